What follows belongs to an exercise in optimizing a design on an open flow for small area; a production flow would make more cautious choices.
RTL that was checked went through simulation tests only; none was proved equivalent to the original.
The runs stand in the order in which they began. Some may have run side by side, so a run need not build on the results above it, and the first need not be the original design.
The series may have gaps, and a smaller design here may also do less where the tests do not look.
The RTL of runs 2 to 9, 19 and 23 was laid out without a check of its function.
Power figures rest on the tool's default switching activity, not on a simulated workload.

$ cat design.v
module inv16_core (
    input  wire         clk,
    input  wire         rst,           
    input  wire         start,
    input  wire [15:0]  nsteps,
    output wire         busy,
    input  wire         hw_we,
    input  wire [4:0]   hw_sel,
    input  wire [15:0]  hw_data,
    output wire [255:0] regs,
    output wire [15:0]  pc_o,
    output wire         dir_o,
    output wire [1:0]   err_o,
    output wire         halted_o,
    output wire         brk_o,
    output wire         mem_req,
    output wire         mem_we,
    output wire [15:0]  mem_addr,
    output wire [15:0]  mem_wdata,
    input  wire         mem_ack,
    input  wire [15:0]  mem_rdata
);
    localparam S_IDLE = 4'd0,  S_PCQ = 4'd1,  S_FETCH = 4'd2, S_E0 = 4'd3;
    localparam S_E1   = 4'd4,  S_E2  = 4'd5,  S_E3    = 4'd6, S_E4 = 4'd7;
    localparam S_E5   = 4'd8,  S_IT  = 4'd9,  S_WB    = 4'd10, S_WB2 = 4'd11;
    localparam S_BK1  = 4'd12, S_BK2 = 4'd13, S_BK3   = 4'd14, S_BK4 = 4'd15;
    localparam OP_ADD = 4'h0, OP_SUB = 4'h1, OP_ROR = 4'h2, OP_ROL = 4'h3;
    localparam OP_SHR = 4'h4, OP_SHL = 4'h5, OP_AND = 4'h6, OP_ORA = 4'h7;
    localparam OP_MUL = 4'h8, OP_DIV = 4'h9, OP_CMP = 4'hA, OP_JEQ = 4'hB;
    localparam OP_XRI = 4'hC, OP_SRR = 4'hD, OP_SRM = 4'hE, OP_BRK = 4'hF;
    localparam F_A = 2'd0, F_B = 2'd1, F_C = 2'd2, F_H = 2'd3;
    localparam A_0 = 2'd0, A_P = 2'd1, A_SH = 2'd2, A_K = 2'd3;
    reg [15:0] x [0:15];
    reg [15:0] pc, steps, ir, P, Q;
    reg        dir, halted, brk_hit, m, ph;
    reg [1:0]  err;
    reg [3:0]  st, cnt;
    genvar gi;
    generate
        for (gi = 0; gi < 16; gi = gi + 1) begin : g_regs
            assign regs[16*gi +: 16] = x[gi];
        end
    endgenerate
    assign busy      = (st != S_IDLE);
    assign pc_o      = pc;
    assign dir_o     = dir;
    assign err_o     = err;
    assign halted_o  = halted;
    assign brk_o     = brk_hit;
    assign mem_addr  = Q;
    assign mem_wdata = P;
    wire [3:0] op = ir[7:4];
    wire [3:0] fa = ir[3:0];
    wire [3:0] fb = ir[15:12];
    wire [3:0] fc = ir[11:8];
    function [1:0] psel(input [2:0] c, input [1:0] k);
        reg [7:0] t;
        begin
            case (c)
                3'd0: t = {2'd3, 2'd2, 2'd1, 2'd0};
                3'd1: t = {2'd3, 2'd2, 2'd0, 2'd1};
                3'd2: t = {2'd2, 2'd3, 2'd1, 2'd0};
                3'd3: t = {2'd2, 2'd3, 2'd0, 2'd1};
                3'd4: t = {2'd1, 2'd0, 2'd3, 2'd2};
                3'd5: t = {2'd0, 2'd1, 2'd2, 2'd3};
                3'd6: t = {2'd3, 2'd1, 2'd2, 2'd0};
                default: t = {2'd0, 2'd2, 2'd1, 2'd3};
            endcase
            psel = t[2*k +: 2];
        end
    endfunction
    reg        rx;             
    reg [1:0]  rf;             
    reg        rpc, rst_s, rns, rhw, rrd, rimm;
    reg        xp, xq;         
    reg [1:0]  asel;
    reg [2:0]  kv;             
    reg        bm1, bmq, binv, cin;
    reg        pen, qen, qld;
    reg        wx;             
    reg [1:0]  wf;
    reg        wpc, wsteps;
    reg        req, wreq;
    reg [3:0]  nst;
    wire [1:0] pk = psel(fc[2:0], {ph, cnt[3]});
    wire [3:0] rfield = (rf == F_A) ? fa : (rf == F_B) ? fb : fc;
    reg  [15:0] R;
    integer i;
    always @(*) begin
        R = (pc & {16{rpc}}) | (steps & {16{rst_s}}) | (nsteps & {16{rns}}) |
            (hw_data & {16{rhw}}) | (mem_rdata & {16{rrd}}) |
            ({8'h00, fb, fc} & {16{rimm}});
        for (i = 0; i < 16; i = i + 1)
            R = R | (x[i] & {16{rx && rfield == i}});
    end
    wire [15:0] X = (P & {16{xp}}) | (Q & {16{xq}});
    wire [15:0] W = R ^ X;
    wire        wz = (W == 16'h0000);
    wire        shr_op = (op == OP_ROR) || (op == OP_SHR);
    wire        shl_op = (op == OP_ROL) || (op == OP_SHL);
    wire [3:0]  sh     = Q[3:0];
    wire [4:0]  isum   = {1'b0, cnt} + {1'b0, shl_op ? ~sh : sh} + {4'd0, shl_op};
    reg  [3:0]  idx;
    reg         ival;
    always @(*) begin
        idx  = cnt;
        ival = 1'b1;
        if (shr_op) begin idx = isum[3:0]; ival = ~isum[4]; end
        if (shl_op) begin idx = isum[3:0]; ival =  isum[4]; end
        if (op == OP_SRR) idx = {pk[0], cnt[2:0]};
    end
    wire rbit = R[idx];
    reg sbit;
    always @(*) begin
        case (op)
            OP_AND:  sbit = Q[15] & rbit;
            OP_ORA:  sbit = Q[15] | rbit;
            OP_DIV:  sbit = Q[15];
            OP_SRR:  sbit = rbit;
            OP_ROR, OP_SHR, OP_ROL, OP_SHL: sbit = ival & rbit;
            default: sbit = 1'b0;
        endcase
    end
    wire [15:0] K = {{14{kv[2]}}, kv[1], kv[0]};
    reg  [15:0] A;
    always @(*) begin
        case (asel)
            A_0:  A = 16'h0000;
            A_P:  A = P;
            A_SH: A = {P[14:0], sbit};
            default: A = K;
        endcase
    end
    wire        bm   = bm1 | (bmq & Q[15]);
    wire [15:0] B    = (R & {16{bm}}) ^ {16{binv}};
    wire [16:0] SUM  = {1'b0, A} + {1'b0, B} + {16'd0, cin};
    wire        cout = SUM[16];
    wire        qbit = (op == OP_DIV) ? (m | cout) : sbit;
    wire last = (cnt == 4'd0);
    wire two  = (op == OP_DIV) || (op == OP_SRR);
    always @(*) begin
        rx = 1'b0; rf = F_A; rpc = 1'b0; rst_s = 1'b0; rns = 1'b0; rhw = 1'b0;
        rrd = 1'b0; rimm = 1'b0; xp = 1'b0; xq = 1'b0;
        asel = A_0; kv = 3'b000; bm1 = 1'b0; bmq = 1'b0; binv = 1'b0; cin = 1'b0;
        pen = 1'b0; qen = 1'b0; qld = 1'b0;
        wx = 1'b0; wf = F_A; wpc = 1'b0; wsteps = 1'b0;
        req = 1'b0; wreq = 1'b0;
        nst = st;
        if (!rst) begin
            case (st)
                S_IDLE: begin
                    if (start) begin
                        rns = 1'b1; wsteps = 1'b1;
                        if (err == 2'd0 && !halted && !wz) nst = S_PCQ;
                    end else if (hw_we) begin
                        rhw = 1'b1;
                        wf  = F_H;
                        wx  = !hw_sel[4];
                        wpc = (hw_sel == 5'd16);
                    end
                end
                S_PCQ: begin
                    rpc = 1'b1; qen = 1'b1; qld = 1'b1;
                    nst = S_FETCH;
                end
                S_FETCH: begin
                    req = 1'b1; rrd = 1'b1; bm1 = 1'b1; pen = 1'b1;
                    if (mem_ack) nst = S_E0;
                end
                S_E0: begin
                    case (op)
                        OP_ADD, OP_SUB, OP_CMP: begin
                            rx = 1'b1; rf = F_B; bm1 = 1'b1; pen = 1'b1;
                            nst = S_E1;
                        end
                        OP_ROR, OP_ROL, OP_SHR, OP_SHL, OP_AND, OP_ORA, OP_MUL: begin
                            rx = 1'b1; rf = F_C; qen = 1'b1; qld = 1'b1;
                            nst = S_IT;
                        end
                        OP_DIV: begin
                            rx = 1'b1; rf = F_C;
                            nst = wz ? S_BK1 : S_E1;
                        end
                        OP_JEQ: begin
                            rx = 1'b1; rf = F_B; qen = 1'b1; qld = 1'b1;
                            nst = S_E1;
                        end
                        OP_XRI: begin
                            rimm = 1'b1; bm1 = 1'b1; pen = 1'b1;
                            nst = S_WB;
                        end
                        OP_SRR: begin
                            nst = fc[3] ? S_IDLE : S_IT;
                        end
                        OP_SRM: begin
                            rx = 1'b1; rf = F_A; bm1 = 1'b1; pen = 1'b1;
                            nst = S_E1;
                        end
                        default: begin  
                            nst = (fa == 4'hF && fb == 4'hF) ? S_IDLE : S_BK1;
                        end
                    endcase
                end
                S_E1: begin
                    case (op)
                        OP_ADD, OP_SUB: begin
                            rx = 1'b1; rf = F_C; asel = A_P; bm1 = 1'b1;
                            binv = (op == OP_SUB); cin = (op == OP_SUB); pen = 1'b1;
                            nst = S_WB;
                        end
                        OP_CMP: begin
                            rx = 1'b1; rf = F_C; asel = A_P; bm1 = 1'b1;
                            binv = 1'b1; cin = 1'b1; pen = 1'b1;
                            nst = S_E2;
                        end
                        OP_DIV: begin
                            rx = 1'b1; rf = F_B; qen = 1'b1; qld = 1'b1; pen = 1'b1;
                            nst = S_IT;
                        end
                        OP_JEQ: begin
                            rx = 1'b1; rf = F_C; xq = 1'b1;
                            nst = wz ? S_E2 : S_BK1;
                        end
                        default: begin  
                            rx = 1'b1; rf = F_B; qen = 1'b1; qld = 1'b1;
                            nst = S_E2;
                        end
                    endcase
                end
                S_E2: begin
                    case (op)
                        OP_CMP: begin
                            xp = 1'b1; asel = A_K; pen = 1'b1;
                            kv = wz ? 3'b000 : m ? 3'b001 : 3'b111;
                            nst = S_WB;
                        end
                        OP_JEQ: begin
                            rx = 1'b1; rf = F_A;
                            if (R[0]) nst = S_IDLE;
                            else begin qen = 1'b1; qld = 1'b1; nst = S_E3; end
                        end
                        default: begin  
                            req = 1'b1; rrd = 1'b1; wx = mem_ack;
                            if (mem_ack) nst = S_E3;
                        end
                    endcase
                end
                S_E3: begin
                    if (op == OP_JEQ) begin
                        req = 1'b1; rrd = 1'b1; xp = 1'b1;
                        if (mem_ack) nst = wz ? S_E4 : S_IDLE;
                    end else begin  
                        req = 1'b1; wreq = 1'b1;
                        if (mem_ack) nst = S_BK1;
                    end
                end
                S_E4: begin
                    rpc = 1'b1; wx = 1'b1;
                    nst = S_E5;
                end
                S_E5: begin
                    xq = 1'b1; wpc = 1'b1;
                    nst = S_BK3;
                end
                S_IT: begin
                    if (two && !ph) begin
                        if (op == OP_SRR) begin
                            rx = 1'b1; rf = pk[1] ? F_B : F_A;
                        end
                        asel = A_SH; pen = 1'b1;
                    end else if (two) begin
                        if (op == OP_SRR) begin
                            rx = 1'b1; rf = pk[1] ? F_B : F_A;
                            qen = 1'b1;
                        end else begin  
                            rx = 1'b1; rf = F_C; asel = A_P; bm1 = 1'b1;
                            binv = 1'b1; cin = 1'b1; pen = qbit; qen = 1'b1;
                        end
                        if (last) nst = S_WB;
                    end else begin
                        rx = 1'b1; rf = F_B; asel = A_SH; pen = 1'b1;
                        bmq = (op == OP_MUL);
                        qen = (op == OP_AND) || (op == OP_ORA) || (op == OP_MUL);
                        if (last) nst = S_WB;
                    end
                end
                S_WB: begin
                    wx = 1'b1;
                    if (op == OP_SRR) begin
                        xp = 1'b1; nst = S_WB2;
                    end else begin
                        rx = 1'b1; rf = F_A;
                        xq = (op == OP_DIV); xp = (op != OP_DIV);
                        nst = S_BK1;
                    end
                end
                S_WB2: begin
                    xq = 1'b1; wx = 1'b1; wf = F_B;
                    nst = S_BK1;
                end
                S_BK1: begin
                    rpc = 1'b1; asel = A_K; kv = {dir, 2'b10}; bm1 = 1'b1; pen = 1'b1;
                    nst = S_BK2;
                end
                S_BK2: begin
                    xp = 1'b1; wpc = 1'b1; qen = 1'b1; qld = 1'b1;
                    nst = S_BK3;
                end
                S_BK3: begin
                    rst_s = 1'b1; asel = A_K; kv = 3'b111; bm1 = 1'b1; pen = 1'b1;
                    nst = S_BK4;
                end
                default: begin  
                    xp = 1'b1; wsteps = 1'b1;
                    nst = (wz || brk_hit) ? S_IDLE : S_FETCH;
                end
            endcase
        end
    end
    assign mem_req = req;
    assign mem_we  = wreq;
    wire [3:0] wfield = (wf == F_A) ? fa : (wf == F_B) ? fb : hw_sel[3:0];
    always @(posedge clk) begin
        for (i = 0; i < 16; i = i + 1)
            if (rst || (wx && wfield == i)) x[i] <= W;
        if (rst || wpc) pc <= W;
        if (wsteps) steps <= W;
        if (st == S_FETCH) ir <= mem_rdata;
        if (pen) P <= SUM[15:0];
        if (qen) Q <= qld ? W : {Q[14:0], qbit};
    end
    always @(posedge clk) begin
        st  <= rst ? S_IDLE : nst;
        cnt <= (st == S_IT) ? ((two && !ph) ? cnt : cnt - 4'd1) : 4'd15;
        ph  <= (st == S_IT && two) ? ~ph : 1'b0;
        if (st == S_E1) m <= cout;                
        if (st == S_IT && !ph) m <= P[15];        
    end
    always @(posedge clk) begin
        if (rst) begin
            dir     <= 1'b0;
            err     <= 2'd0;
            halted  <= 1'b0;
            brk_hit <= 1'b0;
        end else begin
            case (st)
                S_IDLE: begin
                    if (start)
                        brk_hit <= 1'b0;
                    else if (hw_we) begin
                        if (hw_sel == 5'd17) dir <= hw_data[0];
                        if (hw_sel == 5'd18) err <= hw_data[1:0];
                    end
                end
                S_E0: begin
                    if (op == OP_SRR && fc[3]) err <= 2'd3;
                    if (op == OP_BRK) begin
                        brk_hit <= 1'b1;
                        if (fa == 4'hF && fb == 4'hF) halted <= 1'b1;
                    end
                end
                S_E2: if (op == OP_JEQ && R[0]) err <= 2'd1;
                S_E3: if (op == OP_JEQ && mem_ack && !wz) err <= 2'd2;
                default: ;
            endcase
        end
    end
endmodule
$ cat run.sh
#!/bin/bash
# synth_recipe.tcl (not shown) runs the flow's synth.tcl, then flattens the netlist and writes it again
# the make line also repeats each setting of config.mk as NAME=value (left out here)
make -C /OpenROAD-flow-scripts/flow DESIGN_CONFIG=/design/flow/config.mk WORK_HOME=/design/flow/orfs CLKGATE_MAP_FILE= SYNTH_SCRIPT=/design/flow/synth_recipe.tcl finish
$ cat config.mk
export PLATFORM = sky130hd
export DESIGN_NAME = inv16_core
export DESIGN_NICKNAME = inv16_core
export VERILOG_FILES = /design/flow/design.v
export SDC_FILE = /design/flow/constraint.sdc
export NUM_CORES = 4
export LEC_CHECK = 0
export CAP_MARGIN = 20
export CORE_MARGIN = 2
export CORE_UTILIZATION = 40
export SLEW_MARGIN = 20
$ cat constraint.sdc
create_clock -name core_clock -period 11.0 [get_ports {clk}]
set_input_delay 2.2000 -clock core_clock [delete_from_list [all_inputs] [get_ports {clk}]]
set_output_delay 2.2000 -clock core_clock [all_outputs]
set_load 0.01 [all_outputs]
==> Implementation_results.wiki, run 1 <==
{| class="wikitable"
! Metric !! Value
|-
| Synthesized area divided by synthesized cell count || 11.9 um^2
|-
| Share of synthesized registers carrying an async set or reset || 0
|-
| Number of port buffers || 369
|-
| Global placement routability congestion || 1.04
|-
| Dpl cell area || 23200 um^2
|-
| Netlist area before placement || 18100 um^2
|-
| Reported leakage power || 0.00881 uW
|-
| Effective utilization at floorplan || 0.402
|-
| Placed wire-length estimate after detailed placement || 66500 um
|-
| Final count of negative-setup-slack endpoints || 0
|-
| Worst hold-check path type || flip-flop to flip-flop
|-
| Critical path data arrival time || 10.59 ns
|-
| Largest clock skew in the final design || 0.0251 ns
|-
| Largest incremental delay on the critical path || 0.62 ns
|-
| Maximum level of the CTS H-tree || 2
|-
| Drt first-iter violations || 2342
|-
| Met3 Track Usage GR || 0.0728
|-
| Clock transition at path regs || 0.07 ns
|-
| Sort of element at the start of the critical path || input pin
|-
| Crit-path slowest cell || sky130_fd_sc_hd__or4_4
|-
| Final instance count without filler cells || 2587
|-
| DR DRC count || 0
|-
| Clock network fraction of design power || 0.238
|-
| Cell accounting for the most synthesized area || sky130_fd_sc_hd__edfxtp_1
|-
| Count of antenna diodes in the layout || 0
|-
| Die height || 217 um
|-
| Post-route worst hold slack || 0.507 ns
|-
| Outcome || timing/DRC/antenna clean
|-
| Hold Buf Count CTS || 0
|-
| Critical-path maximum fanout || 19
|-
| Die width || 217 um
|-
| Number of warnings reported in the yosys synthesis log || 2
|-
| Share of the core filled with cells || 0.546
|-
| Combinational share of power || 0.378
|-
| Pin count of the biggest net entering global routing || 30
|-
| Placed cells || 2518
|-
| Time the final worst path needs with I/O delays and setup || 10.28 ns
|-
| Routed wire length per instance || 34.6 um
|-
| Number of primary I/O pins || 370
|-
| Vias post-DR || 16900
|-
| Share of the clock period used by the worst path || 0.934
|-
| Unique masters post-synth || 106
|-
| Die outline area || 47100 um^2
|-
| Cell count after synthesis || 1527
|-
| Top cell type's share of synthesized area || 0.558
|-
| # clock sinks || 351
|-
| Worst-Skew Late Latency || 0.58 ns
|-
| Met1 routing resource usage after global routing || 0.499
|-
| Category of the critical setup timing path || input pin to flip-flop
|-
| Setup crit end || P[8]
|-
| Average via count per standard cell || 6.53
|-
| Sequential fraction of design power || 0.384
|-
| Worst Tran Pin Value || 1.15 ns
|-
| RSZ-0062 raised after global routing || no
|-
| Share of final-layout standard cells stronger than drive strength 1 || 0.139
|-
| Element type at the critical path end || flip-flop
|-
| First drt pass iteration count || 8
|-
| Global-route track usage on met2 || 0.597
|-
| Register-to-register path setup slack || 1.39 ns
|-
| Ratio of total power to cell area || 249 nW/um^2
|-
| Number of flip-flops and latches in the synthesized netlist || 351
|-
| Max-capacitance violation count || 0
|-
| Global-route wire length before repair || 124000 um
|-
| Number of global-route vias before repair || 16300
|-
| Start point of the worst hold path || err[1]
|-
| Total of cells resized after clock tree synthesis || 0
|-
| Overflow after GRT || 0
|-
| Nets || 2037
|-
| Number of flops mapped to enable cells by yosys || 337
|-
| Beginning of the worst register-to-register path || st[0]
|-
| Crit path launch || rst
|-
| Final Hold Viols || 0
|-
| Cell occurring most often along the worst timing path || sky130_fd_sc_hd__a21oi_1
|-
| Remaining number of nets flagged by the antenna check after routing || 0
|-
| Cell row count || 78
|-
| Capture point of the worst reg-to-reg path || P[8]
|-
| Most common flop cell mapped by yosys || sky130_fd_sc_hd__edfxtp_1
|-
| Total wirelength of the detailed-routed design || 89500 um
|-
| GR Util All Layers || 0.373
|-
| Post-CTS setup buffer count || 0
|-
| Highest-utilization routing layer at the global route stage || met2
|-
| Relative slew slack || 0.235
|-
| Proportion of synthesized chip area in sequential cells || 0.573
|-
| Number of buffers added by the clock tree synthesis step || 38
|-
| CTS tree || built
|-
| Internal power || 3810 uW
|-
| Maximum frequency from static timing analysis || 97.3 MHz
|-
| Setup TNS after final layout || 0 ns
|-
| Number of antenna violations at the first check in global routing || 1
|-
| Total of fill cells in the finished design || 3892
|-
| Post-Synthesis Net Count || 1606
|-
| Buffer cell driving the clock tree root || sky130_fd_sc_hd__clkbuf_16
|-
| VDD IR-drop max || 0.209 mV
|-
| Worst r2r path cells || 32
|-
| Worst endpoint required time || 11.31 ns
|-
| Switching power total || 2320 uW
|-
| Core footprint || 45100 um^2
|-
| Final Slew Violations || 0
|-
| Most area-consuming cells after synthesis || sky130_fd_sc_hd__edfxtp_1 56%, sky130_fd_sc_hd__o21ai_0 2.8%, sky130_fd_sc_hd__mux2i_1 2.7%, sky130_fd_sc_hd__nand2_1 2.3%, sky130_fd_sc_hd__a22oi_1 2.2%
|-
| Area delta synth->final || 35.7%
|-
| Fraction of power spent switching nets || 0.378
|-
| Max Buffers Root-to-Sink || 3
|-
| Final instance area || 24600 um^2
|}
layout make-up:
type	count	area (um^2)	area share
clock buffers	44	973	0.0395
multi-input cells	1048	7380	0.300
flip-flops and latches	351	10400	0.422
well taps	600	751	0.0305
inverters	34	128	0.00518
repair buffers	485	4560	0.185
clock inverters	25	424	0.0172
worst min path at each step:
stage / to / slack (ns) / cells after the start
CTS: err[1] / 0.51 / 2
detailed placement: err[1] / 0.50 / 2
global route: err[0] / 0.54 / 2
global placement: err[1] / 0.48 / 2
floorplan: err[1] / 0.50 / 2
finish: err[1] / 0.51 / 2
worst max-delay path: cells and delay by family:
family | cells | cell delay [ns]
simple gates | 6 | 1.87
compound gates | 19 | 4.06
xor+xnor | 1 | 0.17
fa+ha+maj | 1 | 0.30
mux | 1 | 0.39
buf+inv | 6 | 1.61
placed cells by master (no fill, tap or decap), types with 49 or more instances in the layout:
master                            netlist  layout
sky130_fd_sc_hd__nand3_1               71      71
sky130_fd_sc_hd__nand2_1              113     113
sky130_fd_sc_hd__buf_4                  5     116
sky130_fd_sc_hd__edfxtp_1             337     337
sky130_fd_sc_hd__a22oi_1               54      54
sky130_fd_sc_hd__mux2i_1               49      49
sky130_fd_sc_hd__clkdlybuf4s50_1        0     369
sky130_fd_sc_hd__a21oi_1               60      60
sky130_fd_sc_hd__o21ai_0              102      89
sky130_fd_sc_hd__nor2_1                76      75
synth_stat cells, types with 8 or more instances:
| cell type | count |
|---|---|
| sky130_fd_sc_hd__a2111oi_0 | 20 |
| sky130_fd_sc_hd__a211oi_1 | 27 |
| sky130_fd_sc_hd__a21o_1 | 8 |
| sky130_fd_sc_hd__a21oi_1 | 60 |
| sky130_fd_sc_hd__a221o_1 | 22 |
| sky130_fd_sc_hd__a221oi_1 | 15 |
| sky130_fd_sc_hd__a222oi_1 | 8 |
| sky130_fd_sc_hd__a22oi_1 | 54 |
| sky130_fd_sc_hd__a31oi_1 | 9 |
| sky130_fd_sc_hd__and3_1 | 19 |
| sky130_fd_sc_hd__buf_2 | 22 |
| sky130_fd_sc_hd__clkbuf_1 | 54 |
| sky130_fd_sc_hd__dfxtp_1 | 14 |
| sky130_fd_sc_hd__edfxtp_1 | 337 |
| sky130_fd_sc_hd__ha_1 | 19 |
| sky130_fd_sc_hd__inv_1 | 33 |
| sky130_fd_sc_hd__mux2_2 | 25 |
| sky130_fd_sc_hd__mux2i_1 | 49 |
| sky130_fd_sc_hd__nand2_1 | 113 |
| sky130_fd_sc_hd__nand2b_1 | 16 |
| sky130_fd_sc_hd__nand3_1 | 71 |
| sky130_fd_sc_hd__nand4_1 | 15 |
| sky130_fd_sc_hd__nor2_1 | 76 |
| sky130_fd_sc_hd__nor3_1 | 31 |
| sky130_fd_sc_hd__nor4_1 | 8 |
| sky130_fd_sc_hd__o2111ai_1 | 9 |
| sky130_fd_sc_hd__o211ai_1 | 13 |
| sky130_fd_sc_hd__o21a_1 | 9 |
| sky130_fd_sc_hd__o21ai_0 | 102 |
| sky130_fd_sc_hd__o22ai_1 | 10 |
| sky130_fd_sc_hd__o31ai_1 | 17 |
| sky130_fd_sc_hd__or2_2 | 11 |
| sky130_fd_sc_hd__or3_1 | 13 |
| sky130_fd_sc_hd__xnor2_1 | 26 |
metal layers:
metal  wire length (um)  share of wire
met3               8950           0.10
met5                  0              0
met2              41300           0.46
met4               4110          0.046
met1              35100           0.39
per-stage QoR:
| step | power, uW | setup WS, ns |
|---|---|---|
| finish | 6130 | 0.721 |
| global route | 6280 | 0.121 |
| CTS | 6090 | 0.776 |
| detailed placement | 4630 | 0.218 |
| global placement | 4650 | 0.434 |
| floorplan | 3150 | 0.605 |
flip-flops by register name, summed over array words and instances (netlist names):
name and cells:
x 256, P 16, Q 16, ir 16, pc 16, steps 16
cnt 4, st 4, err 2, brk_hit 1, dir 1, halted 1
m 1, ph 1
power groups by stage:
stage / registers, uW / logic [uW] / clock network [uW]
after detailed placement: 2350 / 2270 / 0
after CTS: 2330 / 2290 / 1460
after global placement: 2370 / 2280 / 0
after global routing: 2360 / 2400 / 1510
after floorplan: 2310 / 841 / 0
final: 2350 / 2320 / 1460
logic make-up (layout without fill, tap and decap cells):
logic type | after synthesis | in the layout | share of synthesized area
simple gates | 438 | 438 | 0.127
compound gates | 476 | 476 | 0.190
xor+xnor | 33 | 33 | 0.0159
fa+ha+maj | 22 | 22 | 0.0159
flops | 351 | 351 | 0.573
mux | 79 | 79 | 0.0463
buf+inv | 128 | 588 | 0.0315
==> run 2, diff against run 1 <==
==> design.v (replaced) <==
module inv16_core (
    input  wire         clk,
    input  wire         rst,           
    input  wire         start,
    input  wire [15:0]  nsteps,
    output wire         busy,
    input  wire         hw_we,
    input  wire [4:0]   hw_sel,
    input  wire [15:0]  hw_data,
    output wire [255:0] regs,
    output wire [15:0]  pc_o,
    output wire         dir_o,
    output wire [1:0]   err_o,
    output wire         halted_o,
    output wire         brk_o,
    output wire         mem_req,
    output wire         mem_we,
    output wire [15:0]  mem_addr,
    output wire [15:0]  mem_wdata,
    input  wire         mem_ack,
    input  wire [15:0]  mem_rdata
);
    reg [15:0] x [0:15];
    reg [15:0] pc, steps, ir, P, Q;
    reg        dir, halted, brk_hit, m, ph;
    reg [1:0]  err;
    reg [3:0]  st, cnt;
    genvar gi;
    wire [255:0] xflat;
    generate
        for (gi = 0; gi < 16; gi = gi + 1) begin : g_regs
            assign xflat[16*gi +: 16] = x[gi];
        end
    endgenerate
    assign regs      = xflat;
    assign busy      = (st != 4'd0);
    assign pc_o      = pc;
    assign dir_o     = dir;
    assign err_o     = err;
    assign halted_o  = halted;
    assign brk_o     = brk_hit;
    assign mem_addr  = Q;
    assign mem_wdata = P;
    wire [3:0] op = ir[7:4];
    wire [3:0] fa = ir[3:0];
    wire [3:0] fb = ir[15:12];
    wire [3:0] fc = ir[11:8];
    wire        rx, rpc, rsteps, rns, rhw, rrd, rimm;
    wire [1:0]  rf, wf, asel;
    wire        xp, xq, bm1, bmq, binv, cin, pen, qen, qld;
    wire [2:0]  kv;
    wire        wx, wpc, wsteps, ldir, lerr, sbrk, cbrk, shalt, mset;
    wire [1:0]  errv;
    wire [3:0]  nst;
    wire        wz, sbit, qbit, cout, pk1;
    wire [15:0] R, W;
    wire [16:0] SUM;
    inv16_ctl u_ctl (
        .rst(rst), .st(st), .op(op), .fa(fa), .fb(fb), .fc3(fc[3]),
        .start(start), .hw_we(hw_we), .hw_sel(hw_sel), .hwd(hw_data[1:0]),
        .err(err), .halted(halted), .brk_hit(brk_hit), .dir(dir),
        .wz(wz), .mem_ack(mem_ack), .r0(R[0]), .m(m), .cnt(cnt), .ph(ph),
        .qbit(qbit), .pk1(pk1),
        .rx(rx), .rf(rf), .rpc(rpc), .rsteps(rsteps), .rns(rns), .rhw(rhw),
        .rrd(rrd), .rimm(rimm), .xp(xp), .xq(xq), .asel(asel), .kv(kv),
        .bm1(bm1), .bmq(bmq), .binv(binv), .cin(cin), .pen(pen), .qen(qen),
        .qld(qld), .wx(wx), .wf(wf), .wpc(wpc), .wsteps(wsteps),
        .req(mem_req), .wreq(mem_we), .nst(nst),
        .ldir(ldir), .lerr(lerr), .errv(errv), .sbrk(sbrk), .cbrk(cbrk),
        .shalt(shalt), .mset(mset)
    );
    wire [15:0] roh, woh;
    inv16_dec u_rdec (.en(rx), .f(rf == 2'd0 ? fa : rf == 2'd1 ? fb : fc), .oh(roh));
    inv16_dec u_wdec (.en(wx), .f(wf == 2'd0 ? fa : wf == 2'd1 ? fb : hw_sel[3:0]), .oh(woh));
    inv16_rdmux u_rdmux (
        .xs(xflat), .oh(roh),
        .s_pc(pc), .s_steps(steps), .s_ns(nsteps), .s_hw(hw_data), .s_rd(mem_rdata),
        .s_imm(ir[15:8]),
        .e_pc(rpc), .e_steps(rsteps), .e_ns(rns), .e_hw(rhw), .e_rd(rrd), .e_imm(rimm),
        .R(R)
    );
    inv16_wpath u_wpath (.R(R), .P(P), .Q(Q), .xp(xp), .xq(xq), .W(W), .wz(wz));
    inv16_bitsel u_bitsel (
        .R(R), .cnt(cnt), .ph(ph), .op(op), .fc(fc[2:0]), .q15(Q[15]), .sh(Q[3:0]),
        .m(m), .cout(cout), .sbit(sbit), .qbit(qbit), .pk1(pk1)
    );
    inv16_alu u_alu (
        .P(P), .R(R), .sbit(sbit), .asel(asel), .kv(kv),
        .bm(bm1 | (bmq & Q[15])), .binv(binv), .cin(cin), .SUM(SUM)
    );
    assign cout = SUM[16];
    integer i;
    always @(posedge clk) begin
        for (i = 0; i < 16; i = i + 1)
            if (rst || woh[i]) x[i] <= W;
        if (rst || wpc) pc <= W;
        if (wsteps) steps <= W;
        if (st == 4'd2) ir <= mem_rdata;
        if (pen) P <= SUM[15:0];
        if (qen) Q <= qld ? W : {Q[14:0], qbit};
    end
    wire two = (op == 4'h9) || (op == 4'hD);
    always @(posedge clk) begin
        st  <= nst;
        cnt <= (st == 4'd9) ? ((two && !ph) ? cnt : cnt - 4'd1) : 4'd15;
        ph  <= (st == 4'd9 && two) ? ~ph : 1'b0;
        if (mset) m <= (st == 4'd9) ? P[15] : cout;
        if (rst) begin
            dir     <= 1'b0;
            err     <= 2'd0;
            halted  <= 1'b0;
            brk_hit <= 1'b0;
        end else begin
            if (ldir) dir <= hw_data[0];
            if (lerr) err <= errv;
            if (cbrk) brk_hit <= 1'b0;
            if (sbrk) brk_hit <= 1'b1;
            if (shalt) halted <= 1'b1;
        end
    end
endmodule
module inv16_ctl (
    input  wire       rst,
    input  wire [3:0] st, op, fa, fb,
    input  wire       fc3,
    input  wire       start, hw_we,
    input  wire [4:0] hw_sel,
    input  wire [1:0] hwd,
    input  wire [1:0] err,
    input  wire       halted, brk_hit, dir,
    input  wire       wz, mem_ack, r0, m,
    input  wire [3:0] cnt,
    input  wire       ph, qbit, pk1,
    output reg        rx,
    output reg  [1:0] rf,
    output reg        rpc, rsteps, rns, rhw, rrd, rimm,
    output reg        xp, xq,
    output reg  [1:0] asel,
    output reg  [2:0] kv,
    output reg        bm1, bmq, binv, cin, pen, qen, qld,
    output reg        wx,
    output reg  [1:0] wf,
    output reg        wpc, wsteps, req, wreq,
    output reg  [3:0] nst,
    output reg        ldir, lerr,
    output reg  [1:0] errv,
    output reg        sbrk, cbrk, shalt, mset
);
    localparam S_IDLE = 4'd0,  S_PCQ = 4'd1,  S_FETCH = 4'd2, S_E0 = 4'd3;
    localparam S_E1   = 4'd4,  S_E2  = 4'd5,  S_E3    = 4'd6, S_E4 = 4'd7;
    localparam S_E5   = 4'd8,  S_IT  = 4'd9,  S_WB    = 4'd10, S_WB2 = 4'd11;
    localparam S_BK1  = 4'd12, S_BK2 = 4'd13, S_BK3   = 4'd14, S_BK4 = 4'd15;
    localparam OP_ADD = 4'h0, OP_SUB = 4'h1, OP_ROR = 4'h2, OP_ROL = 4'h3;
    localparam OP_SHR = 4'h4, OP_SHL = 4'h5, OP_AND = 4'h6, OP_ORA = 4'h7;
    localparam OP_MUL = 4'h8, OP_DIV = 4'h9, OP_CMP = 4'hA, OP_JEQ = 4'hB;
    localparam OP_XRI = 4'hC, OP_SRR = 4'hD, OP_SRM = 4'hE, OP_BRK = 4'hF;
    localparam F_A = 2'd0, F_B = 2'd1, F_C = 2'd2, F_H = 2'd3;
    localparam A_0 = 2'd0, A_P = 2'd1, A_SH = 2'd2, A_K = 2'd3;
    wire last = (cnt == 4'd0);
    wire two  = (op == OP_DIV) || (op == OP_SRR);
    always @(*) begin
        rx = 1'b0; rf = F_A; rpc = 1'b0; rsteps = 1'b0; rns = 1'b0; rhw = 1'b0;
        rrd = 1'b0; rimm = 1'b0; xp = 1'b0; xq = 1'b0;
        asel = A_0; kv = 3'b000; bm1 = 1'b0; bmq = 1'b0; binv = 1'b0; cin = 1'b0;
        pen = 1'b0; qen = 1'b0; qld = 1'b0;
        wx = 1'b0; wf = F_A; wpc = 1'b0; wsteps = 1'b0;
        req = 1'b0; wreq = 1'b0;
        ldir = 1'b0; lerr = 1'b0; errv = 2'd0; sbrk = 1'b0; cbrk = 1'b0;
        shalt = 1'b0; mset = 1'b0;
        nst = st;
        if (rst) begin
            nst = S_IDLE;
        end else begin
            case (st)
                S_IDLE: begin
                    if (start) begin
                        rns = 1'b1; wsteps = 1'b1; cbrk = 1'b1;
                        if (err == 2'd0 && !halted && !wz) nst = S_PCQ;
                    end else if (hw_we) begin
                        rhw  = 1'b1;
                        wf   = F_H;
                        wx   = !hw_sel[4];
                        wpc  = (hw_sel == 5'd16);
                        ldir = (hw_sel == 5'd17);
                        lerr = (hw_sel == 5'd18);
                        errv = hwd;
                    end
                end
                S_PCQ: begin
                    rpc = 1'b1; qen = 1'b1; qld = 1'b1;
                    nst = S_FETCH;
                end
                S_FETCH: begin
                    req = 1'b1; rrd = 1'b1; bm1 = 1'b1; pen = 1'b1;
                    if (mem_ack) nst = S_E0;
                end
                S_E0: begin
                    case (op)
                        OP_ADD, OP_SUB, OP_CMP: begin
                            rx = 1'b1; rf = F_B; bm1 = 1'b1; pen = 1'b1;
                            nst = S_E1;
                        end
                        OP_ROR, OP_ROL, OP_SHR, OP_SHL, OP_AND, OP_ORA, OP_MUL: begin
                            rx = 1'b1; rf = F_C; qen = 1'b1; qld = 1'b1;
                            nst = S_IT;
                        end
                        OP_DIV: begin
                            rx = 1'b1; rf = F_C;
                            nst = wz ? S_BK1 : S_E1;
                        end
                        OP_JEQ: begin
                            rx = 1'b1; rf = F_B; qen = 1'b1; qld = 1'b1;
                            nst = S_E1;
                        end
                        OP_XRI: begin
                            rimm = 1'b1; bm1 = 1'b1; pen = 1'b1;
                            nst = S_WB;
                        end
                        OP_SRR: begin
                            if (fc3) begin
                                lerr = 1'b1; errv = 2'd3; nst = S_IDLE;
                            end else
                                nst = S_IT;
                        end
                        OP_SRM: begin
                            rx = 1'b1; rf = F_A; bm1 = 1'b1; pen = 1'b1;
                            nst = S_E1;
                        end
                        default: begin  
                            sbrk = 1'b1;
                            if (fa == 4'hF && fb == 4'hF) begin
                                shalt = 1'b1; nst = S_IDLE;
                            end else
                                nst = S_BK1;
                        end
                    endcase
                end
                S_E1: begin
                    case (op)
                        OP_ADD, OP_SUB: begin
                            rx = 1'b1; rf = F_C; asel = A_P; bm1 = 1'b1;
                            binv = (op == OP_SUB); cin = (op == OP_SUB); pen = 1'b1;
                            nst = S_WB;
                        end
                        OP_CMP: begin
                            rx = 1'b1; rf = F_C; asel = A_P; bm1 = 1'b1;
                            binv = 1'b1; cin = 1'b1; pen = 1'b1; mset = 1'b1;
                            nst = S_E2;
                        end
                        OP_DIV: begin
                            rx = 1'b1; rf = F_B; qen = 1'b1; qld = 1'b1; pen = 1'b1;
                            nst = S_IT;
                        end
                        OP_JEQ: begin
                            rx = 1'b1; rf = F_C; xq = 1'b1;
                            nst = wz ? S_E2 : S_BK1;
                        end
                        default: begin  
                            rx = 1'b1; rf = F_B; qen = 1'b1; qld = 1'b1;
                            nst = S_E2;
                        end
                    endcase
                end
                S_E2: begin
                    case (op)
                        OP_CMP: begin
                            xp = 1'b1; asel = A_K; pen = 1'b1;
                            kv = wz ? 3'b000 : m ? 3'b001 : 3'b111;
                            nst = S_WB;
                        end
                        OP_JEQ: begin
                            rx = 1'b1; rf = F_A;
                            if (r0) begin
                                lerr = 1'b1; errv = 2'd1; nst = S_IDLE;
                            end else begin
                                qen = 1'b1; qld = 1'b1; nst = S_E3;
                            end
                        end
                        default: begin  
                            req = 1'b1; rrd = 1'b1; wx = mem_ack;
                            if (mem_ack) nst = S_E3;
                        end
                    endcase
                end
                S_E3: begin
                    if (op == OP_JEQ) begin
                        req = 1'b1; rrd = 1'b1; xp = 1'b1;
                        if (mem_ack) begin
                            if (wz) nst = S_E4;
                            else begin
                                lerr = 1'b1; errv = 2'd2; nst = S_IDLE;
                            end
                        end
                    end else begin  
                        req = 1'b1; wreq = 1'b1;
                        if (mem_ack) nst = S_BK1;
                    end
                end
                S_E4: begin
                    rpc = 1'b1; wx = 1'b1;
                    nst = S_E5;
                end
                S_E5: begin
                    xq = 1'b1; wpc = 1'b1;
                    nst = S_BK3;
                end
                S_IT: begin
                    if (two && !ph) begin
                        if (op == OP_SRR) begin
                            rx = 1'b1; rf = pk1 ? F_B : F_A;
                        end
                        asel = A_SH; pen = 1'b1; mset = 1'b1;
                    end else if (two) begin
                        if (op == OP_SRR) begin
                            rx = 1'b1; rf = pk1 ? F_B : F_A;
                            qen = 1'b1;
                        end else begin  
                            rx = 1'b1; rf = F_C; asel = A_P; bm1 = 1'b1;
                            binv = 1'b1; cin = 1'b1; pen = qbit; qen = 1'b1;
                        end
                        if (last) nst = S_WB;
                    end else begin
                        rx = 1'b1; rf = F_B; asel = A_SH; pen = 1'b1;
                        bmq = (op == OP_MUL);
                        qen = (op == OP_AND) || (op == OP_ORA) || (op == OP_MUL);
                        if (last) nst = S_WB;
                    end
                end
                S_WB: begin
                    wx = 1'b1;
                    if (op == OP_SRR) begin
                        xp = 1'b1; nst = S_WB2;
                    end else begin
                        rx = 1'b1; rf = F_A;
                        xq = (op == OP_DIV); xp = (op != OP_DIV);
                        nst = S_BK1;
                    end
                end
                S_WB2: begin
                    xq = 1'b1; wx = 1'b1; wf = F_B;
                    nst = S_BK1;
                end
                S_BK1: begin
                    rpc = 1'b1; asel = A_K; kv = {dir, 2'b10}; bm1 = 1'b1; pen = 1'b1;
                    nst = S_BK2;
                end
                S_BK2: begin
                    xp = 1'b1; wpc = 1'b1; qen = 1'b1; qld = 1'b1;
                    nst = S_BK3;
                end
                S_BK3: begin
                    rsteps = 1'b1; asel = A_K; kv = 3'b111; bm1 = 1'b1; pen = 1'b1;
                    nst = S_BK4;
                end
                default: begin  
                    xp = 1'b1; wsteps = 1'b1;
                    nst = (wz || brk_hit) ? S_IDLE : S_FETCH;
                end
            endcase
        end
    end
endmodule
module inv16_dec (
    input  wire        en,
    input  wire [3:0]  f,
    output wire [15:0] oh
);
    genvar g;
    generate
        for (g = 0; g < 16; g = g + 1) begin : g_oh
            assign oh[g] = en && (f == g);
        end
    endgenerate
endmodule
module inv16_rdmux (
    input  wire [255:0] xs,
    input  wire [15:0]  oh,
    input  wire [15:0]  s_pc, s_steps, s_ns, s_hw, s_rd,
    input  wire [7:0]   s_imm,
    input  wire         e_pc, e_steps, e_ns, e_hw, e_rd, e_imm,
    output reg  [15:0]  R
);
    integer i;
    always @(*) begin
        R = (s_pc & {16{e_pc}}) | (s_steps & {16{e_steps}}) | (s_ns & {16{e_ns}}) |
            (s_hw & {16{e_hw}}) | (s_rd & {16{e_rd}}) | ({8'h00, s_imm} & {16{e_imm}});
        for (i = 0; i < 16; i = i + 1)
            R = R | (xs[16*i +: 16] & {16{oh[i]}});
    end
endmodule
module inv16_wpath (
    input  wire [15:0] R, P, Q,
    input  wire        xp, xq,
    output wire [15:0] W,
    output wire        wz
);
    assign W  = R ^ ((P & {16{xp}}) | (Q & {16{xq}}));
    assign wz = (W == 16'h0000);
endmodule
module inv16_bitsel (
    input  wire [15:0] R,
    input  wire [3:0]  cnt,
    input  wire        ph,
    input  wire [3:0]  op,
    input  wire [2:0]  fc,
    input  wire        q15,
    input  wire [3:0]  sh,
    input  wire        m, cout,
    output reg         sbit,
    output wire        qbit,
    output wire        pk1
);
    reg [7:0] t;
    always @(*) begin
        case (fc)
            3'd0: t = {2'd3, 2'd2, 2'd1, 2'd0};
            3'd1: t = {2'd3, 2'd2, 2'd0, 2'd1};
            3'd2: t = {2'd2, 2'd3, 2'd1, 2'd0};
            3'd3: t = {2'd2, 2'd3, 2'd0, 2'd1};
            3'd4: t = {2'd1, 2'd0, 2'd3, 2'd2};
            3'd5: t = {2'd0, 2'd1, 2'd2, 2'd3};
            3'd6: t = {2'd3, 2'd1, 2'd2, 2'd0};
            default: t = {2'd0, 2'd2, 2'd1, 2'd3};
        endcase
    end
    wire [1:0] pk = t[2*{ph, cnt[3]} +: 2];
    assign pk1 = pk[1];
    wire       shr_op = (op == 4'h2) || (op == 4'h4);
    wire       shl_op = (op == 4'h3) || (op == 4'h5);
    wire [4:0] isum   = {1'b0, cnt} + {1'b0, shl_op ? ~sh : sh} + {4'd0, shl_op};
    reg  [3:0] idx;
    reg        ival;
    always @(*) begin
        idx  = cnt;
        ival = 1'b1;
        if (shr_op) begin idx = isum[3:0]; ival = ~isum[4]; end
        if (shl_op) begin idx = isum[3:0]; ival =  isum[4]; end
        if (op == 4'hD) idx = {pk[0], cnt[2:0]};
    end
    wire rbit = R[idx];
    always @(*) begin
        case (op)
            4'h6:    sbit = q15 & rbit;
            4'h7:    sbit = q15 | rbit;
            4'h9:    sbit = q15;
            4'hD:    sbit = rbit;
            4'h2, 4'h3, 4'h4, 4'h5: sbit = ival & rbit;
            default: sbit = 1'b0;
        endcase
    end
    assign qbit = (op == 4'h9) ? (m | cout) : sbit;
endmodule
module inv16_alu (
    input  wire [15:0] P, R,
    input  wire        sbit,
    input  wire [1:0]  asel,
    input  wire [2:0]  kv,
    input  wire        bm, binv, cin,
    output wire [16:0] SUM
);
    wire [15:0] K = {{14{kv[2]}}, kv[1], kv[0]};
    reg  [15:0] A;
    always @(*) begin
        case (asel)
            2'd0:    A = 16'h0000;
            2'd1:    A = P;
            2'd2:    A = {P[14:0], sbit};
            default: A = K;
        endcase
    end
    wire [15:0] B = (R & {16{bm}}) ^ {16{binv}};
    wire [16:0] c;
    assign c[0] = cin;
    genvar g;
    generate
        for (g = 0; g < 16; g = g + 1) begin : g_fa
            assign SUM[g]  = A[g] ^ B[g] ^ c[g];
            assign c[g+1]  = (A[g] & B[g]) | (c[g] & (A[g] ^ B[g]));
        end
    endgenerate
    assign SUM[16] = c[16];
endmodule
--- a/config.mk
+++ b/config.mk
@@ -10,2 +10,5 @@
 export CORE_UTILIZATION = 40
+export CTS_BUF_LIST = sky130_fd_sc_hd__clkbuf_4
 export SLEW_MARGIN = 20
+export SYNTH_HIERARCHICAL = 1
+export SYNTH_MINIMUM_KEEP_SIZE = 0
==> run 2 against run 1 <==
  * Now fails the layout checks on negative setup slack
  * First-iteration DRC count decreased by 28%
  * Non-clock buffer count grew 148
  * Combinational power grew 12%
  * Worst hold slack lost 0.0038 ns
  * Sequential cell count unchanged
  * Count of clock-buffer cells in the layout rose by 89
  * Power is 0.26% lower
==> Implementation_results.wiki, run 2 <==
{| class="wikitable"
! Metric !! Value
|-
| Outcome || failed layout checks
|-
| Reasons for failing layout checks || negative setup slack
|-
| Most common flop cell mapped by yosys || sky130_fd_sc_hd__edfxtp_1
|-
| First drt pass iteration count || 6
|-
| RSZ-0062 raised after global routing || yes
|-
| Post-route worst hold slack || 0.503 ns
|-
| Average via count per standard cell || 5.98
|-
| # clock sinks || 351
|-
| Final setup slack of the worst path || -0.842 ns
|-
| Sequential cell area || 10400 um^2
|-
| Biggest register || x
|-
| Sort of element at the start of the critical path || input pin
|-
| VDD IR-drop max || 0.136 mV
|-
| Cell row count || 75
|-
| Critical path data arrival time || 12.36 ns
|-
| Most area-consuming cells after synthesis || sky130_fd_sc_hd__edfxtp_1 59%, sky130_fd_sc_hd__a22oi_1 4.8%, sky130_fd_sc_hd__fa_1 2.0%, sky130_fd_sc_hd__a22o_1 1.9%, sky130_fd_sc_hd__xnor2_1 1.8%
|-
| Most frequent cells in the layout || 368 x sky130_fd_sc_hd__clkdlybuf4s50_1, 337 x sky130_fd_sc_hd__edfxtp_1, 239 x sky130_fd_sc_hd__buf_4
|-
| Global placement routability congestion || 0.962
|-
| Maximum level of the CTS H-tree || 3
|-
| Share of final-layout standard cells stronger than drive strength 1 || 0.305
|-
| Remaining number of nets flagged by the antenna check after routing || 0
|-
| Relative slew slack || 0.213
|-
| Number of flops mapped to enable cells by yosys || 337
|-
| Global-route wire length before repair || 108000 um
|-
| Largest incremental delay on the critical path || 0.46 ns
|-
| Max-capacitance violation count || 0
|-
| Placed wire-length estimate after detailed placement || 57300 um
|-
| Synthesized area divided by synthesized cell count || 13.2 um^2
|-
| Post-layout total power || 6110 uW
|-
| Pin count of the biggest net entering global routing || 37
|-
| Top cell type's share of synthesized area || 0.590
|-
| Clock transition at path regs || 0.06 ns
|-
| Combined area of the multi-input logic cells || 6750 um^2
|-
| Category of the critical setup timing path || input pin to flip-flop
|-
| Critical-path maximum fanout || 8
|-
| Routed wire length per instance || 30.5 um
|-
| Proportion of synthesized chip area in sequential cells || 0.607
|-
| Number of flip-flops and latches in the synthesized netlist || 351
|-
| Post-Synthesis Net Count || 1375
|-
| Maximum frequency from static timing analysis || 84.4 MHz
|-
| Number of global-route vias before repair || 15300
|-
| Number of primary I/O pins || 370
|-
| Worst hold-check path type || flip-flop to flip-flop
|-
| Number of antenna violations at the first check in global routing || 6
|-
| Worst-Skew Late Latency || 0.84 ns
|-
| Netlist area before placement || 17100 um^2
|-
| GR Util All Layers || 0.343
|-
| Max Buffers Root-to-Sink || 3
|-
| Final count of negative-setup-slack endpoints || 18
|-
| Cell count after synthesis || 1296
|-
| CTS tree || built
|-
| Cell family with most CP delay || adder cells
|-
| Die height || 211 um
|-
| Reported leakage power || 0.00913 uW
|-
| Largest clock skew in the final design || 0.0610 ns
|-
| Hold Buf Count CTS || 0
|-
| Area delta synth->final || 45.8%
|-
| Time the final worst path needs with I/O delays and setup || 11.84 ns
|-
| Ratio of total power to cell area || 244 nW/um^2
|-
| Die outline area || 44500 um^2
|-
| Share of synthesized registers carrying an async set or reset || 0
|-
| Cell accounting for the most synthesized area || sky130_fd_sc_hd__edfxtp_1
|-
| Crit-path slowest cell || sky130_fd_sc_hd__mux4_2
|-
| Die width || 211 um
|-
| Nets || 2001
|-
| Buffer cell driving the clock tree root || sky130_fd_sc_hd__clkbuf_4
|-
| Total wirelength of the detailed-routed design || 77300 um
|-
| Number of buffers added by the clock tree synthesis step || 91
|-
| Core footprint || 42100 um^2
|-
| Most repeated cell in the gate-level netlist after synthesis || sky130_fd_sc_hd__edfxtp_1
|-
| Worst endpoint required time || 11.51 ns
|-
| DR DRC count || 0
|-
| Element type at the critical path end || flip-flop
|-
| Drt first-iter violations || 1690
|-
| Most common cell after layout, fill and taps aside || sky130_fd_sc_hd__clkdlybuf4s50_1
|-
| Cell occurring most often along the worst timing path || sky130_fd_sc_hd__fa_2
|-
| Share of the clock period used by the worst path || 1.08
|-
| Overflow after GRT || 0
|-
| Final Hold Viols || 0
|-
| Number of port buffers || 369
|-
| Number of warnings reported in the yosys synthesis log || 12
|-
| Total of fill cells in the finished design || 3435
|-
| Effective utilization at floorplan || 0.407
|-
| Unique masters post-synth || 89
|-
| Final Slew Violations || 0
|-
| WP buf/inv || 7
|-
| Vias post-DR || 15200
|-
| Largest register FFs || 256
|-
| Most numerous cell types in the synthesized netlist || 337 x sky130_fd_sc_hd__edfxtp_1, 110 x sky130_fd_sc_hd__a22oi_1, 72 x sky130_fd_sc_hd__nand2_1
|-
| Worst Tran Pin Value || 1.18 ns
|}
==> run 2: cell count changes in the layout (fill, tap and decap cells not counted), moves of 31 or more <==
cell	before	now
sky130_fd_sc_hd__clkbuf_4	0	133
sky130_fd_sc_hd__buf_4	116	239
sky130_fd_sc_hd__o21ai_0	89	25
sky130_fd_sc_hd__a22oi_1	54	106
sky130_fd_sc_hd__nand2_1	113	70
sky130_fd_sc_hd__mux2i_1	49	8
sky130_fd_sc_hd__clkbuf_16	38	0
sky130_fd_sc_hd__nand3_1	71	35
sky130_fd_sc_hd__a22o_1	7	38
==> run 2: repair_timing <==
action / CTS / global route
gates resized for setup: 77 / 29
setup endpoints to repair: 19 / 19
pin swaps: 28 / 26
setup buffers: 27 / 6
cloned: 3 / 0
==> run 2: worst paths after layout <==
kind	from	slack [ns]	to	cells after the start
max	rst	-0.84	P[2]	47
min	halted	0.50	halted	2
max reg2reg	ir[8]	-0.77	P[2]	54
min reg2reg	halted	0.50	halted	2
==> run 2: worst min-delay path, cell delays in order, from the launching register on <==
cell	delay, ns
sky130_fd_sc_hd__dfxtp_1	0.32
sky130_fd_sc_hd__nor2_1	0.10
sky130_fd_sc_hd__nor2_1	0.04
==> run 2: cell type report <==
class | instances | share of cell area
well taps | 539 | 0.0270
repair buffers | 633 | 0.237
flip-flops and latches | 351 | 0.416
clock buffers | 133 | 0.0399
diodes | 6 | 0.000601
inverters | 20 | 0.00300
multi-input cells | 825 | 0.270
clock inverters | 29 | 0.00626
==> run 2: per-stage QoR <==
step / cell area [um^2] / utilization / worst slack (ns) / TNS (ns) / instances
2_1_floorplan: 17300 / - / -1.07 / -18.32 / 1296
3_5_place_dp: 23000 / 0.546 / -2.13 / -39.44 / 2332
4_1_cts: 24800 / 0.588 / -0.594 / -9.78 / 2524
5_1_grt: 25000 / 0.593 / -1.12 / -18.84 / 2535
6_report: 25000 / 0.593 / -0.842 / -13.86 / 2536
3_3_place_gp: 23000 / 0.546 / -1.92 / -35.07 / 2332
==> run 2: modules after synthesis (local to each module, per instance) <==
module	copies in the design	cells
inv16_bitsel	1	127
inv16_wpath	1	41
inv16_core	1	451
inv16_ctl	1	272
inv16_alu	1	100
inv16_rdmux	1	259
inv16_dec	2	23
==> run 2: cell families (layout without fill, tap and decap cells) <==
group           count (synthesis)  count (layout)  share of synthesized area
flops                         351             351                      0.607
fa+ha+maj                      21              21                     0.0228
compound gates                340             341                      0.151
mux                            46              46                     0.0324
xor+xnor                       47              47                     0.0245
simple gates                  370             370                      0.122
other cells                     0               6                          0
buf+inv                       121             815                     0.0407
==> run 2: layer usage <==
metal	wire [um]	track usage	vias to the layer above
met5	8	0	-
met4	3000	0.129	2
met3	8080	0.0972	159
met2	36200	0.550	973
met1	30000	0.442	7578
li1	-	-	6464
==> run 2: power by group <==
group	switching, uW	internal, uW	total (uW)
logic	1420	1180	2590
clock network	572	580	1150
registers	304	2060	2370
total	2290	3820	6110
==> run 3, diff against run 2 <==
--- a/design.v
+++ b/design.v
@@ -49,3 +49,3 @@
     wire [1:0]  rf, wf, asel;
-    wire        xp, xq, bm1, bmq, binv, cin, pen, qen, qld;
+    wire        xp, xq, bm1, bmq, binv, cin,  qen, qld;
     wire [2:0]  kv;
@@ -54,3 +54,3 @@
     wire [3:0]  nst;
-    wire        wz, sbit, qbit, cout, pk1;
+    wire        wz, sbit, qbit, cout, pk1, sen;
     wire [15:0] R, W;
@@ -58,3 +58,3 @@
     inv16_ctl u_ctl (
-        .rst(rst), .st(st), .op(op), .fa(fa), .fb(fb), .fc3(fc[3]),
+        .st(st), .op(op), .fa(fa), .fb(fb), .fc3(fc[3]),
         .start(start), .hw_we(hw_we), .hw_sel(hw_sel), .hwd(hw_data[1:0]),
@@ -65,3 +65,3 @@
         .rrd(rrd), .rimm(rimm), .xp(xp), .xq(xq), .asel(asel), .kv(kv),
-        .bm1(bm1), .bmq(bmq), .binv(binv), .cin(cin), .pen(pen), .qen(qen),
+        .bm1(bm1), .bmq(bmq), .binv(binv), .cin(cin), .qen(qen),
         .qld(qld), .wx(wx), .wf(wf), .wpc(wpc), .wsteps(wsteps),
@@ -81,9 +81,9 @@
     );
-    inv16_wpath u_wpath (.R(R), .P(P), .Q(Q), .xp(xp), .xq(xq), .W(W), .wz(wz));
+    inv16_wpath u_wpath (.R(R), .P(P), .Q(Q), .xp(xp), .xq(xq), .clr(rst), .W(W), .wz(wz));
     inv16_bitsel u_bitsel (
         .R(R), .cnt(cnt), .ph(ph), .op(op), .fc(fc[2:0]), .q15(Q[15]), .sh(Q[3:0]),
-        .m(m), .cout(cout), .sbit(sbit), .qbit(qbit), .pk1(pk1)
+        .m(m), .cout(cout), .P15(P[15]), .sbit(sbit), .qbit(qbit), .pk1(pk1)
     );
     inv16_alu u_alu (
-        .P(P), .R(R), .sbit(sbit), .asel(asel), .kv(kv),
+        .P(P), .R(R), .a0(Q[15] && op == 4'h9), .asel(asel), .kv(kv),
         .bm(bm1 | (bmq & Q[15])), .binv(binv), .cin(cin), .SUM(SUM)
@@ -98,11 +98,12 @@
         if (st == 4'd2) ir <= mem_rdata;
-        if (pen) P <= SUM[15:0];
+        P <= {SUM[15:1], SUM[0] | (sbit && sen)};
         if (qen) Q <= qld ? W : {Q[14:0], qbit};
     end
-    wire two = (op == 4'h9) || (op == 4'hD);
+    wire two = (op == 4'hD);
+    assign sen = (st == 4'd9) && !(two && ph);
     always @(posedge clk) begin
-        st  <= nst;
+        st  <= rst ? 4'd0 : nst;
         cnt <= (st == 4'd9) ? ((two && !ph) ? cnt : cnt - 4'd1) : 4'd15;
         ph  <= (st == 4'd9 && two) ? ~ph : 1'b0;
-        if (mset) m <= (st == 4'd9) ? P[15] : cout;
+        if (mset) m <= (st == 4'd9) ? (P[15] ^ cout ^ ~m) : cout;
         if (rst) begin
@@ -122,3 +123,2 @@
 module inv16_ctl (
-    input  wire       rst,
     input  wire [3:0] st, op, fa, fb,
@@ -139,3 +139,3 @@
     output reg  [2:0] kv,
-    output reg        bm1, bmq, binv, cin, pen, qen, qld,
+    output reg        bm1, bmq, binv, cin,  qen, qld,
     output reg        wx,
@@ -159,3 +159,3 @@
     wire last = (cnt == 4'd0);
-    wire two  = (op == OP_DIV) || (op == OP_SRR);
+    wire two  = (op == OP_SRR);
     always @(*) begin
@@ -163,4 +163,4 @@
         rrd = 1'b0; rimm = 1'b0; xp = 1'b0; xq = 1'b0;
-        asel = A_0; kv = 3'b000; bm1 = 1'b0; bmq = 1'b0; binv = 1'b0; cin = 1'b0;
-        pen = 1'b0; qen = 1'b0; qld = 1'b0;
+        asel = A_P; kv = 3'b000; bm1 = 1'b0; bmq = 1'b0; binv = 1'b0; cin = 1'b0;
+        qen = 1'b0; qld = 1'b0;
         wx = 1'b0; wf = F_A; wpc = 1'b0; wsteps = 1'b0;
@@ -170,5 +170,3 @@
         nst = st;
-        if (rst) begin
-            nst = S_IDLE;
-        end else begin
+        begin
             case (st)
@@ -193,3 +191,3 @@
                 S_FETCH: begin
-                    req = 1'b1; rrd = 1'b1; bm1 = 1'b1; pen = 1'b1;
+                    req = 1'b1; rrd = 1'b1; asel = A_0; bm1 = 1'b1;
                     if (mem_ack) nst = S_E0;
@@ -199,3 +197,3 @@
                         OP_ADD, OP_SUB, OP_CMP: begin
-                            rx = 1'b1; rf = F_B; bm1 = 1'b1; pen = 1'b1;
+                            rx = 1'b1; rf = F_B; asel = A_0; bm1 = 1'b1;
                             nst = S_E1;
@@ -215,3 +213,3 @@
                         OP_XRI: begin
-                            rimm = 1'b1; bm1 = 1'b1; pen = 1'b1;
+                            rimm = 1'b1; asel = A_0; bm1 = 1'b1;
                             nst = S_WB;
@@ -225,3 +223,3 @@
                         OP_SRM: begin
-                            rx = 1'b1; rf = F_A; bm1 = 1'b1; pen = 1'b1;
+                            rx = 1'b1; rf = F_A; asel = A_0; bm1 = 1'b1;
                             nst = S_E1;
@@ -241,3 +239,3 @@
                             rx = 1'b1; rf = F_C; asel = A_P; bm1 = 1'b1;
-                            binv = (op == OP_SUB); cin = (op == OP_SUB); pen = 1'b1;
+                            binv = (op == OP_SUB); cin = (op == OP_SUB);
                             nst = S_WB;
@@ -246,3 +244,3 @@
                             rx = 1'b1; rf = F_C; asel = A_P; bm1 = 1'b1;
-                            binv = 1'b1; cin = 1'b1; pen = 1'b1; mset = 1'b1;
+                            binv = 1'b1; cin = 1'b1; mset = 1'b1;
                             nst = S_E2;
@@ -250,3 +248,4 @@
                         OP_DIV: begin
-                            rx = 1'b1; rf = F_B; qen = 1'b1; qld = 1'b1; pen = 1'b1;
+                            rx = 1'b1; rf = F_B; qen = 1'b1; qld = 1'b1;
+                            asel = A_0; mset = 1'b1;
                             nst = S_IT;
@@ -266,3 +265,3 @@
                         OP_CMP: begin
-                            xp = 1'b1; asel = A_K; pen = 1'b1;
+                            xp = 1'b1; asel = A_K;
                             kv = wz ? 3'b000 : m ? 3'b001 : 3'b111;
@@ -307,18 +306,15 @@
                 S_IT: begin
-                    if (two && !ph) begin
-                        if (op == OP_SRR) begin
-                            rx = 1'b1; rf = pk1 ? F_B : F_A;
-                        end
-                        asel = A_SH; pen = 1'b1; mset = 1'b1;
-                    end else if (two) begin
-                        if (op == OP_SRR) begin
-                            rx = 1'b1; rf = pk1 ? F_B : F_A;
-                            qen = 1'b1;
-                        end else begin  
-                            rx = 1'b1; rf = F_C; asel = A_P; bm1 = 1'b1;
-                            binv = 1'b1; cin = 1'b1; pen = qbit; qen = 1'b1;
-                        end
+                    if (two && !ph) begin  
+                        rx = 1'b1; rf = pk1 ? F_B : F_A;
+                        asel = A_SH;
+                    end else if (two) begin  
+                        rx = 1'b1; rf = pk1 ? F_B : F_A;
+                        qen = 1'b1;
+                        if (last) nst = S_WB;
+                    end else if (op == OP_DIV) begin
+                        rx = 1'b1; rf = F_C; asel = A_SH; bm1 = 1'b1;
+                        binv = !m; cin = !m; qen = 1'b1; mset = 1'b1;
                         if (last) nst = S_WB;
                     end else begin
-                        rx = 1'b1; rf = F_B; asel = A_SH; pen = 1'b1;
+                        rx = 1'b1; rf = F_B; asel = A_SH;
                         bmq = (op == OP_MUL);
@@ -343,3 +339,3 @@
                 S_BK1: begin
-                    rpc = 1'b1; asel = A_K; kv = {dir, 2'b10}; bm1 = 1'b1; pen = 1'b1;
+                    rpc = 1'b1; asel = A_K; kv = {dir, 2'b10}; bm1 = 1'b1;
                     nst = S_BK2;
@@ -351,3 +347,3 @@
                 S_BK3: begin
-                    rsteps = 1'b1; asel = A_K; kv = 3'b111; bm1 = 1'b1; pen = 1'b1;
+                    rsteps = 1'b1; asel = A_K; kv = 3'b111; bm1 = 1'b1;
                     nst = S_BK4;
@@ -392,3 +388,3 @@
     input  wire [15:0] R, P, Q,
-    input  wire        xp, xq,
+    input  wire        xp, xq, clr,
     output wire [15:0] W,
@@ -396,3 +392,3 @@
 );
-    assign W  = R ^ ((P & {16{xp}}) | (Q & {16{xq}}));
+    assign W  = (R ^ ((P & {16{xp}}) | (Q & {16{xq}}))) & {16{~clr}};
     assign wz = (W == 16'h0000);
@@ -407,3 +403,3 @@
     input  wire [3:0]  sh,
-    input  wire        m, cout,
+    input  wire        m, cout, P15,
     output reg         sbit,
@@ -444,3 +440,2 @@
             4'h7:    sbit = q15 | rbit;
-            4'h9:    sbit = q15;
             4'hD:    sbit = rbit;
@@ -450,3 +445,3 @@
     end
-    assign qbit = (op == 4'h9) ? (m | cout) : sbit;
+    assign qbit = (op == 4'h9) ? (P15 ^ cout ^ m) : sbit;
 endmodule
@@ -454,3 +449,3 @@
     input  wire [15:0] P, R,
-    input  wire        sbit,
+    input  wire        a0,
     input  wire [1:0]  asel,
@@ -466,3 +461,3 @@
             2'd1:    A = P;
-            2'd2:    A = {P[14:0], sbit};
+            2'd2:    A = {P[14:0], a0};
             default: A = K;
--- a/config.mk
+++ b/config.mk
@@ -10,5 +10,2 @@
 export CORE_UTILIZATION = 40
-export CTS_BUF_LIST = sky130_fd_sc_hd__clkbuf_4
 export SLEW_MARGIN = 20
-export SYNTH_HIERARCHICAL = 1
-export SYNTH_MINIMUM_KEEP_SIZE = 0
==> run 3 against run 2 <==
  * Now clean on timing, DRC and antenna
  * Non-clock buffer count fell by 41
  * Critical endpoint is now Q[0]
  * Synthesized area rose by 3.0%
  * Worst hold slack improved by 0.015 ns
  * Largest power group unchanged
  * Sequential share of layout area fell by 0.63 points
  * Clock power rose by about 20%
  * Clock skew fell by 0.023 ns
  * Worst setup slack improved by 1.1 ns
  * Critical path depth fell by 16
  * Final area barely moved
  * Combinational power rose by about 40%
==> Implementation_results.wiki, run 3 <==
{| class="wikitable"
! Metric !! Value
|-
| Critical-path maximum fanout || 7
|-
| Ratio of total power to cell area || 304 nW/um^2
|-
| Total of fill cells in the finished design || 3674
|-
| Die width || 214 um
|-
| Biggest register || x
|-
| Worst hold-check path type || flip-flop to flip-flop
|-
| Routed wire length per instance || 34.7 um
|-
| Final count of negative-setup-slack endpoints || 0
|-
| CTS tree || built
|-
| Final Hold Viols || 0
|-
| First drt pass iteration count || 6
|-
| Nets || 2074
|-
| Element type at the critical path end || flip-flop
|-
| Largest clock skew in the final design || 0.0378 ns
|-
| Sort of element at the start of the critical path || input pin
|-
| Worst Tran Pin Value || 1.19 ns
|-
| Area delta synth->final || 41.5%
|-
| Share of synthesized registers carrying an async set or reset || 0
|-
| Max-capacitance violation count || 0
|-
| Global placement routability congestion || 1.01
|-
| Post-layout total power || 7590 uW
|-
| Worst-Skew Late Latency || 0.59 ns
|-
| Outcome || timing/DRC/antenna clean
|-
| Reported leakage power || 0.00912 uW
|-
| Max Buffers Root-to-Sink || 3
|-
| Most area-consuming cells after synthesis || sky130_fd_sc_hd__edfxtp_1 55%, sky130_fd_sc_hd__dfxtp_1 3.4%, sky130_fd_sc_hd__nand2_1 2.6%, sky130_fd_sc_hd__a22oi_1 2.2%, sky130_fd_sc_hd__nor2_1 1.9%
|-
| Cell count after synthesis || 1459
|-
| Core footprint || 43400 um^2
|-
| Unique masters post-synth || 106
|-
| Netlist area before placement || 17700 um^2
|-
| Placed wire-length estimate after detailed placement || 68300 um
|-
| Remaining number of nets flagged by the antenna check after routing || 0
|-
| Total wirelength of the detailed-routed design || 90600 um
|-
| Share of the core filled with cells || 0.576
|-
| Clock transition at path regs || 0.05 ns
|-
| Number of flip-flops and latches in the synthesized netlist || 351
|-
| Top cell type's share of synthesized area || 0.546
|-
| Number of global-route vias before repair || 16400
|-
| RSZ-0062 raised after global routing || no
|-
| Most numerous cell types in the synthesized netlist || 321 x sky130_fd_sc_hd__edfxtp_1, 124 x sky130_fd_sc_hd__nand2_1, 89 x sky130_fd_sc_hd__nor2_1
|-
| Min-Delay Path Depth || 2
|-
| Cell accounting for the most synthesized area || sky130_fd_sc_hd__edfxtp_1
|-
| Post-Synthesis Net Count || 1537
|-
| Relative slew slack || 0.202
|-
| Share of final-layout standard cells stronger than drive strength 1 || 0.197
|-
| Cell family with most CP delay || adder cells
|-
| Crit-path slowest cell || sky130_fd_sc_hd__or4_4
|-
| Hold path endpoint || halted
|-
| Share of the clock period used by the worst path || 0.973
|-
| Most frequent cells in the layout || 368 x sky130_fd_sc_hd__clkdlybuf4s50_1, 321 x sky130_fd_sc_hd__edfxtp_1, 215 x sky130_fd_sc_hd__buf_4
|-
| Number of flops mapped to enable cells by yosys || 321
|-
| Number of buffers added by the clock tree synthesis step || 40
|-
| Proportion of synthesized chip area in sequential cells || 0.580
|-
| Largest incremental delay on the critical path || 0.57 ns
|-
| Most repeated cell in the gate-level netlist after synthesis || sky130_fd_sc_hd__edfxtp_1
|-
| Global-route wire length before repair || 126000 um
|-
| Effective utilization at floorplan || 0.407
|-
| Time the final worst path needs with I/O delays and setup || 10.71 ns
|-
| Final Slew Violations || 0
|-
| GR Util All Layers || 0.386
|-
| Synthesized area divided by synthesized cell count || 12.1 um^2
|-
| Buffer cell driving the clock tree root || sky130_fd_sc_hd__clkbuf_16
|-
| Final instance count without filler cells || 2611
|-
| Count of antenna diodes in the layout || 0
|-
| Largest register FFs || 256
|-
| Most common cell after layout, fill and taps aside || sky130_fd_sc_hd__clkdlybuf4s50_1
|-
| Worst r2r path cells || 35
|-
| Placed cells || 2536
|-
| Beginning of the worst register-to-register path || ir[7]
|-
| Average via count per standard cell || 6.49
|-
| Number of warnings reported in the yosys synthesis log || 6
|-
| DR DRC count || 0
|-
| Setup TNS after final layout || 0 ns
|-
| Critical path data arrival time || 11.02 ns
|-
| Number of port buffers || 369
|-
| Cell occurring most often along the worst timing path || sky130_fd_sc_hd__fa_2
|-
| Capture point of the worst reg-to-reg path || Q[0]
|-
| Maximum frequency from static timing analysis || 93.4 MHz
|-
| Register-to-register path setup slack || 0.30 ns
|-
| WP buf/inv || 2
|-
| Vias post-DR || 17000
|-
| Maximum level of the CTS H-tree || 2
|-
| Drt first-iter violations || 2782
|-
| Cell row count || 76
|-
| VDD IR-drop max || 0.158 mV
|-
| Pin count of the biggest net entering global routing || 29
|-
| Most common flop cell mapped by yosys || sky130_fd_sc_hd__edfxtp_1
|-
| Start point of the worst hold path || halted
|-
| Number of primary I/O pins || 370
|-
| # clock sinks || 351
|-
| Die outline area || 45800 um^2
|-
| Die height || 214 um
|-
| Overflow after GRT || 0
|-
| Category of the critical setup timing path || input pin to flip-flop
|-
| Number of antenna violations at the first check in global routing || 1
|-
| Worst endpoint required time || 11.31 ns
|}
## run 3: cell count changes after synthesis, moves of 17 or more
cell	change
sky130_fd_sc_hd__nand2_1	+52
sky130_fd_sc_hd__inv_1	+17
sky130_fd_sc_hd__nand3_1	+17
sky130_fd_sc_hd__nor2_1	+21
sky130_fd_sc_hd__nand4b_1	-17
sky130_fd_sc_hd__clkbuf_1	+27
sky130_fd_sc_hd__o2111ai_1	+17
sky130_fd_sc_hd__a22oi_1	-59
sky130_fd_sc_hd__a22o_1	-26
sky130_fd_sc_hd__o21ai_0	+27
## run 3: layout make-up
class,count,area [um^2],share of cell area
clock buffers,51,1080,0.0433
clock inverters,21,267,0.0107
inverters,38,143,0.00571
multi-input cells,973,7060,0.283
flip-flops and latches,351,10200,0.410
well taps,585,732,0.0293
repair buffers,592,5460,0.219
## run 3: report_power, final
| part | total [uW] | switching [uW] | leakage, uW | internal (uW) |
|---|---|---|---|---|
| clock network | 1380 | 582 | 0.000652 | 799 |
| registers | 2580 | 454 | 0.00350 | 2130 |
| logic | 3630 | 2070 | 0.00496 | 1560 |
| total | 7590 | 3100 | 0.00912 | 4490 |
## run 3: logic make-up (layout without fill, tap and decap cells)
logic type | Yosys count | after routing | synth area share
AND/OR/NAND/NOR | 440 | 440 | 0.127
AO/OA/AOI/OAI | 419 | 419 | 0.186
flip-flops | 351 | 351 | 0.580
buffers and inverters | 135 | 702 | 0.0324
multiplexers | 56 | 56 | 0.0348
XOR/XNOR | 38 | 38 | 0.0188
adder cells (fa/ha/maj) | 20 | 20 | 0.0210
## run 3: worst max path at each step
stage / endpoint / cells past startpoint / slack, ns / startpoint
global placement: Q[0] / 29 / -0.68 / start
CTS: Q[0] / 31 / 0.04 / hw_we
floorplan: Q[0] / 30 / 0.03 / start
detailed placement: Q[0] / 30 / -0.81 / start
global route: Q[0] / 32 / 0.02 / hw_we
finish: Q[0] / 31 / 0.29 / hw_we
## run 3: tightest hold or removal path, delay by kind of cell (launching register included)
kind             cells  cell delay [ns]
flip-flops           1             0.36
AND/OR/NAND/NOR      1             0.07
AO/OA/AOI/OAI        1             0.05
## run 3: metal layers
layer  global-route usage  routed length, um  vias up
met5                    0                  0        -
met4                0.166               4080        0
met3               0.0796              10500      226
met2                0.605              41300     1409
met1                0.521              34800     8433
li1                     -                  -     6883
## run 3: per-stage QoR
stage | hold WS (ns) | area (um^2) | worst slack (ns)
finish | 0.518 | 25000 | 0.292
global route | 0.554 | 25000 | 0.0220
CTS | 0.525 | 24900 | 0.0377
detailed placement | 0.511 | 23500 | -0.815
global placement | 0.487 | 23500 | -0.683
floorplan | 0.517 | 17700 | 0.0308
## run 3: repair_timing
action,4_1_cts,5_1_grt
cloned,0,0
setup endpoints to repair,2,3
pin swaps,2,6
hold buffers,0,0
gates resized for setup,11,10
setup buffers,1,1
==> run 4, diff against run 3 <==
--- a/config.mk
+++ b/config.mk
@@ -11 +11,3 @@
 export SLEW_MARGIN = 20
+export SYNTH_HIERARCHICAL = 1
+export SYNTH_MINIMUM_KEEP_SIZE = 0
==> run 4 against run 3 <==
  * Now fails the layout checks on negative setup slack
  * Routed wire length fell by 14%
  * Worst hold slack improved by 0.012 ns
  * Combinational power rose by 18%
==> Implementation_results.wiki, run 4 <==
{| class="wikitable"
! Metric !! Value
|-
| Area delta synth->final || 48.7%
|-
| Setup crit end || Q[0]
|-
| Biggest register || x
|-
| Crit path launch || start
|-
| Netlist area before placement || 16800 um^2
|-
| Vias post-DR || 15000
|-
| Number of port buffers || 369
|-
| Share of the clock period used by the worst path || 1.04
|-
| Post-route worst hold slack || 0.530 ns
|-
| Effective utilization at floorplan || 0.403
|-
| # clock sinks || 351
|-
| Critical-path maximum fanout || 3
|-
| Clock network fraction of design power || 0.157
|-
| Placed wire-length estimate after detailed placement || 56900 um
|-
| Most repeated cell in the gate-level netlist after synthesis || sky130_fd_sc_hd__edfxtp_1
|-
| Stages on worst setup path || 68
|-
| Worst Tran Pin Value || 1.03 ns
|-
| Unique masters post-synth || 94
|-
| Worst hold-check path type || flip-flop to flip-flop
|-
| Buffer cell driving the clock tree root || sky130_fd_sc_hd__clkbuf_16
|-
| DR DRC count || 0
|-
| Number of flops mapped to enable cells by yosys || 321
|-
| Number of flip-flops and latches in the synthesized netlist || 351
|-
| Number of antenna violations at the first check in global routing || 4
|-
| Maximum frequency from static timing analysis || 87.4 MHz
|-
| Capture point of the worst reg-to-reg path || Q[0]
|-
| WP buf/inv || 54
|-
| Global placement routability congestion || 0.948
|-
| RSZ-0062 raised after global routing || yes
|-
| Most numerous cell types in the synthesized netlist || 321 x sky130_fd_sc_hd__edfxtp_1, 114 x sky130_fd_sc_hd__a22oi_1, 85 x sky130_fd_sc_hd__nor2_1
|-
| Worst r2r path cells || 76
|-
| Remaining number of nets flagged by the antenna check after routing || 0
|-
| Most common flop cell mapped by yosys || sky130_fd_sc_hd__edfxtp_1
|-
| Clock transition at path regs || 0.06 ns
|-
| Setup TNS after final layout || -0.679 ns
|-
| Nets || 2007
|-
| Final setup slack of the worst path || -0.446 ns
|-
| Proportion of synthesized chip area in sequential cells || 0.608
|-
| CTS tree || built
|-
| Average via count per standard cell || 6.02
|-
| Number of warnings reported in the yosys synthesis log || 12
|-
| Share of the core filled with cells || 0.600
|-
| Hold Buf Count CTS || 0
|-
| Most frequent cells in the layout || 369 x sky130_fd_sc_hd__clkdlybuf4s50_1, 321 x sky130_fd_sc_hd__edfxtp_1, 321 x sky130_fd_sc_hd__buf_4
|-
| Synthesized area divided by synthesized cell count || 13.3 um^2
|-
| Time the final worst path needs with I/O delays and setup || 11.45 ns
|-
| Min-Delay Path Depth || 2
|-
| Reported leakage power || 0.00945 uW
|-
| Number of primary I/O pins || 370
|-
| Fraction of power spent switching nets || 0.388
|-
| Cell family with most CP delay || buffers and inverters
|-
| Die height || 209 um
|-
| Beginning of the worst register-to-register path || ir[8]
|-
| Cell count after synthesis || 1268
|-
| Core footprint || 41800 um^2
|-
| Register-to-register path setup slack || -0.44 ns
|-
| Largest clock skew in the final design || 0.0223 ns
|-
| Most common cell after layout, fill and taps aside || sky130_fd_sc_hd__clkdlybuf4s50_1
|-
| Element type at the critical path end || flip-flop
|-
| Cell accounting for the most synthesized area || sky130_fd_sc_hd__edfxtp_1
|-
| Reasons for failing layout checks || negative setup slack
|-
| Final Slew Violations || 0
|-
| Outcome || failed layout checks
|-
| Share of synthesized registers carrying an async set or reset || 0
|-
| Final Hold Viols || 0
|-
| Share of final-layout standard cells stronger than drive strength 1 || 0.294
|-
| Max-capacitance violation count || 0
|-
| Switching power total || 3170 uW
|-
| Critical path data arrival time || 11.77 ns
|-
| Drt first-iter violations || 1687
|-
| Sort of element at the start of the critical path || input pin
|-
| Internal power || 4980 uW
|-
| Top cell type's share of synthesized area || 0.572
|-
| Global-route wire length before repair || 109000 um
|-
| Cell occurring most often along the worst timing path || sky130_fd_sc_hd__buf_4
|-
| Total wirelength of the detailed-routed design || 77700 um
|-
| Most area-consuming cells after synthesis || sky130_fd_sc_hd__edfxtp_1 57%, sky130_fd_sc_hd__a22oi_1 5.1%, sky130_fd_sc_hd__dfxtp_1 3.6%, sky130_fd_sc_hd__fa_1 2.0%, sky130_fd_sc_hd__a22o_1 2.0%
|-
| Pin count of the biggest net entering global routing || 24
|-
| Worst-Skew Late Latency || 0.58 ns
|-
| Ratio of total power to cell area || 325 nW/um^2
|-
| Final count of negative-setup-slack endpoints || 2
|-
| Max Buffers Root-to-Sink || 3
|-
| Die outline area || 43800 um^2
|-
| Worst endpoint required time || 11.32 ns
|-
| Post-Synthesis Net Count || 1347
|-
| First drt pass iteration count || 6
|-
| Category of the critical setup timing path || input pin to flip-flop
|-
| Die width || 209 um
|-
| Combinational share of power || 0.524
|-
| VDD IR-drop max || 0.196 mV
|-
| Cell row count || 75
|-
| GR Util All Layers || 0.349
|-
| Maximum level of the CTS H-tree || 2
|-
| Number of global-route vias before repair || 14800
|-
| Crit-path slowest cell || sky130_fd_sc_hd__clkdlybuf4s50_1
|-
| Largest register FFs || 256
|-
| Sequential fraction of design power || 0.319
|-
| Number of buffers added by the clock tree synthesis step || 40
|-
| Largest incremental delay on the critical path || 0.48 ns
|-
| Relative slew slack || 0.310
|-
| Overflow after GRT || 0
|-
| Routed wire length per instance || 31.1 um
|}
==> run 4: changes by cell type after synthesis, moves of 14 or more <==
cell	delta
sky130_fd_sc_hd__a211oi_1	-16
sky130_fd_sc_hd__a21oi_1	-30
sky130_fd_sc_hd__a22o_1	+26
sky130_fd_sc_hd__a22oi_1	+63
sky130_fd_sc_hd__and3_1	-15
sky130_fd_sc_hd__clkbuf_1	-27
sky130_fd_sc_hd__nand2_1	-56
sky130_fd_sc_hd__nand3_1	-24
sky130_fd_sc_hd__nor3_1	-14
sky130_fd_sc_hd__o2111ai_1	-15
sky130_fd_sc_hd__o21ai_0	-20
sky130_fd_sc_hd__or2_2	+16
==> run 4: metrics by stage <==
stage | cells | setup WS [ns] | power (uW) | instance area, um^2
final | 2498 | -0.446 | 8150 | 25000
after global routing | 2498 | -0.767 | 8410 | 25000
after CTS | 2479 | -0.227 | 7920 | 24800
after detailed placement | 2313 | -0.885 | 6130 | 22600
after global placement | 2313 | -0.775 | 6130 | 22600
after floorplan | 1268 | -0.138 | 4010 | 17000
==> run 4: logic make-up (layout without fill, tap and decap cells) <==
logic type | after synthesis | after routing | share of synthesized area
XOR/XNOR | 41 | 41 | 0.0213
flip-flops | 351 | 351 | 0.608
other | 0 | 3 | 0
buffers and inverters | 118 | 806 | 0.0389
multiplexers | 60 | 60 | 0.0426
AND/OR/NAND/NOR | 333 | 333 | 0.106
AO/OA/AOI/OAI | 344 | 344 | 0.160
adder cells (fa/ha/maj) | 21 | 21 | 0.0232
==> run 4: cell type report <==
class / instances / area, um^2
diodes: 3 / 7.51
clock buffers: 51 / 1060
clock inverters: 19 / 163
fillers: 3347 / 16700
inverters: 24 / 92.6
multi-input cells: 799 / 6370
flip-flops and latches: 351 / 10200
well taps: 539 / 674
repair buffers: 712 / 6420
==> run 4: worst min-delay path: cells and delay by family, from the launching register on <==
kind / cells / cell delay [ns]
DFF: 1 / 0.33
and+or+nand+nor: 2 / 0.16
==> run 4: worst min-delay path by stage <==
stage | start | end | slack (ns)
final | halted | halted | 0.53
after global routing | err[1] | err[1] | 0.55
after CTS | err[1] | err[1] | 0.54
after detailed placement | err[1] | err[1] | 0.52
after global placement | halted | halted | 0.51
after floorplan | halted | halted | 0.51
==> run 4: power groups by stage <==
| stage | sequential [uW] | combinational, uW | clock, uW |
|---|---|---|---|
| 2_1_floorplan | 2670 | 1340 | 0 |
| 3_3_place_gp | 2590 | 3540 | 0 |
| 3_5_place_dp | 2590 | 3540 | 0 |
| 4_1_cts | 2590 | 4050 | 1290 |
| 5_1_grt | 2640 | 4440 | 1330 |
| 6_report | 2600 | 4270 | 1280 |
==> run 4: per-module statistics from Yosys (local to each module, per instance) <==
module        area [um^2]  flip-flops and latches  copies in the design  cells
inv16_dec             118                       0                     2     23
inv16_core          11100                     351                     1    463
inv16_rdmux          1950                       0                     1    259
inv16_wpath           512                       0                     1     67
inv16_ctl            1340                       0                     1    232
inv16_alu            1020                       0                     1    100
inv16_bitsel          738                       0                     1    101
==> run 4: layer usage <==
metal,vias to the layer above,global-route usage,part of all wire
li1,6355,-,-
met1,7670,0.457,0.40
met2,846,0.555,0.47
met5,-,0,0.00017
met4,2,0.150,0.043
met3,164,0.0861,0.092
==> run 4: timing repair <==
| item | CTS | global route |
|---|---|---|
| setup buffers | 96 | 17 |
| pin swaps | 22 | 12 |
| gates resized for setup | 57 | 40 |
| setup endpoints to repair | 2 | 4 |
==> run 5, diff against run 4 <==
--- a/config.mk
+++ b/config.mk
@@ -10,4 +10,3 @@
 export CORE_UTILIZATION = 40
+export GPL_TIMING_DRIVEN = 0
 export SLEW_MARGIN = 20
-export SYNTH_HIERARCHICAL = 1
-export SYNTH_MINIMUM_KEEP_SIZE = 0
==> run 5 against run 4 <==
  * Still fails the layout checks on negative setup slack
  * Via count is 12% higher
  * Sequential cell count unchanged
  * Non-clock buffer count down 189
  * Worst hold slack worse by 0.024 ns
  * Synthesized area increased by 4.8%
  * Highest routed layer is now met4
  * Clock power up 5%
  * Combinational power down 13%
  * Worst setup slack improved by 0.43 ns
  * Largest cell class unchanged
==> Implementation_results.wiki, run 5 <==
{| class="wikitable"
! Metric !! Value
|-
| Min-Delay Path Depth || 2
|-
| Number of flops mapped to enable cells by yosys || 321
|-
| Most repeated cell in the gate-level netlist after synthesis || sky130_fd_sc_hd__edfxtp_1
|-
| Relative slew slack || 0.217
|-
| Cell occurring most often along the worst timing path || sky130_fd_sc_hd__fa_2
|-
| Unique masters post-synth || 106
|-
| Number of antenna violations at the first check in global routing || 3
|-
| Vias post-DR || 16900
|-
| Post-Synthesis Net Count || 1537
|-
| Synthesized area divided by synthesized cell count || 12.1 um^2
|-
| Number of buffers added by the clock tree synthesis step || 38
|-
| Most frequent cells in the layout || 367 x sky130_fd_sc_hd__clkdlybuf4s50_1, 321 x sky130_fd_sc_hd__edfxtp_1, 114 x sky130_fd_sc_hd__nand2_1
|-
| Worst hold-check path type || flip-flop to flip-flop
|-
| Global-route wire length before repair || 122000 um
|-
| Worst endpoint required time || 11.29 ns
|-
| Element type at the critical path end || flip-flop
|-
| Final Hold Viols || 0
|-
| Nets || 2006
|-
| Core footprint || 43400 um^2
|-
| Top cell type's share of synthesized area || 0.546
|-
| Area delta synth->final || 40.2%
|-
| Sort of element at the start of the critical path || flip-flop
|-
| Number of port buffers || 369
|-
| Cell count after synthesis || 1459
|-
| Most numerous cell types in the synthesized netlist || 321 x sky130_fd_sc_hd__edfxtp_1, 124 x sky130_fd_sc_hd__nand2_1, 89 x sky130_fd_sc_hd__nor2_1
|-
| Final Slew Violations || 0
|-
| Critical-path maximum fanout || 20
|-
| Buffer cell driving the clock tree root || sky130_fd_sc_hd__clkbuf_16
|-
| Placed cells || 2430
|-
| Setup TNS after final layout || -0.0146 ns
|-
| Number of primary I/O pins || 370
|-
| Die height || 214 um
|-
| Worst Tran Pin Value || 1.17 ns
|-
| Largest incremental delay on the critical path || 0.68 ns
|-
| Die outline area || 45800 um^2
|-
| Pin count of the biggest net entering global routing || 21
|-
| Number of flip-flops and latches in the synthesized netlist || 351
|-
| Share of synthesized registers carrying an async set or reset || 0
|-
| Proportion of synthesized chip area in sequential cells || 0.580
|-
| Cell accounting for the most synthesized area || sky130_fd_sc_hd__edfxtp_1
|-
| Routed wire length per instance || 35.0 um
|-
| Reported leakage power || 0.00870 uW
|-
| CTS tree || built
|-
| Category of the critical setup timing path || flip-flop to flip-flop
|-
| Number of warnings reported in the yosys synthesis log || 6
|-
| Effective utilization at floorplan || 0.407
|-
| Time the final worst path needs with I/O delays and setup || 11.01 ns
|-
| Post-Place Worst Slack || -2.35 ns
|-
| # clock sinks || 351
|-
| Final count of negative-setup-slack endpoints || 1
|-
| Post-layout total power || 7610 uW
|-
| Final instance count without filler cells || 2542
|-
| Worst-Skew Late Latency || 0.58 ns
|-
| Crit-path slowest cell || sky130_fd_sc_hd__nor2_2
|-
| Worst r2r path cells || 34
|-
| Netlist area before placement || 17700 um^2
|-
| Final setup slack of the worst path || -0.0146 ns
|-
| Share of the clock period used by the worst path || 1.00
|-
| First drt pass iteration count || 5
|-
| Most common cell after layout, fill and taps aside || sky130_fd_sc_hd__clkdlybuf4s50_1
|-
| Largest register FFs || 256
|-
| Ratio of total power to cell area || 307 nW/um^2
|-
| Cell row count || 76
|-
| Max-capacitance violation count || 0
|-
| Remaining number of nets flagged by the antenna check after routing || 0
|-
| Global placement routability congestion || 0.968
|-
| GR Util All Layers || 0.372
|-
| Max Buffers Root-to-Sink || 3
|-
| Placed wire-length estimate after detailed placement || 64600 um
|-
| RSZ-0062 raised after global routing || yes
|-
| Drt first-iter violations || 2565
|-
| Overflow after GRT || 0
|-
| Die width || 214 um
|-
| Total of fill cells in the finished design || 3663
|-
| Clock transition at path regs || 0.06 ns
|-
| Average via count per standard cell || 6.65
|-
| Most area-consuming cells after synthesis || sky130_fd_sc_hd__edfxtp_1 55%, sky130_fd_sc_hd__dfxtp_1 3.4%, sky130_fd_sc_hd__nand2_1 2.6%, sky130_fd_sc_hd__a22oi_1 2.2%, sky130_fd_sc_hd__nor2_1 1.9%
|-
| Outcome || failed layout checks
|-
| Most common flop cell mapped by yosys || sky130_fd_sc_hd__edfxtp_1
|-
| Biggest register || x
|-
| Largest clock skew in the final design || 0.0284 ns
|-
| DR DRC count || 0
|-
| Maximum frequency from static timing analysis || 90.8 MHz
|-
| Share of final-layout standard cells stronger than drive strength 1 || 0.176
|-
| Maximum level of the CTS H-tree || 2
|-
| Number of global-route vias before repair || 16100
|-
| Total wirelength of the detailed-routed design || 89000 um
|-
| VDD IR-drop max || 0.143 mV
|-
| Critical path data arrival time || 11.30 ns
|-
| Reasons for failing layout checks || negative setup slack
|}
[run 5: cell types whose count changed in the layout (fill, tap and decap cells not counted), moves of 18 or more]
cell,change
sky130_fd_sc_hd__clkbuf_1,+33
sky130_fd_sc_hd__clkbuf_2,+18
sky130_fd_sc_hd__buf_2,+20
sky130_fd_sc_hd__o21ai_0,+19
sky130_fd_sc_hd__buf_4,-274
sky130_fd_sc_hd__nand3_1,+24
sky130_fd_sc_hd__a22oi_1,-58
sky130_fd_sc_hd__a22o_1,-23
sky130_fd_sc_hd__nand2_1,+50
sky130_fd_sc_hd__a21oi_1,+24
[run 5: routing by layer]
| metal | routed length, um | vias to the layer above | GRT usage |
|---|---|---|---|
| li1 | - | 6757 | - |
| met1 | 32700 | 8411 | 0.487 |
| met2 | 40200 | 1434 | 0.590 |
| met3 | 11200 | 295 | 0.0820 |
| met4 | 4960 | 0 | 0.175 |
| met5 | 0 | - | 0 |
[run 5: metrics by stage]
step / hold WS, ns / area, um^2 / util
after floorplan: 0.517 / 17700 / -
final: 0.506 / 24800 / 0.571
after detailed placement: 0.482 / 22600 / 0.521
after global placement: 0.479 / 22100 / 0.511
after CTS: 0.500 / 24400 / 0.562
after global routing: 0.549 / 24800 / 0.571
[run 5: power by group]
part	leakage (uW)	switching [uW]	total (uW)	internal, uW
clock	0.000615	570	1340	774
sequential	0.00350	430	2560	2130
combinational	0.00458	2190	3700	1510
total	0.00870	3190	7610	4410
[run 5: cells by family (layout without fill, tap and decap cells)]
family / after synthesis / after routing / share of synthesized area
buffers and inverters: 135 / 629 / 0.0324
other: 0 / 1 / 0
XOR/XNOR: 38 / 38 / 0.0188
multiplexers: 56 / 57 / 0.0348
AO/OA/AOI/OAI: 419 / 421 / 0.186
flip-flops: 351 / 351 / 0.580
AND/OR/NAND/NOR: 440 / 440 / 0.127
adder cells (fa/ha/maj): 20 / 20 / 0.0210
[run 5: final cells by class]
cell class	count	area, um^2	area share
inverter	38	146	0.00591
sequential	351	10200	0.414
clock buffer	48	1010	0.0408
buffer	92	527	0.0213
timing repair buffer	431	4340	0.175
tap	585	732	0.0296
multi-input combinational	976	7510	0.303
clock inverter	20	250	0.0101
antenna	1	2.50	0.000101
[run 5: path summary, 6_finish.rpt]
check / to / slack, ns / startpoint
setup reg to reg: Q[0] / -0.01 / st[1]
hold reg to reg: halted / 0.51 / halted
hold / removal: halted / 0.51 / halted
setup / recovery: Q[0] / -0.01 / st[1]
[run 5: timing repair]
item,4_1_cts,5_1_grt
hold buffers,0,0
endpoints found under the setup margin,6,3
pin swaps,20,12
gates resized for setup,81,82
cloned,3,1
setup buffers,26,15
[run 5: critical path, delay by kind of cell (launching register included)]
family                     cells  cell delay (ns)
DFF                            1             0.30
AOI/OAI and AO/OA              5             1.07
buffers and inverters          3             0.60
adders and majority gates     15             5.36
muxes                          1             0.53
and+or+nand+nor                9             2.65
xor gates and xnor gates       1             0.18
==> run 6, diff against run 5 <==
--- a/design.v
+++ b/design.v
@@ -49,3 +49,3 @@
     wire [1:0]  rf, wf, asel;
-    wire        xp, xq, bm1, bmq, binv, cin,  qen, qld;
+    wire        xp, xq, xi, bm1, bmq, binv, cin, qen, qld;
     wire [2:0]  kv;
@@ -64,3 +64,3 @@
         .rx(rx), .rf(rf), .rpc(rpc), .rsteps(rsteps), .rns(rns), .rhw(rhw),
-        .rrd(rrd), .rimm(rimm), .xp(xp), .xq(xq), .asel(asel), .kv(kv),
+        .rrd(rrd), .rimm(rimm), .xp(xp), .xq(xq), .xi(xi), .asel(asel), .kv(kv),
         .bm1(bm1), .bmq(bmq), .binv(binv), .cin(cin), .qen(qen),
@@ -76,8 +76,11 @@
         .xs(xflat), .oh(roh),
-        .s_pc(pc), .s_steps(steps), .s_ns(nsteps), .s_hw(hw_data), .s_rd(mem_rdata),
-        .s_imm(ir[15:8]),
-        .e_pc(rpc), .e_steps(rsteps), .e_ns(rns), .e_hw(rhw), .e_rd(rrd), .e_imm(rimm),
+        .s_pc(pc), .s_steps(steps), .s_imm(ir[15:8]),
+        .e_pc(rpc), .e_steps(rsteps), .e_imm(rimm),
         .R(R)
     );
-    inv16_wpath u_wpath (.R(R), .P(P), .Q(Q), .xp(xp), .xq(xq), .clr(rst), .W(W), .wz(wz));
+    inv16_wpath u_wpath (
+        .R(R), .s_ns(nsteps), .s_hw(hw_data), .s_rd(mem_rdata),
+        .e_ns(rns), .e_hw(rhw), .e_rd(rrd),
+        .P(P), .Q(Q), .I(ir), .xp(xp), .xq(xq), .xi(xi), .clr(rst), .W(W), .wz(wz)
+    );
     inv16_bitsel u_bitsel (
@@ -136,3 +139,3 @@
     output reg        rpc, rsteps, rns, rhw, rrd, rimm,
-    output reg        xp, xq,
+    output reg        xp, xq, xi,
     output reg  [1:0] asel,
@@ -162,3 +165,3 @@
         rx = 1'b0; rf = F_A; rpc = 1'b0; rsteps = 1'b0; rns = 1'b0; rhw = 1'b0;
-        rrd = 1'b0; rimm = 1'b0; xp = 1'b0; xq = 1'b0;
+        rrd = 1'b0; rimm = 1'b0; xp = 1'b0; xq = 1'b0; xi = 1'b0;
         asel = A_P; kv = 3'b000; bm1 = 1'b0; bmq = 1'b0; binv = 1'b0; cin = 1'b0;
@@ -191,3 +194,3 @@
                 S_FETCH: begin
-                    req = 1'b1; rrd = 1'b1; asel = A_0; bm1 = 1'b1;
+                    req = 1'b1;
                     if (mem_ack) nst = S_E0;
@@ -285,3 +288,3 @@
                     if (op == OP_JEQ) begin
-                        req = 1'b1; rrd = 1'b1; xp = 1'b1;
+                        req = 1'b1; rrd = 1'b1; xi = 1'b1;
                         if (mem_ack) begin
@@ -373,5 +376,5 @@
     input  wire [15:0]  oh,
-    input  wire [15:0]  s_pc, s_steps, s_ns, s_hw, s_rd,
+    input  wire [15:0]  s_pc, s_steps,
     input  wire [7:0]   s_imm,
-    input  wire         e_pc, e_steps, e_ns, e_hw, e_rd, e_imm,
+    input  wire         e_pc, e_steps, e_imm,
     output reg  [15:0]  R
@@ -380,4 +383,4 @@
     always @(*) begin
-        R = (s_pc & {16{e_pc}}) | (s_steps & {16{e_steps}}) | (s_ns & {16{e_ns}}) |
-            (s_hw & {16{e_hw}}) | (s_rd & {16{e_rd}}) | ({8'h00, s_imm} & {16{e_imm}});
+        R = (s_pc & {16{e_pc}}) | (s_steps & {16{e_steps}}) |
+            ({8'h00, s_imm} & {16{e_imm}});
         for (i = 0; i < 16; i = i + 1)
@@ -387,4 +390,6 @@
 module inv16_wpath (
-    input  wire [15:0] R, P, Q,
-    input  wire        xp, xq, clr,
+    input  wire [15:0] R, s_ns, s_hw, s_rd,
+    input  wire        e_ns, e_hw, e_rd,
+    input  wire [15:0] P, Q, I,
+    input  wire        xp, xq, xi, clr,
     output wire [15:0] W,
@@ -392,3 +397,5 @@
 );
-    assign W  = (R ^ ((P & {16{xp}}) | (Q & {16{xq}}))) & {16{~clr}};
+    wire [15:0] H = (s_ns & {16{e_ns}}) | (s_hw & {16{e_hw}}) | (s_rd & {16{e_rd}});
+    wire [15:0] X = (P & {16{xp}}) | (Q & {16{xq}}) | (I & {16{xi}});
+    assign W  = ((R | H) ^ X) & {16{~clr}};
     assign wz = (W == 16'h0000);
@@ -466,7 +473,11 @@
     wire [15:0] B = (R & {16{bm}}) ^ {16{binv}};
-    wire [16:0] c;
-    assign c[0] = cin;
+    wire [8:0]  c;
+    wire [8:0]  c0, c1;
+    wire [7:0]  s0, s1;
+    assign c[0]  = cin;
+    assign c0[0] = 1'b0;
+    assign c1[0] = 1'b1;
     genvar g;
     generate
-        for (g = 0; g < 16; g = g + 1) begin : g_fa
+        for (g = 0; g < 8; g = g + 1) begin : g_lo
             assign SUM[g]  = A[g] ^ B[g] ^ c[g];
@@ -474,4 +485,11 @@
         end
+        for (g = 0; g < 8; g = g + 1) begin : g_hi
+            assign s0[g]    = A[g+8] ^ B[g+8] ^ c0[g];
+            assign c0[g+1]  = (A[g+8] & B[g+8]) | (c0[g] & (A[g+8] ^ B[g+8]));
+            assign s1[g]    = A[g+8] ^ B[g+8] ^ c1[g];
+            assign c1[g+1]  = (A[g+8] & B[g+8]) | (c1[g] & (A[g+8] ^ B[g+8]));
+        end
     endgenerate
-    assign SUM[16] = c[16];
+    assign SUM[15:8] = c[8] ? s1 : s0;
+    assign SUM[16]   = c[8] ? c1[8] : c0[8];
 endmodule
==> flow/run.sh (new file) <==
#!/bin/bash
# Layout: the standard flow (standard.sh) unchanged, except that the
# buffer put on every input and output port is the platform's smallest
# buffer cell instead of the one buffer_ports picks by default.
set -euo pipefail
export BUFFER_PORTS_ARGS="-buffer_cell sky130_fd_sc_hd__buf_1"
bash standard.sh > standard.log 2>&1
==> standard.sh (new file) <==
#!/bin/bash
# synth_recipe.tcl (not shown) runs the flow's synth.tcl, then flattens the netlist and writes it again
# the make line also repeats each setting of config.mk as NAME=value (left out here)
make -C /OpenROAD-flow-scripts/flow DESIGN_CONFIG=/design/flow/config.mk WORK_HOME=/design/flow/orfs CLKGATE_MAP_FILE= SYNTH_SCRIPT=/design/flow/synth_recipe.tcl "${@:-finish}"
--- a/config.mk
+++ b/config.mk
@@ -10,3 +10,2 @@
 export CORE_UTILIZATION = 40
-export GPL_TIMING_DRIVEN = 0
 export SLEW_MARGIN = 20
removed: run.sh
==> run 6 against run 5 <==
  * The run now finishes clean
  * Critical path depth is 4 higher
  * Worst hold slack lost 0.023 ns
  * Global-route usage shrank 0.27 points
  * Clock skew decreased by 0.0064 ns
  * Routed wire length shrank 1.7%
  * Largest cell class unchanged
==> Implementation_results.wiki, run 6 <==
{| class="wikitable"
! Metric !! Value
|-
| Outcome || timing/DRC/antenna clean
|-
| Total wirelength of the detailed-routed design || 87500 um
|-
| Reported leakage power || 0.00803 uW
|-
| Post-Synthesis Net Count || 1540
|-
| Hold Buf Count CTS || 0
|-
| Final Slew Violations || 0
|-
| Worst-Skew Late Latency || 0.58 ns
|-
| Cell row count || 77
|-
| Maximum frequency from static timing analysis || 92.5 MHz
|-
| Maximum level of the CTS H-tree || 2
|-
| Global placement routability congestion || 1.04
|-
| Ratio of total power to cell area || 297 nW/um^2
|-
| Number of flip-flops and latches in the synthesized netlist || 351
|-
| Register-to-register path setup slack || 0.18 ns
|-
| Worst hold-check path type || flip-flop to flip-flop
|-
| Most frequent cells in the layout || 369 x sky130_fd_sc_hd__buf_1, 321 x sky130_fd_sc_hd__edfxtp_1, 204 x sky130_fd_sc_hd__buf_4
|-
| Unique masters post-synth || 110
|-
| Most common cell after layout, fill and taps aside || sky130_fd_sc_hd__buf_1
|-
| Max Buffers Root-to-Sink || 3
|-
| Average via count per standard cell || 6.52
|-
| Cell occurring most often along the worst timing path || sky130_fd_sc_hd__fa_1
|-
| Most repeated cell in the gate-level netlist after synthesis || sky130_fd_sc_hd__edfxtp_1
|-
| Largest register FFs || 256
|-
| Area delta synth->final || 28.0%
|-
| Vias post-DR || 17100
|-
| Cell count after synthesis || 1461
|-
| Buffer cell driving the clock tree root || sky130_fd_sc_hd__clkbuf_16
|-
| Category of the critical setup timing path || flip-flop to flip-flop
|-
| Biggest register || x
|-
| Min-Delay Path Depth || 2
|-
| Worst Tran Pin Value || 1.03 ns
|-
| Relative slew slack || 0.311
|-
| CTS tree || built
|-
| Dpl cell area || 21200 um^2
|-
| Most numerous cell types in the synthesized netlist || 321 x sky130_fd_sc_hd__edfxtp_1, 119 x sky130_fd_sc_hd__nand2_1, 88 x sky130_fd_sc_hd__nor2_1
|-
| Critical path data arrival time || 11.12 ns
|-
| Drt first-iter violations || 2779
|-
| Worst r2r path cells || 38
|-
| Clock transition at path regs || 0.06 ns
|-
| DR DRC count || 0
|-
| Global-route wire length before repair || 122000 um
|-
| Number of global-route vias before repair || 16200
|-
| Element type at the critical path end || flip-flop
|-
| Number of primary I/O pins || 370
|-
| Worst endpoint required time || 11.31 ns
|-
| Time the final worst path needs with I/O delays and setup || 10.82 ns
|-
| # clock sinks || 351
|-
| Proportion of synthesized chip area in sequential cells || 0.577
|-
| Die height || 215 um
|-
| Number of warnings reported in the yosys synthesis log || 6
|-
| Share of synthesized registers carrying an async set or reset || 0
|-
| Die outline area || 46100 um^2
|-
| Largest incremental delay on the critical path || 0.47 ns
|-
| Number of antenna violations at the first check in global routing || 1
|-
| Share of the core filled with cells || 0.516
|-
| Final instance count without filler cells || 2617
|-
| Nets || 2073
|-
| Share of final-layout standard cells stronger than drive strength 1 || 0.199
|-
| Final setup slack of the worst path || 0.184 ns
|-
| Netlist area before placement || 17800 um^2
|-
| Number of port buffers || 369
|-
| Most area-consuming cells after synthesis || sky130_fd_sc_hd__edfxtp_1 54%, sky130_fd_sc_hd__dfxtp_1 3.4%, sky130_fd_sc_hd__nand2_1 2.5%, sky130_fd_sc_hd__nand3_1 2.1%, sky130_fd_sc_hd__a222oi_1 2.0%
|-
| Core footprint || 44000 um^2
|-
| Die width || 215 um
|-
| VDD IR-drop max || 0.244 mV
|-
| Pin count of the biggest net entering global routing || 29
|-
| Number of buffers added by the clock tree synthesis step || 39
|-
| Final Hold Viols || 0
|-
| Placed wire-length estimate after detailed placement || 66600 um
|-
| Share of the clock period used by the worst path || 0.983
|-
| Synthesized area divided by synthesized cell count || 12.1 um^2
|-
| Remaining number of nets flagged by the antenna check after routing || 0
|-
| Placed cells || 2534
|-
| Routed wire length per instance || 33.5 um
|-
| Final count of negative-setup-slack endpoints || 0
|-
| Crit-path slowest cell || sky130_fd_sc_hd__edfxtp_1
|-
| Top cell type's share of synthesized area || 0.543
|-
| First drt pass iteration count || 8
|-
| Most common flop cell mapped by yosys || sky130_fd_sc_hd__edfxtp_1
|-
| Post-Place Worst Slack || -0.297 ns
|-
| Number of flops mapped to enable cells by yosys || 321
|-
| Critical-path maximum fanout || 7
|-
| Overflow after GRT || 0
|-
| Max-capacitance violation count || 0
|-
| Largest clock skew in the final design || 0.0220 ns
|-
| Cell accounting for the most synthesized area || sky130_fd_sc_hd__edfxtp_1
|-
| GR Util All Layers || 0.370
|-
| Final instance area || 22700 um^2
|-
| Sort of element at the start of the critical path || flip-flop
|-
| Effective utilization at floorplan || 0.403
|}
[run 6: cell types whose count changed in the layout (fill, tap and decap cells not counted), sizes merged, moves of 8 or more]
cell and change:
o211a -9, a22oi -29, clkdlybuf4s50 -367, a221oi -11, a211o +8, a222oi +25, nand3 +21, xor2 +11
a211oi +16, xnor2 -9, buf +493, clkbuf -66
[run 6: path summary, 6_finish.rpt]
kind	from	end
worst max-delay path	ir[5]	Q[0]
worst min-delay path	err[1]	err[1]
worst max register to register	ir[5]	Q[0]
worst min register to register	err[1]	err[1]
[run 6: timing repair]
item / in CTS / in global routing
pin swaps: 0 / 10
resized for setup: 2 / 23
setup endpoints to repair: 2 / 3
setup buffers: 0 / 10
[run 6: per-layer routing]
layer  part of all wire  track usage
met1               0.39        0.512
met2               0.45        0.571
met3               0.12       0.0850
met4              0.040        0.129
met5            0.00015            0
[run 6: where the power goes]
part	total, uW	internal [uW]	switching [uW]
clock network	1340	758	586
registers	2470	2050	417
logic	2930	999	1930
total	6750	3810	2940
[run 6: logic make-up (layout without fill, tap and decap cells)]
logic type / count (synthesis) / in the layout / share of synthesized area
simple gates: 440 / 440 / 0.129
compound gates: 419 / 419 / 0.185
xor+xnor: 40 / 40 / 0.0197
flops: 351 / 351 / 0.577
buf+inv: 135 / 698 / 0.0326
mux: 55 / 55 / 0.0353
fa+ha+maj: 21 / 21 / 0.0211
other cells: 0 / 1 / 0
[run 6: area by class of cell]
cell class / instances / area [um^2]
fill: 3978 / 21300
sequential: 351 / 10200
multi-input combinational: 975 / 7140
timing repair buffer: 587 / 3170
clock buffer: 43 / 991
tap: 592 / 741
clock inverter: 28 / 290
inverter: 40 / 150
antenna: 1 / 2.50
[run 6: through the flow]
stage | power [uW] | TNS [ns] | hold WS, ns
4_1_cts | 6620 | 0 | 0.498
5_1_grt | 6930 | -0.0631 | 0.521
3_3_place_gp | 5270 | -0.253 | 0.480
2_1_floorplan | 3700 | 0 | 0.490
3_5_place_dp | 5280 | -0.481 | 0.483
6_report | 6750 | 0 | 0.482
[run 6: critical path: cells and delay by family (launching register included)]
family / cells / cell delay (ns)
flip-flops: 1 / 0.47
buffers and inverters: 4 / 0.76
AND/OR/NAND/NOR: 6 / 1.11
XOR/XNOR: 2 / 0.35
AO/OA/AOI/OAI: 12 / 2.44
adder cells (fa/ha/maj): 14 / 5.41
==> run 7, diff against run 6 <==
--- a/config.mk
+++ b/config.mk
@@ -10,2 +10,3 @@
 export CORE_UTILIZATION = 40
+export GPL_TIMING_DRIVEN = 0
 export SLEW_MARGIN = 20
==> run 7 against run 6 <==
  * Still clean on timing, DRC and antenna
  * Fmax decreased by 0.26%
  * Sequential cell count unchanged
  * Register-to-register slack got worse by 0.03 ns
==> Implementation_results.wiki, run 7 <==
{| class="wikitable"
! Metric !! Value
|-
| Outcome || timing/DRC/antenna clean
|-
| Combinational family with the most area after synthesis || compound AO/OA/AOI/OAI gates
|-
| Number of antenna violations at the first check in global routing || 2
|-
| Crit-path slowest cell || sky130_fd_sc_hd__edfxtp_1
|-
| Average via count per standard cell || 6.70
|-
| Effective utilization at floorplan || 0.403
|-
| Number of flops mapped to enable cells by yosys || 321
|-
| Worst r2r path cells || 39
|-
| Buffer cell driving the clock tree root || sky130_fd_sc_hd__clkbuf_16
|-
| Die width || 215 um
|-
| Max Buffers Root-to-Sink || 3
|-
| Worst hold-check path type || flip-flop to flip-flop
|-
| Vias post-DR || 17600
|-
| First drt pass iteration count || 6
|-
| Global-route wire length before repair || 123000 um
|-
| Top cell type's share of synthesized area || 0.543
|-
| DR DRC count || 0
|-
| Post-Synthesis Net Count || 1540
|-
| Clock transition at path regs || 0.06 ns
|-
| Largest incremental delay on the critical path || 0.47 ns
|-
| Unique masters post-synth || 110
|-
| Number of primary I/O pins || 370
|-
| Sequential cell area || 10200 um^2
|-
| Cell occurring most often along the worst timing path || sky130_fd_sc_hd__fa_1
|-
| Most repeated cell in the gate-level netlist after synthesis || sky130_fd_sc_hd__edfxtp_1
|-
| Synthesized area divided by synthesized cell count || 12.1 um^2
|-
| Most frequent cells in the layout || 371 x sky130_fd_sc_hd__buf_1, 321 x sky130_fd_sc_hd__edfxtp_1, 115 x sky130_fd_sc_hd__buf_4
|-
| Combined area of the multi-input logic cells || 7820 um^2
|-
| Most common flop cell mapped by yosys || sky130_fd_sc_hd__edfxtp_1
|-
| Maximum frequency from static timing analysis || 92.2 MHz
|-
| GR Util All Layers || 0.376
|-
| Total of fill cells in the finished design || 3868
|-
| VDD IR-drop max || 0.130 mV
|-
| Final Slew Violations || 0
|-
| Post-synthesis share of cell area spent on xor and xnor gates || 0.0197
|-
| Critical path data arrival time || 11.16 ns
|-
| Area fraction in and, or, nand and nor cells after synthesis || 0.129
|-
| Number of buffers added by the clock tree synthesis step || 39
|-
| Total wirelength of the detailed-routed design || 90300 um
|-
| Capture point of the worst reg-to-reg path || Q[0]
|-
| Proportion of synthesized chip area in sequential cells || 0.577
|-
| Fraction of the mapped netlist area in compound gates || 0.185
|-
| Overflow after GRT || 0
|-
| Critical-path maximum fanout || 10
|-
| Ratio of total power to cell area || 298 nW/um^2
|-
| Setup TNS after final layout || 0 ns
|-
| Cell row count || 77
|-
| Element type at the critical path end || flip-flop
|-
| # clock sinks || 351
|-
| Number of port buffers || 369
|-
| Biggest register || x
|-
| Share of the clock period used by the worst path || 0.986
|-
| Setup crit end || Q[0]
|-
| Time the final worst path needs with I/O delays and setup || 10.84 ns
|-
| Largest register FFs || 256
|-
| Largest clock skew in the final design || 0.0280 ns
|-
| Category of the critical setup timing path || flip-flop to flip-flop
|-
| Share of final-layout standard cells stronger than drive strength 1 || 0.219
|-
| Number of global-route vias before repair || 16300
|-
| Number of flip-flops and latches in the synthesized netlist || 351
|-
| Maximum level of the CTS H-tree || 2
|-
| Crit path launch || ir[8]
|-
| Core footprint || 44000 um^2
|-
| Worst Tran Pin Value || 1.37 ns
|-
| Reported leakage power || 0.00816 uW
|-
| Netlist area before placement || 17800 um^2
|-
| Die outline area || 46100 um^2
|-
| Most common cell after layout, fill and taps aside || sky130_fd_sc_hd__buf_1
|-
| Arithmetic-cell share of the synthesized area counting full adders, half adders and majority gates || 0.0211
|-
| Max-capacitance violation count || 0
|-
| Routed wire length per instance || 34.4 um
|-
| Hold Buf Count CTS || 0
|-
| CTS tree || built
|-
| Most numerous cell types in the synthesized netlist || 321 x sky130_fd_sc_hd__edfxtp_1, 119 x sky130_fd_sc_hd__nand2_1, 88 x sky130_fd_sc_hd__nor2_1
|-
| Beginning of the worst register-to-register path || ir[8]
|-
| Number of warnings reported in the yosys synthesis log || 6
|-
| Pin count of the biggest net entering global routing || 21
|-
| Remaining number of nets flagged by the antenna check after routing || 0
|-
| Multiplexer share of the synthesized area || 0.0353
|-
| Most area-consuming cells after synthesis || sky130_fd_sc_hd__edfxtp_1 54%, sky130_fd_sc_hd__dfxtp_1 3.4%, sky130_fd_sc_hd__nand2_1 2.5%, sky130_fd_sc_hd__nand3_1 2.1%, sky130_fd_sc_hd__a222oi_1 2.0%
|-
| Drt first-iter violations || 3016
|-
| Worst endpoint required time || 11.31 ns
|-
| Worst-Skew Late Latency || 0.58 ns
|-
| Start point of the worst hold path || dir
|-
| Final count of negative-setup-slack endpoints || 0
|-
| Nets || 2078
|-
| Final Hold Viols || 0
|-
| Share of synthesized registers carrying an async set or reset || 0
|-
| Register-to-register path setup slack || 0.16 ns
|-
| Die height || 215 um
|-
| Cell accounting for the most synthesized area || sky130_fd_sc_hd__edfxtp_1
|-
| Global placement routability congestion || 0.999
|-
| Cell count after synthesis || 1461
|-
| Area delta synth->final || 32.3%
|-
| Final instance count without filler cells || 2623
|-
| Relative slew slack || 0.0889
|-
| Placed cells || 2451
|-
| Sort of element at the start of the critical path || flip-flop
|-
| Placed wire-length estimate after detailed placement || 65200 um
|}
-- run 7: cell counts after synthesis --
Identical to the previous run, type by type.
-- run 7: worst min-delay path by stage --
stage                     cells past startpoint     end
final                                         2     dir
after global routing                          2  err[0]
after CTS                                     2     dir
after detailed placement                      2     dir
after global placement                        2  halted
after floorplan                               2  err[0]
-- run 7: final cells by class --
| type | instances | area share |
|---|---|---|
| Sequential cell | 351 | 0.436 |
| Multi-Input combinational cell | 976 | 0.333 |
| Timing Repair Buffer | 500 | 0.113 |
| Clock buffer | 46 | 0.0427 |
| Tap cell | 592 | 0.0315 |
| Buffer | 91 | 0.0248 |
| Clock inverter | 25 | 0.0119 |
| Inverter | 40 | 0.00645 |
| Antenna cell | 2 | 0.000213 |
-- run 7: kinds of logic (layout without fill, tap and decap cells) --
group,Yosys count,after routing
AOI/OAI and AO/OA,419,420
xor gates and xnor gates,40,40
adders and majority gates,21,21
buffers and inverters,135,702
DFF,351,351
muxes,55,55
other,0,2
and+or+nand+nor,440,440
-- run 7: where the power goes --
| group | internal (uW) | switching, uW |
|---|---|---|
| clock network | 776 | 579 |
| registers | 2050 | 398 |
| logic | 1070 | 2120 |
| total | 3890 | 3100 |
-- run 7: critical path: cells and delay by family (launching register included) --
family          cells  cell delay (ns)
buf+inv             5             0.95
xor+xnor            1             0.14
flops               1             0.47
fa+ha+maj          14             5.35
simple gates        8             1.49
compound gates     11             2.14
-- run 7: timing repair --
action	in CTS	in global routing
setup buffers	63	39
setup endpoints to repair	5	3
pin swaps	32	36
gates resized for setup	121	87
cloned	1	1
-- run 7: routing by layer --
| metal | up-vias | GRT usage | share of wire |
|---|---|---|---|
| met4 | 0 | 0.180 | 0.064 |
| met5 | - | 0 | 0 |
| met1 | 8603 | 0.501 | 0.37 |
| met2 | 1614 | 0.557 | 0.43 |
| li1 | 6978 | - | - |
| met3 | 390 | 0.119 | 0.14 |
-- run 7: metrics by stage --
stage | hold WS (ns) | area [um^2] | util | total power, uW | setup WS [ns]
6_report | 0.485 | 23500 | 0.533 | 7000 | 0.155
5_1_grt | 0.519 | 23500 | 0.533 | 7140 | -0.0619
4_1_cts | 0.490 | 22900 | 0.519 | 6700 | 0.0292
3_5_place_dp | 0.480 | 20600 | 0.467 | 5080 | -1.27
3_3_place_gp | 0.475 | 19900 | 0.452 | 4950 | -3.34
2_1_floorplan | 0.490 | 17800 | - | 3700 | 0.00220
==> run 8, diff against run 7 <==
--- a/design.v
+++ b/design.v
@@ -23,6 +23,7 @@
     reg [15:0] x [0:15];
-    reg [15:0] pc, steps, ir, P, Q;
+    reg [15:0] pc, steps, ir, P, Q, Rq;
     reg        dir, halted, brk_hit, m, ph;
     reg [1:0]  err;
-    reg [3:0]  st, cnt;
+    reg [4:0]  st;
+    reg [3:0]  cnt;
     genvar gi;
@@ -35,3 +36,3 @@
     assign regs      = xflat;
-    assign busy      = (st != 4'd0);
+    assign busy      = (st != 5'd0);
     assign pc_o      = pc;
@@ -53,3 +54,3 @@
     wire [1:0]  errv;
-    wire [3:0]  nst;
+    wire [4:0]  nst;
     wire        wz, sbit, qbit, cout, pk1, sen;
@@ -90,3 +91,3 @@
     inv16_alu u_alu (
-        .P(P), .R(R), .a0(Q[15] && op == 4'h9), .asel(asel), .kv(kv),
+        .P(P), .R(Rq), .a0(Q[15] && op == 4'h9), .asel(asel), .kv(kv),
         .bm(bm1 | (bmq & Q[15])), .binv(binv), .cin(cin), .SUM(SUM)
@@ -100,4 +101,5 @@
         if (wsteps) steps <= W;
-        if (st == 4'd2) ir <= mem_rdata;
+        if (st == 5'd2) ir <= mem_rdata;
         P <= {SUM[15:1], SUM[0] | (sbit && sen)};
+        Rq <= R;
         if (qen) Q <= qld ? W : {Q[14:0], qbit};
@@ -105,8 +107,8 @@
     wire two = (op == 4'hD);
-    assign sen = (st == 4'd9) && !(two && ph);
+    assign sen = (st == 5'd9) && !(two && ph);
     always @(posedge clk) begin
-        st  <= rst ? 4'd0 : nst;
-        cnt <= (st == 4'd9) ? ((two && !ph) ? cnt : cnt - 4'd1) : 4'd15;
-        ph  <= (st == 4'd9 && two) ? ~ph : 1'b0;
-        if (mset) m <= (st == 4'd9) ? (P[15] ^ cout ^ ~m) : cout;
+        st  <= rst ? 5'd0 : nst;
+        cnt <= (st == 5'd9) ? ((two && !ph) ? cnt : cnt - 4'd1) : 4'd15;
+        ph  <= (st == 5'd9 && two) ? ~ph : 1'b0;
+        if (mset) m <= (st == 5'd9) ? (P[15] ^ cout ^ ~m) : cout;
         if (rst) begin
@@ -126,3 +128,4 @@
 module inv16_ctl (
-    input  wire [3:0] st, op, fa, fb,
+    input  wire [4:0] st,
+    input  wire [3:0] op, fa, fb,
     input  wire       fc3,
@@ -146,3 +149,3 @@
     output reg        wpc, wsteps, req, wreq,
-    output reg  [3:0] nst,
+    output reg  [4:0] nst,
     output reg        ldir, lerr,
@@ -151,6 +154,7 @@
 );
-    localparam S_IDLE = 4'd0,  S_PCQ = 4'd1,  S_FETCH = 4'd2, S_E0 = 4'd3;
-    localparam S_E1   = 4'd4,  S_E2  = 4'd5,  S_E3    = 4'd6, S_E4 = 4'd7;
-    localparam S_E5   = 4'd8,  S_IT  = 4'd9,  S_WB    = 4'd10, S_WB2 = 4'd11;
-    localparam S_BK1  = 4'd12, S_BK2 = 4'd13, S_BK3   = 4'd14, S_BK4 = 4'd15;
+    localparam S_IDLE = 5'd0,  S_PCQ = 5'd1,  S_FETCH = 5'd2, S_E0 = 5'd3;
+    localparam S_E1   = 5'd4,  S_E2  = 5'd5,  S_E3    = 5'd6, S_E4 = 5'd7;
+    localparam S_E5   = 5'd8,  S_IT  = 5'd9,  S_WB    = 5'd10, S_WB2 = 5'd11;
+    localparam S_BK1  = 5'd12, S_BK2 = 5'd13, S_BK3   = 5'd14, S_BK4 = 5'd15;
+    localparam S_E6   = 5'd16;
     localparam OP_ADD = 4'h0, OP_SUB = 4'h1, OP_ROR = 4'h2, OP_ROL = 4'h3;
@@ -200,3 +204,3 @@
                         OP_ADD, OP_SUB, OP_CMP: begin
-                            rx = 1'b1; rf = F_B; asel = A_0; bm1 = 1'b1;
+                            rx = 1'b1; rf = F_B;
                             nst = S_E1;
@@ -205,3 +209,3 @@
                             rx = 1'b1; rf = F_C; qen = 1'b1; qld = 1'b1;
-                            nst = S_IT;
+                            nst = S_E1;
                         end
@@ -216,4 +220,4 @@
                         OP_XRI: begin
-                            rimm = 1'b1; asel = A_0; bm1 = 1'b1;
-                            nst = S_WB;
+                            rimm = 1'b1;
+                            nst = S_E1;
                         end
@@ -226,3 +230,3 @@
                         OP_SRM: begin
-                            rx = 1'b1; rf = F_A; asel = A_0; bm1 = 1'b1;
+                            rx = 1'b1; rf = F_A;
                             nst = S_E1;
@@ -240,16 +244,10 @@
                     case (op)
-                        OP_ADD, OP_SUB: begin
-                            rx = 1'b1; rf = F_C; asel = A_P; bm1 = 1'b1;
-                            binv = (op == OP_SUB); cin = (op == OP_SUB);
-                            nst = S_WB;
-                        end
-                        OP_CMP: begin
-                            rx = 1'b1; rf = F_C; asel = A_P; bm1 = 1'b1;
-                            binv = 1'b1; cin = 1'b1; mset = 1'b1;
+                        OP_ADD, OP_SUB, OP_CMP: begin  
+                            rx = 1'b1; rf = F_C; asel = A_0; bm1 = 1'b1;
                             nst = S_E2;
                         end
-                        OP_DIV: begin
+                        OP_DIV: begin  
                             rx = 1'b1; rf = F_B; qen = 1'b1; qld = 1'b1;
                             asel = A_0; mset = 1'b1;
-                            nst = S_IT;
+                            nst = S_E2;
                         end
@@ -259,3 +257,8 @@
                         end
-                        default: begin  
+                        OP_XRI: begin  
+                            asel = A_0; bm1 = 1'b1;
+                            nst = S_WB;
+                        end
+                        OP_SRM: begin  
+                            asel = A_0; bm1 = 1'b1;
                             rx = 1'b1; rf = F_B; qen = 1'b1; qld = 1'b1;
@@ -263,2 +266,6 @@
                         end
+                        default: begin  
+                            rx = 1'b1; rf = F_B;
+                            nst = S_IT;
+                        end
                     endcase
@@ -267,8 +274,17 @@
                     case (op)
-                        OP_CMP: begin
-                            xp = 1'b1; asel = A_K;
-                            kv = wz ? 3'b000 : m ? 3'b001 : 3'b111;
+                        OP_ADD, OP_SUB: begin
+                            asel = A_P; bm1 = 1'b1;
+                            binv = (op == OP_SUB); cin = (op == OP_SUB);
                             nst = S_WB;
                         end
-                        OP_JEQ: begin
+                        OP_CMP: begin
+                            asel = A_P; bm1 = 1'b1;
+                            binv = 1'b1; cin = 1'b1; mset = 1'b1;
+                            nst = S_E3;
+                        end
+                        OP_DIV: begin  
+                            rx = 1'b1; rf = F_C;
+                            nst = S_IT;
+                        end
+                        OP_JEQ: begin  
                             rx = 1'b1; rf = F_A;
@@ -287,21 +303,33 @@
                 S_E3: begin
-                    if (op == OP_JEQ) begin
-                        req = 1'b1; rrd = 1'b1; xi = 1'b1;
-                        if (mem_ack) begin
-                            if (wz) nst = S_E4;
-                            else begin
-                                lerr = 1'b1; errv = 2'd2; nst = S_IDLE;
-                            end
+                    case (op)
+                        OP_CMP: begin
+                            xp = 1'b1; asel = A_K;
+                            kv = wz ? 3'b000 : m ? 3'b001 : 3'b111;
+                            nst = S_WB;
+                        end
+                        OP_JEQ: begin  
+                            asel = A_0; bm1 = 1'b1;
+                            nst = S_E4;
+                        end
+                        default: begin  
+                            req = 1'b1; wreq = 1'b1;
+                            if (mem_ack) nst = S_BK1;
+                        end
+                    endcase
+                end
+                S_E4: begin  
+                    req = 1'b1; rrd = 1'b1; xi = 1'b1;
+                    if (mem_ack) begin
+                        if (wz) nst = S_E5;
+                        else begin
+                            lerr = 1'b1; errv = 2'd2; nst = S_IDLE;
                         end
-                    end else begin  
-                        req = 1'b1; wreq = 1'b1;
-                        if (mem_ack) nst = S_BK1;
                     end
                 end
-                S_E4: begin
+                S_E5: begin  
                     rpc = 1'b1; wx = 1'b1;
-                    nst = S_E5;
+                    nst = S_E6;
                 end
-                S_E5: begin
-                    xq = 1'b1; wpc = 1'b1;
+                S_E6: begin  
+                    rsteps = 1'b1;
                     nst = S_BK3;
@@ -341,12 +369,13 @@
                 end
-                S_BK1: begin
-                    rpc = 1'b1; asel = A_K; kv = {dir, 2'b10}; bm1 = 1'b1;
+                S_BK1: begin  
+                    rpc = 1'b1;
                     nst = S_BK2;
                 end
-                S_BK2: begin
-                    xp = 1'b1; wpc = 1'b1; qen = 1'b1; qld = 1'b1;
+                S_BK2: begin  
+                    asel = A_K; kv = {dir, 2'b10}; bm1 = 1'b1; rsteps = 1'b1;
                     nst = S_BK3;
                 end
-                S_BK3: begin
-                    rsteps = 1'b1; asel = A_K; kv = 3'b111; bm1 = 1'b1;
+                S_BK3: begin  
+                    xp = 1'b1; wpc = 1'b1; qen = 1'b1; qld = 1'b1;
+                    asel = A_K; kv = 3'b111; bm1 = 1'b1;
                     nst = S_BK4;
@@ -473,11 +502,7 @@
     wire [15:0] B = (R & {16{bm}}) ^ {16{binv}};
-    wire [8:0]  c;
-    wire [8:0]  c0, c1;
-    wire [7:0]  s0, s1;
-    assign c[0]  = cin;
-    assign c0[0] = 1'b0;
-    assign c1[0] = 1'b1;
+    wire [16:0] c;
+    assign c[0] = cin;
     genvar g;
     generate
-        for (g = 0; g < 8; g = g + 1) begin : g_lo
+        for (g = 0; g < 16; g = g + 1) begin : g_fa
             assign SUM[g]  = A[g] ^ B[g] ^ c[g];
@@ -485,11 +510,4 @@
         end
-        for (g = 0; g < 8; g = g + 1) begin : g_hi
-            assign s0[g]    = A[g+8] ^ B[g+8] ^ c0[g];
-            assign c0[g+1]  = (A[g+8] & B[g+8]) | (c0[g] & (A[g+8] ^ B[g+8]));
-            assign s1[g]    = A[g+8] ^ B[g+8] ^ c1[g];
-            assign c1[g+1]  = (A[g+8] & B[g+8]) | (c1[g] & (A[g+8] ^ B[g+8]));
-        end
     endgenerate
-    assign SUM[15:8] = c[8] ? s1 : s0;
-    assign SUM[16]   = c[8] ? c1[8] : c0[8];
+    assign SUM[16] = c[16];
 endmodule
--- a/config.mk
+++ b/config.mk
@@ -10,3 +10,2 @@
 export CORE_UTILIZATION = 40
-export GPL_TIMING_DRIVEN = 0
 export SLEW_MARGIN = 20
==> run 8 against run 7 <==
  * Still clean on timing, DRC and antenna
  * Clock power barely moved
  * Count of clock-buffer cells in the layout decreased by 2
  * Die area up 2.3%
  * Worst hold slack better by 0.041 ns
  * Routed wire length down 2.9%
  * Final cell count increased by 2.6%
  * Critical path type unchanged
  * Largest power group unchanged
==> Implementation_results.wiki, run 8 <==
{| class="wikitable"
! Metric !! Value
|-
| Outcome || timing/DRC/antenna clean
|-
| Placed wire-length estimate after detailed placement || 66000 um
|-
| Biggest register || x
|-
| Maximum level of the CTS H-tree || 2
|-
| Category of the critical setup timing path || flip-flop to flip-flop
|-
| Number of port buffers || 369
|-
| Largest register FFs || 256
|-
| Post-Synthesis Net Count || 1525
|-
| Final Slew Violations || 0
|-
| Nets || 2140
|-
| DR DRC count || 0
|-
| Drt first-iter violations || 2674
|-
| Die height || 217 um
|-
| Most area-consuming cells after synthesis || sky130_fd_sc_hd__edfxtp_1 53%, sky130_fd_sc_hd__dfxtp_1 5.2%, sky130_fd_sc_hd__nand2_1 2.6%, sky130_fd_sc_hd__a222oi_1 2.5%, sky130_fd_sc_hd__mux2i_1 1.8%
|-
| Final Hold Viols || 0
|-
| Crit-path slowest cell || sky130_fd_sc_hd__or3_4
|-
| Share of the core filled with cells || 0.530
|-
| Clock transition at path regs || 0.06 ns
|-
| Critical-path maximum fanout || 5
|-
| # clock sinks || 368
|-
| First drt pass iteration count || 8
|-
| Post-Place Worst Slack || -0.401 ns
|-
| Largest incremental delay on the critical path || 0.43 ns
|-
| Worst-Skew Late Latency || 0.58 ns
|-
| Die outline area || 47100 um^2
|-
| Area delta synth->final || 31.6%
|-
| Relative slew slack || 0.265
|-
| Most frequent cells in the layout || 369 x sky130_fd_sc_hd__buf_1, 321 x sky130_fd_sc_hd__edfxtp_1, 276 x sky130_fd_sc_hd__buf_4
|-
| Share of synthesized registers carrying an async set or reset || 0
|-
| Unique masters post-synth || 107
|-
| VDD IR-drop max || 0.166 mV
|-
| Final setup slack of the worst path || 0.283 ns
|-
| Internal power || 3760 uW
|-
| Global placement routability congestion || 1.02
|-
| Count of antenna diodes in the layout || 0
|-
| Average via count per standard cell || 6.34
|-
| Switching power total || 2600 uW
|-
| Top cell type's share of synthesized area || 0.531
|-
| Most repeated cell in the gate-level netlist after synthesis || sky130_fd_sc_hd__edfxtp_1
|-
| Number of warnings reported in the yosys synthesis log || 6
|-
| Max Buffers Root-to-Sink || 3
|-
| Share of final-layout standard cells stronger than drive strength 1 || 0.249
|-
| Worst hold-check path type || flip-flop to flip-flop
|-
| Cell occurring most often along the worst timing path || sky130_fd_sc_hd__fa_1
|-
| Cell count after synthesis || 1447
|-
| GR Util All Layers || 0.359
|-
| Pin count of the biggest net entering global routing || 31
|-
| Combinational share of power || 0.412
|-
| Netlist area before placement || 18200 um^2
|-
| Overflow after GRT || 0
|-
| Hold Buf Count CTS || 0
|-
| Largest clock skew in the final design || 0.0191 ns
|-
| Clock network fraction of design power || 0.211
|-
| Global-route wire length before repair || 120000 um
|-
| Number of flops mapped to enable cells by yosys || 321
|-
| Post-layout total power || 6360 uW
|-
| Cell row count || 78
|-
| Sort of element at the start of the critical path || flip-flop
|-
| Synthesized area divided by synthesized cell count || 12.6 um^2
|-
| Reported leakage power || 0.00873 uW
|-
| Critical path data arrival time || 11.03 ns
|-
| Maximum frequency from static timing analysis || 93.3 MHz
|-
| Number of flip-flops and latches in the synthesized netlist || 368
|-
| Most common flop cell mapped by yosys || sky130_fd_sc_hd__edfxtp_1
|-
| Worst Tran Pin Value || 1.10 ns
|-
| Most common cell after layout, fill and taps aside || sky130_fd_sc_hd__buf_1
|-
| Sequential fraction of design power || 0.377
|-
| Placed cells || 2591
|-
| Routed wire length per instance || 32.6 um
|-
| Final count of negative-setup-slack endpoints || 0
|-
| Time the final worst path needs with I/O delays and setup || 10.72 ns
|-
| Number of buffers added by the clock tree synthesis step || 39
|-
| Vias post-DR || 17100
|-
| Proportion of synthesized chip area in sequential cells || 0.582
|-
| Element type at the critical path end || flip-flop
|-
| Buffer cell driving the clock tree root || sky130_fd_sc_hd__clkbuf_16
|-
| Cell accounting for the most synthesized area || sky130_fd_sc_hd__edfxtp_1
|-
| Worst endpoint required time || 11.31 ns
|-
| Setup TNS after final layout || 0 ns
|-
| RSZ-0062 raised after global routing || no
|-
| Number of primary I/O pins || 370
|-
| Most numerous cell types in the synthesized netlist || 321 x sky130_fd_sc_hd__edfxtp_1, 128 x sky130_fd_sc_hd__nand2_1, 79 x sky130_fd_sc_hd__nor2_1
|-
| CTS tree || built
|-
| Number of antenna violations at the first check in global routing || 1
|-
| Effective utilization at floorplan || 0.403
|-
| Remaining number of nets flagged by the antenna check after routing || 0
|-
| Die width || 217 um
|-
| Final instance count without filler cells || 2691
|-
| Total of fill cells in the finished design || 4047
|-
| Share of the clock period used by the worst path || 0.974
|-
| Ratio of total power to cell area || 266 nW/um^2
|-
| Number of global-route vias before repair || 16300
|-
| Max-capacitance violation count || 0
|-
| Core footprint || 45100 um^2
|-
| Total wirelength of the detailed-routed design || 87600 um
|-
| Fraction of power spent switching nets || 0.409
|}
[run 8: cell types whose count changed in the layout (fill, tap and decap cells not counted), moves of 13 or more]
cell / delta
sky130_fd_sc_hd__buf_4: +161
sky130_fd_sc_hd__clkbuf_1: -32
sky130_fd_sc_hd__nand3_1: -31
sky130_fd_sc_hd__a211oi_1: -19
sky130_fd_sc_hd__dfxtp_1: +18
sky130_fd_sc_hd__a221oi_2: +15
sky130_fd_sc_hd__mux2i_1: +15
sky130_fd_sc_hd__buf_2: -14
sky130_fd_sc_hd__buf_6: -14
sky130_fd_sc_hd__nand2b_1: +13
sky130_fd_sc_hd__o21ai_0: -13
sky130_fd_sc_hd__xor2_1: -13
[run 8: cell families (layout without fill, tap and decap cells)]
kind of cell | Yosys count | in the layout | share of synthesized area
multiplexers | 66 | 66 | 0.0415
AND/OR/NAND/NOR | 440 | 441 | 0.131
adder cells (fa/ha/maj) | 20 | 20 | 0.0204
AO/OA/AOI/OAI | 391 | 391 | 0.174
buffers and inverters | 125 | 768 | 0.0319
flip-flops | 368 | 368 | 0.582
XOR/XNOR | 37 | 37 | 0.0183
[run 8: worst paths after layout]
path              startpoint  depth (start not counted)  slack (ns)     end
setup / recovery       st[3]                         37        0.28    Q[0]
setup reg to reg       st[3]                         37        0.28    Q[0]
hold reg to reg       halted                          2        0.53  halted
hold / removal        halted                          2        0.53  halted
[run 8: stage by stage]
step	instance area [um^2]	hold WS, ns
4_1_cts	23400	0.526
3_5_place_dp	22000	0.509
6_report	23900	0.526
5_1_grt	23900	0.589
3_3_place_gp	22000	0.493
2_1_floorplan	18200	0.520
[run 8: routing by layer]
metal,part of all wire,vias to the layer above,track usage
met1,0.37,8446,0.467
met2,0.45,1388,0.565
met5,0,-,0
met3,0.13,258,0.0963
met4,0.054,0,0.155
li1,-,6981,-
[run 8: power by group through the flow]
stage	Combinational, uW	Clock, uW	Sequential (uW)
floorplan	1100	0	2380
global placement	2400	0	2400
detailed placement	2410	0	2400
CTS	2430	1340	2380
global route	2720	1390	2410
finish	2620	1340	2390
[run 8: what timing repair did]
item / 4_1_cts / 5_1_grt
pin swaps: 2 / 16
resized for setup: 12 / 60
cloned: 0 / 2
endpoints found under the setup margin: 2 / 3
setup buffers: 6 / 22
[run 8: critical path, delay by kind of cell, from the launching register on]
kind / cells / cell delay [ns]
AO/OA/AOI/OAI: 8 / 1.33
XOR/XNOR: 1 / 0.14
adder cells (fa/ha/maj): 15 / 5.70
AND/OR/NAND/NOR: 7 / 1.81
flip-flops: 1 / 0.33
buffers and inverters: 4 / 0.69
multiplexers: 2 / 0.46
[run 8: area by class of cell]
type	instances	area [um^2]	share of cell area
Sequential cell	368	10600	0.443
Multi-Input combinational cell	955	7410	0.310
Inverter	35	131	0.00550
Timing Repair Buffer	663	3760	0.157
Clock inverter	26	229	0.00958
Tap cell	600	751	0.0314
Clock buffer	44	1040	0.0434
==> run 9, diff against run 8 <==
--- a/config.mk
+++ b/config.mk
@@ -7,5 +7,5 @@
 export LEC_CHECK = 0
-export CAP_MARGIN = 20
+export CAP_MARGIN = 0
 export CORE_MARGIN = 2
 export CORE_UTILIZATION = 40
-export SLEW_MARGIN = 20
+export SLEW_MARGIN = 0
==> run 9 against run 8 <==
  * Power down 0.21%
  * Utilization fell by 0.11 points
  * Sequential power barely moved
  * Global-route usage shrank 0.13 points
  * Critical path type unchanged
==> Implementation_results.wiki, run 9 <==
{| class="wikitable"
! Metric !! Value
|-
| CTS tree || built
|-
| Relative slew slack || 0.159
|-
| Count of antenna diodes in the layout || 0
|-
| Post-Place Worst Slack || -0.394 ns
|-
| Setup TNS after final layout || 0 ns
|-
| DR DRC count || 0
|-
| Final setup slack of the worst path || 0.307 ns
|-
| Most common flop cell mapped by yosys || sky130_fd_sc_hd__edfxtp_1
|-
| GR Util All Layers || 0.358
|-
| Critical-path maximum fanout || 8
|-
| Biggest register || x
|-
| Number of antenna violations at the first check in global routing || 2
|-
| Worst Tran Pin Value || 1.26 ns
|-
| Cell count after synthesis || 1447
|-
| Largest incremental delay on the critical path || 0.44 ns
|-
| Area delta synth->final || 31.3%
|-
| Number of primary I/O pins || 370
|-
| RSZ-0062 raised after global routing || no
|-
| Placed wire-length estimate after detailed placement || 66100 um
|-
| Post-layout total power || 6350 uW
|-
| Largest clock skew in the final design || 0.0350 ns
|-
| Share of final-layout standard cells stronger than drive strength 1 || 0.241
|-
| Overflow after GRT || 0
|-
| Outcome || timing/DRC/antenna clean
|-
| Most frequent cells in the layout || 369 x sky130_fd_sc_hd__buf_1, 321 x sky130_fd_sc_hd__edfxtp_1, 272 x sky130_fd_sc_hd__buf_4
|-
| Final count of negative-setup-slack endpoints || 0
|-
| Effective utilization at floorplan || 0.403
|-
| # clock sinks || 368
|-
| Most area-consuming cells after synthesis || sky130_fd_sc_hd__edfxtp_1 53%, sky130_fd_sc_hd__dfxtp_1 5.2%, sky130_fd_sc_hd__nand2_1 2.6%, sky130_fd_sc_hd__a222oi_1 2.5%, sky130_fd_sc_hd__mux2i_1 1.8%
|-
| Cell row count || 78
|-
| Number of global-route vias before repair || 16400
|-
| Remaining number of nets flagged by the antenna check after routing || 0
|-
| Maximum frequency from static timing analysis || 93.5 MHz
|-
| Element type at the critical path end || flip-flop
|-
| Cell accounting for the most synthesized area || sky130_fd_sc_hd__edfxtp_1
|-
| Most numerous cell types in the synthesized netlist || 321 x sky130_fd_sc_hd__edfxtp_1, 128 x sky130_fd_sc_hd__nand2_1, 79 x sky130_fd_sc_hd__nor2_1
|-
| Die width || 217 um
|-
| Sort of element at the start of the critical path || flip-flop
|-
| Post-route worst hold slack || 0.529 ns
|-
| Die height || 217 um
|-
| Total wirelength of the detailed-routed design || 87200 um
|-
| Cell occurring most often along the worst timing path || sky130_fd_sc_hd__fa_1
|-
| Vias post-DR || 16900
|-
| Max Buffers Root-to-Sink || 3
|-
| Time the final worst path needs with I/O delays and setup || 10.69 ns
|-
| Crit-path slowest cell || sky130_fd_sc_hd__or4_4
|-
| Pin count of the biggest net entering global routing || 31
|-
| Global-route wire length before repair || 119000 um
|-
| Clock transition at path regs || 0.06 ns
|-
| Largest register FFs || 256
|-
| Total of fill cells in the finished design || 4057
|-
| Most common cell after layout, fill and taps aside || sky130_fd_sc_hd__buf_1
|-
| Number of flops mapped to enable cells by yosys || 321
|-
| Category of the critical setup timing path || flip-flop to flip-flop
|-
| Top cell type's share of synthesized area || 0.531
|-
| Critical path data arrival time || 11.02 ns
|-
| Netlist area before placement || 18200 um^2
|-
| Reported leakage power || 0.00868 uW
|-
| Final Slew Violations || 0
|-
| Core footprint || 45100 um^2
|-
| Average via count per standard cell || 6.28
|-
| First drt pass iteration count || 7
|-
| Nets || 2134
|-
| Proportion of synthesized chip area in sequential cells || 0.582
|-
| Worst endpoint required time || 11.32 ns
|-
| Share of synthesized registers carrying an async set or reset || 0
|-
| Global placement routability congestion || 1.02
|-
| Maximum level of the CTS H-tree || 2
|-
| Number of port buffers || 369
|-
| Final Hold Viols || 0
|-
| Drt first-iter violations || 2580
|-
| Max-capacitance violation count || 0
|-
| Share of the core filled with cells || 0.529
|-
| Share of the clock period used by the worst path || 0.972
|-
| Unique masters post-synth || 107
|-
| Ratio of total power to cell area || 266 nW/um^2
|-
| Most repeated cell in the gate-level netlist after synthesis || sky130_fd_sc_hd__edfxtp_1
|-
| Die outline area || 47100 um^2
|-
| Buffer cell driving the clock tree root || sky130_fd_sc_hd__clkbuf_16
|-
| Post-Synthesis Net Count || 1525
|-
| Routed wire length per instance || 32.4 um
|-
| Number of warnings reported in the yosys synthesis log || 6
|-
| Worst hold-check path type || flip-flop to flip-flop
|-
| Synthesized area divided by synthesized cell count || 12.6 um^2
|-
| VDD IR-drop max || 0.169 mV
|-
| Number of buffers added by the clock tree synthesis step || 40
|-
| Worst-Skew Late Latency || 0.60 ns
|-
| Number of flip-flops and latches in the synthesized netlist || 368
|}
run 9: cell counts after synthesis:
Identical to the previous run, type by type.
run 9: routing by layer:
metal  part of all wire  wire, um  vias up  global-route usage
li1                   -         -     6981                   -
met1               0.37     32300     8322               0.461
met2               0.45     39600     1348               0.561
met3               0.12     10800      225               0.102
met4              0.052      4500        2               0.160
met5            0.00015        13        -                   0
run 9: cell families (layout without fill, tap and decap cells):
family | Yosys count | in the layout | synth area share
multiplexers | 66 | 66 | 0.0415
adder cells (fa/ha/maj) | 20 | 20 | 0.0204
flip-flops | 368 | 368 | 0.582
XOR/XNOR | 37 | 37 | 0.0183
buffers and inverters | 125 | 763 | 0.0319
AND/OR/NAND/NOR | 440 | 441 | 0.131
AO/OA/AOI/OAI | 391 | 391 | 0.174
run 9: path summary, 6_finish.rpt:
| check | startpoint | endpoint | slack [ns] | depth (start not counted) |
|---|---|---|---|---|
| setup / recovery | ir[7] | Q[0] | 0.31 | 39 |
| hold / removal | halted | halted | 0.53 | 2 |
| setup reg to reg | ir[7] | Q[0] | 0.31 | 39 |
| hold reg to reg | halted | halted | 0.53 | 2 |
run 9: per-stage QoR:
| stage | area (um^2) | std cells |
|---|---|---|
| global placement | 22000 | 2591 |
| floorplan | 18200 | 1447 |
| CTS | 23400 | 2666 |
| detailed placement | 22000 | 2591 |
| finish | 23800 | 2686 |
| global route | 23800 | 2686 |
run 9: timing repair:
action	CTS	global route
setup endpoints to repair	2	3
hold buffers	0	0
resized for setup	15	55
gates cloned	1	1
pin swaps	4	23
setup buffers	2	19
run 9: cell type report:
cell class | count | area, um^2 | area share
multi-input cells | 955 | 7400 | 0.310
flip-flops and latches | 368 | 10600 | 0.444
well taps | 600 | 751 | 0.0315
repair buffers | 656 | 3710 | 0.155
clock inverters | 25 | 258 | 0.0108
clock buffers | 47 | 1030 | 0.0431
inverters | 35 | 131 | 0.00551
run 9: worst max-delay path, delay by kind of cell, from the launching register on:
family | cells | cell delay (ns)
adder cells (fa/ha/maj) | 15 | 5.71
AND/OR/NAND/NOR | 9 | 1.65
AO/OA/AOI/OAI | 7 | 1.23
buffers and inverters | 6 | 1.06
flip-flops | 1 | 0.41
multiplexers | 1 | 0.29
XOR/XNOR | 1 | 0.13
run 9: where the power goes:
part           internal (uW)  switching, uW
Sequential              2040            359
Clock                    749            602
Combinational            959           1640
==> run 10, diff against run 9 <==
--- a/design.v
+++ b/design.v
@@ -23,7 +23,6 @@
     reg [15:0] x [0:15];
-    reg [15:0] pc, steps, ir, P, Q, Rq;
+    reg [15:0] pc, steps, ir, P, Q;
     reg        dir, halted, brk_hit, m, ph;
     reg [1:0]  err;
-    reg [4:0]  st;
-    reg [3:0]  cnt;
+    reg [3:0]  st, cnt;
     genvar gi;
@@ -36,3 +35,3 @@
     assign regs      = xflat;
-    assign busy      = (st != 5'd0);
+    assign busy      = (st != 4'd0);
     assign pc_o      = pc;
@@ -54,3 +53,3 @@
     wire [1:0]  errv;
-    wire [4:0]  nst;
+    wire [3:0]  nst;
     wire        wz, sbit, qbit, cout, pk1, sen;
@@ -91,3 +90,3 @@
     inv16_alu u_alu (
-        .P(P), .R(Rq), .a0(Q[15] && op == 4'h9), .asel(asel), .kv(kv),
+        .P(P), .R(R), .a0(Q[15] && op == 4'h9), .asel(asel), .kv(kv),
         .bm(bm1 | (bmq & Q[15])), .binv(binv), .cin(cin), .SUM(SUM)
@@ -101,5 +100,4 @@
         if (wsteps) steps <= W;
-        if (st == 5'd2) ir <= mem_rdata;
+        if (st == 4'd2) ir <= mem_rdata;
         P <= {SUM[15:1], SUM[0] | (sbit && sen)};
-        Rq <= R;
         if (qen) Q <= qld ? W : {Q[14:0], qbit};
@@ -107,8 +105,8 @@
     wire two = (op == 4'hD);
-    assign sen = (st == 5'd9) && !(two && ph);
+    assign sen = (st == 4'd9) && !(two && ph);
     always @(posedge clk) begin
-        st  <= rst ? 5'd0 : nst;
-        cnt <= (st == 5'd9) ? ((two && !ph) ? cnt : cnt - 4'd1) : 4'd15;
-        ph  <= (st == 5'd9 && two) ? ~ph : 1'b0;
-        if (mset) m <= (st == 5'd9) ? (P[15] ^ cout ^ ~m) : cout;
+        st  <= rst ? 4'd0 : nst;
+        cnt <= (st == 4'd9) ? ((two && !ph) ? cnt : cnt - 4'd1) : 4'd15;
+        ph  <= (st == 4'd9 && two) ? ~ph : 1'b0;
+        if (mset) m <= (st == 4'd9) ? (P[15] ^ cout ^ ~m) : cout;
         if (rst) begin
@@ -128,4 +126,3 @@
 module inv16_ctl (
-    input  wire [4:0] st,
-    input  wire [3:0] op, fa, fb,
+    input  wire [3:0] st, op, fa, fb,
     input  wire       fc3,
@@ -149,3 +146,3 @@
     output reg        wpc, wsteps, req, wreq,
-    output reg  [4:0] nst,
+    output reg  [3:0] nst,
     output reg        ldir, lerr,
@@ -154,7 +151,6 @@
 );
-    localparam S_IDLE = 5'd0,  S_PCQ = 5'd1,  S_FETCH = 5'd2, S_E0 = 5'd3;
-    localparam S_E1   = 5'd4,  S_E2  = 5'd5,  S_E3    = 5'd6, S_E4 = 5'd7;
-    localparam S_E5   = 5'd8,  S_IT  = 5'd9,  S_WB    = 5'd10, S_WB2 = 5'd11;
-    localparam S_BK1  = 5'd12, S_BK2 = 5'd13, S_BK3   = 5'd14, S_BK4 = 5'd15;
-    localparam S_E6   = 5'd16;
+    localparam S_IDLE = 4'd0,  S_PCQ = 4'd1,  S_FETCH = 4'd2, S_E0 = 4'd3;
+    localparam S_E1   = 4'd4,  S_E2  = 4'd5,  S_E3    = 4'd6, S_E4 = 4'd7;
+    localparam S_E5   = 4'd8,  S_IT  = 4'd9,  S_WB    = 4'd10, S_WB2 = 4'd11;
+    localparam S_BK1  = 4'd12, S_BK2 = 4'd13, S_BK3   = 4'd14, S_BK4 = 4'd15;
     localparam OP_ADD = 4'h0, OP_SUB = 4'h1, OP_ROR = 4'h2, OP_ROL = 4'h3;
@@ -204,3 +200,3 @@
                         OP_ADD, OP_SUB, OP_CMP: begin
-                            rx = 1'b1; rf = F_B;
+                            rx = 1'b1; rf = F_B; asel = A_0; bm1 = 1'b1;
                             nst = S_E1;
@@ -209,3 +205,3 @@
                             rx = 1'b1; rf = F_C; qen = 1'b1; qld = 1'b1;
-                            nst = S_E1;
+                            nst = S_IT;
                         end
@@ -220,4 +216,4 @@
                         OP_XRI: begin
-                            rimm = 1'b1;
-                            nst = S_E1;
+                            rimm = 1'b1; asel = A_0; bm1 = 1'b1;
+                            nst = S_WB;
                         end
@@ -230,3 +226,3 @@
                         OP_SRM: begin
-                            rx = 1'b1; rf = F_A;
+                            rx = 1'b1; rf = F_A; asel = A_0; bm1 = 1'b1;
                             nst = S_E1;
@@ -244,10 +240,16 @@
                     case (op)
-                        OP_ADD, OP_SUB, OP_CMP: begin  
-                            rx = 1'b1; rf = F_C; asel = A_0; bm1 = 1'b1;
+                        OP_ADD, OP_SUB: begin
+                            rx = 1'b1; rf = F_C; asel = A_P; bm1 = 1'b1;
+                            binv = (op == OP_SUB); cin = (op == OP_SUB);
+                            nst = S_WB;
+                        end
+                        OP_CMP: begin
+                            rx = 1'b1; rf = F_C; asel = A_P; bm1 = 1'b1;
+                            binv = 1'b1; cin = 1'b1; mset = 1'b1;
                             nst = S_E2;
                         end
-                        OP_DIV: begin  
+                        OP_DIV: begin
                             rx = 1'b1; rf = F_B; qen = 1'b1; qld = 1'b1;
                             asel = A_0; mset = 1'b1;
-                            nst = S_E2;
+                            nst = S_IT;
                         end
@@ -257,8 +259,3 @@
                         end
-                        OP_XRI: begin  
-                            asel = A_0; bm1 = 1'b1;
-                            nst = S_WB;
-                        end
-                        OP_SRM: begin  
-                            asel = A_0; bm1 = 1'b1;
+                        default: begin  
                             rx = 1'b1; rf = F_B; qen = 1'b1; qld = 1'b1;
@@ -266,6 +263,2 @@
                         end
-                        default: begin  
-                            rx = 1'b1; rf = F_B;
-                            nst = S_IT;
-                        end
                     endcase
@@ -274,17 +267,8 @@
                     case (op)
-                        OP_ADD, OP_SUB: begin
-                            asel = A_P; bm1 = 1'b1;
-                            binv = (op == OP_SUB); cin = (op == OP_SUB);
-                            nst = S_WB;
-                        end
                         OP_CMP: begin
-                            asel = A_P; bm1 = 1'b1;
-                            binv = 1'b1; cin = 1'b1; mset = 1'b1;
-                            nst = S_E3;
-                        end
-                        OP_DIV: begin  
-                            rx = 1'b1; rf = F_C;
-                            nst = S_IT;
+                            xp = 1'b1; asel = A_K;
+                            kv = wz ? 3'b000 : m ? 3'b001 : 3'b111;
+                            nst = S_WB;
                         end
-                        OP_JEQ: begin  
+                        OP_JEQ: begin
                             rx = 1'b1; rf = F_A;
@@ -303,33 +287,21 @@
                 S_E3: begin
-                    case (op)
-                        OP_CMP: begin
-                            xp = 1'b1; asel = A_K;
-                            kv = wz ? 3'b000 : m ? 3'b001 : 3'b111;
-                            nst = S_WB;
-                        end
-                        OP_JEQ: begin  
-                            asel = A_0; bm1 = 1'b1;
-                            nst = S_E4;
-                        end
-                        default: begin  
-                            req = 1'b1; wreq = 1'b1;
-                            if (mem_ack) nst = S_BK1;
-                        end
-                    endcase
-                end
-                S_E4: begin  
-                    req = 1'b1; rrd = 1'b1; xi = 1'b1;
-                    if (mem_ack) begin
-                        if (wz) nst = S_E5;
-                        else begin
-                            lerr = 1'b1; errv = 2'd2; nst = S_IDLE;
+                    if (op == OP_JEQ) begin
+                        req = 1'b1; rrd = 1'b1; xi = 1'b1;
+                        if (mem_ack) begin
+                            if (wz) nst = S_E4;
+                            else begin
+                                lerr = 1'b1; errv = 2'd2; nst = S_IDLE;
+                            end
                         end
+                    end else begin  
+                        req = 1'b1; wreq = 1'b1;
+                        if (mem_ack) nst = S_BK1;
                     end
                 end
-                S_E5: begin  
+                S_E4: begin
                     rpc = 1'b1; wx = 1'b1;
-                    nst = S_E6;
+                    nst = S_E5;
                 end
-                S_E6: begin  
-                    rsteps = 1'b1;
+                S_E5: begin
+                    xq = 1'b1; wpc = 1'b1;
                     nst = S_BK3;
@@ -369,13 +341,12 @@
                 end
-                S_BK1: begin  
-                    rpc = 1'b1;
+                S_BK1: begin
+                    rpc = 1'b1; asel = A_K; kv = {dir, 2'b10}; bm1 = 1'b1;
                     nst = S_BK2;
                 end
-                S_BK2: begin  
-                    asel = A_K; kv = {dir, 2'b10}; bm1 = 1'b1; rsteps = 1'b1;
+                S_BK2: begin
+                    xp = 1'b1; wpc = 1'b1; qen = 1'b1; qld = 1'b1;
                     nst = S_BK3;
                 end
-                S_BK3: begin  
-                    xp = 1'b1; wpc = 1'b1; qen = 1'b1; qld = 1'b1;
-                    asel = A_K; kv = 3'b111; bm1 = 1'b1;
+                S_BK3: begin
+                    rsteps = 1'b1; asel = A_K; kv = 3'b111; bm1 = 1'b1;
                     nst = S_BK4;
@@ -502,12 +473,3 @@
     wire [15:0] B = (R & {16{bm}}) ^ {16{binv}};
-    wire [16:0] c;
-    assign c[0] = cin;
-    genvar g;
-    generate
-        for (g = 0; g < 16; g = g + 1) begin : g_fa
-            assign SUM[g]  = A[g] ^ B[g] ^ c[g];
-            assign c[g+1]  = (A[g] & B[g]) | (c[g] & (A[g] ^ B[g]));
-        end
-    endgenerate
-    assign SUM[16] = c[16];
+    assign SUM = {1'b0, A} + {1'b0, B} + {16'd0, cin};
 endmodule
--- a/config.mk
+++ b/config.mk
@@ -7,5 +7,6 @@
 export LEC_CHECK = 0
-export CAP_MARGIN = 0
+export CAP_MARGIN = 20
 export CORE_MARGIN = 2
 export CORE_UTILIZATION = 40
-export SLEW_MARGIN = 0
+export GPL_TIMING_DRIVEN = 0
+export SLEW_MARGIN = 20
==> run 10 against run 9 <==
  * Still clean on timing, DRC and antenna
  * Clock skew up 0.0044 ns
  * Synthesized area down 4.0%
  * Worst hold slack worse by 0.011 ns
  * First-iteration DRC count down 14%
  * Final cell count down 8.1%
  * Fmax up 0.92%
  * Sequential share of layout area up 3.7 points
  * Global-route usage down 2.5 points
  * Synthesized cell count down 1.2%
  * Largest cell class unchanged
  * Highest routed layer is now met4
==> Implementation_results.wiki, run 10 <==
{| class="wikitable"
! Metric !! Value
|-
| Outcome || timing/DRC/antenna clean
|-
| Most frequent cells in the layout || 379 x sky130_fd_sc_hd__buf_1, 321 x sky130_fd_sc_hd__edfxtp_1, 85 x sky130_fd_sc_hd__a21oi_1
|-
| Highest-utilization routing layer at the global route stage || met2
|-
| Sort of element at the start of the critical path || flip-flop
|-
| Top cell type's share of synthesized area || 0.553
|-
| VDD IR-drop max || 0.174 mV
|-
| Element type at the critical path end || flip-flop
|-
| WP buf/inv || 4
|-
| Die width || 213 um
|-
| Netlist area before placement || 17400 um^2
|-
| Biggest register || x
|-
| Beginning of the worst register-to-register path || ir[6]
|-
| Time the final worst path needs with I/O delays and setup || 10.60 ns
|-
| Global placement routability congestion || 0.936
|-
| Most repeated cell in the gate-level netlist after synthesis || sky130_fd_sc_hd__edfxtp_1
|-
| Cell accounting for the most synthesized area || sky130_fd_sc_hd__edfxtp_1
|-
| Most common flop cell mapped by yosys || sky130_fd_sc_hd__edfxtp_1
|-
| Total wirelength of the detailed-routed design || 77300 um
|-
| Clock transition at path regs || 0.07 ns
|-
| Min-Delay Path Depth || 2
|-
| Post-Synthesis Net Count || 1508
|-
| Number of warnings reported in the yosys synthesis log || 6
|-
| Share of synthesized registers carrying an async set or reset || 0
|-
| Synthesized area divided by synthesized cell count || 12.2 um^2
|-
| Unique masters post-synth || 92
|-
| Total of fill cells in the finished design || 3956
|-
| Capture point of the worst reg-to-reg path || Q[0]
|-
| Largest clock skew in the final design || 0.0394 ns
|-
| Largest incremental delay on the critical path || 0.75 ns
|-
| Post-route worst hold slack || 0.519 ns
|-
| Routed wire length per instance || 31.3 um
|-
| Global-route track usage on met2 || 0.527
|-
| Area delta synth->final || 22.1%
|-
| Die height || 213 um
|-
| Number of port buffers || 369
|-
| Final count of negative-setup-slack endpoints || 0
|-
| Remaining number of nets flagged by the antenna check after routing || 0
|-
| Final setup slack of the worst path || 0.404 ns
|-
| Met3 Track Usage GR || 0.0796
|-
| Share of the clock period used by the worst path || 0.963
|-
| Most common cell after layout, fill and taps aside || sky130_fd_sc_hd__buf_1
|-
| GR Util All Layers || 0.333
|-
| Cell count after synthesis || 1429
|-
| Average via count per standard cell || 6.43
|-
| Global-route wire length before repair || 107000 um
|-
| Max Buffers Root-to-Sink || 3
|-
| Worst r2r path cells || 36
|-
| Cell family with most CP delay || simple AND/OR/NAND/NOR gates
|-
| Most numerous cell types in the synthesized netlist || 321 x sky130_fd_sc_hd__edfxtp_1, 91 x sky130_fd_sc_hd__a21oi_1, 79 x sky130_fd_sc_hd__nand2_1
|-
| Pin count of the biggest net entering global routing || 21
|-
| Proportion of synthesized chip area in sequential cells || 0.587
|-
| Crit-path slowest cell || sky130_fd_sc_hd__or4_1
|-
| Number of buffers added by the clock tree synthesis step || 39
|-
| Maximum level of the CTS H-tree || 2
|-
| Number of antenna violations at the first check in global routing || 0
|-
| Category of the critical setup timing path || flip-flop to flip-flop
|-
| Reported leakage power || 0.00732 uW
|-
| Worst endpoint required time || 11.44 ns
|-
| Relative slew slack || 0.200
|-
| DR DRC count || 0
|-
| Final Hold Viols || 0
|-
| Hold Buf Count CTS || 0
|-
| First drt pass iteration count || 8
|-
| Worst-Skew Late Latency || 0.58 ns
|-
| Cell row count || 76
|-
| Met1 routing resource usage after global routing || 0.447
|-
| CTS tree || built
|-
| Critical-path maximum fanout || 20
|-
| # clock sinks || 351
|-
| Nets || 1935
|-
| Start point of the worst hold path || halted
|-
| Max-capacitance violation count || 0
|-
| Post-Place Worst Slack || 0.162 ns
|-
| Critical path data arrival time || 11.03 ns
|-
| Drt first-iter violations || 2226
|-
| Placed wire-length estimate after detailed placement || 58400 um
|-
| Hold path endpoint || halted
|-
| Die outline area || 45300 um^2
|-
| Post-layout total power || 5710 uW
|-
| RSZ-0062 raised after global routing || no
|-
| Core footprint || 43100 um^2
|-
| Buffer cell driving the clock tree root || sky130_fd_sc_hd__clkbuf_16
|-
| Number of global-route vias before repair || 14700
|-
| Share of final-layout standard cells stronger than drive strength 1 || 0.108
|-
| Worst Tran Pin Value || 1.20 ns
|-
| Cell occurring most often along the worst timing path || sky130_fd_sc_hd__a21oi_1
|-
| Vias post-DR || 15900
|-
| Worst hold-check path type || flip-flop to flip-flop
|-
| Number of flip-flops and latches in the synthesized netlist || 351
|-
| Ratio of total power to cell area || 268 nW/um^2
|-
| Number of flops mapped to enable cells by yosys || 321
|-
| Effective utilization at floorplan || 0.405
|-
| Maximum frequency from static timing analysis || 94.4 MHz
|-
| Number of primary I/O pins || 370
|-
| Most area-consuming cells after synthesis || sky130_fd_sc_hd__edfxtp_1 55%, sky130_fd_sc_hd__dfxtp_1 3.4%, sky130_fd_sc_hd__a21oi_1 2.6%, sky130_fd_sc_hd__o21ai_0 2.2%, sky130_fd_sc_hd__a222oi_1 2.0%
|-
| Overflow after GRT || 0
|-
| Final Slew Violations || 0
|-
| Register-to-register path setup slack || 0.40 ns
|-
| Largest register FFs || 256
|}
[run 10: timing repair]
action | CTS | global route
hold endpoints to repair | 0 | 0
resized for setup | 0 | 7
setup endpoints to repair | 0 | 2
setup buffers | 0 | 2
[run 10: power by group]
part	switching [uW]	internal [uW]
registers	314	1950
clock network	577	843
logic	1400	616
[run 10: metrics by stage]
stage | TNS, ns | utilization | area (um^2) | std cells
floorplan | 0 | - | 17400 | 1429
global placement | -0.658 | 0.454 | 19600 | 2383
detailed placement | 0 | 0.462 | 19900 | 2397
CTS | 0 | 0.494 | 21300 | 2465
global route | 0 | 0.495 | 21300 | 2468
finish | 0 | 0.495 | 21300 | 2469
[run 10: worst max-delay path by stage]
stage	from	end	slack, ns	depth (start not counted)
after global placement	ir[7]	Q[0]	-0.46	37
after global routing	ir[6]	Q[0]	0.01	36
after CTS	ir[7]	Q[0]	0.10	36
final	ir[6]	Q[0]	0.40	36
after detailed placement	ir[7]	Q[0]	0.16	36
after floorplan	st[1]	Q[0]	2.71	38
[run 10: logic make-up (layout without fill, tap and decap cells)]
| logic type | Yosys count | in the layout | synth area share |
|---|---|---|---|
| AO/OA/AOI/OAI | 489 | 489 | 0.208 |
| XOR/XNOR | 46 | 46 | 0.0231 |
| adder cells (fa/ha/maj) | 21 | 21 | 0.0159 |
| buffers and inverters | 124 | 578 | 0.0307 |
| flip-flops | 351 | 351 | 0.587 |
| multiplexers | 47 | 47 | 0.0307 |
| other | 0 | 1 | 0 |
| AND/OR/NAND/NOR | 351 | 351 | 0.105 |
[run 10: final cells by class]
cell class | count | area, um^2 | share of cell area
Antenna cell | 1 | 2.50 | 0.000117
Buffer | 94 | 425 | 0.0200
Clock buffer | 42 | 987 | 0.0463
Clock inverter | 26 | 362 | 0.0170
Inverter | 30 | 113 | 0.00529
Multi-Input combinational cell | 954 | 6870 | 0.323
Sequential cell | 351 | 10200 | 0.481
Tap cell | 585 | 732 | 0.0344
Timing Repair Buffer | 386 | 1570 | 0.0738
[run 10: routing by layer]
| metal | part of all wire | vias to the layer above |
|---|---|---|
| met2 | 0.46 | 1109 |
| li1 | - | 6617 |
| met5 | 0 | - |
| met1 | 0.39 | 7990 |
| met4 | 0.038 | 0 |
| met3 | 0.12 | 161 |
[run 10: worst register-to-register path: cells and delay by family (launching register included)]
kind | cells | cell delay, ns
and+or+nand+nor | 15 | 4.48
AOI/OAI and AO/OA | 14 | 3.08
buffers and inverters | 4 | 1.05
muxes | 2 | 1.00
adders and majority gates | 1 | 0.46
DFF | 1 | 0.40
==> run 11, diff against run 10 <==
--- a/config.mk
+++ b/config.mk
@@ -10,3 +10,2 @@
 export CORE_UTILIZATION = 40
-export GPL_TIMING_DRIVEN = 0
 export SLEW_MARGIN = 20
==> run 11 against run 10 <==
  * Utilization fell by 0.97 points
  * Count of clock-buffer cells in the layout grew 10
  * Worst hold slack got worse by 0.0092 ns
  * Final area is 2.0% lower
  * Clock skew is 0.0093 ns lower
  * Global-route usage decreased by 0.28 points
  * Power is 3.4% lower
  * Sequential cell count unchanged
  * First-iteration DRC count is 4.4% lower
  * Synthesized cell count unchanged
==> Implementation_results.wiki, run 11 <==
{| class="wikitable"
! Metric !! Value
|-
| Global-route wire length before repair || 106000 um
|-
| Most frequent cells in the layout || 368 x sky130_fd_sc_hd__buf_1, 321 x sky130_fd_sc_hd__edfxtp_1, 91 x sky130_fd_sc_hd__a21oi_1
|-
| Final count of negative-setup-slack endpoints || 0
|-
| Area fraction in and, or, nand and nor cells after synthesis || 0.105
|-
| # clock sinks || 351
|-
| DR DRC count || 0
|-
| Time the final worst path needs with I/O delays and setup || 10.18 ns
|-
| Pin count of the biggest net entering global routing || 43
|-
| Combined area of the multi-input logic cells || 6800 um^2
|-
| Reported leakage power || 0.00721 uW
|-
| Fraction of the mapped netlist area in compound gates || 0.208
|-
| Die height || 213 um
|-
| Outcome || timing/DRC/antenna clean
|-
| Relative slew slack || 0.220
|-
| Critical-path maximum fanout || 25
|-
| Post-Place Worst Slack || 0.968 ns
|-
| Met3 Track Usage GR || 0.0834
|-
| Sort of element at the start of the critical path || flip-flop
|-
| GR Util All Layers || 0.330
|-
| Largest incremental delay on the critical path || 0.87 ns
|-
| Average via count per standard cell || 6.49
|-
| Number of port buffers || 369
|-
| Element type at the critical path end || flip-flop
|-
| Total of cells resized after clock tree synthesis || 0
|-
| Crit-path slowest cell || sky130_fd_sc_hd__dfxtp_1
|-
| Cell count after synthesis || 1429
|-
| Number of buffers added by the clock tree synthesis step || 39
|-
| Number of flops mapped to enable cells by yosys || 321
|-
| Number of flip-flops and latches in the synthesized netlist || 351
|-
| Largest register FFs || 256
|-
| Clock transition at path regs || 0.06 ns
|-
| Cell accounting for the most synthesized area || sky130_fd_sc_hd__edfxtp_1
|-
| Ratio of total power to cell area || 264 nW/um^2
|-
| Met1 routing resource usage after global routing || 0.443
|-
| Drt first-iter violations || 2129
|-
| Arithmetic-cell share of the synthesized area counting full adders, half adders and majority gates || 0.0159
|-
| Proportion of synthesized chip area in sequential cells || 0.587
|-
| Start point of the worst hold path || halted
|-
| Global-route track usage on met2 || 0.517
|-
| Beginning of the worst register-to-register path || st[2]
|-
| Most repeated cell in the gate-level netlist after synthesis || sky130_fd_sc_hd__edfxtp_1
|-
| Share of the clock period used by the worst path || 0.925
|-
| Most area-consuming cells after synthesis || sky130_fd_sc_hd__edfxtp_1 55%, sky130_fd_sc_hd__dfxtp_1 3.4%, sky130_fd_sc_hd__a21oi_1 2.6%, sky130_fd_sc_hd__o21ai_0 2.2%, sky130_fd_sc_hd__a222oi_1 2.0%
|-
| Biggest register || x
|-
| Category of the critical setup timing path || flip-flop to flip-flop
|-
| Worst-Skew Late Latency || 0.57 ns
|-
| Crit path launch || st[2]
|-
| Hold Buf Count CTS || 0
|-
| Share of final-layout standard cells stronger than drive strength 1 || 0.106
|-
| Multiplexer share of the synthesized area || 0.0307
|-
| Maximum level of the CTS H-tree || 2
|-
| Synthesized area divided by synthesized cell count || 12.2 um^2
|-
| Final Slew Violations || 0
|-
| Die width || 213 um
|-
| Top cell type's share of synthesized area || 0.553
|-
| Area delta synth->final || 19.7%
|-
| Worst endpoint required time || 11.42 ns
|-
| Vias post-DR || 15700
|-
| Global placement routability congestion || 0.999
|-
| Total of fill cells in the finished design || 3907
|-
| Die outline area || 45300 um^2
|-
| Worst Tran Pin Value || 1.17 ns
|-
| Most common flop cell mapped by yosys || sky130_fd_sc_hd__edfxtp_1
|-
| Largest clock skew in the final design || 0.0301 ns
|-
| Final Hold Viols || 0
|-
| Nets || 1886
|-
| Post-route worst hold slack || 0.509 ns
|-
| VDD IR-drop max || 0.145 mV
|-
| Post-synthesis share of cell area spent on xor and xnor gates || 0.0231
|-
| Number of antenna violations at the first check in global routing || 0
|-
| Netlist area before placement || 17400 um^2
|-
| Worst hold-check path type || flip-flop to flip-flop
|-
| Remaining number of nets flagged by the antenna check after routing || 0
|-
| Unique masters post-synth || 92
|-
| Post-Synthesis Net Count || 1508
|-
| CTS tree || built
|-
| Routed wire length per instance || 31.7 um
|-
| Final setup slack of the worst path || 0.825 ns
|-
| Buffer cell driving the clock tree root || sky130_fd_sc_hd__clkbuf_16
|-
| Overflow after GRT || 0
|-
| Share of synthesized registers carrying an async set or reset || 0
|-
| Effective utilization at floorplan || 0.405
|-
| Number of global-route vias before repair || 14700
|-
| Cell row count || 76
|-
| First drt pass iteration count || 6
|-
| Post-CTS setup buffer count || 0
|-
| Most numerous cell types in the synthesized netlist || 321 x sky130_fd_sc_hd__edfxtp_1, 91 x sky130_fd_sc_hd__a21oi_1, 79 x sky130_fd_sc_hd__nand2_1
|-
| Max-capacitance violation count || 0
|-
| Number of warnings reported in the yosys synthesis log || 6
|-
| Max Buffers Root-to-Sink || 3
|-
| Highest-utilization routing layer at the global route stage || met2
|-
| Core footprint || 43100 um^2
|-
| Setup TNS after final layout || 0 ns
|-
| Combinational family with the most area after synthesis || compound AO/OA/AOI/OAI gates
|-
| Critical path data arrival time || 10.59 ns
|-
| Most common cell after layout, fill and taps aside || sky130_fd_sc_hd__buf_1
|-
| Maximum frequency from static timing analysis || 98.3 MHz
|-
| RSZ-0062 raised after global routing || no
|-
| Number of primary I/O pins || 370
|-
| Cell occurring most often along the worst timing path || sky130_fd_sc_hd__a21oi_1
|-
| Sequential cell area || 10200 um^2
|-
| Total wirelength of the detailed-routed design || 76700 um
|-
| Placed wire-length estimate after detailed placement || 57000 um
|}
==> run 11: power by group <==
part           switching [uW]  internal, uW
logic                    1330           618
registers                 385          1950
clock network             545           685
==> run 11: final timing paths <==
check,depth (start not counted),end,slack (ns)
worst min-delay path,2,halted,0.51
worst max-delay path,34,Q[0],0.82
worst max register to register,34,Q[0],0.82
worst min register to register,2,halted,0.51
==> run 11: logic make-up (layout without fill, tap and decap cells) <==
kind of cell,Yosys count,count (layout)
xor gates and xnor gates,46,46
and+or+nand+nor,351,351
buffers and inverters,124,528
other,0,1
AOI/OAI and AO/OA,489,489
DFF,351,351
adders and majority gates,21,21
muxes,47,47
==> run 11: cell type report <==
type	instances	area share
Sequential cell	351	0.490
Multi-Input combinational cell	954	0.326
Timing Repair Buffer	431	0.0887
Clock buffer	52	0.0495
Tap cell	585	0.0350
Clock inverter	15	0.00539
Inverter	30	0.00539
Antenna cell	1	0.000120
==> run 11: metal layers <==
layer | routed length [um] | share of wire
met1 | 29500 | 0.38
met2 | 35300 | 0.46
met3 | 8990 | 0.12
met4 | 3020 | 0.039
met5 | 0 | 0
==> run 11: stage by stage <==
stage	power, uW	util	cell area [um^2]	instances
2_1_floorplan	3280	-	17400	1429
3_3_place_gp	4230	0.458	19700	2351
3_5_place_dp	4240	0.458	19700	2351
4_1_cts	5460	0.485	20900	2418
5_1_grt	5690	0.485	20900	2418
6_report	5510	0.485	20900	2419
==> run 11: critical path: cells and delay by family (launching register included) <==
family / cells / cell delay (ns)
AO/OA/AOI/OAI: 19 / 4.64
multiplexers: 1 / 0.54
adder cells (fa/ha/maj): 1 / 0.44
AND/OR/NAND/NOR: 12 / 3.26
flip-flops: 1 / 0.87
buffers and inverters: 1 / 0.23
==> run 12, diff against run 11 <==
==> flow/run.sh (replaced) <==
#!/bin/bash
# Layout: the standard flow (standard.sh) unchanged, except that the
# buffer put on every input and output port is the platform's smallest
# buffer cell instead of the one buffer_ports picks by default, and that
# clock tree synthesis adds no dummy loads.
set -euo pipefail
export BUFFER_PORTS_ARGS="-buffer_cell sky130_fd_sc_hd__buf_1"
export CTS_ARGS="-sink_clustering_enable -repair_clock_nets -dont_use_dummy_load"
bash standard.sh > standard.log 2>&1
==> run 12 against run 11 <==
  * Still clean
  * Non-clock buffer count stayed put
  * Final cell count decreased by 1.1%
  * Sequential share of layout area rose by 0.40 points
  * Worst setup slack better by 0.0027 ns
  * Largest power group unchanged
  * Highest routed layer unchanged
==> Implementation_results.wiki, run 12 <==
{| class="wikitable"
! Metric !! Value
|-
| Fraction of the mapped netlist area in compound gates || 0.208
|-
| Post-CTS setup buffer count || 0
|-
| Cell accounting for the most synthesized area || sky130_fd_sc_hd__edfxtp_1
|-
| Worst hold-check path type || flip-flop to flip-flop
|-
| Number of primary I/O pins || 370
|-
| Proportion of synthesized chip area in sequential cells || 0.587
|-
| Number of global-route vias before repair || 14700
|-
| Unique masters post-synth || 92
|-
| Biggest register || x
|-
| Pin count of the biggest net entering global routing || 43
|-
| Dpl cell area || 19700 um^2
|-
| Share of the clock period used by the worst path || 0.925
|-
| Ratio of total power to cell area || 261 nW/um^2
|-
| Netlist area before placement || 17400 um^2
|-
| Share of final-layout standard cells stronger than drive strength 1 || 0.103
|-
| Most common cell after layout, fill and taps aside || sky130_fd_sc_hd__buf_1
|-
| Synthesized area divided by synthesized cell count || 12.2 um^2
|-
| Largest clock skew in the final design || 0.0480 ns
|-
| Worst-Skew Late Latency || 0.56 ns
|-
| Time the final worst path needs with I/O delays and setup || 10.17 ns
|-
| Number of warnings reported in the yosys synthesis log || 6
|-
| Reported leakage power || 0.00714 uW
|-
| Sequential fraction of design power || 0.433
|-
| Die width || 213 um
|-
| Final Slew Violations || 0
|-
| VDD IR-drop max || 0.141 mV
|-
| Largest incremental delay on the critical path || 0.87 ns
|-
| Vias post-DR || 15600
|-
| Die height || 213 um
|-
| Post-route worst hold slack || 0.508 ns
|-
| First drt pass iteration count || 9
|-
| Outcome || timing/DRC/antenna clean
|-
| Clock network fraction of design power || 0.207
|-
| Worst endpoint required time || 11.38 ns
|-
| Share of the core filled with cells || 0.481
|-
| Buffer cell driving the clock tree root || sky130_fd_sc_hd__clkbuf_16
|-
| Most repeated cell in the gate-level netlist after synthesis || sky130_fd_sc_hd__edfxtp_1
|-
| Combinational family with the most area after synthesis || compound AO/OA/AOI/OAI gates
|-
| DR DRC count || 0
|-
| # clock sinks || 351
|-
| Largest register FFs || 256
|-
| Combined area of the multi-input logic cells || 6800 um^2
|-
| Routed wire length per instance || 32.0 um
|-
| Area fraction in and, or, nand and nor cells after synthesis || 0.105
|-
| Multiplexer share of the synthesized area || 0.0307
|-
| Cell row count || 76
|-
| Max Buffers Root-to-Sink || 3
|-
| Top cell type's share of synthesized area || 0.553
|-
| Critical-path maximum fanout || 25
|-
| Sequential cell area || 10200 um^2
|-
| Global-route wire length before repair || 106000 um
|-
| GR Util All Layers || 0.330
|-
| Combinational share of power || 0.360
|-
| Category of the critical setup timing path || flip-flop to flip-flop
|-
| Cell occurring most often along the worst timing path || sky130_fd_sc_hd__a21oi_1
|-
| Element type at the critical path end || flip-flop
|-
| Final count of negative-setup-slack endpoints || 0
|-
| RSZ-0062 raised after global routing || no
|-
| Drt first-iter violations || 2091
|-
| Maximum frequency from static timing analysis || 98.3 MHz
|-
| CTS tree || built
|-
| Average via count per standard cell || 6.52
|-
| Remaining number of nets flagged by the antenna check after routing || 0
|-
| Core footprint || 43100 um^2
|-
| Switching power total || 2210 uW
|-
| Most common flop cell mapped by yosys || sky130_fd_sc_hd__edfxtp_1
|-
| Critical path data arrival time || 10.55 ns
|-
| Final instance area || 20700 um^2
|-
| Maximum level of the CTS H-tree || 2
|-
| Clock transition at path regs || 0.05 ns
|-
| Sort of element at the start of the critical path || flip-flop
|-
| Number of antenna violations at the first check in global routing || 1
|-
| Most area-consuming cells after synthesis || sky130_fd_sc_hd__edfxtp_1 55%, sky130_fd_sc_hd__dfxtp_1 3.4%, sky130_fd_sc_hd__a21oi_1 2.6%, sky130_fd_sc_hd__o21ai_0 2.2%, sky130_fd_sc_hd__a222oi_1 2.0%
|-
| Effective utilization at floorplan || 0.405
|-
| Area delta synth->final || 18.8%
|-
| Relative slew slack || 0.217
|-
| Internal power || 3190 uW
|-
| Most numerous cell types in the synthesized netlist || 321 x sky130_fd_sc_hd__edfxtp_1, 91 x sky130_fd_sc_hd__a21oi_1, 79 x sky130_fd_sc_hd__nand2_1
|-
| Number of port buffers || 369
|-
| Worst Tran Pin Value || 1.17 ns
|-
| Crit-path slowest cell || sky130_fd_sc_hd__dfxtp_1
|-
| Global placement routability congestion || 0.999
|-
| Number of buffers added by the clock tree synthesis step || 39
|-
| Die outline area || 45300 um^2
|-
| Total of fill cells in the finished design || 3919
|-
| Max-capacitance violation count || 0
|-
| Placed wire-length estimate after detailed placement || 57000 um
|-
| Nets || 1886
|-
| Share of synthesized registers carrying an async set or reset || 0
|-
| Total of cells resized after clock tree synthesis || 0
|-
| Most frequent cells in the layout || 368 x sky130_fd_sc_hd__buf_1, 321 x sky130_fd_sc_hd__edfxtp_1, 91 x sky130_fd_sc_hd__a21oi_1
|-
| Setup TNS after final layout || 0 ns
|-
| Overflow after GRT || 0
|-
| Fraction of power spent switching nets || 0.409
|-
| Post-synthesis share of cell area spent on xor and xnor gates || 0.0231
|-
| Number of flops mapped to enable cells by yosys || 321
|-
| Final Hold Viols || 0
|-
| Hold Buf Count CTS || 0
|-
| Cell count after synthesis || 1429
|-
| Total wirelength of the detailed-routed design || 76500 um
|-
| Arithmetic-cell share of the synthesized area counting full adders, half adders and majority gates || 0.0159
|-
| Post-Synthesis Net Count || 1508
|-
| Number of flip-flops and latches in the synthesized netlist || 351
|}
[run 12: cell counts after synthesis]
No cell type changed its count.
[run 12: metal layers]
| layer | wire length [um] | share of wire | vias up | GRT usage |
|---|---|---|---|---|
| met4 | 3130 | 0.041 | 0 | 0.132 |
| met2 | 35100 | 0.46 | 1144 | 0.517 |
| li1 | - | - | 6499 | - |
| met1 | 29500 | 0.39 | 7773 | 0.440 |
| met5 | 0 | 0 | - | 0 |
| met3 | 8780 | 0.11 | 179 | 0.0824 |
[run 12: cells by family after synthesis]
| logic type | count (synthesis) |
|---|---|
| mux | 47 |
| flops | 351 |
| simple gates | 351 |
| fa+ha+maj | 21 |
| xor+xnor | 46 |
| buf+inv | 124 |
| compound gates | 489 |
[run 12: final timing paths]
path / startpoint / endpoint / slack (ns) / depth (start not counted)
max: st[2] / Q[0] / 0.83 / 34
min: halted / halted / 0.51 / 2
max reg2reg: st[2] / Q[0] / 0.83 / 34
min reg2reg: halted / halted / 0.51 / 2
[run 12: cell type report]
| class | instances | area share |
|---|---|---|
| tap | 585 | 0.0353 |
| sequential | 351 | 0.494 |
| clock buffer | 39 | 0.0471 |
| antenna | 2 | 0.000242 |
| timing repair buffer | 431 | 0.0894 |
| inverter | 30 | 0.00544 |
| multi-input combinational | 954 | 0.328 |
[run 12: power groups by stage]
| stage | Combinational [uW] | Clock [uW] | Sequential, uW |
|---|---|---|---|
| 2_1_floorplan | 993 | 0 | 2280 |
| 3_3_place_gp | 1880 | 0 | 2350 |
| 3_5_place_dp | 1890 | 0 | 2340 |
| 4_1_cts | 1900 | 1120 | 2320 |
| 5_1_grt | 2060 | 1170 | 2350 |
| 6_report | 1940 | 1120 | 2340 |
[run 12: through the flow]
stage	worst slack, ns	instances	total power (uW)
after floorplan	2.71	1429	3280
after global placement	1.19	2351	4230
after detailed placement	0.968	2351	4240
after CTS	0.936	2390	5350
after global routing	0.117	2390	5580
final	0.827	2392	5400
[run 12: critical path, delay by kind of cell, from the launching register on]
kind                     cells  cell delay [ns]
AO/OA/AOI/OAI               19             4.62
AND/OR/NAND/NOR             12             3.29
adder cells (fa/ha/maj)      1             0.44
buffers and inverters        1             0.24
flip-flops                   1             0.87
multiplexers                 1             0.54
==> run 13, diff against run 12 <==
--- a/flow/run.sh
+++ b/flow/run.sh
@@ -7,3 +7,3 @@
 export BUFFER_PORTS_ARGS="-buffer_cell sky130_fd_sc_hd__buf_1"
-export CTS_ARGS="-sink_clustering_enable -repair_clock_nets -dont_use_dummy_load"
+export CTS_ARGS="-sink_clustering_enable -repair_clock_nets -dont_use_dummy_load -sink_clustering_size 25 -sink_clustering_max_diameter 80"
 bash standard.sh > standard.log 2>&1
==> run 13 against run 12 <==
  * Sequential power hardly changed
  * Non-clock buffer count stayed put
  * Via count is 0.83% lower
  * Sequential cell count unchanged
  * Final area decreased by 2.0%
  * Clock power is 27% lower
  * Routed wire length decreased by 0.65%
  * Synthesized area unchanged
==> Implementation_results.wiki, run 13 <==
{| class="wikitable"
! Metric !! Value
|-
| Outcome || timing/DRC/antenna clean
|-
| Switching power total || 2150 uW
|-
| Final Slew Violations || 0
|-
| Clock network fraction of design power || 0.160
|-
| Maximum level of the CTS H-tree || 1
|-
| Largest register FFs || 256
|-
| Final count of negative-setup-slack endpoints || 0
|-
| Total of fill cells in the finished design || 3972
|-
| Cell count after synthesis || 1429
|-
| Max Buffers Root-to-Sink || 3
|-
| Number of warnings reported in the yosys synthesis log || 6
|-
| Setup TNS after final layout || 0 ns
|-
| DR DRC count || 0
|-
| Most frequent cells in the layout || 368 x sky130_fd_sc_hd__buf_1, 321 x sky130_fd_sc_hd__edfxtp_1, 91 x sky130_fd_sc_hd__a21oi_1
|-
| Worst Tran Pin Value || 1.13 ns
|-
| Number of antenna violations at the first check in global routing || 1
|-
| Most repeated cell in the gate-level netlist after synthesis || sky130_fd_sc_hd__edfxtp_1
|-
| VDD IR-drop max || 0.132 mV
|-
| Cell occurring most often along the worst timing path || sky130_fd_sc_hd__a21oi_1
|-
| Average via count per standard cell || 6.51
|-
| Number of global-route vias before repair || 14600
|-
| Relative slew slack || 0.248
|-
| Global placement routability congestion || 0.999
|-
| RSZ-0062 raised after global routing || no
|-
| Element type at the critical path end || flip-flop
|-
| Most common cell after layout, fill and taps aside || sky130_fd_sc_hd__buf_1
|-
| Reported leakage power || 0.00694 uW
|-
| Hold Buf Count CTS || 0
|-
| Largest clock skew in the final design || 0.0946 ns
|-
| Drt first-iter violations || 2133
|-
| Final instance area || 20300 um^2
|-
| CTS tree || built
|-
| Max-capacitance violation count || 0
|-
| Nets || 1870
|-
| Cell family with most CP delay || compound AO/OA/AOI/OAI gates
|-
| Max Used Layer || met4
|-
| Critical path data arrival time || 10.54 ns
|-
| Remaining number of nets flagged by the antenna check after routing || 0
|-
| Internal power || 2940 uW
|-
| Pin count of the biggest net entering global routing || 43
|-
| Met2 wire len || 35100 um
|-
| Area delta synth->final || 16.4%
|-
| Top cell type's share of synthesized area || 0.553
|-
| Clock transition at path regs || 0.06 ns
|-
| # clock sinks || 351
|-
| First drt pass iteration count || 8
|-
| WP buf/inv || 1
|-
| Unique masters post-synth || 92
|-
| Total wirelength of the detailed-routed design || 76000 um
|-
| Routed wire length per instance || 32.0 um
|-
| Final Hold Viols || 0
|-
| Most numerous cell types in the synthesized netlist || 321 x sky130_fd_sc_hd__edfxtp_1, 91 x sky130_fd_sc_hd__a21oi_1, 79 x sky130_fd_sc_hd__nand2_1
|-
| Routed length on met3 || 8760 um
|-
| Number of primary I/O pins || 370
|-
| Effective utilization at floorplan || 0.405
|-
| Worst endpoint required time || 11.38 ns
|-
| Post-CTS setup buffer count || 0
|-
| Cell row count || 76
|-
| Post-Synthesis Net Count || 1508
|-
| Placed wire-length estimate after detailed placement || 57000 um
|-
| Proportion of synthesized chip area in sequential cells || 0.587
|-
| Share of the clock period used by the worst path || 0.923
|-
| Number of flip-flops and latches in the synthesized netlist || 351
|-
| Share of final-layout standard cells stronger than drive strength 1 || 0.0950
|-
| Synthesized area divided by synthesized cell count || 12.2 um^2
|-
| Most common flop cell mapped by yosys || sky130_fd_sc_hd__edfxtp_1
|-
| Number of port buffers || 369
|-
| Maximum frequency from static timing analysis || 98.5 MHz
|-
| Fraction of power spent switching nets || 0.422
|-
| Core footprint || 43100 um^2
|-
| Crit-path slowest cell || sky130_fd_sc_hd__dfxtp_1
|-
| Vias post-DR || 15500
|-
| Worst hold-check path type || flip-flop to flip-flop
|-
| Number of flops mapped to enable cells by yosys || 321
|-
| Netlist area before placement || 17400 um^2
|-
| Buffer cell driving the clock tree root || sky130_fd_sc_hd__clkbuf_16
|-
| Largest incremental delay on the critical path || 0.87 ns
|-
| Die outline area || 45300 um^2
|-
| Worst-Skew Late Latency || 0.60 ns
|-
| Total of cells resized after clock tree synthesis || 0
|-
| Combinational share of power || 0.381
|-
| Share of synthesized registers carrying an async set or reset || 0
|-
| Cell accounting for the most synthesized area || sky130_fd_sc_hd__edfxtp_1
|-
| Dpl cell area || 19700 um^2
|-
| Die height || 213 um
|-
| Sort of element at the start of the critical path || flip-flop
|-
| Number of buffers added by the clock tree synthesis step || 23
|-
| Category of the critical setup timing path || flip-flop to flip-flop
|-
| Die width || 213 um
|-
| Ratio of total power to cell area || 250 nW/um^2
|-
| Overflow after GRT || 0
|-
| Most area-consuming cells after synthesis || sky130_fd_sc_hd__edfxtp_1 55%, sky130_fd_sc_hd__dfxtp_1 3.4%, sky130_fd_sc_hd__a21oi_1 2.6%, sky130_fd_sc_hd__o21ai_0 2.2%, sky130_fd_sc_hd__a222oi_1 2.0%
|-
| Sequential fraction of design power || 0.459
|-
| Time the final worst path needs with I/O delays and setup || 10.16 ns
|-
| GR Util All Layers || 0.327
|-
| M1 WL || 29100 um
|-
| Biggest register || x
|-
| Count of antenna diodes in the layout || 0
|-
| Critical-path maximum fanout || 25
|-
| Global-route wire length before repair || 106000 um
|}
## run 13: cell counts after synthesis
No cell type changed its count.
## run 13: tightest hold or removal path, cell delays in order, from the launching register on
cell and delay, ns:
sky130_fd_sc_hd__dfxtp_1 0.35, sky130_fd_sc_hd__a21oi_1 0.05, sky130_fd_sc_hd__nor2_1 0.07
## run 13: path summary, 6_finish.rpt
check / startpoint / endpoint / slack, ns / cells past startpoint
worst max-delay path: st[2] / Q[0] / 0.84 / 34
worst min-delay path: halted / halted / 0.51 / 2
worst max register to register: st[2] / Q[0] / 0.84 / 34
worst min register to register: halted / halted / 0.51 / 2
## run 13: layout make-up
class | count | area (um^2) | share of cell area
Multi-Input combinational cell | 954 | 6800 | 0.335
Tap cell | 585 | 732 | 0.0360
Sequential cell | 351 | 10200 | 0.504
Clock buffer | 23 | 576 | 0.0283
Timing Repair Buffer | 431 | 1850 | 0.0912
Inverter | 30 | 113 | 0.00554
## run 13: cells by family after synthesis
kind of cell	count (synthesis)	share of synthesized area
AO/OA/AOI/OAI	489	0.208
multiplexers	47	0.0307
buffers and inverters	124	0.0307
XOR/XNOR	46	0.0231
flip-flops	351	0.587
adder cells (fa/ha/maj)	21	0.0159
AND/OR/NAND/NOR	351	0.105
## run 13: through the flow
stage	power, uW	worst slack, ns	hold WS (ns)	instances	util
after floorplan	3280	2.71	0.509	1429	-
after global placement	4230	1.19	0.497	2351	0.458
after detailed placement	4240	0.968	0.506	2351	0.458
after CTS	5030	0.942	0.518	2374	0.472
after global routing	5260	0.126	0.562	2374	0.472
final	5080	0.844	0.513	2374	0.472
## run 13: power groups by stage
stage          Clock [uW]  Combinational [uW]  Sequential (uW)
3_5_place_dp            0                1890             2340
4_1_cts               812                1900             2320
6_report              814                1940             2330
3_3_place_gp            0                1880             2350
2_1_floorplan           0                 993             2280
5_1_grt               856                2060             2350
## run 13: metal layers
metal	vias to the layer above	global-route usage
met3	149	0.0731
met1	7754	0.444
li1	6458	-
met4	0	0.115
met5	-	0
met2	1104	0.517
==> run 14, diff against run 13 <==
--- a/flow/run.sh
+++ b/flow/run.sh
@@ -7,3 +7,3 @@
 export BUFFER_PORTS_ARGS="-buffer_cell sky130_fd_sc_hd__buf_1"
-export CTS_ARGS="-sink_clustering_enable -repair_clock_nets -dont_use_dummy_load -sink_clustering_size 25 -sink_clustering_max_diameter 80"
+export CTS_ARGS="-sink_clustering_enable -repair_clock_nets -dont_use_dummy_load -sink_clustering_size 30 -sink_clustering_max_diameter 100"
 bash standard.sh > standard.log 2>&1
==> run 14 against run 13 <==
  * Still clean on timing, DRC and antenna
  * Clock skew rose by 0.035 ns
  * Global-route usage barely moved
  * Sequential cell count did not move
  * Final cell count fell by 0.17%
  * Critical path type unchanged
  * Largest power group unchanged
  * Highest routed layer unchanged
==> Implementation_results.wiki, run 14 <==
{| class="wikitable"
! Metric !! Value
|-
| Outcome || timing/DRC/antenna clean
|-
| Cell row count || 76
|-
| Hold Buf Count CTS || 0
|-
| First drt pass iteration count || 7
|-
| Register-to-register path setup slack || 0.89 ns
|-
| Clock network fraction of design power || 0.144
|-
| Average via count per standard cell || 6.49
|-
| Netlist area before placement || 17400 um^2
|-
| Most common flop cell mapped by yosys || sky130_fd_sc_hd__edfxtp_1
|-
| Max-capacitance violation count || 0
|-
| Die outline area || 45300 um^2
|-
| Max Buffers Root-to-Sink || 3
|-
| Most numerous cell types in the synthesized netlist || 321 x sky130_fd_sc_hd__edfxtp_1, 91 x sky130_fd_sc_hd__a21oi_1, 79 x sky130_fd_sc_hd__nand2_1
|-
| Share of the core filled with cells || 0.469
|-
| Number of flip-flops and latches in the synthesized netlist || 351
|-
| Sort of element at the start of the critical path || flip-flop
|-
| Most repeated cell in the gate-level netlist after synthesis || sky130_fd_sc_hd__edfxtp_1
|-
| Core footprint || 43100 um^2
|-
| Element type at the critical path end || flip-flop
|-
| Worst r2r path cells || 34
|-
| Total of cells resized after clock tree synthesis || 0
|-
| Critical-path maximum fanout || 25
|-
| Final instance count without filler cells || 2370
|-
| Remaining number of nets flagged by the antenna check after routing || 0
|-
| Post-Synthesis Net Count || 1508
|-
| CTS tree || built
|-
| VDD IR-drop max || 0.157 mV
|-
| Maximum level of the CTS H-tree || 1
|-
| Top cell type's share of synthesized area || 0.553
|-
| Hold path endpoint || halted
|-
| Clock transition at path regs || 0.08 ns
|-
| Met1 routing resource usage after global routing || 0.440
|-
| Worst hold-check path type || flip-flop to flip-flop
|-
| Relative slew slack || 0.244
|-
| Share of final-layout standard cells stronger than drive strength 1 || 0.0925
|-
| Buffer cell driving the clock tree root || sky130_fd_sc_hd__clkbuf_16
|-
| Switching power total || 2130 uW
|-
| Critical path data arrival time || 10.46 ns
|-
| Share of synthesized registers carrying an async set or reset || 0
|-
| Number of flops mapped to enable cells by yosys || 321
|-
| Unique masters post-synth || 92
|-
| Die height || 213 um
|-
| Worst Tran Pin Value || 1.13 ns
|-
| Cell accounting for the most synthesized area || sky130_fd_sc_hd__edfxtp_1
|-
| Cell count after synthesis || 1429
|-
| Post-CTS setup buffer count || 0
|-
| Synthesized area divided by synthesized cell count || 12.2 um^2
|-
| Setup TNS after final layout || 0 ns
|-
| Crit-path slowest cell || sky130_fd_sc_hd__dfxtp_1
|-
| Internal power || 2860 uW
|-
| Placed cells || 2351
|-
| Total wirelength of the detailed-routed design || 75800 um
|-
| Min-Delay Path Depth || 2
|-
| Beginning of the worst register-to-register path || st[2]
|-
| RSZ-0062 raised after global routing || no
|-
| Largest register FFs || 256
|-
| Final Hold Viols || 0
|-
| Pin count of the biggest net entering global routing || 43
|-
| Time the final worst path needs with I/O delays and setup || 10.11 ns
|-
| Routed wire length per instance || 32.0 um
|-
| DR DRC count || 0
|-
| Sequential fraction of design power || 0.467
|-
| Area delta synth->final || 15.7%
|-
| Total of fill cells in the finished design || 3974
|-
| Final count of negative-setup-slack endpoints || 0
|-
| # clock sinks || 351
|-
| Overflow after GRT || 0
|-
| GR Util All Layers || 0.327
|-
| Global-route track usage on met2 || 0.520
|-
| Maximum frequency from static timing analysis || 98.9 MHz
|-
| Reported leakage power || 0.00688 uW
|-
| Start point of the worst hold path || halted
|-
| Final Slew Violations || 0
|-
| Placed wire-length estimate after detailed placement || 57000 um
|-
| Fraction of power spent switching nets || 0.427
|-
| Most frequent cells in the layout || 368 x sky130_fd_sc_hd__buf_1, 321 x sky130_fd_sc_hd__edfxtp_1, 91 x sky130_fd_sc_hd__a21oi_1
|-
| Category of the critical setup timing path || flip-flop to flip-flop
|-
| Most common cell after layout, fill and taps aside || sky130_fd_sc_hd__buf_1
|-
| Share of the clock period used by the worst path || 0.919
|-
| Cell occurring most often along the worst timing path || sky130_fd_sc_hd__a21oi_1
|-
| Number of port buffers || 369
|-
| Capture point of the worst reg-to-reg path || Q[0]
|-
| Worst endpoint required time || 11.35 ns
|-
| Met3 Track Usage GR || 0.0753
|-
| Largest clock skew in the final design || 0.130 ns
|-
| Effective utilization at floorplan || 0.405
|-
| Number of warnings reported in the yosys synthesis log || 6
|-
| Number of buffers added by the clock tree synthesis step || 18
|-
| Post-layout total power || 4990 uW
|-
| Nets || 1865
|-
| Global-route wire length before repair || 106000 um
|-
| Worst-Skew Late Latency || 0.59 ns
|-
| Proportion of synthesized chip area in sequential cells || 0.587
|-
| Biggest register || x
|-
| Global placement routability congestion || 0.999
|-
| Ratio of total power to cell area || 247 nW/um^2
|-
| Combinational share of power || 0.388
|-
| Vias post-DR || 15400
|-
| Highest-utilization routing layer at the global route stage || met2
|-
| Die width || 213 um
|-
| Most area-consuming cells after synthesis || sky130_fd_sc_hd__edfxtp_1 55%, sky130_fd_sc_hd__dfxtp_1 3.4%, sky130_fd_sc_hd__a21oi_1 2.6%, sky130_fd_sc_hd__o21ai_0 2.2%, sky130_fd_sc_hd__a222oi_1 2.0%
|-
| Number of global-route vias before repair || 14500
|-
| Number of primary I/O pins || 370
|-
| Drt first-iter violations || 2036
|-
| Number of antenna violations at the first check in global routing || 1
|-
| Largest incremental delay on the critical path || 0.88 ns
|}
run 14: critical path, delay by kind of cell (launching register included):
kind            cells  cell delay [ns]
fa+ha+maj           1             0.44
buf+inv             1             0.23
simple gates       12             3.28
flops               1             0.88
compound gates     19             4.58
mux                 1             0.54
run 14: cell type report:
cell class | instances | area, um^2 | share of cell area
sequential | 351 | 10200 | 0.507
multi-input combinational | 954 | 6800 | 0.337
antenna | 1 | 2.50 | 0.000124
timing repair buffer | 431 | 1850 | 0.0917
tap | 585 | 732 | 0.0363
inverter | 30 | 113 | 0.00558
clock buffer | 18 | 450 | 0.0223
run 14: how the worst max path moves through the flow:
stage                     startpoint  slack, ns  endpoint
after global placement         st[2]       1.19      Q[0]
after detailed placement       st[2]       0.97      Q[0]
final                          st[2]       0.89      Q[0]
after global routing           ir[5]       0.14      Q[0]
after CTS                      st[2]       0.96      Q[0]
after floorplan                st[1]       2.71      Q[0]
run 14: logic make-up after synthesis:
kind of cell,share of synthesized area
AOI/OAI and AO/OA,0.208
muxes,0.0307
xor gates and xnor gates,0.0231
and+or+nand+nor,0.105
adders and majority gates,0.0159
buffers and inverters,0.0307
DFF,0.587
run 14: metrics by stage:
stage	worst slack (ns)	hold slack (ns)	cell area, um^2
4_1_cts	0.962	0.518	20200
3_5_place_dp	0.968	0.506	19700
3_3_place_gp	1.19	0.497	19700
2_1_floorplan	2.71	0.509	17400
5_1_grt	0.141	0.562	20200
6_report	0.889	0.513	20200
run 14: power groups by stage:
stage	clock (uW)	sequential, uW	combinational (uW)
after floorplan	0	2280	993
after CTS	715	2320	1900
after global placement	0	2350	1880
final	719	2330	1940
after detailed placement	0	2340	1890
after global routing	759	2350	2060
run 14: metal layers:
layer,vias to the layer above,part of all wire
met3,135,0.11
met4,0,0.037
met1,7704,0.39
met5,-,0
li1,6455,-
met2,1091,0.46
==> run 15, diff against run 14 <==
--- a/flow/run.sh
+++ b/flow/run.sh
@@ -7,3 +7,3 @@
 export BUFFER_PORTS_ARGS="-buffer_cell sky130_fd_sc_hd__buf_1"
-export CTS_ARGS="-sink_clustering_enable -repair_clock_nets -dont_use_dummy_load -sink_clustering_size 30 -sink_clustering_max_diameter 100"
+export CTS_ARGS="-sink_clustering_enable -repair_clock_nets -dont_use_dummy_load -sink_clustering_size 25 -sink_clustering_max_diameter 80"
 bash standard.sh > standard.log 2>&1
--- a/config.mk
+++ b/config.mk
@@ -11 +11,3 @@
 export SLEW_MARGIN = 20
+export SYNTH_HIERARCHICAL = 1
+export SYNTH_MINIMUM_KEEP_SIZE = 0
==> run 15 against run 14 <==
  * Still clean
  * Final cell count is 3.2% lower
  * Count of clock-buffer cells in the layout is 5 higher
  * Synthesized area is 1.2% lower
  * Routed wire length is 3.8% lower
  * Fmax is 2.2% higher
  * Power is 0.52% lower
  * Die area is 1.2% lower
  * Sequential power is 3% higher
  * Clock skew is 0.039 ns lower
  * Final area is 1.9% lower
  * Non-clock buffer count is 6 lower
  * Critical path type unchanged
==> Implementation_results.wiki, run 15 <==
{| class="wikitable"
! Metric !! Value
|-
| Post-Place Worst Slack || 1.57 ns
|-
| Cell accounting for the most synthesized area || sky130_fd_sc_hd__edfxtp_1
|-
| Die outline area || 44800 um^2
|-
| Most common cell after layout, fill and taps aside || sky130_fd_sc_hd__buf_1
|-
| Global placement routability congestion || 0.963
|-
| Number of primary I/O pins || 370
|-
| First drt pass iteration count || 8
|-
| Synthesized area divided by synthesized cell count || 12.4 um^2
|-
| Worst hold-check path type || flip-flop to flip-flop
|-
| Max Buffers Root-to-Sink || 3
|-
| Most repeated cell in the gate-level netlist after synthesis || sky130_fd_sc_hd__edfxtp_1
|-
| Maximum level of the CTS H-tree || 1
|-
| Met2 wire len || 33800 um
|-
| Share of synthesized registers carrying an async set or reset || 0
|-
| Post-layout total power || 4960 uW
|-
| Final setup slack of the worst path || 1.11 ns
|-
| Element type at the critical path end || flip-flop
|-
| Ratio of total power to cell area || 251 nW/um^2
|-
| Clock transition at path regs || 0.06 ns
|-
| Biggest register || x
|-
| Post-CTS setup buffer count || 0
|-
| Vias post-DR || 14600
|-
| Total wirelength of the detailed-routed design || 72900 um
|-
| Final Hold Viols || 0
|-
| Cell count after synthesis || 1391
|-
| Time the final worst path needs with I/O delays and setup || 9.89 ns
|-
| Worst-Skew Late Latency || 0.60 ns
|-
| Critical-path maximum fanout || 14
|-
| Most common flop cell mapped by yosys || sky130_fd_sc_hd__edfxtp_1
|-
| RSZ-0062 raised after global routing || no
|-
| Worst Tran Pin Value || 1.22 ns
|-
| Final instance count without filler cells || 2293
|-
| Post-route worst hold slack || 0.526 ns
|-
| Setup TNS after final layout || 0 ns
|-
| Placed wire-length estimate after detailed placement || 53600 um
|-
| Netlist area before placement || 17200 um^2
|-
| Cell family with most CP delay || compound AO/OA/AOI/OAI gates
|-
| Most frequent cells in the layout || 368 x sky130_fd_sc_hd__buf_1, 321 x sky130_fd_sc_hd__edfxtp_1, 106 x sky130_fd_sc_hd__nand2_1
|-
| Worst endpoint required time || 11.26 ns
|-
| Critical path data arrival time || 10.15 ns
|-
| Maximum frequency from static timing analysis || 101 MHz
|-
| VDD IR-drop max || 0.140 mV
|-
| Number of antenna violations at the first check in global routing || 1
|-
| Hold Buf Count CTS || 0
|-
| Routed wire length per instance || 31.8 um
|-
| Total of cells resized after clock tree synthesis || 0
|-
| Number of warnings reported in the yosys synthesis log || 12
|-
| Remaining number of nets flagged by the antenna check after routing || 0
|-
| CTS tree || built
|-
| Sequential cell area || 10200 um^2
|-
| Largest register FFs || 256
|-
| # clock sinks || 351
|-
| Max Used Layer || met4
|-
| Die width || 212 um
|-
| Placed cells || 2269
|-
| Number of flip-flops and latches in the synthesized netlist || 351
|-
| Outcome || timing/DRC/antenna clean
|-
| Average via count per standard cell || 6.36
|-
| Most area-consuming cells after synthesis || sky130_fd_sc_hd__edfxtp_1 56%, sky130_fd_sc_hd__a22oi_1 4.4%, sky130_fd_sc_hd__dfxtp_1 3.5%, sky130_fd_sc_hd__a22o_1 2.4%, sky130_fd_sc_hd__nand2_1 2.3%
|-
| WP buf/inv || 4
|-
| Area delta synth->final || 15.0%
|-
| Number of buffers added by the clock tree synthesis step || 23
|-
| GR Util All Layers || 0.318
|-
| Cell row count || 76
|-
| Number of flops mapped to enable cells by yosys || 321
|-
| Pin count of the biggest net entering global routing || 48
|-
| Top cell type's share of synthesized area || 0.559
|-
| Category of the critical setup timing path || flip-flop to flip-flop
|-
| DR DRC count || 0
|-
| Overflow after GRT || 0
|-
| Largest clock skew in the final design || 0.0907 ns
|-
| Crit-path slowest cell || sky130_fd_sc_hd__o21ai_0
|-
| Sort of element at the start of the critical path || flip-flop
|-
| Post-Synthesis Net Count || 1471
|-
| Buffer cell driving the clock tree root || sky130_fd_sc_hd__clkbuf_16
|-
| Final count of negative-setup-slack endpoints || 0
|-
| Number of global-route vias before repair || 14000
|-
| Relative slew slack || 0.185
|-
| Reported leakage power || 0.00685 uW
|-
| Max-capacitance violation count || 0
|-
| Most numerous cell types in the synthesized netlist || 321 x sky130_fd_sc_hd__edfxtp_1, 106 x sky130_fd_sc_hd__nand2_1, 101 x sky130_fd_sc_hd__a22oi_1
|-
| Largest incremental delay on the critical path || 0.78 ns
|-
| Number of port buffers || 369
|-
| Drt first-iter violations || 1771
|-
| Unique masters post-synth || 95
|-
| Final Slew Violations || 0
|-
| Nets || 1828
|-
| Proportion of synthesized chip area in sequential cells || 0.594
|-
| Combined area of the multi-input logic cells || 6360 um^2
|-
| Global-route wire length before repair || 102000 um
|-
| Share of the clock period used by the worst path || 0.899
|-
| Core footprint || 42800 um^2
|-
| Total of fill cells in the finished design || 4001
|-
| Share of final-layout standard cells stronger than drive strength 1 || 0.0899
|-
| Routed length on met3 || 8390 um
|-
| Effective utilization at floorplan || 0.403
|-
| M1 WL || 28500 um
|-
| Die height || 212 um
|}
run 15: changes by cell type in the layout (fill, tap and decap cells not counted), sizes merged, moves of 16 or more:
cell / change
nand2: +26
nand4: +18
a221oi: +16
a22o: +27
a21oi: -51
a32oi: -24
nand3: -40
a22oi: +68
run 15: area by class of cell:
class / count / area share
tap: 546 / 0.0345
clock buffer: 23 / 0.0290
inverter: 39 / 0.00739
sequential: 351 / 0.517
multi-input combinational: 908 / 0.321
timing repair buffer: 425 / 0.0912
antenna: 1 / 0.000126
run 15: per-stage QoR:
step | utilization | cell area, um^2
2_1_floorplan | - | 17200
3_3_place_gp | 0.450 | 19200
3_5_place_dp | 0.450 | 19200
4_1_cts | 0.463 | 19800
5_1_grt | 0.463 | 19800
6_report | 0.463 | 19800
run 15: final timing paths:
kind,slack [ns],cells after the start,start,end
worst min register to register,0.53,2,halted,halted
worst max-delay path,1.11,38,st[3],Q[0]
worst max register to register,1.11,38,st[3],Q[0]
worst min-delay path,0.53,2,halted,halted
run 15: cells by family (layout without fill, tap and decap cells):
group / Yosys count / after routing / synth area share
adder cells (fa/ha/maj): 23 / 23 / 0.0179
multiplexers: 40 / 40 / 0.0261
XOR/XNOR: 56 / 56 / 0.0285
AO/OA/AOI/OAI: 400 / 400 / 0.175
other: 0 / 1 / 0
flip-flops: 351 / 351 / 0.594
AND/OR/NAND/NOR: 389 / 389 / 0.120
buffers and inverters: 132 / 487 / 0.0384
run 15: worst min-delay path: cells and delay by family, from the launching register on:
| family | cells | cell delay (ns) |
|---|---|---|
| flops | 1 | 0.34 |
| simple gates | 2 | 0.15 |
run 15: power by group:
group	switching, uW	total, uW	leakage [uW]	internal, uW
logic	1210	1760	0.00307	557
clock network	443	814	0.000283	371
registers	388	2390	0.00350	2000
run 15: routing by layer:
layer | vias to the layer above | track usage
li1 | 6169 | -
met1 | 7296 | 0.426
met2 | 997 | 0.510
met3 | 119 | 0.0804
met4 | 0 | 0.0949
met5 | - | 0
run 15: per-module statistics from Yosys (local to each module, per instance):
module,cell area [um^2],copies in the design,cells inside
inv16_alu,1390,1,201
inv16_dec,118,2,23
inv16_wpath,782,1,117
inv16_bitsel,738,1,101
inv16_core,11100,1,463
inv16_ctl,1360,1,226
inv16_rdmux,1680,1,237
==> run 16, diff against run 15 <==
--- a/config.mk
+++ b/config.mk
@@ -9,3 +9,3 @@
 export CORE_MARGIN = 2
-export CORE_UTILIZATION = 40
+export CORE_UTILIZATION = 60
 export SLEW_MARGIN = 20
==> run 16 against run 15 <==
  * Still clean
  * Routed wire length fell by 13%
  * Fmax shrank 3.7%
  * Critical path depth is 4 lower
  * Die area fell by 33%
  * Non-clock buffer count is 6 lower
  * Final area decreased by 1.6%
  * Sequential power about the same
  * Sequential cell count is the same
  * Largest cell class unchanged
  * Highest routed layer unchanged
==> Implementation_results.wiki, run 16 <==
{| class="wikitable"
! Metric !! Value
|-
| # clock sinks || 351
|-
| Remaining number of nets flagged by the antenna check after routing || 0
|-
| Arithmetic-cell share of the synthesized area counting full adders, half adders and majority gates || 0.0179
|-
| Share of final-layout standard cells stronger than drive strength 1 || 0.0858
|-
| Number of antenna violations at the first check in global routing || 0
|-
| Core footprint || 28500 um^2
|-
| Dpl cell area || 19000 um^2
|-
| Count of antenna diodes in the layout || 0
|-
| Category of the critical setup timing path || flip-flop to flip-flop
|-
| Maximum frequency from static timing analysis || 97.4 MHz
|-
| Cell occurring most often along the worst timing path || sky130_fd_sc_hd__nand2_1
|-
| Cell accounting for the most synthesized area || sky130_fd_sc_hd__edfxtp_1
|-
| Most common flop cell mapped by yosys || sky130_fd_sc_hd__edfxtp_1
|-
| Total of fill cells in the finished design || 2177
|-
| Nets || 1819
|-
| Final Slew Violations || 0
|-
| Buffer cell driving the clock tree root || sky130_fd_sc_hd__clkbuf_16
|-
| Element type at the critical path end || flip-flop
|-
| Proportion of synthesized chip area in sequential cells || 0.594
|-
| Area fraction in and, or, nand and nor cells after synthesis || 0.120
|-
| Most area-consuming cells after synthesis || sky130_fd_sc_hd__edfxtp_1 56%, sky130_fd_sc_hd__a22oi_1 4.4%, sky130_fd_sc_hd__dfxtp_1 3.5%, sky130_fd_sc_hd__a22o_1 2.4%, sky130_fd_sc_hd__nand2_1 2.3%
|-
| Cell family with most CP delay || simple AND/OR/NAND/NOR gates
|-
| Top cell type's share of synthesized area || 0.559
|-
| Most common cell after layout, fill and taps aside || sky130_fd_sc_hd__buf_1
|-
| Post-Place Worst Slack || 0.966 ns
|-
| Largest incremental delay on the critical path || 0.91 ns
|-
| Time the final worst path needs with I/O delays and setup || 10.27 ns
|-
| Unique masters post-synth || 95
|-
| Number of primary I/O pins || 370
|-
| Final setup slack of the worst path || 0.730 ns
|-
| Pin count of the biggest net entering global routing || 48
|-
| Cell row count || 62
|-
| Worst Tran Pin Value || 1.14 ns
|-
| Number of flops mapped to enable cells by yosys || 321
|-
| Area delta synth->final || 13.1%
|-
| Die outline area || 30100 um^2
|-
| Relative slew slack || 0.239
|-
| Number of buffers added by the clock tree synthesis step || 20
|-
| Largest register FFs || 256
|-
| Number of flip-flops and latches in the synthesized netlist || 351
|-
| WP buf/inv || 1
|-
| Multiplexer share of the synthesized area || 0.0261
|-
| Hold Buf Count CTS || 0
|-
| Average via count per standard cell || 6.99
|-
| Clock transition at path regs || 0.10 ns
|-
| CTS tree || built
|-
| Cell count after synthesis || 1391
|-
| Post-CTS setup buffer count || 0
|-
| VDD IR-drop max || 0.150 mV
|-
| Synthesized area divided by synthesized cell count || 12.4 um^2
|-
| Ratio of total power to cell area || 247 nW/um^2
|-
| Most repeated cell in the gate-level netlist after synthesis || sky130_fd_sc_hd__edfxtp_1
|-
| Routed wire length per instance || 30.0 um
|-
| Final count of negative-setup-slack endpoints || 0
|-
| Die height || 173 um
|-
| Worst endpoint required time || 11.22 ns
|-
| Maximum level of the CTS H-tree || 1
|-
| Worst hold-check path type || flip-flop to flip-flop
|-
| Effective utilization at floorplan || 0.605
|-
| Placed wire-length estimate after detailed placement || 46000 um
|-
| Global placement routability congestion || 0.957
|-
| Share of the clock period used by the worst path || 0.934
|-
| Number of port buffers || 369
|-
| Post-synthesis share of cell area spent on xor and xnor gates || 0.0285
|-
| Post-Synthesis Net Count || 1471
|-
| Outcome || timing/DRC/antenna clean
|-
| Netlist area before placement || 17200 um^2
|-
| First drt pass iteration count || 7
|-
| DR DRC count || 0
|-
| Post-route worst hold slack || 0.557 ns
|-
| Overflow after GRT || 0
|-
| Share of synthesized registers carrying an async set or reset || 0
|-
| Drt first-iter violations || 2544
|-
| Fraction of the mapped netlist area in compound gates || 0.175
|-
| Biggest register || x
|-
| Largest clock skew in the final design || 0.111 ns
|-
| RSZ-0062 raised after global routing || no
|-
| Reported leakage power || 0.00679 uW
|-
| Register-to-register path setup slack || 0.73 ns
|-
| Total wirelength of the detailed-routed design || 63700 um
|-
| Critical-path maximum fanout || 27
|-
| Most numerous cell types in the synthesized netlist || 321 x sky130_fd_sc_hd__edfxtp_1, 106 x sky130_fd_sc_hd__nand2_1, 101 x sky130_fd_sc_hd__a22oi_1
|-
| Die width || 173 um
|-
| GR Util All Layers || 0.413
|-
| Vias post-DR || 14800
|-
| Number of global-route vias before repair || 13800
|-
| Number of warnings reported in the yosys synthesis log || 12
|-
| Sort of element at the start of the critical path || flip-flop
|-
| Most frequent cells in the layout || 368 x sky130_fd_sc_hd__buf_1, 321 x sky130_fd_sc_hd__edfxtp_1, 106 x sky130_fd_sc_hd__nand2_1
|-
| Crit-path slowest cell || sky130_fd_sc_hd__nor4_2
|-
| Max Buffers Root-to-Sink || 3
|-
| Max-capacitance violation count || 0
|-
| Combinational family with the most area after synthesis || compound AO/OA/AOI/OAI gates
|-
| Worst-Skew Late Latency || 0.56 ns
|-
| Setup TNS after final layout || 0 ns
|-
| Final Hold Viols || 0
|-
| Global-route wire length before repair || 91900 um
|-
| Final instance area || 19500 um^2
|-
| Critical path data arrival time || 10.49 ns
|}
run 16: cell type report:
class                      instances  area (um^2)  area share
sequential                       351        10200       0.525
clock buffer                      20          500      0.0257
tap                              384          480      0.0246
multi-input combinational        908         6360       0.327
timing repair buffer             419         1760      0.0904
inverter                          39          146     0.00751
run 16: tightest hold or removal path, stage by stage, from the launching register on:
cell,delay (ns)
sky130_fd_sc_hd__dfxtp_1,0.37
sky130_fd_sc_hd__nor2_1,0.11
sky130_fd_sc_hd__nor2_1,0.04
run 16: cells by family (layout without fill, tap and decap cells):
| family | count (synthesis) | in the layout |
|---|---|---|
| AO/OA/AOI/OAI | 400 | 400 |
| XOR/XNOR | 56 | 56 |
| adder cells (fa/ha/maj) | 23 | 23 |
| buffers and inverters | 132 | 478 |
| flip-flops | 351 | 351 |
| multiplexers | 40 | 40 |
| AND/OR/NAND/NOR | 389 | 389 |
run 16: final timing paths:
kind | start | endpoint | cells past startpoint
setup / recovery | st[2] | Q[0] | 34
hold / removal | halted | halted | 2
setup reg to reg | st[2] | Q[0] | 34
hold reg to reg | halted | halted | 2
run 16: layer usage:
metal | routed length, um | GRT usage | share of wire
met1 | 22200 | 0.548 | 0.35
met2 | 29500 | 0.652 | 0.46
met3 | 8760 | 0.0998 | 0.14
met5 | 0 | 0 | 0
met4 | 3190 | 0.184 | 0.050
run 16: Yosys stat by module (local to each module, per instance):
module	times used	area (um^2)
inv16_ctl	1	1360
inv16_dec	2	118
inv16_rdmux	1	1680
inv16_wpath	1	782
inv16_bitsel	1	738
inv16_alu	1	1390
inv16_core	1	11100
run 16: what timing repair did:
| item | 4_1_cts | 5_1_grt |
|---|---|---|
| resized for setup | 0 | 2 |
| endpoints found under the setup margin | 0 | 1 |
| hold endpoints to repair | 0 | 0 |
run 16: report_power, final:
group | switching (uW) | internal, uW | total (uW)
combinational | 1160 | 548 | 1710
sequential | 365 | 2000 | 2360
clock | 412 | 325 | 737
total | 1940 | 2870 | 4810
run 16: stage by stage:
stage | power (uW) | std cells | utilization
floorplan | 3250 | 1391 | -
global placement | 4000 | 2101 | 0.667
detailed placement | 4020 | 2101 | 0.667
CTS | 4730 | 2121 | 0.685
global route | 4960 | 2121 | 0.685
finish | 4810 | 2121 | 0.685
==> run 17, diff against run 16 <==
--- a/flow/run.sh
+++ b/flow/run.sh
@@ -7,3 +7,3 @@
 export BUFFER_PORTS_ARGS="-buffer_cell sky130_fd_sc_hd__buf_1"
-export CTS_ARGS="-sink_clustering_enable -repair_clock_nets -dont_use_dummy_load -sink_clustering_size 25 -sink_clustering_max_diameter 80"
+export CTS_ARGS="-sink_clustering_enable -repair_clock_nets -dont_use_dummy_load -sink_clustering_size 16 -sink_clustering_max_diameter 60 -buf_list sky130_fd_sc_hd__clkbuf_8"
 bash standard.sh > standard.log 2>&1
--- a/config.mk
+++ b/config.mk
@@ -9,3 +9,3 @@
 export CORE_MARGIN = 2
-export CORE_UTILIZATION = 60
+export CORE_UTILIZATION = 40
 export SLEW_MARGIN = 20
==> run 17 against run 16 <==
  * First-iteration DRC count decreased by 30%
  * Die area increased by 49%
  * Still clean on timing, DRC and antenna
  * Global-route usage decreased by 9.5 points
  * Clock power decreased by 6.6%
  * Largest power group unchanged
  * Synthesized area unchanged
  * Final area increased by 0.89%
  * Utilization decreased by 23 points
  * Critical endpoint unchanged
  * Critical path depth increased by 2
  * Combinational power increased by 4%
  * Largest cell class unchanged
  * Highest routed layer unchanged
==> Implementation_results.wiki, run 17 <==
{| class="wikitable"
! Metric !! Value
|-
| Remaining number of nets flagged by the antenna check after routing || 0
|-
| Worst endpoint required time || 11.37 ns
|-
| Largest register FFs || 256
|-
| CTS tree || built
|-
| Post-Synthesis Net Count || 1471
|-
| Max Buffers Root-to-Sink || 3
|-
| Average via count per standard cell || 6.31
|-
| Post-synthesis share of cell area spent on xor and xnor gates || 0.0285
|-
| Die height || 212 um
|-
| Most common flop cell mapped by yosys || sky130_fd_sc_hd__edfxtp_1
|-
| Most repeated cell in the gate-level netlist after synthesis || sky130_fd_sc_hd__edfxtp_1
|-
| Netlist area before placement || 17200 um^2
|-
| Vias post-DR || 14500
|-
| Element type at the critical path end || flip-flop
|-
| Hold Buf Count CTS || 0
|-
| Fraction of the mapped netlist area in compound gates || 0.175
|-
| Most area-consuming cells after synthesis || sky130_fd_sc_hd__edfxtp_1 56%, sky130_fd_sc_hd__a22oi_1 4.4%, sky130_fd_sc_hd__dfxtp_1 3.5%, sky130_fd_sc_hd__a22o_1 2.4%, sky130_fd_sc_hd__nand2_1 2.3%
|-
| Area delta synth->final || 14.1%
|-
| DR DRC count || 0
|-
| Sort of element at the start of the critical path || flip-flop
|-
| Post-CTS setup buffer count || 0
|-
| Number of primary I/O pins || 370
|-
| Maximum frequency from static timing analysis || 101 MHz
|-
| Effective utilization at floorplan || 0.403
|-
| Global-route wire length before repair || 101000 um
|-
| Maximum level of the CTS H-tree || 1
|-
| Time the final worst path needs with I/O delays and setup || 9.89 ns
|-
| Drt first-iter violations || 1787
|-
| Category of the critical setup timing path || flip-flop to flip-flop
|-
| Share of the clock period used by the worst path || 0.899
|-
| Clock transition at path regs || 0.09 ns
|-
| Buffer cell driving the clock tree root || sky130_fd_sc_hd__clkbuf_8
|-
| Cell accounting for the most synthesized area || sky130_fd_sc_hd__edfxtp_1
|-
| First drt pass iteration count || 8
|-
| Top cell type's share of synthesized area || 0.559
|-
| Setup TNS after final layout || 0 ns
|-
| Share of final-layout standard cells stronger than drive strength 1 || 0.0941
|-
| Worst Tran Pin Value || 1.20 ns
|-
| VDD IR-drop max || 0.139 mV
|-
| Global placement routability congestion || 0.963
|-
| Max-capacitance violation count || 0
|-
| Area fraction in and, or, nand and nor cells after synthesis || 0.120
|-
| Critical path data arrival time || 10.26 ns
|-
| Total of fill cells in the finished design || 4032
|-
| Number of flops mapped to enable cells by yosys || 321
|-
| Proportion of synthesized chip area in sequential cells || 0.594
|-
| Die outline area || 44800 um^2
|-
| Outcome || timing/DRC/antenna clean
|-
| Overflow after GRT || 0
|-
| Unique masters post-synth || 95
|-
| Number of antenna violations at the first check in global routing || 1
|-
| # clock sinks || 351
|-
| Routed wire length per instance || 31.8 um
|-
| Combinational family with the most area after synthesis || compound AO/OA/AOI/OAI gates
|-
| Cell count after synthesis || 1391
|-
| Core footprint || 42800 um^2
|-
| Number of warnings reported in the yosys synthesis log || 12
|-
| Cell row count || 76
|-
| Share of synthesized registers carrying an async set or reset || 0
|-
| Largest clock skew in the final design || 0.112 ns
|-
| Worst-Skew Late Latency || 0.70 ns
|-
| Total of cells resized after clock tree synthesis || 0
|-
| Largest incremental delay on the critical path || 0.84 ns
|-
| GR Util All Layers || 0.318
|-
| Placed wire-length estimate after detailed placement || 53600 um
|-
| Number of port buffers || 369
|-
| Worst hold-check path type || flip-flop to flip-flop
|-
| Most frequent cells in the layout || 368 x sky130_fd_sc_hd__buf_1, 321 x sky130_fd_sc_hd__edfxtp_1, 106 x sky130_fd_sc_hd__nand2_1
|-
| Total wirelength of the detailed-routed design || 73200 um
|-
| Final Slew Violations || 0
|-
| Arithmetic-cell share of the synthesized area counting full adders, half adders and majority gates || 0.0179
|-
| Multiplexer share of the synthesized area || 0.0261
|-
| Number of flip-flops and latches in the synthesized netlist || 351
|-
| Most numerous cell types in the synthesized netlist || 321 x sky130_fd_sc_hd__edfxtp_1, 106 x sky130_fd_sc_hd__nand2_1, 101 x sky130_fd_sc_hd__a22oi_1
|-
| Number of global-route vias before repair || 14100
|-
| Number of buffers added by the clock tree synthesis step || 31
|-
| Biggest register || x
|-
| Die width || 212 um
|-
| Reported leakage power || 0.00679 uW
|-
| Synthesized area divided by synthesized cell count || 12.4 um^2
|-
| Pin count of the biggest net entering global routing || 48
|-
| Ratio of total power to cell area || 246 nW/um^2
|-
| Post-layout total power || 4840 uW
|-
| Share of the core filled with cells || 0.460
|-
| Crit-path slowest cell || sky130_fd_sc_hd__edfxtp_1
|-
| RSZ-0062 raised after global routing || no
|-
| Final Hold Viols || 0
|-
| Nets || 1836
|-
| Final count of negative-setup-slack endpoints || 0
|-
| Most common cell after layout, fill and taps aside || sky130_fd_sc_hd__buf_1
|-
| Relative slew slack || 0.199
|-
| Critical-path maximum fanout || 31
|}
[run 17: changes by cell type in the layout (fill, tap and decap cells not counted), sizes merged]
cell / delta
buf: +6
diode: +1
clkbuf: +11
[run 17: critical path, delay by kind of cell (launching register included)]
family	cells	cell delay (ns)
compound gates	17	4.30
xor+xnor	2	0.23
fa+ha+maj	1	0.34
buf+inv	3	0.71
flops	1	0.84
mux	2	0.38
simple gates	11	2.77
[run 17: metrics by stage]
stage	instance area, um^2	std cells	hold slack, ns	setup slack, ns
after floorplan	17200	1391	0.516	3.42
after global placement	19200	2269	0.523	1.64
after detailed placement	19200	2269	0.518	1.57
after CTS	19700	2300	0.528	1.51
after global routing	19700	2300	0.597	0.762
final	19700	2301	0.527	1.11
[run 17: final timing paths]
| path | startpoint | end | slack [ns] | cells after the start |
|---|---|---|---|---|
| worst max-delay path | ir[5] | Q[0] | 1.11 | 36 |
| worst min-delay path | halted | halted | 0.53 | 2 |
| worst max register to register | ir[5] | Q[0] | 1.11 | 36 |
| worst min register to register | halted | halted | 0.53 | 2 |
[run 17: per-module statistics from Yosys (local to each module, per instance)]
module	copies in the design	area, um^2
inv16_alu	1	1390
inv16_bitsel	1	738
inv16_core	1	11100
inv16_ctl	1	1360
inv16_dec	2	118
inv16_rdmux	1	1680
inv16_wpath	1	782
[run 17: final cells by class]
cell class / count / area, um^2 / area share
tap: 546 / 683 / 0.0347
antenna: 1 / 2.50 / 0.000127
sequential: 351 / 10200 / 0.521
timing repair buffer: 425 / 1810 / 0.0919
multi-input combinational: 908 / 6360 / 0.323
clock buffer: 31 / 427 / 0.0217
inverter: 39 / 146 / 0.00744
[run 17: metal layers]
layer,track usage,wire length (um)
met5,0,0
met4,0.120,3000
met3,0.102,8790
met2,0.499,33300
met1,0.412,28000
[run 17: cells by family after synthesis]
logic type	after synthesis
compound gates	400
fa+ha+maj	23
buf+inv	132
mux	40
flops	351
xor+xnor	56
simple gates	389
[run 17: where the power goes]
group	internal [uW]	switching (uW)
Combinational	557	1210
Clock	249	439
Sequential	2000	386
Total	2810	2030
==> run 18, diff against run 17 <==
--- a/config.mk
+++ b/config.mk
@@ -9,3 +9,3 @@
 export CORE_MARGIN = 2
-export CORE_UTILIZATION = 40
+export CORE_UTILIZATION = 60
 export SLEW_MARGIN = 20
==> run 18 against run 17 <==
  * Sequential cell count unchanged
  * Critical path type unchanged
  * Highest routed layer unchanged
  * Synthesized area is the same
  * Synthesized cell count did not move
  * Via count increased by 2.2%
  * Fmax down 2.9%
  * Routed wire length shrank 13%
  * Clock skew fell by 0.0039 ns
  * First-iteration DRC count up 32%
==> Implementation_results.wiki, run 18 <==
{| class="wikitable"
! Metric !! Value
|-
| Outcome || timing/DRC/antenna clean
|-
| Effective utilization at floorplan || 0.605
|-
| Ratio of total power to cell area || 244 nW/um^2
|-
| Number of primary I/O pins || 370
|-
| Placed wire-length estimate after detailed placement || 46000 um
|-
| Die width || 173 um
|-
| Final setup slack of the worst path || 0.818 ns
|-
| Top cell type's share of synthesized area || 0.559
|-
| Share of final-layout standard cells stronger than drive strength 1 || 0.0910
|-
| Total wirelength of the detailed-routed design || 63900 um
|-
| Share of the clock period used by the worst path || 0.926
|-
| Most common cell after layout, fill and taps aside || sky130_fd_sc_hd__buf_1
|-
| CTS tree || built
|-
| Setup TNS after final layout || 0 ns
|-
| Number of buffers added by the clock tree synthesis step || 30
|-
| Area delta synth->final || 12.6%
|-
| Global placement routability congestion || 0.957
|-
| Nets || 1829
|-
| Die height || 173 um
|-
| Clock transition at path regs || 0.08 ns
|-
| Drt first-iter violations || 2363
|-
| Critical path data arrival time || 10.50 ns
|-
| Maximum frequency from static timing analysis || 98.2 MHz
|-
| Remaining number of nets flagged by the antenna check after routing || 0
|-
| Number of antenna violations at the first check in global routing || 0
|-
| Buffer cell driving the clock tree root || sky130_fd_sc_hd__clkbuf_8
|-
| Relative slew slack || 0.256
|-
| Post-CTS setup buffer count || 0
|-
| GR Util All Layers || 0.415
|-
| RSZ-0062 raised after global routing || no
|-
| Routed wire length per instance || 30.0 um
|-
| Category of the critical setup timing path || flip-flop to flip-flop
|-
| Element type at the critical path end || flip-flop
|-
| Crit-path slowest cell || sky130_fd_sc_hd__dfxtp_1
|-
| Pin count of the biggest net entering global routing || 48
|-
| Final Hold Viols || 0
|-
| Unique masters post-synth || 95
|-
| Number of global-route vias before repair || 14000
|-
| Most repeated cell in the gate-level netlist after synthesis || sky130_fd_sc_hd__edfxtp_1
|-
| Largest incremental delay on the critical path || 0.87 ns
|-
| Global-route wire length before repair || 92500 um
|-
| Max Buffers Root-to-Sink || 3
|-
| First drt pass iteration count || 7
|-
| Post-Synthesis Net Count || 1471
|-
| Core footprint || 28500 um^2
|-
| Critical-path maximum fanout || 24
|-
| Overflow after GRT || 0
|-
| Biggest register || x
|-
| Number of warnings reported in the yosys synthesis log || 12
|-
| Reported leakage power || 0.00676 uW
|-
| Largest clock skew in the final design || 0.108 ns
|-
| Time the final worst path needs with I/O delays and setup || 10.18 ns
|-
| Number of port buffers || 369
|-
| Vias post-DR || 14800
|-
| Post-Place Worst Slack || 0.966 ns
|-
| Max-capacitance violation count || 0
|-
| Most common flop cell mapped by yosys || sky130_fd_sc_hd__edfxtp_1
|-
| Die outline area || 30100 um^2
|-
| Cell count after synthesis || 1391
|-
| # clock sinks || 351
|-
| Most area-consuming cells after synthesis || sky130_fd_sc_hd__edfxtp_1 56%, sky130_fd_sc_hd__a22oi_1 4.4%, sky130_fd_sc_hd__dfxtp_1 3.5%, sky130_fd_sc_hd__a22o_1 2.4%, sky130_fd_sc_hd__nand2_1 2.3%
|-
| Count of antenna diodes in the layout || 0
|-
| Worst hold-check path type || flip-flop to flip-flop
|-
| Maximum level of the CTS H-tree || 1
|-
| Largest register FFs || 256
|-
| Worst Tran Pin Value || 1.12 ns
|-
| Most frequent cells in the layout || 368 x sky130_fd_sc_hd__buf_1, 321 x sky130_fd_sc_hd__edfxtp_1, 106 x sky130_fd_sc_hd__nand2_1
|-
| Sort of element at the start of the critical path || flip-flop
|-
| Proportion of synthesized chip area in sequential cells || 0.594
|-
| Final count of negative-setup-slack endpoints || 0
|-
| Netlist area before placement || 17200 um^2
|-
| Number of flip-flops and latches in the synthesized netlist || 351
|-
| Hold Buf Count CTS || 0
|-
| Average via count per standard cell || 6.96
|-
| Total of cells resized after clock tree synthesis || 0
|-
| Final Slew Violations || 0
|-
| Cell accounting for the most synthesized area || sky130_fd_sc_hd__edfxtp_1
|-
| Share of the core filled with cells || 0.682
|-
| DR DRC count || 0
|-
| Worst-Skew Late Latency || 0.65 ns
|-
| Cell row count || 62
|-
| Most numerous cell types in the synthesized netlist || 321 x sky130_fd_sc_hd__edfxtp_1, 106 x sky130_fd_sc_hd__nand2_1, 101 x sky130_fd_sc_hd__a22oi_1
|-
| Worst endpoint required time || 11.32 ns
|-
| Synthesized area divided by synthesized cell count || 12.4 um^2
|-
| Number of flops mapped to enable cells by yosys || 321
|-
| VDD IR-drop max || 0.155 mV
|-
| Share of synthesized registers carrying an async set or reset || 0
|}
[run 18: cell counts after synthesis]
No cell type changed its count.
[run 18: cell type report]
class                   count  area (um^2)
flip-flops and latches    351        10200
fillers                  2198         9060
multi-input cells         908         6360
repair buffers            419         1760
well taps                 384          480
clock buffers              30          413
inverters                  39          146
[run 18: worst max-delay path, delay by kind of cell (launching register included)]
family,cells,cell delay (ns)
compound gates,16,3.87
simple gates,12,3.76
flops,1,0.87
buf+inv,2,0.48
mux,2,0.36
fa+ha+maj,1,0.34
xor+xnor,2,0.24
[run 18: metal layers]
layer / global-route usage / wire length [um] / vias up
li1: - / - / 6160
met5: 0 / 0 / -
met1: 0.543 / 22200 / 7184
met3: 0.107 / 8770 / 205
met2: 0.649 / 29500 / 1287
met4: 0.205 / 3340 / 0
[run 18: path summary, 6_finish.rpt]
check	start	end	slack, ns	cells past startpoint
worst min-delay path	halted	halted	0.55	2
worst max register to register	st[0]	Q[0]	0.82	35
worst max-delay path	st[0]	Q[0]	0.82	35
worst min register to register	halted	halted	0.55	2
[run 18: cell families after synthesis]
family / after synthesis / share of synthesized area
buffers and inverters: 132 / 0.0384
adders and majority gates: 23 / 0.0179
and+or+nand+nor: 389 / 0.120
muxes: 40 / 0.0261
AOI/OAI and AO/OA: 400 / 0.175
DFF: 351 / 0.594
xor gates and xnor gates: 56 / 0.0285
[run 18: stage by stage]
stage,instances,cell area [um^2],total power (uW),hold slack [ns]
final,2131,19400,4730,0.553
after global routing,2131,19400,4880,0.556
after CTS,2131,19400,4650,0.541
after detailed placement,2101,19000,4020,0.527
after global placement,2101,19000,4000,0.523
after floorplan,1391,17200,3250,0.516
[run 18: Yosys stat by module (local to each module, per instance)]
module / area [um^2] / flip-flops and latches / cells inside
inv16_wpath: 782 / 0 / 117
inv16_rdmux: 1680 / 0 / 237
inv16_ctl: 1360 / 0 / 226
inv16_core: 11100 / 351 / 463
inv16_bitsel: 738 / 0 / 101
inv16_dec: 118 / 0 / 23
inv16_alu: 1390 / 0 / 201
[run 18: power breakdown]
| group | internal, uW | switching [uW] |
|---|---|---|
| registers | 2000 | 367 |
| logic | 548 | 1160 |
| clock network | 242 | 416 |
| total | 2790 | 1940 |
==> run 19, diff against run 18 <==
--- a/design.v
+++ b/design.v
@@ -72,3 +72,3 @@
     wire [15:0] roh, woh;
-    inv16_dec u_rdec (.en(rx), .f(rf == 2'd0 ? fa : rf == 2'd1 ? fb : fc), .oh(roh));
+    inv16_dec u_rdec (.en(rx && !rst), .f(rf == 2'd0 ? fa : rf == 2'd1 ? fb : fc), .oh(roh));
     inv16_dec u_wdec (.en(wx), .f(wf == 2'd0 ? fa : wf == 2'd1 ? fb : hw_sel[3:0]), .oh(woh));
@@ -77,3 +77,3 @@
         .s_pc(pc), .s_steps(steps), .s_imm(ir[15:8]),
-        .e_pc(rpc), .e_steps(rsteps), .e_imm(rimm),
+        .e_pc(rpc && !rst), .e_steps(rsteps && !rst), .e_imm(rimm && !rst),
         .R(R)
@@ -82,4 +82,5 @@
         .R(R), .s_ns(nsteps), .s_hw(hw_data), .s_rd(mem_rdata),
-        .e_ns(rns), .e_hw(rhw), .e_rd(rrd),
-        .P(P), .Q(Q), .I(ir), .xp(xp), .xq(xq), .xi(xi), .clr(rst), .W(W), .wz(wz)
+        .e_ns(rns && !rst), .e_hw(rhw && !rst), .e_rd(rrd && !rst),
+        .P(P), .Q(Q), .I(ir), .xp(xp && !rst), .xq(xq && !rst), .xi(xi && !rst),
+        .W(W), .wz(wz)
     );
@@ -160,3 +161,3 @@
     localparam F_A = 2'd0, F_B = 2'd1, F_C = 2'd2, F_H = 2'd3;
-    localparam A_0 = 2'd0, A_P = 2'd1, A_SH = 2'd2, A_K = 2'd3;
+    localparam A_P = 2'd1, A_SH = 2'd2, A_K = 2'd3;
     wire last = (cnt == 4'd0);
@@ -200,3 +201,3 @@
                         OP_ADD, OP_SUB, OP_CMP: begin
-                            rx = 1'b1; rf = F_B; asel = A_0; bm1 = 1'b1;
+                            rx = 1'b1; rf = F_B; asel = A_K; bm1 = 1'b1;
                             nst = S_E1;
@@ -216,3 +217,3 @@
                         OP_XRI: begin
-                            rimm = 1'b1; asel = A_0; bm1 = 1'b1;
+                            rimm = 1'b1; asel = A_K; bm1 = 1'b1;
                             nst = S_WB;
@@ -226,3 +227,3 @@
                         OP_SRM: begin
-                            rx = 1'b1; rf = F_A; asel = A_0; bm1 = 1'b1;
+                            rx = 1'b1; rf = F_A; asel = A_K; bm1 = 1'b1;
                             nst = S_E1;
@@ -252,3 +253,3 @@
                             rx = 1'b1; rf = F_B; qen = 1'b1; qld = 1'b1;
-                            asel = A_0; mset = 1'b1;
+                            asel = A_K; mset = 1'b1;
                             nst = S_IT;
@@ -393,3 +394,3 @@
     input  wire [15:0] P, Q, I,
-    input  wire        xp, xq, xi, clr,
+    input  wire        xp, xq, xi,
     output wire [15:0] W,
@@ -399,3 +400,3 @@
     wire [15:0] X = (P & {16{xp}}) | (Q & {16{xq}}) | (I & {16{xi}});
-    assign W  = ((R | H) ^ X) & {16{~clr}};
+    assign W  = (R | H) ^ X;
     assign wz = (W == 16'h0000);
@@ -466,6 +467,5 @@
         case (asel)
-            2'd0:    A = 16'h0000;
-            2'd1:    A = P;
             2'd2:    A = {P[14:0], a0};
-            default: A = K;
+            2'd3:    A = K;
+            default: A = P;
         endcase
==> run 19 against run 18 <==
  * Still clean on timing, DRC and antenna
  * Utilization grew 0.96 points
  * Worst setup slack improved by 0.18 ns
  * Sequential power is 17% higher
  * Final cell count fell by 1.4%
  * Combinational power up 26%
  * Clock power down 2%
  * Worst hold slack lost 0.018 ns
  * Count of clock-buffer cells in the layout decreased by 1
  * Critical path type unchanged
==> Implementation_results.wiki, run 19 <==
{| class="wikitable"
! Metric !! Value
|-
| First drt pass iteration count || 9
|-
| Maximum level of the CTS H-tree || 1
|-
| Global-route wire length before repair || 89400 um
|-
| Vias post-DR || 14700
|-
| Hold Buf Count CTS || 0
|-
| Fraction of the mapped netlist area in compound gates || 0.167
|-
| Die outline area || 30000 um^2
|-
| Sequential fraction of design power || 0.498
|-
| Clock network fraction of design power || 0.116
|-
| Critical-path maximum fanout || 26
|-
| CTS tree || built
|-
| Arithmetic-cell share of the synthesized area counting full adders, half adders and majority gates || 0.0173
|-
| Most repeated cell in the gate-level netlist after synthesis || sky130_fd_sc_hd__edfxtp_1
|-
| Maximum frequency from static timing analysis || 100 MHz
|-
| Combinational family with the most area after synthesis || compound AO/OA/AOI/OAI gates
|-
| Buffer cell driving the clock tree root || sky130_fd_sc_hd__clkbuf_8
|-
| Pin count of the biggest net entering global routing || 36
|-
| Number of warnings reported in the yosys synthesis log || 12
|-
| Critical path data arrival time || 10.33 ns
|-
| Final count of negative-setup-slack endpoints || 0
|-
| Total wirelength of the detailed-routed design || 62500 um
|-
| Crit-path slowest cell || sky130_fd_sc_hd__edfxtp_1
|-
| Number of port buffers || 369
|-
| # clock sinks || 351
|-
| Most numerous cell types in the synthesized netlist || 321 x sky130_fd_sc_hd__edfxtp_1, 112 x sky130_fd_sc_hd__nand2_1, 106 x sky130_fd_sc_hd__a22oi_1
|-
| Total of cells resized after clock tree synthesis || 0
|-
| Multiplexer share of the synthesized area || 0.0254
|-
| Effective utilization at floorplan || 0.613
|-
| Number of buffers added by the clock tree synthesis step || 29
|-
| Proportion of synthesized chip area in sequential cells || 0.596
|-
| Routed wire length per instance || 29.8 um
|-
| Share of final-layout standard cells stronger than drive strength 1 || 0.0946
|-
| Relative slew slack || 0.159
|-
| Placed wire-length estimate after detailed placement || 45200 um
|-
| Cell occurring most often along the worst timing path || sky130_fd_sc_hd__a21oi_1
|-
| Reported leakage power || 0.00679 uW
|-
| Cell count after synthesis || 1369
|-
| Number of flip-flops and latches in the synthesized netlist || 351
|-
| Final Hold Viols || 0
|-
| Netlist area before placement || 17200 um^2
|-
| Share of synthesized registers carrying an async set or reset || 0
|-
| Area delta synth->final || 12.8%
|-
| Remaining number of nets flagged by the antenna check after routing || 0
|-
| Outcome || timing/DRC/antenna clean
|-
| Most common flop cell mapped by yosys || sky130_fd_sc_hd__edfxtp_1
|-
| Share of the core filled with cells || 0.691
|-
| RSZ-0062 raised after global routing || no
|-
| Post-synthesis share of cell area spent on xor and xnor gates || 0.0316
|-
| Overflow after GRT || 0
|-
| Average via count per standard cell || 6.98
|-
| Ratio of total power to cell area || 288 nW/um^2
|-
| Largest clock skew in the final design || 0.0545 ns
|-
| Cell accounting for the most synthesized area || sky130_fd_sc_hd__edfxtp_1
|-
| Final Slew Violations || 0
|-
| Total of fill cells in the finished design || 2113
|-
| Worst hold-check path type || flip-flop to flip-flop
|-
| Area fraction in and, or, nand and nor cells after synthesis || 0.126
|-
| Die width || 173 um
|-
| Category of the critical setup timing path || flip-flop to flip-flop
|-
| Most common cell after layout, fill and taps aside || sky130_fd_sc_hd__buf_1
|-
| Post-CTS setup buffer count || 0
|-
| Worst-Skew Late Latency || 0.62 ns
|-
| Max Buffers Root-to-Sink || 3
|-
| Global placement routability congestion || 1.04
|-
| DR DRC count || 0
|-
| Post-Place Worst Slack || 1.38 ns
|-
| Post-layout total power || 5570 uW
|-
| Nets || 1805
|-
| Number of primary I/O pins || 370
|-
| Worst Tran Pin Value || 1.26 ns
|-
| Internal power || 3200 uW
|-
| Clock transition at path regs || 0.07 ns
|-
| Cell row count || 61
|-
| Synthesized area divided by synthesized cell count || 12.5 um^2
|-
| Drt first-iter violations || 2480
|-
| Top cell type's share of synthesized area || 0.561
|-
| Share of the clock period used by the worst path || 0.909
|-
| Worst endpoint required time || 11.33 ns
|-
| Post-Synthesis Net Count || 1449
|-
| Die height || 173 um
|-
| Most frequent cells in the layout || 369 x sky130_fd_sc_hd__buf_1, 321 x sky130_fd_sc_hd__edfxtp_1, 112 x sky130_fd_sc_hd__nand2_1
|-
| Max-capacitance violation count || 0
|-
| Largest incremental delay on the critical path || 0.96 ns
|-
| Setup TNS after final layout || 0 ns
|-
| Sort of element at the start of the critical path || flip-flop
|-
| Post-route worst hold slack || 0.535 ns
|-
| Core footprint || 28000 um^2
|-
| Time the final worst path needs with I/O delays and setup || 10.0 ns
|-
| Unique masters post-synth || 97
|-
| Most area-consuming cells after synthesis || sky130_fd_sc_hd__edfxtp_1 56%, sky130_fd_sc_hd__a22oi_1 4.6%, sky130_fd_sc_hd__dfxtp_1 3.5%, sky130_fd_sc_hd__xnor2_1 2.5%, sky130_fd_sc_hd__nand2_1 2.4%
|-
| Switching power total || 2370 uW
|-
| Largest register FFs || 256
|-
| Combinational share of power || 0.386
|-
| Fraction of power spent switching nets || 0.425
|-
| Final setup slack of the worst path || 1.00 ns
|-
| Number of antenna violations at the first check in global routing || 1
|-
| Number of global-route vias before repair || 13500
|-
| Number of flops mapped to enable cells by yosys || 321
|-
| GR Util All Layers || 0.402
|-
| Biggest register || x
|-
| Element type at the critical path end || flip-flop
|-
| VDD IR-drop max || 0.174 mV
|}
## run 19: cell count changes after synthesis, sizes merged, moves of 5 or more
cell,change
nor2b,-6
nor3,-5
a22o,-21
xor2,-9
a21oi,+32
and2b,+8
o21ai,-22
xnor2,+15
inv,-14
nand2,+7
clkbuf,-7
a22oi,+5
## run 19: routing by layer
| metal | GRT usage | vias to the layer above | wire [um] |
|---|---|---|---|
| li1 | - | 6064 | - |
| met1 | 0.559 | 7118 | 22400 |
| met2 | 0.617 | 1296 | 28200 |
| met3 | 0.0886 | 196 | 8970 |
| met4 | 0.168 | 0 | 2980 |
| met5 | 0 | - | 0 |
## run 19: per-stage QoR
stage / cells / area, um^2
2_1_floorplan: 1369 / 17200
6_report: 2102 / 19400
3_3_place_gp: 2072 / 18900
5_1_grt: 2101 / 19400
4_1_cts: 2101 / 19300
3_5_place_dp: 2072 / 18900
## run 19: final timing paths
check                              from       to  slack [ns]  depth (start not counted)
worst max-delay path              ir[6]     Q[0]        1.00                         35
worst max register to register    ir[6]     Q[0]        1.00                         35
worst min-delay path            brk_hit  brk_hit        0.53                          2
worst min register to register  brk_hit  brk_hit        0.53                          2
## run 19: power groups by stage
stage | sequential, uW | clock, uW | combinational [uW]
after floorplan | 2790 | 0 | 1060
after global placement | 2770 | 0 | 2070
after detailed placement | 2770 | 0 | 2100
after CTS | 2740 | 641 | 2110
after global routing | 2800 | 685 | 2280
final | 2780 | 646 | 2150
## run 19: final cells by class
cell class | instances | area, um^2 | area share
repair buffers | 415 | 1730 | 0.0894
well taps | 378 | 473 | 0.0244
clock buffers | 29 | 399 | 0.0206
inverters | 25 | 93.8 | 0.00485
flip-flops and latches | 351 | 10200 | 0.529
multi-input cells | 903 | 6420 | 0.332
diodes | 1 | 2.50 | 0.000129
## run 19: critical path, delay by kind of cell, from the launching register on
family	cells	cell delay, ns
AOI/OAI and AO/OA	14	3.23
muxes	2	0.40
buffers and inverters	2	0.45
xor gates and xnor gates	3	1.09
and+or+nand+nor	13	3.31
DFF	1	0.96
adders and majority gates	1	0.28
## run 19: modules after synthesis, one instance, submodules excluded
module | cell area (um^2) | times used | flops+latches
inv16_dec | 118 | 2 | 0
inv16_wpath | 648 | 1 | 0
inv16_rdmux | 1680 | 1 | 0
inv16_core | 11100 | 1 | 351
inv16_alu | 1320 | 1 | 0
inv16_ctl | 1410 | 1 | 0
inv16_bitsel | 738 | 1 | 0
## run 19: cell families (layout without fill, tap and decap cells)
logic type      count (synthesis)  count (layout)
compound gates                388             388
xor+xnor                       62              62
fa+ha+maj                      22              22
buf+inv                       115             469
flops                         351             351
mux                            39              39
other cells                     0               1
simple gates                  392             392
==> run 20, diff against run 19 <==
==> design.v: back to that of run 10 <==
--- a/flow/run.sh
+++ b/flow/run.sh
@@ -7,3 +7,3 @@
 export BUFFER_PORTS_ARGS="-buffer_cell sky130_fd_sc_hd__buf_1"
-export CTS_ARGS="-sink_clustering_enable -repair_clock_nets -dont_use_dummy_load -sink_clustering_size 16 -sink_clustering_max_diameter 60 -buf_list sky130_fd_sc_hd__clkbuf_8"
+export CTS_ARGS="-sink_clustering_enable -repair_clock_nets -dont_use_dummy_load -sink_clustering_size 20 -sink_clustering_max_diameter 70 -buf_list sky130_fd_sc_hd__clkbuf_8"
 bash standard.sh > standard.log 2>&1
==> run 20 against run 19 <==
  * Largest power group unchanged
  * Critical path depth stayed put
  * Via count grew 1.4%
  * Sequential power fell by 15%
  * Count of clock-buffer cells in the layout decreased by 5
  * Highest routed layer unchanged
  * Sequential share of layout area up 0.099 points
  * Power decreased by 16%
==> Implementation_results.wiki, run 20 <==
{| class="wikitable"
! Metric !! Value
|-
| Most common cell after layout, fill and taps aside || sky130_fd_sc_hd__buf_1
|-
| Cell row count || 62
|-
| Overflow after GRT || 0
|-
| Cell accounting for the most synthesized area || sky130_fd_sc_hd__edfxtp_1
|-
| Arithmetic-cell share of the synthesized area counting full adders, half adders and majority gates || 0.0179
|-
| Sort of element at the start of the critical path || flip-flop
|-
| Worst-Skew Late Latency || 0.62 ns
|-
| Cell family with most CP delay || compound AO/OA/AOI/OAI gates
|-
| Combinational share of power || 0.365
|-
| Final setup slack of the worst path || 0.734 ns
|-
| Die width || 173 um
|-
| Number of antenna violations at the first check in global routing || 0
|-
| CTS tree || built
|-
| Register-to-register path setup slack || 0.73 ns
|-
| Sequential fraction of design power || 0.506
|-
| First drt pass iteration count || 7
|-
| Most repeated cell in the gate-level netlist after synthesis || sky130_fd_sc_hd__edfxtp_1
|-
| Element type at the critical path end || flip-flop
|-
| Number of flip-flops and latches in the synthesized netlist || 351
|-
| Remaining number of nets flagged by the antenna check after routing || 0
|-
| Placed wire-length estimate after detailed placement || 46000 um
|-
| Maximum frequency from static timing analysis || 97.4 MHz
|-
| Reported leakage power || 0.00671 uW
|-
| Fraction of the mapped netlist area in compound gates || 0.175
|-
| Effective utilization at floorplan || 0.605
|-
| Multiplexer share of the synthesized area || 0.0261
|-
| WP buf/inv || 2
|-
| Die height || 173 um
|-
| Critical path data arrival time || 10.59 ns
|-
| Synthesized area divided by synthesized cell count || 12.4 um^2
|-
| Final Slew Violations || 0
|-
| Number of buffers added by the clock tree synthesis step || 24
|-
| Biggest register || x
|-
| Maximum level of the CTS H-tree || 1
|-
| Worst Tran Pin Value || 1.14 ns
|-
| Number of port buffers || 369
|-
| Buffer cell driving the clock tree root || sky130_fd_sc_hd__clkbuf_8
|-
| Average via count per standard cell || 7.00
|-
| Worst hold-check path type || flip-flop to flip-flop
|-
| Share of the clock period used by the worst path || 0.933
|-
| Outcome || timing/DRC/antenna clean
|-
| VDD IR-drop max || 0.152 mV
|-
| Time the final worst path needs with I/O delays and setup || 10.27 ns
|-
| Critical-path maximum fanout || 24
|-
| Clock transition at path regs || 0.11 ns
|-
| Post-synthesis share of cell area spent on xor and xnor gates || 0.0285
|-
| Number of global-route vias before repair || 13800
|-
| Global placement routability congestion || 0.957
|-
| Switching power total || 1930 uW
|-
| Number of primary I/O pins || 370
|-
| Clock network fraction of design power || 0.129
|-
| Drt first-iter violations || 2346
|-
| Top cell type's share of synthesized area || 0.559
|-
| Core footprint || 28500 um^2
|-
| Setup TNS after final layout || 0 ns
|-
| Total wirelength of the detailed-routed design || 63900 um
|-
| Final count of negative-setup-slack endpoints || 0
|-
| Share of synthesized registers carrying an async set or reset || 0
|-
| Nets || 1823
|-
| Fraction of power spent switching nets || 0.413
|-
| Cell count after synthesis || 1391
|-
| Most numerous cell types in the synthesized netlist || 321 x sky130_fd_sc_hd__edfxtp_1, 106 x sky130_fd_sc_hd__nand2_1, 101 x sky130_fd_sc_hd__a22oi_1
|-
| Ratio of total power to cell area || 242 nW/um^2
|-
| Most area-consuming cells after synthesis || sky130_fd_sc_hd__edfxtp_1 56%, sky130_fd_sc_hd__a22oi_1 4.4%, sky130_fd_sc_hd__dfxtp_1 3.5%, sky130_fd_sc_hd__a22o_1 2.4%, sky130_fd_sc_hd__nand2_1 2.3%
|-
| Pin count of the biggest net entering global routing || 48
|-
| Area delta synth->final || 12.1%
|-
| Vias post-DR || 14900
|-
| Post-Synthesis Net Count || 1471
|-
| Max-capacitance violation count || 0
|-
| Netlist area before placement || 17200 um^2
|-
| RSZ-0062 raised after global routing || no
|-
| Share of final-layout standard cells stronger than drive strength 1 || 0.0879
|-
| GR Util All Layers || 0.414
|-
| Internal power || 2740 uW
|-
| Relative slew slack || 0.241
|-
| Crit-path slowest cell || sky130_fd_sc_hd__dfxtp_1
|-
| Most frequent cells in the layout || 368 x sky130_fd_sc_hd__buf_1, 321 x sky130_fd_sc_hd__edfxtp_1, 106 x sky130_fd_sc_hd__nand2_1
|-
| Category of the critical setup timing path || flip-flop to flip-flop
|-
| Final Hold Viols || 0
|-
| Max Buffers Root-to-Sink || 3
|-
| Global-route wire length before repair || 92200 um
|-
| Largest incremental delay on the critical path || 0.88 ns
|-
| Combinational family with the most area after synthesis || compound AO/OA/AOI/OAI gates
|-
| Post-Place Worst Slack || 0.966 ns
|-
| Area fraction in and, or, nand and nor cells after synthesis || 0.120
|-
| Largest register FFs || 256
|-
| Unique masters post-synth || 95
|-
| Die outline area || 30100 um^2
|-
| Share of the core filled with cells || 0.679
|-
| Most common flop cell mapped by yosys || sky130_fd_sc_hd__edfxtp_1
|-
| Worst endpoint required time || 11.32 ns
|-
| Routed wire length per instance || 30.1 um
|-
| Largest clock skew in the final design || 0.0825 ns
|-
| Number of warnings reported in the yosys synthesis log || 12
|-
| Number of flops mapped to enable cells by yosys || 321
|-
| # clock sinks || 351
|-
| DR DRC count || 0
|-
| Proportion of synthesized chip area in sequential cells || 0.594
|-
| Post-CTS setup buffer count || 0
|}
==> run 20: cell types whose count changed after synthesis, sizes merged, moves of 7 or more <==
cell    delta
nand2      -7
a21oi     -32
inv       +14
o21ai     +22
clkbuf     +7
xor2       +9
and2b      -8
a22o      +21
xnor2     -15
==> run 20: path summary, 6_finish.rpt <==
kind / from / to / cells past startpoint
max reg2reg: st[0] / Q[0] / 35
min: halted / halted / 2
min reg2reg: halted / halted / 2
max: st[0] / Q[0] / 35
==> run 20: power by group through the flow <==
stage	logic (uW)	registers [uW]	clock network (uW)
2_1_floorplan	883	2370	0
3_3_place_gp	1630	2360	0
3_5_place_dp	1650	2370	0
4_1_cts	1660	2340	595
5_1_grt	1810	2380	638
6_report	1710	2360	605
==> run 20: worst register-to-register path, delay by kind of cell (launching register included) <==
kind	cells	cell delay, ns
XOR/XNOR	2	0.24
buffers and inverters	2	0.50
flip-flops	1	0.88
adder cells (fa/ha/maj)	1	0.34
AO/OA/AOI/OAI	16	3.87
AND/OR/NAND/NOR	12	3.84
multiplexers	2	0.36
==> run 20: cell families after synthesis <==
| kind of cell | count (synthesis) |
|---|---|
| fa+ha+maj | 23 |
| simple gates | 389 |
| compound gates | 400 |
| buf+inv | 132 |
| flops | 351 |
| mux | 40 |
| xor+xnor | 56 |
==> run 20: cell type report <==
cell class | instances | area, um^2
diodes | 1 | 2.50
inverters | 39 | 146
multi-input cells | 908 | 6360
clock buffers | 24 | 330
flip-flops and latches | 351 | 10200
well taps | 384 | 480
repair buffers | 419 | 1760
fillers | 2201 | 9140
==> run 20: Yosys stat by module, one instance, submodules excluded, excerpt <==
module / cells / times used / area (um^2) / flip-flops and latches
inv16_ctl: 226 / 1 / 1360 / 0
inv16_core: 463 / 1 / 11100 / 351
inv16_rdmux: 237 / 1 / 1680 / 0
inv16_alu: 201 / 1 / 1390 / 0
inv16_dec: 23 / 2 / 118 / 0
inv16_wpath: 117 / 1 / 782 / 0
==> run 20: stage by stage <==
| stage | cells | hold WS [ns] | area [um^2] | total power (uW) |
|---|---|---|---|---|
| finish | 2126 | 0.557 | 19300 | 4670 |
| floorplan | 1391 | 0.516 | 17200 | 3250 |
| global placement | 2101 | 0.523 | 19000 | 4000 |
| global route | 2125 | 0.560 | 19300 | 4830 |
| detailed placement | 2101 | 0.527 | 19000 | 4020 |
| CTS | 2125 | 0.544 | 19300 | 4590 |
==> run 20: metal layers <==
metal,vias to the layer above,track usage,share of wire
li1,6154,-,-
met1,7208,0.550,0.35
met2,1327,0.647,0.46
met3,196,0.101,0.14
met4,0,0.196,0.052
met5,-,0,0
==> run 20: timing repair <==
action,4_1_cts,5_1_grt
setup endpoints to repair,0,1
hold endpoints to repair,0,0
resized for setup,0,2
hold buffers,0,0
==> run 21, diff against run 20 <==
--- a/design.v
+++ b/design.v
@@ -72,3 +72,3 @@
     wire [15:0] roh, woh;
-    inv16_dec u_rdec (.en(rx), .f(rf == 2'd0 ? fa : rf == 2'd1 ? fb : fc), .oh(roh));
+    inv16_dec u_rdec (.en(rx && !rst), .f(rf == 2'd0 ? fa : rf == 2'd1 ? fb : fc), .oh(roh));
     inv16_dec u_wdec (.en(wx), .f(wf == 2'd0 ? fa : wf == 2'd1 ? fb : hw_sel[3:0]), .oh(woh));
@@ -77,3 +77,3 @@
         .s_pc(pc), .s_steps(steps), .s_imm(ir[15:8]),
-        .e_pc(rpc), .e_steps(rsteps), .e_imm(rimm),
+        .e_pc(rpc && !rst), .e_steps(rsteps && !rst), .e_imm(rimm && !rst),
         .R(R)
@@ -82,4 +82,5 @@
         .R(R), .s_ns(nsteps), .s_hw(hw_data), .s_rd(mem_rdata),
-        .e_ns(rns), .e_hw(rhw), .e_rd(rrd),
-        .P(P), .Q(Q), .I(ir), .xp(xp), .xq(xq), .xi(xi), .clr(rst), .W(W), .wz(wz)
+        .e_ns(rns && !rst), .e_hw(rhw && !rst), .e_rd(rrd && !rst),
+        .P(P), .Q(Q), .I(ir), .xp(xp && !rst), .xq(xq && !rst), .xi(xi && !rst),
+        .W(W), .wz(wz)
     );
@@ -100,3 +101,3 @@
         if (wsteps) steps <= W;
-        if (st == 4'd2) ir <= mem_rdata;
+        if (st == 4'd11) ir <= mem_rdata;
         P <= {SUM[15:1], SUM[0] | (sbit && sen)};
@@ -105,8 +106,8 @@
     wire two = (op == 4'hD);
-    assign sen = (st == 4'd9) && !(two && ph);
+    assign sen = (st == 4'd8) && !(two && ph);
     always @(posedge clk) begin
         st  <= rst ? 4'd0 : nst;
-        cnt <= (st == 4'd9) ? ((two && !ph) ? cnt : cnt - 4'd1) : 4'd15;
-        ph  <= (st == 4'd9 && two) ? ~ph : 1'b0;
-        if (mset) m <= (st == 4'd9) ? (P[15] ^ cout ^ ~m) : cout;
+        cnt <= (st == 4'd8) ? ((two && !ph) ? cnt : cnt - 4'd1) : 4'd15;
+        ph  <= (st == 4'd8 && two) ? ~ph : 1'b0;
+        if (mset) m <= (st == 4'd8) ? (P[15] ^ cout ^ ~m) : cout;
         if (rst) begin
@@ -151,6 +152,18 @@
 );
-    localparam S_IDLE = 4'd0,  S_PCQ = 4'd1,  S_FETCH = 4'd2, S_E0 = 4'd3;
-    localparam S_E1   = 4'd4,  S_E2  = 4'd5,  S_E3    = 4'd6, S_E4 = 4'd7;
-    localparam S_E5   = 4'd8,  S_IT  = 4'd9,  S_WB    = 4'd10, S_WB2 = 4'd11;
-    localparam S_BK1  = 4'd12, S_BK2 = 4'd13, S_BK3   = 4'd14, S_BK4 = 4'd15;
+    localparam S_IDLE = 4'd0;
+    localparam S_PCQ = 4'd15;
+    localparam S_FETCH = 4'd11;
+    localparam S_E0 = 4'd1;
+    localparam S_E1 = 4'd14;
+    localparam S_E2 = 4'd7;
+    localparam S_E3 = 4'd6;
+    localparam S_E4 = 4'd4;
+    localparam S_E5 = 4'd9;
+    localparam S_IT = 4'd8;
+    localparam S_WB = 4'd12;
+    localparam S_WB2 = 4'd5;
+    localparam S_BK1 = 4'd2;
+    localparam S_BK2 = 4'd13;
+    localparam S_BK3 = 4'd10;
+    localparam S_BK4 = 4'd3;
     localparam OP_ADD = 4'h0, OP_SUB = 4'h1, OP_ROR = 4'h2, OP_ROL = 4'h3;
@@ -160,3 +173,3 @@
     localparam F_A = 2'd0, F_B = 2'd1, F_C = 2'd2, F_H = 2'd3;
-    localparam A_0 = 2'd0, A_P = 2'd1, A_SH = 2'd2, A_K = 2'd3;
+    localparam A_P = 2'd1, A_SH = 2'd2, A_K = 2'd3;
     wire last = (cnt == 4'd0);
@@ -200,3 +213,3 @@
                         OP_ADD, OP_SUB, OP_CMP: begin
-                            rx = 1'b1; rf = F_B; asel = A_0; bm1 = 1'b1;
+                            rx = 1'b1; rf = F_B; asel = A_K; bm1 = 1'b1;
                             nst = S_E1;
@@ -216,3 +229,3 @@
                         OP_XRI: begin
-                            rimm = 1'b1; asel = A_0; bm1 = 1'b1;
+                            rimm = 1'b1; asel = A_K; bm1 = 1'b1;
                             nst = S_WB;
@@ -226,3 +239,3 @@
                         OP_SRM: begin
-                            rx = 1'b1; rf = F_A; asel = A_0; bm1 = 1'b1;
+                            rx = 1'b1; rf = F_A; asel = A_K; bm1 = 1'b1;
                             nst = S_E1;
@@ -252,3 +265,3 @@
                             rx = 1'b1; rf = F_B; qen = 1'b1; qld = 1'b1;
-                            asel = A_0; mset = 1'b1;
+                            asel = A_K; mset = 1'b1;
                             nst = S_IT;
@@ -393,3 +406,3 @@
     input  wire [15:0] P, Q, I,
-    input  wire        xp, xq, xi, clr,
+    input  wire        xp, xq, xi,
     output wire [15:0] W,
@@ -399,3 +412,3 @@
     wire [15:0] X = (P & {16{xp}}) | (Q & {16{xq}}) | (I & {16{xi}});
-    assign W  = ((R | H) ^ X) & {16{~clr}};
+    assign W  = (R | H) ^ X;
     assign wz = (W == 16'h0000);
@@ -466,6 +479,5 @@
         case (asel)
-            2'd0:    A = 16'h0000;
-            2'd1:    A = P;
             2'd2:    A = {P[14:0], a0};
-            default: A = K;
+            2'd3:    A = K;
+            default: A = P;
         endcase
--- a/flow/run.sh
+++ b/flow/run.sh
@@ -7,3 +7,3 @@
 export BUFFER_PORTS_ARGS="-buffer_cell sky130_fd_sc_hd__buf_1"
-export CTS_ARGS="-sink_clustering_enable -repair_clock_nets -dont_use_dummy_load -sink_clustering_size 20 -sink_clustering_max_diameter 70 -buf_list sky130_fd_sc_hd__clkbuf_8"
+export CTS_ARGS="-sink_clustering_enable -repair_clock_nets -dont_use_dummy_load -sink_clustering_size 16 -sink_clustering_max_diameter 60 -buf_list sky130_fd_sc_hd__clkbuf_8"
 bash standard.sh > standard.log 2>&1
==> run 21 against run 20 <==
  * Synthesized area fell by 2.1%
  * Power is 30% higher
  * Global-route usage up 0.80 points
  * Non-clock buffer count is 11 higher
  * Clock skew shrank 0.030 ns
  * Largest power group unchanged
  * Via count fell by 0.99%
  * Still clean on timing, DRC and antenna
  * Count of clock-buffer cells in the layout is 6 higher
==> Implementation_results.wiki, run 21 <==
{| class="wikitable"
! Metric !! Value
|-
| Outcome || timing/DRC/antenna clean
|-
| Share of the clock period used by the worst path || 0.892
|-
| Critical-path maximum fanout || 24
|-
| Number of buffers added by the clock tree synthesis step || 30
|-
| Top cell type's share of synthesized area || 0.571
|-
| Final Hold Viols || 0
|-
| Worst r2r path cells || 34
|-
| Die height || 172 um
|-
| Total of fill cells in the finished design || 2086
|-
| Global-route wire length before repair || 89200 um
|-
| Share of final-layout standard cells stronger than drive strength 1 || 0.0976
|-
| Ratio of total power to cell area || 317 nW/um^2
|-
| Drt first-iter violations || 2462
|-
| Most common flop cell mapped by yosys || sky130_fd_sc_hd__edfxtp_1
|-
| Routed wire length per instance || 30.3 um
|-
| Element type at the critical path end || flip-flop
|-
| Share of synthesized registers carrying an async set or reset || 0
|-
| Stages on worst setup path || 34
|-
| Capture point of the worst reg-to-reg path || Q[0]
|-
| Netlist area before placement || 16900 um^2
|-
| Clock transition at path regs || 0.10 ns
|-
| Average via count per standard cell || 6.98
|-
| Most frequent cells in the layout || 369 x sky130_fd_sc_hd__buf_1, 321 x sky130_fd_sc_hd__edfxtp_1, 105 x sky130_fd_sc_hd__nand2_1, 105 x sky130_fd_sc_hd__a22oi_1, 88 x sky130_fd_sc_hd__nor2_1
|-
| Number of antenna violations at the first check in global routing || 0
|-
| Crit path launch || ir[5]
|-
| Relative slew slack || 0.247
|-
| Worst-Skew Late Latency || 0.63 ns
|-
| WP buf/inv || 2
|-
| Cell accounting for the most synthesized area || sky130_fd_sc_hd__edfxtp_1
|-
| Worst hold-check path type || flip-flop to flip-flop
|-
| Most repeated cell in the gate-level netlist after synthesis || sky130_fd_sc_hd__edfxtp_1
|-
| Synthesized area divided by synthesized cell count || 12.4 um^2
|-
| CTS tree || built
|-
| Total wirelength of the detailed-routed design || 64000 um
|-
| Cell row count || 61
|-
| Largest clock skew in the final design || 0.0529 ns
|-
| Number of port buffers || 369
|-
| Total of cells resized after clock tree synthesis || 0
|-
| Pin count of the biggest net entering global routing || 36
|-
| Critical path data arrival time || 10.16 ns
|-
| Max Buffers Root-to-Sink || 3
|-
| Final count of negative-setup-slack endpoints || 0
|-
| Setup TNS after final layout || 0 ns
|-
| Placed wire-length estimate after detailed placement || 46300 um
|-
| DR DRC count || 0
|-
| VDD IR-drop max || 0.227 mV
|-
| Global placement routability congestion || 1.01
|-
| Post-layout total power || 6090 uW
|-
| Post-CTS setup buffer count || 0
|-
| Biggest register || x
|-
| Number of flops mapped to enable cells by yosys || 321
|-
| Largest register FFs || 256
|-
| Area delta synth->final || 13.9%
|-
| Maximum level of the CTS H-tree || 1
|-
| Worst endpoint required time || 11.35 ns
|-
| Post-Place Worst Slack || 1.57 ns
|-
| Vias post-DR || 14700
|-
| Cell family with most CP delay || simple AND/OR/NAND/NOR gates
|-
| Post-Synthesis Net Count || 1437
|-
| Hold Buf Count CTS || 0
|-
| Beginning of the worst register-to-register path || ir[5]
|-
| Die width || 172 um
|-
| Number of primary I/O pins || 370
|-
| Most area-consuming cells after synthesis || sky130_fd_sc_hd__edfxtp_1 57%, sky130_fd_sc_hd__a22oi_1 4.7%, sky130_fd_sc_hd__dfxtp_1 3.6%, sky130_fd_sc_hd__xnor2_1 2.5%, sky130_fd_sc_hd__nand2_1 2.3%
|-
| Category of the critical setup timing path || flip-flop to flip-flop
|-
| Proportion of synthesized chip area in sequential cells || 0.607
|-
| Overflow after GRT || 0
|-
| Number of warnings reported in the yosys synthesis log || 12
|-
| RSZ-0062 raised after global routing || no
|-
| Worst Tran Pin Value || 1.13 ns
|-
| Die outline area || 29500 um^2
|-
| Most common cell after layout, fill and taps aside || sky130_fd_sc_hd__buf_1
|-
| Crit-path slowest cell || sky130_fd_sc_hd__xnor2_2
|-
| Final Slew Violations || 0
|-
| Max-capacitance violation count || 0
|-
| Register-to-register path setup slack || 1.19 ns
|-
| Remaining number of nets flagged by the antenna check after routing || 0
|-
| Maximum frequency from static timing analysis || 102 MHz
|-
| Unique masters post-synth || 90
|-
| Nets || 1814
|-
| Number of flip-flops and latches in the synthesized netlist || 351
|-
| Final setup slack of the worst path || 1.19 ns
|-
| Time the final worst path needs with I/O delays and setup || 9.81 ns
|-
| Number of global-route vias before repair || 13400
|-
| Core footprint || 27700 um^2
|-
| Largest incremental delay on the critical path || 0.83 ns
|-
| Setup crit end || Q[0]
|-
| Buffer cell driving the clock tree root || sky130_fd_sc_hd__clkbuf_8
|-
| Reported leakage power || 0.00676 uW
|-
| GR Util All Layers || 0.422
|-
| Effective utilization at floorplan || 0.609
|-
| # clock sinks || 351
|-
| Min-Delay Path Depth || 2
|-
| Count of antenna diodes in the layout || 0
|-
| Sort of element at the start of the critical path || flip-flop
|-
| Cell count after synthesis || 1357
|-
| Most numerous cell types in the synthesized netlist || 321 x sky130_fd_sc_hd__edfxtp_1, 105 x sky130_fd_sc_hd__a22oi_1, 105 x sky130_fd_sc_hd__nand2_1
|-
| First drt pass iteration count || 9
|}
run 21: metal layers:
layer  GRT usage  wire [um]  vias up
li1            -          -     6030
met2       0.665      29000     1421
met3      0.0983       9040      236
met1       0.555      22200     7051
met5           0          0        -
met4       0.206       3660        0
run 21: worst min path at each step:
stage                 from     end  slack [ns]
floorplan           halted  halted        0.52
global placement    halted  halted        0.51
detailed placement  halted  halted        0.53
CTS                 halted  halted        0.54
global route        halted  halted        0.56
finish              halted  halted        0.55
run 21: worst reg2reg max path: cells and delay by family, from the launching register on:
kind	cells	cell delay, ns
and+or+nand+nor	14	3.42
AOI/OAI and AO/OA	12	3.06
xor gates and xnor gates	3	1.11
DFF	1	0.81
buffers and inverters	2	0.46
muxes	2	0.44
adders and majority gates	1	0.29
run 21: report_power, final:
| group | internal (uW) | switching [uW] | leakage, uW |
|---|---|---|---|
| clock network | 242 | 418 | 0.000216 |
| logic | 775 | 1720 | 0.00306 |
| registers | 2400 | 532 | 0.00349 |
run 21: cell type report:
type                       instances  area, um^2  share of cell area
inverter                          23        86.3             0.00449
tap                              378         473              0.0246
multi-input combinational        898        6160               0.320
sequential                       351       10200               0.533
timing repair buffer             430        1840              0.0959
clock buffer                      30         413              0.0215
run 21: cell families (layout without fill, tap and decap cells):
group	after synthesis	in the layout	synth area share
simple gates	395	395	0.121
fa+ha+maj	23	23	0.0182
xor+xnor	59	59	0.0306
buf+inv	108	483	0.0316
flops	351	351	0.607
mux	40	40	0.0265
compound gates	381	381	0.165
run 21: per-stage QoR:
step,cells,hold WS (ns),cell area [um^2],util
global placement,2080,0.512,18800,0.678
global route,2110,0.561,19200,0.693
floorplan,1357,0.516,16900,-
detailed placement,2080,0.527,18800,0.678
finish,2110,0.547,19200,0.693
CTS,2110,0.543,19200,0.693
run 21: Yosys stat by module, one instance, submodules excluded:
module	cells	flip-flops and latches
inv16_bitsel	101	0
inv16_dec	23	0
inv16_wpath	94	0
inv16_rdmux	237	0
inv16_core	474	351
inv16_alu	201	0
inv16_ctl	204	0
==> run 22, diff against run 21 <==
--- a/flow/run.sh
+++ b/flow/run.sh
@@ -7,3 +7,3 @@
 export BUFFER_PORTS_ARGS="-buffer_cell sky130_fd_sc_hd__buf_1"
-export CTS_ARGS="-sink_clustering_enable -repair_clock_nets -dont_use_dummy_load -sink_clustering_size 16 -sink_clustering_max_diameter 60 -buf_list sky130_fd_sc_hd__clkbuf_8"
+export CTS_ARGS="-sink_clustering_enable -repair_clock_nets -dont_use_dummy_load -sink_clustering_size 10 -sink_clustering_max_diameter 40 -buf_list sky130_fd_sc_hd__clkbuf_4"
 bash standard.sh > standard.log 2>&1
==> run 22 against run 21 <==
  * Worst setup slack improved by 0.079 ns
  * Highest routed layer unchanged
  * Largest power group unchanged
  * Clock power fell by 3%
  * Final cell count grew 1.0%
  * Final area down 0.17%
  * Critical path depth is 3 higher
  * Sequential share of layout area up 0.090 points
  * Synthesized cell count unchanged
  * First-iteration DRC count up 3.8%
==> Implementation_results.wiki, run 22 <==
{| class="wikitable"
! Metric !! Value
|-
| Effective utilization at floorplan || 0.609
|-
| Most frequent cells in the layout || 369 x sky130_fd_sc_hd__buf_1, 321 x sky130_fd_sc_hd__edfxtp_1, 105 x sky130_fd_sc_hd__nand2_1, 105 x sky130_fd_sc_hd__a22oi_1, 88 x sky130_fd_sc_hd__nor2_1
|-
| Share of final-layout standard cells stronger than drive strength 1 || 0.108
|-
| Routed wire length per instance || 30.2 um
|-
| Final Slew Violations || 0
|-
| Ratio of total power to cell area || 317 nW/um^2
|-
| Number of flip-flops and latches in the synthesized netlist || 351
|-
| Maximum level of the CTS H-tree || 2
|-
| RSZ-0062 raised after global routing || no
|-
| Total of cells resized after clock tree synthesis || 0
|-
| Number of warnings reported in the yosys synthesis log || 12
|-
| Die height || 172 um
|-
| Most common flop cell mapped by yosys || sky130_fd_sc_hd__edfxtp_1
|-
| Area fraction in and, or, nand and nor cells after synthesis || 0.121
|-
| # clock sinks || 351
|-
| Total of fill cells in the finished design || 2083
|-
| Maximum frequency from static timing analysis || 103 MHz
|-
| Netlist area before placement || 16900 um^2
|-
| Drt first-iter violations || 2555
|-
| DR DRC count || 0
|-
| Unique masters post-synth || 90
|-
| Post-route worst hold slack || 0.538 ns
|-
| Global placement routability congestion || 1.01
|-
| Cell row count || 61
|-
| Multiplexer share of the synthesized area || 0.0265
|-
| Proportion of synthesized chip area in sequential cells || 0.607
|-
| Number of port buffers || 369
|-
| First drt pass iteration count || 9
|-
| Global-route wire length before repair || 89700 um
|-
| Number of buffers added by the clock tree synthesis step || 50
|-
| Element type at the critical path end || flip-flop
|-
| Post-CTS setup buffer count || 0
|-
| Arithmetic-cell share of the synthesized area counting full adders, half adders and majority gates || 0.0182
|-
| Max-capacitance violation count || 0
|-
| Total wirelength of the detailed-routed design || 64400 um
|-
| Reported leakage power || 0.00678 uW
|-
| Worst Tran Pin Value || 1.12 ns
|-
| Number of primary I/O pins || 370
|-
| Clock transition at path regs || 0.09 ns
|-
| Final Hold Viols || 0
|-
| Worst endpoint required time || 11.44 ns
|-
| Critical path data arrival time || 10.17 ns
|-
| Most numerous cell types in the synthesized netlist || 321 x sky130_fd_sc_hd__edfxtp_1, 105 x sky130_fd_sc_hd__a22oi_1, 105 x sky130_fd_sc_hd__nand2_1
|-
| Sort of element at the start of the critical path || flip-flop
|-
| Cell count after synthesis || 1357
|-
| Average via count per standard cell || 6.95
|-
| Most area-consuming cells after synthesis || sky130_fd_sc_hd__edfxtp_1 57%, sky130_fd_sc_hd__a22oi_1 4.7%, sky130_fd_sc_hd__dfxtp_1 3.6%, sky130_fd_sc_hd__xnor2_1 2.5%, sky130_fd_sc_hd__nand2_1 2.3%
|-
| Remaining number of nets flagged by the antenna check after routing || 0
|-
| Largest incremental delay on the critical path || 0.80 ns
|-
| Core footprint || 27700 um^2
|-
| Relative slew slack || 0.255
|-
| Cell accounting for the most synthesized area || sky130_fd_sc_hd__edfxtp_1
|-
| Vias post-DR || 14800
|-
| Hold Buf Count CTS || 0
|-
| Biggest register || x
|-
| Largest clock skew in the final design || 0.124 ns
|-
| Outcome || timing/DRC/antenna clean
|-
| Critical-path maximum fanout || 24
|-
| Area delta synth->final || 13.7%
|-
| Fraction of the mapped netlist area in compound gates || 0.165
|-
| Top cell type's share of synthesized area || 0.571
|-
| VDD IR-drop max || 0.198 mV
|-
| Pin count of the biggest net entering global routing || 36
|-
| Share of synthesized registers carrying an async set or reset || 0
|-
| CTS tree || built
|-
| Combined area of the multi-input logic cells || 6160 um^2
|-
| Synthesized area divided by synthesized cell count || 12.4 um^2
|-
| Die width || 172 um
|-
| Most repeated cell in the gate-level netlist after synthesis || sky130_fd_sc_hd__edfxtp_1
|-
| Die outline area || 29500 um^2
|-
| Number of antenna violations at the first check in global routing || 1
|-
| Crit-path slowest cell || sky130_fd_sc_hd__edfxtp_1
|-
| Category of the critical setup timing path || flip-flop to flip-flop
|-
| Number of flops mapped to enable cells by yosys || 321
|-
| Overflow after GRT || 0
|-
| Most common cell after layout, fill and taps aside || sky130_fd_sc_hd__buf_1
|-
| Nets || 1834
|-
| Largest register FFs || 256
|-
| Worst-Skew Late Latency || 0.76 ns
|-
| Sequential cell area || 10200 um^2
|-
| Setup TNS after final layout || 0 ns
|-
| Final count of negative-setup-slack endpoints || 0
|-
| Combinational family with the most area after synthesis || compound AO/OA/AOI/OAI gates
|-
| Post-Synthesis Net Count || 1437
|-
| GR Util All Layers || 0.426
|-
| Placed wire-length estimate after detailed placement || 46300 um
|-
| Worst hold-check path type || flip-flop to flip-flop
|-
| Time the final worst path needs with I/O delays and setup || 9.73 ns
|-
| Post-synthesis share of cell area spent on xor and xnor gates || 0.0306
|-
| Max Buffers Root-to-Sink || 3
|-
| Share of the clock period used by the worst path || 0.885
|-
| Number of global-route vias before repair || 13600
|-
| Buffer cell driving the clock tree root || sky130_fd_sc_hd__clkbuf_4
|}
run 22: cell counts after synthesis:
No cell type changed its count.
run 22: layout make-up:
class	instances	share of cell area
Sequential cell	351	0.534
Tap cell	378	0.0247
Multi-Input combinational cell	898	0.321
Antenna cell	2	0.000261
Inverter	23	0.00450
Timing Repair Buffer	430	0.0961
Clock buffer	50	0.0196
run 22: path summary, 6_finish.rpt:
kind                            startpoint  endpoint  slack, ns  cells after the start
worst max-delay path                 ir[5]      Q[0]       1.27                     37
worst min-delay path                halted    halted       0.54                      2
worst max register to register       ir[5]      Q[0]       1.27                     37
worst min register to register      halted    halted       0.54                      2
run 22: kinds of logic (layout without fill, tap and decap cells):
logic type,Yosys count,count (layout)
xor gates and xnor gates,59,59
and+or+nand+nor,395,395
adders and majority gates,23,23
other,0,2
AOI/OAI and AO/OA,381,381
DFF,351,351
buffers and inverters,108,503
muxes,40,40
run 22: worst max-delay path: cells and delay by family (launching register included):
family          cells  cell delay (ns)
fa+ha+maj           1             0.28
compound gates     12             2.65
flops               1             0.80
xor+xnor            3             0.48
buf+inv             3             0.76
mux                 2             0.44
simple gates       16             4.09
run 22: Yosys stat by module, one instance, submodules excluded:
module | cells inside | copies in the design
inv16_core | 474 | 1
inv16_rdmux | 237 | 1
inv16_alu | 201 | 1
inv16_ctl | 204 | 1
inv16_bitsel | 101 | 1
inv16_wpath | 94 | 1
inv16_dec | 23 | 2
run 22: per-layer routing:
metal  track usage  wire, um  up-vias
li1              -         -     6092
met1         0.548     21700     7009
met2         0.668     29200     1458
met3         0.115      9560      253
met4         0.219      3920        0
met5             0         0        -
run 22: stage by stage:
stage                util  std cells  setup slack (ns)  power, uW  cell area, um^2
floorplan               -       1357              2.51       4120            16900
global placement    0.678       2080              1.76       5290            18800
detailed placement  0.678       2080              1.57       5350            18800
CTS                 0.692       2130              1.59       5960            19200
global route        0.692       2132             0.738       6290            19200
finish              0.692       2132              1.27       6070            19200
run 22: power by group:
group          internal [uW]  total [uW]  switching (uW)
sequential              2400        2930             529
clock                    207         641             434
combinational            775        2510            1730
total                   3380        6070            2690
==> run 23, diff against run 22 <==
--- a/design.v
+++ b/design.v
@@ -392,11 +392,35 @@
     input  wire         e_pc, e_steps, e_imm,
-    output reg  [15:0]  R
+    output wire [15:0]  R
 );
-    integer i;
-    always @(*) begin
-        R = (s_pc & {16{e_pc}}) | (s_steps & {16{e_steps}}) |
-            ({8'h00, s_imm} & {16{e_imm}});
-        for (i = 0; i < 16; i = i + 1)
-            R = R | (xs[16*i +: 16] & {16{oh[i]}});
-    end
+    wire [17:0] sel = {e_steps, e_pc, oh};
+    genvar j, k;
+    generate
+        for (j = 0; j < 16; j = j + 1) begin : g_bit
+            wire [17:0] src;
+            wire [6:0]  t;
+            for (k = 0; k < 16; k = k + 1) begin : g_src
+                assign src[k] = xs[16*k + j];
+            end
+            assign src[16] = s_pc[j];
+            assign src[17] = s_steps[j];
+            for (k = 0; k < 6; k = k + 1) begin : g_aoi
+                inv16_aoi222 u (.a0(src[3*k]),   .s0(sel[3*k]),
+                                .a1(src[3*k+1]), .s1(sel[3*k+1]),
+                                .a2(src[3*k+2]), .s2(sel[3*k+2]),
+                                .y(t[k]));
+            end
+            if (j < 8) begin : g_imm
+                assign t[6] = ~(s_imm[j] & e_imm);
+            end else begin : g_noimm
+                assign t[6] = 1'b1;
+            end
+            assign R[j] = ~&t;
+        end
+    endgenerate
+endmodule
+module inv16_aoi222 (
+    input  wire a0, s0, a1, s1, a2, s2,
+    output wire y
+);
+    assign y = ~(a0 & s0 | a1 & s1 | a2 & s2);
 endmodule
@@ -410,5 +434,13 @@
 );
-    wire [15:0] H = (s_ns & {16{e_ns}}) | (s_hw & {16{e_hw}}) | (s_rd & {16{e_rd}});
-    wire [15:0] X = (P & {16{xp}}) | (Q & {16{xq}}) | (I & {16{xi}});
-    assign W  = (R | H) ^ X;
+    wire [15:0] Hn, Xn;
+    genvar j;
+    generate
+        for (j = 0; j < 16; j = j + 1) begin : g_bit
+            inv16_aoi222 u_h (.a0(s_ns[j]), .s0(e_ns), .a1(s_hw[j]), .s1(e_hw),
+                              .a2(s_rd[j]), .s2(e_rd), .y(Hn[j]));
+            inv16_aoi222 u_x (.a0(P[j]), .s0(xp), .a1(Q[j]), .s1(xq),
+                              .a2(I[j]), .s2(xi), .y(Xn[j]));
+        end
+    endgenerate
+    assign W  = (R | ~Hn) ^ ~Xn;
     assign wz = (W == 16'h0000);
--- a/flow/run.sh
+++ b/flow/run.sh
@@ -7,3 +7,3 @@
 export BUFFER_PORTS_ARGS="-buffer_cell sky130_fd_sc_hd__buf_1"
-export CTS_ARGS="-sink_clustering_enable -repair_clock_nets -dont_use_dummy_load -sink_clustering_size 10 -sink_clustering_max_diameter 40 -buf_list sky130_fd_sc_hd__clkbuf_4"
+export CTS_ARGS="-sink_clustering_enable -repair_clock_nets -dont_use_dummy_load -sink_clustering_size 16 -sink_clustering_max_diameter 60 -buf_list sky130_fd_sc_hd__clkbuf_8"
 bash standard.sh > standard.log 2>&1
==> run 23 against run 22 <==
  * Largest power group unchanged
  * Count of clock-buffer cells in the layout fell by 16
  * Fmax decreased by 1.3%
  * Combinational power hardly changed
  * Still clean
  * Sequential power about the same
  * Critical endpoint unchanged
  * Worst setup slack lost 0.13 ns
==> Implementation_results.wiki, run 23 <==
{| class="wikitable"
! Metric !! Value
|-
| Outcome || timing/DRC/antenna clean
|-
| Netlist area before placement || 16400 um^2
|-
| Critical path data arrival time || 10.15 ns
|-
| Dpl cell area || 18500 um^2
|-
| Number of primary I/O pins || 370
|-
| Most numerous cell types in the synthesized netlist || 321 x sky130_fd_sc_hd__edfxtp_1, 128 x sky130_fd_sc_hd__a222oi_1, 88 x sky130_fd_sc_hd__nor2_1
|-
| Die height || 169 um
|-
| Cell row count || 60
|-
| Number of antenna violations at the first check in global routing || 0
|-
| Pin count of the biggest net entering global routing || 36
|-
| Vias post-DR || 14200
|-
| Combined area of the multi-input logic cells || 6010 um^2
|-
| Highest-utilization routing layer at the global route stage || met2
|-
| Share of synthesized registers carrying an async set or reset || 0
|-
| Element type at the critical path end || flip-flop
|-
| Remaining number of nets flagged by the antenna check after routing || 0
|-
| Global placement routability congestion || 0.997
|-
| Placed wire-length estimate after detailed placement || 43300 um
|-
| Share of the clock period used by the worst path || 0.897
|-
| GR Util All Layers || 0.412
|-
| Final instance count without filler cells || 1984
|-
| Sequential cell area || 10200 um^2
|-
| Drt first-iter violations || 2799
|-
| Total wirelength of the detailed-routed design || 60600 um
|-
| Post-Synthesis Net Count || 1312
|-
| Clock transition at path regs || 0.07 ns
|-
| Buffer cell driving the clock tree root || sky130_fd_sc_hd__clkbuf_8
|-
| RSZ-0062 raised after global routing || no
|-
| Worst Tran Pin Value || 1.07 ns
|-
| First drt pass iteration count || 13
|-
| Crit-path slowest cell || sky130_fd_sc_hd__xnor2_2
|-
| Number of flops mapped to enable cells by yosys || 321
|-
| Cell count after synthesis || 1232
|-
| Reported leakage power || 0.00660 uW
|-
| Die outline area || 28600 um^2
|-
| Final Hold Viols || 0
|-
| Synthesized area divided by synthesized cell count || 13.3 um^2
|-
| Post-CTS setup buffer count || 0
|-
| Share of the core filled with cells || 0.706
|-
| Most common cell after layout, fill and taps aside || sky130_fd_sc_hd__buf_1
|-
| Most common flop cell mapped by yosys || sky130_fd_sc_hd__edfxtp_1
|-
| Cell accounting for the most synthesized area || sky130_fd_sc_hd__edfxtp_1
|-
| Average via count per standard cell || 7.14
|-
| Nets || 1725
|-
| Routed wire length per instance || 30.6 um
|-
| Number of buffers added by the clock tree synthesis step || 34
|-
| Final count of negative-setup-slack endpoints || 0
|-
| Critical-path maximum fanout || 20
|-
| Category of the critical setup timing path || flip-flop to flip-flop
|-
| Number of warnings reported in the yosys synthesis log || 11
|-
| Global-route track usage on met2 || 0.657
|-
| Met1 routing resource usage after global routing || 0.552
|-
| Maximum frequency from static timing analysis || 101 MHz
|-
| Maximum level of the CTS H-tree || 2
|-
| Biggest register || x
|-
| Relative slew slack || 0.284
|-
| DR DRC count || 0
|-
| Sort of element at the start of the critical path || flip-flop
|-
| Max Buffers Root-to-Sink || 3
|-
| Effective utilization at floorplan || 0.609
|-
| Hold Buf Count CTS || 0
|-
| VDD IR-drop max || 0.218 mV
|-
| Placed cells || 1949
|-
| Max-capacitance violation count || 0
|-
| Ratio of total power to cell area || 323 nW/um^2
|-
| Most frequent cells in the layout || 369 x sky130_fd_sc_hd__buf_1, 321 x sky130_fd_sc_hd__edfxtp_1, 128 x sky130_fd_sc_hd__a222oi_1
|-
| Time the final worst path needs with I/O delays and setup || 9.86 ns
|-
| Area delta synth->final || 16.0%
|-
| Met3 Track Usage GR || 0.0914
|-
| Worst-Skew Late Latency || 0.59 ns
|-
| Most area-consuming cells after synthesis || sky130_fd_sc_hd__edfxtp_1 59%, sky130_fd_sc_hd__a222oi_1 7.8%, sky130_fd_sc_hd__dfxtp_1 3.7%, sky130_fd_sc_hd__xnor2_1 2.6%, sky130_fd_sc_hd__nor2_1 2.0%
|-
| Largest register FFs || 256
|-
| Count of antenna diodes in the layout || 0
|-
| Most repeated cell in the gate-level netlist after synthesis || sky130_fd_sc_hd__edfxtp_1
|-
| Die width || 169 um
|-
| Core footprint || 26900 um^2
|-
| Proportion of synthesized chip area in sequential cells || 0.626
|-
| Total of cells resized after clock tree synthesis || 0
|-
| Worst endpoint required time || 11.28 ns
|-
| Setup TNS after final layout || 0 ns
|-
| Largest clock skew in the final design || 0.117 ns
|-
| Share of final-layout standard cells stronger than drive strength 1 || 0.104
|-
| CTS tree || built
|-
| Number of port buffers || 369
|-
| Unique masters post-synth || 89
|-
| Final instance area || 19000 um^2
|-
| Total of fill cells in the finished design || 1964
|-
| Post-route worst hold slack || 0.547 ns
|-
| Worst hold-check path type || flip-flop to flip-flop
|-
| Final Slew Violations || 0
|-
| Number of global-route vias before repair || 13100
|-
| Largest incremental delay on the critical path || 0.80 ns
|-
| Global-route wire length before repair || 86000 um
|-
| Overflow after GRT || 0
|-
| Number of flip-flops and latches in the synthesized netlist || 351
|-
| Top cell type's share of synthesized area || 0.589
|-
| # clock sinks || 351
|}
==> run 23: cell count changes after synthesis, sizes merged, moves of 16 or more <==
| cell | change |
|---|---|
| buf | -29 |
| a22o | -24 |
| a22oi | -104 |
| a221oi | -24 |
| a21oi | -16 |
| nand2b | +16 |
| nand2 | -32 |
| clkbuf | -16 |
| a222oi | +104 |
| and4 | +16 |
==> run 23: power breakdown <==
group | total (uW) | leakage (uW) | switching [uW] | internal (uW)
Sequential | 2900 | 0.00349 | 502 | 2400
Clock | 699 | 0.000244 | 422 | 276
Combinational | 2530 | 0.00287 | 1750 | 780
==> run 23: critical path: cells and delay by family, from the launching register on <==
family,cells,cell delay (ns)
mux,2,0.43
compound gates,11,2.82
flops,1,0.55
fa+ha+maj,1,0.29
xor+xnor,3,1.08
simple gates,15,4.16
buf+inv,1,0.25
==> run 23: layer usage <==
metal  part of all wire  vias up
met4              0.052        0
met3               0.14      192
met5                  0        -
li1                   -     5857
met2               0.47     1295
met1               0.34     6818
==> run 23: path summary, 6_finish.rpt <==
path,start,endpoint,slack (ns),cells past startpoint
max,st[2],Q[0],1.14,33
min,err[1],err[1],0.55,2
max reg2reg,st[2],Q[0],1.14,33
min reg2reg,err[1],err[1],0.55,2
==> run 23: layout make-up <==
class                      count  share of cell area
tap                          341              0.0225
timing repair buffer         417              0.0921
clock buffer                  34              0.0247
sequential                   351               0.539
inverter                      23             0.00455
multi-input combinational    818               0.317
==> run 23: Yosys stat by module (local to each module, per instance) <==
module        cell area, um^2  copies in the design  cells
inv16_aoi222             10.0                   128      1
inv16_rdmux               265                     1     41
inv16_core              11100                     1    474
inv16_alu                1320                     1    201
inv16_ctl                1140                     1    204
inv16_bitsel              738                     1    101
inv16_wpath               282                     1     37
inv16_dec                 118                     2     23
==> run 23: through the flow <==
stage,setup WS (ns),total power [uW]
floorplan,2.48,4090
global placement,1.61,5310
detailed placement,1.42,5350
CTS,1.38,6030
global route,0.482,6340
finish,1.14,6130
==> run 23: kinds of logic (layout without fill, tap and decap cells) <==
kind of cell | after synthesis | count (layout) | synth area share
and+or+nand+nor | 379 | 379 | 0.127
adders and majority gates | 23 | 23 | 0.0188
muxes | 40 | 40 | 0.0273
DFF | 351 | 351 | 0.626
xor gates and xnor gates | 59 | 59 | 0.0316
AOI/OAI and AO/OA | 317 | 317 | 0.154
buffers and inverters | 63 | 474 | 0.0164
==> run 24, diff against run 23 <==
--- a/design.v
+++ b/design.v
@@ -508,10 +508,15 @@
     wire [15:0] K = {{14{kv[2]}}, kv[1], kv[0]};
-    reg  [15:0] A;
-    always @(*) begin
-        case (asel)
-            2'd2:    A = {P[14:0], a0};
-            2'd3:    A = K;
-            default: A = P;
-        endcase
-    end
+    wire        sp = !asel[1];
+    wire        ss = asel == 2'd2;
+    wire        sk = asel == 2'd3;
+    wire [15:0] Ps = {P[14:0], a0};
+    wire [15:0] An;
+    genvar j;
+    generate
+        for (j = 0; j < 16; j = j + 1) begin : g_a
+            inv16_aoi222 u (.a0(P[j]), .s0(sp), .a1(Ps[j]), .s1(ss),
+                            .a2(K[j]), .s2(sk), .y(An[j]));
+        end
+    endgenerate
+    wire [15:0] A = ~An;
     wire [15:0] B = (R & {16{bm}}) ^ {16{binv}};
==> run 24 against run 23 <==
  * Worst setup slack got worse by 0.64 ns
  * Global-route usage fell by 0.25 points
  * Count of clock-buffer cells in the layout fell by 4
  * Die area fell by 0.61%
  * Final cell count fell by 1.5%
==> Implementation_results.wiki, run 24 <==
{| class="wikitable"
! Metric !! Value
|-
| Max-capacitance violation count || 0
|-
| Placed wire-length estimate after detailed placement || 43500 um
|-
| Ratio of total power to cell area || 303 nW/um^2
|-
| Buffer cell driving the clock tree root || sky130_fd_sc_hd__clkbuf_8
|-
| Maximum level of the CTS H-tree || 1
|-
| Die outline area || 28400 um^2
|-
| Share of the clock period used by the worst path || 0.955
|-
| Cell accounting for the most synthesized area || sky130_fd_sc_hd__edfxtp_1
|-
| Largest clock skew in the final design || 0.116 ns
|-
| Crit path launch || st[3]
|-
| Global-route wire length before repair || 85300 um
|-
| Cell count after synthesis || 1203
|-
| Time the final worst path needs with I/O delays and setup || 10.50 ns
|-
| Number of port buffers || 369
|-
| Stages on worst setup path || 33
|-
| Most area-consuming cells after synthesis || sky130_fd_sc_hd__edfxtp_1 59%, sky130_fd_sc_hd__a222oi_1 8.9%, sky130_fd_sc_hd__dfxtp_1 3.7%, sky130_fd_sc_hd__xnor2_1 2.8%, sky130_fd_sc_hd__nand2_1 1.7%
|-
| Top cell type's share of synthesized area || 0.593
|-
| Vias post-DR || 14100
|-
| Internal power || 3250 uW
|-
| Number of primary I/O pins || 370
|-
| Worst r2r path cells || 33
|-
| Setup TNS after final layout || 0 ns
|-
| Global placement routability congestion || 0.962
|-
| Cell occurring most often along the worst timing path || sky130_fd_sc_hd__o21ai_0
|-
| Share of final-layout standard cells stronger than drive strength 1 || 0.0961
|-
| Average via count per standard cell || 7.22
|-
| Die width || 169 um
|-
| Drt first-iter violations || 2877
|-
| Critical-path maximum fanout || 21
|-
| Overflow after GRT || 0
|-
| Sequential fraction of design power || 0.495
|-
| Post-Synthesis Net Count || 1283
|-
| Category of the critical setup timing path || flip-flop to flip-flop
|-
| Element type at the critical path end || flip-flop
|-
| Unique masters post-synth || 81
|-
| GR Util All Layers || 0.410
|-
| Crit-path slowest cell || sky130_fd_sc_hd__o21ai_0
|-
| Largest register FFs || 256
|-
| Hold Buf Count CTS || 0
|-
| Register-to-register path setup slack || 0.50 ns
|-
| Number of warnings reported in the yosys synthesis log || 10
|-
| Cell family with most CP delay || simple AND/OR/NAND/NOR gates
|-
| First drt pass iteration count || 14
|-
| Fraction of power spent switching nets || 0.431
|-
| Capture point of the worst reg-to-reg path || Q[0]
|-
| Biggest register || x
|-
| Effective utilization at floorplan || 0.607
|-
| Most common cell after layout, fill and taps aside || sky130_fd_sc_hd__buf_1
|-
| Pin count of the biggest net entering global routing || 36
|-
| Most numerous cell types in the synthesized netlist || 321 x sky130_fd_sc_hd__edfxtp_1, 144 x sky130_fd_sc_hd__a222oi_1, 74 x sky130_fd_sc_hd__nand2_1
|-
| Remaining number of nets flagged by the antenna check after routing || 0
|-
| # clock sinks || 351
|-
| Worst hold-check path type || flip-flop to flip-flop
|-
| Most common flop cell mapped by yosys || sky130_fd_sc_hd__edfxtp_1
|-
| Largest incremental delay on the critical path || 0.82 ns
|-
| Reported leakage power || 0.00663 uW
|-
| Outcome || timing/DRC/antenna clean
|-
| WP buf/inv || 3
|-
| Clock network fraction of design power || 0.114
|-
| Number of global-route vias before repair || 12900
|-
| Die height || 169 um
|-
| Synthesized area divided by synthesized cell count || 13.5 um^2
|-
| Worst endpoint required time || 11.33 ns
|-
| Max Buffers Root-to-Sink || 3
|-
| Proportion of synthesized chip area in sequential cells || 0.630
|-
| Number of flip-flops and latches in the synthesized netlist || 351
|-
| Most frequent cells in the layout || 369 x sky130_fd_sc_hd__buf_1, 321 x sky130_fd_sc_hd__edfxtp_1, 144 x sky130_fd_sc_hd__a222oi_1
|-
| Clock transition at path regs || 0.08 ns
|-
| Routed wire length per instance || 30.7 um
|-
| Beginning of the worst register-to-register path || st[3]
|-
| Setup crit end || Q[0]
|-
| CTS tree || built
|-
| Relative slew slack || 0.270
|-
| Number of flops mapped to enable cells by yosys || 321
|-
| Combinational share of power || 0.390
|-
| Final count of negative-setup-slack endpoints || 0
|-
| Number of antenna violations at the first check in global routing || 0
|-
| Worst-Skew Late Latency || 0.66 ns
|-
| RSZ-0062 raised after global routing || no
|-
| Cell row count || 60
|-
| Sort of element at the start of the critical path || flip-flop
|-
| Total wirelength of the detailed-routed design || 60100 um
|-
| Final Slew Violations || 0
|-
| Number of buffers added by the clock tree synthesis step || 30
|-
| Total of cells resized after clock tree synthesis || 0
|-
| Core footprint || 26800 um^2
|-
| Most repeated cell in the gate-level netlist after synthesis || sky130_fd_sc_hd__edfxtp_1
|-
| Switching power total || 2470 uW
|-
| Netlist area before placement || 16300 um^2
|-
| Nets || 1695
|-
| Maximum frequency from static timing analysis || 95.2 MHz
|-
| Share of synthesized registers carrying an async set or reset || 0
|-
| Final Hold Viols || 0
|-
| Critical path data arrival time || 10.83 ns
|-
| Post-route worst hold slack || 0.533 ns
|-
| VDD IR-drop max || 0.228 mV
|-
| Area delta synth->final || 16.0%
|-
| DR DRC count || 0
|-
| Worst Tran Pin Value || 1.09 ns
|-
| Post-CTS setup buffer count || 0
|}
## run 24: cell types whose count changed in the layout (fill, tap and decap cells not counted), moves of 4 or more
cell                       change
sky130_fd_sc_hd__a21oi_1      -21
sky130_fd_sc_hd__nor2_1       -20
sky130_fd_sc_hd__clkbuf_8      -4
sky130_fd_sc_hd__inv_1        +10
sky130_fd_sc_hd__a222oi_1     +16
## run 24: worst reg2reg max path, delay by kind of cell (launching register included)
family	cells	cell delay, ns
AO/OA/AOI/OAI	11	3.35
XOR/XNOR	3	0.52
adder cells (fa/ha/maj)	2	0.90
buffers and inverters	3	0.55
flip-flops	1	0.72
multiplexers	2	0.46
AND/OR/NAND/NOR	12	3.78
## run 24: worst min path at each step
stage | startpoint | endpoint | slack [ns] | depth (start not counted)
after floorplan | halted | halted | 0.52 | 2
after global placement | halted | halted | 0.51 | 2
after detailed placement | halted | halted | 0.51 | 2
after CTS | halted | halted | 0.52 | 2
after global routing | halted | halted | 0.55 | 2
final | halted | halted | 0.53 | 2
## run 24: cell type report
cell class,count,area (um^2)
clock buffers,30,413
fillers,1938,7930
flip-flops and latches,351,10200
diodes,1,2.50
multi-input cells,785,5940
well taps,341,427
inverters,33,124
repair buffers,414,1730
## run 24: per-stage QoR
| stage | total power [uW] | instance area, um^2 | worst slack (ns) | instances | utilization |
|---|---|---|---|---|---|
| after floorplan | 3790 | 16300 | 2.39 | 1203 | - |
| after global placement | 4950 | 18400 | 0.797 | 1923 | 0.687 |
| after detailed placement | 4980 | 18400 | 0.548 | 1923 | 0.687 |
| after CTS | 5610 | 18800 | 0.499 | 1953 | 0.703 |
| after global routing | 5900 | 18900 | 0.145 | 1954 | 0.704 |
| final | 5720 | 18900 | 0.497 | 1955 | 0.704 |
## run 24: kinds of logic (layout without fill, tap and decap cells)
group,after synthesis,after routing,synth area share
xor+xnor,59,59,0.0318
other cells,0,1,0
flops,351,351,0.630
fa+ha+maj,23,23,0.0189
mux,37,37,0.0256
compound gates,310,310,0.156
buf+inv,67,477,0.0167
simple gates,356,356,0.122
## run 24: per-layer routing
| metal | vias up | wire length, um | GRT usage |
|---|---|---|---|
| li1 | 5801 | - | - |
| met1 | 6831 | 20700 | 0.558 |
| met2 | 1279 | 27700 | 0.645 |
| met3 | 197 | 7960 | 0.0748 |
| met4 | 0 | 3640 | 0.198 |
| met5 | - | 0 | 0 |
## run 24: power by group through the flow
stage,logic (uW),clock network [uW],registers [uW]
after global placement,2130,0,2810
after floorplan,890,0,2900
after global routing,2340,701,2860
after detailed placement,2160,0,2820
after CTS,2170,653,2800
final,2230,654,2830
## run 24: Yosys stat by module, one instance, submodules excluded
module        times used  cell area, um^2  cells inside
inv16_aoi222         144             10.0             1
inv16_ctl              1             1140           204
inv16_wpath            1              282            37
inv16_rdmux            1              265            41
inv16_alu              1             1060           156
inv16_dec              2              118            23
inv16_bitsel           1              738           101
inv16_core             1            11100           474
==> run 25, diff against run 24 <==
--- a/design.v
+++ b/design.v
@@ -434,13 +434,5 @@
 );
-    wire [15:0] Hn, Xn;
-    genvar j;
-    generate
-        for (j = 0; j < 16; j = j + 1) begin : g_bit
-            inv16_aoi222 u_h (.a0(s_ns[j]), .s0(e_ns), .a1(s_hw[j]), .s1(e_hw),
-                              .a2(s_rd[j]), .s2(e_rd), .y(Hn[j]));
-            inv16_aoi222 u_x (.a0(P[j]), .s0(xp), .a1(Q[j]), .s1(xq),
-                              .a2(I[j]), .s2(xi), .y(Xn[j]));
-        end
-    endgenerate
-    assign W  = (R | ~Hn) ^ ~Xn;
+    wire [15:0] H = (s_ns & {16{e_ns}}) | (s_hw & {16{e_hw}}) | (s_rd & {16{e_rd}});
+    wire [15:0] X = (P & {16{xp}}) | (Q & {16{xq}}) | (I & {16{xi}});
+    assign W  = (R | H) ^ X;
     assign wz = (W == 16'h0000);
@@ -508,15 +500,10 @@
     wire [15:0] K = {{14{kv[2]}}, kv[1], kv[0]};
-    wire        sp = !asel[1];
-    wire        ss = asel == 2'd2;
-    wire        sk = asel == 2'd3;
-    wire [15:0] Ps = {P[14:0], a0};
-    wire [15:0] An;
-    genvar j;
-    generate
-        for (j = 0; j < 16; j = j + 1) begin : g_a
-            inv16_aoi222 u (.a0(P[j]), .s0(sp), .a1(Ps[j]), .s1(ss),
-                            .a2(K[j]), .s2(sk), .y(An[j]));
-        end
-    endgenerate
-    wire [15:0] A = ~An;
+    reg  [15:0] A;
+    always @(*) begin
+        case (asel)
+            2'd2:    A = {P[14:0], a0};
+            2'd3:    A = K;
+            default: A = P;
+        endcase
+    end
     wire [15:0] B = (R & {16{bm}}) ^ {16{binv}};
==> run 25 against run 24 <==
  * Sequential share of layout area fell by 0.30 points
  * Synthesized cell count grew 4.5%
  * Die area is 0.89% higher
  * Utilization increased by 0.19 points
  * Largest power group unchanged
  * Combinational power is 19% higher
==> Implementation_results.wiki, run 25 <==
{| class="wikitable"
! Metric !! Value
|-
| Outcome || timing/DRC/antenna clean
|-
| Critical path data arrival time || 10.23 ns
|-
| Critical-path maximum fanout || 20
|-
| Min-Delay Path Depth || 2
|-
| Core footprint || 26900 um^2
|-
| Sequential cell area || 10200 um^2
|-
| Most repeated cell in the gate-level netlist after synthesis || sky130_fd_sc_hd__edfxtp_1
|-
| Clock transition at path regs || 0.11 ns
|-
| Largest clock skew in the final design || 0.0815 ns
|-
| Buffer cell driving the clock tree root || sky130_fd_sc_hd__clkbuf_8
|-
| Cell count after synthesis || 1257
|-
| Total wirelength of the detailed-routed design || 62700 um
|-
| Global placement routability congestion || 1.04
|-
| Post-Synthesis Net Count || 1337
|-
| Most frequent cells in the layout || 369 x sky130_fd_sc_hd__buf_1, 321 x sky130_fd_sc_hd__edfxtp_1, 112 x sky130_fd_sc_hd__a222oi_1
|-
| Worst endpoint required time || 11.30 ns
|-
| Capture point of the worst reg-to-reg path || Q[0]
|-
| Number of flops mapped to enable cells by yosys || 321
|-
| Number of warnings reported in the yosys synthesis log || 11
|-
| Final setup slack of the worst path || 1.07 ns
|-
| Number of buffers added by the clock tree synthesis step || 29
|-
| Overflow after GRT || 0
|-
| Cell accounting for the most synthesized area || sky130_fd_sc_hd__edfxtp_1
|-
| Hold path endpoint || halted
|-
| CTS tree || built
|-
| Cell row count || 60
|-
| Max-capacitance violation count || 0
|-
| Beginning of the worst register-to-register path || ir[7]
|-
| Most common flop cell mapped by yosys || sky130_fd_sc_hd__edfxtp_1
|-
| Register-to-register path setup slack || 1.07 ns
|-
| Maximum level of the CTS H-tree || 1
|-
| Final count of negative-setup-slack endpoints || 0
|-
| Share of the clock period used by the worst path || 0.902
|-
| First drt pass iteration count || 14
|-
| Die height || 169 um
|-
| Time the final worst path needs with I/O delays and setup || 9.93 ns
|-
| Netlist area before placement || 16400 um^2
|-
| Element type at the critical path end || flip-flop
|-
| Start point of the worst hold path || halted
|-
| Ratio of total power to cell area || 326 nW/um^2
|-
| Most numerous cell types in the synthesized netlist || 321 x sky130_fd_sc_hd__edfxtp_1, 112 x sky130_fd_sc_hd__a222oi_1, 89 x sky130_fd_sc_hd__nand2_1
|-
| Share of final-layout standard cells stronger than drive strength 1 || 0.101
|-
| Share of synthesized registers carrying an async set or reset || 0
|-
| Sort of element at the start of the critical path || flip-flop
|-
| Die outline area || 28700 um^2
|-
| Number of primary I/O pins || 370
|-
| Cell occurring most often along the worst timing path || sky130_fd_sc_hd__a21oi_1
|-
| Most common cell after layout, fill and taps aside || sky130_fd_sc_hd__buf_1
|-
| Placed wire-length estimate after detailed placement || 45600 um
|-
| Average via count per standard cell || 7.18
|-
| Total of cells resized after clock tree synthesis || 0
|-
| Final Hold Viols || 0
|-
| Max Buffers Root-to-Sink || 3
|-
| Number of global-route vias before repair || 13300
|-
| # clock sinks || 351
|-
| GR Util All Layers || 0.425
|-
| Synthesized area divided by synthesized cell count || 13.1 um^2
|-
| Worst r2r path cells || 33
|-
| Biggest register || x
|-
| Top cell type's share of synthesized area || 0.587
|-
| Worst hold-check path type || flip-flop to flip-flop
|-
| Placed cells || 1969
|-
| Category of the critical setup timing path || flip-flop to flip-flop
|-
| Crit-path slowest cell || sky130_fd_sc_hd__xnor2_2
|-
| RSZ-0062 raised after global routing || no
|-
| Post-CTS setup buffer count || 0
|-
| Effective utilization at floorplan || 0.611
|-
| Number of flip-flops and latches in the synthesized netlist || 351
|-
| Largest incremental delay on the critical path || 0.85 ns
|-
| Most area-consuming cells after synthesis || sky130_fd_sc_hd__edfxtp_1 59%, sky130_fd_sc_hd__a222oi_1 6.8%, sky130_fd_sc_hd__dfxtp_1 3.7%, sky130_fd_sc_hd__xnor2_1 2.6%, sky130_fd_sc_hd__a21oi_1 2.2%
|-
| VDD IR-drop max || 0.229 mV
|-
| Relative slew slack || 0.201
|-
| Largest register FFs || 256
|-
| Global-route wire length before repair || 88900 um
|-
| Number of port buffers || 369
|-
| Final instance count without filler cells || 2000
|-
| Maximum frequency from static timing analysis || 101 MHz
|-
| DR DRC count || 0
|-
| Proportion of synthesized chip area in sequential cells || 0.624
|-
| Pin count of the biggest net entering global routing || 36
|-
| Hold Buf Count CTS || 0
|-
| Unique masters post-synth || 88
|-
| Combined area of the multi-input logic cells || 6040 um^2
|-
| Post-Place Worst Slack || 1.24 ns
|-
| Final Slew Violations || 0
|-
| Vias post-DR || 14400
|-
| Drt first-iter violations || 2654
|-
| Number of antenna violations at the first check in global routing || 5
|-
| Routed wire length per instance || 31.3 um
|-
| Nets || 1739
|-
| Reported leakage power || 0.00660 uW
|-
| Crit path launch || ir[7]
|-
| Remaining number of nets flagged by the antenna check after routing || 0
|-
| Die width || 169 um
|-
| Area delta synth->final || 15.6%
|-
| Setup TNS after final layout || 0 ns
|-
| Worst-Skew Late Latency || 0.63 ns
|-
| Total of fill cells in the finished design || 1985
|-
| Worst Tran Pin Value || 1.19 ns
|}
[run 25: through the flow]
stage          area [um^2]  total power, uW   util  hold WS (ns)
6_report             19000             6180  0.706         0.527
3_5_place_dp         18500             5440  0.689         0.504
2_1_floorplan        16400             4100      -         0.516
3_3_place_gp         18500             5390  0.689         0.508
4_1_cts              18900             6060  0.704         0.517
5_1_grt              19000             6380  0.706         0.556
[run 25: layout make-up]
class	count	area share
sequential	351	0.540
multi-input combinational	834	0.318
timing repair buffer	420	0.0936
tap	341	0.0225
clock buffer	29	0.0210
inverter	23	0.00455
antenna	2	0.000264
[run 25: Yosys stat by module (local to each module, per instance)]
module        area (um^2)  cells  copies in the design  flops+latches
inv16_alu            1320    201                     1              0
inv16_aoi222         10.0      1                    96              0
inv16_bitsel          738    101                     1              0
inv16_core          11100    474                     1            351
inv16_ctl            1140    204                     1              0
inv16_dec             118     23                     2              0
inv16_rdmux           265     41                     1              0
inv16_wpath           648     94                     1              0
[run 25: worst max path at each step]
stage            to  slack (ns)  cells after the start
3_3_place_gp   Q[0]        1.35                     30
4_1_cts        Q[0]        1.34                     33
3_5_place_dp   Q[0]        1.24                     30
6_report       Q[0]        1.07                     33
5_1_grt        Q[0]        0.64                     35
2_1_floorplan  Q[0]        2.49                     30
[run 25: routing by layer]
layer,share of wire,wire length (um),GRT usage
met1,0.35,22200,0.590
met2,0.44,27600,0.636
met3,0.16,9950,0.125
met4,0.047,2950,0.169
met5,0,0,0
[run 25: power by group]
group | total (uW) | switching [uW] | internal (uW)
registers | 2880 | 487 | 2400
clock network | 636 | 402 | 234
logic | 2660 | 1860 | 798
total | 6180 | 2750 | 3430
[run 25: cell families after synthesis]
kind of cell / Yosys count / share of synthesized area
muxes: 40 / 0.0272
adders and majority gates: 23 / 0.0188
and+or+nand+nor: 379 / 0.124
AOI/OAI and AO/OA: 333 / 0.156
DFF: 351 / 0.624
buffers and inverters: 72 / 0.0196
xor gates and xnor gates: 59 / 0.0315
[run 25: critical path, delay by kind of cell, from the launching register on]
kind                       cells  cell delay (ns)
AOI/OAI and AO/OA             12             2.98
muxes                          3             0.66
xor gates and xnor gates       3             1.14
buffers and inverters          1             0.20
and+or+nand+nor               13             3.53
adders and majority gates      1             0.32
DFF                            1             0.74

re-timing with driven ports:
In the flow no input, the clock included, has a driving cell. The finished layouts below were timed again as built, in two steps.
Step 1 sets driving cells, clkbuf_16 on the clock port and buf_2 on the other inputs (assumed; they add their load-dependent delay and slew).
Step 2 also shifts input and output timing later by t, the mid clock arrival at the registers, as if the neighbouring blocks saw the same clock.
Three values: ideal ports, drivers, drivers and shift; two values: the first two.
run	t, ns	setup WS [ns]	worst hold slack (ns)	worst setup path at the end
run 1	0.621	0.721 / 0.747 / 0.126	0.507 / 0.507 / 0.507	input to register
run 2	0.865	-0.842 / -0.859 / -1.724	0.503 / 0.503 / 0.503	input to register
run 3	0.636	0.292 / 0.299 / -0.309	0.518 / 0.518 / 0.518	input to register
run 4	0.623	-0.446 / -0.438 / -1.042	0.530 / 0.530 / 0.530	input to register
run 5	0.621	-0.015 / -0.015 / -0.524	0.506 / 0.506 / 0.506	input to register
run 6	0.623	0.184 / 0.184 / -0.126	0.482 / 0.482 / 0.482	input to register
run 7	0.629	0.155 / 0.155 / -0.293	0.485 / 0.485 / 0.485	input to register
run 8	0.625	0.283 / 0.283 / -0.202	0.526 / 0.526 / 0.526	input to register
run 9	0.635	0.307 / 0.307 / -0.175	0.529 / 0.529 / 0.529	input to register
run 10	0.621	0.404 / 0.404 / 0.404	0.519 / 0.519 / 0.519	register to register
run 11	0.617	0.825 / 0.825 / 0.825	0.509 / 0.509 / 0.509	register to register
run 12	0.594	0.827 / 0.827 / 0.827	0.508 / 0.508 / 0.508	register to register
run 13	0.609	0.844 / 0.844 / 0.844	0.513 / 0.513 / 0.513	register to register
run 14	0.585	0.889 / 0.889 / 0.889	0.513 / 0.513 / 0.513	register to register
run 15	0.609	1.112 / 1.112 / 1.112	0.526 / 0.526 / 0.526	register to register
run 16	0.561	0.730 / 0.730 / 0.730	0.557 / 0.557 / 0.557	register to register
run 17	0.699	1.111 / 1.111 / 1.111	0.527 / 0.527 / 0.527	register to register
run 18	0.648	0.818 / 0.818 / 0.818	0.553 / 0.553 / 0.553	register to register
run 19	0.641	1.002 / 1.002 / 0.947	0.535 / 0.535 / 0.535	input to register
run 20	0.635	0.734 / 0.734 / 0.734	0.557 / 0.557 / 0.557	register to register
run 21	0.649	1.190 / 1.190 / 1.190	0.547 / 0.547 / 0.547	register to register
run 22	0.754	1.269 / 1.269 / 1.234	0.538 / 0.538 / 0.538	input to register
run 23	0.583	1.136 / 1.136 / 1.136	0.547 / 0.547 / 0.547	register to register
run 24	0.652	0.497 / 0.497 / 0.497	0.533 / 0.533 / 0.533	register to register
run 25	0.642	1.074 / 1.074 / 0.926	0.527 / 0.527 / 0.527	input to register
With both steps, setup timing fails in 5 of these runs, where it was met with ideal ports. The setup slack of run 2, which loses most, moves by -0.017 ns with the drivers and by -0.882 ns with both steps.
